From an optimization exercise on the open Yosys and OpenROAD flow, aimed at small area, a short achievable clock period and few clock cycles; shortcuts taken in it are not production practice. Where RTL was checked, it was by simulation tests only, not by an equivalence proof against the original. Order is by start time. A run may have started before the one above it ended, and the first run may already hold edits. Some runs may be left out. An edit can pass the tests and still lose a function that they never use. No functional check of the RTL was part of run 1.

==> design/flow/design.v <==
module f32_add (
    input  wire [31:0] a,
    input  wire [31:0] b,
    input  wire        sub,
    output reg  [31:0] y
);
    wire        sa = a[31];
    wire        sb = b[31] ^ sub;
    wire [7:0]  ea = a[30:23];
    wire [7:0]  eb = b[30:23];
    wire [22:0] fa = a[22:0];
    wire [22:0] fb = b[22:0];
    wire a_nan = (ea == 8'hFF) && (fa != 0);
    wire b_nan = (eb == 8'hFF) && (fb != 0);
    wire a_inf = (ea == 8'hFF) && (fa == 0);
    wire b_inf = (eb == 8'hFF) && (fb == 0);
    wire        swap = {eb, fb} > {ea, fa};
    wire        sx = swap ? sb : sa;
    wire [7:0]  ex = swap ? eb : ea;
    wire [7:0]  ey = swap ? ea : eb;
    wire [22:0] fx = swap ? fb : fa;
    wire [22:0] fy = swap ? fa : fb;
    wire [7:0]  ex_eff = (ex == 0) ? 8'd1 : ex;
    wire [7:0]  ey_eff = (ey == 0) ? 8'd1 : ey;
    wire [23:0] mx = {ex != 0, fx};
    wire [23:0] my = {ey != 0, fy};
    wire [7:0]  d  = ex_eff - ey_eff;
    wire [26:0] big = {mx, 3'b000};
    reg  [26:0] sml;
    reg  [26:0] mask;
    always @* begin
        if (d >= 8'd27) begin
            sml = {26'b0, |my};
            mask  = 27'b0;
        end else begin
            mask  = (27'b1 << d) - 27'b1;
            sml = ({my, 3'b000} >> d) | {26'b0, |({my, 3'b000} & mask)};
        end
    end
    wire        eff_sub = sa ^ sb;
    wire [27:0] sum = eff_sub ? ({1'b0, big} - {1'b0, sml}) : ({1'b0, big} + {1'b0, sml});
    reg  [4:0]  lz;
    reg  [26:0] norm;
    reg  [8:0]  e_res;
    reg  [4:0]  sh;
    integer i;
    always @* begin
        lz = 5'd27;
        for (i = 0; i < 27; i = i + 1)
            if (sum[i]) lz = 5'd26 - i[4:0];
        if (sum[27]) begin
            norm  = {sum[27:2], sum[1] | sum[0]};
            e_res = {1'b0, ex_eff} + 9'd1;
            sh    = 5'd0;
        end else begin
            if ({3'b0, lz} > ex_eff - 8'd1)
                sh = ex_eff[4:0] - 5'd1;
            else
                sh = lz;
            norm  = sum[26:0] << sh;
            e_res = {1'b0, ex_eff} - {4'b0, sh};
        end
    end
    wire [7:0]  e_field = norm[26] ? e_res[7:0] : 8'd0;
    wire        rnd     = norm[2] & (norm[1] | norm[0] | norm[3]);
    wire [30:0] pk  = {e_field, norm[25:3]} + {30'b0, rnd};
    always @* begin
        if (a_nan || b_nan || (a_inf && b_inf && (sa != sb)))
            y = 32'h7FC00000;
        else if (a_inf)
            y = {sa, 8'hFF, 23'b0};
        else if (b_inf)
            y = {sb, 8'hFF, 23'b0};
        else if (sum == 28'b0)
            y = {eff_sub ? 1'b0 : sa, 31'b0};
        else if (e_res >= 9'd255)
            y = {sx, 8'hFF, 23'b0};
        else
            y = {sx, pk};
    end
endmodule
module f32_mul (
    input  wire [31:0] a,
    input  wire [31:0] b,
    output reg  [31:0] y
);
    wire        sy = a[31] ^ b[31];
    wire [7:0]  ea = a[30:23];
    wire [7:0]  eb = b[30:23];
    wire [22:0] fa = a[22:0];
    wire [22:0] fb = b[22:0];
    wire a_nan  = (ea == 8'hFF) && (fa != 0);
    wire b_nan  = (eb == 8'hFF) && (fb != 0);
    wire a_inf  = (ea == 8'hFF) && (fa == 0);
    wire b_inf  = (eb == 8'hFF) && (fb == 0);
    wire a_zero = (ea == 0) && (fa == 0);
    wire b_zero = (eb == 0) && (fb == 0);
    wire [23:0] ma = {ea != 0, fa};
    wire [23:0] mb = {eb != 0, fb};
    wire [9:0]  ea_eff = (ea == 0) ? 10'd1 : {2'b0, ea};
    wire [9:0]  eb_eff = (eb == 0) ? 10'd1 : {2'b0, eb};
    wire [47:0] p = ma * mb;
    reg [5:0] lz;
    integer i;
    always @* begin
        lz = 6'd48;
        for (i = 0; i < 48; i = i + 1)
            if (p[i]) lz = 6'd47 - i[5:0];
    end
    wire signed [11:0] e_norm = $signed({2'b0, ea_eff}) + $signed({2'b0, eb_eff})
                                - 12'sd126 - $signed({6'b0, lz});
    wire signed [11:0] e_sub  = $signed({2'b0, ea_eff}) + $signed({2'b0, eb_eff}) - 12'sd127;
    wire               is_norm = (e_norm >= 12'sd1);
    wire signed [11:0] shift  = is_norm ? $signed({6'b0, lz}) : e_sub;
    reg  [47:0] pn;
    reg         lost;
    reg  [11:0] rsh;
    always @* begin
        rsh  = 12'd0;
        lost = 1'b0;
        if (shift >= 0) begin
            pn = p << shift[5:0];
        end else begin
            rsh = -shift;
            if (rsh >= 12'd48) begin
                pn   = 48'b0;
                lost = |p;
            end else begin
                pn   = p >> rsh[5:0];
                lost = |(p & ((48'b1 << rsh[5:0]) - 48'b1));
            end
        end
    end
    wire [7:0]  e_field = is_norm ? e_norm[7:0] : 8'd0;
    wire        g       = pn[23];
    wire        st      = (|pn[22:0]) | lost;
    wire        rnd     = g & (st | pn[24]);
    wire [30:0] pk  = {e_field, pn[46:24]} + {30'b0, rnd};
    always @* begin
        if (a_nan || b_nan || (a_inf && b_zero) || (b_inf && a_zero))
            y = 32'h7FC00000;
        else if (a_inf || b_inf)
            y = {sy, 8'hFF, 23'b0};
        else if (a_zero || b_zero)
            y = {sy, 31'b0};
        else if (is_norm && (e_norm >= 12'sd255))
            y = {sy, 8'hFF, 23'b0};
        else
            y = {sy, pk};
    end
endmodule
module src_frac_div (
    input  wire [23:0] num,
    input  wire [23:0] den,
    output reg  [31:0] frac
);
    reg [4:0]  lz_n, lz_d;
    integer i, k;
    always @* begin
        lz_n = 5'd24;
        lz_d = 5'd24;
        for (i = 0; i < 24; i = i + 1) begin
            if (num[i]) lz_n = 5'd23 - i[4:0];
            if (den[i]) lz_d = 5'd23 - i[4:0];
        end
    end
    wire [23:0] n_norm = num << lz_n;
    wire [23:0] d_norm = den << lz_d;
    wire        ge = (n_norm >= d_norm);
    wire [24:0] x  = ge ? {1'b0, n_norm} : {n_norm, 1'b0};
    wire [7:0]  e_b = 8'd127 + {3'b0, lz_d} - {3'b0, lz_n} - {7'b0, ~ge};
    reg [24:0] q;
    reg [25:0] r;
    always @* begin
        r = {1'b0, x};
        for (k = 24; k >= 0; k = k - 1) begin
            if (r >= {2'b0, d_norm}) begin
                q[k] = 1'b1;
                r    = r - {2'b0, d_norm};
            end else begin
                q[k] = 1'b0;
            end
            if (k != 0) r = r << 1;
        end
    end
    wire        rnd    = q[0] & ((r != 0) | q[1]);
    wire [30:0] pk = {e_b, q[23:1]} + {30'b0, rnd};
    always @* begin
        if (num == 24'b0)
            frac = 32'b0;
        else
            frac = {1'b0, pk};
    end
endmodule
module gc_src_linear (
    input  wire        clk,
    input  wire        rst,
    input  wire        start,
    input  wire [23:0] cfg_rs,
    input  wire [23:0] cfg_rt,
    input  wire [2:0]  cfg_chm1,
    input  wire        in_valid,
    output wire        in_ready,
    input  wire [31:0] in_data,
    output reg         out_valid,
    input  wire        out_ready,
    output reg  [31:0] out_data
);
    localparam S_IDLE  = 2'd0;    
    localparam S_LOAD  = 2'd1;    
    localparam S_CHECK = 2'd2;    
    localparam S_EMIT  = 2'd3;    
    reg [1:0]   state;
    reg [23:0]  rs_q, rt_q;
    reg [2:0]   chm1_q;
    reg [2:0]   idx;
    reg [24:0]  acc;
    reg [31:0]  frac_q;
    reg [255:0] cur_q;
    reg [255:0] prev_q;
    assign in_ready = (state == S_LOAD);
    wire [31:0] cur_s  = cur_q[idx*32 +: 32];
    wire [31:0] prev_s = prev_q[idx*32 +: 32];
    wire [31:0] frac_w;
    src_frac_div u_div (
        .num  (acc[23:0]),
        .den  (rt_q),
        .frac (frac_w)
    );
    wire [31:0] diff, scaled, y;
    f32_add u_sub (.a(cur_s),  .b(prev_s), .sub(1'b1), .y(diff));
    f32_mul u_mul (.a(diff),   .b(frac_q),              .y(scaled));
    f32_add u_add (.a(prev_s), .b(scaled), .sub(1'b0), .y(y));
    wire out_free = !out_valid || out_ready;
    always @(posedge clk) begin
        if (rst) begin
            state     <= S_IDLE;
            out_valid <= 1'b0;
            out_data  <= 32'b0;
            idx       <= 3'd0;
            acc       <= 25'd0;
            frac_q    <= 32'b0;
            rs_q      <= 24'd0;
            rt_q      <= 24'd0;
            chm1_q    <= 3'd0;
            cur_q     <= 256'b0;
            prev_q    <= 256'b0;
        end else if (start) begin
            state     <= S_LOAD;
            out_valid <= 1'b0;
            idx       <= 3'd0;
            acc       <= 25'd0;
            rs_q      <= cfg_rs;
            rt_q      <= cfg_rt;
            chm1_q    <= cfg_chm1;
            prev_q    <= 256'b0;
        end else begin
            if (out_valid && out_ready)
                out_valid <= 1'b0;
            case (state)
                S_LOAD: begin
                    if (in_valid) begin
                        cur_q[idx*32 +: 32] <= in_data;
                        if (idx == chm1_q) begin
                            idx   <= 3'd0;
                            state <= S_CHECK;
                        end else begin
                            idx <= idx + 3'd1;
                        end
                    end
                end
                S_CHECK: begin
                    if (acc < {1'b0, rt_q}) begin
                        frac_q <= frac_w;
                        state  <= S_EMIT;
                    end else begin
                        acc    <= acc - {1'b0, rt_q};
                        prev_q <= cur_q;
                        state  <= S_LOAD;
                    end
                end
                S_EMIT: begin
                    if (out_free) begin
                        out_data  <= y;
                        out_valid <= 1'b1;
                        if (idx == chm1_q) begin
                            idx   <= 3'd0;
                            acc   <= acc + {1'b0, rs_q};
                            state <= S_CHECK;
                        end else begin
                            idx <= idx + 3'd1;
                        end
                    end
                end
                default: ;
            endcase
        end
    end
endmodule
==> design/flow/run.sh <==
#!/bin/bash
# synth_recipe.tcl (not shown) runs the flow's synth.tcl, then flattens the netlist and writes it again
# the make line also repeats each setting of config.mk as NAME=value (left out here)
make -C /OpenROAD-flow-scripts/flow DESIGN_CONFIG=/design/flow/config.mk WORK_HOME=/design/flow/orfs CLKGATE_MAP_FILE= SYNTH_SCRIPT=/design/flow/synth_recipe.tcl finish
==> design/flow/config.mk <==
export PLATFORM = sky130hd
export DESIGN_NAME = gc_src_linear
export DESIGN_NICKNAME = gc_src_linear
export VERILOG_FILES = /design/flow/design.v
export SDC_FILE = /design/flow/constraint.sdc
export NUM_CORES = 4
export LEC_CHECK = 0
export CAP_MARGIN = 20
export CORE_MARGIN = 2
export CORE_UTILIZATION = 40
export SETUP_SLACK_MARGIN = 5
export SLEW_MARGIN = 20
==> design/flow/constraint.sdc <==
create_clock -name core_clock -period 125.0 [get_ports {clk}]
set_input_delay 25.0000 -clock core_clock [delete_from_list [all_inputs] [get_ports {clk}]]
set_output_delay 25.0000 -clock core_clock [all_outputs]
set_load 0.01 [all_outputs]
==> impl_metrics.csv, run 1 <==
group,metric,value,unit
run_status,run_status,"finished clean",
drt,route.vias.total,125000,
min_path,holdCritPathClass,"reg -> reg",
logic_synthesis,area_share_of_the_largest_cell_type_after_synthesis,0.114,
layout,drive_gt1_frac,0.100,
worst_setup_path,end_kind,"flip-flop",
cts,clock_tree.htree_level_count,3,
logic_synthesis,postSynthNetCount,17700,
worst_setup_path,cpLargestDelayFamily,"compound AO/OA/AOI/OAI gates",
timing,setup_violations,0,
timing,achievable-frequency,8.96,MHz
worst_setup_path,critPathCapture,"frac_q[30]",
job,timing.max_cap.violations,0,
cts,holdBufCountCts,0,
drt,routed_wirelength,493000,um
timing,min_period_over_period,0.893,
logic_synthesis,syn_area_per_cell,7.39,sq um
drt,drt-vias-per-instance,6.32,
worst_setup_path,crit_start,"acc[1]",
logic_synthesis,synth.ff_latch_count,657,
placement,place_worst_setup_slack,517,ps
placement,io_buffers,121,
floorplanning,die_x,548,um
floorplanning,die_area,0.300,sq mm
floorplanning,floorplan_core_area,0.294,sq mm
logic_synthesis,synth_top_flop_cell,"sky130_fd_sc_hd__dfxtp_1",
logic_synthesis,synthTopCellsByArea,"sky130_fd_sc_hd__ha_1 11%, sky130_fd_sc_hd__dfxtp_1 11%, sky130_fd_sc_hd__fa_1 8.4%",
timing,rsz0062_at_grt,"no",
worst_setup_path,timing.rr.end,"frac_q[30]",
logic_synthesis,synth_area_leader_cell,"sky130_fd_sc_hd__ha_1",
timing,finalHoldViolCount,0,
worst_setup_path,arrival,112220,ps
placement,routabilityCongestion,1.05,
global_routing,maximum_number_of_pins_on_one_net_before_global_route_repair,182,
cts,clock_insertion_delay_worst_skew,730,ps
drt,routedWlPerCell,24.9,um
cts,worst_setup_hold_path_clk_slew,60,ps
timing,setup_total_negative_slack,0,ps
timing,maxSlewHeadroom,0.147,
logic_synthesis,most_numerous_cell_in_the_yosys_netlist,"sky130_fd_sc_hd__nand2_1",
placement,detailed_place.area,0.124,sq mm
worst_setup_path,crit_path_max_incr_delay,610,ps
cts,total_clock_buffers_created_by_cts,69,
placement,dp.final_hpwl,372000,um
worst_setup_path,rr_worst_depth,629,
timing,timing.final.max_slew_violations,0,
timing,worstMarginPinSlew,1270,ps
layout,syn2layout_area_growth,7.94,%
global_routing,grt-ovfl-total,0,
worst_setup_path,worst_path_max_delay_cell,"sky130_fd_sc_hd__or4b_1",
floorplanning,i_o_pin_count,122,
layout,fin_nets,17400,
min_path,min_delay_path_depth,2,
worst_setup_path,start_kind,"flip-flop",
drt,first_pass_iters,9,
drt,detailedRoute.firstIterationViolations,14700,
worst_setup_path,critical_path_cell_count,629,
logic_synthesis,synth_enable_flop_cells,0,
floorplanning,start_util,0.402,
worst_setup_path,most_used_cell_along_the_critical_path,"sky130_fd_sc_hd__a21o_1",
min_path,timing.hold.worst_endpoint,"prev_q[160]",
timing,finalWorstSetupSlack,13420,ps
worst_setup_path,cp.required,125640,ps
logic_synthesis,syn_std_cell_area,0.118,sq mm
timing,shortest_clock_period_the_worst_path_allows_after_layout,111580,ps
worst_setup_path,setup.reg_to_reg.worst_slack,13420,ps
cts,clock_path_buffers,3,
logic_synthesis,synth-seq-area-share,0.111,
logic_synthesis,synthesis.instances,16000,
logic_synthesis,synth_cell_types,159,
min_path,worst_hold_startpoint,"cur_q[160]",
logic_synthesis,netlist_top_cells_count,"2,116 x sky130_fd_sc_hd__nand2_1, 1,618 x sky130_fd_sc_hd__nor2_1, 1,208 x sky130_fd_sc_hd__a21oi_1, 1,079 x sky130_fd_sc_hd__ha_1, 895 x sky130_fd_sc_hd__inv_1",
cts,ctsRootBufferMaster,"sky130_fd_sc_hd__clkbuf_16",
floorplanning,std_cell_rows,199,
worst_setup_path,cp_num_buf_inv,30,
drt,detail_route.drc_violations,0,
global_routing,antenna_found_initial,25,
timing,fin_skew,63.7,ps
worst_setup_path,cp_max_fo,38,
worst_setup_path,timing.setup.critical_path_class,"reg -> reg",
logic_synthesis,ys_warn_count,4,
cts,clock-sinks,657,
global_routing,first_global_vias,116000,
global_routing,grt_pass1_wl,734000,um
drt,post_route_antenna_net_violation_count,0,
logic_synthesis,asyncSetResetFlopFracSynth,0,
global_routing,grt_use_total,0.312,
floorplanning,chipHeight,548,um
worst_setup_path,r2r-start,"acc[1]",
layout,fin_area,0.128,sq mm
cts,cts_tree,"done",
-- final cells by class --
class	instances	area [sq um]
flip-flops and latches	657	13200
multi-input cells	13500	99000
repair inverters	1	5.00
clock buffers	99	1980
repair buffers	581	4840
fillers	30400	166000
inverters	912	3440
well taps	3919	4900
diodes	12	30.0
clock inverters	25	367
-- metrics by stage --
step                      std cells  hold WS (ps)   util
after floorplan               16000           433      -
after global placement        19600           435  0.421
after detailed placement      19600           444  0.421
after CTS                     19700           421  0.430
after global routing          19700           447  0.434
final                         19800           421  0.434
-- routing by layer --
| metal | routed length (um) | track usage | vias to the layer above |
|---|---|---|---|
| met4 | 20500 | 0.117 | 16 |
| met1 | 212000 | 0.431 | 60100 |
| met5 | 103 | 0 | - |
| li1 | - | - | 57400 |
| met3 | 45000 | 0.0499 | 1131 |
| met2 | 215000 | 0.488 | 6164 |
-- logic make-up after synthesis --
kind of cell	count (synthesis)	synth area share
simple gates	5853	0.229
fa+ha+maj	1575	0.198
flops	657	0.111
mux	787	0.0865
compound gates	4695	0.265
xor+xnor	634	0.0469
buf+inv	1819	0.0637
-- sequential cells by signal, indices dropped and copies added, names as in the netlist --
name,flops
chm1_q,3
rs_q,24
prev_q,256
state,2
out_valid,1
idx,3
cur_q,256
acc,25
rt_q,24
frac_q,31
out_data,32
-- cells in the final DEF, fill, tap and decap left out, drive strengths merged, types with 331 or more instances in the layout --
master,count
ha,1079
a21o,411
dfxtp,657
nor2,1623
a22oi,335
mux2,361
xnor2,387
fa,495
inv,907
a21oi,1229
nand3,334
nor3,331
buf,460
nand2,2124
o21ai,930
-- timing repair --
action,CTS,global route
cloned,2,4
resized for setup,45,220
pin swaps,6,38
setup buffers,6,52
endpoints found under the setup margin,31,31
Power of run 1 is not shown: the default activity estimate is doubtful for this run.
==> inputs of run 2 (changes only) <==
==> design/flow/design.v (replaced) <==
module f32_add (
    input  wire [31:0] a,
    input  wire [31:0] b,
    output wire [31:0] y
);
    wire        swap = b[30:0] > a[30:0];
    wire [31:0] x = swap ? b : a;
    wire [31:0] v = swap ? a : b;
    wire        sx = x[31];
    wire [7:0]  ex = x[30:23];
    wire [7:0]  ev = v[30:23];
    wire        eff_sub = a[31] ^ b[31];
    wire        xn = ex != 8'd0;
    wire        vn = ev != 8'd0;
    wire [7:0]  exe = ex | {7'b0, !xn};
    wire [7:0]  d  = exe - (ev | {7'b0, !vn});
    wire [26:0] a0 = {vn, v[22:0], 3'b000};
    wire [26:0] a1 = d[0] ? {1'b0,  a0[26:1]} : a0;
    wire        t1 = d[0] & a0[0];
    wire [26:0] a2 = d[1] ? {2'b0,  a1[26:2]} : a1;
    wire        t2 = t1 | (d[1] & (|a1[1:0]));
    wire [26:0] a3 = d[2] ? {4'b0,  a2[26:4]} : a2;
    wire        t3 = t2 | (d[2] & (|a2[3:0]));
    wire [26:0] a4 = d[3] ? {8'b0,  a3[26:8]} : a3;
    wire        t4 = t3 | (d[3] & (|a3[7:0]));
    wire [26:0] a5 = d[4] ? {16'b0, a4[26:16]} : a4;
    wire        t5 = t4 | (d[4] & (|a4[15:0]));
    wire        far = |d[7:5];
    wire [26:0] sml = far ? 27'b0 : a5;
    wire        stk = far ? (vn | (|v[22:0])) : t5;
    wire [26:0] big = {xn, x[22:0], 3'b000};
    wire [27:0] sum = {1'b0, big} + ({1'b0, sml[26:1], sml[0] | stk} ^ {28{eff_sub}}) + {27'b0, eff_sub};
    reg  [4:0] lz;
    integer i;
    always @* begin
        lz = 5'd27;
        for (i = 0; i < 28; i = i + 1)
            if (sum[i]) lz = 5'd27 - i[4:0];
    end
    wire        zero = (sum == 28'b0);
    wire        lim = {3'b0, lz} > exe;
    wire [4:0]  sh  = lim ? exe[4:0] : lz;
    wire [27:0] n0 = sh[4] ? {sum[11:0], 16'b0} : sum;
    wire [27:0] n1 = sh[3] ? {n0[19:0], 8'b0} : n0;
    wire [27:0] n2 = sh[2] ? {n1[23:0], 4'b0} : n1;
    wire [27:0] n3 = sh[1] ? {n2[25:0], 2'b0} : n2;
    wire [27:0] n  = sh[0] ? {n3[26:0], 1'b0} : n3;
    wire [8:0]  e_res = {1'b0, exe} + 9'd1 - {4'b0, sh};
    wire [7:0]  e_fld = n[27] ? e_res[7:0] : 8'd0;
    wire        rnd   = n[3] & (n[4] | n[2] | n[1] | n[0]);
    wire [30:0] pk    = {e_fld, n[26:4]} + {30'b0, rnd};
    wire        xspec = &ex;
    wire        nan   = (|x[22:0]) | ((&ev) & eff_sub);
    wire        ovf   = e_res[8] | (&e_res[7:0]);
    assign y = xspec ? {sx, 8'hFF, nan, 22'b0} :
               ovf   ? {sx, 8'hFF, 23'b0} :
               zero  ? {sx & !eff_sub, 31'b0} :
                       {sx, pk};
endmodule
module f32_mul (
    input  wire [31:0] a,
    input  wire [31:0] b,
    output wire [31:0] y
);
    wire        sa = a[31];
    wire [7:0]  ea = a[30:23];
    wire [7:0]  eb = b[30:23];
    wire        an = ea != 8'd0;
    wire        a_max  = &ea;
    wire        a_fz   = a[22:0] == 23'b0;
    wire        b_zero = eb == 8'd0;
    wire [23:0] ma = {an, a[22:0]};
    wire [23:0] mb = {1'b1, b[22:0]};
    wire [47:0] p;
    mul24 u_m (.a(ma), .b(mb), .p(p));
    wire [9:0]  e0  = {2'b0, ea | {7'b0, !an}} + {2'b0, eb} - 10'd127;
    wire        nrm = !e0[9] && (e0 != 10'd0);
    wire [9:0]  rs  = 10'd1 - e0;
    wire [4:0]  sh  = nrm ? {4'b0, p[47]} : rs[4:0];
    wire [25:0] s0 = p[47:22];
    wire [25:0] s1 = sh[4] ? {16'b0, s0[25:16]} : s0;
    wire [25:0] s2 = sh[3] ? {8'b0,  s1[25:8]}  : s1;
    wire [25:0] s3 = sh[2] ? {4'b0,  s2[25:4]}  : s2;
    wire [25:0] s4 = sh[1] ? {2'b0,  s3[25:2]}  : s3;
    wire [25:0] n  = sh[0] ? {1'b0,  s4[25:1]}  : s4;
    reg [4:0] tza, tzb;
    integer i;
    always @* begin
        tza = 5'd0;
        tzb = 5'd0;
        for (i = 23; i >= 0; i = i - 1) begin
            if (ma[i]) tza = i[4:0];
            if (mb[i]) tzb = i[4:0];
        end
    end
    wire [5:0]  tz  = {1'b0, tza} + {1'b0, tzb};
    wire        st  = tz < ({1'b0, sh} + 6'd22);
    wire [7:0]  e_fld = nrm ? (e0[7:0] + {7'b0, p[47]}) : {7'b0, n[24]};
    wire        rnd   = n[0] & (st | n[1]);
    wire [30:0] pk    = {e_fld, n[23:1]} + {30'b0, rnd};
    assign y = (a_max && (!a_fz || b_zero)) ? {1'b0, 8'hFF, 1'b1, 22'b0} :
               a_max                        ? {sa, 8'hFF, 23'b0} :
               ((!an && a_fz) || b_zero)    ? {sa, 31'b0} :
                                              {sa, pk};
endmodule
module mul24 (input wire [23:0] a, input wire [23:0] b, output wire [47:0] p);
    wire one0 = b[0] ^ 1'b0;
    wire two0 = (b[1] & ~b[0] & ~1'b0) | (~b[1] & b[0] & 1'b0);
    wire neg0 = b[1] & ~(b[0] & 1'b0);
    wire one1 = b[2] ^ b[1];
    wire two1 = (b[3] & ~b[2] & ~b[1]) | (~b[3] & b[2] & b[1]);
    wire neg1 = b[3] & ~(b[2] & b[1]);
    wire one2 = b[4] ^ b[3];
    wire two2 = (b[5] & ~b[4] & ~b[3]) | (~b[5] & b[4] & b[3]);
    wire neg2 = b[5] & ~(b[4] & b[3]);
    wire one3 = b[6] ^ b[5];
    wire two3 = (b[7] & ~b[6] & ~b[5]) | (~b[7] & b[6] & b[5]);
    wire neg3 = b[7] & ~(b[6] & b[5]);
    wire one4 = b[8] ^ b[7];
    wire two4 = (b[9] & ~b[8] & ~b[7]) | (~b[9] & b[8] & b[7]);
    wire neg4 = b[9] & ~(b[8] & b[7]);
    wire one5 = b[10] ^ b[9];
    wire two5 = (b[11] & ~b[10] & ~b[9]) | (~b[11] & b[10] & b[9]);
    wire neg5 = b[11] & ~(b[10] & b[9]);
    wire one6 = b[12] ^ b[11];
    wire two6 = (b[13] & ~b[12] & ~b[11]) | (~b[13] & b[12] & b[11]);
    wire neg6 = b[13] & ~(b[12] & b[11]);
    wire one7 = b[14] ^ b[13];
    wire two7 = (b[15] & ~b[14] & ~b[13]) | (~b[15] & b[14] & b[13]);
    wire neg7 = b[15] & ~(b[14] & b[13]);
    wire one8 = b[16] ^ b[15];
    wire two8 = (b[17] & ~b[16] & ~b[15]) | (~b[17] & b[16] & b[15]);
    wire neg8 = b[17] & ~(b[16] & b[15]);
    wire one9 = b[18] ^ b[17];
    wire two9 = (b[19] & ~b[18] & ~b[17]) | (~b[19] & b[18] & b[17]);
    wire neg9 = b[19] & ~(b[18] & b[17]);
    wire one10 = b[20] ^ b[19];
    wire two10 = (b[21] & ~b[20] & ~b[19]) | (~b[21] & b[20] & b[19]);
    wire neg10 = b[21] & ~(b[20] & b[19]);
    wire one11 = b[22] ^ b[21];
    wire two11 = (b[23] & ~b[22] & ~b[21]) | (~b[23] & b[22] & b[21]);
    wire neg11 = b[23] & ~(b[22] & b[21]);
    wire one12 = 1'b0 ^ b[23];
    wire two12 = (1'b0 & ~1'b0 & ~b[23]) | (~1'b0 & 1'b0 & b[23]);
    wire neg12 = 1'b0 & ~(1'b0 & b[23]);
    wire pp0_0 = ((one0 & a[0]) | (two0 & 1'b0)) ^ neg0;
    wire pp0_1 = ((one0 & a[1]) | (two0 & a[0])) ^ neg0;
    wire pp0_2 = ((one0 & a[2]) | (two0 & a[1])) ^ neg0;
    wire pp0_3 = ((one0 & a[3]) | (two0 & a[2])) ^ neg0;
    wire pp0_4 = ((one0 & a[4]) | (two0 & a[3])) ^ neg0;
    wire pp0_5 = ((one0 & a[5]) | (two0 & a[4])) ^ neg0;
    wire pp0_6 = ((one0 & a[6]) | (two0 & a[5])) ^ neg0;
    wire pp0_7 = ((one0 & a[7]) | (two0 & a[6])) ^ neg0;
    wire pp0_8 = ((one0 & a[8]) | (two0 & a[7])) ^ neg0;
    wire pp0_9 = ((one0 & a[9]) | (two0 & a[8])) ^ neg0;
    wire pp0_10 = ((one0 & a[10]) | (two0 & a[9])) ^ neg0;
    wire pp0_11 = ((one0 & a[11]) | (two0 & a[10])) ^ neg0;
    wire pp0_12 = ((one0 & a[12]) | (two0 & a[11])) ^ neg0;
    wire pp0_13 = ((one0 & a[13]) | (two0 & a[12])) ^ neg0;
    wire pp0_14 = ((one0 & a[14]) | (two0 & a[13])) ^ neg0;
    wire pp0_15 = ((one0 & a[15]) | (two0 & a[14])) ^ neg0;
    wire pp0_16 = ((one0 & a[16]) | (two0 & a[15])) ^ neg0;
    wire pp0_17 = ((one0 & a[17]) | (two0 & a[16])) ^ neg0;
    wire pp0_18 = ((one0 & a[18]) | (two0 & a[17])) ^ neg0;
    wire pp0_19 = ((one0 & a[19]) | (two0 & a[18])) ^ neg0;
    wire pp0_20 = ((one0 & a[20]) | (two0 & a[19])) ^ neg0;
    wire pp0_21 = ((one0 & a[21]) | (two0 & a[20])) ^ neg0;
    wire pp0_22 = ((one0 & a[22]) | (two0 & a[21])) ^ neg0;
    wire pp0_23 = ((one0 & a[23]) | (two0 & a[22])) ^ neg0;
    wire pp0_24 = ((one0 & 1'b0) | (two0 & a[23])) ^ neg0;
    wire se0 = ~neg0;
    wire pp1_0 = ((one1 & a[0]) | (two1 & 1'b0)) ^ neg1;
    wire pp1_1 = ((one1 & a[1]) | (two1 & a[0])) ^ neg1;
    wire pp1_2 = ((one1 & a[2]) | (two1 & a[1])) ^ neg1;
    wire pp1_3 = ((one1 & a[3]) | (two1 & a[2])) ^ neg1;
    wire pp1_4 = ((one1 & a[4]) | (two1 & a[3])) ^ neg1;
    wire pp1_5 = ((one1 & a[5]) | (two1 & a[4])) ^ neg1;
    wire pp1_6 = ((one1 & a[6]) | (two1 & a[5])) ^ neg1;
    wire pp1_7 = ((one1 & a[7]) | (two1 & a[6])) ^ neg1;
    wire pp1_8 = ((one1 & a[8]) | (two1 & a[7])) ^ neg1;
    wire pp1_9 = ((one1 & a[9]) | (two1 & a[8])) ^ neg1;
    wire pp1_10 = ((one1 & a[10]) | (two1 & a[9])) ^ neg1;
    wire pp1_11 = ((one1 & a[11]) | (two1 & a[10])) ^ neg1;
    wire pp1_12 = ((one1 & a[12]) | (two1 & a[11])) ^ neg1;
    wire pp1_13 = ((one1 & a[13]) | (two1 & a[12])) ^ neg1;
    wire pp1_14 = ((one1 & a[14]) | (two1 & a[13])) ^ neg1;
    wire pp1_15 = ((one1 & a[15]) | (two1 & a[14])) ^ neg1;
    wire pp1_16 = ((one1 & a[16]) | (two1 & a[15])) ^ neg1;
    wire pp1_17 = ((one1 & a[17]) | (two1 & a[16])) ^ neg1;
    wire pp1_18 = ((one1 & a[18]) | (two1 & a[17])) ^ neg1;
    wire pp1_19 = ((one1 & a[19]) | (two1 & a[18])) ^ neg1;
    wire pp1_20 = ((one1 & a[20]) | (two1 & a[19])) ^ neg1;
    wire pp1_21 = ((one1 & a[21]) | (two1 & a[20])) ^ neg1;
    wire pp1_22 = ((one1 & a[22]) | (two1 & a[21])) ^ neg1;
    wire pp1_23 = ((one1 & a[23]) | (two1 & a[22])) ^ neg1;
    wire pp1_24 = ((one1 & 1'b0) | (two1 & a[23])) ^ neg1;
    wire se1 = ~neg1;
    wire pp2_0 = ((one2 & a[0]) | (two2 & 1'b0)) ^ neg2;
    wire pp2_1 = ((one2 & a[1]) | (two2 & a[0])) ^ neg2;
    wire pp2_2 = ((one2 & a[2]) | (two2 & a[1])) ^ neg2;
    wire pp2_3 = ((one2 & a[3]) | (two2 & a[2])) ^ neg2;
    wire pp2_4 = ((one2 & a[4]) | (two2 & a[3])) ^ neg2;
    wire pp2_5 = ((one2 & a[5]) | (two2 & a[4])) ^ neg2;
    wire pp2_6 = ((one2 & a[6]) | (two2 & a[5])) ^ neg2;
    wire pp2_7 = ((one2 & a[7]) | (two2 & a[6])) ^ neg2;
    wire pp2_8 = ((one2 & a[8]) | (two2 & a[7])) ^ neg2;
    wire pp2_9 = ((one2 & a[9]) | (two2 & a[8])) ^ neg2;
    wire pp2_10 = ((one2 & a[10]) | (two2 & a[9])) ^ neg2;
    wire pp2_11 = ((one2 & a[11]) | (two2 & a[10])) ^ neg2;
    wire pp2_12 = ((one2 & a[12]) | (two2 & a[11])) ^ neg2;
    wire pp2_13 = ((one2 & a[13]) | (two2 & a[12])) ^ neg2;
    wire pp2_14 = ((one2 & a[14]) | (two2 & a[13])) ^ neg2;
    wire pp2_15 = ((one2 & a[15]) | (two2 & a[14])) ^ neg2;
    wire pp2_16 = ((one2 & a[16]) | (two2 & a[15])) ^ neg2;
    wire pp2_17 = ((one2 & a[17]) | (two2 & a[16])) ^ neg2;
    wire pp2_18 = ((one2 & a[18]) | (two2 & a[17])) ^ neg2;
    wire pp2_19 = ((one2 & a[19]) | (two2 & a[18])) ^ neg2;
    wire pp2_20 = ((one2 & a[20]) | (two2 & a[19])) ^ neg2;
    wire pp2_21 = ((one2 & a[21]) | (two2 & a[20])) ^ neg2;
    wire pp2_22 = ((one2 & a[22]) | (two2 & a[21])) ^ neg2;
    wire pp2_23 = ((one2 & a[23]) | (two2 & a[22])) ^ neg2;
    wire pp2_24 = ((one2 & 1'b0) | (two2 & a[23])) ^ neg2;
    wire se2 = ~neg2;
    wire pp3_0 = ((one3 & a[0]) | (two3 & 1'b0)) ^ neg3;
    wire pp3_1 = ((one3 & a[1]) | (two3 & a[0])) ^ neg3;
    wire pp3_2 = ((one3 & a[2]) | (two3 & a[1])) ^ neg3;
    wire pp3_3 = ((one3 & a[3]) | (two3 & a[2])) ^ neg3;
    wire pp3_4 = ((one3 & a[4]) | (two3 & a[3])) ^ neg3;
    wire pp3_5 = ((one3 & a[5]) | (two3 & a[4])) ^ neg3;
    wire pp3_6 = ((one3 & a[6]) | (two3 & a[5])) ^ neg3;
    wire pp3_7 = ((one3 & a[7]) | (two3 & a[6])) ^ neg3;
    wire pp3_8 = ((one3 & a[8]) | (two3 & a[7])) ^ neg3;
    wire pp3_9 = ((one3 & a[9]) | (two3 & a[8])) ^ neg3;
    wire pp3_10 = ((one3 & a[10]) | (two3 & a[9])) ^ neg3;
    wire pp3_11 = ((one3 & a[11]) | (two3 & a[10])) ^ neg3;
    wire pp3_12 = ((one3 & a[12]) | (two3 & a[11])) ^ neg3;
    wire pp3_13 = ((one3 & a[13]) | (two3 & a[12])) ^ neg3;
    wire pp3_14 = ((one3 & a[14]) | (two3 & a[13])) ^ neg3;
    wire pp3_15 = ((one3 & a[15]) | (two3 & a[14])) ^ neg3;
    wire pp3_16 = ((one3 & a[16]) | (two3 & a[15])) ^ neg3;
    wire pp3_17 = ((one3 & a[17]) | (two3 & a[16])) ^ neg3;
    wire pp3_18 = ((one3 & a[18]) | (two3 & a[17])) ^ neg3;
    wire pp3_19 = ((one3 & a[19]) | (two3 & a[18])) ^ neg3;
    wire pp3_20 = ((one3 & a[20]) | (two3 & a[19])) ^ neg3;
    wire pp3_21 = ((one3 & a[21]) | (two3 & a[20])) ^ neg3;
    wire pp3_22 = ((one3 & a[22]) | (two3 & a[21])) ^ neg3;
    wire pp3_23 = ((one3 & a[23]) | (two3 & a[22])) ^ neg3;
    wire pp3_24 = ((one3 & 1'b0) | (two3 & a[23])) ^ neg3;
    wire se3 = ~neg3;
    wire pp4_0 = ((one4 & a[0]) | (two4 & 1'b0)) ^ neg4;
    wire pp4_1 = ((one4 & a[1]) | (two4 & a[0])) ^ neg4;
    wire pp4_2 = ((one4 & a[2]) | (two4 & a[1])) ^ neg4;
    wire pp4_3 = ((one4 & a[3]) | (two4 & a[2])) ^ neg4;
    wire pp4_4 = ((one4 & a[4]) | (two4 & a[3])) ^ neg4;
    wire pp4_5 = ((one4 & a[5]) | (two4 & a[4])) ^ neg4;
    wire pp4_6 = ((one4 & a[6]) | (two4 & a[5])) ^ neg4;
    wire pp4_7 = ((one4 & a[7]) | (two4 & a[6])) ^ neg4;
    wire pp4_8 = ((one4 & a[8]) | (two4 & a[7])) ^ neg4;
    wire pp4_9 = ((one4 & a[9]) | (two4 & a[8])) ^ neg4;
    wire pp4_10 = ((one4 & a[10]) | (two4 & a[9])) ^ neg4;
    wire pp4_11 = ((one4 & a[11]) | (two4 & a[10])) ^ neg4;
    wire pp4_12 = ((one4 & a[12]) | (two4 & a[11])) ^ neg4;
    wire pp4_13 = ((one4 & a[13]) | (two4 & a[12])) ^ neg4;
    wire pp4_14 = ((one4 & a[14]) | (two4 & a[13])) ^ neg4;
    wire pp4_15 = ((one4 & a[15]) | (two4 & a[14])) ^ neg4;
    wire pp4_16 = ((one4 & a[16]) | (two4 & a[15])) ^ neg4;
    wire pp4_17 = ((one4 & a[17]) | (two4 & a[16])) ^ neg4;
    wire pp4_18 = ((one4 & a[18]) | (two4 & a[17])) ^ neg4;
    wire pp4_19 = ((one4 & a[19]) | (two4 & a[18])) ^ neg4;
    wire pp4_20 = ((one4 & a[20]) | (two4 & a[19])) ^ neg4;
    wire pp4_21 = ((one4 & a[21]) | (two4 & a[20])) ^ neg4;
    wire pp4_22 = ((one4 & a[22]) | (two4 & a[21])) ^ neg4;
    wire pp4_23 = ((one4 & a[23]) | (two4 & a[22])) ^ neg4;
    wire pp4_24 = ((one4 & 1'b0) | (two4 & a[23])) ^ neg4;
    wire se4 = ~neg4;
    wire pp5_0 = ((one5 & a[0]) | (two5 & 1'b0)) ^ neg5;
    wire pp5_1 = ((one5 & a[1]) | (two5 & a[0])) ^ neg5;
    wire pp5_2 = ((one5 & a[2]) | (two5 & a[1])) ^ neg5;
    wire pp5_3 = ((one5 & a[3]) | (two5 & a[2])) ^ neg5;
    wire pp5_4 = ((one5 & a[4]) | (two5 & a[3])) ^ neg5;
    wire pp5_5 = ((one5 & a[5]) | (two5 & a[4])) ^ neg5;
    wire pp5_6 = ((one5 & a[6]) | (two5 & a[5])) ^ neg5;
    wire pp5_7 = ((one5 & a[7]) | (two5 & a[6])) ^ neg5;
    wire pp5_8 = ((one5 & a[8]) | (two5 & a[7])) ^ neg5;
    wire pp5_9 = ((one5 & a[9]) | (two5 & a[8])) ^ neg5;
    wire pp5_10 = ((one5 & a[10]) | (two5 & a[9])) ^ neg5;
    wire pp5_11 = ((one5 & a[11]) | (two5 & a[10])) ^ neg5;
    wire pp5_12 = ((one5 & a[12]) | (two5 & a[11])) ^ neg5;
    wire pp5_13 = ((one5 & a[13]) | (two5 & a[12])) ^ neg5;
    wire pp5_14 = ((one5 & a[14]) | (two5 & a[13])) ^ neg5;
    wire pp5_15 = ((one5 & a[15]) | (two5 & a[14])) ^ neg5;
    wire pp5_16 = ((one5 & a[16]) | (two5 & a[15])) ^ neg5;
    wire pp5_17 = ((one5 & a[17]) | (two5 & a[16])) ^ neg5;
    wire pp5_18 = ((one5 & a[18]) | (two5 & a[17])) ^ neg5;
    wire pp5_19 = ((one5 & a[19]) | (two5 & a[18])) ^ neg5;
    wire pp5_20 = ((one5 & a[20]) | (two5 & a[19])) ^ neg5;
    wire pp5_21 = ((one5 & a[21]) | (two5 & a[20])) ^ neg5;
    wire pp5_22 = ((one5 & a[22]) | (two5 & a[21])) ^ neg5;
    wire pp5_23 = ((one5 & a[23]) | (two5 & a[22])) ^ neg5;
    wire pp5_24 = ((one5 & 1'b0) | (two5 & a[23])) ^ neg5;
    wire se5 = ~neg5;
    wire pp6_0 = ((one6 & a[0]) | (two6 & 1'b0)) ^ neg6;
    wire pp6_1 = ((one6 & a[1]) | (two6 & a[0])) ^ neg6;
    wire pp6_2 = ((one6 & a[2]) | (two6 & a[1])) ^ neg6;
    wire pp6_3 = ((one6 & a[3]) | (two6 & a[2])) ^ neg6;
    wire pp6_4 = ((one6 & a[4]) | (two6 & a[3])) ^ neg6;
    wire pp6_5 = ((one6 & a[5]) | (two6 & a[4])) ^ neg6;
    wire pp6_6 = ((one6 & a[6]) | (two6 & a[5])) ^ neg6;
    wire pp6_7 = ((one6 & a[7]) | (two6 & a[6])) ^ neg6;
    wire pp6_8 = ((one6 & a[8]) | (two6 & a[7])) ^ neg6;
    wire pp6_9 = ((one6 & a[9]) | (two6 & a[8])) ^ neg6;
    wire pp6_10 = ((one6 & a[10]) | (two6 & a[9])) ^ neg6;
    wire pp6_11 = ((one6 & a[11]) | (two6 & a[10])) ^ neg6;
    wire pp6_12 = ((one6 & a[12]) | (two6 & a[11])) ^ neg6;
    wire pp6_13 = ((one6 & a[13]) | (two6 & a[12])) ^ neg6;
    wire pp6_14 = ((one6 & a[14]) | (two6 & a[13])) ^ neg6;
    wire pp6_15 = ((one6 & a[15]) | (two6 & a[14])) ^ neg6;
    wire pp6_16 = ((one6 & a[16]) | (two6 & a[15])) ^ neg6;
    wire pp6_17 = ((one6 & a[17]) | (two6 & a[16])) ^ neg6;
    wire pp6_18 = ((one6 & a[18]) | (two6 & a[17])) ^ neg6;
    wire pp6_19 = ((one6 & a[19]) | (two6 & a[18])) ^ neg6;
    wire pp6_20 = ((one6 & a[20]) | (two6 & a[19])) ^ neg6;
    wire pp6_21 = ((one6 & a[21]) | (two6 & a[20])) ^ neg6;
    wire pp6_22 = ((one6 & a[22]) | (two6 & a[21])) ^ neg6;
    wire pp6_23 = ((one6 & a[23]) | (two6 & a[22])) ^ neg6;
    wire pp6_24 = ((one6 & 1'b0) | (two6 & a[23])) ^ neg6;
    wire se6 = ~neg6;
    wire pp7_0 = ((one7 & a[0]) | (two7 & 1'b0)) ^ neg7;
    wire pp7_1 = ((one7 & a[1]) | (two7 & a[0])) ^ neg7;
    wire pp7_2 = ((one7 & a[2]) | (two7 & a[1])) ^ neg7;
    wire pp7_3 = ((one7 & a[3]) | (two7 & a[2])) ^ neg7;
    wire pp7_4 = ((one7 & a[4]) | (two7 & a[3])) ^ neg7;
    wire pp7_5 = ((one7 & a[5]) | (two7 & a[4])) ^ neg7;
    wire pp7_6 = ((one7 & a[6]) | (two7 & a[5])) ^ neg7;
    wire pp7_7 = ((one7 & a[7]) | (two7 & a[6])) ^ neg7;
    wire pp7_8 = ((one7 & a[8]) | (two7 & a[7])) ^ neg7;
    wire pp7_9 = ((one7 & a[9]) | (two7 & a[8])) ^ neg7;
    wire pp7_10 = ((one7 & a[10]) | (two7 & a[9])) ^ neg7;
    wire pp7_11 = ((one7 & a[11]) | (two7 & a[10])) ^ neg7;
    wire pp7_12 = ((one7 & a[12]) | (two7 & a[11])) ^ neg7;
    wire pp7_13 = ((one7 & a[13]) | (two7 & a[12])) ^ neg7;
    wire pp7_14 = ((one7 & a[14]) | (two7 & a[13])) ^ neg7;
    wire pp7_15 = ((one7 & a[15]) | (two7 & a[14])) ^ neg7;
    wire pp7_16 = ((one7 & a[16]) | (two7 & a[15])) ^ neg7;
    wire pp7_17 = ((one7 & a[17]) | (two7 & a[16])) ^ neg7;
    wire pp7_18 = ((one7 & a[18]) | (two7 & a[17])) ^ neg7;
    wire pp7_19 = ((one7 & a[19]) | (two7 & a[18])) ^ neg7;
    wire pp7_20 = ((one7 & a[20]) | (two7 & a[19])) ^ neg7;
    wire pp7_21 = ((one7 & a[21]) | (two7 & a[20])) ^ neg7;
    wire pp7_22 = ((one7 & a[22]) | (two7 & a[21])) ^ neg7;
    wire pp7_23 = ((one7 & a[23]) | (two7 & a[22])) ^ neg7;
    wire pp7_24 = ((one7 & 1'b0) | (two7 & a[23])) ^ neg7;
    wire se7 = ~neg7;
    wire pp8_0 = ((one8 & a[0]) | (two8 & 1'b0)) ^ neg8;
    wire pp8_1 = ((one8 & a[1]) | (two8 & a[0])) ^ neg8;
    wire pp8_2 = ((one8 & a[2]) | (two8 & a[1])) ^ neg8;
    wire pp8_3 = ((one8 & a[3]) | (two8 & a[2])) ^ neg8;
    wire pp8_4 = ((one8 & a[4]) | (two8 & a[3])) ^ neg8;
    wire pp8_5 = ((one8 & a[5]) | (two8 & a[4])) ^ neg8;
    wire pp8_6 = ((one8 & a[6]) | (two8 & a[5])) ^ neg8;
    wire pp8_7 = ((one8 & a[7]) | (two8 & a[6])) ^ neg8;
    wire pp8_8 = ((one8 & a[8]) | (two8 & a[7])) ^ neg8;
    wire pp8_9 = ((one8 & a[9]) | (two8 & a[8])) ^ neg8;
    wire pp8_10 = ((one8 & a[10]) | (two8 & a[9])) ^ neg8;
    wire pp8_11 = ((one8 & a[11]) | (two8 & a[10])) ^ neg8;
    wire pp8_12 = ((one8 & a[12]) | (two8 & a[11])) ^ neg8;
    wire pp8_13 = ((one8 & a[13]) | (two8 & a[12])) ^ neg8;
    wire pp8_14 = ((one8 & a[14]) | (two8 & a[13])) ^ neg8;
    wire pp8_15 = ((one8 & a[15]) | (two8 & a[14])) ^ neg8;
    wire pp8_16 = ((one8 & a[16]) | (two8 & a[15])) ^ neg8;
    wire pp8_17 = ((one8 & a[17]) | (two8 & a[16])) ^ neg8;
    wire pp8_18 = ((one8 & a[18]) | (two8 & a[17])) ^ neg8;
    wire pp8_19 = ((one8 & a[19]) | (two8 & a[18])) ^ neg8;
    wire pp8_20 = ((one8 & a[20]) | (two8 & a[19])) ^ neg8;
    wire pp8_21 = ((one8 & a[21]) | (two8 & a[20])) ^ neg8;
    wire pp8_22 = ((one8 & a[22]) | (two8 & a[21])) ^ neg8;
    wire pp8_23 = ((one8 & a[23]) | (two8 & a[22])) ^ neg8;
    wire pp8_24 = ((one8 & 1'b0) | (two8 & a[23])) ^ neg8;
    wire se8 = ~neg8;
    wire pp9_0 = ((one9 & a[0]) | (two9 & 1'b0)) ^ neg9;
    wire pp9_1 = ((one9 & a[1]) | (two9 & a[0])) ^ neg9;
    wire pp9_2 = ((one9 & a[2]) | (two9 & a[1])) ^ neg9;
    wire pp9_3 = ((one9 & a[3]) | (two9 & a[2])) ^ neg9;
    wire pp9_4 = ((one9 & a[4]) | (two9 & a[3])) ^ neg9;
    wire pp9_5 = ((one9 & a[5]) | (two9 & a[4])) ^ neg9;
    wire pp9_6 = ((one9 & a[6]) | (two9 & a[5])) ^ neg9;
    wire pp9_7 = ((one9 & a[7]) | (two9 & a[6])) ^ neg9;
    wire pp9_8 = ((one9 & a[8]) | (two9 & a[7])) ^ neg9;
    wire pp9_9 = ((one9 & a[9]) | (two9 & a[8])) ^ neg9;
    wire pp9_10 = ((one9 & a[10]) | (two9 & a[9])) ^ neg9;
    wire pp9_11 = ((one9 & a[11]) | (two9 & a[10])) ^ neg9;
    wire pp9_12 = ((one9 & a[12]) | (two9 & a[11])) ^ neg9;
    wire pp9_13 = ((one9 & a[13]) | (two9 & a[12])) ^ neg9;
    wire pp9_14 = ((one9 & a[14]) | (two9 & a[13])) ^ neg9;
    wire pp9_15 = ((one9 & a[15]) | (two9 & a[14])) ^ neg9;
    wire pp9_16 = ((one9 & a[16]) | (two9 & a[15])) ^ neg9;
    wire pp9_17 = ((one9 & a[17]) | (two9 & a[16])) ^ neg9;
    wire pp9_18 = ((one9 & a[18]) | (two9 & a[17])) ^ neg9;
    wire pp9_19 = ((one9 & a[19]) | (two9 & a[18])) ^ neg9;
    wire pp9_20 = ((one9 & a[20]) | (two9 & a[19])) ^ neg9;
    wire pp9_21 = ((one9 & a[21]) | (two9 & a[20])) ^ neg9;
    wire pp9_22 = ((one9 & a[22]) | (two9 & a[21])) ^ neg9;
    wire pp9_23 = ((one9 & a[23]) | (two9 & a[22])) ^ neg9;
    wire pp9_24 = ((one9 & 1'b0) | (two9 & a[23])) ^ neg9;
    wire se9 = ~neg9;
    wire pp10_0 = ((one10 & a[0]) | (two10 & 1'b0)) ^ neg10;
    wire pp10_1 = ((one10 & a[1]) | (two10 & a[0])) ^ neg10;
    wire pp10_2 = ((one10 & a[2]) | (two10 & a[1])) ^ neg10;
    wire pp10_3 = ((one10 & a[3]) | (two10 & a[2])) ^ neg10;
    wire pp10_4 = ((one10 & a[4]) | (two10 & a[3])) ^ neg10;
    wire pp10_5 = ((one10 & a[5]) | (two10 & a[4])) ^ neg10;
    wire pp10_6 = ((one10 & a[6]) | (two10 & a[5])) ^ neg10;
    wire pp10_7 = ((one10 & a[7]) | (two10 & a[6])) ^ neg10;
    wire pp10_8 = ((one10 & a[8]) | (two10 & a[7])) ^ neg10;
    wire pp10_9 = ((one10 & a[9]) | (two10 & a[8])) ^ neg10;
    wire pp10_10 = ((one10 & a[10]) | (two10 & a[9])) ^ neg10;
    wire pp10_11 = ((one10 & a[11]) | (two10 & a[10])) ^ neg10;
    wire pp10_12 = ((one10 & a[12]) | (two10 & a[11])) ^ neg10;
    wire pp10_13 = ((one10 & a[13]) | (two10 & a[12])) ^ neg10;
    wire pp10_14 = ((one10 & a[14]) | (two10 & a[13])) ^ neg10;
    wire pp10_15 = ((one10 & a[15]) | (two10 & a[14])) ^ neg10;
    wire pp10_16 = ((one10 & a[16]) | (two10 & a[15])) ^ neg10;
    wire pp10_17 = ((one10 & a[17]) | (two10 & a[16])) ^ neg10;
    wire pp10_18 = ((one10 & a[18]) | (two10 & a[17])) ^ neg10;
    wire pp10_19 = ((one10 & a[19]) | (two10 & a[18])) ^ neg10;
    wire pp10_20 = ((one10 & a[20]) | (two10 & a[19])) ^ neg10;
    wire pp10_21 = ((one10 & a[21]) | (two10 & a[20])) ^ neg10;
    wire pp10_22 = ((one10 & a[22]) | (two10 & a[21])) ^ neg10;
    wire pp10_23 = ((one10 & a[23]) | (two10 & a[22])) ^ neg10;
    wire pp10_24 = ((one10 & 1'b0) | (two10 & a[23])) ^ neg10;
    wire se10 = ~neg10;
    wire pp11_0 = ((one11 & a[0]) | (two11 & 1'b0)) ^ neg11;
    wire pp11_1 = ((one11 & a[1]) | (two11 & a[0])) ^ neg11;
    wire pp11_2 = ((one11 & a[2]) | (two11 & a[1])) ^ neg11;
    wire pp11_3 = ((one11 & a[3]) | (two11 & a[2])) ^ neg11;
    wire pp11_4 = ((one11 & a[4]) | (two11 & a[3])) ^ neg11;
    wire pp11_5 = ((one11 & a[5]) | (two11 & a[4])) ^ neg11;
    wire pp11_6 = ((one11 & a[6]) | (two11 & a[5])) ^ neg11;
    wire pp11_7 = ((one11 & a[7]) | (two11 & a[6])) ^ neg11;
    wire pp11_8 = ((one11 & a[8]) | (two11 & a[7])) ^ neg11;
    wire pp11_9 = ((one11 & a[9]) | (two11 & a[8])) ^ neg11;
    wire pp11_10 = ((one11 & a[10]) | (two11 & a[9])) ^ neg11;
    wire pp11_11 = ((one11 & a[11]) | (two11 & a[10])) ^ neg11;
    wire pp11_12 = ((one11 & a[12]) | (two11 & a[11])) ^ neg11;
    wire pp11_13 = ((one11 & a[13]) | (two11 & a[12])) ^ neg11;
    wire pp11_14 = ((one11 & a[14]) | (two11 & a[13])) ^ neg11;
    wire pp11_15 = ((one11 & a[15]) | (two11 & a[14])) ^ neg11;
    wire pp11_16 = ((one11 & a[16]) | (two11 & a[15])) ^ neg11;
    wire pp11_17 = ((one11 & a[17]) | (two11 & a[16])) ^ neg11;
    wire pp11_18 = ((one11 & a[18]) | (two11 & a[17])) ^ neg11;
    wire pp11_19 = ((one11 & a[19]) | (two11 & a[18])) ^ neg11;
    wire pp11_20 = ((one11 & a[20]) | (two11 & a[19])) ^ neg11;
    wire pp11_21 = ((one11 & a[21]) | (two11 & a[20])) ^ neg11;
    wire pp11_22 = ((one11 & a[22]) | (two11 & a[21])) ^ neg11;
    wire pp11_23 = ((one11 & a[23]) | (two11 & a[22])) ^ neg11;
    wire pp11_24 = ((one11 & 1'b0) | (two11 & a[23])) ^ neg11;
    wire se11 = ~neg11;
    wire pp12_0 = one12 & a[0];
    wire pp12_1 = one12 & a[1];
    wire pp12_2 = one12 & a[2];
    wire pp12_3 = one12 & a[3];
    wire pp12_4 = one12 & a[4];
    wire pp12_5 = one12 & a[5];
    wire pp12_6 = one12 & a[6];
    wire pp12_7 = one12 & a[7];
    wire pp12_8 = one12 & a[8];
    wire pp12_9 = one12 & a[9];
    wire pp12_10 = one12 & a[10];
    wire pp12_11 = one12 & a[11];
    wire pp12_12 = one12 & a[12];
    wire pp12_13 = one12 & a[13];
    wire pp12_14 = one12 & a[14];
    wire pp12_15 = one12 & a[15];
    wire pp12_16 = one12 & a[16];
    wire pp12_17 = one12 & a[17];
    wire pp12_18 = one12 & a[18];
    wire pp12_19 = one12 & a[19];
    wire pp12_20 = one12 & a[20];
    wire pp12_21 = one12 & a[21];
    wire pp12_22 = one12 & a[22];
    wire pp12_23 = one12 & a[23];
    wire t1;
    wire t2;
    wire t3;
    wire t4;
    wire t5;
    wire t6;
    wire t7;
    wire t8;
    wire t9;
    wire t10;
    wire t11;
    wire t12;
    wire t13;
    wire t14;
    wire t15;
    wire t16;
    wire t17;
    wire t18;
    wire t19;
    wire t20;
    wire t21;
    wire t22;
    wire t23;
    wire t24;
    wire t25;
    wire t26;
    wire t27;
    wire t28;
    wire t29;
    wire t30;
    wire t31;
    wire t32;
    wire t33;
    wire t34;
    wire t35;
    wire t36;
    wire t37;
    wire t38;
    wire t39;
    wire t40;
    wire t41;
    wire t42;
    wire t43;
    wire t44;
    wire t45;
    wire t46;
    wire t47;
    wire t48;
    wire t49;
    wire t50;
    wire t51;
    wire t52;
    wire t53;
    wire t54;
    wire t55;
    wire t56;
    wire t57;
    wire t58;
    wire t59;
    wire t60;
    wire t61;
    wire t62;
    wire t63;
    wire t64;
    wire t65;
    wire t66;
    wire t67;
    wire t68;
    wire t69;
    wire t70;
    wire t71;
    wire t72;
    wire t73;
    wire t74;
    wire t75;
    wire t76;
    wire t77;
    wire t78;
    wire t79;
    wire t80;
    wire t81;
    wire t82;
    wire t83;
    wire t84;
    wire t85;
    wire t86;
    wire t87;
    wire t88;
    wire t89;
    wire t90;
    wire t91;
    wire t92;
    wire t93;
    wire t94;
    wire t95;
    wire t96;
    wire t97;
    wire t98;
    wire t99;
    wire t100;
    wire t101;
    wire t102;
    wire t103;
    wire t104;
    wire t105;
    wire t106;
    wire t107;
    wire t108;
    wire t109;
    wire t110;
    wire t111;
    wire t112;
    wire t113;
    wire t114;
    wire t115;
    wire t116;
    wire t117;
    wire t118;
    wire t119;
    wire t120;
    wire t121;
    wire t122;
    wire t123;
    wire t124;
    wire t125;
    wire t126;
    wire t127;
    wire t128;
    wire t129;
    wire t130;
    wire t131;
    wire t132;
    wire t133;
    wire t134;
    wire t135;
    wire t136;
    wire t137;
    wire t138;
    wire t139;
    wire t140;
    wire t141;
    wire t142;
    wire t143;
    wire t144;
    wire t145;
    wire t146;
    wire t147;
    wire t148;
    wire t149;
    wire t150;
    wire t151;
    wire t152;
    wire t153;
    wire t154;
    wire t155;
    wire t156;
    wire t157;
    wire t158;
    wire t159;
    wire t160;
    wire t161;
    wire t162;
    wire t163;
    wire t164;
    wire t165;
    wire t166;
    wire t167;
    wire t168;
    wire t169;
    wire t170;
    wire t171;
    wire t172;
    wire t173;
    wire t174;
    wire t175;
    wire t176;
    wire t177;
    wire t178;
    wire t179;
    wire t180;
    wire t181;
    wire t182;
    wire t183;
    wire t184;
    wire t185;
    wire t186;
    wire t187;
    wire t188;
    wire t189;
    wire t190;
    wire t191;
    wire t192;
    wire t193;
    wire t194;
    wire t195;
    wire t196;
    wire t197;
    wire t198;
    wire t199;
    wire t200;
    wire t201;
    wire t202;
    wire t203;
    wire t204;
    wire t205;
    wire t206;
    wire t207;
    wire t208;
    wire t209;
    wire t210;
    wire t211;
    wire t212;
    wire t213;
    wire t214;
    wire t215;
    wire t216;
    wire t217;
    wire t218;
    wire t219;
    wire t220;
    wire t221;
    wire t222;
    wire t223;
    wire t224;
    wire t225;
    wire t226;
    wire t227;
    wire t228;
    wire t229;
    wire t230;
    wire t231;
    wire t232;
    wire t233;
    wire t234;
    wire t235;
    wire t236;
    wire t237;
    wire t238;
    wire t239;
    wire t240;
    wire t241;
    wire t242;
    wire t243;
    wire t244;
    wire t245;
    wire t246;
    wire t247;
    wire t248;
    wire t249;
    wire t250;
    wire t251;
    wire t252;
    wire t253;
    wire t254;
    wire t255;
    wire t256;
    wire t257;
    wire t258;
    wire t259;
    wire t260;
    wire t261;
    wire t262;
    wire t263;
    wire t264;
    wire t265;
    wire t266;
    wire t267;
    wire t268;
    wire t269;
    wire t270;
    wire t271;
    wire t272;
    wire t273;
    wire t274;
    wire t275;
    wire t276;
    wire t277;
    wire t278;
    wire t279;
    wire t280;
    wire t281;
    wire t282;
    wire t283;
    wire t284;
    wire t285;
    wire t286;
    wire t287;
    wire t288;
    wire t289;
    wire t290;
    wire t291;
    wire t292;
    wire t293;
    wire t294;
    wire t295;
    wire t296;
    wire t297;
    wire t298;
    wire t299;
    wire t300;
    wire t301;
    wire t302;
    wire t303;
    wire t304;
    wire t305;
    wire t306;
    wire t307;
    wire t308;
    wire t309;
    wire t310;
    wire t311;
    wire t312;
    wire t313;
    wire t314;
    wire t315;
    wire t316;
    wire t317;
    wire t318;
    wire t319;
    wire t320;
    wire t321;
    wire t322;
    wire t323;
    wire t324;
    wire t325;
    wire t326;
    wire t327;
    wire t328;
    wire t329;
    wire t330;
    wire t331;
    wire t332;
    wire t333;
    wire t334;
    wire t335;
    wire t336;
    wire t337;
    wire t338;
    wire t339;
    wire t340;
    wire t341;
    wire t342;
    wire t343;
    wire t344;
    wire t345;
    wire t346;
    wire t347;
    wire t348;
    wire t349;
    wire t350;
    wire t351;
    wire t352;
    wire t353;
    wire t354;
    wire t355;
    wire t356;
    wire t357;
    wire t358;
    wire t359;
    wire t360;
    wire t361;
    wire t362;
    wire t363;
    wire t364;
    wire t365;
    wire t366;
    wire t367;
    wire t368;
    wire t369;
    wire t370;
    wire t371;
    wire t372;
    wire t373;
    wire t374;
    wire t375;
    wire t376;
    wire t377;
    wire t378;
    wire t379;
    wire t380;
    wire t381;
    wire t382;
    wire t383;
    wire t384;
    wire t385;
    wire t386;
    wire t387;
    wire t388;
    wire t389;
    wire t390;
    wire t391;
    wire t392;
    wire t393;
    wire t394;
    wire t395;
    wire t396;
    wire t397;
    wire t398;
    wire t399;
    wire t400;
    wire t401;
    wire t402;
    wire t403;
    wire t404;
    wire t405;
    wire t406;
    wire t407;
    wire t408;
    wire t409;
    wire t410;
    wire t411;
    wire t412;
    wire t413;
    wire t414;
    wire t415;
    wire t416;
    wire t417;
    wire t418;
    wire t419;
    wire t420;
    wire t421;
    wire t422;
    wire t423;
    wire t424;
    wire t425;
    wire t426;
    wire t427;
    wire t428;
    wire t429;
    wire t430;
    wire t431;
    wire t432;
    wire t433;
    wire t434;
    wire t435;
    wire t436;
    wire t437;
    wire t438;
    wire t439;
    wire t440;
    wire t441;
    wire t442;
    wire t443;
    wire t444;
    wire t445;
    wire t446;
    wire t447;
    wire t448;
    wire t449;
    wire t450;
    wire t451;
    wire t452;
    wire t453;
    wire t454;
    wire t455;
    wire t456;
    wire t457;
    wire t458;
    wire t459;
    wire t460;
    wire t461;
    wire t462;
    wire t463;
    wire t464;
    wire t465;
    wire t466;
    wire t467;
    wire t468;
    wire t469;
    wire t470;
    wire t471;
    wire t472;
    wire t473;
    wire t474;
    wire t475;
    wire t476;
    wire t477;
    wire t478;
    wire t479;
    wire t480;
    wire t481;
    wire t482;
    wire t483;
    wire t484;
    wire t485;
    wire t486;
    wire t487;
    wire t488;
    wire t489;
    wire t490;
    wire t491;
    wire t492;
    wire t493;
    wire t494;
    wire t495;
    wire t496;
    wire t497;
    wire t498;
    wire t499;
    wire t500;
    wire t501;
    wire t502;
    wire t503;
    wire t504;
    wire t505;
    wire t506;
    wire t507;
    wire t508;
    wire t509;
    wire t510;
    wire t511;
    wire t512;
    wire t513;
    wire t514;
    wire t515;
    wire t516;
    wire t517;
    wire t518;
    wire t519;
    wire t520;
    wire t521;
    wire t522;
    wire t523;
    wire t524;
    wire t525;
    wire t526;
    wire t527;
    wire t528;
    wire t529;
    wire t530;
    wire t531;
    wire t532;
    wire t533;
    wire t534;
    wire t535;
    wire t536;
    wire t537;
    wire t538;
    wire t539;
    wire t540;
    wire t541;
    wire t542;
    wire t543;
    wire t544;
    wire t545;
    wire t546;
    wire t547;
    wire t548;
    wire t549;
    wire t550;
    wire t551;
    wire t552;
    wire t553;
    wire t554;
    wire t555;
    wire t556;
    wire t557;
    wire t558;
    wire t559;
    wire t560;
    wire t561;
    wire t562;
    wire t563;
    wire t564;
    wire t565;
    wire t566;
    wire t567;
    wire t568;
    wire t569;
    wire t570;
    wire t571;
    wire t572;
    wire t573;
    wire t574;
    wire t575;
    wire t576;
    wire t577;
    wire t578;
    wire t579;
    wire t580;
    wire t581;
    wire t582;
    wire t583;
    wire t584;
    wire t585;
    wire t586;
    wire t587;
    wire t588;
    wire t589;
    wire t590;
    wire t591;
    wire t592;
    wire t593;
    wire t594;
    wire t595;
    wire t596;
    assign t1 = se0 ^ pp1_23;
    assign t2 = se0 & pp1_23;
    assign t3 = pp1_24 ^ pp2_22;
    assign t4 = pp1_24 & pp2_22;
    assign t5 = pp0_16 ^ pp1_14;
    assign t6 = pp0_16 & pp1_14;
    assign t7 = pp0_17 ^ pp1_15;
    assign t8 = pp0_17 & pp1_15;
    assign t9 = pp0_18 ^ pp1_16 ^ pp2_14;
    assign t10 = (pp0_18 & pp1_16) | (pp0_18 & pp2_14) | (pp1_16 & pp2_14);
    assign t11 = pp3_12 ^ pp4_10;
    assign t12 = pp3_12 & pp4_10;
    assign t13 = pp0_19 ^ pp1_17 ^ pp2_15;
    assign t14 = (pp0_19 & pp1_17) | (pp0_19 & pp2_15) | (pp1_17 & pp2_15);
    assign t15 = pp3_13 ^ pp4_11;
    assign t16 = pp3_13 & pp4_11;
    assign t17 = pp0_20 ^ pp1_18 ^ pp2_16;
    assign t18 = (pp0_20 & pp1_18) | (pp0_20 & pp2_16) | (pp1_18 & pp2_16);
    assign t19 = pp3_14 ^ pp4_12 ^ pp5_10;
    assign t20 = (pp3_14 & pp4_12) | (pp3_14 & pp5_10) | (pp4_12 & pp5_10);
    assign t21 = pp6_8 ^ pp7_6;
    assign t22 = pp6_8 & pp7_6;
    assign t23 = pp0_21 ^ pp1_19 ^ pp2_17;
    assign t24 = (pp0_21 & pp1_19) | (pp0_21 & pp2_17) | (pp1_19 & pp2_17);
    assign t25 = pp3_15 ^ pp4_13 ^ pp5_11;
    assign t26 = (pp3_15 & pp4_13) | (pp3_15 & pp5_11) | (pp4_13 & pp5_11);
    assign t27 = pp6_9 ^ pp7_7;
    assign t28 = pp6_9 & pp7_7;
    assign t29 = pp0_22 ^ pp1_20 ^ pp2_18;
    assign t30 = (pp0_22 & pp1_20) | (pp0_22 & pp2_18) | (pp1_20 & pp2_18);
    assign t31 = pp3_16 ^ pp4_14 ^ pp5_12;
    assign t32 = (pp3_16 & pp4_14) | (pp3_16 & pp5_12) | (pp4_14 & pp5_12);
    assign t33 = pp6_10 ^ pp7_8 ^ pp8_6;
    assign t34 = (pp6_10 & pp7_8) | (pp6_10 & pp8_6) | (pp7_8 & pp8_6);
    assign t35 = pp9_4 ^ pp10_2;
    assign t36 = pp9_4 & pp10_2;
    assign t37 = pp0_23 ^ pp1_21 ^ pp2_19;
    assign t38 = (pp0_23 & pp1_21) | (pp0_23 & pp2_19) | (pp1_21 & pp2_19);
    assign t39 = pp3_17 ^ pp4_15 ^ pp5_13;
    assign t40 = (pp3_17 & pp4_15) | (pp3_17 & pp5_13) | (pp4_15 & pp5_13);
    assign t41 = pp6_11 ^ pp7_9 ^ pp8_7;
    assign t42 = (pp6_11 & pp7_9) | (pp6_11 & pp8_7) | (pp7_9 & pp8_7);
    assign t43 = pp9_5 ^ pp10_3;
    assign t44 = pp9_5 & pp10_3;
    assign t45 = pp0_24 ^ pp1_22 ^ pp2_20;
    assign t46 = (pp0_24 & pp1_22) | (pp0_24 & pp2_20) | (pp1_22 & pp2_20);
    assign t47 = pp3_18 ^ pp4_16 ^ pp5_14;
    assign t48 = (pp3_18 & pp4_16) | (pp3_18 & pp5_14) | (pp4_16 & pp5_14);
    assign t49 = pp6_12 ^ pp7_10 ^ pp8_8;
    assign t50 = (pp6_12 & pp7_10) | (pp6_12 & pp8_8) | (pp7_10 & pp8_8);
    assign t51 = pp9_6 ^ pp10_4 ^ pp11_2;
    assign t52 = (pp9_6 & pp10_4) | (pp9_6 & pp11_2) | (pp10_4 & pp11_2);
    assign t53 = t1 ^ pp2_21 ^ pp3_19;
    assign t54 = (t1 & pp2_21) | (t1 & pp3_19) | (pp2_21 & pp3_19);
    assign t55 = pp4_17 ^ pp5_15 ^ pp6_13;
    assign t56 = (pp4_17 & pp5_15) | (pp4_17 & pp6_13) | (pp5_15 & pp6_13);
    assign t57 = pp7_11 ^ pp8_9 ^ pp9_7;
    assign t58 = (pp7_11 & pp8_9) | (pp7_11 & pp9_7) | (pp8_9 & pp9_7);
    assign t59 = pp10_5 ^ pp11_3 ^ pp12_1;
    assign t60 = (pp10_5 & pp11_3) | (pp10_5 & pp12_1) | (pp11_3 & pp12_1);
    assign t61 = t2 ^ t3 ^ pp3_20;
    assign t62 = (t2 & t3) | (t2 & pp3_20) | (t3 & pp3_20);
    assign t63 = pp4_18 ^ pp5_16 ^ pp6_14;
    assign t64 = (pp4_18 & pp5_16) | (pp4_18 & pp6_14) | (pp5_16 & pp6_14);
    assign t65 = pp7_12 ^ pp8_10 ^ pp9_8;
    assign t66 = (pp7_12 & pp8_10) | (pp7_12 & pp9_8) | (pp8_10 & pp9_8);
    assign t67 = pp10_6 ^ pp11_4 ^ pp12_2;
    assign t68 = (pp10_6 & pp11_4) | (pp10_6 & pp12_2) | (pp11_4 & pp12_2);
    assign t69 = t4 ^ se1 ^ pp2_23;
    assign t70 = (t4 & se1) | (t4 & pp2_23) | (se1 & pp2_23);
    assign t71 = pp3_21 ^ pp4_19 ^ pp5_17;
    assign t72 = (pp3_21 & pp4_19) | (pp3_21 & pp5_17) | (pp4_19 & pp5_17);
    assign t73 = pp6_15 ^ pp7_13 ^ pp8_11;
    assign t74 = (pp6_15 & pp7_13) | (pp6_15 & pp8_11) | (pp7_13 & pp8_11);
    assign t75 = pp9_9 ^ pp10_7 ^ pp11_5;
    assign t76 = (pp9_9 & pp10_7) | (pp9_9 & pp11_5) | (pp10_7 & pp11_5);
    assign t77 = pp2_24 ^ pp3_22 ^ pp4_20;
    assign t78 = (pp2_24 & pp3_22) | (pp2_24 & pp4_20) | (pp3_22 & pp4_20);
    assign t79 = pp5_18 ^ pp6_16 ^ pp7_14;
    assign t80 = (pp5_18 & pp6_16) | (pp5_18 & pp7_14) | (pp6_16 & pp7_14);
    assign t81 = pp8_12 ^ pp9_10 ^ pp10_8;
    assign t82 = (pp8_12 & pp9_10) | (pp8_12 & pp10_8) | (pp9_10 & pp10_8);
    assign t83 = pp11_6 ^ pp12_4;
    assign t84 = pp11_6 & pp12_4;
    assign t85 = se2 ^ pp3_23 ^ pp4_21;
    assign t86 = (se2 & pp3_23) | (se2 & pp4_21) | (pp3_23 & pp4_21);
    assign t87 = pp5_19 ^ pp6_17 ^ pp7_15;
    assign t88 = (pp5_19 & pp6_17) | (pp5_19 & pp7_15) | (pp6_17 & pp7_15);
    assign t89 = pp8_13 ^ pp9_11 ^ pp10_9;
    assign t90 = (pp8_13 & pp9_11) | (pp8_13 & pp10_9) | (pp9_11 & pp10_9);
    assign t91 = pp3_24 ^ pp4_22 ^ pp5_20;
    assign t92 = (pp3_24 & pp4_22) | (pp3_24 & pp5_20) | (pp4_22 & pp5_20);
    assign t93 = pp6_18 ^ pp7_16 ^ pp8_14;
    assign t94 = (pp6_18 & pp7_16) | (pp6_18 & pp8_14) | (pp7_16 & pp8_14);
    assign t95 = pp9_12 ^ pp10_10;
    assign t96 = pp9_12 & pp10_10;
    assign t97 = se3 ^ pp4_23 ^ pp5_21;
    assign t98 = (se3 & pp4_23) | (se3 & pp5_21) | (pp4_23 & pp5_21);
    assign t99 = pp6_19 ^ pp7_17 ^ pp8_15;
    assign t100 = (pp6_19 & pp7_17) | (pp6_19 & pp8_15) | (pp7_17 & pp8_15);
    assign t101 = pp4_24 ^ pp5_22 ^ pp6_20;
    assign t102 = (pp4_24 & pp5_22) | (pp4_24 & pp6_20) | (pp5_22 & pp6_20);
    assign t103 = pp7_18 ^ pp8_16;
    assign t104 = pp7_18 & pp8_16;
    assign t105 = se4 ^ pp5_23 ^ pp6_21;
    assign t106 = (se4 & pp5_23) | (se4 & pp6_21) | (pp5_23 & pp6_21);
    assign t107 = pp5_24 ^ pp6_22;
    assign t108 = pp5_24 & pp6_22;
    assign t109 = pp0_10 ^ pp1_8;
    assign t110 = pp0_10 & pp1_8;
    assign t111 = pp0_11 ^ pp1_9;
    assign t112 = pp0_11 & pp1_9;
    assign t113 = pp0_12 ^ pp1_10 ^ pp2_8;
    assign t114 = (pp0_12 & pp1_10) | (pp0_12 & pp2_8) | (pp1_10 & pp2_8);
    assign t115 = pp3_6 ^ pp4_4;
    assign t116 = pp3_6 & pp4_4;
    assign t117 = pp0_13 ^ pp1_11 ^ pp2_9;
    assign t118 = (pp0_13 & pp1_11) | (pp0_13 & pp2_9) | (pp1_11 & pp2_9);
    assign t119 = pp3_7 ^ pp4_5;
    assign t120 = pp3_7 & pp4_5;
    assign t121 = pp0_14 ^ pp1_12 ^ pp2_10;
    assign t122 = (pp0_14 & pp1_12) | (pp0_14 & pp2_10) | (pp1_12 & pp2_10);
    assign t123 = pp3_8 ^ pp4_6 ^ pp5_4;
    assign t124 = (pp3_8 & pp4_6) | (pp3_8 & pp5_4) | (pp4_6 & pp5_4);
    assign t125 = pp6_2 ^ pp7_0;
    assign t126 = pp6_2 & pp7_0;
    assign t127 = pp0_15 ^ pp1_13 ^ pp2_11;
    assign t128 = (pp0_15 & pp1_13) | (pp0_15 & pp2_11) | (pp1_13 & pp2_11);
    assign t129 = pp3_9 ^ pp4_7 ^ pp5_5;
    assign t130 = (pp3_9 & pp4_7) | (pp3_9 & pp5_5) | (pp4_7 & pp5_5);
    assign t131 = pp6_3 ^ pp7_1;
    assign t132 = pp6_3 & pp7_1;
    assign t133 = t5 ^ pp2_12 ^ pp3_10;
    assign t134 = (t5 & pp2_12) | (t5 & pp3_10) | (pp2_12 & pp3_10);
    assign t135 = pp4_8 ^ pp5_6 ^ pp6_4;
    assign t136 = (pp4_8 & pp5_6) | (pp4_8 & pp6_4) | (pp5_6 & pp6_4);
    assign t137 = pp7_2 ^ pp8_0 ^ neg8;
    assign t138 = (pp7_2 & pp8_0) | (pp7_2 & neg8) | (pp8_0 & neg8);
    assign t139 = t6 ^ t7 ^ pp2_13;
    assign t140 = (t6 & t7) | (t6 & pp2_13) | (t7 & pp2_13);
    assign t141 = pp3_11 ^ pp4_9 ^ pp5_7;
    assign t142 = (pp3_11 & pp4_9) | (pp3_11 & pp5_7) | (pp4_9 & pp5_7);
    assign t143 = pp6_5 ^ pp7_3 ^ pp8_1;
    assign t144 = (pp6_5 & pp7_3) | (pp6_5 & pp8_1) | (pp7_3 & pp8_1);
    assign t145 = t8 ^ t9 ^ t11;
    assign t146 = (t8 & t9) | (t8 & t11) | (t9 & t11);
    assign t147 = pp5_8 ^ pp6_6 ^ pp7_4;
    assign t148 = (pp5_8 & pp6_6) | (pp5_8 & pp7_4) | (pp6_6 & pp7_4);
    assign t149 = pp8_2 ^ pp9_0 ^ neg9;
    assign t150 = (pp8_2 & pp9_0) | (pp8_2 & neg9) | (pp9_0 & neg9);
    assign t151 = t10 ^ t12 ^ t13;
    assign t152 = (t10 & t12) | (t10 & t13) | (t12 & t13);
    assign t153 = t15 ^ pp5_9 ^ pp6_7;
    assign t154 = (t15 & pp5_9) | (t15 & pp6_7) | (pp5_9 & pp6_7);
    assign t155 = pp7_5 ^ pp8_3 ^ pp9_1;
    assign t156 = (pp7_5 & pp8_3) | (pp7_5 & pp9_1) | (pp8_3 & pp9_1);
    assign t157 = t14 ^ t16 ^ t17;
    assign t158 = (t14 & t16) | (t14 & t17) | (t16 & t17);
    assign t159 = t19 ^ t21 ^ pp8_4;
    assign t160 = (t19 & t21) | (t19 & pp8_4) | (t21 & pp8_4);
    assign t161 = pp9_2 ^ pp10_0 ^ neg10;
    assign t162 = (pp9_2 & pp10_0) | (pp9_2 & neg10) | (pp10_0 & neg10);
    assign t163 = t18 ^ t20 ^ t22;
    assign t164 = (t18 & t20) | (t18 & t22) | (t20 & t22);
    assign t165 = t23 ^ t25 ^ t27;
    assign t166 = (t23 & t25) | (t23 & t27) | (t25 & t27);
    assign t167 = pp8_5 ^ pp9_3 ^ pp10_1;
    assign t168 = (pp8_5 & pp9_3) | (pp8_5 & pp10_1) | (pp9_3 & pp10_1);
    assign t169 = t24 ^ t26 ^ t28;
    assign t170 = (t24 & t26) | (t24 & t28) | (t26 & t28);
    assign t171 = t29 ^ t31 ^ t33;
    assign t172 = (t29 & t31) | (t29 & t33) | (t31 & t33);
    assign t173 = t35 ^ pp11_0 ^ neg11;
    assign t174 = (t35 & pp11_0) | (t35 & neg11) | (pp11_0 & neg11);
    assign t175 = t30 ^ t32 ^ t34;
    assign t176 = (t30 & t32) | (t30 & t34) | (t32 & t34);
    assign t177 = t36 ^ t37 ^ t39;
    assign t178 = (t36 & t37) | (t36 & t39) | (t37 & t39);
    assign t179 = t41 ^ t43 ^ pp11_1;
    assign t180 = (t41 & t43) | (t41 & pp11_1) | (t43 & pp11_1);
    assign t181 = t38 ^ t40 ^ t42;
    assign t182 = (t38 & t40) | (t38 & t42) | (t40 & t42);
    assign t183 = t44 ^ t45 ^ t47;
    assign t184 = (t44 & t45) | (t44 & t47) | (t45 & t47);
    assign t185 = t49 ^ t51 ^ pp12_0;
    assign t186 = (t49 & t51) | (t49 & pp12_0) | (t51 & pp12_0);
    assign t187 = t46 ^ t48 ^ t50;
    assign t188 = (t46 & t48) | (t46 & t50) | (t48 & t50);
    assign t189 = t52 ^ t53 ^ t55;
    assign t190 = (t52 & t53) | (t52 & t55) | (t53 & t55);
    assign t191 = t57 ^ t59 ^ 1'b1;
    assign t192 = (t57 & t59) | (t57 & 1'b1) | (t59 & 1'b1);
    assign t193 = t54 ^ t56 ^ t58;
    assign t194 = (t54 & t56) | (t54 & t58) | (t56 & t58);
    assign t195 = t60 ^ t61 ^ t63;
    assign t196 = (t60 & t61) | (t60 & t63) | (t61 & t63);
    assign t197 = t65 ^ t67 ^ 1'b1;
    assign t198 = (t65 & t67) | (t65 & 1'b1) | (t67 & 1'b1);
    assign t199 = t62 ^ t64 ^ t66;
    assign t200 = (t62 & t64) | (t62 & t66) | (t64 & t66);
    assign t201 = t68 ^ t69 ^ t71;
    assign t202 = (t68 & t69) | (t68 & t71) | (t69 & t71);
    assign t203 = t73 ^ t75 ^ pp12_3;
    assign t204 = (t73 & t75) | (t73 & pp12_3) | (t75 & pp12_3);
    assign t205 = t70 ^ t72 ^ t74;
    assign t206 = (t70 & t72) | (t70 & t74) | (t72 & t74);
    assign t207 = t76 ^ t77 ^ t79;
    assign t208 = (t76 & t77) | (t76 & t79) | (t77 & t79);
    assign t209 = t81 ^ t83 ^ 1'b1;
    assign t210 = (t81 & t83) | (t81 & 1'b1) | (t83 & 1'b1);
    assign t211 = t78 ^ t80 ^ t82;
    assign t212 = (t78 & t80) | (t78 & t82) | (t80 & t82);
    assign t213 = t84 ^ t85 ^ t87;
    assign t214 = (t84 & t85) | (t84 & t87) | (t85 & t87);
    assign t215 = t89 ^ pp11_7 ^ pp12_5;
    assign t216 = (t89 & pp11_7) | (t89 & pp12_5) | (pp11_7 & pp12_5);
    assign t217 = t86 ^ t88 ^ t90;
    assign t218 = (t86 & t88) | (t86 & t90) | (t88 & t90);
    assign t219 = t91 ^ t93 ^ t95;
    assign t220 = (t91 & t93) | (t91 & t95) | (t93 & t95);
    assign t221 = pp11_8 ^ pp12_6 ^ 1'b1;
    assign t222 = (pp11_8 & pp12_6) | (pp11_8 & 1'b1) | (pp12_6 & 1'b1);
    assign t223 = t92 ^ t94 ^ t96;
    assign t224 = (t92 & t94) | (t92 & t96) | (t94 & t96);
    assign t225 = t97 ^ t99 ^ pp9_13;
    assign t226 = (t97 & t99) | (t97 & pp9_13) | (t99 & pp9_13);
    assign t227 = pp10_11 ^ pp11_9 ^ pp12_7;
    assign t228 = (pp10_11 & pp11_9) | (pp10_11 & pp12_7) | (pp11_9 & pp12_7);
    assign t229 = t98 ^ t100 ^ t101;
    assign t230 = (t98 & t100) | (t98 & t101) | (t100 & t101);
    assign t231 = t103 ^ pp9_14 ^ pp10_12;
    assign t232 = (t103 & pp9_14) | (t103 & pp10_12) | (pp9_14 & pp10_12);
    assign t233 = pp11_10 ^ pp12_8 ^ 1'b1;
    assign t234 = (pp11_10 & pp12_8) | (pp11_10 & 1'b1) | (pp12_8 & 1'b1);
    assign t235 = t102 ^ t104 ^ t105;
    assign t236 = (t102 & t104) | (t102 & t105) | (t104 & t105);
    assign t237 = pp7_19 ^ pp8_17 ^ pp9_15;
    assign t238 = (pp7_19 & pp8_17) | (pp7_19 & pp9_15) | (pp8_17 & pp9_15);
    assign t239 = pp10_13 ^ pp11_11 ^ pp12_9;
    assign t240 = (pp10_13 & pp11_11) | (pp10_13 & pp12_9) | (pp11_11 & pp12_9);
    assign t241 = t106 ^ t107 ^ pp7_20;
    assign t242 = (t106 & t107) | (t106 & pp7_20) | (t107 & pp7_20);
    assign t243 = pp8_18 ^ pp9_16 ^ pp10_14;
    assign t244 = (pp8_18 & pp9_16) | (pp8_18 & pp10_14) | (pp9_16 & pp10_14);
    assign t245 = pp11_12 ^ pp12_10 ^ 1'b1;
    assign t246 = (pp11_12 & pp12_10) | (pp11_12 & 1'b1) | (pp12_10 & 1'b1);
    assign t247 = t108 ^ se5 ^ pp6_23;
    assign t248 = (t108 & se5) | (t108 & pp6_23) | (se5 & pp6_23);
    assign t249 = pp7_21 ^ pp8_19 ^ pp9_17;
    assign t250 = (pp7_21 & pp8_19) | (pp7_21 & pp9_17) | (pp8_19 & pp9_17);
    assign t251 = pp10_15 ^ pp11_13 ^ pp12_11;
    assign t252 = (pp10_15 & pp11_13) | (pp10_15 & pp12_11) | (pp11_13 & pp12_11);
    assign t253 = pp6_24 ^ pp7_22 ^ pp8_20;
    assign t254 = (pp6_24 & pp7_22) | (pp6_24 & pp8_20) | (pp7_22 & pp8_20);
    assign t255 = pp9_18 ^ pp10_16 ^ pp11_14;
    assign t256 = (pp9_18 & pp10_16) | (pp9_18 & pp11_14) | (pp10_16 & pp11_14);
    assign t257 = pp12_12 ^ 1'b1;
    assign t258 = pp12_12 & 1'b1;
    assign t259 = se6 ^ pp7_23 ^ pp8_21;
    assign t260 = (se6 & pp7_23) | (se6 & pp8_21) | (pp7_23 & pp8_21);
    assign t261 = pp9_19 ^ pp10_17 ^ pp11_15;
    assign t262 = (pp9_19 & pp10_17) | (pp9_19 & pp11_15) | (pp10_17 & pp11_15);
    assign t263 = pp7_24 ^ pp8_22 ^ pp9_20;
    assign t264 = (pp7_24 & pp8_22) | (pp7_24 & pp9_20) | (pp8_22 & pp9_20);
    assign t265 = pp10_18 ^ pp11_16;
    assign t266 = pp10_18 & pp11_16;
    assign t267 = se7 ^ pp8_23 ^ pp9_21;
    assign t268 = (se7 & pp8_23) | (se7 & pp9_21) | (pp8_23 & pp9_21);
    assign t269 = pp8_24 ^ pp9_22;
    assign t270 = pp8_24 & pp9_22;
    assign t271 = pp0_6 ^ pp1_4;
    assign t272 = pp0_6 & pp1_4;
    assign t273 = pp0_7 ^ pp1_5;
    assign t274 = pp0_7 & pp1_5;
    assign t275 = pp0_8 ^ pp1_6 ^ pp2_4;
    assign t276 = (pp0_8 & pp1_6) | (pp0_8 & pp2_4) | (pp1_6 & pp2_4);
    assign t277 = pp3_2 ^ pp4_0;
    assign t278 = pp3_2 & pp4_0;
    assign t279 = pp0_9 ^ pp1_7 ^ pp2_5;
    assign t280 = (pp0_9 & pp1_7) | (pp0_9 & pp2_5) | (pp1_7 & pp2_5);
    assign t281 = pp3_3 ^ pp4_1;
    assign t282 = pp3_3 & pp4_1;
    assign t283 = t109 ^ pp2_6 ^ pp3_4;
    assign t284 = (t109 & pp2_6) | (t109 & pp3_4) | (pp2_6 & pp3_4);
    assign t285 = pp4_2 ^ pp5_0 ^ neg5;
    assign t286 = (pp4_2 & pp5_0) | (pp4_2 & neg5) | (pp5_0 & neg5);
    assign t287 = t110 ^ t111 ^ pp2_7;
    assign t288 = (t110 & t111) | (t110 & pp2_7) | (t111 & pp2_7);
    assign t289 = pp3_5 ^ pp4_3 ^ pp5_1;
    assign t290 = (pp3_5 & pp4_3) | (pp3_5 & pp5_1) | (pp4_3 & pp5_1);
    assign t291 = t112 ^ t113 ^ t115;
    assign t292 = (t112 & t113) | (t112 & t115) | (t113 & t115);
    assign t293 = pp5_2 ^ pp6_0 ^ neg6;
    assign t294 = (pp5_2 & pp6_0) | (pp5_2 & neg6) | (pp6_0 & neg6);
    assign t295 = t114 ^ t116 ^ t117;
    assign t296 = (t114 & t116) | (t114 & t117) | (t116 & t117);
    assign t297 = t119 ^ pp5_3 ^ pp6_1;
    assign t298 = (t119 & pp5_3) | (t119 & pp6_1) | (pp5_3 & pp6_1);
    assign t299 = t118 ^ t120 ^ t121;
    assign t300 = (t118 & t120) | (t118 & t121) | (t120 & t121);
    assign t301 = t123 ^ t125 ^ neg7;
    assign t302 = (t123 & t125) | (t123 & neg7) | (t125 & neg7);
    assign t303 = t122 ^ t124 ^ t126;
    assign t304 = (t122 & t124) | (t122 & t126) | (t124 & t126);
    assign t305 = t127 ^ t129 ^ t131;
    assign t306 = (t127 & t129) | (t127 & t131) | (t129 & t131);
    assign t307 = t128 ^ t130 ^ t132;
    assign t308 = (t128 & t130) | (t128 & t132) | (t130 & t132);
    assign t309 = t133 ^ t135 ^ t137;
    assign t310 = (t133 & t135) | (t133 & t137) | (t135 & t137);
    assign t311 = t134 ^ t136 ^ t138;
    assign t312 = (t134 & t136) | (t134 & t138) | (t136 & t138);
    assign t313 = t139 ^ t141 ^ t143;
    assign t314 = (t139 & t141) | (t139 & t143) | (t141 & t143);
    assign t315 = t140 ^ t142 ^ t144;
    assign t316 = (t140 & t142) | (t140 & t144) | (t142 & t144);
    assign t317 = t145 ^ t147 ^ t149;
    assign t318 = (t145 & t147) | (t145 & t149) | (t147 & t149);
    assign t319 = t146 ^ t148 ^ t150;
    assign t320 = (t146 & t148) | (t146 & t150) | (t148 & t150);
    assign t321 = t151 ^ t153 ^ t155;
    assign t322 = (t151 & t153) | (t151 & t155) | (t153 & t155);
    assign t323 = t152 ^ t154 ^ t156;
    assign t324 = (t152 & t154) | (t152 & t156) | (t154 & t156);
    assign t325 = t157 ^ t159 ^ t161;
    assign t326 = (t157 & t159) | (t157 & t161) | (t159 & t161);
    assign t327 = t158 ^ t160 ^ t162;
    assign t328 = (t158 & t160) | (t158 & t162) | (t160 & t162);
    assign t329 = t163 ^ t165 ^ t167;
    assign t330 = (t163 & t165) | (t163 & t167) | (t165 & t167);
    assign t331 = t164 ^ t166 ^ t168;
    assign t332 = (t164 & t166) | (t164 & t168) | (t166 & t168);
    assign t333 = t169 ^ t171 ^ t173;
    assign t334 = (t169 & t171) | (t169 & t173) | (t171 & t173);
    assign t335 = t170 ^ t172 ^ t174;
    assign t336 = (t170 & t172) | (t170 & t174) | (t172 & t174);
    assign t337 = t175 ^ t177 ^ t179;
    assign t338 = (t175 & t177) | (t175 & t179) | (t177 & t179);
    assign t339 = t176 ^ t178 ^ t180;
    assign t340 = (t176 & t178) | (t176 & t180) | (t178 & t180);
    assign t341 = t181 ^ t183 ^ t185;
    assign t342 = (t181 & t183) | (t181 & t185) | (t183 & t185);
    assign t343 = t182 ^ t184 ^ t186;
    assign t344 = (t182 & t184) | (t182 & t186) | (t184 & t186);
    assign t345 = t187 ^ t189 ^ t191;
    assign t346 = (t187 & t189) | (t187 & t191) | (t189 & t191);
    assign t347 = t188 ^ t190 ^ t192;
    assign t348 = (t188 & t190) | (t188 & t192) | (t190 & t192);
    assign t349 = t193 ^ t195 ^ t197;
    assign t350 = (t193 & t195) | (t193 & t197) | (t195 & t197);
    assign t351 = t194 ^ t196 ^ t198;
    assign t352 = (t194 & t196) | (t194 & t198) | (t196 & t198);
    assign t353 = t199 ^ t201 ^ t203;
    assign t354 = (t199 & t201) | (t199 & t203) | (t201 & t203);
    assign t355 = t200 ^ t202 ^ t204;
    assign t356 = (t200 & t202) | (t200 & t204) | (t202 & t204);
    assign t357 = t205 ^ t207 ^ t209;
    assign t358 = (t205 & t207) | (t205 & t209) | (t207 & t209);
    assign t359 = t206 ^ t208 ^ t210;
    assign t360 = (t206 & t208) | (t206 & t210) | (t208 & t210);
    assign t361 = t211 ^ t213 ^ t215;
    assign t362 = (t211 & t213) | (t211 & t215) | (t213 & t215);
    assign t363 = t212 ^ t214 ^ t216;
    assign t364 = (t212 & t214) | (t212 & t216) | (t214 & t216);
    assign t365 = t217 ^ t219 ^ t221;
    assign t366 = (t217 & t219) | (t217 & t221) | (t219 & t221);
    assign t367 = t218 ^ t220 ^ t222;
    assign t368 = (t218 & t220) | (t218 & t222) | (t220 & t222);
    assign t369 = t223 ^ t225 ^ t227;
    assign t370 = (t223 & t225) | (t223 & t227) | (t225 & t227);
    assign t371 = t224 ^ t226 ^ t228;
    assign t372 = (t224 & t226) | (t224 & t228) | (t226 & t228);
    assign t373 = t229 ^ t231 ^ t233;
    assign t374 = (t229 & t231) | (t229 & t233) | (t231 & t233);
    assign t375 = t230 ^ t232 ^ t234;
    assign t376 = (t230 & t232) | (t230 & t234) | (t232 & t234);
    assign t377 = t235 ^ t237 ^ t239;
    assign t378 = (t235 & t237) | (t235 & t239) | (t237 & t239);
    assign t379 = t236 ^ t238 ^ t240;
    assign t380 = (t236 & t238) | (t236 & t240) | (t238 & t240);
    assign t381 = t241 ^ t243 ^ t245;
    assign t382 = (t241 & t243) | (t241 & t245) | (t243 & t245);
    assign t383 = t242 ^ t244 ^ t246;
    assign t384 = (t242 & t244) | (t242 & t246) | (t244 & t246);
    assign t385 = t247 ^ t249 ^ t251;
    assign t386 = (t247 & t249) | (t247 & t251) | (t249 & t251);
    assign t387 = t248 ^ t250 ^ t252;
    assign t388 = (t248 & t250) | (t248 & t252) | (t250 & t252);
    assign t389 = t253 ^ t255 ^ t257;
    assign t390 = (t253 & t255) | (t253 & t257) | (t255 & t257);
    assign t391 = t254 ^ t256 ^ t258;
    assign t392 = (t254 & t256) | (t254 & t258) | (t256 & t258);
    assign t393 = t259 ^ t261 ^ pp12_13;
    assign t394 = (t259 & t261) | (t259 & pp12_13) | (t261 & pp12_13);
    assign t395 = t260 ^ t262 ^ t263;
    assign t396 = (t260 & t262) | (t260 & t263) | (t262 & t263);
    assign t397 = t265 ^ pp12_14 ^ 1'b1;
    assign t398 = (t265 & pp12_14) | (t265 & 1'b1) | (pp12_14 & 1'b1);
    assign t399 = t264 ^ t266 ^ t267;
    assign t400 = (t264 & t266) | (t264 & t267) | (t266 & t267);
    assign t401 = pp10_19 ^ pp11_17 ^ pp12_15;
    assign t402 = (pp10_19 & pp11_17) | (pp10_19 & pp12_15) | (pp11_17 & pp12_15);
    assign t403 = t268 ^ t269 ^ pp10_20;
    assign t404 = (t268 & t269) | (t268 & pp10_20) | (t269 & pp10_20);
    assign t405 = pp11_18 ^ pp12_16 ^ 1'b1;
    assign t406 = (pp11_18 & pp12_16) | (pp11_18 & 1'b1) | (pp12_16 & 1'b1);
    assign t407 = t270 ^ se8 ^ pp9_23;
    assign t408 = (t270 & se8) | (t270 & pp9_23) | (se8 & pp9_23);
    assign t409 = pp10_21 ^ pp11_19 ^ pp12_17;
    assign t410 = (pp10_21 & pp11_19) | (pp10_21 & pp12_17) | (pp11_19 & pp12_17);
    assign t411 = pp9_24 ^ pp10_22 ^ pp11_20;
    assign t412 = (pp9_24 & pp10_22) | (pp9_24 & pp11_20) | (pp10_22 & pp11_20);
    assign t413 = pp12_18 ^ 1'b1;
    assign t414 = pp12_18 & 1'b1;
    assign t415 = se9 ^ pp10_23 ^ pp11_21;
    assign t416 = (se9 & pp10_23) | (se9 & pp11_21) | (pp10_23 & pp11_21);
    assign t417 = pp10_24 ^ pp11_22;
    assign t418 = pp10_24 & pp11_22;
    assign t419 = pp0_4 ^ pp1_2;
    assign t420 = pp0_4 & pp1_2;
    assign t421 = pp0_5 ^ pp1_3;
    assign t422 = pp0_5 & pp1_3;
    assign t423 = t271 ^ pp2_2 ^ pp3_0;
    assign t424 = (t271 & pp2_2) | (t271 & pp3_0) | (pp2_2 & pp3_0);
    assign t425 = t272 ^ t273 ^ pp2_3;
    assign t426 = (t272 & t273) | (t272 & pp2_3) | (t273 & pp2_3);
    assign t427 = t274 ^ t275 ^ t277;
    assign t428 = (t274 & t275) | (t274 & t277) | (t275 & t277);
    assign t429 = t276 ^ t278 ^ t279;
    assign t430 = (t276 & t278) | (t276 & t279) | (t278 & t279);
    assign t431 = t280 ^ t282 ^ t283;
    assign t432 = (t280 & t282) | (t280 & t283) | (t282 & t283);
    assign t433 = t284 ^ t286 ^ t287;
    assign t434 = (t284 & t286) | (t284 & t287) | (t286 & t287);
    assign t435 = t288 ^ t290 ^ t291;
    assign t436 = (t288 & t290) | (t288 & t291) | (t290 & t291);
    assign t437 = t292 ^ t294 ^ t295;
    assign t438 = (t292 & t294) | (t292 & t295) | (t294 & t295);
    assign t439 = t296 ^ t298 ^ t299;
    assign t440 = (t296 & t298) | (t296 & t299) | (t298 & t299);
    assign t441 = t300 ^ t302 ^ t303;
    assign t442 = (t300 & t302) | (t300 & t303) | (t302 & t303);
    assign t443 = t304 ^ t306 ^ t307;
    assign t444 = (t304 & t306) | (t304 & t307) | (t306 & t307);
    assign t445 = t308 ^ t310 ^ t311;
    assign t446 = (t308 & t310) | (t308 & t311) | (t310 & t311);
    assign t447 = t312 ^ t314 ^ t315;
    assign t448 = (t312 & t314) | (t312 & t315) | (t314 & t315);
    assign t449 = t316 ^ t318 ^ t319;
    assign t450 = (t316 & t318) | (t316 & t319) | (t318 & t319);
    assign t451 = t320 ^ t322 ^ t323;
    assign t452 = (t320 & t322) | (t320 & t323) | (t322 & t323);
    assign t453 = t324 ^ t326 ^ t327;
    assign t454 = (t324 & t326) | (t324 & t327) | (t326 & t327);
    assign t455 = t328 ^ t330 ^ t331;
    assign t456 = (t328 & t330) | (t328 & t331) | (t330 & t331);
    assign t457 = t332 ^ t334 ^ t335;
    assign t458 = (t332 & t334) | (t332 & t335) | (t334 & t335);
    assign t459 = t336 ^ t338 ^ t339;
    assign t460 = (t336 & t338) | (t336 & t339) | (t338 & t339);
    assign t461 = t340 ^ t342 ^ t343;
    assign t462 = (t340 & t342) | (t340 & t343) | (t342 & t343);
    assign t463 = t344 ^ t346 ^ t347;
    assign t464 = (t344 & t346) | (t344 & t347) | (t346 & t347);
    assign t465 = t348 ^ t350 ^ t351;
    assign t466 = (t348 & t350) | (t348 & t351) | (t350 & t351);
    assign t467 = t352 ^ t354 ^ t355;
    assign t468 = (t352 & t354) | (t352 & t355) | (t354 & t355);
    assign t469 = t356 ^ t358 ^ t359;
    assign t470 = (t356 & t358) | (t356 & t359) | (t358 & t359);
    assign t471 = t360 ^ t362 ^ t363;
    assign t472 = (t360 & t362) | (t360 & t363) | (t362 & t363);
    assign t473 = t364 ^ t366 ^ t367;
    assign t474 = (t364 & t366) | (t364 & t367) | (t366 & t367);
    assign t475 = t368 ^ t370 ^ t371;
    assign t476 = (t368 & t370) | (t368 & t371) | (t370 & t371);
    assign t477 = t372 ^ t374 ^ t375;
    assign t478 = (t372 & t374) | (t372 & t375) | (t374 & t375);
    assign t479 = t376 ^ t378 ^ t379;
    assign t480 = (t376 & t378) | (t376 & t379) | (t378 & t379);
    assign t481 = t380 ^ t382 ^ t383;
    assign t482 = (t380 & t382) | (t380 & t383) | (t382 & t383);
    assign t483 = t384 ^ t386 ^ t387;
    assign t484 = (t384 & t386) | (t384 & t387) | (t386 & t387);
    assign t485 = t388 ^ t390 ^ t391;
    assign t486 = (t388 & t390) | (t388 & t391) | (t390 & t391);
    assign t487 = t392 ^ t394 ^ t395;
    assign t488 = (t392 & t394) | (t392 & t395) | (t394 & t395);
    assign t489 = t396 ^ t398 ^ t399;
    assign t490 = (t396 & t398) | (t396 & t399) | (t398 & t399);
    assign t491 = t400 ^ t402 ^ t403;
    assign t492 = (t400 & t402) | (t400 & t403) | (t402 & t403);
    assign t493 = t404 ^ t406 ^ t407;
    assign t494 = (t404 & t406) | (t404 & t407) | (t406 & t407);
    assign t495 = t408 ^ t410 ^ t411;
    assign t496 = (t408 & t410) | (t408 & t411) | (t410 & t411);
    assign t497 = t412 ^ t414 ^ t415;
    assign t498 = (t412 & t414) | (t412 & t415) | (t414 & t415);
    assign t499 = t416 ^ t417 ^ pp12_20;
    assign t500 = (t416 & t417) | (t416 & pp12_20) | (t417 & pp12_20);
    assign t501 = t418 ^ se10 ^ pp11_23;
    assign t502 = (t418 & se10) | (t418 & pp11_23) | (se10 & pp11_23);
    assign t503 = pp11_24 ^ pp12_22;
    assign t504 = pp11_24 & pp12_22;
    assign t505 = pp0_2 ^ pp1_0;
    assign t506 = pp0_2 & pp1_0;
    assign t507 = pp0_3 ^ pp1_1;
    assign t508 = pp0_3 & pp1_1;
    assign t509 = t419 ^ pp2_0 ^ neg2;
    assign t510 = (t419 & pp2_0) | (t419 & neg2) | (pp2_0 & neg2);
    assign t511 = t420 ^ t421 ^ pp2_1;
    assign t512 = (t420 & t421) | (t420 & pp2_1) | (t421 & pp2_1);
    assign t513 = t422 ^ t423 ^ neg3;
    assign t514 = (t422 & t423) | (t422 & neg3) | (t423 & neg3);
    assign t515 = t424 ^ t425 ^ pp3_1;
    assign t516 = (t424 & t425) | (t424 & pp3_1) | (t425 & pp3_1);
    assign t517 = t426 ^ t427 ^ neg4;
    assign t518 = (t426 & t427) | (t426 & neg4) | (t427 & neg4);
    assign t519 = t428 ^ t429 ^ t281;
    assign t520 = (t428 & t429) | (t428 & t281) | (t429 & t281);
    assign t521 = t430 ^ t431 ^ t285;
    assign t522 = (t430 & t431) | (t430 & t285) | (t431 & t285);
    assign t523 = t432 ^ t433 ^ t289;
    assign t524 = (t432 & t433) | (t432 & t289) | (t433 & t289);
    assign t525 = t434 ^ t435 ^ t293;
    assign t526 = (t434 & t435) | (t434 & t293) | (t435 & t293);
    assign t527 = t436 ^ t437 ^ t297;
    assign t528 = (t436 & t437) | (t436 & t297) | (t437 & t297);
    assign t529 = t438 ^ t439 ^ t301;
    assign t530 = (t438 & t439) | (t438 & t301) | (t439 & t301);
    assign t531 = t440 ^ t441 ^ t305;
    assign t532 = (t440 & t441) | (t440 & t305) | (t441 & t305);
    assign t533 = t442 ^ t443 ^ t309;
    assign t534 = (t442 & t443) | (t442 & t309) | (t443 & t309);
    assign t535 = t444 ^ t445 ^ t313;
    assign t536 = (t444 & t445) | (t444 & t313) | (t445 & t313);
    assign t537 = t446 ^ t447 ^ t317;
    assign t538 = (t446 & t447) | (t446 & t317) | (t447 & t317);
    assign t539 = t448 ^ t449 ^ t321;
    assign t540 = (t448 & t449) | (t448 & t321) | (t449 & t321);
    assign t541 = t450 ^ t451 ^ t325;
    assign t542 = (t450 & t451) | (t450 & t325) | (t451 & t325);
    assign t543 = t452 ^ t453 ^ t329;
    assign t544 = (t452 & t453) | (t452 & t329) | (t453 & t329);
    assign t545 = t454 ^ t455 ^ t333;
    assign t546 = (t454 & t455) | (t454 & t333) | (t455 & t333);
    assign t547 = t456 ^ t457 ^ t337;
    assign t548 = (t456 & t457) | (t456 & t337) | (t457 & t337);
    assign t549 = t458 ^ t459 ^ t341;
    assign t550 = (t458 & t459) | (t458 & t341) | (t459 & t341);
    assign t551 = t460 ^ t461 ^ t345;
    assign t552 = (t460 & t461) | (t460 & t345) | (t461 & t345);
    assign t553 = t462 ^ t463 ^ t349;
    assign t554 = (t462 & t463) | (t462 & t349) | (t463 & t349);
    assign t555 = t464 ^ t465 ^ t353;
    assign t556 = (t464 & t465) | (t464 & t353) | (t465 & t353);
    assign t557 = t466 ^ t467 ^ t357;
    assign t558 = (t466 & t467) | (t466 & t357) | (t467 & t357);
    assign t559 = t468 ^ t469 ^ t361;
    assign t560 = (t468 & t469) | (t468 & t361) | (t469 & t361);
    assign t561 = t470 ^ t471 ^ t365;
    assign t562 = (t470 & t471) | (t470 & t365) | (t471 & t365);
    assign t563 = t472 ^ t473 ^ t369;
    assign t564 = (t472 & t473) | (t472 & t369) | (t473 & t369);
    assign t565 = t474 ^ t475 ^ t373;
    assign t566 = (t474 & t475) | (t474 & t373) | (t475 & t373);
    assign t567 = t476 ^ t477 ^ t377;
    assign t568 = (t476 & t477) | (t476 & t377) | (t477 & t377);
    assign t569 = t478 ^ t479 ^ t381;
    assign t570 = (t478 & t479) | (t478 & t381) | (t479 & t381);
    assign t571 = t480 ^ t481 ^ t385;
    assign t572 = (t480 & t481) | (t480 & t385) | (t481 & t385);
    assign t573 = t482 ^ t483 ^ t389;
    assign t574 = (t482 & t483) | (t482 & t389) | (t483 & t389);
    assign t575 = t484 ^ t485 ^ t393;
    assign t576 = (t484 & t485) | (t484 & t393) | (t485 & t393);
    assign t577 = t486 ^ t487 ^ t397;
    assign t578 = (t486 & t487) | (t486 & t397) | (t487 & t397);
    assign t579 = t488 ^ t489 ^ t401;
    assign t580 = (t488 & t489) | (t488 & t401) | (t489 & t401);
    assign t581 = t490 ^ t491 ^ t405;
    assign t582 = (t490 & t491) | (t490 & t405) | (t491 & t405);
    assign t583 = t492 ^ t493 ^ t409;
    assign t584 = (t492 & t493) | (t492 & t409) | (t493 & t409);
    assign t585 = t494 ^ t495 ^ t413;
    assign t586 = (t494 & t495) | (t494 & t413) | (t495 & t413);
    assign t587 = t496 ^ t497 ^ pp12_19;
    assign t588 = (t496 & t497) | (t496 & pp12_19) | (t497 & pp12_19);
    assign t589 = t498 ^ t499 ^ 1'b1;
    assign t590 = (t498 & t499) | (t498 & 1'b1) | (t499 & 1'b1);
    assign t591 = t500 ^ t501 ^ pp12_21;
    assign t592 = (t500 & t501) | (t500 & pp12_21) | (t501 & pp12_21);
    assign t593 = t502 ^ t503 ^ 1'b1;
    assign t594 = (t502 & t503) | (t502 & 1'b1) | (t503 & 1'b1);
    assign t595 = t504 ^ se11 ^ pp12_23;
    assign t596 = (t504 & se11) | (t504 & pp12_23) | (se11 & pp12_23);
    wire [47:0] ra = {t594, t592, t590, t588, t586, t584, t582, t580, t578, t576, t574, t572, t570, t568, t566, t564, t562, t560, t558, t556, t554, t552, t550, t548, t546, t544, t542, t540, t538, t536, t534, t532, t530, t528, t526, t524, t522, t520, t518, t516, t514, t512, t510, t508, t506, t505, pp0_1, pp0_0};
    wire [47:0] rb = {t595, t593, t591, t589, t587, t585, t583, t581, t579, t577, t575, t573, t571, t569, t567, t565, t563, t561, t559, t557, t555, t553, t551, t549, t547, t545, t543, t541, t539, t537, t535, t533, t531, t529, t527, t525, t523, t521, t519, t517, t515, t513, t511, t509, t507, neg1, 1'b0, neg0};
    assign p = ra + rb;
endmodule
module src_frac_div (
    input  wire [47:0] q,
    input  wire        rnz,
    output wire [31:0] frac
);
    reg [4:0] lz;
    integer i;
    always @* begin
        lz = 5'd0;
        for (i = 24; i < 48; i = i + 1)
            if (q[i]) lz = 5'd47 - i[4:0];
    end
    wire [47:0] s0 = lz[4] ? {q[31:0], 16'b0} : q;
    wire [47:0] s1 = lz[3] ? {s0[39:0], 8'b0} : s0;
    wire [47:0] s2 = lz[2] ? {s1[43:0], 4'b0} : s1;
    wire [47:0] s3 = lz[1] ? {s2[45:0], 2'b0} : s2;
    wire [47:0] s4 = lz[0] ? {s3[46:0], 1'b0} : s3;
    wire        st  = (|s4[22:0]) | rnz;
    wire        rnd = s4[23] & (st | s4[24]);
    wire [7:0]  e   = 8'd126 - {3'b0, lz};
    wire [30:0] r   = {e, s4[46:24]} + {30'b0, rnd};
    assign frac = (q[47:24] == 24'b0) ? 32'b0 : {1'b0, r};
endmodule
module gc_src_linear (
    input  wire        clk,
    input  wire        rst,
    input  wire        start,
    input  wire [23:0] cfg_rs,
    input  wire [23:0] cfg_rt,
    input  wire [2:0]  cfg_chm1,
    input  wire        in_valid,
    output wire        in_ready,
    input  wire [31:0] in_data,
    output reg         out_valid,
    input  wire        out_ready,
    output reg  [31:0] out_data
);
    reg [31:0] pr [0:7];
    reg [31:0] cr [0:7];
    reg [2:0]  chm1;
    wire [2:0] hd = 3'd7 - chm1;
    wire [31:0] p_h = pr[hd];
    wire [31:0] c_h = cr[hd];
    wire load;
    integer k;
    always @(posedge clk) begin
        for (k = 0; k < 7; k = k + 1) begin
            pr[k] <= pr[k+1];
            cr[k] <= cr[k+1];
        end
        pr[7] <= load ? c_h : p_h;
        cr[7] <= load ? in_data : c_h;
    end
    reg        act;           
    reg [2:0]  ph;            
    reg [2:0]  ldc;           
    reg        lf;            
    reg        ow;            
    reg [2:0]  ec;            
    reg        fst;           
    reg        zp;            
    reg [24:0] acc;
    reg [23:0] rs_q, rt_q;
    reg        last;          
    reg [1:0]  cnt;           
    reg [31:0] sk;            
    reg        s_v;           
    reg [31:0] s_p, s_m;      
    reg [47:0] q;
    reg [23:0] r;
    reg [47:0] qs;            
    reg [23:0] rr;            
    reg        qv;            
    reg        dv;            
    reg [6:0]  dcnt;
    reg [31:0] fr;            
    wire iss_ok = !(s_v && cnt[1]) && (ec != chm1 || qv);
    wire issue = ow && (ph == ec) && iss_ok;
    wire fdone = issue && (ec == chm1);        
    assign in_ready = act && (ph == ldc) && !lf &&
                      (!ow || (last && ((ldc < ec) || ((ldc == ec) && iss_ok))));
    assign load = in_valid && in_ready && !rst && !start;
    wire fcomp = lf || (load && (ldc == chm1));      
    wire odone = !ow || (fdone && last);            
    wire promote = fcomp && odone;
    wire [24:0] acc_a = fdone ? acc + {1'b0, rs_q} : acc;
    wire [24:0] acc_p = acc_a - {1'b0, rt_q};
    wire [24:0] acc_n = promote ? acc_p : acc_a;
    wire        ow_n  = promote ? (acc_p < {1'b0, rt_q}) : (ow && !(fdone && last));
    wire [25:0] lst   = {1'b0, acc_n} + {2'b0, rs_q} - {2'b0, rt_q};
    wire [24:0] rsum = {1'b0, r} + {1'b0, rr};
    wire [25:0] rdif = {1'b0, rsum} - {2'b0, rt_q};
    wire        rge  = !rdif[25];
    wire [47:0] q_st = q + qs + {47'b0, rge};
    wire [23:0] r_st = rge ? rdif[23:0] : rsum[23:0];
    wire [31:0] fr_n;
    src_frac_div u_fr (.q(q), .rnz(r != 24'b0), .frac(fr_n));
    wire [24:0] d2  = {rr, (dcnt < 7'd24) ? rs_q[5'd23 - dcnt[4:0]] : 1'b0};
    wire [25:0] dd  = {1'b0, d2} - {2'b0, rt_q};
    wire        dge = !dd[25];
    wire [31:0] prev_s = zp ? 32'b0 : p_h;
    wire [31:0] diff, scaled, y;
    f32_add u_sub (.a(c_h),  .b({~prev_s[31], prev_s[30:0]}), .y(diff));
    f32_mul u_mul (.a(diff), .b(fr),  .y(scaled));
    f32_add u_add (.a(s_p),  .b(s_m), .y(y));
    wire pop = out_valid && out_ready;
    wire mv  = s_v && (!cnt[1] || pop);       
    always @(posedge clk) begin
        if (rst) begin
            act <= 1'b0;
            ow <= 1'b0;
            lf <= 1'b0;
            dv <= 1'b0;
            cnt <= 2'd0;
            s_v <= 1'b0;
            out_valid <= 1'b0;
        end else if (start) begin
            act <= 1'b1;
            chm1 <= cfg_chm1;
            rs_q <= cfg_rs;
            rt_q <= cfg_rt;
            acc <= {1'b0, cfg_rt};
            last <= 1'b1;
            ph <= 3'd0;
            ldc <= 3'd0;
            ec <= 3'd0;
            lf <= 1'b0;
            ow <= 1'b0;
            fst <= 1'b1;
            zp <= 1'b1;
            q <= 48'b0;
            r <= 24'b0;
            rr <= 24'b0;
            qv <= 1'b0;
            dv <= 1'b1;
            dcnt <= 7'd0;
            fr <= 32'b0;
            cnt <= 2'd0;
            s_v <= 1'b0;
            out_valid <= 1'b0;
        end else begin
            ph <= (ph == chm1) ? 3'd0 : ph + 3'd1;
            if (load) ldc <= (ldc == chm1) ? 3'd0 : ldc + 3'd1;
            if (issue) ec <= (ec == chm1) ? 3'd0 : ec + 3'd1;
            lf <= fcomp && !promote;
            ow <= ow_n;
            acc <= acc_n;
            last <= !lst[25];
            if (promote) begin
                fst <= 1'b0;
                if (!fst) zp <= 1'b0;
            end
            if (dv) begin
                rr <= dge ? dd[23:0] : d2[23:0];
                qs <= {qs[46:0], dge};
                dcnt <= dcnt + 7'd1;
                if (dcnt == 7'd71) dv <= 1'b0;
            end
            if (fdone) fr <= fr_n;
            if (fdone || (!dv && !qv && act)) begin
                q <= q_st;
                r <= r_st;
                if (!qv) qv <= 1'b1;
            end
            if (!s_v || mv) begin
                s_p <= prev_s;
                s_m <= scaled;
            end
            s_v <= issue || (s_v && !mv);
            if (mv && (cnt == 2'd0 || (cnt == 2'd1 && pop))) out_data <= y;
            else if (pop && cnt[1]) out_data <= sk;
            if (mv && ((cnt == 2'd1 && !pop) || (cnt[1] && pop))) sk <= y;
            if (mv && !pop) begin
                cnt <= cnt + 2'd1;
                out_valid <= 1'b1;
            end else if (!mv && pop) begin
                cnt <= cnt - 2'd1;
                out_valid <= cnt[1];
            end
        end
    end
endmodule
--- a/design/flow/config.mk
+++ b/design/flow/config.mk
@@ -7,2 +7,3 @@
 export LEC_CHECK = 0
+export ABC_AREA = 1
 export CAP_MARGIN = 20
==> run 2 against run 1 <==
  * Wire length down 50%
  * Design area down 33%
  * Sequential share of layout area up 16 points
  * First-iteration DRC count down 60%
  * Global-route usage down 7.0 points
  * Synthesized cell count down 32%
  * Clock skew down 5.4 ps
  * Register-to-register slack better by 84000 ps
==> impl_metrics.csv, run 2 <==
group,metric,value,unit
drt,drt-vias-per-instance,5.36,
drt,first_pass_iters,6,
worst_setup_path,critical_path.cell_chain,"clkdlybuf4s50_1, nor2_1, nand3_4, buf_4, o21ai_0, nand2_1, buf_4, clkinv_1, o21ai_0, fa_1, inv_1, ha_1, nand2_1, o21ai_0, a31oi_1, o21ai_0, nand2_1, a311o_1, o211ai_1, a21oi_1, xor2_1, or2_2",
logic_synthesis,synth_enable_flop_cells,399,
cts,total_clock_buffers_created_by_cts,96,
cts,cts_tree,"done",
layout,diodes,0,
timing,setup_violations,0,
timing,achievable-frequency,32.4,MHz
logic_synthesis,syn_area_per_cell,7.19,sq um
cts,holdBufCountCts,0,
layout,reg.largest.list,"cr: 256 flops, pr: 256 flops",
cts,worst_setup_hold_path_clk_slew,70,ps
drt,post_route_antenna_net_violation_count,0,
placement,dp.final_hpwl,185000,um
cts,post_cts_resized,0,
logic_synthesis,postSynthNetCount,11800,
timing,shortest_clock_period_the_worst_path_allows_after_layout,30870,ps
worst_setup_path,rr_worst_depth,132,
worst_setup_path,timing.setup.critical_path_class,"in -> reg",
global_routing,maximum_number_of_pins_on_one_net_before_global_route_repair,126,
logic_synthesis,synth_cell_types,88,
logic_synthesis,synthesis.instances,10900,
cts,clock_tree.htree_level_count,3,
floorplanning,i_o_pin_count,122,
placement,routabilityCongestion,0.964,
worst_setup_path,worst_path_max_delay_cell,"sky130_fd_sc_hd__clkdlybuf4s50_1",
floorplanning,die_area,0.199,sq mm
global_routing,antenna_found_initial,7,
layout,syn2layout_area_growth,8.77,%
global_routing,first_global_vias,70000,
drt,routedWlPerCell,18.3,um
logic_synthesis,asyncSetResetFlopFracSynth,0,
min_path,holdCritPathClass,"reg -> reg",
cts,clock-sinks,919,
logic_synthesis,syn_std_cell_area,0.0783,sq mm
worst_setup_path,cp_num_buf_inv,5,
global_routing,grt_pass1_wl,388000,um
run_status,run_status,"finished clean",
global_routing,grt_use_total,0.242,
logic_synthesis,area_share_of_the_largest_cell_type_after_synthesis,0.153,
drt,route.vias.total,72400,
cts,ctsRootBufferMaster,"sky130_fd_sc_hd__clkbuf_16",
timing,worstMarginPinSlew,1200,ps
layout,final_common_cell,"sky130_fd_sc_hd__nand2_1",
worst_setup_path,critical_path_cell_count,22,
timing,setup_total_negative_slack,0,ps
worst_setup_path,crit_path_max_incr_delay,720,ps
logic_synthesis,synth.ff_latch_count,919,
drt,detail_route.drc_violations,0,
logic_synthesis,netlist_top_cells_count,"2,711 x sky130_fd_sc_hd__nand2_1, 1,376 x sky130_fd_sc_hd__inv_1, 794 x sky130_fd_sc_hd__nor2_1, 727 x sky130_fd_sc_hd__o21ai_0, 706 x sky130_fd_sc_hd__nand3_1",
floorplanning,die_x,446,um
drt,detailedRoute.firstIterationViolations,5919,
cts,clock_insertion_delay_worst_skew,760,ps
worst_setup_path,cp_max_fo,84,
timing,fin_skew,58.3,ps
logic_synthesis,most_numerous_cell_in_the_yosys_netlist,"sky130_fd_sc_hd__nand2_1",
logic_synthesis,synth-seq-area-share,0.286,
cts,clock_path_buffers,3,
floorplanning,chipHeight,446,um
job,timing.max_cap.violations,0,
logic_synthesis,synthTopCellsByArea,"sky130_fd_sc_hd__edfxtp_1 15%, sky130_fd_sc_hd__dfxtp_1 13%, sky130_fd_sc_hd__nand2_1 13%",
logic_synthesis,synth_area_leader_cell,"sky130_fd_sc_hd__edfxtp_1",
logic_synthesis,synth_top_flop_cell,"sky130_fd_sc_hd__dfxtp_1",
timing,min_period_over_period,0.247,
worst_setup_path,most_used_cell_along_the_critical_path,"sky130_fd_sc_hd__o21ai_0",
worst_setup_path,end_kind,"flip-flop",
timing,timing.final.max_slew_violations,0,
worst_setup_path,arrival,31340,ps
global_routing,grt-ovfl-total,0,
layout,layout_common_cells,"2,710 x sky130_fd_sc_hd__nand2_1, 1,375 x sky130_fd_sc_hd__inv_1, 789 x sky130_fd_sc_hd__nor2_1",
worst_setup_path,cp.required,125470,ps
floorplanning,std_cell_rows,162,
layout,fillerInstances,19900,
timing,finalHoldViolCount,0,
min_path,min_delay_path_depth,0,
floorplanning,start_util,0.402,
timing,maxSlewHeadroom,0.196,
timing,rsz0062_at_grt,"no",
drt,routed_wirelength,247000,um
floorplanning,floorplan_core_area,0.195,sq mm
logic_synthesis,ys_warn_count,7,
layout,drive_gt1_frac,0.0492,
worst_setup_path,start_kind,"primary input",
placement,io_buffers,121,
layout,fin_nets,11700,
cts,cts.repair_timing.setup_buffer_count,0,
worst_setup_path,cpLargestDelayFamily,"buffers and inverters",
[run 2: changes by cell type after synthesis, moves of 399 or more]
cell | previous run | this run
sky130_fd_sc_hd__edfxtp_1 | 0 | 399
sky130_fd_sc_hd__ha_1 | 1079 | 519
sky130_fd_sc_hd__nand2_1 | 2116 | 2711
sky130_fd_sc_hd__a21oi_1 | 1208 | 625
sky130_fd_sc_hd__nor2_1 | 1618 | 794
sky130_fd_sc_hd__inv_1 | 895 | 1376
[run 2: final cells by class]
class,instances,area (sq um),share of cell area
Clock buffer,134,2720,0.0320
Tap cell,2624,3280,0.0386
Timing Repair Buffer,233,2050,0.0240
Clock inverter,46,584,0.00686
Sequential cell,919,22400,0.263
Multi-Input combinational cell,8108,48700,0.572
Inverter,1433,5390,0.0633
[run 2: metrics by stage]
step	setup slack (ps)	util	std cells	instance area, sq um	hold slack [ps]
2_1_floorplan	94870	-	10900	78300	326
3_3_place_gp	93390	0.420	13300	81800	327
3_5_place_dp	93340	0.420	13300	81800	334
4_1_cts	94120	0.437	13500	85100	318
5_1_grt	93680	0.437	13500	85200	324
6_report	94130	0.437	13500	85200	317
[run 2: cell families after synthesis]
kind of cell,synth area share
muxes,0.00195
DFF,0.286
adders and majority gates,0.154
xor gates and xnor gates,0.0618
and+or+nand+nor,0.258
AOI/OAI and AO/OA,0.145
buffers and inverters,0.0936
[run 2: path summary, 6_finish.rpt]
| path | from | endpoint | slack, ps |
|---|---|---|---|
| max | rst | last | 94130 |
| max reg2reg | chm1[1] | s_m[30] | 97460 |
| min | pr[4][2] | pr[3][2] | 320 |
| min reg2reg | pr[4][2] | pr[3][2] | 320 |
[run 2: worst reg2reg max path: cells and delay by family, from the launching register on]
kind | cells | cell delay, ps
AND/OR/NAND/NOR | 69 | 9110
flip-flops | 1 | 770
XOR/XNOR | 3 | 920
adder cells (fa/ha/maj) | 16 | 6000
buffers and inverters | 23 | 5370
AO/OA/AOI/OAI | 21 | 5130
[run 2: routing by layer]
layer,wire length (um),up-vias,global-route usage
li1,-,35700,-
met1,112000,34100,0.329
met2,113000,2205,0.403
met3,15400,391,0.0314
met4,6610,4,0.0670
met5,30,-,0
Testbench counts for the RTL of run 2, summed over its fixed seeds: cycles 276,134.
Power of run 2 is left out: the tool's default activity adds up to more than one toggle a clock period on the data nets, which glitch-free logic cannot reach.
==> inputs of run 3 (changes only) <==
--- a/design/flow/design.v
+++ b/design/flow/design.v
@@ -5,3 +5,37 @@
 );
-    wire        swap = b[30:0] > a[30:0];
+    wire        s, rnd, nan, inf, zero;
+    wire [7:0]  e;
+    wire [23:0] m;
+    f32_addu #(.RIPPLE(1)) u (.a(a), .b(b), .s(s), .e(e), .m(m), .rnd(rnd), .nan(nan), .inf(inf), .zero(zero));
+    wire [30:0] pv = {e, m[22:0]};
+    wire [31:0] ic;
+    wire [30:0] pk;
+    assign ic[0] = rnd;
+    genvar i;
+    generate
+        for (i = 0; i < 31; i = i + 1) begin : g
+            assign pk[i]   = pv[i] ^ ic[i];
+            assign ic[i+1] = pv[i] & ic[i];
+        end
+    endgenerate
+    assign y = nan  ? {1'b0, 8'hFF, 1'b1, 22'b0} :
+               inf  ? {s, 8'hFF, 23'b0} :
+               zero ? {s, 31'b0} :
+                      {s, pk};
+endmodule
+module f32_addu #(parameter RIPPLE = 0) (
+    input  wire [31:0] a,
+    input  wire [31:0] b,
+    output wire        s,
+    output wire [7:0]  e,
+    output wire [23:0] m,
+    output wire        rnd,
+    output wire        nan,
+    output wire        inf,
+    output wire        zero
+);
+    wire        bgt, bgt_r;
+    rcc #(31) u_cmp (.a(b[30:0]), .b(~a[30:0]), .ci(1'b0), .co(bgt_r));
+    assign bgt = RIPPLE ? bgt_r : (b[30:0] > a[30:0]);
+    wire        swap = bgt;
     wire [31:0] x = swap ? b : a;
@@ -39,3 +73,3 @@
     end
-    wire        zero = (sum == 28'b0);
+    wire        zero_s = (sum == 28'b0);
     wire        lim = {3'b0, lz} > exe;
@@ -49,14 +83,53 @@
     wire [7:0]  e_fld = n[27] ? e_res[7:0] : 8'd0;
-    wire        rnd   = n[3] & (n[4] | n[2] | n[1] | n[0]);
-    wire [30:0] pk    = {e_fld, n[26:4]} + {30'b0, rnd};
     wire        xspec = &ex;
-    wire        nan   = (|x[22:0]) | ((&ev) & eff_sub);
-    wire        ovf   = e_res[8] | (&e_res[7:0]);
-    assign y = xspec ? {sx, 8'hFF, nan, 22'b0} :
-               ovf   ? {sx, 8'hFF, 23'b0} :
-               zero  ? {sx & !eff_sub, 31'b0} :
-                       {sx, pk};
+    assign rnd  = n[3] & (n[4] | n[2] | n[1] | n[0]);
+    assign e    = e_fld;
+    assign m    = n[27:4];
+    assign nan  = xspec & ((|x[22:0]) | ((&ev) & eff_sub));
+    assign inf  = (xspec & !nan) | e_res[8] | (&e_res[7:0]);
+    assign zero = !xspec && zero_s;
+    assign s    = zero_s ? (sx & !eff_sub) : sx;
+endmodule
+module rca #(parameter W = 8) (
+    input  wire [W-1:0] a,
+    input  wire [W-1:0] b,
+    input  wire         ci,
+    output wire [W-1:0] s,
+    output wire         co
+);
+    wire [W:0] c;
+    assign c[0] = ci;
+    genvar i;
+    generate
+        for (i = 0; i < W; i = i + 1) begin : g
+            assign s[i]   = ~(~a[i] ^ b[i] ^ c[i]);
+            assign c[i+1] = (a[i] & b[i]) | (c[i] & (a[i] | b[i]));
+        end
+    endgenerate
+    assign co = c[W];
+endmodule
+module rcc #(parameter W = 8) (
+    input  wire [W-1:0] a,
+    input  wire [W-1:0] b,
+    input  wire         ci,
+    output wire         co
+);
+    wire [W:0] c;
+    assign c[0] = ci;
+    genvar i;
+    generate
+        for (i = 0; i < W; i = i + 1) begin : g
+            assign c[i+1] = (a[i] & b[i]) | (c[i] & (a[i] | b[i]));
+        end
+    endgenerate
+    assign co = c[W];
 endmodule
 module f32_mul (
-    input  wire [31:0] a,
+    input  wire        sa,
+    input  wire [7:0]  ea,
+    input  wire [23:0] ma,
+    input  wire        a_rnd,
+    input  wire        a_nan,
+    input  wire        a_inf,
+    input  wire        a_zero,
     input  wire [31:0] b,
@@ -64,13 +137,9 @@
 );
-    wire        sa = a[31];
-    wire [7:0]  ea = a[30:23];
     wire [7:0]  eb = b[30:23];
     wire        an = ea != 8'd0;
-    wire        a_max  = &ea;
-    wire        a_fz   = a[22:0] == 23'b0;
     wire        b_zero = eb == 8'd0;
-    wire [23:0] ma = {an, a[22:0]};
+    wire        a_ovf  = a_inf || ((ea == 8'd254) && (&ma[22:0]) && a_rnd);
     wire [23:0] mb = {1'b1, b[22:0]};
     wire [47:0] p;
-    mul24 u_m (.a(ma), .b(mb), .p(p));
+    mul24 u_m (.a(ma), .b(mb), .c(a_rnd), .p(p));
     wire [9:0]  e0  = {2'b0, ea | {7'b0, !an}} + {2'b0, eb} - 10'd127;
@@ -80,19 +149,13 @@
     wire [25:0] s0 = p[47:22];
+    wire        t0 = |p[21:0];
     wire [25:0] s1 = sh[4] ? {16'b0, s0[25:16]} : s0;
+    wire        t1 = t0 | (sh[4] & (|s0[15:0]));
     wire [25:0] s2 = sh[3] ? {8'b0,  s1[25:8]}  : s1;
+    wire        t2 = t1 | (sh[3] & (|s1[7:0]));
     wire [25:0] s3 = sh[2] ? {4'b0,  s2[25:4]}  : s2;
+    wire        t3 = t2 | (sh[2] & (|s2[3:0]));
     wire [25:0] s4 = sh[1] ? {2'b0,  s3[25:2]}  : s3;
+    wire        t4 = t3 | (sh[1] & (|s3[1:0]));
     wire [25:0] n  = sh[0] ? {1'b0,  s4[25:1]}  : s4;
-    reg [4:0] tza, tzb;
-    integer i;
-    always @* begin
-        tza = 5'd0;
-        tzb = 5'd0;
-        for (i = 23; i >= 0; i = i - 1) begin
-            if (ma[i]) tza = i[4:0];
-            if (mb[i]) tzb = i[4:0];
-        end
-    end
-    wire [5:0]  tz  = {1'b0, tza} + {1'b0, tzb};
-    wire        st  = tz < ({1'b0, sh} + 6'd22);
+    wire        st = t4 | (sh[0] & s4[0]);
     wire [7:0]  e_fld = nrm ? (e0[7:0] + {7'b0, p[47]}) : {7'b0, n[24]};
@@ -100,8 +163,8 @@
     wire [30:0] pk    = {e_fld, n[23:1]} + {30'b0, rnd};
-    assign y = (a_max && (!a_fz || b_zero)) ? {1'b0, 8'hFF, 1'b1, 22'b0} :
-               a_max                        ? {sa, 8'hFF, 23'b0} :
-               ((!an && a_fz) || b_zero)    ? {sa, 31'b0} :
+    assign y = (a_nan || (a_ovf && b_zero)) ? {1'b0, 8'hFF, 1'b1, 22'b0} :
+               a_ovf                        ? {sa, 8'hFF, 23'b0} :
+               (a_zero || b_zero)           ? {sa, 31'b0} :
                                               {sa, pk};
 endmodule
-module mul24 (input wire [23:0] a, input wire [23:0] b, output wire [47:0] p);
+module mul24 (input wire [23:0] a, input wire [23:0] b, input wire c, output wire [47:0] p);
     wire one0 = b[0] ^ 1'b0;
@@ -481,2 +544,26 @@
     wire pp12_23 = one12 & a[23];
+    wire cb0 = c & b[0];
+    wire cb1 = c & b[1];
+    wire cb2 = c & b[2];
+    wire cb3 = c & b[3];
+    wire cb4 = c & b[4];
+    wire cb5 = c & b[5];
+    wire cb6 = c & b[6];
+    wire cb7 = c & b[7];
+    wire cb8 = c & b[8];
+    wire cb9 = c & b[9];
+    wire cb10 = c & b[10];
+    wire cb11 = c & b[11];
+    wire cb12 = c & b[12];
+    wire cb13 = c & b[13];
+    wire cb14 = c & b[14];
+    wire cb15 = c & b[15];
+    wire cb16 = c & b[16];
+    wire cb17 = c & b[17];
+    wire cb18 = c & b[18];
+    wire cb19 = c & b[19];
+    wire cb20 = c & b[20];
+    wire cb21 = c & b[21];
+    wire cb22 = c & b[22];
+    wire cb23 = c & b[23];
     wire t1;
@@ -1077,600 +1164,700 @@
     wire t596;
-    assign t1 = se0 ^ pp1_23;
-    assign t2 = se0 & pp1_23;
-    assign t3 = pp1_24 ^ pp2_22;
-    assign t4 = pp1_24 & pp2_22;
-    assign t5 = pp0_16 ^ pp1_14;
-    assign t6 = pp0_16 & pp1_14;
-    assign t7 = pp0_17 ^ pp1_15;
-    assign t8 = pp0_17 & pp1_15;
-    assign t9 = pp0_18 ^ pp1_16 ^ pp2_14;
-    assign t10 = (pp0_18 & pp1_16) | (pp0_18 & pp2_14) | (pp1_16 & pp2_14);
-    assign t11 = pp3_12 ^ pp4_10;
-    assign t12 = pp3_12 & pp4_10;
-    assign t13 = pp0_19 ^ pp1_17 ^ pp2_15;
-    assign t14 = (pp0_19 & pp1_17) | (pp0_19 & pp2_15) | (pp1_17 & pp2_15);
-    assign t15 = pp3_13 ^ pp4_11;
-    assign t16 = pp3_13 & pp4_11;
-    assign t17 = pp0_20 ^ pp1_18 ^ pp2_16;
-    assign t18 = (pp0_20 & pp1_18) | (pp0_20 & pp2_16) | (pp1_18 & pp2_16);
-    assign t19 = pp3_14 ^ pp4_12 ^ pp5_10;
-    assign t20 = (pp3_14 & pp4_12) | (pp3_14 & pp5_10) | (pp4_12 & pp5_10);
-    assign t21 = pp6_8 ^ pp7_6;
-    assign t22 = pp6_8 & pp7_6;
-    assign t23 = pp0_21 ^ pp1_19 ^ pp2_17;
-    assign t24 = (pp0_21 & pp1_19) | (pp0_21 & pp2_17) | (pp1_19 & pp2_17);
-    assign t25 = pp3_15 ^ pp4_13 ^ pp5_11;
-    assign t26 = (pp3_15 & pp4_13) | (pp3_15 & pp5_11) | (pp4_13 & pp5_11);
-    assign t27 = pp6_9 ^ pp7_7;
-    assign t28 = pp6_9 & pp7_7;
-    assign t29 = pp0_22 ^ pp1_20 ^ pp2_18;
-    assign t30 = (pp0_22 & pp1_20) | (pp0_22 & pp2_18) | (pp1_20 & pp2_18);
-    assign t31 = pp3_16 ^ pp4_14 ^ pp5_12;
-    assign t32 = (pp3_16 & pp4_14) | (pp3_16 & pp5_12) | (pp4_14 & pp5_12);
-    assign t33 = pp6_10 ^ pp7_8 ^ pp8_6;
-    assign t34 = (pp6_10 & pp7_8) | (pp6_10 & pp8_6) | (pp7_8 & pp8_6);
-    assign t35 = pp9_4 ^ pp10_2;
-    assign t36 = pp9_4 & pp10_2;
-    assign t37 = pp0_23 ^ pp1_21 ^ pp2_19;
-    assign t38 = (pp0_23 & pp1_21) | (pp0_23 & pp2_19) | (pp1_21 & pp2_19);
-    assign t39 = pp3_17 ^ pp4_15 ^ pp5_13;
-    assign t40 = (pp3_17 & pp4_15) | (pp3_17 & pp5_13) | (pp4_15 & pp5_13);
-    assign t41 = pp6_11 ^ pp7_9 ^ pp8_7;
-    assign t42 = (pp6_11 & pp7_9) | (pp6_11 & pp8_7) | (pp7_9 & pp8_7);
-    assign t43 = pp9_5 ^ pp10_3;
-    assign t44 = pp9_5 & pp10_3;
-    assign t45 = pp0_24 ^ pp1_22 ^ pp2_20;
-    assign t46 = (pp0_24 & pp1_22) | (pp0_24 & pp2_20) | (pp1_22 & pp2_20);
-    assign t47 = pp3_18 ^ pp4_16 ^ pp5_14;
-    assign t48 = (pp3_18 & pp4_16) | (pp3_18 & pp5_14) | (pp4_16 & pp5_14);
-    assign t49 = pp6_12 ^ pp7_10 ^ pp8_8;
-    assign t50 = (pp6_12 & pp7_10) | (pp6_12 & pp8_8) | (pp7_10 & pp8_8);
-    assign t51 = pp9_6 ^ pp10_4 ^ pp11_2;
-    assign t52 = (pp9_6 & pp10_4) | (pp9_6 & pp11_2) | (pp10_4 & pp11_2);
-    assign t53 = t1 ^ pp2_21 ^ pp3_19;
-    assign t54 = (t1 & pp2_21) | (t1 & pp3_19) | (pp2_21 & pp3_19);
-    assign t55 = pp4_17 ^ pp5_15 ^ pp6_13;
-    assign t56 = (pp4_17 & pp5_15) | (pp4_17 & pp6_13) | (pp5_15 & pp6_13);
-    assign t57 = pp7_11 ^ pp8_9 ^ pp9_7;
-    assign t58 = (pp7_11 & pp8_9) | (pp7_11 & pp9_7) | (pp8_9 & pp9_7);
-    assign t59 = pp10_5 ^ pp11_3 ^ pp12_1;
-    assign t60 = (pp10_5 & pp11_3) | (pp10_5 & pp12_1) | (pp11_3 & pp12_1);
-    assign t61 = t2 ^ t3 ^ pp3_20;
-    assign t62 = (t2 & t3) | (t2 & pp3_20) | (t3 & pp3_20);
-    assign t63 = pp4_18 ^ pp5_16 ^ pp6_14;
-    assign t64 = (pp4_18 & pp5_16) | (pp4_18 & pp6_14) | (pp5_16 & pp6_14);
-    assign t65 = pp7_12 ^ pp8_10 ^ pp9_8;
-    assign t66 = (pp7_12 & pp8_10) | (pp7_12 & pp9_8) | (pp8_10 & pp9_8);
-    assign t67 = pp10_6 ^ pp11_4 ^ pp12_2;
-    assign t68 = (pp10_6 & pp11_4) | (pp10_6 & pp12_2) | (pp11_4 & pp12_2);
-    assign t69 = t4 ^ se1 ^ pp2_23;
-    assign t70 = (t4 & se1) | (t4 & pp2_23) | (se1 & pp2_23);
-    assign t71 = pp3_21 ^ pp4_19 ^ pp5_17;
-    assign t72 = (pp3_21 & pp4_19) | (pp3_21 & pp5_17) | (pp4_19 & pp5_17);
-    assign t73 = pp6_15 ^ pp7_13 ^ pp8_11;
-    assign t74 = (pp6_15 & pp7_13) | (pp6_15 & pp8_11) | (pp7_13 & pp8_11);
-    assign t75 = pp9_9 ^ pp10_7 ^ pp11_5;
-    assign t76 = (pp9_9 & pp10_7) | (pp9_9 & pp11_5) | (pp10_7 & pp11_5);
-    assign t77 = pp2_24 ^ pp3_22 ^ pp4_20;
-    assign t78 = (pp2_24 & pp3_22) | (pp2_24 & pp4_20) | (pp3_22 & pp4_20);
-    assign t79 = pp5_18 ^ pp6_16 ^ pp7_14;
-    assign t80 = (pp5_18 & pp6_16) | (pp5_18 & pp7_14) | (pp6_16 & pp7_14);
-    assign t81 = pp8_12 ^ pp9_10 ^ pp10_8;
-    assign t82 = (pp8_12 & pp9_10) | (pp8_12 & pp10_8) | (pp9_10 & pp10_8);
-    assign t83 = pp11_6 ^ pp12_4;
-    assign t84 = pp11_6 & pp12_4;
-    assign t85 = se2 ^ pp3_23 ^ pp4_21;
-    assign t86 = (se2 & pp3_23) | (se2 & pp4_21) | (pp3_23 & pp4_21);
-    assign t87 = pp5_19 ^ pp6_17 ^ pp7_15;
-    assign t88 = (pp5_19 & pp6_17) | (pp5_19 & pp7_15) | (pp6_17 & pp7_15);
-    assign t89 = pp8_13 ^ pp9_11 ^ pp10_9;
-    assign t90 = (pp8_13 & pp9_11) | (pp8_13 & pp10_9) | (pp9_11 & pp10_9);
-    assign t91 = pp3_24 ^ pp4_22 ^ pp5_20;
-    assign t92 = (pp3_24 & pp4_22) | (pp3_24 & pp5_20) | (pp4_22 & pp5_20);
-    assign t93 = pp6_18 ^ pp7_16 ^ pp8_14;
-    assign t94 = (pp6_18 & pp7_16) | (pp6_18 & pp8_14) | (pp7_16 & pp8_14);
-    assign t95 = pp9_12 ^ pp10_10;
-    assign t96 = pp9_12 & pp10_10;
-    assign t97 = se3 ^ pp4_23 ^ pp5_21;
-    assign t98 = (se3 & pp4_23) | (se3 & pp5_21) | (pp4_23 & pp5_21);
-    assign t99 = pp6_19 ^ pp7_17 ^ pp8_15;
-    assign t100 = (pp6_19 & pp7_17) | (pp6_19 & pp8_15) | (pp7_17 & pp8_15);
-    assign t101 = pp4_24 ^ pp5_22 ^ pp6_20;
-    assign t102 = (pp4_24 & pp5_22) | (pp4_24 & pp6_20) | (pp5_22 & pp6_20);
-    assign t103 = pp7_18 ^ pp8_16;
-    assign t104 = pp7_18 & pp8_16;
-    assign t105 = se4 ^ pp5_23 ^ pp6_21;
-    assign t106 = (se4 & pp5_23) | (se4 & pp6_21) | (pp5_23 & pp6_21);
-    assign t107 = pp5_24 ^ pp6_22;
-    assign t108 = pp5_24 & pp6_22;
-    assign t109 = pp0_10 ^ pp1_8;
-    assign t110 = pp0_10 & pp1_8;
-    assign t111 = pp0_11 ^ pp1_9;
-    assign t112 = pp0_11 & pp1_9;
-    assign t113 = pp0_12 ^ pp1_10 ^ pp2_8;
-    assign t114 = (pp0_12 & pp1_10) | (pp0_12 & pp2_8) | (pp1_10 & pp2_8);
-    assign t115 = pp3_6 ^ pp4_4;
-    assign t116 = pp3_6 & pp4_4;
-    assign t117 = pp0_13 ^ pp1_11 ^ pp2_9;
-    assign t118 = (pp0_13 & pp1_11) | (pp0_13 & pp2_9) | (pp1_11 & pp2_9);
-    assign t119 = pp3_7 ^ pp4_5;
-    assign t120 = pp3_7 & pp4_5;
-    assign t121 = pp0_14 ^ pp1_12 ^ pp2_10;
-    assign t122 = (pp0_14 & pp1_12) | (pp0_14 & pp2_10) | (pp1_12 & pp2_10);
-    assign t123 = pp3_8 ^ pp4_6 ^ pp5_4;
-    assign t124 = (pp3_8 & pp4_6) | (pp3_8 & pp5_4) | (pp4_6 & pp5_4);
-    assign t125 = pp6_2 ^ pp7_0;
-    assign t126 = pp6_2 & pp7_0;
-    assign t127 = pp0_15 ^ pp1_13 ^ pp2_11;
-    assign t128 = (pp0_15 & pp1_13) | (pp0_15 & pp2_11) | (pp1_13 & pp2_11);
-    assign t129 = pp3_9 ^ pp4_7 ^ pp5_5;
-    assign t130 = (pp3_9 & pp4_7) | (pp3_9 & pp5_5) | (pp4_7 & pp5_5);
-    assign t131 = pp6_3 ^ pp7_1;
-    assign t132 = pp6_3 & pp7_1;
-    assign t133 = t5 ^ pp2_12 ^ pp3_10;
-    assign t134 = (t5 & pp2_12) | (t5 & pp3_10) | (pp2_12 & pp3_10);
-    assign t135 = pp4_8 ^ pp5_6 ^ pp6_4;
-    assign t136 = (pp4_8 & pp5_6) | (pp4_8 & pp6_4) | (pp5_6 & pp6_4);
-    assign t137 = pp7_2 ^ pp8_0 ^ neg8;
-    assign t138 = (pp7_2 & pp8_0) | (pp7_2 & neg8) | (pp8_0 & neg8);
-    assign t139 = t6 ^ t7 ^ pp2_13;
-    assign t140 = (t6 & t7) | (t6 & pp2_13) | (t7 & pp2_13);
-    assign t141 = pp3_11 ^ pp4_9 ^ pp5_7;
-    assign t142 = (pp3_11 & pp4_9) | (pp3_11 & pp5_7) | (pp4_9 & pp5_7);
-    assign t143 = pp6_5 ^ pp7_3 ^ pp8_1;
-    assign t144 = (pp6_5 & pp7_3) | (pp6_5 & pp8_1) | (pp7_3 & pp8_1);
-    assign t145 = t8 ^ t9 ^ t11;
-    assign t146 = (t8 & t9) | (t8 & t11) | (t9 & t11);
-    assign t147 = pp5_8 ^ pp6_6 ^ pp7_4;
-    assign t148 = (pp5_8 & pp6_6) | (pp5_8 & pp7_4) | (pp6_6 & pp7_4);
-    assign t149 = pp8_2 ^ pp9_0 ^ neg9;
-    assign t150 = (pp8_2 & pp9_0) | (pp8_2 & neg9) | (pp9_0 & neg9);
-    assign t151 = t10 ^ t12 ^ t13;
-    assign t152 = (t10 & t12) | (t10 & t13) | (t12 & t13);
-    assign t153 = t15 ^ pp5_9 ^ pp6_7;
-    assign t154 = (t15 & pp5_9) | (t15 & pp6_7) | (pp5_9 & pp6_7);
-    assign t155 = pp7_5 ^ pp8_3 ^ pp9_1;
-    assign t156 = (pp7_5 & pp8_3) | (pp7_5 & pp9_1) | (pp8_3 & pp9_1);
-    assign t157 = t14 ^ t16 ^ t17;
-    assign t158 = (t14 & t16) | (t14 & t17) | (t16 & t17);
-    assign t159 = t19 ^ t21 ^ pp8_4;
-    assign t160 = (t19 & t21) | (t19 & pp8_4) | (t21 & pp8_4);
-    assign t161 = pp9_2 ^ pp10_0 ^ neg10;
-    assign t162 = (pp9_2 & pp10_0) | (pp9_2 & neg10) | (pp10_0 & neg10);
-    assign t163 = t18 ^ t20 ^ t22;
-    assign t164 = (t18 & t20) | (t18 & t22) | (t20 & t22);
-    assign t165 = t23 ^ t25 ^ t27;
-    assign t166 = (t23 & t25) | (t23 & t27) | (t25 & t27);
-    assign t167 = pp8_5 ^ pp9_3 ^ pp10_1;
-    assign t168 = (pp8_5 & pp9_3) | (pp8_5 & pp10_1) | (pp9_3 & pp10_1);
-    assign t169 = t24 ^ t26 ^ t28;
-    assign t170 = (t24 & t26) | (t24 & t28) | (t26 & t28);
-    assign t171 = t29 ^ t31 ^ t33;
-    assign t172 = (t29 & t31) | (t29 & t33) | (t31 & t33);
-    assign t173 = t35 ^ pp11_0 ^ neg11;
-    assign t174 = (t35 & pp11_0) | (t35 & neg11) | (pp11_0 & neg11);
-    assign t175 = t30 ^ t32 ^ t34;
-    assign t176 = (t30 & t32) | (t30 & t34) | (t32 & t34);
-    assign t177 = t36 ^ t37 ^ t39;
-    assign t178 = (t36 & t37) | (t36 & t39) | (t37 & t39);
-    assign t179 = t41 ^ t43 ^ pp11_1;
-    assign t180 = (t41 & t43) | (t41 & pp11_1) | (t43 & pp11_1);
-    assign t181 = t38 ^ t40 ^ t42;
-    assign t182 = (t38 & t40) | (t38 & t42) | (t40 & t42);
-    assign t183 = t44 ^ t45 ^ t47;
-    assign t184 = (t44 & t45) | (t44 & t47) | (t45 & t47);
-    assign t185 = t49 ^ t51 ^ pp12_0;
-    assign t186 = (t49 & t51) | (t49 & pp12_0) | (t51 & pp12_0);
-    assign t187 = t46 ^ t48 ^ t50;
-    assign t188 = (t46 & t48) | (t46 & t50) | (t48 & t50);
-    assign t189 = t52 ^ t53 ^ t55;
-    assign t190 = (t52 & t53) | (t52 & t55) | (t53 & t55);
-    assign t191 = t57 ^ t59 ^ 1'b1;
-    assign t192 = (t57 & t59) | (t57 & 1'b1) | (t59 & 1'b1);
-    assign t193 = t54 ^ t56 ^ t58;
-    assign t194 = (t54 & t56) | (t54 & t58) | (t56 & t58);
-    assign t195 = t60 ^ t61 ^ t63;
-    assign t196 = (t60 & t61) | (t60 & t63) | (t61 & t63);
-    assign t197 = t65 ^ t67 ^ 1'b1;
-    assign t198 = (t65 & t67) | (t65 & 1'b1) | (t67 & 1'b1);
-    assign t199 = t62 ^ t64 ^ t66;
-    assign t200 = (t62 & t64) | (t62 & t66) | (t64 & t66);
-    assign t201 = t68 ^ t69 ^ t71;
-    assign t202 = (t68 & t69) | (t68 & t71) | (t69 & t71);
-    assign t203 = t73 ^ t75 ^ pp12_3;
-    assign t204 = (t73 & t75) | (t73 & pp12_3) | (t75 & pp12_3);
-    assign t205 = t70 ^ t72 ^ t74;
-    assign t206 = (t70 & t72) | (t70 & t74) | (t72 & t74);
-    assign t207 = t76 ^ t77 ^ t79;
-    assign t208 = (t76 & t77) | (t76 & t79) | (t77 & t79);
-    assign t209 = t81 ^ t83 ^ 1'b1;
-    assign t210 = (t81 & t83) | (t81 & 1'b1) | (t83 & 1'b1);
-    assign t211 = t78 ^ t80 ^ t82;
-    assign t212 = (t78 & t80) | (t78 & t82) | (t80 & t82);
-    assign t213 = t84 ^ t85 ^ t87;
-    assign t214 = (t84 & t85) | (t84 & t87) | (t85 & t87);
-    assign t215 = t89 ^ pp11_7 ^ pp12_5;
-    assign t216 = (t89 & pp11_7) | (t89 & pp12_5) | (pp11_7 & pp12_5);
-    assign t217 = t86 ^ t88 ^ t90;
-    assign t218 = (t86 & t88) | (t86 & t90) | (t88 & t90);
-    assign t219 = t91 ^ t93 ^ t95;
-    assign t220 = (t91 & t93) | (t91 & t95) | (t93 & t95);
-    assign t221 = pp11_8 ^ pp12_6 ^ 1'b1;
-    assign t222 = (pp11_8 & pp12_6) | (pp11_8 & 1'b1) | (pp12_6 & 1'b1);
-    assign t223 = t92 ^ t94 ^ t96;
-    assign t224 = (t92 & t94) | (t92 & t96) | (t94 & t96);
-    assign t225 = t97 ^ t99 ^ pp9_13;
-    assign t226 = (t97 & t99) | (t97 & pp9_13) | (t99 & pp9_13);
-    assign t227 = pp10_11 ^ pp11_9 ^ pp12_7;
-    assign t228 = (pp10_11 & pp11_9) | (pp10_11 & pp12_7) | (pp11_9 & pp12_7);
-    assign t229 = t98 ^ t100 ^ t101;
-    assign t230 = (t98 & t100) | (t98 & t101) | (t100 & t101);
-    assign t231 = t103 ^ pp9_14 ^ pp10_12;
-    assign t232 = (t103 & pp9_14) | (t103 & pp10_12) | (pp9_14 & pp10_12);
-    assign t233 = pp11_10 ^ pp12_8 ^ 1'b1;
-    assign t234 = (pp11_10 & pp12_8) | (pp11_10 & 1'b1) | (pp12_8 & 1'b1);
-    assign t235 = t102 ^ t104 ^ t105;
-    assign t236 = (t102 & t104) | (t102 & t105) | (t104 & t105);
-    assign t237 = pp7_19 ^ pp8_17 ^ pp9_15;
-    assign t238 = (pp7_19 & pp8_17) | (pp7_19 & pp9_15) | (pp8_17 & pp9_15);
-    assign t239 = pp10_13 ^ pp11_11 ^ pp12_9;
-    assign t240 = (pp10_13 & pp11_11) | (pp10_13 & pp12_9) | (pp11_11 & pp12_9);
-    assign t241 = t106 ^ t107 ^ pp7_20;
-    assign t242 = (t106 & t107) | (t106 & pp7_20) | (t107 & pp7_20);
-    assign t243 = pp8_18 ^ pp9_16 ^ pp10_14;
-    assign t244 = (pp8_18 & pp9_16) | (pp8_18 & pp10_14) | (pp9_16 & pp10_14);
-    assign t245 = pp11_12 ^ pp12_10 ^ 1'b1;
-    assign t246 = (pp11_12 & pp12_10) | (pp11_12 & 1'b1) | (pp12_10 & 1'b1);
-    assign t247 = t108 ^ se5 ^ pp6_23;
-    assign t248 = (t108 & se5) | (t108 & pp6_23) | (se5 & pp6_23);
-    assign t249 = pp7_21 ^ pp8_19 ^ pp9_17;
-    assign t250 = (pp7_21 & pp8_19) | (pp7_21 & pp9_17) | (pp8_19 & pp9_17);
-    assign t251 = pp10_15 ^ pp11_13 ^ pp12_11;
-    assign t252 = (pp10_15 & pp11_13) | (pp10_15 & pp12_11) | (pp11_13 & pp12_11);
-    assign t253 = pp6_24 ^ pp7_22 ^ pp8_20;
-    assign t254 = (pp6_24 & pp7_22) | (pp6_24 & pp8_20) | (pp7_22 & pp8_20);
-    assign t255 = pp9_18 ^ pp10_16 ^ pp11_14;
-    assign t256 = (pp9_18 & pp10_16) | (pp9_18 & pp11_14) | (pp10_16 & pp11_14);
-    assign t257 = pp12_12 ^ 1'b1;
-    assign t258 = pp12_12 & 1'b1;
-    assign t259 = se6 ^ pp7_23 ^ pp8_21;
-    assign t260 = (se6 & pp7_23) | (se6 & pp8_21) | (pp7_23 & pp8_21);
-    assign t261 = pp9_19 ^ pp10_17 ^ pp11_15;
-    assign t262 = (pp9_19 & pp10_17) | (pp9_19 & pp11_15) | (pp10_17 & pp11_15);
-    assign t263 = pp7_24 ^ pp8_22 ^ pp9_20;
-    assign t264 = (pp7_24 & pp8_22) | (pp7_24 & pp9_20) | (pp8_22 & pp9_20);
-    assign t265 = pp10_18 ^ pp11_16;
-    assign t266 = pp10_18 & pp11_16;
-    assign t267 = se7 ^ pp8_23 ^ pp9_21;
-    assign t268 = (se7 & pp8_23) | (se7 & pp9_21) | (pp8_23 & pp9_21);
-    assign t269 = pp8_24 ^ pp9_22;
-    assign t270 = pp8_24 & pp9_22;
-    assign t271 = pp0_6 ^ pp1_4;
-    assign t272 = pp0_6 & pp1_4;
-    assign t273 = pp0_7 ^ pp1_5;
-    assign t274 = pp0_7 & pp1_5;
-    assign t275 = pp0_8 ^ pp1_6 ^ pp2_4;
-    assign t276 = (pp0_8 & pp1_6) | (pp0_8 & pp2_4) | (pp1_6 & pp2_4);
-    assign t277 = pp3_2 ^ pp4_0;
-    assign t278 = pp3_2 & pp4_0;
-    assign t279 = pp0_9 ^ pp1_7 ^ pp2_5;
-    assign t280 = (pp0_9 & pp1_7) | (pp0_9 & pp2_5) | (pp1_7 & pp2_5);
-    assign t281 = pp3_3 ^ pp4_1;
-    assign t282 = pp3_3 & pp4_1;
-    assign t283 = t109 ^ pp2_6 ^ pp3_4;
-    assign t284 = (t109 & pp2_6) | (t109 & pp3_4) | (pp2_6 & pp3_4);
-    assign t285 = pp4_2 ^ pp5_0 ^ neg5;
-    assign t286 = (pp4_2 & pp5_0) | (pp4_2 & neg5) | (pp5_0 & neg5);
-    assign t287 = t110 ^ t111 ^ pp2_7;
-    assign t288 = (t110 & t111) | (t110 & pp2_7) | (t111 & pp2_7);
-    assign t289 = pp3_5 ^ pp4_3 ^ pp5_1;
-    assign t290 = (pp3_5 & pp4_3) | (pp3_5 & pp5_1) | (pp4_3 & pp5_1);
-    assign t291 = t112 ^ t113 ^ t115;
-    assign t292 = (t112 & t113) | (t112 & t115) | (t113 & t115);
-    assign t293 = pp5_2 ^ pp6_0 ^ neg6;
-    assign t294 = (pp5_2 & pp6_0) | (pp5_2 & neg6) | (pp6_0 & neg6);
-    assign t295 = t114 ^ t116 ^ t117;
-    assign t296 = (t114 & t116) | (t114 & t117) | (t116 & t117);
-    assign t297 = t119 ^ pp5_3 ^ pp6_1;
-    assign t298 = (t119 & pp5_3) | (t119 & pp6_1) | (pp5_3 & pp6_1);
-    assign t299 = t118 ^ t120 ^ t121;
-    assign t300 = (t118 & t120) | (t118 & t121) | (t120 & t121);
-    assign t301 = t123 ^ t125 ^ neg7;
-    assign t302 = (t123 & t125) | (t123 & neg7) | (t125 & neg7);
-    assign t303 = t122 ^ t124 ^ t126;
-    assign t304 = (t122 & t124) | (t122 & t126) | (t124 & t126);
-    assign t305 = t127 ^ t129 ^ t131;
-    assign t306 = (t127 & t129) | (t127 & t131) | (t129 & t131);
-    assign t307 = t128 ^ t130 ^ t132;
-    assign t308 = (t128 & t130) | (t128 & t132) | (t130 & t132);
-    assign t309 = t133 ^ t135 ^ t137;
-    assign t310 = (t133 & t135) | (t133 & t137) | (t135 & t137);
-    assign t311 = t134 ^ t136 ^ t138;
-    assign t312 = (t134 & t136) | (t134 & t138) | (t136 & t138);
-    assign t313 = t139 ^ t141 ^ t143;
-    assign t314 = (t139 & t141) | (t139 & t143) | (t141 & t143);
-    assign t315 = t140 ^ t142 ^ t144;
-    assign t316 = (t140 & t142) | (t140 & t144) | (t142 & t144);
-    assign t317 = t145 ^ t147 ^ t149;
-    assign t318 = (t145 & t147) | (t145 & t149) | (t147 & t149);
-    assign t319 = t146 ^ t148 ^ t150;
-    assign t320 = (t146 & t148) | (t146 & t150) | (t148 & t150);
-    assign t321 = t151 ^ t153 ^ t155;
-    assign t322 = (t151 & t153) | (t151 & t155) | (t153 & t155);
-    assign t323 = t152 ^ t154 ^ t156;
-    assign t324 = (t152 & t154) | (t152 & t156) | (t154 & t156);
-    assign t325 = t157 ^ t159 ^ t161;
-    assign t326 = (t157 & t159) | (t157 & t161) | (t159 & t161);
-    assign t327 = t158 ^ t160 ^ t162;
-    assign t328 = (t158 & t160) | (t158 & t162) | (t160 & t162);
-    assign t329 = t163 ^ t165 ^ t167;
-    assign t330 = (t163 & t165) | (t163 & t167) | (t165 & t167);
-    assign t331 = t164 ^ t166 ^ t168;
-    assign t332 = (t164 & t166) | (t164 & t168) | (t166 & t168);
-    assign t333 = t169 ^ t171 ^ t173;
-    assign t334 = (t169 & t171) | (t169 & t173) | (t171 & t173);
-    assign t335 = t170 ^ t172 ^ t174;
-    assign t336 = (t170 & t172) | (t170 & t174) | (t172 & t174);
-    assign t337 = t175 ^ t177 ^ t179;
-    assign t338 = (t175 & t177) | (t175 & t179) | (t177 & t179);
-    assign t339 = t176 ^ t178 ^ t180;
-    assign t340 = (t176 & t178) | (t176 & t180) | (t178 & t180);
-    assign t341 = t181 ^ t183 ^ t185;
-    assign t342 = (t181 & t183) | (t181 & t185) | (t183 & t185);
-    assign t343 = t182 ^ t184 ^ t186;
-    assign t344 = (t182 & t184) | (t182 & t186) | (t184 & t186);
-    assign t345 = t187 ^ t189 ^ t191;
-    assign t346 = (t187 & t189) | (t187 & t191) | (t189 & t191);
-    assign t347 = t188 ^ t190 ^ t192;
-    assign t348 = (t188 & t190) | (t188 & t192) | (t190 & t192);
-    assign t349 = t193 ^ t195 ^ t197;
-    assign t350 = (t193 & t195) | (t193 & t197) | (t195 & t197);
-    assign t351 = t194 ^ t196 ^ t198;
-    assign t352 = (t194 & t196) | (t194 & t198) | (t196 & t198);
-    assign t353 = t199 ^ t201 ^ t203;
-    assign t354 = (t199 & t201) | (t199 & t203) | (t201 & t203);
-    assign t355 = t200 ^ t202 ^ t204;
-    assign t356 = (t200 & t202) | (t200 & t204) | (t202 & t204);
-    assign t357 = t205 ^ t207 ^ t209;
-    assign t358 = (t205 & t207) | (t205 & t209) | (t207 & t209);
-    assign t359 = t206 ^ t208 ^ t210;
-    assign t360 = (t206 & t208) | (t206 & t210) | (t208 & t210);
-    assign t361 = t211 ^ t213 ^ t215;
-    assign t362 = (t211 & t213) | (t211 & t215) | (t213 & t215);
-    assign t363 = t212 ^ t214 ^ t216;
-    assign t364 = (t212 & t214) | (t212 & t216) | (t214 & t216);
-    assign t365 = t217 ^ t219 ^ t221;
-    assign t366 = (t217 & t219) | (t217 & t221) | (t219 & t221);
-    assign t367 = t218 ^ t220 ^ t222;
-    assign t368 = (t218 & t220) | (t218 & t222) | (t220 & t222);
-    assign t369 = t223 ^ t225 ^ t227;
-    assign t370 = (t223 & t225) | (t223 & t227) | (t225 & t227);
-    assign t371 = t224 ^ t226 ^ t228;
-    assign t372 = (t224 & t226) | (t224 & t228) | (t226 & t228);
-    assign t373 = t229 ^ t231 ^ t233;
-    assign t374 = (t229 & t231) | (t229 & t233) | (t231 & t233);
-    assign t375 = t230 ^ t232 ^ t234;
-    assign t376 = (t230 & t232) | (t230 & t234) | (t232 & t234);
-    assign t377 = t235 ^ t237 ^ t239;
-    assign t378 = (t235 & t237) | (t235 & t239) | (t237 & t239);
-    assign t379 = t236 ^ t238 ^ t240;
-    assign t380 = (t236 & t238) | (t236 & t240) | (t238 & t240);
-    assign t381 = t241 ^ t243 ^ t245;
-    assign t382 = (t241 & t243) | (t241 & t245) | (t243 & t245);
-    assign t383 = t242 ^ t244 ^ t246;
-    assign t384 = (t242 & t244) | (t242 & t246) | (t244 & t246);
-    assign t385 = t247 ^ t249 ^ t251;
-    assign t386 = (t247 & t249) | (t247 & t251) | (t249 & t251);
-    assign t387 = t248 ^ t250 ^ t252;
-    assign t388 = (t248 & t250) | (t248 & t252) | (t250 & t252);
-    assign t389 = t253 ^ t255 ^ t257;
-    assign t390 = (t253 & t255) | (t253 & t257) | (t255 & t257);
-    assign t391 = t254 ^ t256 ^ t258;
-    assign t392 = (t254 & t256) | (t254 & t258) | (t256 & t258);
-    assign t393 = t259 ^ t261 ^ pp12_13;
-    assign t394 = (t259 & t261) | (t259 & pp12_13) | (t261 & pp12_13);
-    assign t395 = t260 ^ t262 ^ t263;
-    assign t396 = (t260 & t262) | (t260 & t263) | (t262 & t263);
-    assign t397 = t265 ^ pp12_14 ^ 1'b1;
-    assign t398 = (t265 & pp12_14) | (t265 & 1'b1) | (pp12_14 & 1'b1);
-    assign t399 = t264 ^ t266 ^ t267;
-    assign t400 = (t264 & t266) | (t264 & t267) | (t266 & t267);
-    assign t401 = pp10_19 ^ pp11_17 ^ pp12_15;
-    assign t402 = (pp10_19 & pp11_17) | (pp10_19 & pp12_15) | (pp11_17 & pp12_15);
-    assign t403 = t268 ^ t269 ^ pp10_20;
-    assign t404 = (t268 & t269) | (t268 & pp10_20) | (t269 & pp10_20);
-    assign t405 = pp11_18 ^ pp12_16 ^ 1'b1;
-    assign t406 = (pp11_18 & pp12_16) | (pp11_18 & 1'b1) | (pp12_16 & 1'b1);
-    assign t407 = t270 ^ se8 ^ pp9_23;
-    assign t408 = (t270 & se8) | (t270 & pp9_23) | (se8 & pp9_23);
-    assign t409 = pp10_21 ^ pp11_19 ^ pp12_17;
-    assign t410 = (pp10_21 & pp11_19) | (pp10_21 & pp12_17) | (pp11_19 & pp12_17);
-    assign t411 = pp9_24 ^ pp10_22 ^ pp11_20;
-    assign t412 = (pp9_24 & pp10_22) | (pp9_24 & pp11_20) | (pp10_22 & pp11_20);
-    assign t413 = pp12_18 ^ 1'b1;
-    assign t414 = pp12_18 & 1'b1;
-    assign t415 = se9 ^ pp10_23 ^ pp11_21;
-    assign t416 = (se9 & pp10_23) | (se9 & pp11_21) | (pp10_23 & pp11_21);
-    assign t417 = pp10_24 ^ pp11_22;
-    assign t418 = pp10_24 & pp11_22;
-    assign t419 = pp0_4 ^ pp1_2;
-    assign t420 = pp0_4 & pp1_2;
-    assign t421 = pp0_5 ^ pp1_3;
-    assign t422 = pp0_5 & pp1_3;
-    assign t423 = t271 ^ pp2_2 ^ pp3_0;
-    assign t424 = (t271 & pp2_2) | (t271 & pp3_0) | (pp2_2 & pp3_0);
-    assign t425 = t272 ^ t273 ^ pp2_3;
-    assign t426 = (t272 & t273) | (t272 & pp2_3) | (t273 & pp2_3);
-    assign t427 = t274 ^ t275 ^ t277;
-    assign t428 = (t274 & t275) | (t274 & t277) | (t275 & t277);
-    assign t429 = t276 ^ t278 ^ t279;
-    assign t430 = (t276 & t278) | (t276 & t279) | (t278 & t279);
-    assign t431 = t280 ^ t282 ^ t283;
-    assign t432 = (t280 & t282) | (t280 & t283) | (t282 & t283);
-    assign t433 = t284 ^ t286 ^ t287;
-    assign t434 = (t284 & t286) | (t284 & t287) | (t286 & t287);
-    assign t435 = t288 ^ t290 ^ t291;
-    assign t436 = (t288 & t290) | (t288 & t291) | (t290 & t291);
-    assign t437 = t292 ^ t294 ^ t295;
-    assign t438 = (t292 & t294) | (t292 & t295) | (t294 & t295);
-    assign t439 = t296 ^ t298 ^ t299;
-    assign t440 = (t296 & t298) | (t296 & t299) | (t298 & t299);
-    assign t441 = t300 ^ t302 ^ t303;
-    assign t442 = (t300 & t302) | (t300 & t303) | (t302 & t303);
-    assign t443 = t304 ^ t306 ^ t307;
-    assign t444 = (t304 & t306) | (t304 & t307) | (t306 & t307);
-    assign t445 = t308 ^ t310 ^ t311;
-    assign t446 = (t308 & t310) | (t308 & t311) | (t310 & t311);
-    assign t447 = t312 ^ t314 ^ t315;
-    assign t448 = (t312 & t314) | (t312 & t315) | (t314 & t315);
-    assign t449 = t316 ^ t318 ^ t319;
-    assign t450 = (t316 & t318) | (t316 & t319) | (t318 & t319);
-    assign t451 = t320 ^ t322 ^ t323;
-    assign t452 = (t320 & t322) | (t320 & t323) | (t322 & t323);
-    assign t453 = t324 ^ t326 ^ t327;
-    assign t454 = (t324 & t326) | (t324 & t327) | (t326 & t327);
-    assign t455 = t328 ^ t330 ^ t331;
-    assign t456 = (t328 & t330) | (t328 & t331) | (t330 & t331);
-    assign t457 = t332 ^ t334 ^ t335;
-    assign t458 = (t332 & t334) | (t332 & t335) | (t334 & t335);
-    assign t459 = t336 ^ t338 ^ t339;
-    assign t460 = (t336 & t338) | (t336 & t339) | (t338 & t339);
-    assign t461 = t340 ^ t342 ^ t343;
-    assign t462 = (t340 & t342) | (t340 & t343) | (t342 & t343);
-    assign t463 = t344 ^ t346 ^ t347;
-    assign t464 = (t344 & t346) | (t344 & t347) | (t346 & t347);
-    assign t465 = t348 ^ t350 ^ t351;
-    assign t466 = (t348 & t350) | (t348 & t351) | (t350 & t351);
-    assign t467 = t352 ^ t354 ^ t355;
-    assign t468 = (t352 & t354) | (t352 & t355) | (t354 & t355);
-    assign t469 = t356 ^ t358 ^ t359;
-    assign t470 = (t356 & t358) | (t356 & t359) | (t358 & t359);
-    assign t471 = t360 ^ t362 ^ t363;
-    assign t472 = (t360 & t362) | (t360 & t363) | (t362 & t363);
-    assign t473 = t364 ^ t366 ^ t367;
-    assign t474 = (t364 & t366) | (t364 & t367) | (t366 & t367);
-    assign t475 = t368 ^ t370 ^ t371;
-    assign t476 = (t368 & t370) | (t368 & t371) | (t370 & t371);
-    assign t477 = t372 ^ t374 ^ t375;
-    assign t478 = (t372 & t374) | (t372 & t375) | (t374 & t375);
-    assign t479 = t376 ^ t378 ^ t379;
-    assign t480 = (t376 & t378) | (t376 & t379) | (t378 & t379);
-    assign t481 = t380 ^ t382 ^ t383;
-    assign t482 = (t380 & t382) | (t380 & t383) | (t382 & t383);
-    assign t483 = t384 ^ t386 ^ t387;
-    assign t484 = (t384 & t386) | (t384 & t387) | (t386 & t387);
-    assign t485 = t388 ^ t390 ^ t391;
-    assign t486 = (t388 & t390) | (t388 & t391) | (t390 & t391);
-    assign t487 = t392 ^ t394 ^ t395;
-    assign t488 = (t392 & t394) | (t392 & t395) | (t394 & t395);
-    assign t489 = t396 ^ t398 ^ t399;
-    assign t490 = (t396 & t398) | (t396 & t399) | (t398 & t399);
-    assign t491 = t400 ^ t402 ^ t403;
-    assign t492 = (t400 & t402) | (t400 & t403) | (t402 & t403);
-    assign t493 = t404 ^ t406 ^ t407;
-    assign t494 = (t404 & t406) | (t404 & t407) | (t406 & t407);
-    assign t495 = t408 ^ t410 ^ t411;
-    assign t496 = (t408 & t410) | (t408 & t411) | (t410 & t411);
-    assign t497 = t412 ^ t414 ^ t415;
-    assign t498 = (t412 & t414) | (t412 & t415) | (t414 & t415);
-    assign t499 = t416 ^ t417 ^ pp12_20;
-    assign t500 = (t416 & t417) | (t416 & pp12_20) | (t417 & pp12_20);
-    assign t501 = t418 ^ se10 ^ pp11_23;
-    assign t502 = (t418 & se10) | (t418 & pp11_23) | (se10 & pp11_23);
-    assign t503 = pp11_24 ^ pp12_22;
-    assign t504 = pp11_24 & pp12_22;
-    assign t505 = pp0_2 ^ pp1_0;
-    assign t506 = pp0_2 & pp1_0;
-    assign t507 = pp0_3 ^ pp1_1;
-    assign t508 = pp0_3 & pp1_1;
-    assign t509 = t419 ^ pp2_0 ^ neg2;
-    assign t510 = (t419 & pp2_0) | (t419 & neg2) | (pp2_0 & neg2);
-    assign t511 = t420 ^ t421 ^ pp2_1;
-    assign t512 = (t420 & t421) | (t420 & pp2_1) | (t421 & pp2_1);
-    assign t513 = t422 ^ t423 ^ neg3;
-    assign t514 = (t422 & t423) | (t422 & neg3) | (t423 & neg3);
-    assign t515 = t424 ^ t425 ^ pp3_1;
-    assign t516 = (t424 & t425) | (t424 & pp3_1) | (t425 & pp3_1);
-    assign t517 = t426 ^ t427 ^ neg4;
-    assign t518 = (t426 & t427) | (t426 & neg4) | (t427 & neg4);
-    assign t519 = t428 ^ t429 ^ t281;
-    assign t520 = (t428 & t429) | (t428 & t281) | (t429 & t281);
-    assign t521 = t430 ^ t431 ^ t285;
-    assign t522 = (t430 & t431) | (t430 & t285) | (t431 & t285);
-    assign t523 = t432 ^ t433 ^ t289;
-    assign t524 = (t432 & t433) | (t432 & t289) | (t433 & t289);
-    assign t525 = t434 ^ t435 ^ t293;
-    assign t526 = (t434 & t435) | (t434 & t293) | (t435 & t293);
-    assign t527 = t436 ^ t437 ^ t297;
-    assign t528 = (t436 & t437) | (t436 & t297) | (t437 & t297);
-    assign t529 = t438 ^ t439 ^ t301;
-    assign t530 = (t438 & t439) | (t438 & t301) | (t439 & t301);
-    assign t531 = t440 ^ t441 ^ t305;
-    assign t532 = (t440 & t441) | (t440 & t305) | (t441 & t305);
-    assign t533 = t442 ^ t443 ^ t309;
-    assign t534 = (t442 & t443) | (t442 & t309) | (t443 & t309);
-    assign t535 = t444 ^ t445 ^ t313;
-    assign t536 = (t444 & t445) | (t444 & t313) | (t445 & t313);
-    assign t537 = t446 ^ t447 ^ t317;
-    assign t538 = (t446 & t447) | (t446 & t317) | (t447 & t317);
-    assign t539 = t448 ^ t449 ^ t321;
-    assign t540 = (t448 & t449) | (t448 & t321) | (t449 & t321);
-    assign t541 = t450 ^ t451 ^ t325;
-    assign t542 = (t450 & t451) | (t450 & t325) | (t451 & t325);
-    assign t543 = t452 ^ t453 ^ t329;
-    assign t544 = (t452 & t453) | (t452 & t329) | (t453 & t329);
-    assign t545 = t454 ^ t455 ^ t333;
-    assign t546 = (t454 & t455) | (t454 & t333) | (t455 & t333);
-    assign t547 = t456 ^ t457 ^ t337;
-    assign t548 = (t456 & t457) | (t456 & t337) | (t457 & t337);
-    assign t549 = t458 ^ t459 ^ t341;
-    assign t550 = (t458 & t459) | (t458 & t341) | (t459 & t341);
-    assign t551 = t460 ^ t461 ^ t345;
-    assign t552 = (t460 & t461) | (t460 & t345) | (t461 & t345);
-    assign t553 = t462 ^ t463 ^ t349;
-    assign t554 = (t462 & t463) | (t462 & t349) | (t463 & t349);
-    assign t555 = t464 ^ t465 ^ t353;
-    assign t556 = (t464 & t465) | (t464 & t353) | (t465 & t353);
-    assign t557 = t466 ^ t467 ^ t357;
-    assign t558 = (t466 & t467) | (t466 & t357) | (t467 & t357);
-    assign t559 = t468 ^ t469 ^ t361;
-    assign t560 = (t468 & t469) | (t468 & t361) | (t469 & t361);
-    assign t561 = t470 ^ t471 ^ t365;
-    assign t562 = (t470 & t471) | (t470 & t365) | (t471 & t365);
-    assign t563 = t472 ^ t473 ^ t369;
-    assign t564 = (t472 & t473) | (t472 & t369) | (t473 & t369);
-    assign t565 = t474 ^ t475 ^ t373;
-    assign t566 = (t474 & t475) | (t474 & t373) | (t475 & t373);
-    assign t567 = t476 ^ t477 ^ t377;
-    assign t568 = (t476 & t477) | (t476 & t377) | (t477 & t377);
-    assign t569 = t478 ^ t479 ^ t381;
-    assign t570 = (t478 & t479) | (t478 & t381) | (t479 & t381);
-    assign t571 = t480 ^ t481 ^ t385;
-    assign t572 = (t480 & t481) | (t480 & t385) | (t481 & t385);
-    assign t573 = t482 ^ t483 ^ t389;
-    assign t574 = (t482 & t483) | (t482 & t389) | (t483 & t389);
-    assign t575 = t484 ^ t485 ^ t393;
-    assign t576 = (t484 & t485) | (t484 & t393) | (t485 & t393);
-    assign t577 = t486 ^ t487 ^ t397;
-    assign t578 = (t486 & t487) | (t486 & t397) | (t487 & t397);
-    assign t579 = t488 ^ t489 ^ t401;
-    assign t580 = (t488 & t489) | (t488 & t401) | (t489 & t401);
-    assign t581 = t490 ^ t491 ^ t405;
-    assign t582 = (t490 & t491) | (t490 & t405) | (t491 & t405);
-    assign t583 = t492 ^ t493 ^ t409;
-    assign t584 = (t492 & t493) | (t492 & t409) | (t493 & t409);
-    assign t585 = t494 ^ t495 ^ t413;
-    assign t586 = (t494 & t495) | (t494 & t413) | (t495 & t413);
-    assign t587 = t496 ^ t497 ^ pp12_19;
-    assign t588 = (t496 & t497) | (t496 & pp12_19) | (t497 & pp12_19);
-    assign t589 = t498 ^ t499 ^ 1'b1;
-    assign t590 = (t498 & t499) | (t498 & 1'b1) | (t499 & 1'b1);
-    assign t591 = t500 ^ t501 ^ pp12_21;
-    assign t592 = (t500 & t501) | (t500 & pp12_21) | (t501 & pp12_21);
-    assign t593 = t502 ^ t503 ^ 1'b1;
-    assign t594 = (t502 & t503) | (t502 & 1'b1) | (t503 & 1'b1);
-    assign t595 = t504 ^ se11 ^ pp12_23;
-    assign t596 = (t504 & se11) | (t504 & pp12_23) | (se11 & pp12_23);
-    wire [47:0] ra = {t594, t592, t590, t588, t586, t584, t582, t580, t578, t576, t574, t572, t570, t568, t566, t564, t562, t560, t558, t556, t554, t552, t550, t548, t546, t544, t542, t540, t538, t536, t534, t532, t530, t528, t526, t524, t522, t520, t518, t516, t514, t512, t510, t508, t506, t505, pp0_1, pp0_0};
-    wire [47:0] rb = {t595, t593, t591, t589, t587, t585, t583, t581, t579, t577, t575, t573, t571, t569, t567, t565, t563, t561, t559, t557, t555, t553, t551, t549, t547, t545, t543, t541, t539, t537, t535, t533, t531, t529, t527, t525, t523, t521, t519, t517, t515, t513, t511, t509, t507, neg1, 1'b0, neg0};
+    wire t597;
+    wire t598;
+    wire t599;
+    wire t600;
+    wire t601;
+    wire t602;
+    wire t603;
+    wire t604;
+    wire t605;
+    wire t606;
+    wire t607;
+    wire t608;
+    wire t609;
+    wire t610;
+    wire t611;
+    wire t612;
+    wire t613;
+    wire t614;
+    wire t615;
+    wire t616;
+    wire t617;
+    wire t618;
+    wire t619;
+    wire t620;
+    wire t621;
+    wire t622;
+    wire t623;
+    wire t624;
+    wire t625;
+    wire t626;
+    wire t627;
+    wire t628;
+    wire t629;
+    wire t630;
+    wire t631;
+    wire t632;
+    wire t633;
+    wire t634;
+    wire t635;
+    wire t636;
+    wire t637;
+    wire t638;
+    wire t639;
+    wire t640;
+    wire t641;
+    wire t642;
+    wire t643;
+    wire t644;
+    wire t645;
+    wire t646;
+    assign t1 = pp0_22 ^ pp1_20;
+    assign t2 = pp0_22 & pp1_20;
+    assign t3 = pp0_23 ^ pp1_21;
+    assign t4 = pp0_23 & pp1_21;
+    assign t5 = pp0_24 ^ pp1_22;
+    assign t6 = pp0_24 & pp1_22;
+    assign t7 = se0 ^ pp1_23 ^ pp2_21;
+    assign t8 = (se0 & pp1_23) | (se0 & pp2_21) | (pp1_23 & pp2_21);
+    assign t9 = pp1_24 ^ pp2_22;
+    assign t10 = pp1_24 & pp2_22;
+    assign t11 = pp0_14 ^ pp1_12;
+    assign t12 = pp0_14 & pp1_12;
+    assign t13 = pp0_15 ^ pp1_13;
+    assign t14 = pp0_15 & pp1_13;
+    assign t15 = pp0_16 ^ pp1_14 ^ pp2_12;
+    assign t16 = (pp0_16 & pp1_14) | (pp0_16 & pp2_12) | (pp1_14 & pp2_12);
+    assign t17 = pp3_10 ^ pp4_8;
+    assign t18 = pp3_10 & pp4_8;
+    assign t19 = pp0_17 ^ pp1_15 ^ pp2_13;
+    assign t20 = (pp0_17 & pp1_15) | (pp0_17 & pp2_13) | (pp1_15 & pp2_13);
+    assign t21 = pp3_11 ^ pp4_9;
+    assign t22 = pp3_11 & pp4_9;
+    assign t23 = pp0_18 ^ pp1_16 ^ pp2_14;
+    assign t24 = (pp0_18 & pp1_16) | (pp0_18 & pp2_14) | (pp1_16 & pp2_14);
+    assign t25 = pp3_12 ^ pp4_10 ^ pp5_8;
+    assign t26 = (pp3_12 & pp4_10) | (pp3_12 & pp5_8) | (pp4_10 & pp5_8);
+    assign t27 = pp6_6 ^ pp7_4;
+    assign t28 = pp6_6 & pp7_4;
+    assign t29 = pp0_19 ^ pp1_17 ^ pp2_15;
+    assign t30 = (pp0_19 & pp1_17) | (pp0_19 & pp2_15) | (pp1_17 & pp2_15);
+    assign t31 = pp3_13 ^ pp4_11 ^ pp5_9;
+    assign t32 = (pp3_13 & pp4_11) | (pp3_13 & pp5_9) | (pp4_11 & pp5_9);
+    assign t33 = pp6_7 ^ pp7_5;
+    assign t34 = pp6_7 & pp7_5;
+    assign t35 = pp0_20 ^ pp1_18 ^ pp2_16;
+    assign t36 = (pp0_20 & pp1_18) | (pp0_20 & pp2_16) | (pp1_18 & pp2_16);
+    assign t37 = pp3_14 ^ pp4_12 ^ pp5_10;
+    assign t38 = (pp3_14 & pp4_12) | (pp3_14 & pp5_10) | (pp4_12 & pp5_10);
+    assign t39 = pp6_8 ^ pp7_6 ^ pp8_4;
+    assign t40 = (pp6_8 & pp7_6) | (pp6_8 & pp8_4) | (pp7_6 & pp8_4);
+    assign t41 = pp9_2 ^ pp10_0;
+    assign t42 = pp9_2 & pp10_0;
+    assign t43 = pp0_21 ^ pp1_19 ^ pp2_17;
+    assign t44 = (pp0_21 & pp1_19) | (pp0_21 & pp2_17) | (pp1_19 & pp2_17);
+    assign t45 = pp3_15 ^ pp4_13 ^ pp5_11;
+    assign t46 = (pp3_15 & pp4_13) | (pp3_15 & pp5_11) | (pp4_13 & pp5_11);
+    assign t47 = pp6_9 ^ pp7_7 ^ pp8_5;
+    assign t48 = (pp6_9 & pp7_7) | (pp6_9 & pp8_5) | (pp7_7 & pp8_5);
+    assign t49 = pp9_3 ^ pp10_1;
+    assign t50 = pp9_3 & pp10_1;
+    assign t51 = t1 ^ pp2_18 ^ pp3_16;
+    assign t52 = (t1 & pp2_18) | (t1 & pp3_16) | (pp2_18 & pp3_16);
+    assign t53 = pp4_14 ^ pp5_12 ^ pp6_10;
+    assign t54 = (pp4_14 & pp5_12) | (pp4_14 & pp6_10) | (pp5_12 & pp6_10);
+    assign t55 = pp7_8 ^ pp8_6 ^ pp9_4;
+    assign t56 = (pp7_8 & pp8_6) | (pp7_8 & pp9_4) | (pp8_6 & pp9_4);
+    assign t57 = pp10_2 ^ pp11_0 ^ neg11;
+    assign t58 = (pp10_2 & pp11_0) | (pp10_2 & neg11) | (pp11_0 & neg11);
+    assign t59 = t2 ^ t3 ^ pp2_19;
+    assign t60 = (t2 & t3) | (t2 & pp2_19) | (t3 & pp2_19);
+    assign t61 = pp3_17 ^ pp4_15 ^ pp5_13;
+    assign t62 = (pp3_17 & pp4_15) | (pp3_17 & pp5_13) | (pp4_15 & pp5_13);
+    assign t63 = pp6_11 ^ pp7_9 ^ pp8_7;
+    assign t64 = (pp6_11 & pp7_9) | (pp6_11 & pp8_7) | (pp7_9 & pp8_7);
+    assign t65 = pp9_5 ^ pp10_3 ^ pp11_1;
+    assign t66 = (pp9_5 & pp10_3) | (pp9_5 & pp11_1) | (pp10_3 & pp11_1);
+    assign t67 = t4 ^ t5 ^ pp2_20;
+    assign t68 = (t4 & t5) | (t4 & pp2_20) | (t5 & pp2_20);
+    assign t69 = pp3_18 ^ pp4_16 ^ pp5_14;
+    assign t70 = (pp3_18 & pp4_16) | (pp3_18 & pp5_14) | (pp4_16 & pp5_14);
+    assign t71 = pp6_12 ^ pp7_10 ^ pp8_8;
+    assign t72 = (pp6_12 & pp7_10) | (pp6_12 & pp8_8) | (pp7_10 & pp8_8);
+    assign t73 = pp9_6 ^ pp10_4 ^ pp11_2;
+    assign t74 = (pp9_6 & pp10_4) | (pp9_6 & pp11_2) | (pp10_4 & pp11_2);
+    assign t75 = t6 ^ t7 ^ pp3_19;
+    assign t76 = (t6 & t7) | (t6 & pp3_19) | (t7 & pp3_19);
+    assign t77 = pp4_17 ^ pp5_15 ^ pp6_13;
+    assign t78 = (pp4_17 & pp5_15) | (pp4_17 & pp6_13) | (pp5_15 & pp6_13);
+    assign t79 = pp7_11 ^ pp8_9 ^ pp9_7;
+    assign t80 = (pp7_11 & pp8_9) | (pp7_11 & pp9_7) | (pp8_9 & pp9_7);
+    assign t81 = pp10_5 ^ pp11_3 ^ pp12_1;
+    assign t82 = (pp10_5 & pp11_3) | (pp10_5 & pp12_1) | (pp11_3 & pp12_1);
+    assign t83 = t8 ^ t9 ^ pp3_20;
+    assign t84 = (t8 & t9) | (t8 & pp3_20) | (t9 & pp3_20);
+    assign t85 = pp4_18 ^ pp5_16 ^ pp6_14;
+    assign t86 = (pp4_18 & pp5_16) | (pp4_18 & pp6_14) | (pp5_16 & pp6_14);
+    assign t87 = pp7_12 ^ pp8_10 ^ pp9_8;
+    assign t88 = (pp7_12 & pp8_10) | (pp7_12 & pp9_8) | (pp8_10 & pp9_8);
+    assign t89 = pp10_6 ^ pp11_4 ^ pp12_2;
+    assign t90 = (pp10_6 & pp11_4) | (pp10_6 & pp12_2) | (pp11_4 & pp12_2);
+    assign t91 = t10 ^ se1 ^ pp2_23;
+    assign t92 = (t10 & se1) | (t10 & pp2_23) | (se1 & pp2_23);
+    assign t93 = pp3_21 ^ pp4_19 ^ pp5_17;
+    assign t94 = (pp3_21 & pp4_19) | (pp3_21 & pp5_17) | (pp4_19 & pp5_17);
+    assign t95 = pp6_15 ^ pp7_13 ^ pp8_11;
+    assign t96 = (pp6_15 & pp7_13) | (pp6_15 & pp8_11) | (pp7_13 & pp8_11);
+    assign t97 = pp9_9 ^ pp10_7 ^ pp11_5;
+    assign t98 = (pp9_9 & pp10_7) | (pp9_9 & pp11_5) | (pp10_7 & pp11_5);
+    assign t99 = pp2_24 ^ pp3_22 ^ pp4_20;
+    assign t100 = (pp2_24 & pp3_22) | (pp2_24 & pp4_20) | (pp3_22 & pp4_20);
+    assign t101 = pp5_18 ^ pp6_16 ^ pp7_14;
+    assign t102 = (pp5_18 & pp6_16) | (pp5_18 & pp7_14) | (pp6_16 & pp7_14);
+    assign t103 = pp8_12 ^ pp9_10 ^ pp10_8;
+    assign t104 = (pp8_12 & pp9_10) | (pp8_12 & pp10_8) | (pp9_10 & pp10_8);
+    assign t105 = pp11_6 ^ pp12_4;
+    assign t106 = pp11_6 & pp12_4;
+    assign t107 = se2 ^ pp3_23 ^ pp4_21;
+    assign t108 = (se2 & pp3_23) | (se2 & pp4_21) | (pp3_23 & pp4_21);
+    assign t109 = pp5_19 ^ pp6_17 ^ pp7_15;
+    assign t110 = (pp5_19 & pp6_17) | (pp5_19 & pp7_15) | (pp6_17 & pp7_15);
+    assign t111 = pp8_13 ^ pp9_11 ^ pp10_9;
+    assign t112 = (pp8_13 & pp9_11) | (pp8_13 & pp10_9) | (pp9_11 & pp10_9);
+    assign t113 = pp3_24 ^ pp4_22 ^ pp5_20;
+    assign t114 = (pp3_24 & pp4_22) | (pp3_24 & pp5_20) | (pp4_22 & pp5_20);
+    assign t115 = pp6_18 ^ pp7_16 ^ pp8_14;
+    assign t116 = (pp6_18 & pp7_16) | (pp6_18 & pp8_14) | (pp7_16 & pp8_14);
+    assign t117 = pp9_12 ^ pp10_10;
+    assign t118 = pp9_12 & pp10_10;
+    assign t119 = se3 ^ pp4_23 ^ pp5_21;
+    assign t120 = (se3 & pp4_23) | (se3 & pp5_21) | (pp4_23 & pp5_21);
+    assign t121 = pp6_19 ^ pp7_17 ^ pp8_15;
+    assign t122 = (pp6_19 & pp7_17) | (pp6_19 & pp8_15) | (pp7_17 & pp8_15);
+    assign t123 = pp4_24 ^ pp5_22 ^ pp6_20;
+    assign t124 = (pp4_24 & pp5_22) | (pp4_24 & pp6_20) | (pp5_22 & pp6_20);
+    assign t125 = pp7_18 ^ pp8_16;
+    assign t126 = pp7_18 & pp8_16;
+    assign t127 = se4 ^ pp5_23 ^ pp6_21;
+    assign t128 = (se4 & pp5_23) | (se4 & pp6_21) | (pp5_23 & pp6_21);
+    assign t129 = pp5_24 ^ pp6_22;
+    assign t130 = pp5_24 & pp6_22;
+    assign t131 = pp0_8 ^ pp1_6;
+    assign t132 = pp0_8 & pp1_6;
+    assign t133 = pp0_9 ^ pp1_7;
+    assign t134 = pp0_9 & pp1_7;
+    assign t135 = pp0_10 ^ pp1_8 ^ pp2_6;
+    assign t136 = (pp0_10 & pp1_8) | (pp0_10 & pp2_6) | (pp1_8 & pp2_6);
+    assign t137 = pp3_4 ^ pp4_2;
+    assign t138 = pp3_4 & pp4_2;
+    assign t139 = pp0_11 ^ pp1_9 ^ pp2_7;
+    assign t140 = (pp0_11 & pp1_9) | (pp0_11 & pp2_7) | (pp1_9 & pp2_7);
+    assign t141 = pp3_5 ^ pp4_3;
+    assign t142 = pp3_5 & pp4_3;
+    assign t143 = pp0_12 ^ pp1_10 ^ pp2_8;
+    assign t144 = (pp0_12 & pp1_10) | (pp0_12 & pp2_8) | (pp1_10 & pp2_8);
+    assign t145 = pp3_6 ^ pp4_4 ^ pp5_2;
+    assign t146 = (pp3_6 & pp4_4) | (pp3_6 & pp5_2) | (pp4_4 & pp5_2);
+    assign t147 = pp6_0 ^ neg6;
+    assign t148 = pp6_0 & neg6;
+    assign t149 = pp0_13 ^ pp1_11 ^ pp2_9;
+    assign t150 = (pp0_13 & pp1_11) | (pp0_13 & pp2_9) | (pp1_11 & pp2_9);
+    assign t151 = pp3_7 ^ pp4_5 ^ pp5_3;
+    assign t152 = (pp3_7 & pp4_5) | (pp3_7 & pp5_3) | (pp4_5 & pp5_3);
+    assign t153 = pp6_1 ^ cb13;
+    assign t154 = pp6_1 & cb13;
+    assign t155 = t11 ^ pp2_10 ^ pp3_8;
+    assign t156 = (t11 & pp2_10) | (t11 & pp3_8) | (pp2_10 & pp3_8);
+    assign t157 = pp4_6 ^ pp5_4 ^ pp6_2;
+    assign t158 = (pp4_6 & pp5_4) | (pp4_6 & pp6_2) | (pp5_4 & pp6_2);
+    assign t159 = pp7_0 ^ neg7 ^ cb14;
+    assign t160 = (pp7_0 & neg7) | (pp7_0 & cb14) | (neg7 & cb14);
+    assign t161 = t12 ^ t13 ^ pp2_11;
+    assign t162 = (t12 & t13) | (t12 & pp2_11) | (t13 & pp2_11);
+    assign t163 = pp3_9 ^ pp4_7 ^ pp5_5;
+    assign t164 = (pp3_9 & pp4_7) | (pp3_9 & pp5_5) | (pp4_7 & pp5_5);
+    assign t165 = pp6_3 ^ pp7_1 ^ cb15;
+    assign t166 = (pp6_3 & pp7_1) | (pp6_3 & cb15) | (pp7_1 & cb15);
+    assign t167 = t14 ^ t15 ^ t17;
+    assign t168 = (t14 & t15) | (t14 & t17) | (t15 & t17);
+    assign t169 = pp5_6 ^ pp6_4 ^ pp7_2;
+    assign t170 = (pp5_6 & pp6_4) | (pp5_6 & pp7_2) | (pp6_4 & pp7_2);
+    assign t171 = pp8_0 ^ neg8 ^ cb16;
+    assign t172 = (pp8_0 & neg8) | (pp8_0 & cb16) | (neg8 & cb16);
+    assign t173 = t16 ^ t18 ^ t19;
+    assign t174 = (t16 & t18) | (t16 & t19) | (t18 & t19);
+    assign t175 = t21 ^ pp5_7 ^ pp6_5;
+    assign t176 = (t21 & pp5_7) | (t21 & pp6_5) | (pp5_7 & pp6_5);
+    assign t177 = pp7_3 ^ pp8_1 ^ cb17;
+    assign t178 = (pp7_3 & pp8_1) | (pp7_3 & cb17) | (pp8_1 & cb17);
+    assign t179 = t20 ^ t22 ^ t23;
+    assign t180 = (t20 & t22) | (t20 & t23) | (t22 & t23);
+    assign t181 = t25 ^ t27 ^ pp8_2;
+    assign t182 = (t25 & t27) | (t25 & pp8_2) | (t27 & pp8_2);
+    assign t183 = pp9_0 ^ neg9 ^ cb18;
+    assign t184 = (pp9_0 & neg9) | (pp9_0 & cb18) | (neg9 & cb18);
+    assign t185 = t24 ^ t26 ^ t28;
+    assign t186 = (t24 & t26) | (t24 & t28) | (t26 & t28);
+    assign t187 = t29 ^ t31 ^ t33;
+    assign t188 = (t29 & t31) | (t29 & t33) | (t31 & t33);
+    assign t189 = pp8_3 ^ pp9_1 ^ cb19;
+    assign t190 = (pp8_3 & pp9_1) | (pp8_3 & cb19) | (pp9_1 & cb19);
+    assign t191 = t30 ^ t32 ^ t34;
+    assign t192 = (t30 & t32) | (t30 & t34) | (t32 & t34);
+    assign t193 = t35 ^ t37 ^ t39;
+    assign t194 = (t35 & t37) | (t35 & t39) | (t37 & t39);
+    assign t195 = t41 ^ neg10 ^ cb20;
+    assign t196 = (t41 & neg10) | (t41 & cb20) | (neg10 & cb20);
+    assign t197 = t36 ^ t38 ^ t40;
+    assign t198 = (t36 & t38) | (t36 & t40) | (t38 & t40);
+    assign t199 = t42 ^ t43 ^ t45;
+    assign t200 = (t42 & t43) | (t42 & t45) | (t43 & t45);
+    assign t201 = t47 ^ t49 ^ cb21;
+    assign t202 = (t47 & t49) | (t47 & cb21) | (t49 & cb21);
+    assign t203 = t44 ^ t46 ^ t48;
+    assign t204 = (t44 & t46) | (t44 & t48) | (t46 & t48);
+    assign t205 = t50 ^ t51 ^ t53;
+    assign t206 = (t50 & t51) | (t50 & t53) | (t51 & t53);
+    assign t207 = t55 ^ t57 ^ cb22;
+    assign t208 = (t55 & t57) | (t55 & cb22) | (t57 & cb22);
+    assign t209 = t52 ^ t54 ^ t56;
+    assign t210 = (t52 & t54) | (t52 & t56) | (t54 & t56);
+    assign t211 = t58 ^ t59 ^ t61;
+    assign t212 = (t58 & t59) | (t58 & t61) | (t59 & t61);
+    assign t213 = t63 ^ t65 ^ cb23;
+    assign t214 = (t63 & t65) | (t63 & cb23) | (t65 & cb23);
+    assign t215 = t60 ^ t62 ^ t64;
+    assign t216 = (t60 & t62) | (t60 & t64) | (t62 & t64);
+    assign t217 = t66 ^ t67 ^ t69;
+    assign t218 = (t66 & t67) | (t66 & t69) | (t67 & t69);
+    assign t219 = t71 ^ t73 ^ pp12_0;
+    assign t220 = (t71 & t73) | (t71 & pp12_0) | (t73 & pp12_0);
+    assign t221 = t68 ^ t70 ^ t72;
+    assign t222 = (t68 & t70) | (t68 & t72) | (t70 & t72);
+    assign t223 = t74 ^ t75 ^ t77;
+    assign t224 = (t74 & t75) | (t74 & t77) | (t75 & t77);
+    assign t225 = t79 ^ t81 ^ 1'b1;
+    assign t226 = (t79 & t81) | (t79 & 1'b1) | (t81 & 1'b1);
+    assign t227 = t76 ^ t78 ^ t80;
+    assign t228 = (t76 & t78) | (t76 & t80) | (t78 & t80);
+    assign t229 = t82 ^ t83 ^ t85;
+    assign t230 = (t82 & t83) | (t82 & t85) | (t83 & t85);
+    assign t231 = t87 ^ t89 ^ 1'b1;
+    assign t232 = (t87 & t89) | (t87 & 1'b1) | (t89 & 1'b1);
+    assign t233 = t84 ^ t86 ^ t88;
+    assign t234 = (t84 & t86) | (t84 & t88) | (t86 & t88);
+    assign t235 = t90 ^ t91 ^ t93;
+    assign t236 = (t90 & t91) | (t90 & t93) | (t91 & t93);
+    assign t237 = t95 ^ t97 ^ pp12_3;
+    assign t238 = (t95 & t97) | (t95 & pp12_3) | (t97 & pp12_3);
+    assign t239 = t92 ^ t94 ^ t96;
+    assign t240 = (t92 & t94) | (t92 & t96) | (t94 & t96);
+    assign t241 = t98 ^ t99 ^ t101;
+    assign t242 = (t98 & t99) | (t98 & t101) | (t99 & t101);
+    assign t243 = t103 ^ t105 ^ 1'b1;
+    assign t244 = (t103 & t105) | (t103 & 1'b1) | (t105 & 1'b1);
+    assign t245 = t100 ^ t102 ^ t104;
+    assign t246 = (t100 & t102) | (t100 & t104) | (t102 & t104);
+    assign t247 = t106 ^ t107 ^ t109;
+    assign t248 = (t106 & t107) | (t106 & t109) | (t107 & t109);
+    assign t249 = t111 ^ pp11_7 ^ pp12_5;
+    assign t250 = (t111 & pp11_7) | (t111 & pp12_5) | (pp11_7 & pp12_5);
+    assign t251 = t108 ^ t110 ^ t112;
+    assign t252 = (t108 & t110) | (t108 & t112) | (t110 & t112);
+    assign t253 = t113 ^ t115 ^ t117;
+    assign t254 = (t113 & t115) | (t113 & t117) | (t115 & t117);
+    assign t255 = pp11_8 ^ pp12_6 ^ 1'b1;
+    assign t256 = (pp11_8 & pp12_6) | (pp11_8 & 1'b1) | (pp12_6 & 1'b1);
+    assign t257 = t114 ^ t116 ^ t118;
+    assign t258 = (t114 & t116) | (t114 & t118) | (t116 & t118);
+    assign t259 = t119 ^ t121 ^ pp9_13;
+    assign t260 = (t119 & t121) | (t119 & pp9_13) | (t121 & pp9_13);
+    assign t261 = pp10_11 ^ pp11_9 ^ pp12_7;
+    assign t262 = (pp10_11 & pp11_9) | (pp10_11 & pp12_7) | (pp11_9 & pp12_7);
+    assign t263 = t120 ^ t122 ^ t123;
+    assign t264 = (t120 & t122) | (t120 & t123) | (t122 & t123);
+    assign t265 = t125 ^ pp9_14 ^ pp10_12;
+    assign t266 = (t125 & pp9_14) | (t125 & pp10_12) | (pp9_14 & pp10_12);
+    assign t267 = pp11_10 ^ pp12_8 ^ 1'b1;
+    assign t268 = (pp11_10 & pp12_8) | (pp11_10 & 1'b1) | (pp12_8 & 1'b1);
+    assign t269 = t124 ^ t126 ^ t127;
+    assign t270 = (t124 & t126) | (t124 & t127) | (t126 & t127);
+    assign t271 = pp7_19 ^ pp8_17 ^ pp9_15;
+    assign t272 = (pp7_19 & pp8_17) | (pp7_19 & pp9_15) | (pp8_17 & pp9_15);
+    assign t273 = pp10_13 ^ pp11_11 ^ pp12_9;
+    assign t274 = (pp10_13 & pp11_11) | (pp10_13 & pp12_9) | (pp11_11 & pp12_9);
+    assign t275 = t128 ^ t129 ^ pp7_20;
+    assign t276 = (t128 & t129) | (t128 & pp7_20) | (t129 & pp7_20);
+    assign t277 = pp8_18 ^ pp9_16 ^ pp10_14;
+    assign t278 = (pp8_18 & pp9_16) | (pp8_18 & pp10_14) | (pp9_16 & pp10_14);
+    assign t279 = pp11_12 ^ pp12_10 ^ 1'b1;
+    assign t280 = (pp11_12 & pp12_10) | (pp11_12 & 1'b1) | (pp12_10 & 1'b1);
+    assign t281 = t130 ^ se5 ^ pp6_23;
+    assign t282 = (t130 & se5) | (t130 & pp6_23) | (se5 & pp6_23);
+    assign t283 = pp7_21 ^ pp8_19 ^ pp9_17;
+    assign t284 = (pp7_21 & pp8_19) | (pp7_21 & pp9_17) | (pp8_19 & pp9_17);
+    assign t285 = pp10_15 ^ pp11_13 ^ pp12_11;
+    assign t286 = (pp10_15 & pp11_13) | (pp10_15 & pp12_11) | (pp11_13 & pp12_11);
+    assign t287 = pp6_24 ^ pp7_22 ^ pp8_20;
+    assign t288 = (pp6_24 & pp7_22) | (pp6_24 & pp8_20) | (pp7_22 & pp8_20);
+    assign t289 = pp9_18 ^ pp10_16 ^ pp11_14;
+    assign t290 = (pp9_18 & pp10_16) | (pp9_18 & pp11_14) | (pp10_16 & pp11_14);
+    assign t291 = pp12_12 ^ 1'b1;
+    assign t292 = pp12_12 & 1'b1;
+    assign t293 = se6 ^ pp7_23 ^ pp8_21;
+    assign t294 = (se6 & pp7_23) | (se6 & pp8_21) | (pp7_23 & pp8_21);
+    assign t295 = pp9_19 ^ pp10_17 ^ pp11_15;
+    assign t296 = (pp9_19 & pp10_17) | (pp9_19 & pp11_15) | (pp10_17 & pp11_15);
+    assign t297 = pp7_24 ^ pp8_22 ^ pp9_20;
+    assign t298 = (pp7_24 & pp8_22) | (pp7_24 & pp9_20) | (pp8_22 & pp9_20);
+    assign t299 = pp10_18 ^ pp11_16;
+    assign t300 = pp10_18 & pp11_16;
+    assign t301 = se7 ^ pp8_23 ^ pp9_21;
+    assign t302 = (se7 & pp8_23) | (se7 & pp9_21) | (pp8_23 & pp9_21);
+    assign t303 = pp8_24 ^ pp9_22;
+    assign t304 = pp8_24 & pp9_22;
+    assign t305 = pp0_4 ^ pp1_2;
+    assign t306 = pp0_4 & pp1_2;
+    assign t307 = pp0_5 ^ pp1_3;
+    assign t308 = pp0_5 & pp1_3;
+    assign t309 = pp0_6 ^ pp1_4 ^ pp2_2;
+    assign t310 = (pp0_6 & pp1_4) | (pp0_6 & pp2_2) | (pp1_4 & pp2_2);
+    assign t311 = pp3_0 ^ neg3;
+    assign t312 = pp3_0 & neg3;
+    assign t313 = pp0_7 ^ pp1_5 ^ pp2_3;
+    assign t314 = (pp0_7 & pp1_5) | (pp0_7 & pp2_3) | (pp1_5 & pp2_3);
+    assign t315 = pp3_1 ^ cb7;
+    assign t316 = pp3_1 & cb7;
+    assign t317 = t131 ^ pp2_4 ^ pp3_2;
+    assign t318 = (t131 & pp2_4) | (t131 & pp3_2) | (pp2_4 & pp3_2);
+    assign t319 = pp4_0 ^ neg4 ^ cb8;
+    assign t320 = (pp4_0 & neg4) | (pp4_0 & cb8) | (neg4 & cb8);
+    assign t321 = t132 ^ t133 ^ pp2_5;
+    assign t322 = (t132 & t133) | (t132 & pp2_5) | (t133 & pp2_5);
+    assign t323 = pp3_3 ^ pp4_1 ^ cb9;
+    assign t324 = (pp3_3 & pp4_1) | (pp3_3 & cb9) | (pp4_1 & cb9);
+    assign t325 = t134 ^ t135 ^ t137;
+    assign t326 = (t134 & t135) | (t134 & t137) | (t135 & t137);
+    assign t327 = pp5_0 ^ neg5 ^ cb10;
+    assign t328 = (pp5_0 & neg5) | (pp5_0 & cb10) | (neg5 & cb10);
+    assign t329 = t136 ^ t138 ^ t139;
+    assign t330 = (t136 & t138) | (t136 & t139) | (t138 & t139);
+    assign t331 = t141 ^ pp5_1 ^ cb11;
+    assign t332 = (t141 & pp5_1) | (t141 & cb11) | (pp5_1 & cb11);
+    assign t333 = t140 ^ t142 ^ t143;
+    assign t334 = (t140 & t142) | (t140 & t143) | (t142 & t143);
+    assign t335 = t145 ^ t147 ^ cb12;
+    assign t336 = (t145 & t147) | (t145 & cb12) | (t147 & cb12);
+    assign t337 = t144 ^ t146 ^ t148;
+    assign t338 = (t144 & t146) | (t144 & t148) | (t146 & t148);
+    assign t339 = t149 ^ t151 ^ t153;
+    assign t340 = (t149 & t151) | (t149 & t153) | (t151 & t153);
+    assign t341 = t150 ^ t152 ^ t154;
+    assign t342 = (t150 & t152) | (t150 & t154) | (t152 & t154);
+    assign t343 = t155 ^ t157 ^ t159;
+    assign t344 = (t155 & t157) | (t155 & t159) | (t157 & t159);
+    assign t345 = t156 ^ t158 ^ t160;
+    assign t346 = (t156 & t158) | (t156 & t160) | (t158 & t160);
+    assign t347 = t161 ^ t163 ^ t165;
+    assign t348 = (t161 & t163) | (t161 & t165) | (t163 & t165);
+    assign t349 = t162 ^ t164 ^ t166;
+    assign t350 = (t162 & t164) | (t162 & t166) | (t164 & t166);
+    assign t351 = t167 ^ t169 ^ t171;
+    assign t352 = (t167 & t169) | (t167 & t171) | (t169 & t171);
+    assign t353 = t168 ^ t170 ^ t172;
+    assign t354 = (t168 & t170) | (t168 & t172) | (t170 & t172);
+    assign t355 = t173 ^ t175 ^ t177;
+    assign t356 = (t173 & t175) | (t173 & t177) | (t175 & t177);
+    assign t357 = t174 ^ t176 ^ t178;
+    assign t358 = (t174 & t176) | (t174 & t178) | (t176 & t178);
+    assign t359 = t179 ^ t181 ^ t183;
+    assign t360 = (t179 & t181) | (t179 & t183) | (t181 & t183);
+    assign t361 = t180 ^ t182 ^ t184;
+    assign t362 = (t180 & t182) | (t180 & t184) | (t182 & t184);
+    assign t363 = t185 ^ t187 ^ t189;
+    assign t364 = (t185 & t187) | (t185 & t189) | (t187 & t189);
+    assign t365 = t186 ^ t188 ^ t190;
+    assign t366 = (t186 & t188) | (t186 & t190) | (t188 & t190);
+    assign t367 = t191 ^ t193 ^ t195;
+    assign t368 = (t191 & t193) | (t191 & t195) | (t193 & t195);
+    assign t369 = t192 ^ t194 ^ t196;
+    assign t370 = (t192 & t194) | (t192 & t196) | (t194 & t196);
+    assign t371 = t197 ^ t199 ^ t201;
+    assign t372 = (t197 & t199) | (t197 & t201) | (t199 & t201);
+    assign t373 = t198 ^ t200 ^ t202;
+    assign t374 = (t198 & t200) | (t198 & t202) | (t200 & t202);
+    assign t375 = t203 ^ t205 ^ t207;
+    assign t376 = (t203 & t205) | (t203 & t207) | (t205 & t207);
+    assign t377 = t204 ^ t206 ^ t208;
+    assign t378 = (t204 & t206) | (t204 & t208) | (t206 & t208);
+    assign t379 = t209 ^ t211 ^ t213;
+    assign t380 = (t209 & t211) | (t209 & t213) | (t211 & t213);
+    assign t381 = t210 ^ t212 ^ t214;
+    assign t382 = (t210 & t212) | (t210 & t214) | (t212 & t214);
+    assign t383 = t215 ^ t217 ^ t219;
+    assign t384 = (t215 & t217) | (t215 & t219) | (t217 & t219);
+    assign t385 = t216 ^ t218 ^ t220;
+    assign t386 = (t216 & t218) | (t216 & t220) | (t218 & t220);
+    assign t387 = t221 ^ t223 ^ t225;
+    assign t388 = (t221 & t223) | (t221 & t225) | (t223 & t225);
+    assign t389 = t222 ^ t224 ^ t226;
+    assign t390 = (t222 & t224) | (t222 & t226) | (t224 & t226);
+    assign t391 = t227 ^ t229 ^ t231;
+    assign t392 = (t227 & t229) | (t227 & t231) | (t229 & t231);
+    assign t393 = t228 ^ t230 ^ t232;
+    assign t394 = (t228 & t230) | (t228 & t232) | (t230 & t232);
+    assign t395 = t233 ^ t235 ^ t237;
+    assign t396 = (t233 & t235) | (t233 & t237) | (t235 & t237);
+    assign t397 = t234 ^ t236 ^ t238;
+    assign t398 = (t234 & t236) | (t234 & t238) | (t236 & t238);
+    assign t399 = t239 ^ t241 ^ t243;
+    assign t400 = (t239 & t241) | (t239 & t243) | (t241 & t243);
+    assign t401 = t240 ^ t242 ^ t244;
+    assign t402 = (t240 & t242) | (t240 & t244) | (t242 & t244);
+    assign t403 = t245 ^ t247 ^ t249;
+    assign t404 = (t245 & t247) | (t245 & t249) | (t247 & t249);
+    assign t405 = t246 ^ t248 ^ t250;
+    assign t406 = (t246 & t248) | (t246 & t250) | (t248 & t250);
+    assign t407 = t251 ^ t253 ^ t255;
+    assign t408 = (t251 & t253) | (t251 & t255) | (t253 & t255);
+    assign t409 = t252 ^ t254 ^ t256;
+    assign t410 = (t252 & t254) | (t252 & t256) | (t254 & t256);
+    assign t411 = t257 ^ t259 ^ t261;
+    assign t412 = (t257 & t259) | (t257 & t261) | (t259 & t261);
+    assign t413 = t258 ^ t260 ^ t262;
+    assign t414 = (t258 & t260) | (t258 & t262) | (t260 & t262);
+    assign t415 = t263 ^ t265 ^ t267;
+    assign t416 = (t263 & t265) | (t263 & t267) | (t265 & t267);
+    assign t417 = t264 ^ t266 ^ t268;
+    assign t418 = (t264 & t266) | (t264 & t268) | (t266 & t268);
+    assign t419 = t269 ^ t271 ^ t273;
+    assign t420 = (t269 & t271) | (t269 & t273) | (t271 & t273);
+    assign t421 = t270 ^ t272 ^ t274;
+    assign t422 = (t270 & t272) | (t270 & t274) | (t272 & t274);
+    assign t423 = t275 ^ t277 ^ t279;
+    assign t424 = (t275 & t277) | (t275 & t279) | (t277 & t279);
+    assign t425 = t276 ^ t278 ^ t280;
+    assign t426 = (t276 & t278) | (t276 & t280) | (t278 & t280);
+    assign t427 = t281 ^ t283 ^ t285;
+    assign t428 = (t281 & t283) | (t281 & t285) | (t283 & t285);
+    assign t429 = t282 ^ t284 ^ t286;
+    assign t430 = (t282 & t284) | (t282 & t286) | (t284 & t286);
+    assign t431 = t287 ^ t289 ^ t291;
+    assign t432 = (t287 & t289) | (t287 & t291) | (t289 & t291);
+    assign t433 = t288 ^ t290 ^ t292;
+    assign t434 = (t288 & t290) | (t288 & t292) | (t290 & t292);
+    assign t435 = t293 ^ t295 ^ pp12_13;
+    assign t436 = (t293 & t295) | (t293 & pp12_13) | (t295 & pp12_13);
+    assign t437 = t294 ^ t296 ^ t297;
+    assign t438 = (t294 & t296) | (t294 & t297) | (t296 & t297);
+    assign t439 = t299 ^ pp12_14 ^ 1'b1;
+    assign t440 = (t299 & pp12_14) | (t299 & 1'b1) | (pp12_14 & 1'b1);
+    assign t441 = t298 ^ t300 ^ t301;
+    assign t442 = (t298 & t300) | (t298 & t301) | (t300 & t301);
+    assign t443 = pp10_19 ^ pp11_17 ^ pp12_15;
+    assign t444 = (pp10_19 & pp11_17) | (pp10_19 & pp12_15) | (pp11_17 & pp12_15);
+    assign t445 = t302 ^ t303 ^ pp10_20;
+    assign t446 = (t302 & t303) | (t302 & pp10_20) | (t303 & pp10_20);
+    assign t447 = pp11_18 ^ pp12_16 ^ 1'b1;
+    assign t448 = (pp11_18 & pp12_16) | (pp11_18 & 1'b1) | (pp12_16 & 1'b1);
+    assign t449 = t304 ^ se8 ^ pp9_23;
+    assign t450 = (t304 & se8) | (t304 & pp9_23) | (se8 & pp9_23);
+    assign t451 = pp10_21 ^ pp11_19 ^ pp12_17;
+    assign t452 = (pp10_21 & pp11_19) | (pp10_21 & pp12_17) | (pp11_19 & pp12_17);
+    assign t453 = pp9_24 ^ pp10_22 ^ pp11_20;
+    assign t454 = (pp9_24 & pp10_22) | (pp9_24 & pp11_20) | (pp10_22 & pp11_20);
+    assign t455 = pp12_18 ^ 1'b1;
+    assign t456 = pp12_18 & 1'b1;
+    assign t457 = se9 ^ pp10_23 ^ pp11_21;
+    assign t458 = (se9 & pp10_23) | (se9 & pp11_21) | (pp10_23 & pp11_21);
+    assign t459 = pp10_24 ^ pp11_22;
+    assign t460 = pp10_24 & pp11_22;
+    assign t461 = pp0_2 ^ pp1_0;
+    assign t462 = pp0_2 & pp1_0;
+    assign t463 = pp0_3 ^ pp1_1;
+    assign t464 = pp0_3 & pp1_1;
+    assign t465 = t305 ^ pp2_0 ^ neg2;
+    assign t466 = (t305 & pp2_0) | (t305 & neg2) | (pp2_0 & neg2);
+    assign t467 = t306 ^ t307 ^ pp2_1;
+    assign t468 = (t306 & t307) | (t306 & pp2_1) | (t307 & pp2_1);
+    assign t469 = t308 ^ t309 ^ t311;
+    assign t470 = (t308 & t309) | (t308 & t311) | (t309 & t311);
+    assign t471 = t310 ^ t312 ^ t313;
+    assign t472 = (t310 & t312) | (t310 & t313) | (t312 & t313);
+    assign t473 = t314 ^ t316 ^ t317;
+    assign t474 = (t314 & t316) | (t314 & t317) | (t316 & t317);
+    assign t475 = t318 ^ t320 ^ t321;
+    assign t476 = (t318 & t320) | (t318 & t321) | (t320 & t321);
+    assign t477 = t322 ^ t324 ^ t325;
+    assign t478 = (t322 & t324) | (t322 & t325) | (t324 & t325);
+    assign t479 = t326 ^ t328 ^ t329;
+    assign t480 = (t326 & t328) | (t326 & t329) | (t328 & t329);
+    assign t481 = t330 ^ t332 ^ t333;
+    assign t482 = (t330 & t332) | (t330 & t333) | (t332 & t333);
+    assign t483 = t334 ^ t336 ^ t337;
+    assign t484 = (t334 & t336) | (t334 & t337) | (t336 & t337);
+    assign t485 = t338 ^ t340 ^ t341;
+    assign t486 = (t338 & t340) | (t338 & t341) | (t340 & t341);
+    assign t487 = t342 ^ t344 ^ t345;
+    assign t488 = (t342 & t344) | (t342 & t345) | (t344 & t345);
+    assign t489 = t346 ^ t348 ^ t349;
+    assign t490 = (t346 & t348) | (t346 & t349) | (t348 & t349);
+    assign t491 = t350 ^ t352 ^ t353;
+    assign t492 = (t350 & t352) | (t350 & t353) | (t352 & t353);
+    assign t493 = t354 ^ t356 ^ t357;
+    assign t494 = (t354 & t356) | (t354 & t357) | (t356 & t357);
+    assign t495 = t358 ^ t360 ^ t361;
+    assign t496 = (t358 & t360) | (t358 & t361) | (t360 & t361);
+    assign t497 = t362 ^ t364 ^ t365;
+    assign t498 = (t362 & t364) | (t362 & t365) | (t364 & t365);
+    assign t499 = t366 ^ t368 ^ t369;
+    assign t500 = (t366 & t368) | (t366 & t369) | (t368 & t369);
+    assign t501 = t370 ^ t372 ^ t373;
+    assign t502 = (t370 & t372) | (t370 & t373) | (t372 & t373);
+    assign t503 = t374 ^ t376 ^ t377;
+    assign t504 = (t374 & t376) | (t374 & t377) | (t376 & t377);
+    assign t505 = t378 ^ t380 ^ t381;
+    assign t506 = (t378 & t380) | (t378 & t381) | (t380 & t381);
+    assign t507 = t382 ^ t384 ^ t385;
+    assign t508 = (t382 & t384) | (t382 & t385) | (t384 & t385);
+    assign t509 = t386 ^ t388 ^ t389;
+    assign t510 = (t386 & t388) | (t386 & t389) | (t388 & t389);
+    assign t511 = t390 ^ t392 ^ t393;
+    assign t512 = (t390 & t392) | (t390 & t393) | (t392 & t393);
+    assign t513 = t394 ^ t396 ^ t397;
+    assign t514 = (t394 & t396) | (t394 & t397) | (t396 & t397);
+    assign t515 = t398 ^ t400 ^ t401;
+    assign t516 = (t398 & t400) | (t398 & t401) | (t400 & t401);
+    assign t517 = t402 ^ t404 ^ t405;
+    assign t518 = (t402 & t404) | (t402 & t405) | (t404 & t405);
+    assign t519 = t406 ^ t408 ^ t409;
+    assign t520 = (t406 & t408) | (t406 & t409) | (t408 & t409);
+    assign t521 = t410 ^ t412 ^ t413;
+    assign t522 = (t410 & t412) | (t410 & t413) | (t412 & t413);
+    assign t523 = t414 ^ t416 ^ t417;
+    assign t524 = (t414 & t416) | (t414 & t417) | (t416 & t417);
+    assign t525 = t418 ^ t420 ^ t421;
+    assign t526 = (t418 & t420) | (t418 & t421) | (t420 & t421);
+    assign t527 = t422 ^ t424 ^ t425;
+    assign t528 = (t422 & t424) | (t422 & t425) | (t424 & t425);
+    assign t529 = t426 ^ t428 ^ t429;
+    assign t530 = (t426 & t428) | (t426 & t429) | (t428 & t429);
+    assign t531 = t430 ^ t432 ^ t433;
+    assign t532 = (t430 & t432) | (t430 & t433) | (t432 & t433);
+    assign t533 = t434 ^ t436 ^ t437;
+    assign t534 = (t434 & t436) | (t434 & t437) | (t436 & t437);
+    assign t535 = t438 ^ t440 ^ t441;
+    assign t536 = (t438 & t440) | (t438 & t441) | (t440 & t441);
+    assign t537 = t442 ^ t444 ^ t445;
+    assign t538 = (t442 & t444) | (t442 & t445) | (t444 & t445);
+    assign t539 = t446 ^ t448 ^ t449;
+    assign t540 = (t446 & t448) | (t446 & t449) | (t448 & t449);
+    assign t541 = t450 ^ t452 ^ t453;
+    assign t542 = (t450 & t452) | (t450 & t453) | (t452 & t453);
+    assign t543 = t454 ^ t456 ^ t457;
+    assign t544 = (t454 & t456) | (t454 & t457) | (t456 & t457);
+    assign t545 = t458 ^ t459 ^ pp12_20;
+    assign t546 = (t458 & t459) | (t458 & pp12_20) | (t459 & pp12_20);
+    assign t547 = t460 ^ se10 ^ pp11_23;
+    assign t548 = (t460 & se10) | (t460 & pp11_23) | (se10 & pp11_23);
+    assign t549 = pp11_24 ^ pp12_22;
+    assign t550 = pp11_24 & pp12_22;
+    assign t551 = pp0_0 ^ neg0;
+    assign t552 = pp0_0 & neg0;
+    assign t553 = pp0_1 ^ cb1;
+    assign t554 = pp0_1 & cb1;
+    assign t555 = t461 ^ neg1 ^ cb2;
+    assign t556 = (t461 & neg1) | (t461 & cb2) | (neg1 & cb2);
+    assign t557 = t462 ^ t463 ^ cb3;
+    assign t558 = (t462 & t463) | (t462 & cb3) | (t463 & cb3);
+    assign t559 = t464 ^ t465 ^ cb4;
+    assign t560 = (t464 & t465) | (t464 & cb4) | (t465 & cb4);
+    assign t561 = t466 ^ t467 ^ cb5;
+    assign t562 = (t466 & t467) | (t466 & cb5) | (t467 & cb5);
+    assign t563 = t468 ^ t469 ^ cb6;
+    assign t564 = (t468 & t469) | (t468 & cb6) | (t469 & cb6);
+    assign t565 = t470 ^ t471 ^ t315;
+    assign t566 = (t470 & t471) | (t470 & t315) | (t471 & t315);
+    assign t567 = t472 ^ t473 ^ t319;
+    assign t568 = (t472 & t473) | (t472 & t319) | (t473 & t319);
+    assign t569 = t474 ^ t475 ^ t323;
+    assign t570 = (t474 & t475) | (t474 & t323) | (t475 & t323);
+    assign t571 = t476 ^ t477 ^ t327;
+    assign t572 = (t476 & t477) | (t476 & t327) | (t477 & t327);
+    assign t573 = t478 ^ t479 ^ t331;
+    assign t574 = (t478 & t479) | (t478 & t331) | (t479 & t331);
+    assign t575 = t480 ^ t481 ^ t335;
+    assign t576 = (t480 & t481) | (t480 & t335) | (t481 & t335);
+    assign t577 = t482 ^ t483 ^ t339;
+    assign t578 = (t482 & t483) | (t482 & t339) | (t483 & t339);
+    assign t579 = t484 ^ t485 ^ t343;
+    assign t580 = (t484 & t485) | (t484 & t343) | (t485 & t343);
+    assign t581 = t486 ^ t487 ^ t347;
+    assign t582 = (t486 & t487) | (t486 & t347) | (t487 & t347);
+    assign t583 = t488 ^ t489 ^ t351;
+    assign t584 = (t488 & t489) | (t488 & t351) | (t489 & t351);
+    assign t585 = t490 ^ t491 ^ t355;
+    assign t586 = (t490 & t491) | (t490 & t355) | (t491 & t355);
+    assign t587 = t492 ^ t493 ^ t359;
+    assign t588 = (t492 & t493) | (t492 & t359) | (t493 & t359);
+    assign t589 = t494 ^ t495 ^ t363;
+    assign t590 = (t494 & t495) | (t494 & t363) | (t495 & t363);
+    assign t591 = t496 ^ t497 ^ t367;
+    assign t592 = (t496 & t497) | (t496 & t367) | (t497 & t367);
+    assign t593 = t498 ^ t499 ^ t371;
+    assign t594 = (t498 & t499) | (t498 & t371) | (t499 & t371);
+    assign t595 = t500 ^ t501 ^ t375;
+    assign t596 = (t500 & t501) | (t500 & t375) | (t501 & t375);
+    assign t597 = t502 ^ t503 ^ t379;
+    assign t598 = (t502 & t503) | (t502 & t379) | (t503 & t379);
+    assign t599 = t504 ^ t505 ^ t383;
+    assign t600 = (t504 & t505) | (t504 & t383) | (t505 & t383);
+    assign t601 = t506 ^ t507 ^ t387;
+    assign t602 = (t506 & t507) | (t506 & t387) | (t507 & t387);
+    assign t603 = t508 ^ t509 ^ t391;
+    assign t604 = (t508 & t509) | (t508 & t391) | (t509 & t391);
+    assign t605 = t510 ^ t511 ^ t395;
+    assign t606 = (t510 & t511) | (t510 & t395) | (t511 & t395);
+    assign t607 = t512 ^ t513 ^ t399;
+    assign t608 = (t512 & t513) | (t512 & t399) | (t513 & t399);
+    assign t609 = t514 ^ t515 ^ t403;
+    assign t610 = (t514 & t515) | (t514 & t403) | (t515 & t403);
+    assign t611 = t516 ^ t517 ^ t407;
+    assign t612 = (t516 & t517) | (t516 & t407) | (t517 & t407);
+    assign t613 = t518 ^ t519 ^ t411;
+    assign t614 = (t518 & t519) | (t518 & t411) | (t519 & t411);
+    assign t615 = t520 ^ t521 ^ t415;
+    assign t616 = (t520 & t521) | (t520 & t415) | (t521 & t415);
+    assign t617 = t522 ^ t523 ^ t419;
+    assign t618 = (t522 & t523) | (t522 & t419) | (t523 & t419);
+    assign t619 = t524 ^ t525 ^ t423;
+    assign t620 = (t524 & t525) | (t524 & t423) | (t525 & t423);
+    assign t621 = t526 ^ t527 ^ t427;
+    assign t622 = (t526 & t527) | (t526 & t427) | (t527 & t427);
+    assign t623 = t528 ^ t529 ^ t431;
+    assign t624 = (t528 & t529) | (t528 & t431) | (t529 & t431);
+    assign t625 = t530 ^ t531 ^ t435;
+    assign t626 = (t530 & t531) | (t530 & t435) | (t531 & t435);
+    assign t627 = t532 ^ t533 ^ t439;
+    assign t628 = (t532 & t533) | (t532 & t439) | (t533 & t439);
+    assign t629 = t534 ^ t535 ^ t443;
+    assign t630 = (t534 & t535) | (t534 & t443) | (t535 & t443);
+    assign t631 = t536 ^ t537 ^ t447;
+    assign t632 = (t536 & t537) | (t536 & t447) | (t537 & t447);
+    assign t633 = t538 ^ t539 ^ t451;
+    assign t634 = (t538 & t539) | (t538 & t451) | (t539 & t451);
+    assign t635 = t540 ^ t541 ^ t455;
+    assign t636 = (t540 & t541) | (t540 & t455) | (t541 & t455);
+    assign t637 = t542 ^ t543 ^ pp12_19;
+    assign t638 = (t542 & t543) | (t542 & pp12_19) | (t543 & pp12_19);
+    assign t639 = t544 ^ t545 ^ 1'b1;
+    assign t640 = (t544 & t545) | (t544 & 1'b1) | (t545 & 1'b1);
+    assign t641 = t546 ^ t547 ^ pp12_21;
+    assign t642 = (t546 & t547) | (t546 & pp12_21) | (t547 & pp12_21);
+    assign t643 = t548 ^ t549 ^ 1'b1;
+    assign t644 = (t548 & t549) | (t548 & 1'b1) | (t549 & 1'b1);
+    assign t645 = t550 ^ se11 ^ pp12_23;
+    assign t646 = (t550 & se11) | (t550 & pp12_23) | (se11 & pp12_23);
+    wire [47:0] ra = {t644, t642, t640, t638, t636, t634, t632, t630, t628, t626, t624, t622, t620, t618, t616, t614, t612, t610, t608, t606, t604, t602, t600, t598, t596, t594, t592, t590, t588, t586, t584, t582, t580, t578, t576, t574, t572, t570, t568, t566, t564, t562, t560, t558, t556, t554, t552, t551};
+    wire [47:0] rb = {t645, t643, t641, t639, t637, t635, t633, t631, t629, t627, t625, t623, t621, t619, t617, t615, t613, t611, t609, t607, t605, t603, t601, t599, t597, t595, t593, t591, t589, t587, t585, t583, t581, t579, t577, t575, t573, t571, t569, t567, t565, t563, t561, t559, t557, t555, t553, cb0};
     assign p = ra + rb;
@@ -1731,2 +1918,3 @@
     reg        act;           
+    reg        ini;           
     reg [2:0]  ph;            
@@ -1752,3 +1940,2 @@
     reg [6:0]  dcnt;
-    reg [31:0] fr;            
     wire iss_ok = !(s_v && cnt[1]) && (ec != chm1 || qv);
@@ -1756,5 +1943,5 @@
     wire fdone = issue && (ec == chm1);        
-    assign in_ready = act && (ph == ldc) && !lf &&
+    assign in_ready = act && !ini && (ph == ldc) && !lf &&
                       (!ow || (last && ((ldc < ec) || ((ldc == ec) && iss_ok))));
-    assign load = in_valid && in_ready && !rst && !start;
+    assign load = in_valid && in_ready;
     wire fcomp = lf || (load && (ldc == chm1));      
@@ -1766,17 +1953,34 @@
     wire        ow_n  = promote ? (acc_p < {1'b0, rt_q}) : (ow && !(fdone && last));
-    wire [25:0] lst   = {1'b0, acc_n} + {2'b0, rs_q} - {2'b0, rt_q};
-    wire [24:0] rsum = {1'b0, r} + {1'b0, rr};
-    wire [25:0] rdif = {1'b0, rsum} - {2'b0, rt_q};
-    wire        rge  = !rdif[25];
-    wire [47:0] q_st = q + qs + {47'b0, rge};
-    wire [23:0] r_st = rge ? rdif[23:0] : rsum[23:0];
-    wire [31:0] fr_n;
-    src_frac_div u_fr (.q(q), .rnz(r != 24'b0), .frac(fr_n));
+    wire [25:0] lst_a = {1'b0, acc_a} + {2'b0, rs_q} - {2'b0, rt_q};
+    wire [25:0] lst_p = lst_a - {2'b0, rt_q};
+    wire        last_n = promote ? !lst_p[25] : !lst_a[25];
+    reg         rge;
+    wire [47:0] q_st;
+    wire [23:0] rsum, rdif;
+    wire        rsum_c, rdif_c, rnx_c;
+    rca #(48) u_qa (.a(q), .b(qs), .ci(rge), .s(q_st), .co());
+    rca #(24) u_ra (.a(r), .b(rr), .ci(1'b0), .s(rsum), .co(rsum_c));
+    rca #(24) u_rb (.a(rsum), .b(~rt_q), .ci(1'b1), .s(rdif), .co(rdif_c));
+    wire [23:0] r_st = rge ? rdif : rsum;
+    wire [23:0] rnx;
+    wire        rnx_a;
+    rca #(24) u_rc (.a(r_st), .b(rr), .ci(1'b0), .s(rnx), .co(rnx_a));
+    rcc #(24) u_rd (.a(rnx), .b(~rt_q), .ci(1'b1), .co(rnx_c));
+    wire        rge_n = rnx_a | rnx_c;
+    wire [31:0] fr;           
+    src_frac_div u_fr (.q(q), .rnz(r != 24'b0), .frac(fr));
     wire [24:0] d2  = {rr, (dcnt < 7'd24) ? rs_q[5'd23 - dcnt[4:0]] : 1'b0};
-    wire [25:0] dd  = {1'b0, d2} - {2'b0, rt_q};
-    wire        dge = !dd[25];
+    wire [24:0] dd;
+    wire        dd_c;
+    rca #(25) u_dv (.a(d2), .b({1'b1, ~rt_q}), .ci(1'b1), .s(dd), .co(dd_c));
+    wire        dge = dd_c;
     wire [31:0] prev_s = zp ? 32'b0 : p_h;
-    wire [31:0] diff, scaled, y;
-    f32_add u_sub (.a(c_h),  .b({~prev_s[31], prev_s[30:0]}), .y(diff));
-    f32_mul u_mul (.a(diff), .b(fr),  .y(scaled));
+    wire [31:0] scaled, y;
+    wire        d_s, d_rnd, d_nan, d_inf, d_zero;
+    wire [7:0]  d_e;
+    wire [23:0] d_m;
+    f32_addu u_sub (.a(c_h), .b({~prev_s[31], prev_s[30:0]}), .s(d_s), .e(d_e), .m(d_m),
+                    .rnd(d_rnd), .nan(d_nan), .inf(d_inf), .zero(d_zero));
+    f32_mul  u_mul (.sa(d_s), .ea(d_e), .ma(d_m), .a_rnd(d_rnd), .a_nan(d_nan), .a_inf(d_inf),
+                    .a_zero(d_zero), .b(fr), .y(scaled));
     f32_add u_add (.a(s_p),  .b(s_m), .y(y));
@@ -1793,4 +1997,5 @@
             out_valid <= 1'b0;
+            ini <= 1'b0;
         end else if (start) begin
-            act <= 1'b1;
+            ini <= 1'b1;
             chm1 <= cfg_chm1;
@@ -1798,3 +2003,7 @@
             rt_q <= cfg_rt;
-            acc <= {1'b0, cfg_rt};
+        end else if (ini) begin
+            ini <= 1'b0;
+            act <= 1'b1;
+            acc <= {1'b0, rt_q};
+            rge <= 1'b0;
             last <= 1'b1;
@@ -1813,3 +2022,2 @@
             dcnt <= 7'd0;
-            fr <= 32'b0;
             cnt <= 2'd0;
@@ -1824,3 +2032,3 @@
             acc <= acc_n;
-            last <= !lst[25];
+            last <= last_n;
             if (promote) begin
@@ -1835,7 +2043,7 @@
             end
-            if (fdone) fr <= fr_n;
-            if (fdone || (!dv && !qv && act)) begin
+            if (dv && dcnt == 7'd71) qv <= 1'b1;
+            if (fdone) begin
                 q <= q_st;
                 r <= r_st;
-                if (!qv) qv <= 1'b1;
+                rge <= rge_n;
             end
==> run 3 against run 2 <==
  * Count of clock-buffer cells in the layout down 7
  * Final cell count down 14%
  * Sequential share of layout area up 0.99 points
  * Synthesized cell count down 15%
  * Non-clock buffer count down 14
  * Critical path type is now reg -> out
  * Highest routed layer unchanged
==> impl_metrics.csv, run 3 <==
group,metric,value,unit
worst_setup_path,end_kind,"primary output",
min_path,worst_hold_startpoint,"pr[1][5]",
worst_setup_path,worst_path_max_delay_cell,"sky130_fd_sc_hd__a2111oi_2",
cts,cts_tree,"done",
cts,holdBufCountCts,0,
run_status,run_status,"finished clean",
cts,worst_setup_hold_path_clk_slew,60,ps
timing,fin_hold_ws,335,ps
drt,drt-vias-per-instance,5.41,
timing,achievable-frequency,35.1,MHz
timing,shortest_clock_period_the_worst_path_allows_after_layout,28480,ps
layout,fillerInstances,17900,
cts,cts.repair_timing.setup_buffer_count,0,
placement,post-place-cells,11400,
layout,post-route-util,0.438,
worst_setup_path,start_kind,"flip-flop",
worst_setup_path,r2r-start,"chm1[2]",
timing,min_period_over_period,0.228,
layout,reg.largest.list,"cr: 256 flops, pr: 256 flops",
logic_synthesis,most_numerous_cell_in_the_yosys_netlist,"sky130_fd_sc_hd__nand2_1",
timing,worstMarginPinSlew,1060,ps
worst_setup_path,crit_path_max_incr_delay,750,ps
drt,route.vias.total,62700,
timing,setup_violations,0,
logic_synthesis,synthesis.instances,9223,
min_path,timing.hold.worst_endpoint,"pr[0][5]",
cts,clock-sinks,890,
timing,setup_total_negative_slack,0,ps
timing,finalHoldViolCount,0,
placement,dp.final_hpwl,160000,um
layout,fin_nets,10100,
floorplanning,start_util,0.402,
worst_setup_path,timing.rr.end,"s_m[28]",
drt,first_pass_iters,6,
logic_synthesis,synth_enable_flop_cells,369,
logic_synthesis,synth_area_leader_cell,"sky130_fd_sc_hd__edfxtp_1",
global_routing,antenna_found_initial,2,
min_path,holdCritPathClass,"reg -> reg",
timing,fin_skew,41.9,ps
logic_synthesis,postSynthNetCount,10200,
timing,rsz0062_at_grt,"no",
logic_synthesis,synth_cell_types,83,
logic_synthesis,asyncSetResetFlopFracSynth,0,
worst_setup_path,cpLargestDelayFamily,"compound AO/OA/AOI/OAI gates",
drt,routedWlPerCell,18.6,um
global_routing,grt_pass1_wl,342000,um
global_routing,grt_use_total,0.230,
timing,timing.final.max_slew_violations,0,
logic_synthesis,syn_std_cell_area,0.0723,sq mm
worst_setup_path,timing.setup.critical_path_class,"reg -> out",
worst_setup_path,cp_num_buf_inv,1,
worst_setup_path,critical_path_cell_count,7,
worst_setup_path,setup.reg_to_reg.worst_slack,98430,ps
floorplanning,die_x,429,um
placement,routabilityCongestion,0.926,
cts,clock_tree.htree_level_count,3,
drt,detailedRoute.firstIterationViolations,5268,
worst_setup_path,critical_path.cell_chain,"xnor2_1, nand3_1, o21ai_0, o21ai_0, nand2_1, a2111oi_2, clkdlybuf4s50_1",
layout,final_common_cell,"sky130_fd_sc_hd__nand2_1",
placement,io_buffers,121,
layout,layout_common_cells,"2,067 x sky130_fd_sc_hd__nand2_1, 1,140 x sky130_fd_sc_hd__inv_1, 687 x sky130_fd_sc_hd__o21ai_0",
global_routing,first_global_vias,61800,
worst_setup_path,cp.required,100000,ps
floorplanning,chipHeight,429,um
layout,instances_no_fill,11600,
logic_synthesis,synth_top_flop_cell,"sky130_fd_sc_hd__dfxtp_1",
floorplanning,die_area,0.184,sq mm
logic_synthesis,ys_warn_count,7,
worst_setup_path,most_used_cell_along_the_critical_path,"sky130_fd_sc_hd__o21ai_0",
floorplanning,std_cell_rows,156,
layout,drive_gt1_frac,0.0466,
global_routing,grt-ovfl-total,0,
drt,routed_wirelength,215000,um
drt,detail_route.drc_violations,0,
logic_synthesis,synth-seq-area-share,0.297,
drt,post_route_antenna_net_violation_count,0,
layout,syn2layout_area_growth,8.99,%
logic_synthesis,syn_area_per_cell,7.84,sq um
cts,clock_path_buffers,3,
cts,clock_insertion_delay_worst_skew,720,ps
min_path,min_delay_path_depth,0,
cts,ctsRootBufferMaster,"sky130_fd_sc_hd__clkbuf_16",
worst_setup_path,rr_worst_depth,131,
floorplanning,i_o_pin_count,122,
logic_synthesis,synthTopCellsByArea,"sky130_fd_sc_hd__edfxtp_1 15%, sky130_fd_sc_hd__dfxtp_1 14%, sky130_fd_sc_hd__fa_1 12%",
job,timing.max_cap.violations,0,
timing,maxSlewHeadroom,0.292,
logic_synthesis,netlist_top_cells_count,"2,067 x sky130_fd_sc_hd__nand2_1, 1,141 x sky130_fd_sc_hd__inv_1, 689 x sky130_fd_sc_hd__o21ai_0, 546 x sky130_fd_sc_hd__nor2_1, 521 x sky130_fd_sc_hd__dfxtp_1",
worst_setup_path,arrival,3480,ps
floorplanning,floorplan_core_area,0.180,sq mm
cts,total_clock_buffers_created_by_cts,93,
global_routing,maximum_number_of_pins_on_one_net_before_global_route_repair,127,
logic_synthesis,area_share_of_the_largest_cell_type_after_synthesis,0.153,
worst_setup_path,cp_max_fo,8,
logic_synthesis,synth.ff_latch_count,890,
cts,post_cts_resized,0,
-- run 3: cell types whose count changed in the layout (fill, tap and decap cells not counted), moves of 28 or more --
cell	before	now
sky130_fd_sc_hd__a21oi_1	623	355
sky130_fd_sc_hd__a221oi_1	7	69
sky130_fd_sc_hd__a22oi_1	16	57
sky130_fd_sc_hd__edfxtp_1	399	369
sky130_fd_sc_hd__fa_1	276	432
sky130_fd_sc_hd__ha_1	519	431
sky130_fd_sc_hd__inv_1	1375	1140
sky130_fd_sc_hd__mux2i_1	13	41
sky130_fd_sc_hd__nand2_1	2710	2067
sky130_fd_sc_hd__nand3_1	699	417
sky130_fd_sc_hd__nor2_1	789	538
sky130_fd_sc_hd__o21ai_0	725	687
sky130_fd_sc_hd__o21ai_1	52	97
-- run 3: area by class of cell --
type	count	area [sq um]	area share
antenna	1	2.50	0.0000317
clock buffer	127	2690	0.0341
clock inverter	45	485	0.00616
inverter	1217	4590	0.0582
multi-input combinational	6715	44600	0.566
sequential	890	21500	0.273
tap	2370	2970	0.0376
timing repair buffer	219	1980	0.0251
-- run 3: metal layers --
metal | GRT usage | part of all wire | vias up
li1 | - | - | 30500
met1 | 0.307 | 0.44 | 29800
met2 | 0.382 | 0.47 | 1952
met3 | 0.0307 | 0.058 | 413
met4 | 0.0762 | 0.034 | 6
met5 | 0.00260 | 0.00044 | -
-- run 3: worst max path at each step --
stage | startpoint | to | slack [ps]
floorplan | rst | s_m[0] | 94100
global placement | rst | sk[10] | 96290
detailed placement | rst | sk[10] | 96220
CTS | chm1[2] | in_ready | 96390
global route | chm1[2] | s_m[28] | 95970
finish | chm1[2] | in_ready | 96520
-- run 3: worst register-to-register path: cells and delay by family (launching register included) --
kind,cells,cell delay (ps)
flops,1,610
simple gates,65,8230
buf+inv,20,5360
compound gates,34,7390
fa+ha+maj,9,3810
xor+xnor,3,880
-- run 3: cell families (layout without fill, tap and decap cells) --
kind of cell,after synthesis,count (layout),synth area share
buf+inv,1618,1608,0.0873
simple gates,3393,3393,0.197
xor+xnor,546,546,0.0664
other cells,0,1,0
mux,43,43,0.00598
compound gates,1867,1867,0.152
flops,890,890,0.297
fa+ha+maj,866,866,0.195
-- run 3: stage by stage --
stage | setup WS [ps] | area (sq um)
after floorplan | 94100 | 72300
after detailed placement | 96220 | 75600
final | 96520 | 78800
after global placement | 96290 | 75600
after CTS | 96390 | 78800
after global routing | 95970 | 78800
Testbench counts for the RTL of run 3, summed over its fixed seeds: cycles 276,178.
Power of run 3 is left out for the same reason.
==> inputs of run 4 (changes only) <==
--- a/design/flow/config.mk
+++ b/design/flow/config.mk
@@ -10,3 +10,3 @@
 export CORE_MARGIN = 2
-export CORE_UTILIZATION = 40
+export CORE_UTILIZATION = 55
 export SETUP_SLACK_MARGIN = 5
==> run 4 against run 3 <==
  * Still clean
  * Synthesized area stayed put
  * Via count grew 0.50%
  * Register-to-register slack better by 370 ps
  * Non-clock buffer count grew 16
  * Critical path depth stayed put
  * Global-route usage rose by 8.0 points
  * Design area fell by 0.96%
  * Fmax hardly changed
  * Utilization up 16 points
  * Synthesized cell count is the same
  * Die area is 27% lower
  * Critical path type unchanged
  * Highest routed layer is now met4
==> impl_metrics.csv, run 4 <==
group,metric,value,unit
run_status,run_status,"finished clean",
global_routing,antenna_found_initial,3,
drt,routedWlPerCell,19.1,um
worst_setup_path,worst_path_max_delay_cell,"sky130_fd_sc_hd__a2111oi_1",
layout,drive_gt1_frac,0.0468,
worst_setup_path,crit_path_max_incr_delay,720,ps
min_path,worst_hold_startpoint,"pr[1][23]",
global_routing,maximum_number_of_pins_on_one_net_before_global_route_repair,91,
global_routing,grt_use_total,0.310,
worst_setup_path,cp_num_buf_inv,1,
placement,routabilityCongestion,0.935,
logic_synthesis,synth_area_leader_cell,"sky130_fd_sc_hd__edfxtp_1",
cts,clock_insertion_delay_worst_skew,740,ps
timing,fin_hold_ws,324,ps
logic_synthesis,postSynthNetCount,10200,
worst_setup_path,cp.required,100000,ps
timing,worstMarginPinSlew,1070,ps
cts,post_cts_resized,0,
job,timing.max_cap.violations,0,
floorplanning,std_cell_rows,133,
global_routing,first_global_vias,60700,
worst_setup_path,end_kind,"primary output",
logic_synthesis,netlist_top_cells_count,"2,067 x sky130_fd_sc_hd__nand2_1, 1,141 x sky130_fd_sc_hd__inv_1, 689 x sky130_fd_sc_hd__o21ai_0, 546 x sky130_fd_sc_hd__nor2_1, 521 x sky130_fd_sc_hd__dfxtp_1",
cts,clock-sinks,890,
timing,achievable-frequency,35.1,MHz
timing,rsz0062_at_grt,"no",
layout,diodes,0,
logic_synthesis,most_numerous_cell_in_the_yosys_netlist,"sky130_fd_sc_hd__nand2_1",
worst_setup_path,crit_start,"chm1[2]",
logic_synthesis,synth_top_flop_cell,"sky130_fd_sc_hd__dfxtp_1",
layout,final_common_cell,"sky130_fd_sc_hd__nand2_1",
worst_setup_path,cp_max_fo,8,
timing,min_period_over_period,0.228,
cts,total_clock_buffers_created_by_cts,93,
timing,finalHoldViolCount,0,
floorplanning,chipHeight,367,um
drt,first_pass_iters,8,
logic_synthesis,syn_std_cell_area,0.0723,sq mm
layout,syn2layout_area_growth,7.94,%
layout,post-route-util,0.596,
global_routing,grt-ovfl-total,0,
drt,routed_wirelength,210000,um
global_routing,grt_pass1_wl,335000,um
worst_setup_path,critical_path.cell_chain,"xnor2_1, nand3_1, o21ai_0, o21ai_0, nand2_1, a2111oi_1, clkdlybuf4s50_1",
timing,shortest_clock_period_the_worst_path_allows_after_layout,28470,ps
floorplanning,i_o_pin_count,122,
logic_synthesis,synth_cell_types,83,
worst_setup_path,r2r-start,"chm1[2]",
worst_setup_path,start_kind,"flip-flop",
logic_synthesis,ys_warn_count,7,
layout,layout_common_cells,"2,067 x sky130_fd_sc_hd__nand2_1, 1,141 x sky130_fd_sc_hd__inv_1, 687 x sky130_fd_sc_hd__o21ai_0",
cts,cts_tree,"done",
min_path,holdCritPathClass,"reg -> reg",
cts,ctsRootBufferMaster,"sky130_fd_sc_hd__clkbuf_16",
timing,setup_violations,0,
logic_synthesis,synth-seq-area-share,0.297,
floorplanning,floorplan_core_area,0.131,sq mm
worst_setup_path,timing.setup.critical_path_class,"reg -> out",
placement,dp.final_hpwl,157000,um
logic_synthesis,synth.ff_latch_count,890,
cts,holdBufCountCts,0,
placement,io_buffers,121,
floorplanning,die_x,367,um
drt,detail_route.drc_violations,0,
logic_synthesis,asyncSetResetFlopFracSynth,0,
layout,reg.largest.list,"cr: 256 flops, pr: 256 flops",
drt,route.vias.total,63000,
timing,timing.final.max_slew_violations,0,
worst_setup_path,most_used_cell_along_the_critical_path,"sky130_fd_sc_hd__o21ai_0",
cts,cts.repair_timing.setup_buffer_count,0,
layout,fin_nets,10100,
logic_synthesis,syn_area_per_cell,7.84,sq um
timing,maxSlewHeadroom,0.286,
floorplanning,die_area,0.134,sq mm
logic_synthesis,synthesis.instances,9223,
drt,drt-vias-per-instance,5.74,
logic_synthesis,synth_enable_flop_cells,369,
logic_synthesis,synthTopCellsByArea,"sky130_fd_sc_hd__edfxtp_1 15%, sky130_fd_sc_hd__dfxtp_1 14%, sky130_fd_sc_hd__fa_1 12%",
logic_synthesis,area_share_of_the_largest_cell_type_after_synthesis,0.153,
drt,detailedRoute.firstIterationViolations,5282,
worst_setup_path,cpLargestDelayFamily,"compound AO/OA/AOI/OAI gates",
cts,worst_setup_hold_path_clk_slew,60,ps
floorplanning,start_util,0.552,
timing,fin_skew,84.2,ps
drt,post_route_antenna_net_violation_count,0,
worst_setup_path,arrival,3470,ps
timing,setup_total_negative_slack,0,ps
cts,clock_tree.htree_level_count,3,
cts,clock_path_buffers,3,
run 4: cell count changes in the layout (fill, tap and decap cells not counted), sizes merged:
cell | before | now
buf | 98 | 114
bufinv | 6 | 1
clkbuf | 127 | 131
clkinv | 41 | 38
diode | 1 | 0
inv | 1212 | 1209
run 4: cell families (layout without fill, tap and decap cells):
logic type | Yosys count | in the layout | synth area share
compound gates | 1867 | 1867 | 0.152
xor+xnor | 546 | 546 | 0.0664
fa+ha+maj | 866 | 866 | 0.195
buf+inv | 1618 | 1617 | 0.0873
flops | 890 | 890 | 0.297
mux | 43 | 43 | 0.00598
simple gates | 3393 | 3393 | 0.197
run 4: worst paths after layout:
kind | to | cells after the start | slack (ps)
hold reg to reg | pr[0][23] | 0 | 320
hold / removal | pr[0][23] | 0 | 320
setup reg to reg | s_m[28] | 135 | 98800
setup / recovery | in_ready | 7 | 96530
run 4: per-stage QoR:
step	worst slack (ps)	instance area [sq um]	std cells
6_report	96530	78100	11000
5_1_grt	96300	78100	11000
4_1_cts	96210	78100	11000
3_5_place_dp	96640	75000	10800
3_3_place_gp	96640	75000	10800
2_1_floorplan	94100	72300	9223
run 4: cell type report:
type | count | area [sq um]
Fill cell | 12300 | 52900
Multi-Input combinational cell | 6715 | 44600
Sequential cell | 890 | 21500
Inverter | 1217 | 4590
Clock buffer | 131 | 2680
Tap cell | 1755 | 2200
Timing Repair Buffer | 235 | 2110
Clock inverter | 34 | 390
run 4: metal layers:
metal	vias up	share of wire	wire, um	track usage
met2	2258	0.45	93900	0.492
met5	-	0	0	0
met3	412	0.070	14800	0.0412
li1	30600	-	-	-
met1	29800	0.45	95000	0.438
met4	0	0.030	6370	0.0969
Power of run 4 is left out for the same reason.
==> inputs of run 5 (changes only) <==
--- a/design/flow/design.v
+++ b/design/flow/design.v
@@ -38,3 +38,5 @@
     rcc #(31) u_cmp (.a(b[30:0]), .b(~a[30:0]), .ci(1'b0), .co(bgt_r));
-    assign bgt = RIPPLE ? bgt_r : (b[30:0] > a[30:0]);
+    wire        bgt_k;
+    bka #(31) u_cmpk (.a(b[30:0]), .b(~a[30:0]), .ci(1'b0), .s(), .co(bgt_k));
+    assign bgt = RIPPLE ? bgt_r : bgt_k;
     wire        swap = bgt;
@@ -65,3 +67,5 @@
     wire [26:0] big = {xn, x[22:0], 3'b000};
-    wire [27:0] sum = {1'b0, big} + ({1'b0, sml[26:1], sml[0] | stk} ^ {28{eff_sub}}) + {27'b0, eff_sub};
+    wire [27:0] sum;
+    bka #(28) u_sum (.a({1'b0, big}), .b({1'b0, sml[26:1], sml[0] | stk} ^ {28{eff_sub}}),
+                     .ci(eff_sub), .s(sum), .co());
     reg  [4:0] lz;
@@ -126,2 +130,41 @@
 endmodule
+module rsg #(parameter W = 8) (
+    input  wire [W-1:0] a,
+    input  wire [W-1:0] b,
+    input  wire         ci,
+    output wire         sg
+);
+    wire c;
+    rcc #(W-1) u (.a(a[W-2:0]), .b(b[W-2:0]), .ci(ci), .co(c));
+    assign sg = a[W-1] ^ b[W-1] ^ c;
+endmodule
+module bka #(parameter W = 8) (
+    input  wire [W-1:0] a,
+    input  wire [W-1:0] b,
+    input  wire         ci,
+    output wire [W-1:0] s,
+    output wire         co
+);
+    reg [W-1:0] p, g;
+    integer i, j;
+    always @* begin
+        p = a ^ b;
+        g = a & b;
+        g[0] = g[0] | (p[0] & ci);
+        for (i = 1; (1 << i) <= W; i = i + 1)
+            for (j = (1 << i) - 1; j < W; j = j + (1 << i)) begin
+                g[j] = g[j] | (p[j] & g[j - (1 << (i - 1))]);
+                p[j] = p[j] & p[j - (1 << (i - 1))];
+            end
+        for (i = 16; i > 0; i = i - 1)
+            if ((1 << i) <= W)
+                for (j = (1 << i) + (1 << (i - 1)) - 1; j < W; j = j + (1 << i)) begin
+                    g[j] = g[j] | (p[j] & g[j - (1 << (i - 1))]);
+                    p[j] = p[j] & p[j - (1 << (i - 1))];
+                end
+    end
+    wire [W:0] c = {g, ci};
+    assign s  = a ^ b ^ c[W-1:0];
+    assign co = c[W];
+endmodule
 module f32_mul (
@@ -135,3 +178,4 @@
     input  wire [31:0] b,
-    output wire [31:0] y
+    output wire [31:0] y,        
+    output wire        y_rnd
 );
@@ -162,3 +206,3 @@
     wire        rnd   = n[0] & (st | n[1]);
-    wire [30:0] pk    = {e_fld, n[23:1]} + {30'b0, rnd};
+    wire [30:0] pk    = {e_fld, n[23:1]};
     assign y = (a_nan || (a_ovf && b_zero)) ? {1'b0, 8'hFF, 1'b1, 22'b0} :
@@ -167,2 +211,3 @@
                                               {sa, pk};
+    assign y_rnd = !(a_nan || a_ovf || a_zero || b_zero) && rnd;
 endmodule
@@ -1862,3 +1907,3 @@
     wire [47:0] rb = {t645, t643, t641, t639, t637, t635, t633, t631, t629, t627, t625, t623, t621, t619, t617, t615, t613, t611, t609, t607, t605, t603, t601, t599, t597, t595, t593, t591, t589, t587, t585, t583, t581, t579, t577, t575, t573, t571, t569, t567, t565, t563, t561, t559, t557, t555, t553, cb0};
-    assign p = ra + rb;
+    bka #(48) u_cpa (.a(ra), .b(rb), .ci(1'b0), .s(p), .co());
 endmodule
@@ -1884,3 +1929,13 @@
     wire [7:0]  e   = 8'd126 - {3'b0, lz};
-    wire [30:0] r   = {e, s4[46:24]} + {30'b0, rnd};
+    wire [30:0] v = {e, s4[46:24]};
+    wire [31:0] c;
+    wire [30:0] r;
+    assign c[0] = rnd;
+    genvar k;
+    generate
+        for (k = 0; k < 31; k = k + 1) begin : g
+            assign r[k]   = v[k] ^ c[k];
+            assign c[k+1] = v[k] & c[k];
+        end
+    endgenerate
     assign frac = (q[47:24] == 24'b0) ? 32'b0 : {1'b0, r};
@@ -1901,9 +1956,12 @@
 );
+    reg [2:0]  chm1;
+    reg [6:0]  tsel;          
+    reg [23:0] rs_q, rt_q;
     reg [31:0] pr [0:7];
     reg [31:0] cr [0:7];
-    reg [2:0]  chm1;
-    wire [2:0] hd = 3'd7 - chm1;
-    wire [31:0] p_h = pr[hd];
-    wire [31:0] c_h = cr[hd];
+    wire [31:0] p_h = pr[0];
+    wire [31:0] c_h = cr[0];
     wire load;
+    wire [31:0] p_in = load ? c_h : p_h;        
+    wire [31:0] c_in = load ? in_data : c_h;
     integer k;
@@ -1911,7 +1969,7 @@
         for (k = 0; k < 7; k = k + 1) begin
-            pr[k] <= pr[k+1];
-            cr[k] <= cr[k+1];
+            pr[k] <= tsel[k] ? p_in : pr[k+1];
+            cr[k] <= tsel[k] ? c_in : cr[k+1];
         end
-        pr[7] <= load ? c_h : p_h;
-        cr[7] <= load ? in_data : c_h;
+        pr[7] <= p_in;
+        cr[7] <= c_in;
     end
@@ -1919,2 +1977,3 @@
     reg        ini;           
+    reg        ir;            
     reg [2:0]  ph;            
@@ -1926,42 +1985,84 @@
     reg        zp;            
-    reg [24:0] acc;
-    reg [23:0] rs_q, rt_q;
+    reg [25:0] acc;           
     reg        last;          
     reg [1:0]  cnt;           
-    reg [31:0] sk;            
     reg        s_v;           
-    reg [31:0] s_p, s_m;      
+    reg        qv;            
+    reg        dv;            
+    reg [6:0]  dcnt;
     reg [47:0] q;
     reg [23:0] r;
+    reg        rge;           
     reg [47:0] qs;            
     reg [23:0] rr;            
-    reg        qv;            
-    reg        dv;            
-    reg [6:0]  dcnt;
+    function [2:0] inc;
+        input [2:0] v;
+        inc = (v == chm1) ? 3'd0 : v + 3'd1;
+    endfunction
     wire iss_ok = !(s_v && cnt[1]) && (ec != chm1 || qv);
-    wire issue = ow && (ph == ec) && iss_ok;
-    wire fdone = issue && (ec == chm1);        
-    assign in_ready = act && !ini && (ph == ldc) && !lf &&
-                      (!ow || (last && ((ldc < ec) || ((ldc == ec) && iss_ok))));
-    assign load = in_valid && in_ready;
-    wire fcomp = lf || (load && (ldc == chm1));      
-    wire odone = !ow || (fdone && last);            
-    wire promote = fcomp && odone;
-    wire [24:0] acc_a = fdone ? acc + {1'b0, rs_q} : acc;
-    wire [24:0] acc_p = acc_a - {1'b0, rt_q};
-    wire [24:0] acc_n = promote ? acc_p : acc_a;
-    wire        ow_n  = promote ? (acc_p < {1'b0, rt_q}) : (ow && !(fdone && last));
-    wire [25:0] lst_a = {1'b0, acc_a} + {2'b0, rs_q} - {2'b0, rt_q};
-    wire [25:0] lst_p = lst_a - {2'b0, rt_q};
-    wire        last_n = promote ? !lst_p[25] : !lst_a[25];
-    reg         rge;
+    wire issue  = ow && (ph == ec) && iss_ok;
+    wire fdone  = issue && (ec == chm1);         
+    assign in_ready = ir;
+    assign load = in_valid && ir;
+    wire [25:0] fz  = fdone ? {2'b0, rs_q} : 26'b0;
+    wire [25:0] nrt = ~{2'b0, rt_q};
+    wire [25:0] rsz = {2'b0, rs_q};
+    wire [25:0] a_f, a_fp;
+    rca #(26) u_af (.a(acc), .b(fz), .ci(1'b0), .s(a_f), .co());
+    wire [25:0] k1s = acc ^ fz ^ nrt;
+    wire [25:0] k1c = (acc & fz) | (acc & nrt) | (fz & nrt);
+    rca #(26) u_afp (.a(k1s), .b({k1c[24:0], 1'b0}), .ci(1'b1), .s(a_fp), .co());
+    wire [25:0] k2s = acc ^ fz ^ rsz;
+    wire [25:0] k2c = (acc & fz) | (acc & rsz) | (fz & rsz);
+    wire [25:0] k3s = k1s ^ {k1c[24:0], 1'b0} ^ rsz;
+    wire [25:0] k3c = (k1s & {k1c[24:0], 1'b0}) | (k1s & rsz) | ({k1c[24:0], 1'b0} & rsz);
+    wire        lf_s, lp_s;
+    rsg #(26) u_lf (.a(k2s), .b({k2c[24:0], 1'b0}), .ci(1'b0), .sg(lf_s));
+    rsg #(26) u_lp (.a(k3s), .b({k3c[24:0], 1'b0}), .ci(1'b1), .sg(lp_s));
+    wire odone = !ow || (fdone && last);                 
+    wire fc0   = lf;                                     
+    wire fc1   = lf || (ldc == chm1);                    
+    wire pr0   = fc0 && odone;
+    wire pr1   = fc1 && odone;
+    wire ow_s  = ow && !(fdone && last);
+    wire [2:0] ph_nx  = inc(ph);
+    wire [2:0] ec_nx  = issue ? inc(ec) : ec;
+    wire [2:0] ldc_1  = inc(ldc);
+    wire pop = out_valid && out_ready;
+    wire mv0 = s_v && !cnt[1];
+    wire mv1 = s_v;
+    wire mv  = pop ? mv1 : mv0;
+    wire sv_0 = issue || (s_v && !mv0);
+    wire sv_1 = issue || (s_v && !mv1);
+    wire [1:0] cn_00 = cnt + {1'b0, mv0};
+    wire [1:0] cn_01 = cnt + {1'b0, mv1} - 2'd1;
+    function irn;
+        input l, p;
+        reg       prm, lfn, own, lsn, svn, ldq;
+        reg [2:0] ldn;
+        reg [1:0] cnn;
+        begin
+            prm = l ? pr1 : pr0;
+            lfn = (l ? fc1 : fc0) && !prm;
+            own = prm ? a_fp[25] : ow_s;
+            lsn = prm ? !lp_s : !lf_s;
+            ldn = l ? ldc_1 : ldc;
+            svn = p ? sv_1 : sv_0;
+            cnn = p ? cn_01 : cn_00;
+            ldq = (ldn == ec_nx) && !(svn && cnn[1]) && (ec_nx != chm1 || qv || (dv && dcnt == 7'd71));
+            irn = (ph_nx == ldn) && !lfn && (!own || (lsn && ((ldn < ec_nx) || ldq)));
+        end
+    endfunction
+    wire ir00 = irn(1'b0, 1'b0);
+    wire ir01 = irn(1'b0, 1'b1);
+    wire ir10 = irn(1'b1, 1'b0);
+    wire ir11 = irn(1'b1, 1'b1);
     wire [47:0] q_st;
     wire [23:0] rsum, rdif;
-    wire        rsum_c, rdif_c, rnx_c;
     rca #(48) u_qa (.a(q), .b(qs), .ci(rge), .s(q_st), .co());
-    rca #(24) u_ra (.a(r), .b(rr), .ci(1'b0), .s(rsum), .co(rsum_c));
-    rca #(24) u_rb (.a(rsum), .b(~rt_q), .ci(1'b1), .s(rdif), .co(rdif_c));
+    rca #(24) u_ra (.a(r), .b(rr), .ci(1'b0), .s(rsum), .co());
+    rca #(24) u_rb (.a(rsum), .b(~rt_q), .ci(1'b1), .s(rdif), .co());
     wire [23:0] r_st = rge ? rdif : rsum;
     wire [23:0] rnx;
-    wire        rnx_a;
+    wire        rnx_a, rnx_c;
     rca #(24) u_rc (.a(r_st), .b(rr), .ci(1'b0), .s(rnx), .co(rnx_a));
@@ -1975,5 +2076,3 @@
     rca #(25) u_dv (.a(d2), .b({1'b1, ~rt_q}), .ci(1'b1), .s(dd), .co(dd_c));
-    wire        dge = dd_c;
     wire [31:0] prev_s = zp ? 32'b0 : p_h;
-    wire [31:0] scaled, y;
     wire        d_s, d_rnd, d_nan, d_inf, d_zero;
@@ -1981,2 +2080,4 @@
     wire [23:0] d_m;
+    wire [31:0] m_y;
+    wire        m_rnd;
     f32_addu u_sub (.a(c_h), .b({~prev_s[31], prev_s[30:0]}), .s(d_s), .e(d_e), .m(d_m),
@@ -1984,6 +2085,46 @@
     f32_mul  u_mul (.sa(d_s), .ea(d_e), .ma(d_m), .a_rnd(d_rnd), .a_nan(d_nan), .a_inf(d_inf),
-                    .a_zero(d_zero), .b(fr), .y(scaled));
-    f32_add u_add (.a(s_p),  .b(s_m), .y(y));
-    wire pop = out_valid && out_ready;
-    wire mv  = s_v && (!cnt[1] || pop);       
+                    .a_zero(d_zero), .b(fr), .y(m_y), .y_rnd(m_rnd));
+    reg [31:0] s_p, s_m;
+    reg        s_r;
+    wire [30:0] s_mr;
+    bka #(31) u_mr (.a(s_m[30:0]), .b(31'b0), .ci(s_r), .s(s_mr), .co());
+    wire [31:0] y;
+    f32_add u_add (.a(s_p), .b({s_m[31], s_mr}), .y(y));
+    always @(posedge clk) begin
+        if (!s_v || mv) begin
+            s_p <= prev_s;
+            s_m <= m_y;
+            s_r <= m_rnd;
+        end
+        if (mv && (cnt == 2'd0 || (cnt == 2'd1 && pop))) out_data <= y;
+        else if (pop && cnt[1]) out_data <= sk;
+        if (mv && ((cnt == 2'd1 && !pop) || (cnt[1] && pop))) sk <= y;
+    end
+    reg [31:0] sk;            
+    always @(posedge clk) begin
+        if (start) begin
+            chm1 <= cfg_chm1;
+            tsel <= 7'd1 << cfg_chm1;
+            rs_q <= cfg_rs;
+            rt_q <= cfg_rt;
+        end
+        if (ini) begin
+            q <= 48'b0;
+            r <= 24'b0;
+            rge <= 1'b0;
+            rr <= 24'b0;
+            dcnt <= 7'd0;
+        end else begin
+            if (fdone) begin
+                q <= q_st;
+                r <= r_st;
+                rge <= rge_n;
+            end
+            if (dv) begin
+                rr <= dd_c ? dd[23:0] : d2[23:0];
+                qs <= {qs[46:0], dd_c};
+                dcnt <= dcnt + 7'd1;
+            end
+        end
+    end
     always @(posedge clk) begin
@@ -1991,2 +2132,4 @@
             act <= 1'b0;
+            ini <= 1'b0;
+            ir <= 1'b0;
             ow <= 1'b0;
@@ -1997,8 +2140,5 @@
             out_valid <= 1'b0;
-            ini <= 1'b0;
         end else if (start) begin
             ini <= 1'b1;
-            chm1 <= cfg_chm1;
-            rs_q <= cfg_rs;
-            rt_q <= cfg_rt;
+            ir <= 1'b0;
         end else if (ini) begin
@@ -2006,4 +2146,4 @@
             act <= 1'b1;
-            acc <= {1'b0, rt_q};
-            rge <= 1'b0;
+            ir <= 1'b1;
+            acc <= 26'b0;
             last <= 1'b1;
@@ -2016,8 +2156,4 @@
             zp <= 1'b1;
-            q <= 48'b0;
-            r <= 24'b0;
-            rr <= 24'b0;
             qv <= 1'b0;
             dv <= 1'b1;
-            dcnt <= 7'd0;
             cnt <= 2'd0;
@@ -2026,40 +2162,25 @@
         end else begin
-            ph <= (ph == chm1) ? 3'd0 : ph + 3'd1;
-            if (load) ldc <= (ldc == chm1) ? 3'd0 : ldc + 3'd1;
-            if (issue) ec <= (ec == chm1) ? 3'd0 : ec + 3'd1;
-            lf <= fcomp && !promote;
-            ow <= ow_n;
-            acc <= acc_n;
-            last <= last_n;
-            if (promote) begin
+            ph <= ph_nx;
+            ec <= ec_nx;
+            if (load) ldc <= ldc_1;
+            ir <= act && (load ? (pop ? ir11 : ir10) : (pop ? ir01 : ir00));
+            lf <= load ? (fc1 && !pr1) : (fc0 && !pr0);
+            if (load ? pr1 : pr0) begin
+                acc <= a_fp;
+                ow <= a_fp[25];
+                last <= !lp_s;
                 fst <= 1'b0;
                 if (!fst) zp <= 1'b0;
+            end else begin
+                acc <= a_f;
+                ow <= ow_s;
+                last <= !lf_s;
             end
-            if (dv) begin
-                rr <= dge ? dd[23:0] : d2[23:0];
-                qs <= {qs[46:0], dge};
-                dcnt <= dcnt + 7'd1;
-                if (dcnt == 7'd71) dv <= 1'b0;
-            end
-            if (dv && dcnt == 7'd71) qv <= 1'b1;
-            if (fdone) begin
-                q <= q_st;
-                r <= r_st;
-                rge <= rge_n;
-            end
-            if (!s_v || mv) begin
-                s_p <= prev_s;
-                s_m <= scaled;
-            end
-            s_v <= issue || (s_v && !mv);
-            if (mv && (cnt == 2'd0 || (cnt == 2'd1 && pop))) out_data <= y;
-            else if (pop && cnt[1]) out_data <= sk;
-            if (mv && ((cnt == 2'd1 && !pop) || (cnt[1] && pop))) sk <= y;
-            if (mv && !pop) begin
-                cnt <= cnt + 2'd1;
-                out_valid <= 1'b1;
-            end else if (!mv && pop) begin
-                cnt <= cnt - 2'd1;
-                out_valid <= cnt[1];
+            if (dv && dcnt == 7'd71) begin
+                dv <= 1'b0;
+                qv <= 1'b1;
             end
+            s_v <= pop ? sv_1 : sv_0;
+            cnt <= pop ? cn_01 : cn_00;
+            out_valid <= pop ? (cn_01 != 2'd0) : (cn_00 != 2'd0);
         end
--- a/design/flow/config.mk
+++ b/design/flow/config.mk
@@ -10,3 +10,3 @@
 export CORE_MARGIN = 2
-export CORE_UTILIZATION = 55
+export CORE_UTILIZATION = 40
 export SETUP_SLACK_MARGIN = 5
==> run 5 against run 4 <==
  * Critical path type is now in -> reg
  * Still clean
  * Design area rose by 0.14%
  * Global-route usage fell by 8.3 points
  * Count of clock-buffer cells in the layout rose by 5
  * Flip-flop and latch count rose by 10
==> impl_metrics.csv, run 5 <==
group,metric,value,unit
layout,ff_latch_area,0.0208,sq mm
worst_setup_path,start_kind,"primary input",
layout,post-route-util,0.438,
logic_synthesis,syn_std_cell_area,0.0720,sq mm
cts,holdBufCountCts,0,
worst_setup_path,crit_path_max_incr_delay,900,ps
logic_synthesis,synth_top_flop_cell,"sky130_fd_sc_hd__dfxtp_1",
layout,reg.largest.list,"cr: 256 flops, pr: 256 flops",
worst_setup_path,arrival,28430,ps
drt,detailedRoute.firstIterationViolations,5320,
timing,finalHoldViolCount,0,
min_path,holdCritPathClass,"reg -> reg",
floorplanning,floorplan_core_area,0.179,sq mm
cts,post_cts_resized,0,
layout,drive_gt1_frac,0.0467,
logic_synthesis,postSynthNetCount,10200,
logic_synthesis,area_share_of_the_largest_cell_type_after_synthesis,0.174,
drt,post_route_antenna_net_violation_count,0,
floorplanning,die_area,0.183,sq mm
min_path,timing.hold.worst_endpoint,"pr[0][20]",
cts,clock_insertion_delay_worst_skew,770,ps
cts,ctsRootBufferMaster,"sky130_fd_sc_hd__clkbuf_16",
timing,fin_skew,83.8,ps
drt,route.vias.total,61400,
min_path,min_delay_path_depth,2,
placement,place_worst_setup_slack,96530,ps
min_path,worst_hold_startpoint,"pr[1][20]",
logic_synthesis,synth_area_leader_cell,"sky130_fd_sc_hd__dfxtp_1",
layout,area_taken_by_multi_input_logic_gates,0.0446,sq mm
layout,syn2layout_area_growth,8.68,%
worst_setup_path,timing.rr.end,"s_r",
logic_synthesis,synth.ff_latch_count,900,
drt,detail_route.drc_violations,0,
worst_setup_path,crit_start,"out_ready",
cts,worst_setup_hold_path_clk_slew,70,ps
floorplanning,i_o_pin_count,122,
worst_setup_path,end_kind,"flip-flop",
global_routing,antenna_found_initial,13,
placement,routabilityCongestion,0.922,
logic_synthesis,syn_area_per_cell,7.85,sq um
cts,cts_tree,"done",
timing,shortest_clock_period_the_worst_path_allows_after_layout,28100,ps
timing,maxSlewHeadroom,0.305,
timing,rsz0062_at_grt,"no",
drt,routedWlPerCell,18.4,um
worst_setup_path,r2r-start,"zp",
layout,final_common_cell,"sky130_fd_sc_hd__nand2_1",
logic_synthesis,asyncSetResetFlopFracSynth,0,
worst_setup_path,critical_path.cell_chain,"clkdlybuf4s50_1, nand2_1, inv_1, o21ai_0, nor2_2, buf_4, clkinv_1, o21ai_4",
worst_setup_path,timing.setup.critical_path_class,"in -> reg",
drt,routed_wirelength,211000,um
timing,setup_total_negative_slack,0,ps
global_routing,maximum_number_of_pins_on_one_net_before_global_route_repair,93,
logic_synthesis,netlist_top_cells_count,"2,008 x sky130_fd_sc_hd__nand2_1, 1,225 x sky130_fd_sc_hd__inv_1, 1,117 x sky130_fd_sc_hd__o21ai_0, 626 x sky130_fd_sc_hd__dfxtp_1, 547 x sky130_fd_sc_hd__fa_1",
logic_synthesis,synth_enable_flop_cells,274,
floorplanning,std_cell_rows,155,
timing,timing.final.max_slew_violations,0,
logic_synthesis,synthTopCellsByArea,"sky130_fd_sc_hd__dfxtp_1 17%, sky130_fd_sc_hd__fa_1 15%, sky130_fd_sc_hd__edfxtp_1 11%",
timing,worstMarginPinSlew,1040,ps
worst_setup_path,worst_path_max_delay_cell,"sky130_fd_sc_hd__clkinv_1",
drt,drt-vias-per-instance,5.36,
global_routing,grt_use_total,0.226,
placement,io_buffers,121,
worst_setup_path,cp.required,125330,ps
logic_synthesis,ys_warn_count,10,
layout,fin_nets,10000,
timing,achievable-frequency,35.6,MHz
placement,dp.final_hpwl,157000,um
layout,layout_common_cells,"2,005 x sky130_fd_sc_hd__nand2_1, 1,216 x sky130_fd_sc_hd__inv_1, 1,115 x sky130_fd_sc_hd__o21ai_0",
cts,clock-sinks,900,
timing,setup_violations,0,
worst_setup_path,cp_max_fo,33,
floorplanning,start_util,0.403,
run_status,run_status,"finished clean",
worst_setup_path,setup.reg_to_reg.worst_slack,99340,ps
global_routing,grt-ovfl-total,0,
floorplanning,die_x,428,um
logic_synthesis,most_numerous_cell_in_the_yosys_netlist,"sky130_fd_sc_hd__nand2_1",
global_routing,grt_pass1_wl,332000,um
cts,clock_tree.htree_level_count,3,
drt,first_pass_iters,8,
worst_setup_path,rr_worst_depth,120,
job,timing.max_cap.violations,0,
logic_synthesis,synthesis.instances,9166,
logic_synthesis,synth-seq-area-share,0.289,
timing,min_period_over_period,0.225,
layout,fillerInstances,17900,
floorplanning,chipHeight,428,um
cts,clock_path_buffers,3,
cts,cts.repair_timing.setup_buffer_count,0,
timing,finalWorstSetupSlack,96900,ps
cts,total_clock_buffers_created_by_cts,96,
global_routing,first_global_vias,58600,
logic_synthesis,synth_cell_types,76,
run 5: cell count changes after synthesis, moves of 54 or more:
| cell | delta |
|---|---|
| sky130_fd_sc_hd__o21ai_0 | +428 |
| sky130_fd_sc_hd__nor2_1 | -168 |
| sky130_fd_sc_hd__a21oi_1 | -117 |
| sky130_fd_sc_hd__fa_1 | +115 |
| sky130_fd_sc_hd__dfxtp_1 | +105 |
| sky130_fd_sc_hd__clkbuf_1 | +99 |
| sky130_fd_sc_hd__edfxtp_1 | -95 |
| sky130_fd_sc_hd__inv_1 | +84 |
| sky130_fd_sc_hd__xor2_1 | -73 |
| sky130_fd_sc_hd__nand4_1 | -66 |
| sky130_fd_sc_hd__nand3_1 | -65 |
| sky130_fd_sc_hd__a221oi_1 | -61 |
| sky130_fd_sc_hd__nand2_1 | -59 |
| sky130_fd_sc_hd__a22oi_1 | -54 |
run 5: per-layer routing:
layer  vias up  track usage  share of wire
li1      29600            -              -
met1     29400        0.318           0.46
met2      2081        0.360           0.45
met3       346       0.0361          0.072
met4         4       0.0609          0.025
met5         -            0        0.00010
run 5: worst max-delay path, delay by kind of cell:
kind / cells / cell delay (ps)
and+or+nand+nor: 2 / 440
buffers and inverters: 4 / 2040
AOI/OAI and AO/OA: 2 / 910
run 5: area by class of cell:
cell class                 instances  area share
inverter                        1258      0.0606
sequential                       900       0.266
antenna                            3   0.0000960
timing repair buffer             227      0.0259
multi-input combinational       6537       0.570
clock buffer                     136      0.0342
clock inverter                    38     0.00610
tap                             2355      0.0377
run 5: worst max-delay path by stage:
stage / end / slack [ps] / depth (start not counted)
final: out_data[30] / 96900 / 8
after global placement: out_data[1] / 96580 / 8
after detailed placement: out_data[0] / 96530 / 8
after CTS: out_data[29] / 97300 / 8
after floorplan: out_data[0] / 97110 / 2
after global routing: out_data[30] / 96640 / 8
run 5: logic make-up after synthesis:
group | after synthesis | share of synthesized area
adders and majority gates | 933 | 0.219
AOI/OAI and AO/OA | 1994 | 0.152
xor gates and xnor gates | 488 | 0.0596
buffers and inverters | 1729 | 0.0929
DFF | 900 | 0.289
other | 1 | 0.0000521
muxes | 59 | 0.00821
and+or+nand+nor | 3062 | 0.179
run 5: stage by stage:
step	hold WS, ps	std cells	instance area, sq um
2_1_floorplan	406	9166	72000
3_3_place_gp	407	11300	75000
3_5_place_dp	415	11300	75000
4_1_cts	420	11500	78200
5_1_grt	435	11500	78200
6_report	419	11500	78200
Testbench counts for the RTL of run 5, summed over its fixed seeds: cycles 276,178.
Power of run 5 is left out for the same reason.
==> inputs of run 6 (changes only) <==
--- a/design/flow/design.v
+++ b/design/flow/design.v
@@ -1957,3 +1957,3 @@
     reg [2:0]  chm1;
-    reg [6:0]  tsel;          
+    reg [2:0]  hd;            
     reg [23:0] rs_q, rt_q;
@@ -1961,7 +1961,5 @@
     reg [31:0] cr [0:7];
-    wire [31:0] p_h = pr[0];
-    wire [31:0] c_h = cr[0];
+    wire [31:0] p_h = pr[hd];
+    wire [31:0] c_h = cr[hd];
     wire load;
-    wire [31:0] p_in = load ? c_h : p_h;        
-    wire [31:0] c_in = load ? in_data : c_h;
     integer k;
@@ -1969,7 +1967,7 @@
         for (k = 0; k < 7; k = k + 1) begin
-            pr[k] <= tsel[k] ? p_in : pr[k+1];
-            cr[k] <= tsel[k] ? c_in : cr[k+1];
+            pr[k] <= pr[k+1];
+            cr[k] <= cr[k+1];
         end
-        pr[7] <= p_in;
-        cr[7] <= c_in;
+        pr[7] <= load ? c_h : p_h;               
+        cr[7] <= load ? in_data : c_h;
     end
@@ -2106,3 +2104,3 @@
             chm1 <= cfg_chm1;
-            tsel <= 7'd1 << cfg_chm1;
+            hd <= ~cfg_chm1;
             rs_q <= cfg_rs;
==> run 6 against run 5 <==
  * Synthesized cell count is 7.3% lower
  * Clock skew is 45 ps lower
  * First-iteration DRC count is 0.39% higher
  * Utilization is 0.25 points higher
  * Die area is 3.0% lower
  * Flip-flop and latch count is 4 lower
  * Register-to-register slack worse by 220 ps
==> impl_metrics.csv, run 6 <==
group,metric,value,unit
run_status,run_status,"finished clean",
timing,finalHoldViolCount,0,
logic_synthesis,synthesis.instances,8496,
layout,syn2layout_area_growth,9.52,%
cts,total_clock_buffers_created_by_cts,91,
drt,routedWlPerCell,19.9,um
logic_synthesis,most_numerous_cell_in_the_yosys_netlist,"sky130_fd_sc_hd__nand2_1",
drt,drt-vias-per-instance,5.46,
worst_setup_path,arrival,28480,ps
logic_synthesis,synth.ff_latch_count,896,
floorplanning,die_x,422,um
worst_setup_path,start_kind,"primary input",
worst_setup_path,cpLargestDelayFamily,"simple AND/OR/NAND/NOR gates",
min_path,holdCritPathClass,"reg -> reg",
layout,layout_common_cells,"1,602 x sky130_fd_sc_hd__nand2_1, 1,064 x sky130_fd_sc_hd__inv_1, 736 x sky130_fd_sc_hd__o21ai_0",
logic_synthesis,area_share_of_the_largest_cell_type_after_synthesis,0.180,
logic_synthesis,synth_enable_flop_cells,270,
cts,cts.repair_timing.setup_buffer_count,0,
logic_synthesis,netlist_top_cells_count,"1,604 x sky130_fd_sc_hd__nand2_1, 1,066 x sky130_fd_sc_hd__inv_1, 740 x sky130_fd_sc_hd__o21ai_0, 626 x sky130_fd_sc_hd__dfxtp_1, 547 x sky130_fd_sc_hd__fa_1",
cts,clock-sinks,896,
timing,achievable-frequency,35.5,MHz
global_routing,first_global_vias,58500,
floorplanning,die_area,0.178,sq mm
drt,route.vias.total,59100,
global_routing,antenna_found_initial,9,
job,timing.max_cap.violations,0,
logic_synthesis,synthTopCellsByArea,"sky130_fd_sc_hd__dfxtp_1 18%, sky130_fd_sc_hd__fa_1 16%, sky130_fd_sc_hd__edfxtp_1 12%",
global_routing,grt-ovfl-total,0,
worst_setup_path,timing.setup.critical_path_class,"in -> reg",
worst_setup_path,crit_path_max_incr_delay,850,ps
floorplanning,chipHeight,422,um
floorplanning,start_util,0.402,
cts,cts_tree,"done",
cts,clock_insertion_delay_worst_skew,720,ps
floorplanning,std_cell_rows,153,
worst_setup_path,worst_path_max_delay_cell,"sky130_fd_sc_hd__nor2_4",
timing,min_period_over_period,0.225,
timing,setup_total_negative_slack,0,ps
layout,drive_gt1_frac,0.0572,
logic_synthesis,syn_area_per_cell,8.22,sq um
worst_setup_path,cp_num_buf_inv,3,
worst_setup_path,critical_path.cell_chain,"clkdlybuf4s50_1, nand2_1, inv_1, o21ai_0, nor2_4, inv_2, o21ai_4",
cts,ctsRootBufferMaster,"sky130_fd_sc_hd__clkbuf_16",
placement,routabilityCongestion,0.949,
logic_synthesis,syn_std_cell_area,0.0698,sq mm
floorplanning,i_o_pin_count,122,
cts,clock_tree.htree_level_count,3,
drt,post_route_antenna_net_violation_count,0,
layout,post-route-util,0.440,
logic_synthesis,postSynthNetCount,9513,
global_routing,grt_pass1_wl,338000,um
timing,shortest_clock_period_the_worst_path_allows_after_layout,28150,ps
timing,worstMarginPinSlew,1160,ps
layout,reg.largest.list,"cr: 256 flops, pr: 256 flops",
worst_setup_path,end_kind,"flip-flop",
layout,final_common_cell,"sky130_fd_sc_hd__nand2_1",
timing,rsz0062_at_grt,"no",
timing,setup_violations,0,
logic_synthesis,synth_cell_types,80,
drt,detailedRoute.firstIterationViolations,5341,
logic_synthesis,synth-seq-area-share,0.296,
floorplanning,floorplan_core_area,0.174,sq mm
global_routing,maximum_number_of_pins_on_one_net_before_global_route_repair,91,
global_routing,grt_use_total,0.239,
layout,fin_nets,9441,
cts,holdBufCountCts,0,
placement,io_buffers,121,
cts,clock_path_buffers,3,
drt,detail_route.drc_violations,0,
cts,worst_setup_hold_path_clk_slew,60,ps
worst_setup_path,cp_max_fo,41,
worst_setup_path,cp.required,125330,ps
cts,post_cts_resized,0,
placement,dp.final_hpwl,159000,um
drt,routed_wirelength,216000,um
logic_synthesis,asyncSetResetFlopFracSynth,0,
timing,timing.final.max_slew_violations,0,
drt,first_pass_iters,6,
logic_synthesis,synth_top_flop_cell,"sky130_fd_sc_hd__dfxtp_1",
logic_synthesis,synth_area_leader_cell,"sky130_fd_sc_hd__dfxtp_1",
timing,fin_skew,38.8,ps
timing,maxSlewHeadroom,0.218,
logic_synthesis,ys_warn_count,10,
-- run 6: cell types whose count changed in the layout (fill, tap and decap cells not counted), moves of 37 or more --
| cell | before | now |
|---|---|---|
| sky130_fd_sc_hd__o21ai_1 | 110 | 59 |
| sky130_fd_sc_hd__nor2_1 | 373 | 410 |
| sky130_fd_sc_hd__a22oi_1 | 3 | 73 |
| sky130_fd_sc_hd__o21ai_0 | 1115 | 736 |
| sky130_fd_sc_hd__nand2_1 | 2005 | 1602 |
| sky130_fd_sc_hd__inv_1 | 1216 | 1064 |
| sky130_fd_sc_hd__a221oi_1 | 8 | 62 |
| sky130_fd_sc_hd__nand3_1 | 352 | 408 |
-- run 6: stage by stage --
step	hold slack, ps	instance area [sq um]	instances	setup slack (ps)
floorplan	326	69800	8496	97110
global placement	331	73300	10700	96160
detailed placement	337	73300	10700	96140
CTS	325	76400	10800	96910
global route	335	76400	10800	96700
finish	327	76400	10800	96850
-- run 6: kinds of logic (layout without fill, tap and decap cells) --
kind of cell | after synthesis | count (layout) | synth area share
simple gates | 2769 | 2769 | 0.169
flops | 896 | 896 | 0.296
other cells | 1 | 7 | 0.0000537
buf+inv | 1542 | 1544 | 0.0854
xor+xnor | 489 | 489 | 0.0615
fa+ha+maj | 930 | 930 | 0.226
compound gates | 1786 | 1786 | 0.151
mux | 83 | 83 | 0.0119
-- run 6: final cells by class --
type | instances | area [sq um]
fill | 17400 | 97200
clock inverter | 43 | 606
clock buffer | 124 | 2560
antenna | 6 | 15.0
tap | 2325 | 2910
timing repair buffer | 253 | 2200
multi-input combinational | 6058 | 43300
inverter | 1124 | 4220
sequential | 896 | 20600
-- run 6: final timing paths --
path,from,endpoint,slack (ps),cells past startpoint
max,out_ready,out_data[18],96850,7
max reg2reg,hd[0],s_r,99120,127
min,pr[7][27],pr[6][27],330,0
min reg2reg,pr[7][27],pr[6][27],330,0
-- run 6: routing by layer --
metal | global-route usage | part of all wire
met2 | 0.379 | 0.45
met3 | 0.0376 | 0.071
met1 | 0.333 | 0.45
met5 | 0 | 0.00021
met4 | 0.0756 | 0.033
Testbench counts for the RTL of run 6, summed over its fixed seeds: cycles 276,178.
Power of run 6 is left out for the same reason.
==> inputs of run 7 (changes only) <==
--- a/design/flow/design.v
+++ b/design/flow/design.v
@@ -2009,11 +2009,7 @@
     rca #(26) u_af (.a(acc), .b(fz), .ci(1'b0), .s(a_f), .co());
-    wire [25:0] k1s = acc ^ fz ^ nrt;
-    wire [25:0] k1c = (acc & fz) | (acc & nrt) | (fz & nrt);
-    rca #(26) u_afp (.a(k1s), .b({k1c[24:0], 1'b0}), .ci(1'b1), .s(a_fp), .co());
-    wire [25:0] k2s = acc ^ fz ^ rsz;
-    wire [25:0] k2c = (acc & fz) | (acc & rsz) | (fz & rsz);
-    wire [25:0] k3s = k1s ^ {k1c[24:0], 1'b0} ^ rsz;
-    wire [25:0] k3c = (k1s & {k1c[24:0], 1'b0}) | (k1s & rsz) | ({k1c[24:0], 1'b0} & rsz);
+    rca #(26) u_afp (.a(a_f), .b(nrt), .ci(1'b1), .s(a_fp), .co());
+    wire [25:0] k3s = a_f ^ nrt ^ rsz;
+    wire [25:0] k3c = (a_f & nrt) | (a_f & rsz) | (nrt & rsz);
     wire        lf_s, lp_s;
-    rsg #(26) u_lf (.a(k2s), .b({k2c[24:0], 1'b0}), .ci(1'b0), .sg(lf_s));
+    rsg #(26) u_lf (.a(a_f), .b(rsz), .ci(1'b0), .sg(lf_s));
     rsg #(26) u_lp (.a(k3s), .b({k3c[24:0], 1'b0}), .ci(1'b1), .sg(lp_s));
@@ -2029,9 +2025,6 @@
     wire pop = out_valid && out_ready;
-    wire mv0 = s_v && !cnt[1];
-    wire mv1 = s_v;
-    wire mv  = pop ? mv1 : mv0;
-    wire sv_0 = issue || (s_v && !mv0);
-    wire sv_1 = issue || (s_v && !mv1);
-    wire [1:0] cn_00 = cnt + {1'b0, mv0};
-    wire [1:0] cn_01 = cnt + {1'b0, mv1} - 2'd1;
+    wire mv  = s_v && !cnt[1];
+    wire sv_n = issue || (s_v && !mv);
+    wire [1:0] cn_00 = cnt + {1'b0, mv};
+    wire [1:0] cn_01 = cnt + {1'b0, mv} - 2'd1;
     function irn;
@@ -2047,3 +2040,3 @@
             ldn = l ? ldc_1 : ldc;
-            svn = p ? sv_1 : sv_0;
+            svn = sv_n;
             cnn = p ? cn_01 : cn_00;
@@ -2096,5 +2089,4 @@
         end
-        if (mv && (cnt == 2'd0 || (cnt == 2'd1 && pop))) out_data <= y;
-        else if (pop && cnt[1]) out_data <= sk;
-        if (mv && ((cnt == 2'd1 && !pop) || (cnt[1] && pop))) sk <= y;
+        if (pop || (mv && cnt == 2'd0)) out_data <= cnt[1] ? sk : y;
+        if (mv && cnt == 2'd1) sk <= y;
     end
@@ -2180,3 +2172,3 @@
             end
-            s_v <= pop ? sv_1 : sv_0;
+            s_v <= sv_n;
             cnt <= pop ? cn_01 : cn_00;
==> run 7 against run 6 <==
  * Fmax up 3.7%
  * Clock skew up 48 ps
  * Synthesized cell count down 2.6%
  * Utilization up 0.14 points
  * Register-to-register slack better by 670 ps
  * Largest cell class unchanged
  * Design area down 2.2%
  * Count of clock-buffer cells in the layout up 9
==> impl_metrics.csv, run 7 <==
group,metric,value,unit
worst_setup_path,cp.required,125440,ps
timing,rsz0062_at_grt,"no",
logic_synthesis,most_numerous_cell_in_the_yosys_netlist,"sky130_fd_sc_hd__nand2_1",
layout,layout_common_cells,"1,617 x sky130_fd_sc_hd__nand2_1, 1,005 x sky130_fd_sc_hd__inv_1, 770 x sky130_fd_sc_hd__o21ai_0",
cts,clock_insertion_delay_worst_skew,740,ps
logic_synthesis,synth_enable_flop_cells,270,
drt,routedWlPerCell,20.0,um
logic_synthesis,synth_top_flop_cell,"sky130_fd_sc_hd__dfxtp_1",
drt,detail_route.drc_violations,0,
placement,io_buffers,121,
floorplanning,die_x,417,um
cts,cts.repair_timing.setup_buffer_count,0,
logic_synthesis,synthTopCellsByArea,"sky130_fd_sc_hd__dfxtp_1 18%, sky130_fd_sc_hd__fa_1 15%, sky130_fd_sc_hd__edfxtp_1 12%",
floorplanning,i_o_pin_count,122,
timing,fin_hold_ws,330,ps
drt,highest_layer,"met5",
drt,route.vias.total,57600,
logic_synthesis,synth.area.mux_share,0.0135,
logic_synthesis,fraction_of_the_mapped_netlist_area_in_compound_gates,0.154,
drt,drt-vias-per-instance,5.48,
cts,post_cts_resized,0,
logic_synthesis,synth_fa_ha_area_frac,0.220,
min_path,timing.hold.worst_endpoint,"pr[0][15]",
floorplanning,start_util,0.402,
global_routing,grt-ovfl-total,0,
logic_synthesis,synth.ff_latch_count,896,
drt,wl_met3,14700,um
logic_synthesis,postSynthNetCount,9243,
logic_synthesis,area_share_of_the_largest_cell_type_after_synthesis,0.184,
logic_synthesis,syn_area_per_cell,8.24,sq um
drt,wl_met1,90900,um
logic_synthesis,synth-seq-area-share,0.303,
placement,dp.final_hpwl,157000,um
logic_synthesis,synth_simple_gate_area_share,0.168,
worst_setup_path,rr_worst_depth,121,
logic_synthesis,synthesis.instances,8272,
global_routing,first_global_vias,56500,
timing,shortest_clock_period_the_worst_path_allows_after_layout,27140,ps
logic_synthesis,syn_std_cell_area,0.0681,sq mm
cts,ctsRootBufferMaster,"sky130_fd_sc_hd__clkbuf_16",
cts,holdBufCountCts,0,
layout,instances_no_fill,10500,
timing,setup_violations,0,
cts,total_clock_buffers_created_by_cts,92,
worst_setup_path,setup.reg_to_reg.worst_slack,99790,ps
cts,cts_tree,"done",
timing,setup_total_negative_slack,0,ps
drt,detailedRoute.firstIterationViolations,5238,
drt,route.met2.wl,96800,um
worst_setup_path,timing.rr.end,"s_r",
layout,final_common_cell,"sky130_fd_sc_hd__nand2_1",
logic_synthesis,synth_xor_area_frac,0.0588,
placement,routabilityCongestion,0.941,
worst_setup_path,start_kind,"primary input",
logic_synthesis,synth_comb_area_leader,"adder cells",
run_status,run_status,"finished clean",
drt,routed_wirelength,210000,um
global_routing,antenna_found_initial,8,
worst_setup_path,end_kind,"flip-flop",
timing,timing.final.max_slew_violations,0,
global_routing,grt_pass1_wl,328000,um
timing,min_period_over_period,0.217,
worst_setup_path,cp_max_fo,49,
worst_setup_path,arrival,27580,ps
worst_setup_path,crit_start,"in_valid",
timing,fin_skew,86.4,ps
logic_synthesis,synth_cell_types,77,
placement,post-place-cells,10300,
floorplanning,std_cell_rows,151,
logic_synthesis,asyncSetResetFlopFracSynth,0,
cts,clock_tree.htree_level_count,3,
worst_setup_path,r2r-start,"hd[0]",
job,timing.max_cap.violations,0,
cts,clock_path_buffers,3,
drt,post_route_antenna_net_violation_count,0,
global_routing,maximum_number_of_pins_on_one_net_before_global_route_repair,113,
min_path,worst_hold_startpoint,"pr[1][15]",
timing,maxSlewHeadroom,0.200,
timing,finalHoldViolCount,0,
global_routing,grt_use_total,0.239,
timing,achievable-frequency,36.8,MHz
cts,worst_setup_hold_path_clk_slew,70,ps
floorplanning,chipHeight,417,um
layout,fillerInstances,16700,
min_path,min_delay_path_depth,0,
logic_synthesis,ys_warn_count,10,
worst_setup_path,timing.setup.critical_path_class,"in -> reg",
cts,clock-sinks,896,
logic_synthesis,synth_area_leader_cell,"sky130_fd_sc_hd__dfxtp_1",
layout,reg.largest.list,"cr: 256 flops, pr: 256 flops",
drt,first_pass_iters,6,
logic_synthesis,netlist_top_cells_count,"1,620 x sky130_fd_sc_hd__nand2_1, 1,008 x sky130_fd_sc_hd__inv_1, 776 x sky130_fd_sc_hd__o21ai_0, 626 x sky130_fd_sc_hd__dfxtp_1, 523 x sky130_fd_sc_hd__fa_1",
layout,syn2layout_area_growth,9.75,%
layout,drive_gt1_frac,0.0574,
layout,fin_nets,9189,
floorplanning,die_area,0.174,sq mm
min_path,holdCritPathClass,"reg -> reg",
timing,worstMarginPinSlew,1200,ps
floorplanning,floorplan_core_area,0.169,sq mm
run 7: cell count changes in the layout (fill, tap and decap cells not counted), sizes merged, moves of 23 or more:
cell	delta
a221oi	-43
a22o	-31
a22oi	+91
fa	-24
inv	-66
nand3	-48
nand4	+46
nor2	-75
xnor2	-23
run 7: area by class of cell:
cell class              count  area (sq um)  share of cell area
clock buffers             133          2650              0.0354
multi-input cells        5903         41900               0.560
well taps                2218          2780              0.0371
flip-flops and latches    896         20600               0.276
repair buffers            267          2300              0.0308
clock inverters            37           544             0.00728
diodes                      2          5.00           0.0000669
inverters                1058          3970              0.0531
run 7: kinds of logic after synthesis:
family,after synthesis
and+or+nand+nor,2678
AOI/OAI and AO/OA,1791
buffers and inverters,1473
DFF,896
adders and majority gates,884
xor gates and xnor gates,457
muxes,92
other,1
run 7: through the flow:
step	area (sq um)	worst slack, ps	utilization
floorplan	68100	97610	-
global placement	71600	97180	0.423
detailed placement	71600	97190	0.423
CTS	74800	97960	0.442
global route	74800	97580	0.442
finish	74800	97860	0.442
run 7: metal layers:
metal / vias to the layer above / GRT usage
met5: - / 0
met4: 12 / 0.0830
met3: 373 / 0.0412
met2: 1990 / 0.392
met1: 27800 / 0.318
li1: 27500 / -
run 7: worst max path at each step:
stage,to,depth (start not counted),slack (ps)
2_1_floorplan,lf,5,97610
3_3_place_gp,acc[23],9,97180
3_5_place_dp,acc[23],9,97190
4_1_cts,acc[23],9,97960
5_1_grt,s_m[22],125,97580
6_report,acc[23],9,97860
run 7: critical path, cell delays in order:
cell	delay, ps
sky130_fd_sc_hd__clkdlybuf4s50_1	460
sky130_fd_sc_hd__nand2_1	560
sky130_fd_sc_hd__o21ai_0	350
sky130_fd_sc_hd__inv_1	120
sky130_fd_sc_hd__nor2_2	120
sky130_fd_sc_hd__buf_4	430
sky130_fd_sc_hd__inv_1	260
sky130_fd_sc_hd__o21ai_0	210
sky130_fd_sc_hd__a21oi_1	60
Testbench counts for the RTL of run 7, summed over its fixed seeds: cycles 276,178.
Power of run 7 is left out for the same reason.
==> inputs of run 8 (changes only) <==
--- a/design/flow/config.mk
+++ b/design/flow/config.mk
@@ -11,2 +11,3 @@
 export CORE_UTILIZATION = 40
+export CTS_BUF_LIST = sky130_fd_sc_hd__clkbuf_8
 export SETUP_SLACK_MARGIN = 5
==> run 8 against run 7 <==
  * Via count up 0.67%
  * Critical path depth unchanged
  * Global-route usage up 0.16 points
  * Fmax up 0.89%
  * Count of clock-buffer cells in the layout up 42
  * Utilization up 0.058 points
  * Worst hold slack worse by 8.2 ps
  * Register-to-register slack worse by 50 ps
  * Critical path type unchanged
  * Setup slack better by 240 ps
  * Design area up 0.13%
==> impl_metrics.csv, run 8 <==
group,metric,value,unit
drt,first_pass_iters,6,
worst_setup_path,critical_path.cell_chain,"clkdlybuf4s50_1, nand2_1, o21ai_0, inv_1, nor2_2, buf_4, inv_1, o21ai_0, a21oi_1",
logic_synthesis,synth-seq-area-share,0.303,
worst_setup_path,timing.rr.end,"s_r",
layout,layout_common_cells,"1,617 x sky130_fd_sc_hd__nand2_1, 1,040 x sky130_fd_sc_hd__inv_1, 770 x sky130_fd_sc_hd__o21ai_0",
worst_setup_path,setup.reg_to_reg.worst_slack,99740,ps
timing,setup_violations,0,
timing,worstMarginPinSlew,1260,ps
logic_synthesis,postSynthNetCount,9243,
timing,shortest_clock_period_the_worst_path_allows_after_layout,26900,ps
run_status,run_status,"finished clean",
floorplanning,start_util,0.402,
logic_synthesis,synth_enable_flop_cells,270,
timing,fin_skew,76.8,ps
timing,rsz0062_at_grt,"no",
layout,instances_no_fill,10600,
logic_synthesis,most_numerous_cell_in_the_yosys_netlist,"sky130_fd_sc_hd__nand2_1",
global_routing,grt_pass1_wl,329000,um
logic_synthesis,syn_area_per_cell,8.24,sq um
drt,post_route_antenna_net_violation_count,0,
cts,holdBufCountCts,0,
drt,routedWlPerCell,19.9,um
global_routing,grt_use_total,0.241,
worst_setup_path,cp_max_fo,49,
worst_setup_path,start_kind,"primary input",
drt,routed_wirelength,211000,um
drt,detailedRoute.firstIterationViolations,5097,
cts,cts_tree,"done",
logic_synthesis,synth_top_flop_cell,"sky130_fd_sc_hd__dfxtp_1",
cts,clock_path_buffers,3,
worst_setup_path,crit_path_max_incr_delay,550,ps
floorplanning,die_x,417,um
cts,clock_insertion_delay_worst_skew,910,ps
placement,dp.final_hpwl,157000,um
min_path,worst_hold_startpoint,"cr[3][0]",
worst_setup_path,end_kind,"flip-flop",
timing,maxSlewHeadroom,0.157,
logic_synthesis,ys_warn_count,10,
floorplanning,die_area,0.174,sq mm
worst_setup_path,arrival,27560,ps
logic_synthesis,syn_std_cell_area,0.0681,sq mm
floorplanning,floorplan_core_area,0.169,sq mm
global_routing,grt-ovfl-total,0,
cts,clock_tree.htree_level_count,4,
logic_synthesis,synth_area_leader_cell,"sky130_fd_sc_hd__dfxtp_1",
cts,post_cts_resized,0,
worst_setup_path,cpLargestDelayFamily,"buffers and inverters",
timing,min_period_over_period,0.215,
worst_setup_path,cp.required,125660,ps
global_routing,maximum_number_of_pins_on_one_net_before_global_route_repair,113,
floorplanning,std_cell_rows,151,
placement,post-place-cells,10300,
drt,route.vias.total,58000,
worst_setup_path,worst_path_max_delay_cell,"sky130_fd_sc_hd__nand2_1",
floorplanning,chipHeight,417,um
worst_setup_path,cp_num_buf_inv,4,
global_routing,antenna_found_initial,9,
timing,setup_total_negative_slack,0,ps
layout,final_common_cell,"sky130_fd_sc_hd__nand2_1",
logic_synthesis,netlist_top_cells_count,"1,620 x sky130_fd_sc_hd__nand2_1, 1,008 x sky130_fd_sc_hd__inv_1, 776 x sky130_fd_sc_hd__o21ai_0, 626 x sky130_fd_sc_hd__dfxtp_1, 523 x sky130_fd_sc_hd__fa_1",
drt,detail_route.drc_violations,0,
layout,drive_gt1_frac,0.0663,
logic_synthesis,synthesis.instances,8272,
min_path,holdCritPathClass,"reg -> reg",
timing,finalHoldViolCount,0,
layout,fillerInstances,16800,
worst_setup_path,timing.setup.critical_path_class,"in -> reg",
cts,clock-sinks,896,
logic_synthesis,synth.ff_latch_count,896,
global_routing,first_global_vias,57000,
placement,routabilityCongestion,0.941,
floorplanning,i_o_pin_count,122,
drt,drt-vias-per-instance,5.47,
layout,syn2layout_area_growth,9.90,%
worst_setup_path,rr_worst_depth,121,
layout,fin_nets,9244,
min_path,timing.hold.worst_endpoint,"cr[2][0]",
cts,total_clock_buffers_created_by_cts,147,
job,timing.max_cap.violations,0,
timing,achievable-frequency,37.2,MHz
layout,reg.largest.list,"cr: 256 flops, pr: 256 flops",
worst_setup_path,r2r-start,"hd[0]",
min_path,min_delay_path_depth,0,
cts,worst_setup_hold_path_clk_slew,60,ps
timing,timing.final.max_slew_violations,0,
logic_synthesis,asyncSetResetFlopFracSynth,0,
logic_synthesis,area_share_of_the_largest_cell_type_after_synthesis,0.184,
placement,io_buffers,121,
cts,ctsRootBufferMaster,"sky130_fd_sc_hd__clkbuf_8",
cts,cts.repair_timing.setup_buffer_count,0,
logic_synthesis,synthTopCellsByArea,"sky130_fd_sc_hd__dfxtp_1 18%, sky130_fd_sc_hd__fa_1 15%, sky130_fd_sc_hd__edfxtp_1 12%",
logic_synthesis,synth_cell_types,77,
run 8: changes by cell type in the layout (fill, tap and decap cells not counted), sizes merged:
cell,delta
bufinv,+5
clkinvlp,+1
clkinv,+3
diode,+2
inv,+45
clkbuf,+42
run 8: cell families (layout without fill, tap and decap cells):
logic type      Yosys count  after routing  share of synthesized area
fa+ha+maj               884            884                      0.220
flops                   896            896                      0.303
xor+xnor                457            457                     0.0588
simple gates           2678           2678                      0.168
mux                      92             92                     0.0135
other cells               1              5                  0.0000550
compound gates         1791           1791                      0.154
buf+inv                1473           1591                     0.0833
run 8: layout make-up:
type                    count  area [sq um]  area share
diodes                      4          10.0    0.000134
flip-flops and latches    896         20600       0.276
clock inverters            91           880      0.0117
clock buffers             175          2410      0.0322
inverters                1058          3970      0.0531
well taps                2218          2780      0.0371
multi-input cells        5903         41900       0.559
repair buffers            267          2300      0.0308
run 8: per-stage QoR:
| step | worst slack (ps) | utilization | hold WS (ps) | cell area (sq um) |
|---|---|---|---|---|
| 2_1_floorplan | 97610 | - | 326 | 68100 |
| 3_3_place_gp | 97180 | 0.423 | 328 | 71600 |
| 3_5_place_dp | 97190 | 0.423 | 330 | 71600 |
| 4_1_cts | 98010 | 0.442 | 290 | 74900 |
| 5_1_grt | 97510 | 0.442 | 313 | 74900 |
| 6_report | 98100 | 0.442 | 321 | 74900 |
run 8: worst max-delay path by stage:
stage / start / to / slack, ps / cells after the start
after global routing: hd[0] / s_m[22] / 97510 / 121
after CTS: ir / in_ready / 98010 / 1
final: in_valid / acc[23] / 98100 / 9
after global placement: in_valid / acc[23] / 97180 / 9
after floorplan: rst / lf / 97610 / 5
after detailed placement: in_valid / acc[23] / 97190 / 9
run 8: layer usage:
layer,up-vias,global-route usage,wire (um)
li1,27600,-,-
met1,27900,0.318,91100
met2,2085,0.393,97200
met3,405,0.0437,15000
met4,10,0.0889,7800
met5,-,0,69
Power of run 8 is left out for the same reason.
==> inputs of run 9 (changes only) <==
--- a/design/flow/design.v
+++ b/design/flow/design.v
@@ -2024,2 +2024,12 @@
     wire [2:0] ldc_1  = inc(ldc);
+    wire [25:0] acc_0  = pr0 ? a_fp : a_f;
+    wire [25:0] acc_1  = pr1 ? a_fp : a_f;
+    wire        ow_0   = pr0 ? a_fp[25] : ow_s;
+    wire        ow_1   = pr1 ? a_fp[25] : ow_s;
+    wire        last_0 = pr0 ? !lp_s : !lf_s;
+    wire        last_1 = pr1 ? !lp_s : !lf_s;
+    wire        fst_0  = fst && !pr0;
+    wire        fst_1  = fst && !pr1;
+    wire        zp_0   = zp && !(pr0 && !fst);
+    wire        zp_1   = zp && !(pr1 && !fst);
     wire pop = out_valid && out_ready;
@@ -2157,13 +2167,7 @@
             lf <= load ? (fc1 && !pr1) : (fc0 && !pr0);
-            if (load ? pr1 : pr0) begin
-                acc <= a_fp;
-                ow <= a_fp[25];
-                last <= !lp_s;
-                fst <= 1'b0;
-                if (!fst) zp <= 1'b0;
-            end else begin
-                acc <= a_f;
-                ow <= ow_s;
-                last <= !lf_s;
-            end
+            acc  <= load ? acc_1 : acc_0;
+            ow   <= load ? ow_1 : ow_0;
+            last <= load ? last_1 : last_0;
+            fst  <= load ? fst_1 : fst_0;
+            zp   <= load ? zp_1 : zp_0;
             if (dv && dcnt == 7'd71) begin
==> run 9 against run 8 <==
  * Still clean on timing, DRC and antenna
  * Die area grew 0.50%
  * Fmax down 0.21%
  * Flip-flop and latch count stayed put
  * Via count grew 1.6%
  * Register-to-register slack got worse by 790 ps
  * Wire length rose by 3.7%
  * First-iteration DRC count decreased by 2.6%
  * Design area rose by 0.55%
  * Sequential share of layout area decreased by 0.15 points
  * Final cell count increased by 1.2%
  * Setup slack got worse by 56 ps
  * Count of clock-buffer cells in the layout rose by 3
  * Highest routed layer unchanged
==> impl_metrics.csv, run 9 <==
group,metric,value,unit
worst_setup_path,cp.required,100000,ps
cts,post_cts_resized,0,
timing,worstMarginPinSlew,1130,ps
cts,cts_tree,"done",
logic_synthesis,synth_cell_types,76,
cts,total_clock_buffers_created_by_cts,151,
cts,clock_path_buffers,3,
layout,syn2layout_area_growth,9.95,%
placement,post-place-cells,10500,
layout,reg.largest.list,"cr: 256 flops, pr: 256 flops",
placement,routabilityCongestion,0.950,
worst_setup_path,cpLargestDelayFamily,"buffers and inverters",
floorplanning,i_o_pin_count,122,
timing,shortest_clock_period_the_worst_path_allows_after_layout,26960,ps
timing,fin_hold_ws,322,ps
worst_setup_path,cp_max_fo,3,
global_routing,first_global_vias,58000,
timing,setup_total_negative_slack,0,ps
timing,maxSlewHeadroom,0.246,
layout,fin_area,0.0753,sq mm
min_path,worst_hold_startpoint,"cr[3][22]",
timing,finalHoldViolCount,0,
placement,io_buffers,121,
layout,fillerInstances,17000,
cts,worst_setup_hold_path_clk_slew,80,ps
drt,routed_wirelength,219000,um
logic_synthesis,synthTopCellsByArea,"sky130_fd_sc_hd__dfxtp_1 18%, sky130_fd_sc_hd__fa_1 15%, sky130_fd_sc_hd__edfxtp_1 12%",
cts,clock_insertion_delay_worst_skew,940,ps
worst_setup_path,crit_path_max_incr_delay,580,ps
global_routing,antenna_found_initial,3,
global_routing,maximum_number_of_pins_on_one_net_before_global_route_repair,104,
worst_setup_path,worst_path_max_delay_cell,"sky130_fd_sc_hd__clkdlybuf4s50_1",
floorplanning,die_area,0.175,sq mm
min_path,min_delay_path_depth,0,
floorplanning,floorplan_core_area,0.170,sq mm
placement,detailed_place.area,0.0719,sq mm
logic_synthesis,synth.ff_latch_count,896,
drt,routedWlPerCell,20.4,um
worst_setup_path,timing.setup.critical_path_class,"reg -> out",
timing,min_period_over_period,0.216,
drt,first_pass_iters,6,
run_status,run_status,"finished clean",
layout,final_common_cell,"sky130_fd_sc_hd__nand2_1",
logic_synthesis,area_share_of_the_largest_cell_type_after_synthesis,0.183,
worst_setup_path,cp_num_buf_inv,1,
worst_setup_path,rr_worst_depth,133,
logic_synthesis,synth_area_leader_cell,"sky130_fd_sc_hd__dfxtp_1",
global_routing,grt-ovfl-total,0,
floorplanning,die_x,418,um
logic_synthesis,netlist_top_cells_count,"1,673 x sky130_fd_sc_hd__nand2_1, 999 x sky130_fd_sc_hd__inv_1, 773 x sky130_fd_sc_hd__o21ai_0, 626 x sky130_fd_sc_hd__dfxtp_1, 523 x sky130_fd_sc_hd__fa_1",
worst_setup_path,timing.rr.end,"s_r",
layout,fin_nets,9360,
timing,setup_violations,0,
cts,cts.repair_timing.setup_buffer_count,0,
logic_synthesis,synth_enable_flop_cells,270,
cts,holdBufCountCts,0,
drt,drt-vias-per-instance,5.49,
logic_synthesis,most_numerous_cell_in_the_yosys_netlist,"sky130_fd_sc_hd__nand2_1",
floorplanning,std_cell_rows,151,
cts,ctsRootBufferMaster,"sky130_fd_sc_hd__clkbuf_8",
global_routing,grt_use_total,0.249,
global_routing,grt_pass1_wl,340000,um
logic_synthesis,synthesis.instances,8389,
worst_setup_path,setup.reg_to_reg.worst_slack,98950,ps
cts,clock-sinks,896,
floorplanning,chipHeight,418,um
worst_setup_path,start_kind,"flip-flop",
layout,drive_gt1_frac,0.0625,
drt,route.vias.total,58900,
worst_setup_path,critical_path.cell_chain,"clkdlybuf4s50_1",
worst_setup_path,r2r-start,"hd[2]",
job,timing.max_cap.violations,0,
worst_setup_path,arrival,1960,ps
timing,fin_skew,70.4,ps
drt,post_route_antenna_net_violation_count,0,
logic_synthesis,postSynthNetCount,9360,
min_path,holdCritPathClass,"reg -> reg",
timing,timing.final.max_slew_violations,0,
logic_synthesis,ys_warn_count,10,
cts,clock_tree.htree_level_count,4,
layout,instances_no_fill,10700,
logic_synthesis,asyncSetResetFlopFracSynth,0,
worst_setup_path,end_kind,"primary output",
drt,detailedRoute.firstIterationViolations,4963,
placement,dp.final_hpwl,161000,um
min_path,timing.hold.worst_endpoint,"cr[2][22]",
logic_synthesis,syn_area_per_cell,8.16,sq um
timing,achievable-frequency,37.1,MHz
floorplanning,start_util,0.404,
timing,rsz0062_at_grt,"no",
logic_synthesis,syn_std_cell_area,0.0685,sq mm
logic_synthesis,synth_top_flop_cell,"sky130_fd_sc_hd__dfxtp_1",
logic_synthesis,synth-seq-area-share,0.301,
drt,detail_route.drc_violations,0,
layout,layout_common_cells,"1,670 x sky130_fd_sc_hd__nand2_1, 1,047 x sky130_fd_sc_hd__inv_1, 771 x sky130_fd_sc_hd__o21ai_0",
## run 9: final cells by class
type	count	area, sq um	area share
clock inverters	104	895	0.0119
inverters	1058	3970	0.0528
flip-flops and latches	896	20600	0.274
well taps	2218	2780	0.0369
diodes	4	10.0	0.000133
multi-input cells	6017	42200	0.561
clock buffers	178	2450	0.0325
repair buffers	265	2310	0.0306
## run 9: metrics by stage
stage / utilization / setup WS, ps
2_1_floorplan: - / 97590
3_3_place_gp: 0.424 / 97550
3_5_place_dp: 0.424 / 97530
4_1_cts: 0.443 / 97960
5_1_grt: 0.444 / 96500
6_report: 0.444 / 98040
## run 9: worst max path at each step
stage | end | cells past startpoint | startpoint
4_1_cts | out_valid | 1 | out_valid
5_1_grt | s_r | 128 | hd[2]
6_report | out_valid | 1 | out_valid
3_5_place_dp | acc[1] | 8 | in_valid
3_3_place_gp | acc[11] | 8 | in_valid
2_1_floorplan | ir | 7 | rst
## run 9: metal layers
| metal | GRT usage | wire length, um | up-vias |
|---|---|---|---|
| li1 | - | - | 28000 |
| met4 | 0.106 | 9720 | 4 |
| met2 | 0.396 | 98800 | 2079 |
| met3 | 0.0429 | 15100 | 440 |
| met5 | 0 | 25 | - |
| met1 | 0.333 | 95400 | 28400 |
## run 9: cell families after synthesis
group                    count (synthesis)  synth area share
multiplexers                            84            0.0123
AND/OR/NAND/NOR                       2795             0.171
adder cells (fa/ha/maj)                884             0.219
buffers and inverters                 1476            0.0833
XOR/XNOR                               458            0.0589
other                                    1         0.0000548
flip-flops                             896             0.301
AO/OA/AOI/OAI                         1795             0.154
## run 9: worst register-to-register path, delay by kind of cell, from the launching register on
kind | cells | cell delay, ps
xor+xnor | 2 | 310
fa+ha+maj | 13 | 3910
compound gates | 38 | 8690
simple gates | 60 | 7500
flops | 1 | 560
buf+inv | 20 | 4830
Testbench counts for the RTL of run 9, summed over its fixed seeds: cycles 276,178.
Power of run 9 is left out for the same reason.
==> inputs of run 10 (changes only) <==
--- a/design/flow/config.mk
+++ b/design/flow/config.mk
@@ -8,3 +8,3 @@
 export ABC_AREA = 1
-export CAP_MARGIN = 20
+export CAP_MARGIN = 60
 export CORE_MARGIN = 2
@@ -13,2 +13,2 @@
 export SETUP_SLACK_MARGIN = 5
-export SLEW_MARGIN = 20
+export SLEW_MARGIN = 60
==> run 10 against run 9 <==
  * Wire length grew 0.14%
  * Sequential share of layout area fell by 0.18 points
  * Largest cell class unchanged
  * Critical path type unchanged
  * Non-clock buffer count is 22 higher
  * Global-route usage up 0.088 points
  * Synthesized area unchanged
  * Clock skew increased by 14 ps
  * Register-to-register slack better by 1300 ps
  * Still clean on timing, DRC and antenna
  * Utilization increased by 0.30 points
  * Flip-flop and latch count did not move
  * First-iteration DRC count is 3.5% higher
==> impl_metrics.csv, run 10 <==
group,metric,value,unit
run_status,run_status,"finished clean",
timing,fin_hold_ws,309,ps
worst_setup_path,cp_max_fo,3,
worst_setup_path,end_kind,"primary output",
min_path,holdCritPathClass,"reg -> reg",
logic_synthesis,synth_area_leader_cell,"sky130_fd_sc_hd__dfxtp_1",
timing,maxSlewHeadroom,0.576,
logic_synthesis,synth_simple_gate_area_share,0.171,
worst_setup_path,crit_start,"out_valid",
job,timing.max_cap.violations,0,
worst_setup_path,critical_path.cell_chain,"clkdlybuf4s50_1",
drt,detail_route.drc_violations,0,
cts,clock_insertion_delay_worst_skew,950,ps
drt,route.vias.total,59000,
drt,first_pass_iters,6,
logic_synthesis,synth_enable_flop_cells,270,
cts,total_clock_buffers_created_by_cts,150,
global_routing,grt_pass1_wl,341000,um
logic_synthesis,area_share_of_the_largest_cell_type_after_synthesis,0.183,
timing,worstMarginPinSlew,632,ps
cts,clock_path_buffers,3,
logic_synthesis,ys_warn_count,10,
placement,io_buffers,121,
worst_setup_path,crit_path_max_incr_delay,580,ps
logic_synthesis,syn_area_per_cell,8.16,sq um
layout,fin_nets,9381,
cts,post_cts_resized,0,
worst_setup_path,r2r-start,"hd[2]",
worst_setup_path,arrival,1930,ps
logic_synthesis,postSynthNetCount,9360,
floorplanning,i_o_pin_count,122,
global_routing,first_global_vias,58500,
cts,clock_tree.htree_level_count,4,
drt,drt-vias-per-instance,5.48,
floorplanning,floorplan_core_area,0.170,sq mm
placement,routabilityCongestion,0.950,
worst_setup_path,start_kind,"flip-flop",
cts,worst_setup_hold_path_clk_slew,60,ps
logic_synthesis,synth_fa_ha_area_frac,0.219,
floorplanning,std_cell_rows,151,
cts,holdBufCountCts,0,
logic_synthesis,synth_comb_area_leader,"adder cells",
timing,achievable-frequency,37.1,MHz
drt,routed_wirelength,219000,um
logic_synthesis,asyncSetResetFlopFracSynth,0,
cts,cts_tree,"done",
timing,finalHoldViolCount,0,
global_routing,antenna_found_initial,4,
floorplanning,die_area,0.175,sq mm
logic_synthesis,most_numerous_cell_in_the_yosys_netlist,"sky130_fd_sc_hd__nand2_1",
logic_synthesis,syn_std_cell_area,0.0685,sq mm
cts,ctsRootBufferMaster,"sky130_fd_sc_hd__clkbuf_8",
timing,finalWorstSetupSlack,98070,ps
drt,detailedRoute.firstIterationViolations,5135,
drt,post_route_antenna_net_violation_count,0,
cts,cts.repair_timing.setup_buffer_count,0,
logic_synthesis,synth_top_flop_cell,"sky130_fd_sc_hd__dfxtp_1",
min_path,worst_hold_startpoint,"cr[3][29]",
timing,setup_violations,0,
drt,routedWlPerCell,20.4,um
global_routing,grt-ovfl-total,0,
logic_synthesis,netlist_top_cells_count,"1,673 x sky130_fd_sc_hd__nand2_1, 999 x sky130_fd_sc_hd__inv_1, 773 x sky130_fd_sc_hd__o21ai_0, 626 x sky130_fd_sc_hd__dfxtp_1, 523 x sky130_fd_sc_hd__fa_1",
logic_synthesis,synth_xor_area_frac,0.0589,
timing,setup_total_negative_slack,0,ps
floorplanning,die_x,418,um
timing,rsz0062_at_grt,"no",
logic_synthesis,synth-seq-area-share,0.301,
logic_synthesis,synth.area.mux_share,0.0123,
cts,clock-sinks,896,
worst_setup_path,worst_path_max_delay_cell,"sky130_fd_sc_hd__clkdlybuf4s50_1",
floorplanning,chipHeight,418,um
layout,fillerInstances,16800,
logic_synthesis,synth.ff_latch_count,896,
worst_setup_path,cp.required,100000,ps
layout,layout_common_cells,"1,661 x sky130_fd_sc_hd__nand2_1, 1,019 x sky130_fd_sc_hd__inv_1, 734 x sky130_fd_sc_hd__o21ai_0",
worst_setup_path,timing.setup.critical_path_class,"reg -> out",
worst_setup_path,cp_num_buf_inv,1,
global_routing,maximum_number_of_pins_on_one_net_before_global_route_repair,104,
layout,syn2layout_area_growth,10.7,%
worst_setup_path,cpLargestDelayFamily,"buffers and inverters",
timing,min_period_over_period,0.215,
layout,reg.largest.list,"cr: 256 flops, pr: 256 flops",
logic_synthesis,synthesis.instances,8389,
logic_synthesis,synthTopCellsByArea,"sky130_fd_sc_hd__dfxtp_1 18%, sky130_fd_sc_hd__fa_1 15%, sky130_fd_sc_hd__edfxtp_1 12%",
layout,drive_gt1_frac,0.0750,
logic_synthesis,synth_cell_types,76,
timing,timing.final.max_slew_violations,0,
global_routing,grt_use_total,0.250,
logic_synthesis,fraction_of_the_mapped_netlist_area_in_compound_gates,0.154,
floorplanning,start_util,0.404,
layout,final_common_cell,"sky130_fd_sc_hd__nand2_1",
timing,shortest_clock_period_the_worst_path_allows_after_layout,26930,ps
placement,place_worst_setup_slack,97880,ps
placement,dp.final_hpwl,162000,um
timing,fin_skew,84.2,ps
run 10: stage by stage:
stage | std cells | cell area (sq um) | util
finish | 10800 | 75800 | 0.447
global route | 10800 | 75800 | 0.447
CTS | 10700 | 75600 | 0.446
detailed placement | 10500 | 72400 | 0.426
global placement | 10500 | 71900 | 0.424
floorplan | 8389 | 68500 | -
run 10: final timing paths:
| path | to | slack, ps | depth (start not counted) |
|---|---|---|---|
| setup / recovery | out_valid | 98070 | 1 |
| hold reg to reg | cr[2][29] | 310 | 0 |
| setup reg to reg | s_r | 100240 | 132 |
| hold / removal | cr[2][29] | 310 | 0 |
run 10: per-layer routing:
metal | share of wire | GRT usage | up-vias
li1 | - | - | 28000
met4 | 0.050 | 0.117 | 8
met1 | 0.43 | 0.331 | 28200
met2 | 0.45 | 0.397 | 2171
met3 | 0.071 | 0.0431 | 538
met5 | 0.00029 | 0 | -
run 10: area by class of cell:
| type | instances | area [sq um] | share of cell area |
|---|---|---|---|
| Timing Repair Buffer | 287 | 2620 | 0.0346 |
| Tap cell | 2218 | 2780 | 0.0366 |
| Clock inverter | 91 | 701 | 0.00925 |
| Clock buffer | 185 | 2550 | 0.0336 |
| Inverter | 1058 | 4010 | 0.0529 |
| Sequential cell | 896 | 20600 | 0.272 |
| Antenna cell | 4 | 10.0 | 0.000132 |
| Multi-Input combinational cell | 6017 | 42500 | 0.561 |
run 10: logic make-up after synthesis:
kind of cell,Yosys count
fa+ha+maj,884
mux,84
compound gates,1795
simple gates,2795
buf+inv,1476
xor+xnor,458
flops,896
other cells,1
Power of run 10 is left out for the same reason.
==> inputs of run 11 (changes only) <==
--- a/design/flow/config.mk
+++ b/design/flow/config.mk
@@ -8,7 +8,8 @@
 export ABC_AREA = 1
-export CAP_MARGIN = 60
+export CAP_MARGIN = 20
 export CORE_MARGIN = 2
 export CORE_UTILIZATION = 40
-export CTS_BUF_LIST = sky130_fd_sc_hd__clkbuf_8
+export CTS_CLUSTER_DIAMETER = 80
+export CTS_CLUSTER_SIZE = 24
 export SETUP_SLACK_MARGIN = 5
-export SLEW_MARGIN = 60
+export SLEW_MARGIN = 20
==> run 11 against run 10 <==
  * Synthesized cell count unchanged
  * Still clean on timing, DRC and antenna
  * Synthesized area unchanged
  * Critical path type unchanged
  * Register-to-register slack got worse by 1400 ps
  * Critical endpoint unchanged
  * Highest routed layer unchanged
  * Die area unchanged
==> impl_metrics.csv, run 11 <==
group,metric,value,unit
cts,worst_setup_hold_path_clk_slew,90,ps
logic_synthesis,synthTopCellsByArea,"sky130_fd_sc_hd__dfxtp_1 18%, sky130_fd_sc_hd__fa_1 15%, sky130_fd_sc_hd__edfxtp_1 12%",
worst_setup_path,cp_num_buf_inv,1,
logic_synthesis,synth_cell_types,76,
layout,fin_nets,9263,
placement,dp.final_hpwl,161000,um
layout,final_common_cell,"sky130_fd_sc_hd__nand2_1",
timing,setup_violations,0,
placement,routabilityCongestion,0.950,
worst_setup_path,cp_max_fo,3,
floorplanning,i_o_pin_count,122,
floorplanning,std_cell_rows,151,
layout,layout_common_cells,"1,670 x sky130_fd_sc_hd__nand2_1, 998 x sky130_fd_sc_hd__inv_1, 771 x sky130_fd_sc_hd__o21ai_0",
logic_synthesis,ys_warn_count,10,
logic_synthesis,netlist_top_cells_count,"1,673 x sky130_fd_sc_hd__nand2_1, 999 x sky130_fd_sc_hd__inv_1, 773 x sky130_fd_sc_hd__o21ai_0, 626 x sky130_fd_sc_hd__dfxtp_1, 523 x sky130_fd_sc_hd__fa_1",
logic_synthesis,synth_top_flop_cell,"sky130_fd_sc_hd__dfxtp_1",
global_routing,first_global_vias,57000,
worst_setup_path,start_kind,"flip-flop",
cts,holdBufCountCts,0,
floorplanning,die_x,418,um
global_routing,maximum_number_of_pins_on_one_net_before_global_route_repair,104,
worst_setup_path,timing.setup.critical_path_class,"reg -> out",
logic_synthesis,syn_std_cell_area,0.0685,sq mm
timing,achievable-frequency,37.4,MHz
worst_setup_path,crit_path_max_incr_delay,580,ps
timing,rsz0062_at_grt,"no",
logic_synthesis,syn_area_per_cell,8.16,sq um
worst_setup_path,critical_path.cell_chain,"clkdlybuf4s50_1",
logic_synthesis,synth_area_leader_cell,"sky130_fd_sc_hd__dfxtp_1",
logic_synthesis,most_numerous_cell_in_the_yosys_netlist,"sky130_fd_sc_hd__nand2_1",
drt,route.vias.total,58200,
logic_synthesis,synth-seq-area-share,0.301,
drt,routed_wirelength,216000,um
timing,setup_total_negative_slack,0,ps
timing,maxSlewHeadroom,0.253,
logic_synthesis,asyncSetResetFlopFracSynth,0,
worst_setup_path,cpLargestDelayFamily,"buffers and inverters",
floorplanning,start_util,0.404,
run_status,run_status,"finished clean",
floorplanning,die_area,0.175,sq mm
logic_synthesis,area_share_of_the_largest_cell_type_after_synthesis,0.183,
job,timing.max_cap.violations,0,
floorplanning,floorplan_core_area,0.170,sq mm
logic_synthesis,synth.ff_latch_count,896,
cts,post_cts_resized,0,
cts,cts_tree,"done",
cts,clock_tree.htree_level_count,2,
drt,drt-vias-per-instance,5.52,
layout,syn2layout_area_growth,7.72,%
cts,ctsRootBufferMaster,"sky130_fd_sc_hd__clkbuf_16",
worst_setup_path,arrival,1770,ps
logic_synthesis,synthesis.instances,8389,
drt,detailedRoute.firstIterationViolations,5150,
cts,clock-sinks,896,
drt,post_route_antenna_net_violation_count,0,
logic_synthesis,synth_enable_flop_cells,270,
timing,worstMarginPinSlew,1120,ps
placement,io_buffers,121,
layout,reg.largest.list,"cr: 256 flops, pr: 256 flops",
logic_synthesis,postSynthNetCount,9360,
timing,fin_skew,85.8,ps
cts,clock_path_buffers,3,
worst_setup_path,end_kind,"primary output",
drt,first_pass_iters,6,
timing,min_period_over_period,0.214,
cts,clock_insertion_delay_worst_skew,740,ps
floorplanning,chipHeight,418,um
worst_setup_path,worst_path_max_delay_cell,"sky130_fd_sc_hd__clkdlybuf4s50_1",
timing,finalWorstSetupSlack,98230,ps
drt,detail_route.drc_violations,0,
layout,drive_gt1_frac,0.0467,
global_routing,antenna_found_initial,3,
global_routing,grt_use_total,0.245,
timing,finalHoldViolCount,0,
timing,shortest_clock_period_the_worst_path_allows_after_layout,26770,ps
drt,routedWlPerCell,20.5,um
timing,timing.final.max_slew_violations,0,
global_routing,grt-ovfl-total,0,
min_path,holdCritPathClass,"reg -> reg",
cts,cts.repair_timing.setup_buffer_count,0,
placement,place_worst_setup_slack,97530,ps
global_routing,grt_pass1_wl,337000,um
worst_setup_path,cp.required,100000,ps
cts,total_clock_buffers_created_by_cts,54,
-- run 11: cell counts after synthesis --
No cell type changed its count.
-- run 11: cells by family after synthesis --
logic type | Yosys count | share of synthesized area
AO/OA/AOI/OAI | 1795 | 0.154
AND/OR/NAND/NOR | 2795 | 0.171
other | 1 | 0.0000548
flip-flops | 896 | 0.301
multiplexers | 84 | 0.0123
buffers and inverters | 1476 | 0.0833
adder cells (fa/ha/maj) | 884 | 0.219
XOR/XNOR | 458 | 0.0589
-- run 11: layer usage --
| layer | vias to the layer above | share of wire | track usage |
|---|---|---|---|
| li1 | 27700 | - | - |
| met1 | 28000 | 0.44 | 0.332 |
| met2 | 2005 | 0.45 | 0.395 |
| met3 | 417 | 0.065 | 0.0326 |
| met4 | 2 | 0.044 | 0.0976 |
| met5 | - | 0.000060 | 0 |
-- run 11: per-stage QoR --
step	hold WS, ps	util	std cells	cell area (sq um)
3_5_place_dp	331	0.424	10500	71900
5_1_grt	289	0.435	10500	73800
4_1_cts	299	0.435	10500	73700
2_1_floorplan	326	-	8389	68500
6_report	289	0.435	10500	73800
3_3_place_gp	328	0.424	10500	71900
-- run 11: worst paths after layout --
kind             start        end  slack [ps]  cells past startpoint
max reg2reg      hd[2]        s_r       98870                    130
min reg2reg  pr[6][28]  pr[5][28]         290                      0
min          pr[6][28]  pr[5][28]         290                      0
max          out_valid  out_valid       98230                      1
-- run 11: layout make-up --
cell class	count	area, sq um
clock inverters	28	425
multi-input cells	6017	42200
clock buffers	61	1400
repair buffers	265	2310
inverters	1058	3970
fillers	17100	95900
flip-flops and latches	896	20600
well taps	2218	2780
diodes	3	7.51
Power of run 11 is left out for the same reason.
==> inputs of run 12 (changes only) <==
--- a/design/flow/config.mk
+++ b/design/flow/config.mk
@@ -11,4 +11,4 @@
 export CORE_UTILIZATION = 40
-export CTS_CLUSTER_DIAMETER = 80
-export CTS_CLUSTER_SIZE = 24
+export CTS_CLUSTER_DIAMETER = 100
+export CTS_CLUSTER_SIZE = 20
 export SETUP_SLACK_MARGIN = 5
==> run 12 against run 11 <==
  * Count of clock-buffer cells in the layout rose by 11
  * First-iteration DRC count is 0.76% lower
  * Non-clock buffer count did not move
  * Setup slack about the same
  * Die area is the same
  * Sequential share of layout area up 0.069 points
  * Critical path depth did not move
  * Global-route usage hardly changed
  * Final cell count barely moved
  * Synthesized cell count did not move
  * Fmax barely moved
  * Synthesized area is the same
  * Critical path type unchanged
  * Largest cell class unchanged
  * Highest routed layer unchanged
==> impl_metrics.csv, run 12 <==
group,metric,value,unit
run_status,run_status,"finished clean",
logic_synthesis,synth.area.mux_share,0.0123,
logic_synthesis,synth_fa_ha_area_frac,0.219,
logic_synthesis,synth_top_flop_cell,"sky130_fd_sc_hd__dfxtp_1",
drt,routed_wirelength,217000,um
layout,fin_nets,9263,
floorplanning,i_o_pin_count,122,
logic_synthesis,area_share_of_the_largest_cell_type_after_synthesis,0.183,
logic_synthesis,synth_xor_area_frac,0.0589,
drt,post_route_antenna_net_violation_count,0,
global_routing,grt_use_total,0.245,
cts,clock_tree.htree_level_count,2,
cts,worst_setup_hold_path_clk_slew,100,ps
logic_synthesis,synth_area_leader_cell,"sky130_fd_sc_hd__dfxtp_1",
placement,routabilityCongestion,0.950,
logic_synthesis,ys_warn_count,10,
timing,finalHoldViolCount,0,
worst_setup_path,setup.reg_to_reg.worst_slack,98880,ps
timing,rsz0062_at_grt,"no",
cts,clock-sinks,896,
global_routing,grt_pass1_wl,337000,um
cts,cts.repair_timing.setup_buffer_count,0,
worst_setup_path,r2r-start,"hd[2]",
worst_setup_path,cp_max_fo,3,
timing,setup_violations,0,
timing,min_period_over_period,0.214,
logic_synthesis,syn_area_per_cell,8.16,sq um
worst_setup_path,cp.required,100000,ps
timing,shortest_clock_period_the_worst_path_allows_after_layout,26770,ps
worst_setup_path,worst_path_max_delay_cell,"sky130_fd_sc_hd__clkdlybuf4s50_1",
worst_setup_path,timing.rr.end,"s_r",
timing,maxSlewHeadroom,0.270,
timing,achievable-frequency,37.4,MHz
cts,clock_path_buffers,3,
worst_setup_path,critPathCapture,"out_valid",
global_routing,maximum_number_of_pins_on_one_net_before_global_route_repair,104,
layout,reg.largest.list,"cr: 256 flops, pr: 256 flops",
cts,holdBufCountCts,0,
logic_synthesis,synth_comb_area_leader,"adder cells",
placement,io_buffers,121,
worst_setup_path,arrival,1770,ps
layout,final_common_cell,"sky130_fd_sc_hd__nand2_1",
logic_synthesis,netlist_top_cells_count,"1,673 x sky130_fd_sc_hd__nand2_1, 999 x sky130_fd_sc_hd__inv_1, 773 x sky130_fd_sc_hd__o21ai_0, 626 x sky130_fd_sc_hd__dfxtp_1, 523 x sky130_fd_sc_hd__fa_1",
logic_synthesis,postSynthNetCount,9360,
logic_synthesis,synthTopCellsByArea,"sky130_fd_sc_hd__dfxtp_1 18%, sky130_fd_sc_hd__fa_1 15%, sky130_fd_sc_hd__edfxtp_1 12%",
worst_setup_path,cpLargestDelayFamily,"buffers and inverters",
logic_synthesis,synth_simple_gate_area_share,0.171,
worst_setup_path,timing.setup.critical_path_class,"reg -> out",
min_path,worst_hold_startpoint,"pr[3][29]",
global_routing,grt-ovfl-total,0,
logic_synthesis,synth-seq-area-share,0.301,
drt,detailedRoute.firstIterationViolations,5111,
cts,ctsRootBufferMaster,"sky130_fd_sc_hd__clkbuf_16",
drt,drt-vias-per-instance,5.51,
worst_setup_path,crit_start,"out_valid",
layout,syn2layout_area_growth,7.46,%
logic_synthesis,syn_std_cell_area,0.0685,sq mm
worst_setup_path,critical_path.cell_chain,"clkdlybuf4s50_1",
cts,cts_tree,"done",
cts,post_cts_resized,0,
timing,timing.final.max_slew_violations,0,
logic_synthesis,synth.ff_latch_count,896,
worst_setup_path,start_kind,"flip-flop",
layout,layout_common_cells,"1,670 x sky130_fd_sc_hd__nand2_1, 998 x sky130_fd_sc_hd__inv_1, 771 x sky130_fd_sc_hd__o21ai_0",
min_path,holdCritPathClass,"reg -> reg",
worst_setup_path,critical_path_cell_count,1,
logic_synthesis,synth_enable_flop_cells,270,
layout,drive_gt1_frac,0.0448,
floorplanning,chipHeight,418,um
worst_setup_path,end_kind,"primary output",
timing,fin_skew,79.2,ps
worst_setup_path,cp_num_buf_inv,1,
global_routing,antenna_found_initial,3,
worst_setup_path,rr_worst_depth,131,
drt,detail_route.drc_violations,0,
drt,first_pass_iters,6,
logic_synthesis,synth_cell_types,76,
floorplanning,floorplan_core_area,0.170,sq mm
floorplanning,die_x,418,um
logic_synthesis,asyncSetResetFlopFracSynth,0,
drt,route.vias.total,58100,
cts,total_clock_buffers_created_by_cts,54,
logic_synthesis,synthesis.instances,8389,
worst_setup_path,crit_path_max_incr_delay,580,ps
floorplanning,die_area,0.175,sq mm
logic_synthesis,most_numerous_cell_in_the_yosys_netlist,"sky130_fd_sc_hd__nand2_1",
placement,dp.final_hpwl,161000,um
floorplanning,start_util,0.404,
drt,routedWlPerCell,20.5,um
job,timing.max_cap.violations,0,
cts,clock_insertion_delay_worst_skew,740,ps
timing,worstMarginPinSlew,1090,ps
logic_synthesis,fraction_of_the_mapped_netlist_area_in_compound_gates,0.154,
floorplanning,std_cell_rows,151,
global_routing,first_global_vias,56900,
timing,setup_total_negative_slack,0,ps
## run 12: logic make-up (layout without fill, tap and decap cells)
kind of cell               count (synthesis)  after routing
and+or+nand+nor                         2795           2795
AOI/OAI and AO/OA                       1795           1795
buffers and inverters                   1476           1407
DFF                                      896            896
adders and majority gates                884            884
xor gates and xnor gates                 458            458
muxes                                     84             84
other                                      1              4
## run 12: routing by layer
layer	up-vias	wire (um)	global-route usage
met2	2006	98500	0.397
met5	-	42	0
met4	6	9000	0.0925
met3	385	14400	0.0327
li1	27700	-	-
met1	28000	94500	0.332
## run 12: layout make-up
cell class | count | area, sq um
fill | 17100 | 96100
multi-input combinational | 6017 | 42200
sequential | 896 | 20600
inverter | 1058 | 3970
tap | 2218 | 2780
timing repair buffer | 265 | 2310
clock buffer | 72 | 1430
clock inverter | 12 | 213
antenna | 3 | 7.51
## run 12: metrics by stage
stage | std cells | utilization | cell area (sq um) | hold WS, ps | worst slack [ps]
6_report | 10500 | 0.434 | 73600 | 306 | 98230
5_1_grt | 10500 | 0.434 | 73600 | 307 | 96460
4_1_cts | 10500 | 0.433 | 73500 | 308 | 98170
3_5_place_dp | 10500 | 0.424 | 71900 | 331 | 97530
3_3_place_gp | 10500 | 0.424 | 71900 | 328 | 97550
2_1_floorplan | 8389 | - | 68500 | 326 | 97590
## run 12: how the worst min path moves through the flow
stage,slack [ps],endpoint,cells past startpoint
floorplan,330,cr[3][0],0
global placement,330,cr[3][1],0
detailed placement,330,cr[3][22],0
CTS,310,pr[2][29],0
global route,310,pr[2][28],0
finish,310,pr[2][29],0
Power of run 12 is left out for the same reason.
==> inputs of run 13 (changes only) <==
--- a/design/flow/config.mk
+++ b/design/flow/config.mk
@@ -11,4 +11,4 @@
 export CORE_UTILIZATION = 40
-export CTS_CLUSTER_DIAMETER = 100
-export CTS_CLUSTER_SIZE = 20
+export CTS_CLUSTER_DIAMETER = 60
+export CTS_CLUSTER_SIZE = 30
 export SETUP_SLACK_MARGIN = 5
==> run 13 against run 12 <==
  * Synthesized area is the same
  * Critical endpoint unchanged
  * Fmax is essentially flat
  * Still clean
  * Via count grew 0.20%
  * Wire length is essentially flat
  * Die area is the same
==> impl_metrics.csv, run 13 <==
group,metric,value,unit
worst_setup_path,critical_path.cell_chain,"clkdlybuf4s50_1",
cts,cts.repair_timing.setup_buffer_count,0,
timing,shortest_clock_period_the_worst_path_allows_after_layout,26750,ps
logic_synthesis,synthesis.instances,8389,
global_routing,grt_pass1_wl,337000,um
cts,post_cts_resized,0,
layout,ff_latch_area,0.0206,sq mm
layout,post-route-util,0.440,
timing,worstMarginPinSlew,1130,ps
cts,total_clock_buffers_created_by_cts,72,
timing,fin_skew,61.4,ps
worst_setup_path,cp_num_buf_inv,1,
layout,layout_common_cells,"1,670 x sky130_fd_sc_hd__nand2_1, 998 x sky130_fd_sc_hd__inv_1, 771 x sky130_fd_sc_hd__o21ai_0",
logic_synthesis,synth_top_flop_cell,"sky130_fd_sc_hd__dfxtp_1",
min_path,holdCritPathClass,"reg -> reg",
cts,clock_insertion_delay_worst_skew,760,ps
logic_synthesis,postSynthNetCount,9360,
placement,post-place-cells,10500,
timing,min_period_over_period,0.214,
drt,detail_route.drc_violations,0,
logic_synthesis,asyncSetResetFlopFracSynth,0,
logic_synthesis,syn_std_cell_area,0.0685,sq mm
worst_setup_path,end_kind,"primary output",
worst_setup_path,arrival,1750,ps
job,timing.max_cap.violations,0,
global_routing,grtUsageMet1,0.331,
logic_synthesis,area_share_of_the_largest_cell_type_after_synthesis,0.183,
cts,holdBufCountCts,0,
timing,setup_total_negative_slack,0,ps
cts,worst_setup_hold_path_clk_slew,110,ps
floorplanning,floorplan_core_area,0.170,sq mm
logic_synthesis,ys_warn_count,10,
logic_synthesis,synth-seq-area-share,0.301,
worst_setup_path,cp.required,100000,ps
layout,drive_gt1_frac,0.0521,
logic_synthesis,most_numerous_cell_in_the_yosys_netlist,"sky130_fd_sc_hd__nand2_1",
timing,achievable-frequency,37.4,MHz
cts,clock-sinks,896,
global_routing,first_global_vias,57100,
global_routing,antenna_found_initial,3,
floorplanning,i_o_pin_count,122,
layout,reg.largest.list,"cr: 256 flops, pr: 256 flops",
drt,routedWlPerCell,20.5,um
run_status,run_status,"finished clean",
drt,routed_wirelength,217000,um
worst_setup_path,start_kind,"flip-flop",
layout,fillerInstances,17000,
cts,clock_path_buffers,3,
logic_synthesis,synth_cell_types,76,
logic_synthesis,synth_area_leader_cell,"sky130_fd_sc_hd__dfxtp_1",
logic_synthesis,synthTopCellsByArea,"sky130_fd_sc_hd__dfxtp_1 18%, sky130_fd_sc_hd__fa_1 15%, sky130_fd_sc_hd__edfxtp_1 12%",
worst_setup_path,crit_path_max_incr_delay,580,ps
global_routing,grt_use_total,0.246,
layout,area_taken_by_multi_input_logic_gates,0.0422,sq mm
global_routing,groute.layer.met3.usage,0.0393,
logic_synthesis,syn_area_per_cell,8.16,sq um
worst_setup_path,worst_path_max_delay_cell,"sky130_fd_sc_hd__clkdlybuf4s50_1",
layout,fin_nets,9281,
timing,finalHoldViolCount,0,
global_routing,grt_util_met2,0.396,
layout,instances_no_fill,10600,
timing,maxSlewHeadroom,0.244,
drt,first_pass_iters,6,
drt,detailedRoute.firstIterationViolations,5154,
cts,cts_tree,"done",
drt,route.vias.total,58200,
placement,dp.final_hpwl,161000,um
layout,syn2layout_area_growth,9.04,%
placement,place_worst_setup_slack,97530,ps
timing,rsz0062_at_grt,"no",
timing,timing.final.max_slew_violations,0,
worst_setup_path,cp_max_fo,3,
logic_synthesis,synth_enable_flop_cells,270,
global_routing,grt-ovfl-total,0,
floorplanning,die_x,418,um
floorplanning,std_cell_rows,151,
timing,finalWorstSetupSlack,98250,ps
placement,routabilityCongestion,0.950,
floorplanning,chipHeight,418,um
layout,final_common_cell,"sky130_fd_sc_hd__nand2_1",
floorplanning,die_area,0.175,sq mm
global_routing,grt-busiest-layer,"met2",
drt,post_route_antenna_net_violation_count,0,
worst_setup_path,cpLargestDelayFamily,"buffers and inverters",
worst_setup_path,timing.setup.critical_path_class,"reg -> out",
cts,ctsRootBufferMaster,"sky130_fd_sc_hd__clkbuf_16",
floorplanning,start_util,0.404,
placement,io_buffers,121,
timing,setup_violations,0,
logic_synthesis,netlist_top_cells_count,"1,673 x sky130_fd_sc_hd__nand2_1, 999 x sky130_fd_sc_hd__inv_1, 773 x sky130_fd_sc_hd__o21ai_0, 626 x sky130_fd_sc_hd__dfxtp_1, 523 x sky130_fd_sc_hd__fa_1",
cts,clock_tree.htree_level_count,3,
global_routing,maximum_number_of_pins_on_one_net_before_global_route_repair,104,
drt,drt-vias-per-instance,5.50,
logic_synthesis,synth.ff_latch_count,896,
## run 13: cell count changes in the layout (fill, tap and decap cells not counted), sizes merged
cell,delta
clkbuf,+3
diode,-2
bufinv,+2
inv,+23
clkinvlp,+1
clkinv,+19
## run 13: area by class of cell
cell class                 count  area share
timing repair buffer         265      0.0309
clock buffer                  75      0.0247
clock inverter                57      0.0119
tap                         2218      0.0372
inverter                    1058      0.0532
antenna                        1   0.0000335
multi-input combinational   6017       0.566
sequential                   896       0.276
## run 13: logic make-up after synthesis
kind of cell / Yosys count / synth area share
AOI/OAI and AO/OA: 1795 / 0.154
xor gates and xnor gates: 458 / 0.0589
adders and majority gates: 884 / 0.219
buffers and inverters: 1476 / 0.0833
DFF: 896 / 0.301
muxes: 84 / 0.0123
other: 1 / 0.0000548
and+or+nand+nor: 2795 / 0.171
## run 13: per-stage QoR
step,hold slack (ps),area (sq um)
final,317,74700
after global routing,316,74700
after CTS,306,74600
after detailed placement,331,71900
after global placement,328,71900
after floorplan,326,68500
## run 13: path summary, 6_finish.rpt
path | from | endpoint | slack [ps] | cells after the start
min reg2reg | cr[3][29] | cr[2][29] | 320 | 0
max reg2reg | hd[2] | s_r | 99020 | 131
max | out_valid | out_valid | 98250 | 1
min | cr[3][29] | cr[2][29] | 320 | 0
## run 13: metal layers
layer  part of all wire  vias up
met2               0.45     1983
met1               0.44    28000
li1                   -    27800
met5            0.00019        -
met4              0.045        6
met3              0.066      425
Power of run 13 is left out for the same reason.
==> inputs of run 14 (changes only) <==
--- a/design/flow/config.mk
+++ b/design/flow/config.mk
@@ -11,4 +11,5 @@
 export CORE_UTILIZATION = 40
-export CTS_CLUSTER_DIAMETER = 60
-export CTS_CLUSTER_SIZE = 30
+export CTS_CLUSTER_DIAMETER = 100
+export CTS_CLUSTER_SIZE = 20
+export GPL_TIMING_DRIVEN = 0
 export SETUP_SLACK_MARGIN = 5
==> run 14 against run 13 <==
  * Synthesized area did not move
  * Worst hold slack got worse by 7.6 ps
  * Global-route usage rose by 3.0 points
  * Fmax fell by 2.7%
  * Flip-flop and latch count did not move
  * Synthesized cell count did not move
==> impl_metrics.csv, run 14 <==
group,metric,value,unit
layout,ff_latch_area,0.0206,sq mm
worst_setup_path,timing.setup.critical_path_class,"in -> reg",
drt,route.vias.total,60600,
logic_synthesis,synth.ff_latch_count,896,
worst_setup_path,crit_start,"in_valid",
floorplanning,floorplan_core_area,0.170,sq mm
global_routing,maximum_number_of_pins_on_one_net_before_global_route_repair,58,
worst_setup_path,cp_max_fo,10,
logic_synthesis,ys_warn_count,10,
drt,first_pass_iters,9,
logic_synthesis,synth_enable_flop_cells,270,
cts,cts.repair_timing.setup_buffer_count,0,
drt,post_route_antenna_net_violation_count,0,
logic_synthesis,synth_cell_types,76,
floorplanning,chipHeight,418,um
layout,fillerInstances,17000,
cts,total_clock_buffers_created_by_cts,54,
global_routing,antenna_found_initial,8,
worst_setup_path,r2r-start,"hd[0]",
floorplanning,i_o_pin_count,122,
worst_setup_path,timing.rr.end,"s_r",
layout,reg.largest.list,"cr: 256 flops, pr: 256 flops",
layout,instances_no_fill,10800,
logic_synthesis,synthesis.instances,8389,
layout,area_taken_by_multi_input_logic_gates,0.0422,sq mm
global_routing,grt-ovfl-total,0,
timing,min_period_over_period,0.220,
timing,setup_violations,0,
cts,clock-sinks,896,
timing,finalHoldViolCount,0,
layout,layout_common_cells,"1,672 x sky130_fd_sc_hd__nand2_1, 999 x sky130_fd_sc_hd__inv_1, 760 x sky130_fd_sc_hd__o21ai_0",
drt,routed_wirelength,244000,um
logic_synthesis,synth_area_leader_cell,"sky130_fd_sc_hd__dfxtp_1",
timing,fin_skew,75.1,ps
floorplanning,std_cell_rows,151,
logic_synthesis,syn_area_per_cell,8.16,sq um
layout,drive_gt1_frac,0.0340,
worst_setup_path,cp.required,125640,ps
floorplanning,start_util,0.404,
floorplanning,die_x,418,um
logic_synthesis,synth_top_flop_cell,"sky130_fd_sc_hd__dfxtp_1",
global_routing,grt_pass1_wl,369000,um
drt,routedWlPerCell,22.5,um
logic_synthesis,most_numerous_cell_in_the_yosys_netlist,"sky130_fd_sc_hd__nand2_1",
logic_synthesis,asyncSetResetFlopFracSynth,0,
placement,post-place-cells,10700,
layout,syn2layout_area_growth,8.66,%
drt,detail_route.drc_violations,0,
layout,fin_area,0.0744,sq mm
drt,detailedRoute.firstIterationViolations,6149,
worst_setup_path,arrival,28140,ps
timing,timing.final.max_slew_violations,0,
floorplanning,die_area,0.175,sq mm
placement,dp.final_hpwl,197000,um
logic_synthesis,syn_std_cell_area,0.0685,sq mm
cts,clock_tree.htree_level_count,2,
worst_setup_path,critPathCapture,"pr[7][18]",
min_path,holdCritPathClass,"reg -> reg",
logic_synthesis,synthTopCellsByArea,"sky130_fd_sc_hd__dfxtp_1 18%, sky130_fd_sc_hd__fa_1 15%, sky130_fd_sc_hd__edfxtp_1 12%",
cts,clock_path_buffers,3,
placement,io_buffers,121,
timing,setup_total_negative_slack,0,ps
timing,rsz0062_at_grt,"no",
logic_synthesis,postSynthNetCount,9360,
timing,achievable-frequency,36.4,MHz
worst_setup_path,rr_worst_depth,139,
cts,clock_insertion_delay_worst_skew,740,ps
worst_setup_path,start_kind,"primary input",
placement,routabilityCongestion,1.04,
logic_synthesis,synth-seq-area-share,0.301,
global_routing,grt_use_total,0.276,
job,timing.max_cap.violations,0,
global_routing,first_global_vias,59300,
layout,final_common_cell,"sky130_fd_sc_hd__nand2_1",
placement,detailed_place.area,0.0727,sq mm
layout,fin_nets,9552,
drt,drt-vias-per-instance,5.60,
cts,worst_setup_hold_path_clk_slew,80,ps
cts,post_cts_resized,0,
worst_setup_path,setup.reg_to_reg.worst_slack,97890,ps
logic_synthesis,area_share_of_the_largest_cell_type_after_synthesis,0.183,
run_status,run_status,"finished clean",
cts,cts_tree,"done",
worst_setup_path,end_kind,"flip-flop",
cts,ctsRootBufferMaster,"sky130_fd_sc_hd__clkbuf_16",
timing,maxSlewHeadroom,0.205,
timing,worstMarginPinSlew,1180,ps
logic_synthesis,netlist_top_cells_count,"1,673 x sky130_fd_sc_hd__nand2_1, 999 x sky130_fd_sc_hd__inv_1, 773 x sky130_fd_sc_hd__o21ai_0, 626 x sky130_fd_sc_hd__dfxtp_1, 523 x sky130_fd_sc_hd__fa_1",
timing,shortest_clock_period_the_worst_path_allows_after_layout,27490,ps
cts,holdBufCountCts,0,
min_path,worst_hold_startpoint,"pr[3][25]",
-- run 14: worst min-delay path by stage --
stage	cells after the start	slack, ps	end
after floorplan	0	330	cr[3][0]
after global placement	0	330	cr[3][25]
after detailed placement	0	330	cr[3][23]
after CTS	0	300	pr[2][25]
after global routing	0	300	pr[2][25]
final	0	310	pr[2][25]
-- run 14: layout make-up --
cell class	instances	share of cell area
Clock inverter	10	0.00237
Tap cell	2218	0.0373
Antenna cell	2	0.0000673
Sequential cell	896	0.277
Clock buffer	74	0.0199
Buffer	418	0.0232
Inverter	1058	0.0534
Timing Repair Buffer	136	0.0195
Multi-Input combinational cell	6017	0.567
-- run 14: cell families after synthesis --
group	after synthesis	synth area share
AO/OA/AOI/OAI	1795	0.154
XOR/XNOR	458	0.0589
adder cells (fa/ha/maj)	884	0.219
buffers and inverters	1476	0.0833
flip-flops	896	0.301
multiplexers	84	0.0123
other	1	0.0000548
AND/OR/NAND/NOR	2795	0.171
-- run 14: worst max-delay path, stage by stage --
cell                              delay (ps)
sky130_fd_sc_hd__clkdlybuf4s50_1         530
sky130_fd_sc_hd__nand2_1                 470
sky130_fd_sc_hd__inv_2                   360
sky130_fd_sc_hd__buf_1                   710
sky130_fd_sc_hd__buf_1                   740
sky130_fd_sc_hd__mux2i_1                 310
-- run 14: metrics by stage --
| step | setup slack, ps | hold WS, ps | utilization |
|---|---|---|---|
| 2_1_floorplan | 97590 | 326 | - |
| 3_3_place_gp | 93440 | 327 | 0.427 |
| 3_5_place_dp | 96780 | 331 | 0.429 |
| 4_1_cts | 97530 | 301 | 0.439 |
| 5_1_grt | 96190 | 302 | 0.439 |
| 6_report | 97510 | 310 | 0.439 |
-- run 14: layer usage --
layer / GRT usage / part of all wire
met2: 0.436 / 0.44
met4: 0.0942 / 0.038
met1: 0.383 / 0.43
met3: 0.0461 / 0.082
met5: 0 / 0.00016
Power of run 14 is left out for the same reason.
==> inputs of run 15 (changes only) <==
--- a/design/flow/config.mk
+++ b/design/flow/config.mk
@@ -11,5 +11,4 @@
 export CORE_UTILIZATION = 40
-export CTS_CLUSTER_DIAMETER = 100
-export CTS_CLUSTER_SIZE = 20
-export GPL_TIMING_DRIVEN = 0
+export CTS_CLUSTER_DIAMETER = 130
+export CTS_CLUSTER_SIZE = 22
 export SETUP_SLACK_MARGIN = 5
==> run 15 against run 14 <==
  * Register-to-register slack better by 1000 ps
  * Die area unchanged
  * Fmax up 2.7%
  * Via count down 4.0%
  * Critical path depth up 2
  * Setup slack better by 720 ps
  * Non-clock buffer count down 289
  * First-iteration DRC count down 21%
  * Wire length down 11%
  * Sequential share of layout area up 0.40 points
==> impl_metrics.csv, run 15 <==
group,metric,value,unit
logic_synthesis,synth_cell_types,76,
worst_setup_path,cp_max_fo,37,
logic_synthesis,netlist_top_cells_count,"1,673 x sky130_fd_sc_hd__nand2_1, 999 x sky130_fd_sc_hd__inv_1, 773 x sky130_fd_sc_hd__o21ai_0, 626 x sky130_fd_sc_hd__dfxtp_1, 523 x sky130_fd_sc_hd__fa_1",
global_routing,first_global_vias,56900,
placement,io_buffers,121,
placement,post-place-cells,10500,
layout,layout_common_cells,"1,670 x sky130_fd_sc_hd__nand2_1, 998 x sky130_fd_sc_hd__inv_1, 771 x sky130_fd_sc_hd__o21ai_0",
layout,syn2layout_area_growth,7.13,%
worst_setup_path,r2r-start,"hd[2]",
drt,first_pass_iters,6,
cts,holdBufCountCts,0,
logic_synthesis,ys_warn_count,10,
logic_synthesis,syn_area_per_cell,8.16,sq um
min_path,holdCritPathClass,"reg -> reg",
global_routing,grt_use_total,0.245,
placement,routabilityCongestion,0.950,
logic_synthesis,synth_enable_flop_cells,270,
cts,worst_setup_hold_path_clk_slew,110,ps
cts,clock-sinks,896,
timing,setup_violations,0,
drt,post_route_antenna_net_violation_count,0,
cts,clock_insertion_delay_worst_skew,710,ps
min_path,worst_hold_startpoint,"pr[3][29]",
cts,total_clock_buffers_created_by_cts,48,
global_routing,maximum_number_of_pins_on_one_net_before_global_route_repair,104,
layout,instances_no_fill,10500,
global_routing,antenna_found_initial,2,
placement,dp.final_hpwl,161000,um
global_routing,grt-ovfl-total,0,
logic_synthesis,synthesis.instances,8389,
floorplanning,die_area,0.175,sq mm
logic_synthesis,most_numerous_cell_in_the_yosys_netlist,"sky130_fd_sc_hd__nand2_1",
cts,ctsRootBufferMaster,"sky130_fd_sc_hd__clkbuf_16",
worst_setup_path,arrival,27330,ps
drt,detail_route.drc_violations,0,
floorplanning,floorplan_core_area,0.170,sq mm
layout,post-route-util,0.432,
worst_setup_path,setup.reg_to_reg.worst_slack,98940,ps
cts,cts_tree,"done",
worst_setup_path,start_kind,"primary input",
drt,routed_wirelength,216000,um
cts,post_cts_resized,0,
drt,routedWlPerCell,20.5,um
floorplanning,i_o_pin_count,122,
logic_synthesis,synth-seq-area-share,0.301,
logic_synthesis,synth_area_leader_cell,"sky130_fd_sc_hd__dfxtp_1",
drt,route.vias.total,58200,
layout,reg.largest.list,"cr: 256 flops, pr: 256 flops",
cts,cts.repair_timing.setup_buffer_count,0,
logic_synthesis,synth_top_flop_cell,"sky130_fd_sc_hd__dfxtp_1",
worst_setup_path,cp.required,125560,ps
timing,maxSlewHeadroom,0.214,
drt,drt-vias-per-instance,5.52,
timing,achievable-frequency,37.4,MHz
timing,min_period_over_period,0.214,
floorplanning,chipHeight,418,um
worst_setup_path,critPathCapture,"acc[14]",
drt,detailedRoute.firstIterationViolations,4866,
timing,finalHoldViolCount,0,
cts,clock_tree.htree_level_count,2,
logic_synthesis,asyncSetResetFlopFracSynth,0,
timing,shortest_clock_period_the_worst_path_allows_after_layout,26770,ps
layout,fin_nets,9257,
timing,timing.final.max_slew_violations,0,
timing,fin_skew,69.5,ps
worst_setup_path,timing.setup.critical_path_class,"in -> reg",
cts,clock_path_buffers,3,
global_routing,grt_pass1_wl,336000,um
worst_setup_path,rr_worst_depth,133,
floorplanning,start_util,0.404,
floorplanning,die_x,418,um
timing,rsz0062_at_grt,"no",
worst_setup_path,crit_start,"in_valid",
job,timing.max_cap.violations,0,
logic_synthesis,postSynthNetCount,9360,
run_status,run_status,"finished clean",
logic_synthesis,synth.ff_latch_count,896,
worst_setup_path,timing.rr.end,"s_r",
layout,final_common_cell,"sky130_fd_sc_hd__nand2_1",
floorplanning,std_cell_rows,151,
logic_synthesis,synthTopCellsByArea,"sky130_fd_sc_hd__dfxtp_1 18%, sky130_fd_sc_hd__fa_1 15%, sky130_fd_sc_hd__edfxtp_1 12%",
worst_setup_path,end_kind,"flip-flop",
layout,drive_gt1_frac,0.0438,
timing,worstMarginPinSlew,1170,ps
timing,setup_total_negative_slack,0,ps
logic_synthesis,syn_std_cell_area,0.0685,sq mm
logic_synthesis,area_share_of_the_largest_cell_type_after_synthesis,0.183,
run 15: cell types whose count changed in the layout (fill, tap and decap cells not counted), moves of 3 or more:
cell and change:
sky130_fd_sc_hd__buf_1 -61, sky130_fd_sc_hd__o21ai_0 +11, sky130_fd_sc_hd__buf_4 +121, sky130_fd_sc_hd__clkbuf_1 -299, sky130_fd_sc_hd__o21ai_1 -12, sky130_fd_sc_hd__nor2_1 -3, sky130_fd_sc_hd__buf_16 -4, sky130_fd_sc_hd__buf_6 -9
sky130_fd_sc_hd__buf_2 -35, sky130_fd_sc_hd__clkbuf_16 -8
run 15: final cells by class:
cell class                 instances  area [sq um]
inverter                        1058          3970
antenna                            3          7.51
tap                             2218          2780
sequential                       896         20600
timing repair buffer             265          2310
clock inverter                    10           151
clock buffer                      65          1260
fill                           17100         96300
multi-input combinational       6017         42200
run 15: per-layer routing:
| layer | global-route usage | part of all wire | up-vias |
|---|---|---|---|
| met5 | 0 | 0.000060 | - |
| met4 | 0.0969 | 0.044 | 2 |
| met3 | 0.0326 | 0.065 | 396 |
| met2 | 0.395 | 0.45 | 1996 |
| met1 | 0.332 | 0.44 | 28100 |
| li1 | - | - | 27700 |
run 15: stage by stage:
step	hold slack, ps	area (sq um)	worst slack (ps)
floorplan	326	68500	97590
global placement	328	71900	97550
detailed placement	331	71900	97530
CTS	324	73300	98190
global route	336	73300	96460
finish	337	73400	98230
run 15: worst max-delay path, cell delays in order:
cell                              delay (ps)
sky130_fd_sc_hd__clkdlybuf4s50_1         410
sky130_fd_sc_hd__nand2_1                  70
sky130_fd_sc_hd__buf_4                   230
sky130_fd_sc_hd__inv_4                   240
sky130_fd_sc_hd__nor2_1                  690
sky130_fd_sc_hd__buf_4                   390
sky130_fd_sc_hd__nand2_1                  90
sky130_fd_sc_hd__o21ai_0                 150
run 15: cells by family (layout without fill, tap and decap cells):
kind of cell / Yosys count / after routing / share of synthesized area
and+or+nand+nor: 2795 / 2795 / 0.171
other: 1 / 4 / 0.0000548
adders and majority gates: 884 / 884 / 0.219
muxes: 84 / 84 / 0.0123
xor gates and xnor gates: 458 / 458 / 0.0589
buffers and inverters: 1476 / 1398 / 0.0833
DFF: 896 / 896 / 0.301
AOI/OAI and AO/OA: 1795 / 1795 / 0.154
run 15: worst min-delay path by stage:
| stage | end | slack [ps] | depth (start not counted) |
|---|---|---|---|
| after floorplan | cr[3][0] | 330 | 0 |
| after global placement | cr[3][1] | 330 | 0 |
| after detailed placement | cr[3][22] | 330 | 0 |
| after CTS | pr[2][29] | 320 | 0 |
| after global routing | pr[6][27] | 340 | 0 |
| final | pr[2][29] | 340 | 0 |
Power of run 15 is left out for the same reason.
==> inputs of run 16 (changes only) <==
--- a/design/flow/config.mk
+++ b/design/flow/config.mk
@@ -11,4 +11,4 @@
 export CORE_UTILIZATION = 40
-export CTS_CLUSTER_DIAMETER = 130
-export CTS_CLUSTER_SIZE = 22
+export CTS_CLUSTER_DIAMETER = 120
+export CTS_CLUSTER_SIZE = 26
 export SETUP_SLACK_MARGIN = 5
==> run 16 against run 15 <==
  * Register-to-register slack about the same
  * Wire length down 0.18%
  * Sequential share of layout area up 0.051 points
  * Count of clock-buffer cells in the layout down 10
  * Final cell count about the same
  * Clock skew down 18 ps
  * Global-route usage about the same
  * Design area down 0.18%
  * Fmax about the same
  * Worst hold slack better by 1.3 ps
==> impl_metrics.csv, run 16 <==
group,metric,value,unit
cts,ctsRootBufferMaster,"sky130_fd_sc_hd__clkbuf_16",
floorplanning,chipHeight,418,um
floorplanning,std_cell_rows,151,
layout,layout_common_cells,"1,670 x sky130_fd_sc_hd__nand2_1, 998 x sky130_fd_sc_hd__inv_1, 771 x sky130_fd_sc_hd__o21ai_0",
worst_setup_path,r2r-start,"hd[2]",
logic_synthesis,synth_top_flop_cell,"sky130_fd_sc_hd__dfxtp_1",
floorplanning,start_util,0.404,
drt,detailedRoute.firstIterationViolations,5144,
drt,routed_wirelength,216000,um
job,timing.max_cap.violations,0,
logic_synthesis,postSynthNetCount,9360,
worst_setup_path,cp_max_fo,37,
min_path,worst_hold_startpoint,"cr[2][17]",
layout,ff_latch_area,0.0206,sq mm
worst_setup_path,cpLargestDelayFamily,"buffers and inverters",
worst_setup_path,arrival,27320,ps
timing,finalWorstSetupSlack,98220,ps
logic_synthesis,synthesis.instances,8389,
cts,clock_insertion_delay_worst_skew,710,ps
cts,clock_tree.htree_level_count,2,
drt,route.vias.total,58000,
worst_setup_path,start_kind,"primary input",
timing,timing.final.max_slew_violations,0,
logic_synthesis,synth_enable_flop_cells,270,
logic_synthesis,ys_warn_count,10,
logic_synthesis,synthTopCellsByArea,"sky130_fd_sc_hd__dfxtp_1 18%, sky130_fd_sc_hd__fa_1 15%, sky130_fd_sc_hd__edfxtp_1 12%",
floorplanning,die_x,418,um
logic_synthesis,most_numerous_cell_in_the_yosys_netlist,"sky130_fd_sc_hd__nand2_1",
logic_synthesis,netlist_top_cells_count,"1,673 x sky130_fd_sc_hd__nand2_1, 999 x sky130_fd_sc_hd__inv_1, 773 x sky130_fd_sc_hd__o21ai_0, 626 x sky130_fd_sc_hd__dfxtp_1, 523 x sky130_fd_sc_hd__fa_1",
cts,clock-sinks,896,
worst_setup_path,timing.rr.end,"s_r",
logic_synthesis,synth.ff_latch_count,896,
placement,dp.final_hpwl,161000,um
worst_setup_path,critical_path.cell_chain,"clkdlybuf4s50_1, nand2_1, buf_4, inv_4, nor2_1, buf_4, nand2_1, o21ai_0",
drt,post_route_antenna_net_violation_count,0,
min_path,timing.hold.worst_endpoint,"cr[1][17]",
cts,cts_tree,"done",
placement,io_buffers,121,
timing,setup_violations,0,
layout,final_common_cell,"sky130_fd_sc_hd__nand2_1",
timing,maxSlewHeadroom,0.208,
min_path,min_delay_path_depth,0,
logic_synthesis,area_share_of_the_largest_cell_type_after_synthesis,0.183,
floorplanning,die_area,0.175,sq mm
worst_setup_path,rr_worst_depth,131,
timing,worstMarginPinSlew,1180,ps
drt,drt-vias-per-instance,5.51,
worst_setup_path,setup.reg_to_reg.worst_slack,98930,ps
timing,setup_total_negative_slack,0,ps
worst_setup_path,cp.required,125530,ps
cts,worst_setup_hold_path_clk_slew,110,ps
timing,rsz0062_at_grt,"no",
cts,holdBufCountCts,0,
timing,min_period_over_period,0.214,
logic_synthesis,syn_area_per_cell,8.16,sq um
logic_synthesis,synth-seq-area-share,0.301,
drt,first_pass_iters,5,
timing,finalHoldViolCount,0,
layout,reg.largest.list,"cr: 256 flops, pr: 256 flops",
global_routing,first_global_vias,56800,
timing,achievable-frequency,37.3,MHz
run_status,run_status,"finished clean",
timing,fin_skew,51.5,ps
global_routing,grt_use_total,0.244,
cts,cts.repair_timing.setup_buffer_count,0,
layout,syn2layout_area_growth,6.93,%
global_routing,grt-ovfl-total,0,
logic_synthesis,synth_cell_types,76,
layout,fin_nets,9251,
cts,clock_path_buffers,3,
placement,place_worst_setup_slack,97530,ps
cts,total_clock_buffers_created_by_cts,42,
worst_setup_path,crit_path_max_incr_delay,710,ps
worst_setup_path,cp_num_buf_inv,4,
layout,drive_gt1_frac,0.0431,
global_routing,grt_pass1_wl,335000,um
floorplanning,i_o_pin_count,122,
global_routing,antenna_found_initial,2,
floorplanning,floorplan_core_area,0.170,sq mm
min_path,holdCritPathClass,"reg -> reg",
placement,routabilityCongestion,0.950,
worst_setup_path,end_kind,"flip-flop",
worst_setup_path,worst_path_max_delay_cell,"sky130_fd_sc_hd__nor2_1",
logic_synthesis,syn_std_cell_area,0.0685,sq mm
worst_setup_path,timing.setup.critical_path_class,"in -> reg",
global_routing,maximum_number_of_pins_on_one_net_before_global_route_repair,104,
layout,fillerInstances,17100,
layout,area_taken_by_multi_input_logic_gates,0.0422,sq mm
cts,post_cts_resized,0,
logic_synthesis,synth_area_leader_cell,"sky130_fd_sc_hd__dfxtp_1",
drt,routedWlPerCell,20.5,um
logic_synthesis,asyncSetResetFlopFracSynth,0,
worst_setup_path,critical_path_cell_count,8,
drt,detail_route.drc_violations,0,
timing,shortest_clock_period_the_worst_path_allows_after_layout,26780,ps
==> run 16: layer usage <==
metal	wire (um)	global-route usage
met5	13	0
met4	9180	0.0934
met3	14200	0.0316
met2	97900	0.395
met1	94500	0.332
==> run 16: worst max-delay path by stage <==
stage | from | end | slack (ps)
floorplan | rst | ir | 97590
global placement | in_valid | acc[11] | 97550
detailed placement | in_valid | acc[1] | 97530
CTS | out_valid | out_valid | 98220
finish | in_valid | acc[1] | 98220
global route | hd[2] | s_r | 96450
==> run 16: final cells by class <==
type                            instances  share of cell area
Multi-Input combinational cell       6017               0.577
Sequential cell                       896               0.282
Inverter                             1058              0.0543
Tap cell                             2218              0.0379
Timing Repair Buffer                  265              0.0315
Clock buffer                           55              0.0152
Clock inverter                         10             0.00231
Antenna cell                            5            0.000171
==> run 16: cell families after synthesis <==
family,Yosys count,synth area share
AND/OR/NAND/NOR,2795,0.171
AO/OA/AOI/OAI,1795,0.154
buffers and inverters,1476,0.0833
flip-flops,896,0.301
adder cells (fa/ha/maj),884,0.219
XOR/XNOR,458,0.0589
multiplexers,84,0.0123
other,1,0.0000548
==> run 16: per-stage QoR <==
step	instance area, sq um	std cells	hold slack, ps	util
final	73200	10500	339	0.432
after global routing	73200	10500	342	0.431
after CTS	73200	10500	335	0.431
after detailed placement	71900	10500	331	0.424
after global placement	71900	10500	328	0.424
after floorplan	68500	8389	326	-
==> run 16: worst register-to-register path, delay by kind of cell, from the launching register on <==
family	cells	cell delay (ps)
AOI/OAI and AO/OA	39	8790
adders and majority gates	13	3940
buffers and inverters	20	4860
and+or+nand+nor	57	7340
DFF	1	570
xor gates and xnor gates	2	300
Power of run 16 is left out for the same reason.

==> re-timing with driven ports <==
The flow's constraints put no driver on any port. The routed layouts listed below were extracted and timed again, unchanged, in two steps. Step 1 assumes that a clkbuf_16 drives the clock port and a buf_2 every other input. Step 2 adds t to the input delays and takes it off the output delays; t is the mean of the earliest and latest rising clock arrival at the registers after step 1. Input paths then give back, and output paths get back, about the clock's delay inside the block. Slacks: no drivers / after step 1 / after step 2; pairs: no drivers / after step 1.
run	shift t [ns]	setup slack, ns	clock arrival spread, ns	slew at the worst register clock pin (ns)	cell pins on the clock port's net
run 1	0.770	13.424 / 13.424 / 13.424	0.064 / 0.063	0.07 / 0.07	1
run 2	0.797	94.131 / 94.090 / 93.292	0.089 / 0.089	0.07 / 0.07	1
run 3	0.786	96.523 / 96.438 / 96.238	0.046 / 0.046	0.08 / 0.08	1
run 4	0.776	96.525 / 96.445 / 96.645	0.084 / 0.084	0.07 / 0.07	1
run 5	0.818	96.898 / 96.940 / 96.123	0.085 / 0.085	0.07 / 0.07	1
run 6	0.774	96.846 / 96.897 / 96.122	0.041 / 0.041	0.07 / 0.07	1
run 7	0.773	97.862 / 97.847 / 97.074	0.087 / 0.088	0.07 / 0.07	1
run 8	0.959	98.101 / 98.031 / 97.131	0.084 / 0.084	0.07 / 0.07	1
run 9	0.977	98.045 / 97.973 / 97.500	0.071 / 0.071	0.08 / 0.08	1
run 10	0.987	98.069 / 97.996 / 97.872	0.088 / 0.088	0.09 / 0.09	1
run 11	0.778	98.233 / 98.158 / 97.552	0.087 / 0.086	0.11 / 0.11	1
run 12	0.775	98.234 / 98.156 / 97.531	0.080 / 0.080	0.10 / 0.10	1
run 13	0.798	98.247 / 98.172 / 97.507	0.069 / 0.069	0.11 / 0.11	1
run 14	0.770	97.506 / 97.543 / 96.772	0.075 / 0.075	0.10 / 0.10	1
run 15	0.753	98.230 / 98.174 / 97.536	0.070 / 0.070	0.11 / 0.11	1
run 16	0.766	98.217 / 98.199 / 97.508	0.053 / 0.053	0.11 / 0.11	1
After both steps every run listed still meets setup and hold. The setup slack of run 8, which loses most, moves by -0.070 ns with the drivers and by -0.970 ns with both steps.
